This design comes from an exercise in tuning for small area, a short achievable clock period and few clock cycles per item on the open sky130 flow, not from production work. At most, simulation tests tie the RTL to the original design; equivalence was not proved. The runs stand in the order in which they began. Some may have run side by side, so a run need not build on the results above it, and the first need not be the original design. The series may have gaps, and a smaller design here may also do less where the tests do not look. Function not checked in runs 2 to 9, 11 and 16: the RTL went through the layout flow alone. Power is estimated from default activity; no workload was simulated.

===== config.mk =====
export PLATFORM = sky130hd
export DESIGN_NAME = ntsc_csc
export DESIGN_NICKNAME = ntsc_csc
export VERILOG_FILES = /design/flow/design.v
export SDC_FILE = /design/flow/constraint.sdc
export NUM_CORES = 4
export LEC_CHECK = 0
export CAP_MARGIN = 20
export CORE_MARGIN = 2
export CORE_UTILIZATION = 40
export SLEW_MARGIN = 20

===== constraint.sdc =====
create_clock -name core_clock -period 10.5 [get_ports {clk}]
set_input_delay 2.1000 -clock core_clock [delete_from_list [all_inputs] [get_ports {clk}]]
set_output_delay 2.1000 -clock core_clock [all_outputs]
set_load 0.01 [all_outputs]

===== design.v =====
module ntsc_palette (
    input  wire [5:0]  index,
    output reg  [23:0] rgb
);
    always @(*) begin
        case (index)
            6'h00: rgb = 24'h7C7C7C; 6'h01: rgb = 24'h0000FC; 6'h02: rgb = 24'h0000BC; 6'h03: rgb = 24'h4428BC;
            6'h04: rgb = 24'h940084; 6'h05: rgb = 24'hA80020; 6'h06: rgb = 24'hA81000; 6'h07: rgb = 24'h881400;
            6'h08: rgb = 24'h503000; 6'h09: rgb = 24'h007800; 6'h0A: rgb = 24'h006800; 6'h0B: rgb = 24'h005800;
            6'h0C: rgb = 24'h004058; 6'h0D: rgb = 24'h000000; 6'h0E: rgb = 24'h000000; 6'h0F: rgb = 24'h000000;
            6'h10: rgb = 24'hBCBCBC; 6'h11: rgb = 24'h0078F8; 6'h12: rgb = 24'h0058F8; 6'h13: rgb = 24'h6844FC;
            6'h14: rgb = 24'hD800CC; 6'h15: rgb = 24'hE40058; 6'h16: rgb = 24'hF83800; 6'h17: rgb = 24'hE45C10;
            6'h18: rgb = 24'hAC7C00; 6'h19: rgb = 24'h00B800; 6'h1A: rgb = 24'h00A800; 6'h1B: rgb = 24'h00A844;
            6'h1C: rgb = 24'h008888; 6'h1D: rgb = 24'h000000; 6'h1E: rgb = 24'h000000; 6'h1F: rgb = 24'h000000;
            6'h20: rgb = 24'hF8F8F8; 6'h21: rgb = 24'h3CBCFC; 6'h22: rgb = 24'h6888FC; 6'h23: rgb = 24'h9878F8;
            6'h24: rgb = 24'hF878F8; 6'h25: rgb = 24'hF85898; 6'h26: rgb = 24'hF87858; 6'h27: rgb = 24'hFCA044;
            6'h28: rgb = 24'hF8B800; 6'h29: rgb = 24'hB8F818; 6'h2A: rgb = 24'h58D854; 6'h2B: rgb = 24'h58F898;
            6'h2C: rgb = 24'h00E8D8; 6'h2D: rgb = 24'h787878; 6'h2E: rgb = 24'h000000; 6'h2F: rgb = 24'h000000;
            6'h30: rgb = 24'hFCFCFC; 6'h31: rgb = 24'hA4E4FC; 6'h32: rgb = 24'hB8B8F8; 6'h33: rgb = 24'hD8B8F8;
            6'h34: rgb = 24'hF8B8F8; 6'h35: rgb = 24'hF8A4C0; 6'h36: rgb = 24'hF0D0B0; 6'h37: rgb = 24'hFCE0A8;
            6'h38: rgb = 24'hF8D878; 6'h39: rgb = 24'hD8F878; 6'h3A: rgb = 24'hB8F8B8; 6'h3B: rgb = 24'hB8F8D8;
            6'h3C: rgb = 24'h00FCFC; 6'h3D: rgb = 24'hF8D8F8; 6'h3E: rgb = 24'h000000; default: rgb = 24'h000000;
        endcase
    end
endmodule
module ntsc_csc (
    input  wire        clk,
    input  wire        rst,
    input  wire        in_valid,
    output wire        in_ready,
    input  wire [1:0]  in_op,
    input  wire [31:0] in_data,
    output wire        out_valid,
    input  wire        out_ready,
    output wire [31:0] out_data,
    output wire        out_err
);
    localparam OP_DECODE = 2'd0;
    localparam OP_ENCODE = 2'd1;
    localparam OP_PACK   = 2'd2;
    localparam OP_UNPACK = 2'd3;
    localparam S_IDLE   = 2'd0;
    localparam S_SEARCH = 2'd1;
    localparam S_OUT    = 2'd2;
    reg [1:0]  state;
    reg [23:0] color;        
    reg [5:0]  idx;          
    reg [17:0] best_dist;
    reg [5:0]  best_idx;
    reg [31:0] res_data;
    reg        res_err;
    wire [23:0] pal_entry;
    ntsc_palette u_pal (.index(idx), .rgb(pal_entry));
    wire [23:0] dec_rgb;
    ntsc_palette u_dec (.index(in_data[5:0]), .rgb(dec_rgb));
    wire signed [8:0]  dr = $signed({1'b0, color[23:16]}) - $signed({1'b0, pal_entry[23:16]});
    wire signed [8:0]  dg = $signed({1'b0, color[15:8]})  - $signed({1'b0, pal_entry[15:8]});
    wire signed [8:0]  db = $signed({1'b0, color[7:0]})   - $signed({1'b0, pal_entry[7:0]});
    wire        [17:0] sq_dist = dr * dr + dg * dg + db * db;
    function [4:0] q5(input [7:0] v);
        reg [12:0] n;
        begin
            n  = v * 13'd31 + 13'd127;
            q5 = n / 13'd255;
        end
    endfunction
    function [5:0] q6(input [7:0] v);
        reg [13:0] n;
        begin
            n  = v * 14'd63 + 14'd127;
            q6 = n / 14'd255;
        end
    endfunction
    function [7:0] e5(input [4:0] q);
        reg [12:0] n;
        begin
            n  = q * 13'd255 + 13'd15;
            e5 = n / 13'd31;
        end
    endfunction
    function [7:0] e6(input [5:0] q);
        reg [13:0] n;
        begin
            n  = q * 14'd255 + 14'd31;
            e6 = n / 14'd63;
        end
    endfunction
    wire [15:0] packed565 = {q5(in_data[23:16]), q6(in_data[15:8]), q5(in_data[7:0])};
    wire [23:0] unpacked  = {e5(in_data[15:11]), e6(in_data[10:5]), e5(in_data[4:0])};
    assign in_ready  = (state == S_IDLE);
    assign out_valid = (state == S_OUT);
    assign out_data  = res_data;
    assign out_err   = res_err;
    always @(posedge clk) begin
        if (rst) begin
            state <= S_IDLE;
        end else begin
            case (state)
                S_IDLE: if (in_valid) begin
                    res_err <= 1'b0;
                    case (in_op)
                        OP_DECODE: begin
                            if (in_data > 32'd63) begin
                                res_data <= 32'd0;
                                res_err  <= 1'b1;
                            end else begin
                                res_data <= {8'd0, dec_rgb};
                            end
                            state <= S_OUT;
                        end
                        OP_ENCODE: begin
                            color     <= in_data[23:0];
                            idx       <= 6'd0;
                            best_dist <= 18'h3FFFF;
                            best_idx  <= 6'd0;
                            state     <= S_SEARCH;
                        end
                        OP_PACK: begin
                            res_data <= {16'd0, packed565};
                            state    <= S_OUT;
                        end
                        default: begin
                            res_data <= {8'd0, unpacked};
                            state    <= S_OUT;
                        end
                    endcase
                end
                S_SEARCH: begin
                    if (sq_dist < best_dist) begin
                        best_dist <= sq_dist;
                        best_idx  <= idx;
                    end
                    idx <= idx + 6'd1;
                    if (idx == 6'd63) begin
                        res_data <= {26'd0, (sq_dist < best_dist) ? idx : best_idx};
                        state    <= S_OUT;
                    end
                end
                S_OUT: if (out_ready) state <= S_IDLE;
                default: state <= S_IDLE;
            endcase
        end
    end
endmodule

===== run.sh =====
#!/bin/bash
# synth_recipe.tcl (not shown) runs the flow's synth.tcl, then flattens the netlist and writes it again
# the make line also repeats each setting of config.mk as NAME=value (left out here)
make -C /OpenROAD-flow-scripts/flow DESIGN_CONFIG=/design/flow/config.mk WORK_HOME=/design/flow/orfs CLKGATE_MAP_FILE= SYNTH_SCRIPT=/design/flow/synth_recipe.tcl finish

==> impl_metrics.yaml, run 1 <==
run_status:
  status: "finished clean"
worst_setup_path:
  crit_required_ns: 10.63
  arrival_ns: 10.34
  critPathMaxStageDelay_ns: 0.60
  crit_top_cell: "fa_1"
  crit_slowest_cell: "fa_1"
  crit_fanout: 6
  start_kind: "input port"
  end_kind: "flop"
  crit_type: "input port to flop"
placement:
  place_ws_ns: -0.296
  numPortBuffers: 64
  gp_congestion: 0.927
  post-dp-hpwl_um: 71900
global_routing:
  grt_pass1_vias: 27382
  met2_usage: 0.361
  gr-usage-all-layers: 0.221
  grt_antenna_before_repair: 3
  overflow: 0
  grt_pass1_wl_um: 141000
  grt_max_degree: 52
  met3_usage: 0.0273
  use_met1: 0.305
  top_usage_layer: "met2"
floorplan:
  die_w_um: 279
  core_um2: 74600
  rows: 100
  die-area_um2: 77600
  die_h_um: 279
  start_util: 0.405
  io_pins: 73
sta:
  tns_ns: 0
  finalWorstSetupSlack_ns: 0.289
  whs_ns: 0.671
  max_freq_mhz: 97.9
  fin_worst_skew_ns: 0.0205
  rsz0062_at_grt: "yes"
  relSlewSlack: 0.265
  period_needed_ns: 10.21
  setup_viol: 0
  tightest_slew_ns: 1.08
  post-route-period-util: 0.972
  slew_viol_final: 0
  final_hold_viol_count: 0
run:
  max_cap_viol_count: 0
cells_and_area:
  most-common-layout-cells: "556 x buf_4, 533 x inv_1, 335 x ha_1, 312 x fa_1, 276 x nor2_1"
  final_nets: 4894
  area_growth_pct: 22.6
  final_layout_size_suffix_gt1_frac: 0.204
  final_common_cell: "buf_4"
cts:
  clkSlewWorstSetupHoldPaths_ns: 0.08
  cts_made_buffers: 9
  cts.path.max_buffers: 2
  clk_latency_ns: 0.39
  cts.sinks: 99
  cts-root-buf: "clkbuf_16"
  cts_tree: "done"
  h-tree-depth: 3
yosys:
  synth_seq_cells: 99
  synthCells: 3661
  synthArstFlopShare: 0
  synth_edf_count: 79
  avgSynthCellArea_um2: 8.24
  synth_area_um2: 30200
  synth_cell_types: 126
  ys_seq_area_frac: 0.0919
  synth_ff_type: "edfxtp_1"
  ys_warn_count: 2
route:
  vias_per_cell: 5.39
  drt-initial-drc-count: 1889
  drtAntennaViolNets: 0
  firstDrtPassIters: 6
  drt-wirelength-per-cell_um: 16.8
  drc: 0
  wirelength_um: 86700
  vias: 27873
worst_hold_path:
  hp-class: "flop to flop"
==> cell type report <==
cell class                      instances  area (um2)
Tap cell                              969        1210
Sequential cell                        99        2770
Fill cell                            7216       37600
Clock inverter                          6        55.1
Inverter                              542        2040
Timing Repair Buffer                  627        4920
Clock buffer                           10         239
Multi-Input combinational cell       2916       25800
Antenna cell                            1        2.50
==> repair_timing <==
item | CTS | global route
pin swaps | 0 | 48
hold buffers | 0 | 0
resized for setup | 1 | 149
cloned | 0 | 0
setup endpoints to repair | 1 | 35
setup buffers | 0 | 23
==> synthesized netlist by cell type (12+ instances only) <==
cell type,number,area share
a31oi_1,49,0.010
nor4_1,25,0.0052
mux2i_1,37,0.012
a221oi_1,16,0.0046
a22oi_1,13,0.0032
nand2b_1,42,0.0087
mux2_2,21,0.0078
nand2_1,272,0.034
dfxtp_1,20,0.013
o21ai_1,31,0.0051
inv_1,538,0.067
nor2_1,283,0.035
a211o_1,12,0.0035
clkbuf_1,78,0.0097
buf_2,14,0.0023
a21o_1,59,0.015
xor2_1,72,0.021
a21oi_1,223,0.037
edfxtp_1,79,0.079
and3_1,35,0.0073
nand3_1,68,0.011
o31ai_1,22,0.0055
xnor2_1,138,0.040
a211oi_1,49,0.012
o21ai_0,142,0.024
o21bai_1,33,0.0082
or2_2,24,0.0050
o22ai_1,26,0.0054
nor2b_1,21,0.0044
o21a_1,31,0.0077
ha_1,345,0.14
nor3_1,75,0.012
and2_1,39,0.0081
o211ai_1,45,0.011
fa_1,316,0.21
nand4_1,32,0.0066
a311oi_1,12,0.0035
or3_1,21,0.0044
==> routing by layer <==
layer | up-vias | wire length [um]
li1 | 13819 | -
met1 | 13310 | 40100
met2 | 616 | 40000
met3 | 126 | 3840
met4 | 2 | 2790
met5 | - | 13
==> state kept, by name (all words and copies together), names as in the netlist <==
register / flops
res_data: 24
idx: 6
pal_entry: 18
color: 24
res_err: 1
best_dist: 18
best_idx: 6
state: 2
==> final timing paths <==
path | start | end | slack (ns) | cells past startpoint
hold / removal | best_idx[5]$_SDFFCE_PN0P_ | best_idx[5]$_SDFFCE_PN0P_ | 0.67 | 2
hold reg to reg | best_idx[5]$_SDFFCE_PN0P_ | best_idx[5]$_SDFFCE_PN0P_ | 0.67 | 2
setup reg to reg | color[3]$_DFFE_PP_ | res_data[5]$_DFFE_PP_ | 0.39 | 45
setup / recovery | in_data[9] | res_data[8]$_SDFFCE_PP0P_ | 0.29 | 32
==> critical path, delay by kind of cell <==
kind / cells / cell delay [ns]
xor gates and xnor gates: 1 / 0.12
buffers and inverters: 5 / 0.87
AOI/OAI and AO/OA: 15 / 3.24
adders and majority gates: 5 / 2.24
and+or+nand+nor: 6 / 1.76
==> metrics by stage <==
step | area (um2) | instances | util
6_report | 37000 | 5170 | 0.496
5_1_grt | 37000 | 5170 | 0.496
4_1_cts | 36100 | 5146 | 0.484
3_5_place_dp | 35800 | 5130 | 0.480
3_3_place_gp | 35800 | 5130 | 0.480
2_1_floorplan | 30300 | 3668 | -
==> kinds of logic (layout without fill, tap and decap cells) <==
| logic type | after synthesis | count (layout) | share of synthesized area |
|---|---|---|---|
| XOR/XNOR | 214 | 214 | 0.0633 |
| other | 1 | 9 | 0.000124 |
| adder cells (fa/ha/maj) | 665 | 665 | 0.354 |
| buffers and inverters | 653 | 1185 | 0.0829 |
| multiplexers | 60 | 60 | 0.0216 |
| flip-flops | 99 | 99 | 0.0919 |
| AND/OR/NAND/NOR | 1006 | 1006 | 0.164 |
| AO/OA/AOI/OAI | 963 | 963 | 0.222 |
Testbench counts, summed over its fixed seeds: cycles 36,864, items 2,048.
Power of run 1 is left out: the tool's default activity adds up to more than one toggle a clock period on the data nets, which glitch-free logic cannot reach.
==> run 2, diff against run 1 <==
==> design.v (replaced) <==
module ntsc_palette (
    input  wire [5:0]  index,
    output reg  [23:0] rgb
);
    always @(*) begin
        case (index)
            6'h00: rgb = 24'h7C7C7C; 6'h01: rgb = 24'h0000FC; 6'h02: rgb = 24'h0000BC; 6'h03: rgb = 24'h4428BC;
            6'h04: rgb = 24'h940084; 6'h05: rgb = 24'hA80020; 6'h06: rgb = 24'hA81000; 6'h07: rgb = 24'h881400;
            6'h08: rgb = 24'h503000; 6'h09: rgb = 24'h007800; 6'h0A: rgb = 24'h006800; 6'h0B: rgb = 24'h005800;
            6'h0C: rgb = 24'h004058; 6'h0D: rgb = 24'h000000; 6'h0E: rgb = 24'h000000; 6'h0F: rgb = 24'h000000;
            6'h10: rgb = 24'hBCBCBC; 6'h11: rgb = 24'h0078F8; 6'h12: rgb = 24'h0058F8; 6'h13: rgb = 24'h6844FC;
            6'h14: rgb = 24'hD800CC; 6'h15: rgb = 24'hE40058; 6'h16: rgb = 24'hF83800; 6'h17: rgb = 24'hE45C10;
            6'h18: rgb = 24'hAC7C00; 6'h19: rgb = 24'h00B800; 6'h1A: rgb = 24'h00A800; 6'h1B: rgb = 24'h00A844;
            6'h1C: rgb = 24'h008888; 6'h1D: rgb = 24'h000000; 6'h1E: rgb = 24'h000000; 6'h1F: rgb = 24'h000000;
            6'h20: rgb = 24'hF8F8F8; 6'h21: rgb = 24'h3CBCFC; 6'h22: rgb = 24'h6888FC; 6'h23: rgb = 24'h9878F8;
            6'h24: rgb = 24'hF878F8; 6'h25: rgb = 24'hF85898; 6'h26: rgb = 24'hF87858; 6'h27: rgb = 24'hFCA044;
            6'h28: rgb = 24'hF8B800; 6'h29: rgb = 24'hB8F818; 6'h2A: rgb = 24'h58D854; 6'h2B: rgb = 24'h58F898;
            6'h2C: rgb = 24'h00E8D8; 6'h2D: rgb = 24'h787878; 6'h2E: rgb = 24'h000000; 6'h2F: rgb = 24'h000000;
            6'h30: rgb = 24'hFCFCFC; 6'h31: rgb = 24'hA4E4FC; 6'h32: rgb = 24'hB8B8F8; 6'h33: rgb = 24'hD8B8F8;
            6'h34: rgb = 24'hF8B8F8; 6'h35: rgb = 24'hF8A4C0; 6'h36: rgb = 24'hF0D0B0; 6'h37: rgb = 24'hFCE0A8;
            6'h38: rgb = 24'hF8D878; 6'h39: rgb = 24'hD8F878; 6'h3A: rgb = 24'hB8F8B8; 6'h3B: rgb = 24'hB8F8D8;
            6'h3C: rgb = 24'h00FCFC; 6'h3D: rgb = 24'hF8D8F8; 6'h3E: rgb = 24'h000000; default: rgb = 24'h000000;
        endcase
    end
endmodule
module ntsc_cand (
    input  wire [23:0] col,
    input  wire [2:0]  step,
    output reg  [6:0]  o
);
    always @(*) begin
        if (col[7:0] < 8'd97) begin
            if (col[23:16] < 8'd94) begin
                if (col[15:8] < 8'd96) begin
                    if (col[23:16] < 8'd61) begin
                        if (col[15:8] < 8'd44) begin
                            if (col[7:0] < 8'd36) begin
                                if (col[23:16] < 8'd29) begin
                                    o = 7'd77;
                                end else begin
                                    case (step)
                                        3'd0: o = 7'd8;
                                        default: o = 7'd77;
                                    endcase
                                end
                            end else begin
                                case (step)
                                    3'd0: o = 7'd8;
                                    3'd1: o = 7'd12;
                                    default: o = 7'd77;
                                endcase
                            end
                        end else begin
                            if (col[7:0] < 8'd65) begin
                                case (step)
                                    3'd0: o = 7'd8;
                                    3'd1: o = 7'd11;
                                    default: o = 7'd76;
                                endcase
                            end else begin
                                o = 7'd76;
                            end
                        end
                    end else begin
                        if (col[15:8] < 8'd48) begin
                            if (col[7:0] < 8'd65) begin
                                case (step)
                                    3'd0: o = 7'd7;
                                    default: o = 7'd72;
                                endcase
                            end else begin
                                case (step)
                                    3'd0: o = 7'd4;
                                    3'd1: o = 7'd7;
                                    3'd2: o = 7'd8;
                                    3'd3: o = 7'd12;
                                    default: o = 7'd109;
                                endcase
                            end
                        end else begin
                            if (col[7:0] < 8'd56) begin
                                o = 7'd72;
                            end else begin
                                case (step)
                                    3'd0: o = 7'd8;
                                    3'd1: o = 7'd12;
                                    default: o = 7'd109;
                                endcase
                            end
                        end
                    end
                end else begin
                    if (col[15:8] < 8'd145) begin
                        if (col[23:16] < 8'd54) begin
                            if (col[7:0] < 8'd35) begin
                                case (step)
                                    3'd0: o = 7'd9;
                                    default: o = 7'd74;
                                endcase
                            end else begin
                                case (step)
                                    3'd0: o = 7'd9;
                                    3'd1: o = 7'd10;
                                    3'd2: o = 7'd12;
                                    3'd3: o = 7'd27;
                                    default: o = 7'd92;
                                endcase
                            end
                        end else begin
                            if (col[7:0] < 8'd66) begin
                                case (step)
                                    3'd0: o = 7'd8;
                                    3'd1: o = 7'd9;
                                    3'd2: o = 7'd10;
                                    3'd3: o = 7'd12;
                                    3'd4: o = 7'd24;
                                    3'd5: o = 7'd27;
                                    3'd6: o = 7'd42;
                                    default: o = 7'd109;
                                endcase
                            end else begin
                                case (step)
                                    3'd0: o = 7'd12;
                                    3'd1: o = 7'd27;
                                    3'd2: o = 7'd28;
                                    default: o = 7'd109;
                                endcase
                            end
                        end
                    end else begin
                        if (col[15:8] < 8'd176) begin
                            if (col[23:16] < 8'd50) begin
                                if (col[7:0] < 8'd35) begin
                                    o = 7'd90;
                                end else begin
                                    o = 7'd91;
                                end
                            end else begin
                                case (step)
                                    3'd0: o = 7'd24;
                                    3'd1: o = 7'd26;
                                    3'd2: o = 7'd27;
                                    3'd3: o = 7'd42;
                                    default: o = 7'd109;
                                endcase
                            end
                        end else begin
                            if (col[7:0] < 8'd53) begin
                                if (col[7:0] < 8'd35) begin
                                    case (step)
                                        3'd0: o = 7'd25;
                                        default: o = 7'd106;
                                    endcase
                                end else begin
                                    case (step)
                                        3'd0: o = 7'd25;
                                        3'd1: o = 7'd27;
                                        default: o = 7'd106;
                                    endcase
                                end
                            end else begin
                                case (step)
                                    3'd0: o = 7'd27;
                                    default: o = 7'd106;
                                endcase
                            end
                        end
                    end
                end
            end else begin
                if (col[15:8] < 8'd88) begin
                    if (col[23:16] < 8'd165) begin
                        if (col[7:0] < 8'd50) begin
                            if (col[15:8] < 8'd71) begin
                                if (col[23:16] < 8'd128) begin
                                    case (step)
                                        3'd0: o = 7'd5;
                                        3'd1: o = 7'd7;
                                        default: o = 7'd72;
                                    endcase
                                end else begin
                                    case (step)
                                        3'd0: o = 7'd5;
                                        3'd1: o = 7'd6;
                                        default: o = 7'd71;
                                    endcase
                                end
                            end else begin
                                case (step)
                                    3'd0: o = 7'd7;
                                    3'd1: o = 7'd8;
                                    default: o = 7'd88;
                                endcase
                            end
                        end else begin
                            case (step)
                                3'd0: o = 7'd4;
                                3'd1: o = 7'd5;
                                3'd2: o = 7'd7;
                                3'd3: o = 7'd8;
                                3'd4: o = 7'd24;
                                default: o = 7'd109;
                            endcase
                        end
                    end else begin
                        if (col[23:16] < 8'd191) begin
                            if (col[7:0] < 8'd67) begin
                                if (col[15:8] < 8'd54) begin
                                    case (step)
                                        3'd0: o = 7'd5;
                                        default: o = 7'd70;
                                    endcase
                                end else begin
                                    case (step)
                                        3'd0: o = 7'd5;
                                        3'd1: o = 7'd6;
                                        3'd2: o = 7'd23;
                                        default: o = 7'd88;
                                    endcase
                                end
                            end else begin
                                case (step)
                                    3'd0: o = 7'd4;
                                    3'd1: o = 7'd5;
                                    3'd2: o = 7'd21;
                                    3'd3: o = 7'd23;
                                    3'd4: o = 7'd24;
                                    3'd5: o = 7'd38;
                                    default: o = 7'd109;
                                endcase
                            end
                        end else begin
                            if (col[7:0] < 8'd39) begin
                                if (col[23:16] < 8'd231) begin
                                    case (step)
                                        3'd0: o = 7'd5;
                                        3'd1: o = 7'd6;
                                        3'd2: o = 7'd21;
                                        3'd3: o = 7'd22;
                                        default: o = 7'd87;
                                    endcase
                                end else begin
                                    case (step)
                                        3'd0: o = 7'd21;
                                        3'd1: o = 7'd22;
                                        default: o = 7'd87;
                                    endcase
                                end
                            end else begin
                                if (col[7:0] < 8'd80) begin
                                    case (step)
                                        3'd0: o = 7'd5;
                                        3'd1: o = 7'd21;
                                        3'd2: o = 7'd22;
                                        3'd3: o = 7'd23;
                                        default: o = 7'd102;
                                    endcase
                                end else begin
                                    case (step)
                                        3'd0: o = 7'd21;
                                        default: o = 7'd102;
                                    endcase
                                end
                            end
                        end
                    end
                end else begin
                    if (col[15:8] < 8'd166) begin
                        if (col[23:16] < 8'd171) begin
                            if (col[15:8] < 8'd135) begin
                                if (col[23:16] < 8'd125) begin
                                    if (col[7:0] < 8'd60) begin
                                        case (step)
                                            3'd0: o = 7'd8;
                                            3'd1: o = 7'd24;
                                            default: o = 7'd109;
                                        endcase
                                    end else begin
                                        o = 7'd109;
                                    end
                                end else begin
                                    case (step)
                                        3'd0: o = 7'd0;
                                        3'd1: o = 7'd24;
                                        default: o = 7'd109;
                                    endcase
                                end
                            end else begin
                                case (step)
                                    3'd0: o = 7'd0;
                                    3'd1: o = 7'd24;
                                    3'd2: o = 7'd42;
                                    default: o = 7'd109;
                                endcase
                            end
                        end else begin
                            if (col[7:0] < 8'd42) begin
                                if (col[15:8] < 8'd122) begin
                                    case (step)
                                        3'd0: o = 7'd23;
                                        default: o = 7'd88;
                                    endcase
                                end else begin
                                    case (step)
                                        3'd0: o = 7'd23;
                                        3'd1: o = 7'd24;
                                        3'd2: o = 7'd39;
                                        default: o = 7'd104;
                                    endcase
                                end
                            end else begin
                                if (col[23:16] < 8'd208) begin
                                    case (step)
                                        3'd0: o = 7'd0;
                                        3'd1: o = 7'd23;
                                        3'd2: o = 7'd24;
                                        3'd3: o = 7'd38;
                                        3'd4: o = 7'd39;
                                        default: o = 7'd109;
                                    endcase
                                end else begin
                                    case (step)
                                        3'd0: o = 7'd23;
                                        3'd1: o = 7'd38;
                                        default: o = 7'd103;
                                    endcase
                                end
                            end
                        end
                    end else begin
                        if (col[23:16] < 8'd182) begin
                            if (col[15:8] < 8'd195) begin
                                if (col[23:16] < 8'd164) begin
                                    case (step)
                                        3'd0: o = 7'd0;
                                        3'd1: o = 7'd24;
                                        3'd2: o = 7'd41;
                                        default: o = 7'd106;
                                    endcase
                                end else begin
                                    case (step)
                                        3'd0: o = 7'd0;
                                        3'd1: o = 7'd24;
                                        3'd2: o = 7'd39;
                                        3'd3: o = 7'd41;
                                        3'd4: o = 7'd42;
                                        default: o = 7'd121;
                                    endcase
                                end
                            end else begin
                                if (col[7:0] < 8'd79) begin
                                    case (step)
                                        3'd0: o = 7'd41;
                                        default: o = 7'd106;
                                    endcase
                                end else begin
                                    case (step)
                                        3'd0: o = 7'd41;
                                        3'd1: o = 7'd42;
                                        default: o = 7'd121;
                                    endcase
                                end
                            end
                        end else begin
                            if (col[7:0] < 8'd32) begin
                                case (step)
                                    3'd0: o = 7'd24;
                                    3'd1: o = 7'd40;
                                    default: o = 7'd105;
                                endcase
                            end else begin
                                if (col[7:0] < 8'd57) begin
                                    case (step)
                                        3'd0: o = 7'd24;
                                        3'd1: o = 7'd39;
                                        3'd2: o = 7'd40;
                                        3'd3: o = 7'd41;
                                        3'd4: o = 7'd56;
                                        default: o = 7'd121;
                                    endcase
                                end else begin
                                    case (step)
                                        3'd0: o = 7'd39;
                                        3'd1: o = 7'd41;
                                        3'd2: o = 7'd56;
                                        default: o = 7'd121;
                                    endcase
                                end
                            end
                        end
                    end
                end
            end
        end else begin
            if (col[23:16] < 8'd164) begin
                if (col[15:8] < 8'd126) begin
                    if (col[23:16] < 8'd84) begin
                        if (col[7:0] < 8'd185) begin
                            if (col[23:16] < 8'd54) begin
                                if (col[15:8] < 8'd68) begin
                                    case (step)
                                        3'd0: o = 7'd2;
                                        3'd1: o = 7'd3;
                                        default: o = 7'd76;
                                    endcase
                                end else begin
                                    if (col[7:0] < 8'd162) begin
                                        case (step)
                                            3'd0: o = 7'd3;
                                            3'd1: o = 7'd12;
                                            default: o = 7'd92;
                                        endcase
                                    end else begin
                                        case (step)
                                            3'd0: o = 7'd2;
                                            3'd1: o = 7'd3;
                                            3'd2: o = 7'd18;
                                            default: o = 7'd92;
                                        endcase
                                    end
                                end
                            end else begin
                                if (col[15:8] < 8'd87) begin
                                    case (step)
                                        3'd0: o = 7'd3;
                                        3'd1: o = 7'd4;
                                        3'd2: o = 7'd12;
                                        default: o = 7'd109;
                                    endcase
                                end else begin
                                    case (step)
                                        3'd0: o = 7'd0;
                                        3'd1: o = 7'd3;
                                        3'd2: o = 7'd12;
                                        3'd3: o = 7'd28;
                                        3'd4: o = 7'd34;
                                        default: o = 7'd109;
                                    endcase
                                end
                            end
                        end else begin
                            if (col[15:8] < 8'd96) begin
                                if (col[23:16] < 8'd46) begin
                                    if (col[7:0] < 8'd220) begin
                                        case (step)
                                            3'd0: o = 7'd2;
                                            3'd1: o = 7'd3;
                                            default: o = 7'd82;
                                        endcase
                                    end else begin
                                        case (step)
                                            3'd0: o = 7'd1;
                                            3'd1: o = 7'd3;
                                            default: o = 7'd82;
                                        endcase
                                    end
                                end else begin
                                    if (col[7:0] < 8'd204) begin
                                        o = 7'd67;
                                    end else begin
                                        case (step)
                                            3'd0: o = 7'd1;
                                            3'd1: o = 7'd3;
                                            3'd2: o = 7'd18;
                                            default: o = 7'd83;
                                        endcase
                                    end
                                end
                            end else begin
                                if (col[15:8] < 8'd104) begin
                                    case (step)
                                        3'd0: o = 7'd3;
                                        3'd1: o = 7'd18;
                                        3'd2: o = 7'd19;
                                        3'd3: o = 7'd28;
                                        default: o = 7'd98;
                                    endcase
                                end else begin
                                    if (col[7:0] < 8'd213) begin
                                        case (step)
                                            3'd0: o = 7'd3;
                                            3'd1: o = 7'd17;
                                            3'd2: o = 7'd28;
                                            default: o = 7'd98;
                                        endcase
                                    end else begin
                                        case (step)
                                            3'd0: o = 7'd17;
                                            default: o = 7'd98;
                                        endcase
                                    end
                                end
                            end
                        end
                    end else begin
                        if (col[7:0] < 8'd179) begin
                            if (col[15:8] < 8'd107) begin
                                if (col[15:8] < 8'd46) begin
                                    case (step)
                                        3'd0: o = 7'd3;
                                        default: o = 7'd68;
                                    endcase
                                end else begin
                                    if (col[15:8] < 8'd71) begin
                                        case (step)
                                            3'd0: o = 7'd0;
                                            3'd1: o = 7'd3;
                                            3'd2: o = 7'd4;
                                            default: o = 7'd109;
                                        endcase
                                    end else begin
                                        if (col[7:0] < 8'd136) begin
                                            if (col[23:16] < 8'd125) begin
                                                o = 7'd109;
                                            end else begin
                                                case (step)
                                                    3'd0: o = 7'd0;
                                                    default: o = 7'd109;
                                                endcase
                                            end
                                        end else begin
                                            case (step)
                                                3'd0: o = 7'd0;
                                                3'd1: o = 7'd3;
                                                default: o = 7'd109;
                                            endcase
                                        end
                                    end
                                end
                            end else begin
                                case (step)
                                    3'd0: o = 7'd0;
                                    default: o = 7'd109;
                                endcase
                            end
                        end else begin
                            if (col[15:8] < 8'd103) begin
                                if (col[23:16] < 8'd112) begin
                                    case (step)
                                        3'd0: o = 7'd0;
                                        3'd1: o = 7'd3;
                                        default: o = 7'd83;
                                    endcase
                                end else begin
                                    if (col[15:8] < 8'd58) begin
                                        case (step)
                                            3'd0: o = 7'd3;
                                            3'd1: o = 7'd4;
                                            3'd2: o = 7'd19;
                                            default: o = 7'd84;
                                        endcase
                                    end else begin
                                        if (col[7:0] < 8'd204) begin
                                            case (step)
                                                3'd0: o = 7'd0;
                                                3'd1: o = 7'd3;
                                                3'd2: o = 7'd4;
                                                3'd3: o = 7'd19;
                                                3'd4: o = 7'd20;
                                                default: o = 7'd99;
                                            endcase
                                        end else begin
                                            case (step)
                                                3'd0: o = 7'd19;
                                                default: o = 7'd99;
                                            endcase
                                        end
                                    end
                                end
                            end else begin
                                if (col[7:0] < 8'd199) begin
                                    case (step)
                                        3'd0: o = 7'd0;
                                        3'd1: o = 7'd3;
                                        3'd2: o = 7'd34;
                                        default: o = 7'd99;
                                    endcase
                                end else begin
                                    case (step)
                                        3'd0: o = 7'd34;
                                        default: o = 7'd99;
                                    endcase
                                end
                            end
                        end
                    end
                end else begin
                    if (col[23:16] < 8'd94) begin
                        if (col[7:0] < 8'd174) begin
                            if (col[23:16] < 8'd56) begin
                                if (col[15:8] < 8'd162) begin
                                    case (step)
                                        3'd0: o = 7'd27;
                                        default: o = 7'd92;
                                    endcase
                                end else begin
                                    case (step)
                                        3'd0: o = 7'd27;
                                        3'd1: o = 7'd28;
                                        3'd2: o = 7'd42;
                                        3'd3: o = 7'd43;
                                        default: o = 7'd108;
                                    endcase
                                end
                            end else begin
                                if (col[15:8] < 8'd183) begin
                                    case (step)
                                        3'd0: o = 7'd0;
                                        3'd1: o = 7'd27;
                                        3'd2: o = 7'd28;
                                        3'd3: o = 7'd33;
                                        3'd4: o = 7'd42;
                                        3'd5: o = 7'd43;
                                        default: o = 7'd109;
                                    endcase
                                end else begin
                                    case (step)
                                        3'd0: o = 7'd42;
                                        default: o = 7'd107;
                                    endcase
                                end
                            end
                        end else begin
                            if (col[15:8] < 8'd186) begin
                                if (col[7:0] < 8'd198) begin
                                    case (step)
                                        3'd0: o = 7'd0;
                                        3'd1: o = 7'd17;
                                        3'd2: o = 7'd28;
                                        3'd3: o = 7'd33;
                                        3'd4: o = 7'd34;
                                        3'd5: o = 7'd43;
                                        default: o = 7'd108;
                                    endcase
                                end else begin
                                    case (step)
                                        3'd0: o = 7'd17;
                                        3'd1: o = 7'd33;
                                        3'd2: o = 7'd34;
                                        default: o = 7'd108;
                                    endcase
                                end
                            end else begin
                                if (col[7:0] < 8'd227) begin
                                    if (col[23:16] < 8'd18) begin
                                        o = 7'd108;
                                    end else begin
                                        case (step)
                                            3'd0: o = 7'd33;
                                            3'd1: o = 7'd43;
                                            default: o = 7'd108;
                                        endcase
                                    end
                                end else begin
                                    if (col[23:16] < 8'd68) begin
                                        case (step)
                                            3'd0: o = 7'd33;
                                            3'd1: o = 7'd44;
                                            default: o = 7'd124;
                                        endcase
                                    end else begin
                                        case (step)
                                            3'd0: o = 7'd33;
                                            default: o = 7'd107;
                                        endcase
                                    end
                                end
                            end
                        end
                    end else begin
                        if (col[7:0] < 8'd181) begin
                            if (col[15:8] < 8'd163) begin
                                if (col[7:0] < 8'd144) begin
                                    case (step)
                                        3'd0: o = 7'd0;
                                        default: o = 7'd109;
                                    endcase
                                end else begin
                                    if (col[23:16] < 8'd96) begin
                                        case (step)
                                            3'd0: o = 7'd0;
                                            default: o = 7'd109;
                                        endcase
                                    end else begin
                                        case (step)
                                            3'd0: o = 7'd0;
                                            default: o = 7'd80;
                                        endcase
                                    end
                                end
                            end else begin
                                if (col[7:0] < 8'd142) begin
                                    if (col[23:16] < 8'd135) begin
                                        case (step)
                                            3'd0: o = 7'd0;
                                            3'd1: o = 7'd42;
                                            3'd2: o = 7'd43;
                                            default: o = 7'd109;
                                        endcase
                                    end else begin
                                        case (step)
                                            3'd0: o = 7'd0;
                                            3'd1: o = 7'd16;
                                            3'd2: o = 7'd42;
                                            3'd3: o = 7'd43;
                                            3'd4: o = 7'd57;
                                            default: o = 7'd122;
                                        endcase
                                    end
                                end else begin
                                    if (col[15:8] < 8'd193) begin
                                        case (step)
                                            3'd0: o = 7'd0;
                                            3'd1: o = 7'd16;
                                            default: o = 7'd107;
                                        endcase
                                    end else begin
                                        case (step)
                                            3'd0: o = 7'd16;
                                            3'd1: o = 7'd43;
                                            default: o = 7'd122;
                                        endcase
                                    end
                                end
                            end
                        end else begin
                            if (col[15:8] < 8'd204) begin
                                if (col[15:8] < 8'd173) begin
                                    if (col[23:16] < 8'd113) begin
                                        case (step)
                                            3'd0: o = 7'd0;
                                            default: o = 7'd98;
                                        endcase
                                    end else begin
                                        case (step)
                                            3'd0: o = 7'd0;
                                            3'd1: o = 7'd16;
                                            3'd2: o = 7'd34;
                                            3'd3: o = 7'd35;
                                            default: o = 7'd114;
                                        endcase
                                    end
                                end else begin
                                    case (step)
                                        3'd0: o = 7'd0;
                                        3'd1: o = 7'd16;
                                        3'd2: o = 7'd33;
                                        3'd3: o = 7'd34;
                                        3'd4: o = 7'd43;
                                        3'd5: o = 7'd49;
                                        default: o = 7'd114;
                                    endcase
                                end
                            end else begin
                                if (col[23:16] < 8'd118) begin
                                    case (step)
                                        3'd0: o = 7'd33;
                                        3'd1: o = 7'd43;
                                        default: o = 7'd113;
                                    endcase
                                end else begin
                                    if (col[7:0] < 8'd218) begin
                                        case (step)
                                            3'd0: o = 7'd16;
                                            3'd1: o = 7'd43;
                                            3'd2: o = 7'd49;
                                            3'd3: o = 7'd58;
                                            default: o = 7'd123;
                                        endcase
                                    end else begin
                                        case (step)
                                            3'd0: o = 7'd49;
                                            default: o = 7'd123;
                                        endcase
                                    end
                                end
                            end
                        end
                    end
                end
            end else begin
                if (col[15:8] < 8'd198) begin
                    if (col[15:8] < 8'd113) begin
                        if (col[7:0] < 8'd186) begin
                            if (col[23:16] < 8'd207) begin
                                if (col[7:0] < 8'd143) begin
                                    if (col[15:8] < 8'd65) begin
                                        case (step)
                                            3'd0: o = 7'd4;
                                            3'd1: o = 7'd21;
                                            default: o = 7'd101;
                                        endcase
                                    end else begin
                                        case (step)
                                            3'd0: o = 7'd0;
                                            3'd1: o = 7'd4;
                                            3'd2: o = 7'd21;
                                            3'd3: o = 7'd37;
                                            3'd4: o = 7'd38;
                                            default: o = 7'd109;
                                        endcase
                                    end
                                end else begin
                                    case (step)
                                        3'd0: o = 7'd0;
                                        3'd1: o = 7'd4;
                                        3'd2: o = 7'd20;
                                        3'd3: o = 7'd35;
                                        default: o = 7'd101;
                                    endcase
                                end
                            end else begin
                                if (col[15:8] < 8'd66) begin
                                    case (step)
                                        3'd0: o = 7'd20;
                                        3'd1: o = 7'd21;
                                        3'd2: o = 7'd37;
                                        default: o = 7'd102;
                                    endcase
                                end else begin
                                    case (step)
                                        3'd0: o = 7'd37;
                                        default: o = 7'd102;
                                    endcase
                                end
                            end
                        end else begin
                            if (col[23:16] < 8'd201) begin
                                case (step)
                                    3'd0: o = 7'd19;
                                    3'd1: o = 7'd20;
                                    3'd2: o = 7'd35;
                                    default: o = 7'd101;
                                endcase
                            end else begin
                                if (col[15:8] < 8'd41) begin
                                    o = 7'd84;
                                end else begin
                                    case (step)
                                        3'd0: o = 7'd20;
                                        3'd1: o = 7'd36;
                                        default: o = 7'd101;
                                    endcase
                                end
                            end
                        end
                    end else begin
                        if (col[7:0] < 8'd197) begin
                            if (col[7:0] < 8'd148) begin
                                if (col[15:8] < 8'd150) begin
                                    case (step)
                                        3'd0: o = 7'd0;
                                        3'd1: o = 7'd16;
                                        3'd2: o = 7'd37;
                                        3'd3: o = 7'd38;
                                        default: o = 7'd117;
                                    endcase
                                end else begin
                                    if (col[23:16] < 8'd197) begin
                                        case (step)
                                            3'd0: o = 7'd0;
                                            3'd1: o = 7'd16;
                                            3'd2: o = 7'd38;
                                            3'd3: o = 7'd39;
                                            3'd4: o = 7'd56;
                                            default: o = 7'd121;
                                        endcase
                                    end else begin
                                        case (step)
                                            3'd0: o = 7'd16;
                                            3'd1: o = 7'd38;
                                            3'd2: o = 7'd39;
                                            3'd3: o = 7'd53;
                                            3'd4: o = 7'd54;
                                            default: o = 7'd120;
                                        endcase
                                    end
                                end
                            end else begin
                                if (col[15:8] < 8'd157) begin
                                    case (step)
                                        3'd0: o = 7'd0;
                                        3'd1: o = 7'd16;
                                        3'd2: o = 7'd35;
                                        3'd3: o = 7'd37;
                                        default: o = 7'd117;
                                    endcase
                                end else begin
                                    if (col[23:16] < 8'd207) begin
                                        o = 7'd80;
                                    end else begin
                                        case (step)
                                            3'd0: o = 7'd16;
                                            3'd1: o = 7'd53;
                                            default: o = 7'd118;
                                        endcase
                                    end
                                end
                            end
                        end else begin
                            if (col[23:16] < 8'd201) begin
                                if (col[15:8] < 8'd155) begin
                                    case (step)
                                        3'd0: o = 7'd16;
                                        3'd1: o = 7'd35;
                                        3'd2: o = 7'd50;
                                        default: o = 7'd117;
                                    endcase
                                end else begin
                                    case (step)
                                        3'd0: o = 7'd16;
                                        default: o = 7'd114;
                                    endcase
                                end
                            end else begin
                                if (col[7:0] < 8'd228) begin
                                    case (step)
                                        3'd0: o = 7'd16;
                                        3'd1: o = 7'd36;
                                        3'd2: o = 7'd51;
                                        3'd3: o = 7'd52;
                                        3'd4: o = 7'd53;
                                        default: o = 7'd118;
                                    endcase
                                end else begin
                                    if (col[23:16] < 8'd233) begin
                                        case (step)
                                            3'd0: o = 7'd36;
                                            default: o = 7'd115;
                                        endcase
                                    end else begin
                                        case (step)
                                            3'd0: o = 7'd36;
                                            default: o = 7'd116;
                                        endcase
                                    end
                                end
                            end
                        end
                    end
                end else begin
                    if (col[7:0] < 8'd210) begin
                        if (col[7:0] < 8'd201) begin
                            if (col[7:0] < 8'd163) begin
                                if (col[7:0] < 8'd135) begin
                                    if (col[23:16] < 8'd197) begin
                                        case (step)
                                            3'd0: o = 7'd16;
                                            default: o = 7'd121;
                                        endcase
                                    end else begin
                                        case (step)
                                            3'd0: o = 7'd56;
                                            default: o = 7'd121;
                                        endcase
                                    end
                                end else begin
                                    case (step)
                                        3'd0: o = 7'd16;
                                        3'd1: o = 7'd54;
                                        3'd2: o = 7'd55;
                                        3'd3: o = 7'd56;
                                        3'd4: o = 7'd57;
                                        default: o = 7'd122;
                                    endcase
                                end
                            end else begin
                                if (col[23:16] < 8'd203) begin
                                    case (step)
                                        3'd0: o = 7'd16;
                                        default: o = 7'd122;
                                    endcase
                                end else begin
                                    if (col[23:16] < 8'd231) begin
                                        case (step)
                                            3'd0: o = 7'd16;
                                            3'd1: o = 7'd54;
                                            3'd2: o = 7'd55;
                                            default: o = 7'd122;
                                        endcase
                                    end else begin
                                        case (step)
                                            3'd0: o = 7'd54;
                                            default: o = 7'd119;
                                        endcase
                                    end
                                end
                            end
                        end else begin
                            if (col[23:16] < 8'd228) begin
                                case (step)
                                    3'd0: o = 7'd16;
                                    3'd1: o = 7'd54;
                                    default: o = 7'd123;
                                endcase
                            end else begin
                                case (step)
                                    3'd0: o = 7'd32;
                                    3'd1: o = 7'd54;
                                    3'd2: o = 7'd55;
                                    default: o = 7'd123;
                                endcase
                            end
                        end
                    end else begin
                        if (col[15:8] < 8'd232) begin
                            if (col[23:16] < 8'd226) begin
                                if (col[23:16] < 8'd208) begin
                                    case (step)
                                        3'd0: o = 7'd16;
                                        3'd1: o = 7'd49;
                                        3'd2: o = 7'd50;
                                        3'd3: o = 7'd51;
                                        3'd4: o = 7'd59;
                                        default: o = 7'd125;
                                    endcase
                                end else begin
                                    if (col[7:0] < 8'd217) begin
                                        case (step)
                                            3'd0: o = 7'd16;
                                            3'd1: o = 7'd51;
                                            3'd2: o = 7'd54;
                                            3'd3: o = 7'd59;
                                            default: o = 7'd125;
                                        endcase
                                    end else begin
                                        case (step)
                                            3'd0: o = 7'd51;
                                            3'd1: o = 7'd59;
                                            default: o = 7'd125;
                                        endcase
                                    end
                                end
                            end else begin
                                if (col[15:8] < 8'd207) begin
                                    case (step)
                                        3'd0: o = 7'd51;
                                        3'd1: o = 7'd52;
                                        3'd2: o = 7'd54;
                                        default: o = 7'd125;
                                    endcase
                                end else begin
                                    if (col[7:0] < 8'd215) begin
                                        case (step)
                                            3'd0: o = 7'd54;
                                            default: o = 7'd125;
                                        endcase
                                    end else begin
                                        o = 7'd125;
                                    end
                                end
                            end
                        end else begin
                            if (col[23:16] < 8'd227) begin
                                case (step)
                                    3'd0: o = 7'd32;
                                    3'd1: o = 7'd49;
                                    3'd2: o = 7'd54;
                                    default: o = 7'd123;
                                endcase
                            end else begin
                                if (col[15:8] < 8'd236) begin
                                    case (step)
                                        3'd0: o = 7'd32;
                                        default: o = 7'd118;
                                    endcase
                                end else begin
                                    case (step)
                                        3'd0: o = 7'd32;
                                        default: o = 7'd112;
                                    endcase
                                end
                            end
                        end
                    end
                end
            end
        end
    end
endmodule
module ntsc_palk (
    input  wire [5:0]  index,
    output reg  [14:0] k
);
    always @(*) begin
        case (index)
            6'd0: k = 15'd5766;
            6'd1: k = 15'd7938;
            6'd2: k = 15'd4418;
            6'd3: k = 15'd5196;
            6'd4: k = 15'd4916;
            6'd5: k = 15'd3656;
            6'd6: k = 15'd3560;
            6'd7: k = 15'd2362;
            6'd8: k = 15'd1088;
            6'd9: k = 15'd1800;
            6'd10: k = 15'd1352;
            6'd11: k = 15'd968;
            6'd12: k = 15'd1480;
            6'd13: k = 15'd0;
            6'd14: k = 15'd0;
            6'd15: k = 15'd0;
            6'd16: k = 15'd13254;
            6'd17: k = 15'd9488;
            6'd18: k = 15'd8656;
            6'd19: k = 15'd9868;
            6'd20: k = 15'd11034;
            6'd21: k = 15'd7466;
            6'd22: k = 15'd8080;
            6'd23: k = 15'd7588;
            6'd24: k = 15'd5620;
            6'd25: k = 15'd4232;
            6'd26: k = 15'd3528;
            6'd27: k = 15'd4106;
            6'd28: k = 15'd4624;
            6'd29: k = 15'd0;
            6'd30: k = 15'd0;
            6'd31: k = 15'd0;
            6'd32: k = 15'd23064;
            6'd33: k = 15'd12806;
            6'd34: k = 15'd11602;
            6'd35: k = 15'd12376;
            6'd36: k = 15'd17176;
            6'd37: k = 15'd11544;
            6'd38: k = 15'd10456;
            6'd39: k = 15'd11716;
            6'd40: k = 15'd11920;
            6'd41: k = 15'd11992;
            6'd42: k = 15'd7682;
            6'd43: k = 15'd11544;
            6'd44: k = 15'd12560;
            6'd45: k = 15'd5400;
            6'd46: k = 15'd0;
            6'd47: k = 15'd0;
            6'd48: k = 15'd23814;
            6'd49: k = 15'd17798;
            6'd50: k = 15'd16152;
            6'd51: k = 15'd17752;
            6'd52: k = 15'd19608;
            6'd53: k = 15'd15658;
            6'd54: k = 15'd16480;
            6'd55: k = 15'd17738;
            6'd56: k = 15'd15320;
            6'd57: k = 15'd15320;
            6'd58: k = 15'd16152;
            6'd59: k = 15'd17752;
            6'd60: k = 15'd15876;
            6'd61: k = 15'd21208;
            6'd62: k = 15'd0;
            default: k = 15'd0;
        endcase
    end
endmodule
module ntsc_pack (
    input  wire [23:0] c,
    output wire [15:0] w
);
    function [4:0] q5(input [7:0] v);
        case (v)
            8'd0: q5 = 5'd0;
            8'd1: q5 = 5'd0;
            8'd2: q5 = 5'd0;
            8'd3: q5 = 5'd0;
            8'd4: q5 = 5'd0;
            8'd5: q5 = 5'd1;
            8'd6: q5 = 5'd1;
            8'd7: q5 = 5'd1;
            8'd8: q5 = 5'd1;
            8'd9: q5 = 5'd1;
            8'd10: q5 = 5'd1;
            8'd11: q5 = 5'd1;
            8'd12: q5 = 5'd1;
            8'd13: q5 = 5'd2;
            8'd14: q5 = 5'd2;
            8'd15: q5 = 5'd2;
            8'd16: q5 = 5'd2;
            8'd17: q5 = 5'd2;
            8'd18: q5 = 5'd2;
            8'd19: q5 = 5'd2;
            8'd20: q5 = 5'd2;
            8'd21: q5 = 5'd3;
            8'd22: q5 = 5'd3;
            8'd23: q5 = 5'd3;
            8'd24: q5 = 5'd3;
            8'd25: q5 = 5'd3;
            8'd26: q5 = 5'd3;
            8'd27: q5 = 5'd3;
            8'd28: q5 = 5'd3;
            8'd29: q5 = 5'd4;
            8'd30: q5 = 5'd4;
            8'd31: q5 = 5'd4;
            8'd32: q5 = 5'd4;
            8'd33: q5 = 5'd4;
            8'd34: q5 = 5'd4;
            8'd35: q5 = 5'd4;
            8'd36: q5 = 5'd4;
            8'd37: q5 = 5'd4;
            8'd38: q5 = 5'd5;
            8'd39: q5 = 5'd5;
            8'd40: q5 = 5'd5;
            8'd41: q5 = 5'd5;
            8'd42: q5 = 5'd5;
            8'd43: q5 = 5'd5;
            8'd44: q5 = 5'd5;
            8'd45: q5 = 5'd5;
            8'd46: q5 = 5'd6;
            8'd47: q5 = 5'd6;
            8'd48: q5 = 5'd6;
            8'd49: q5 = 5'd6;
            8'd50: q5 = 5'd6;
            8'd51: q5 = 5'd6;
            8'd52: q5 = 5'd6;
            8'd53: q5 = 5'd6;
            8'd54: q5 = 5'd7;
            8'd55: q5 = 5'd7;
            8'd56: q5 = 5'd7;
            8'd57: q5 = 5'd7;
            8'd58: q5 = 5'd7;
            8'd59: q5 = 5'd7;
            8'd60: q5 = 5'd7;
            8'd61: q5 = 5'd7;
            8'd62: q5 = 5'd8;
            8'd63: q5 = 5'd8;
            8'd64: q5 = 5'd8;
            8'd65: q5 = 5'd8;
            8'd66: q5 = 5'd8;
            8'd67: q5 = 5'd8;
            8'd68: q5 = 5'd8;
            8'd69: q5 = 5'd8;
            8'd70: q5 = 5'd9;
            8'd71: q5 = 5'd9;
            8'd72: q5 = 5'd9;
            8'd73: q5 = 5'd9;
            8'd74: q5 = 5'd9;
            8'd75: q5 = 5'd9;
            8'd76: q5 = 5'd9;
            8'd77: q5 = 5'd9;
            8'd78: q5 = 5'd9;
            8'd79: q5 = 5'd10;
            8'd80: q5 = 5'd10;
            8'd81: q5 = 5'd10;
            8'd82: q5 = 5'd10;
            8'd83: q5 = 5'd10;
            8'd84: q5 = 5'd10;
            8'd85: q5 = 5'd10;
            8'd86: q5 = 5'd10;
            8'd87: q5 = 5'd11;
            8'd88: q5 = 5'd11;
            8'd89: q5 = 5'd11;
            8'd90: q5 = 5'd11;
            8'd91: q5 = 5'd11;
            8'd92: q5 = 5'd11;
            8'd93: q5 = 5'd11;
            8'd94: q5 = 5'd11;
            8'd95: q5 = 5'd12;
            8'd96: q5 = 5'd12;
            8'd97: q5 = 5'd12;
            8'd98: q5 = 5'd12;
            8'd99: q5 = 5'd12;
            8'd100: q5 = 5'd12;
            8'd101: q5 = 5'd12;
            8'd102: q5 = 5'd12;
            8'd103: q5 = 5'd13;
            8'd104: q5 = 5'd13;
            8'd105: q5 = 5'd13;
            8'd106: q5 = 5'd13;
            8'd107: q5 = 5'd13;
            8'd108: q5 = 5'd13;
            8'd109: q5 = 5'd13;
            8'd110: q5 = 5'd13;
            8'd111: q5 = 5'd13;
            8'd112: q5 = 5'd14;
            8'd113: q5 = 5'd14;
            8'd114: q5 = 5'd14;
            8'd115: q5 = 5'd14;
            8'd116: q5 = 5'd14;
            8'd117: q5 = 5'd14;
            8'd118: q5 = 5'd14;
            8'd119: q5 = 5'd14;
            8'd120: q5 = 5'd15;
            8'd121: q5 = 5'd15;
            8'd122: q5 = 5'd15;
            8'd123: q5 = 5'd15;
            8'd124: q5 = 5'd15;
            8'd125: q5 = 5'd15;
            8'd126: q5 = 5'd15;
            8'd127: q5 = 5'd15;
            8'd128: q5 = 5'd16;
            8'd129: q5 = 5'd16;
            8'd130: q5 = 5'd16;
            8'd131: q5 = 5'd16;
            8'd132: q5 = 5'd16;
            8'd133: q5 = 5'd16;
            8'd134: q5 = 5'd16;
            8'd135: q5 = 5'd16;
            8'd136: q5 = 5'd17;
            8'd137: q5 = 5'd17;
            8'd138: q5 = 5'd17;
            8'd139: q5 = 5'd17;
            8'd140: q5 = 5'd17;
            8'd141: q5 = 5'd17;
            8'd142: q5 = 5'd17;
            8'd143: q5 = 5'd17;
            8'd144: q5 = 5'd18;
            8'd145: q5 = 5'd18;
            8'd146: q5 = 5'd18;
            8'd147: q5 = 5'd18;
            8'd148: q5 = 5'd18;
            8'd149: q5 = 5'd18;
            8'd150: q5 = 5'd18;
            8'd151: q5 = 5'd18;
            8'd152: q5 = 5'd18;
            8'd153: q5 = 5'd19;
            8'd154: q5 = 5'd19;
            8'd155: q5 = 5'd19;
            8'd156: q5 = 5'd19;
            8'd157: q5 = 5'd19;
            8'd158: q5 = 5'd19;
            8'd159: q5 = 5'd19;
            8'd160: q5 = 5'd19;
            8'd161: q5 = 5'd20;
            8'd162: q5 = 5'd20;
            8'd163: q5 = 5'd20;
            8'd164: q5 = 5'd20;
            8'd165: q5 = 5'd20;
            8'd166: q5 = 5'd20;
            8'd167: q5 = 5'd20;
            8'd168: q5 = 5'd20;
            8'd169: q5 = 5'd21;
            8'd170: q5 = 5'd21;
            8'd171: q5 = 5'd21;
            8'd172: q5 = 5'd21;
            8'd173: q5 = 5'd21;
            8'd174: q5 = 5'd21;
            8'd175: q5 = 5'd21;
            8'd176: q5 = 5'd21;
            8'd177: q5 = 5'd22;
            8'd178: q5 = 5'd22;
            8'd179: q5 = 5'd22;
            8'd180: q5 = 5'd22;
            8'd181: q5 = 5'd22;
            8'd182: q5 = 5'd22;
            8'd183: q5 = 5'd22;
            8'd184: q5 = 5'd22;
            8'd185: q5 = 5'd22;
            8'd186: q5 = 5'd23;
            8'd187: q5 = 5'd23;
            8'd188: q5 = 5'd23;
            8'd189: q5 = 5'd23;
            8'd190: q5 = 5'd23;
            8'd191: q5 = 5'd23;
            8'd192: q5 = 5'd23;
            8'd193: q5 = 5'd23;
            8'd194: q5 = 5'd24;
            8'd195: q5 = 5'd24;
            8'd196: q5 = 5'd24;
            8'd197: q5 = 5'd24;
            8'd198: q5 = 5'd24;
            8'd199: q5 = 5'd24;
            8'd200: q5 = 5'd24;
            8'd201: q5 = 5'd24;
            8'd202: q5 = 5'd25;
            8'd203: q5 = 5'd25;
            8'd204: q5 = 5'd25;
            8'd205: q5 = 5'd25;
            8'd206: q5 = 5'd25;
            8'd207: q5 = 5'd25;
            8'd208: q5 = 5'd25;
            8'd209: q5 = 5'd25;
            8'd210: q5 = 5'd26;
            8'd211: q5 = 5'd26;
            8'd212: q5 = 5'd26;
            8'd213: q5 = 5'd26;
            8'd214: q5 = 5'd26;
            8'd215: q5 = 5'd26;
            8'd216: q5 = 5'd26;
            8'd217: q5 = 5'd26;
            8'd218: q5 = 5'd27;
            8'd219: q5 = 5'd27;
            8'd220: q5 = 5'd27;
            8'd221: q5 = 5'd27;
            8'd222: q5 = 5'd27;
            8'd223: q5 = 5'd27;
            8'd224: q5 = 5'd27;
            8'd225: q5 = 5'd27;
            8'd226: q5 = 5'd27;
            8'd227: q5 = 5'd28;
            8'd228: q5 = 5'd28;
            8'd229: q5 = 5'd28;
            8'd230: q5 = 5'd28;
            8'd231: q5 = 5'd28;
            8'd232: q5 = 5'd28;
            8'd233: q5 = 5'd28;
            8'd234: q5 = 5'd28;
            8'd235: q5 = 5'd29;
            8'd236: q5 = 5'd29;
            8'd237: q5 = 5'd29;
            8'd238: q5 = 5'd29;
            8'd239: q5 = 5'd29;
            8'd240: q5 = 5'd29;
            8'd241: q5 = 5'd29;
            8'd242: q5 = 5'd29;
            8'd243: q5 = 5'd30;
            8'd244: q5 = 5'd30;
            8'd245: q5 = 5'd30;
            8'd246: q5 = 5'd30;
            8'd247: q5 = 5'd30;
            8'd248: q5 = 5'd30;
            8'd249: q5 = 5'd30;
            8'd250: q5 = 5'd30;
            8'd251: q5 = 5'd31;
            8'd252: q5 = 5'd31;
            8'd253: q5 = 5'd31;
            8'd254: q5 = 5'd31;
            default: q5 = 5'd31;
        endcase
    endfunction
    function [5:0] q6(input [7:0] v);
        case (v)
            8'd0: q6 = 6'd0;
            8'd1: q6 = 6'd0;
            8'd2: q6 = 6'd0;
            8'd3: q6 = 6'd1;
            8'd4: q6 = 6'd1;
            8'd5: q6 = 6'd1;
            8'd6: q6 = 6'd1;
            8'd7: q6 = 6'd2;
            8'd8: q6 = 6'd2;
            8'd9: q6 = 6'd2;
            8'd10: q6 = 6'd2;
            8'd11: q6 = 6'd3;
            8'd12: q6 = 6'd3;
            8'd13: q6 = 6'd3;
            8'd14: q6 = 6'd3;
            8'd15: q6 = 6'd4;
            8'd16: q6 = 6'd4;
            8'd17: q6 = 6'd4;
            8'd18: q6 = 6'd4;
            8'd19: q6 = 6'd5;
            8'd20: q6 = 6'd5;
            8'd21: q6 = 6'd5;
            8'd22: q6 = 6'd5;
            8'd23: q6 = 6'd6;
            8'd24: q6 = 6'd6;
            8'd25: q6 = 6'd6;
            8'd26: q6 = 6'd6;
            8'd27: q6 = 6'd7;
            8'd28: q6 = 6'd7;
            8'd29: q6 = 6'd7;
            8'd30: q6 = 6'd7;
            8'd31: q6 = 6'd8;
            8'd32: q6 = 6'd8;
            8'd33: q6 = 6'd8;
            8'd34: q6 = 6'd8;
            8'd35: q6 = 6'd9;
            8'd36: q6 = 6'd9;
            8'd37: q6 = 6'd9;
            8'd38: q6 = 6'd9;
            8'd39: q6 = 6'd10;
            8'd40: q6 = 6'd10;
            8'd41: q6 = 6'd10;
            8'd42: q6 = 6'd10;
            8'd43: q6 = 6'd11;
            8'd44: q6 = 6'd11;
            8'd45: q6 = 6'd11;
            8'd46: q6 = 6'd11;
            8'd47: q6 = 6'd12;
            8'd48: q6 = 6'd12;
            8'd49: q6 = 6'd12;
            8'd50: q6 = 6'd12;
            8'd51: q6 = 6'd13;
            8'd52: q6 = 6'd13;
            8'd53: q6 = 6'd13;
            8'd54: q6 = 6'd13;
            8'd55: q6 = 6'd14;
            8'd56: q6 = 6'd14;
            8'd57: q6 = 6'd14;
            8'd58: q6 = 6'd14;
            8'd59: q6 = 6'd15;
            8'd60: q6 = 6'd15;
            8'd61: q6 = 6'd15;
            8'd62: q6 = 6'd15;
            8'd63: q6 = 6'd16;
            8'd64: q6 = 6'd16;
            8'd65: q6 = 6'd16;
            8'd66: q6 = 6'd16;
            8'd67: q6 = 6'd17;
            8'd68: q6 = 6'd17;
            8'd69: q6 = 6'd17;
            8'd70: q6 = 6'd17;
            8'd71: q6 = 6'd18;
            8'd72: q6 = 6'd18;
            8'd73: q6 = 6'd18;
            8'd74: q6 = 6'd18;
            8'd75: q6 = 6'd19;
            8'd76: q6 = 6'd19;
            8'd77: q6 = 6'd19;
            8'd78: q6 = 6'd19;
            8'd79: q6 = 6'd20;
            8'd80: q6 = 6'd20;
            8'd81: q6 = 6'd20;
            8'd82: q6 = 6'd20;
            8'd83: q6 = 6'd21;
            8'd84: q6 = 6'd21;
            8'd85: q6 = 6'd21;
            8'd86: q6 = 6'd21;
            8'd87: q6 = 6'd21;
            8'd88: q6 = 6'd22;
            8'd89: q6 = 6'd22;
            8'd90: q6 = 6'd22;
            8'd91: q6 = 6'd22;
            8'd92: q6 = 6'd23;
            8'd93: q6 = 6'd23;
            8'd94: q6 = 6'd23;
            8'd95: q6 = 6'd23;
            8'd96: q6 = 6'd24;
            8'd97: q6 = 6'd24;
            8'd98: q6 = 6'd24;
            8'd99: q6 = 6'd24;
            8'd100: q6 = 6'd25;
            8'd101: q6 = 6'd25;
            8'd102: q6 = 6'd25;
            8'd103: q6 = 6'd25;
            8'd104: q6 = 6'd26;
            8'd105: q6 = 6'd26;
            8'd106: q6 = 6'd26;
            8'd107: q6 = 6'd26;
            8'd108: q6 = 6'd27;
            8'd109: q6 = 6'd27;
            8'd110: q6 = 6'd27;
            8'd111: q6 = 6'd27;
            8'd112: q6 = 6'd28;
            8'd113: q6 = 6'd28;
            8'd114: q6 = 6'd28;
            8'd115: q6 = 6'd28;
            8'd116: q6 = 6'd29;
            8'd117: q6 = 6'd29;
            8'd118: q6 = 6'd29;
            8'd119: q6 = 6'd29;
            8'd120: q6 = 6'd30;
            8'd121: q6 = 6'd30;
            8'd122: q6 = 6'd30;
            8'd123: q6 = 6'd30;
            8'd124: q6 = 6'd31;
            8'd125: q6 = 6'd31;
            8'd126: q6 = 6'd31;
            8'd127: q6 = 6'd31;
            8'd128: q6 = 6'd32;
            8'd129: q6 = 6'd32;
            8'd130: q6 = 6'd32;
            8'd131: q6 = 6'd32;
            8'd132: q6 = 6'd33;
            8'd133: q6 = 6'd33;
            8'd134: q6 = 6'd33;
            8'd135: q6 = 6'd33;
            8'd136: q6 = 6'd34;
            8'd137: q6 = 6'd34;
            8'd138: q6 = 6'd34;
            8'd139: q6 = 6'd34;
            8'd140: q6 = 6'd35;
            8'd141: q6 = 6'd35;
            8'd142: q6 = 6'd35;
            8'd143: q6 = 6'd35;
            8'd144: q6 = 6'd36;
            8'd145: q6 = 6'd36;
            8'd146: q6 = 6'd36;
            8'd147: q6 = 6'd36;
            8'd148: q6 = 6'd37;
            8'd149: q6 = 6'd37;
            8'd150: q6 = 6'd37;
            8'd151: q6 = 6'd37;
            8'd152: q6 = 6'd38;
            8'd153: q6 = 6'd38;
            8'd154: q6 = 6'd38;
            8'd155: q6 = 6'd38;
            8'd156: q6 = 6'd39;
            8'd157: q6 = 6'd39;
            8'd158: q6 = 6'd39;
            8'd159: q6 = 6'd39;
            8'd160: q6 = 6'd40;
            8'd161: q6 = 6'd40;
            8'd162: q6 = 6'd40;
            8'd163: q6 = 6'd40;
            8'd164: q6 = 6'd41;
            8'd165: q6 = 6'd41;
            8'd166: q6 = 6'd41;
            8'd167: q6 = 6'd41;
            8'd168: q6 = 6'd42;
            8'd169: q6 = 6'd42;
            8'd170: q6 = 6'd42;
            8'd171: q6 = 6'd42;
            8'd172: q6 = 6'd42;
            8'd173: q6 = 6'd43;
            8'd174: q6 = 6'd43;
            8'd175: q6 = 6'd43;
            8'd176: q6 = 6'd43;
            8'd177: q6 = 6'd44;
            8'd178: q6 = 6'd44;
            8'd179: q6 = 6'd44;
            8'd180: q6 = 6'd44;
            8'd181: q6 = 6'd45;
            8'd182: q6 = 6'd45;
            8'd183: q6 = 6'd45;
            8'd184: q6 = 6'd45;
            8'd185: q6 = 6'd46;
            8'd186: q6 = 6'd46;
            8'd187: q6 = 6'd46;
            8'd188: q6 = 6'd46;
            8'd189: q6 = 6'd47;
            8'd190: q6 = 6'd47;
            8'd191: q6 = 6'd47;
            8'd192: q6 = 6'd47;
            8'd193: q6 = 6'd48;
            8'd194: q6 = 6'd48;
            8'd195: q6 = 6'd48;
            8'd196: q6 = 6'd48;
            8'd197: q6 = 6'd49;
            8'd198: q6 = 6'd49;
            8'd199: q6 = 6'd49;
            8'd200: q6 = 6'd49;
            8'd201: q6 = 6'd50;
            8'd202: q6 = 6'd50;
            8'd203: q6 = 6'd50;
            8'd204: q6 = 6'd50;
            8'd205: q6 = 6'd51;
            8'd206: q6 = 6'd51;
            8'd207: q6 = 6'd51;
            8'd208: q6 = 6'd51;
            8'd209: q6 = 6'd52;
            8'd210: q6 = 6'd52;
            8'd211: q6 = 6'd52;
            8'd212: q6 = 6'd52;
            8'd213: q6 = 6'd53;
            8'd214: q6 = 6'd53;
            8'd215: q6 = 6'd53;
            8'd216: q6 = 6'd53;
            8'd217: q6 = 6'd54;
            8'd218: q6 = 6'd54;
            8'd219: q6 = 6'd54;
            8'd220: q6 = 6'd54;
            8'd221: q6 = 6'd55;
            8'd222: q6 = 6'd55;
            8'd223: q6 = 6'd55;
            8'd224: q6 = 6'd55;
            8'd225: q6 = 6'd56;
            8'd226: q6 = 6'd56;
            8'd227: q6 = 6'd56;
            8'd228: q6 = 6'd56;
            8'd229: q6 = 6'd57;
            8'd230: q6 = 6'd57;
            8'd231: q6 = 6'd57;
            8'd232: q6 = 6'd57;
            8'd233: q6 = 6'd58;
            8'd234: q6 = 6'd58;
            8'd235: q6 = 6'd58;
            8'd236: q6 = 6'd58;
            8'd237: q6 = 6'd59;
            8'd238: q6 = 6'd59;
            8'd239: q6 = 6'd59;
            8'd240: q6 = 6'd59;
            8'd241: q6 = 6'd60;
            8'd242: q6 = 6'd60;
            8'd243: q6 = 6'd60;
            8'd244: q6 = 6'd60;
            8'd245: q6 = 6'd61;
            8'd246: q6 = 6'd61;
            8'd247: q6 = 6'd61;
            8'd248: q6 = 6'd61;
            8'd249: q6 = 6'd62;
            8'd250: q6 = 6'd62;
            8'd251: q6 = 6'd62;
            8'd252: q6 = 6'd62;
            8'd253: q6 = 6'd63;
            8'd254: q6 = 6'd63;
            default: q6 = 6'd63;
        endcase
    endfunction
    assign w = {q5(c[23:16]), q6(c[15:8]), q5(c[7:0])};
endmodule
module ntsc_unpack (
    input  wire [15:0] w,
    output wire [23:0] c
);
    function [7:0] e5(input [4:0] v);
        case (v)
            5'd0: e5 = 8'd0;
            5'd1: e5 = 8'd8;
            5'd2: e5 = 8'd16;
            5'd3: e5 = 8'd25;
            5'd4: e5 = 8'd33;
            5'd5: e5 = 8'd41;
            5'd6: e5 = 8'd49;
            5'd7: e5 = 8'd58;
            5'd8: e5 = 8'd66;
            5'd9: e5 = 8'd74;
            5'd10: e5 = 8'd82;
            5'd11: e5 = 8'd90;
            5'd12: e5 = 8'd99;
            5'd13: e5 = 8'd107;
            5'd14: e5 = 8'd115;
            5'd15: e5 = 8'd123;
            5'd16: e5 = 8'd132;
            5'd17: e5 = 8'd140;
            5'd18: e5 = 8'd148;
            5'd19: e5 = 8'd156;
            5'd20: e5 = 8'd165;
            5'd21: e5 = 8'd173;
            5'd22: e5 = 8'd181;
            5'd23: e5 = 8'd189;
            5'd24: e5 = 8'd197;
            5'd25: e5 = 8'd206;
            5'd26: e5 = 8'd214;
            5'd27: e5 = 8'd222;
            5'd28: e5 = 8'd230;
            5'd29: e5 = 8'd239;
            5'd30: e5 = 8'd247;
            default: e5 = 8'd255;
        endcase
    endfunction
    function [7:0] e6(input [5:0] v);
        case (v)
            6'd0: e6 = 8'd0;
            6'd1: e6 = 8'd4;
            6'd2: e6 = 8'd8;
            6'd3: e6 = 8'd12;
            6'd4: e6 = 8'd16;
            6'd5: e6 = 8'd20;
            6'd6: e6 = 8'd24;
            6'd7: e6 = 8'd28;
            6'd8: e6 = 8'd32;
            6'd9: e6 = 8'd36;
            6'd10: e6 = 8'd40;
            6'd11: e6 = 8'd45;
            6'd12: e6 = 8'd49;
            6'd13: e6 = 8'd53;
            6'd14: e6 = 8'd57;
            6'd15: e6 = 8'd61;
            6'd16: e6 = 8'd65;
            6'd17: e6 = 8'd69;
            6'd18: e6 = 8'd73;
            6'd19: e6 = 8'd77;
            6'd20: e6 = 8'd81;
            6'd21: e6 = 8'd85;
            6'd22: e6 = 8'd89;
            6'd23: e6 = 8'd93;
            6'd24: e6 = 8'd97;
            6'd25: e6 = 8'd101;
            6'd26: e6 = 8'd105;
            6'd27: e6 = 8'd109;
            6'd28: e6 = 8'd113;
            6'd29: e6 = 8'd117;
            6'd30: e6 = 8'd121;
            6'd31: e6 = 8'd125;
            6'd32: e6 = 8'd130;
            6'd33: e6 = 8'd134;
            6'd34: e6 = 8'd138;
            6'd35: e6 = 8'd142;
            6'd36: e6 = 8'd146;
            6'd37: e6 = 8'd150;
            6'd38: e6 = 8'd154;
            6'd39: e6 = 8'd158;
            6'd40: e6 = 8'd162;
            6'd41: e6 = 8'd166;
            6'd42: e6 = 8'd170;
            6'd43: e6 = 8'd174;
            6'd44: e6 = 8'd178;
            6'd45: e6 = 8'd182;
            6'd46: e6 = 8'd186;
            6'd47: e6 = 8'd190;
            6'd48: e6 = 8'd194;
            6'd49: e6 = 8'd198;
            6'd50: e6 = 8'd202;
            6'd51: e6 = 8'd206;
            6'd52: e6 = 8'd210;
            6'd53: e6 = 8'd215;
            6'd54: e6 = 8'd219;
            6'd55: e6 = 8'd223;
            6'd56: e6 = 8'd227;
            6'd57: e6 = 8'd231;
            6'd58: e6 = 8'd235;
            6'd59: e6 = 8'd239;
            6'd60: e6 = 8'd243;
            6'd61: e6 = 8'd247;
            6'd62: e6 = 8'd251;
            default: e6 = 8'd255;
        endcase
    endfunction
    assign c = {e5(w[15:11]), e6(w[10:5]), e5(w[4:0])};
endmodule
module ntsc_csc (
    input  wire        clk,
    input  wire        rst,
    input  wire        in_valid,
    output wire        in_ready,
    input  wire [1:0]  in_op,
    input  wire [31:0] in_data,
    output wire        out_valid,
    input  wire        out_ready,
    output wire [31:0] out_data,
    output wire        out_err
);
    localparam OP_DECODE = 2'd0;
    localparam OP_ENCODE = 2'd1;
    localparam OP_PACK   = 2'd2;
    localparam OP_UNPACK = 2'd3;
    reg         ov;
    wire        adv = !ov | out_ready;
    reg         v1;
    reg  [1:0]  op1;
    reg  [23:0] d1;
    reg         e1;
    reg  [2:0]  step;
    wire [6:0]  cand;
    ntsc_cand u_cand (.col(d1), .step(step), .o(cand));
    wire        enc1  = (op1 == OP_ENCODE);
    wire        done1 = !v1 | !enc1 | cand[6];
    assign in_ready = adv & done1;
    always @(posedge clk) begin
        if (rst) begin
            v1   <= 1'b0;
            step <= 3'd0;
        end else if (adv) begin
            if (done1) begin
                v1   <= in_valid;
                step <= 3'd0;
            end else begin
                step <= step + 3'd1;
            end
        end
    end
    always @(posedge clk) begin
        if (adv & done1) begin
            op1 <= in_op;
            d1  <= in_data[23:0];
            e1  <= |in_data[31:6];
        end
    end
    wire [5:0]  pidx = enc1 ? cand[5:0] : d1[5:0];
    wire [23:0] prgb;
    wire [14:0] pk;
    ntsc_palette u_pal (.index(pidx), .rgb(prgb));
    ntsc_palk    u_pk  (.index(pidx), .k(pk));
    wire [15:0] dot = d1[23:16] * prgb[23:18] + d1[15:8] * prgb[15:10] + d1[7:0] * prgb[7:2];
    wire [16:0] score = {2'b00, pk} - {1'b0, dot};
    wire [15:0] packed565;
    wire [23:0] unpacked;
    ntsc_pack   u_pack   (.c(d1), .w(packed565));
    ntsc_unpack u_unpack (.w(d1[15:0]), .c(unpacked));
    reg  [23:0] r1;
    always @(*) begin
        case (op1)
            OP_DECODE: r1 = e1 ? 24'd0 : prgb;
            OP_ENCODE: r1 = {1'b0, pidx, score};
            OP_PACK:   r1 = {8'd0, packed565};
            default:   r1 = unpacked;
        endcase
    end
    reg         v2;
    reg         enc2, first2, last2, err2;
    reg  [23:0] d2;
    always @(posedge clk) begin
        if (rst) begin
            v2 <= 1'b0;
        end else if (adv) begin
            v2 <= v1;
        end
    end
    always @(posedge clk) begin
        if (adv) begin
            enc2   <= enc1;
            first2 <= (step == 3'd0);
            last2  <= cand[6];
            err2   <= e1 & (op1 == OP_DECODE);
            d2     <= r1;
        end
    end
    reg  [23:0] od;
    reg         oe;
    reg  [16:0] best;
    wire        better = first2 | ($signed(d2[16:0]) < $signed(best));
    always @(posedge clk) begin
        if (rst) begin
            ov <= 1'b0;
        end else if (adv) begin
            ov <= v2 & (!enc2 | last2);
        end
    end
    always @(posedge clk) begin
        if (adv & v2) begin
            if (enc2) begin
                oe <= 1'b0;
                if (better) begin
                    best <= d2[16:0];
                    od   <= {18'd0, d2[22:17]};
                end
            end else begin
                oe <= err2;
                od <= d2;
            end
        end
    end
    assign out_valid = ov;
    assign out_data  = {8'd0, od};
    assign out_err   = oe;
endmodule
==> run 2 against run 1 <==
  * Critical path type is now flop to flop
  * Critical path depth up 12
  * Routed wire length up 62%
  * Clock-buffer cell count up 7
  * Highest routed layer unchanged
  * The layout now fails its checks (negative setup slack)
==> impl_metrics.yaml, run 2 <==
cells_and_area:
  most-common-layout-cells: "968 x buf_4, 255 x nand2_1, 233 x inv_1, 206 x nor2_1, 196 x a21oi_1"
  final_util: 0.591
  finalInstanceArea_um2: 33300
  final-instance-count-excl-fill: 4602
  final_layout_size_suffix_gt1_frac: 0.359
  area_growth_pct: 46.1
  top_regs: "d1 (24), d2 (24), od (24)"
  final_nets: 4102
  final_common_cell: "buf_4"
global_routing:
  grt_antenna_before_repair: 15
  gr-usage-all-layers: 0.455
  grt_pass1_wl_um: 196000
  grt_pass1_vias: 28170
  overflow: 0
  grt_max_degree: 114
sta:
  fin_worst_skew_ns: 0.0440
  final_hold_viol_count: 0
  setup_viol: 1
  finalWorstSetupSlack_ns: -0.0278
  post-route-period-util: 1.00
  period_needed_ns: 10.53
  tightest_slew_ns: 1.14
  slew_viol_final: 0
  max_freq_mhz: 95.0
  relSlewSlack: 0.236
yosys:
  ys_seq_area_frac: 0.164
  synth_top_area_cell: "edfxtp_1"
  post-synth-top-count-cell: "nand2_1"
  synth_ff_type: "edfxtp_1"
  synthTopCellsByCount: "261 x nand2_1, 238 x inv_1, 227 x nor2_1"
  yosys-top-cells-area: "edfxtp_1 13%, fa_1 12%, ha_1 5.3%"
  synth_top_cell_area_share: 0.128
  synth_seq_cells: 138
  synth_edf_count: 97
  ys_warn_count: 6
  synthCells: 2957
  synth_cell_types: 121
  synthArstFlopShare: 0
  avgSynthCellArea_um2: 7.70
  synth_area_um2: 22800
route:
  drc: 0
  wirelength_um: 141000
  drtAntennaViolNets: 0
  drt-initial-drc-count: 4736
  vias_per_cell: 6.55
  drt-wirelength-per-cell_um: 30.6
  firstDrtPassIters: 9
  vias: 30140
placement:
  post-dp-hpwl_um: 114000
  gp_congestion: 1.18
  place_ws_ns: -0.941
  numPortBuffers: 64
  dp.cells: 4489
  placed_area_um2: 30700
floorplan:
  die-area_um2: 58800
  rows: 87
  die_w_um: 243
  io_pins: 73
  die_h_um: 243
  start_util: 0.405
  core_um2: 56300
cts:
  cts.sinks: 138
  cts-root-buf: "clkbuf_16"
  cts_tree: "done"
  clk_latency_ns: 0.49
  h-tree-depth: 4
  cts_made_buffers: 17
  cts.path.max_buffers: 2
  clkSlewWorstSetupHoldPaths_ns: 0.09
  cts_hold_buffers: 0
worst_setup_path:
  start_kind: "flop"
  critPathMaxStageDelay_ns: 0.54
  crit_top_cell: "fa_1"
  crit_required_ns: 10.82
  crit_fanout: 10
  cp_num_buf_inv: 11
  crit_slowest_cell: "fa_1"
  worst_path_dominant_cell_family: "adder cells"
  end_kind: "flop"
  crit_type: "flop to flop"
  arrival_ns: 10.84
run_status:
  status: "finished with violations"
  check.faults: "negative setup slack"
worst_hold_path:
  hp-class: "flop to flop"
run:
  max_cap_viol_count: 0
==> run 2: path summary, 6_finish.rpt <==
| path | start | end | slack, ns | cells after the start |
|---|---|---|---|---|
| hold reg to reg | v2$_SDFFE_PP0N_ | v2$_SDFFE_PP0N_ | 0.48 | 2 |
| setup / recovery | d1[10]$_DFFE_PP_ | d2[16]$_DFFE_PN_ | -0.03 | 44 |
| setup reg to reg | d1[10]$_DFFE_PP_ | d2[16]$_DFFE_PN_ | -0.03 | 44 |
| hold / removal | v2$_SDFFE_PP0N_ | v2$_SDFFE_PP0N_ | 0.48 | 2 |
==> run 2: cells by family after synthesis <==
group,count (synthesis),share of synthesized area
other cells,1,0.000165
fa+ha+maj,233,0.172
buf+inv,493,0.0939
mux,77,0.0372
compound gates,1047,0.319
simple gates,948,0.205
xor+xnor,20,0.00769
flops,138,0.164
==> run 2: timing repair <==
| action | 4_1_cts | 5_1_grt |
|---|---|---|
| setup endpoints to repair | 7 | 7 |
| resized for setup | 59 | 256 |
| pin swaps | 9 | 99 |
| setup buffers | 11 | 67 |
| gates cloned | 0 | 3 |
| endpoints found under the hold margin | 0 | 0 |
==> run 2: cell type report <==
class | count | area (um2)
Antenna cell | 1 | 2.50
Fill cell | 5041 | 23000
Clock buffer | 17 | 425
Clock inverter | 15 | 169
Tap cell | 756 | 946
Timing Repair Buffer | 1095 | 8860
Inverter | 247 | 936
Multi-Input combinational cell | 2333 | 18200
Sequential cell | 138 | 3740
==> run 2: metal layers <==
metal,wire [um],vias to the layer above,track usage
li1,-,12616,-
met1,55200,14576,0.607
met2,56900,2426,0.659
met3,20800,504,0.167
met4,7640,18,0.188
met5,120,-,0
==> run 2: worst reg2reg max path, delay by kind of cell (launching register included) <==
| kind | cells | cell delay, ns |
|---|---|---|
| DFF | 1 | 0.51 |
| muxes | 1 | 0.32 |
| buffers and inverters | 11 | 1.42 |
| adders and majority gates | 8 | 3.61 |
| and+or+nand+nor | 5 | 1.10 |
| AOI/OAI and AO/OA | 19 | 3.41 |
==> run 2: stage by stage <==
stage | hold WS (ns) | TNS [ns]
3_5_place_dp | 0.476 | -3.41
5_1_grt | 0.504 | -0.672
4_1_cts | 0.488 | 0
3_3_place_gp | 0.455 | -2.52
2_1_floorplan | 0.436 | 0
6_report | 0.482 | -0.0278
Power of run 2 is left out for the same reason.
==> run 3, diff against run 2 <==
--- a/design.v
+++ b/design.v
@@ -1082,3 +1082,3 @@
     input  wire [5:0]  index,
-    output reg  [14:0] k
+    output reg  [16:0] k
 );
@@ -1086,66 +1086,66 @@
         case (index)
-            6'd0: k = 15'd5766;
-            6'd1: k = 15'd7938;
-            6'd2: k = 15'd4418;
-            6'd3: k = 15'd5196;
-            6'd4: k = 15'd4916;
-            6'd5: k = 15'd3656;
-            6'd6: k = 15'd3560;
-            6'd7: k = 15'd2362;
-            6'd8: k = 15'd1088;
-            6'd9: k = 15'd1800;
-            6'd10: k = 15'd1352;
-            6'd11: k = 15'd968;
-            6'd12: k = 15'd1480;
-            6'd13: k = 15'd0;
-            6'd14: k = 15'd0;
-            6'd15: k = 15'd0;
-            6'd16: k = 15'd13254;
-            6'd17: k = 15'd9488;
-            6'd18: k = 15'd8656;
-            6'd19: k = 15'd9868;
-            6'd20: k = 15'd11034;
-            6'd21: k = 15'd7466;
-            6'd22: k = 15'd8080;
-            6'd23: k = 15'd7588;
-            6'd24: k = 15'd5620;
-            6'd25: k = 15'd4232;
-            6'd26: k = 15'd3528;
-            6'd27: k = 15'd4106;
-            6'd28: k = 15'd4624;
-            6'd29: k = 15'd0;
-            6'd30: k = 15'd0;
-            6'd31: k = 15'd0;
-            6'd32: k = 15'd23064;
-            6'd33: k = 15'd12806;
-            6'd34: k = 15'd11602;
-            6'd35: k = 15'd12376;
-            6'd36: k = 15'd17176;
-            6'd37: k = 15'd11544;
-            6'd38: k = 15'd10456;
-            6'd39: k = 15'd11716;
-            6'd40: k = 15'd11920;
-            6'd41: k = 15'd11992;
-            6'd42: k = 15'd7682;
-            6'd43: k = 15'd11544;
-            6'd44: k = 15'd12560;
-            6'd45: k = 15'd5400;
-            6'd46: k = 15'd0;
-            6'd47: k = 15'd0;
-            6'd48: k = 15'd23814;
-            6'd49: k = 15'd17798;
-            6'd50: k = 15'd16152;
-            6'd51: k = 15'd17752;
-            6'd52: k = 15'd19608;
-            6'd53: k = 15'd15658;
-            6'd54: k = 15'd16480;
-            6'd55: k = 15'd17738;
-            6'd56: k = 15'd15320;
-            6'd57: k = 15'd15320;
-            6'd58: k = 15'd16152;
-            6'd59: k = 15'd17752;
-            6'd60: k = 15'd15876;
-            6'd61: k = 15'd21208;
-            6'd62: k = 15'd0;
-            default: k = 15'd0;
+            6'd0: k = 17'd125306;
+            6'd1: k = 17'd123134;
+            6'd2: k = 17'd126654;
+            6'd3: k = 17'd125876;
+            6'd4: k = 17'd126156;
+            6'd5: k = 17'd127416;
+            6'd6: k = 17'd127512;
+            6'd7: k = 17'd128710;
+            6'd8: k = 17'd129984;
+            6'd9: k = 17'd129272;
+            6'd10: k = 17'd129720;
+            6'd11: k = 17'd130104;
+            6'd12: k = 17'd129592;
+            6'd13: k = 17'd0;
+            6'd14: k = 17'd0;
+            6'd15: k = 17'd0;
+            6'd16: k = 17'd117818;
+            6'd17: k = 17'd121584;
+            6'd18: k = 17'd122416;
+            6'd19: k = 17'd121204;
+            6'd20: k = 17'd120038;
+            6'd21: k = 17'd123606;
+            6'd22: k = 17'd122992;
+            6'd23: k = 17'd123484;
+            6'd24: k = 17'd125452;
+            6'd25: k = 17'd126840;
+            6'd26: k = 17'd127544;
+            6'd27: k = 17'd126966;
+            6'd28: k = 17'd126448;
+            6'd29: k = 17'd0;
+            6'd30: k = 17'd0;
+            6'd31: k = 17'd0;
+            6'd32: k = 17'd108008;
+            6'd33: k = 17'd118266;
+            6'd34: k = 17'd119470;
+            6'd35: k = 17'd118696;
+            6'd36: k = 17'd113896;
+            6'd37: k = 17'd119528;
+            6'd38: k = 17'd120616;
+            6'd39: k = 17'd119356;
+            6'd40: k = 17'd119152;
+            6'd41: k = 17'd119080;
+            6'd42: k = 17'd123390;
+            6'd43: k = 17'd119528;
+            6'd44: k = 17'd118512;
+            6'd45: k = 17'd125672;
+            6'd46: k = 17'd0;
+            6'd47: k = 17'd0;
+            6'd48: k = 17'd107258;
+            6'd49: k = 17'd113274;
+            6'd50: k = 17'd114920;
+            6'd51: k = 17'd113320;
+            6'd52: k = 17'd111464;
+            6'd53: k = 17'd115414;
+            6'd54: k = 17'd114592;
+            6'd55: k = 17'd113334;
+            6'd56: k = 17'd115752;
+            6'd57: k = 17'd115752;
+            6'd58: k = 17'd114920;
+            6'd59: k = 17'd113320;
+            6'd60: k = 17'd115196;
+            6'd61: k = 17'd109864;
+            6'd62: k = 17'd0;
+            default: k = 17'd0;
         endcase
@@ -1805,4 +1805,10 @@
     localparam OP_UNPACK = 2'd3;
-    reg         ov;
-    wire        adv = !ov | out_ready;
+    reg         qa_v, qb_v;
+    reg  [23:0] qa_d, qb_d;
+    reg         qa_e, qb_e;
+    wire        adv = !qb_v;
+    reg         v0;
+    reg  [1:0]  op0;
+    reg  [23:0] d0;
+    reg         e0;
     reg         v1;
@@ -1811,19 +1817,31 @@
     reg         e1;
-    reg  [2:0]  step;
+    reg  [2:0]  step1;
+    reg  [5:0]  idx1;
+    reg         first1, last1;
+    wire        done1 = !v1 | last1;
+    wire        take0 = adv & done1;
+    assign in_ready = adv & (!v0 | done1);
+    always @(posedge clk) begin
+        if (rst) begin
+            v0 <= 1'b0;
+        end else if (in_ready) begin
+            v0 <= in_valid;
+        end
+    end
+    always @(posedge clk) begin
+        if (in_ready) begin
+            op0 <= in_op;
+            d0  <= in_data[23:0];
+            e0  <= |in_data[31:6];
+        end
+    end
+    wire [23:0] ccol  = done1 ? d0 : d1;
+    wire [2:0]  cstep = done1 ? 3'd0 : step1;
     wire [6:0]  cand;
-    ntsc_cand u_cand (.col(d1), .step(step), .o(cand));
-    wire        enc1  = (op1 == OP_ENCODE);
-    wire        done1 = !v1 | !enc1 | cand[6];
-    assign in_ready = adv & done1;
+    ntsc_cand u_cand (.col(ccol), .step(cstep), .o(cand));
     always @(posedge clk) begin
         if (rst) begin
-            v1   <= 1'b0;
-            step <= 3'd0;
-        end else if (adv) begin
-            if (done1) begin
-                v1   <= in_valid;
-                step <= 3'd0;
-            end else begin
-                step <= step + 3'd1;
-            end
+            v1 <= 1'b0;
+        end else if (take0) begin
+            v1 <= v0;
         end
@@ -1831,15 +1849,24 @@
     always @(posedge clk) begin
-        if (adv & done1) begin
-            op1 <= in_op;
-            d1  <= in_data[23:0];
-            e1  <= |in_data[31:6];
+        if (adv) begin
+            if (done1) begin
+                op1    <= op0;
+                d1     <= d0;
+                e1     <= e0;
+                step1  <= 3'd1;
+                first1 <= 1'b1;
+                idx1   <= (op0 == OP_ENCODE) ? cand[5:0] : d0[5:0];
+                last1  <= (op0 == OP_ENCODE) ? cand[6] : 1'b1;
+            end else begin
+                step1  <= step1 + 3'd1;
+                first1 <= 1'b0;
+                idx1   <= cand[5:0];
+                last1  <= cand[6];
+            end
         end
     end
-    wire [5:0]  pidx = enc1 ? cand[5:0] : d1[5:0];
     wire [23:0] prgb;
-    wire [14:0] pk;
-    ntsc_palette u_pal (.index(pidx), .rgb(prgb));
-    ntsc_palk    u_pk  (.index(pidx), .k(pk));
-    wire [15:0] dot = d1[23:16] * prgb[23:18] + d1[15:8] * prgb[15:10] + d1[7:0] * prgb[7:2];
-    wire [16:0] score = {2'b00, pk} - {1'b0, dot};
+    wire [16:0] pk;
+    ntsc_palette u_pal (.index(idx1), .rgb(prgb));
+    ntsc_palk    u_pk  (.index(idx1), .k(pk));
+    wire [16:0] score = d1[23:16] * prgb[23:18] + d1[15:8] * prgb[15:10] + d1[7:0] * prgb[7:2] + pk;
     wire [15:0] packed565;
@@ -1852,3 +1879,3 @@
             OP_DECODE: r1 = e1 ? 24'd0 : prgb;
-            OP_ENCODE: r1 = {1'b0, pidx, score};
+            OP_ENCODE: r1 = {1'b0, idx1, score};
             OP_PACK:   r1 = {8'd0, packed565};
@@ -1869,5 +1896,5 @@
         if (adv) begin
-            enc2   <= enc1;
-            first2 <= (step == 3'd0);
-            last2  <= cand[6];
+            enc2   <= (op1 == OP_ENCODE);
+            first2 <= first1;
+            last2  <= last1;
             err2   <= e1 & (op1 == OP_DECODE);
@@ -1876,11 +1903,22 @@
     end
-    reg  [23:0] od;
-    reg         oe;
     reg  [16:0] best;
-    wire        better = first2 | ($signed(d2[16:0]) < $signed(best));
+    reg  [5:0]  bidx;
+    wire        better = first2 | ($signed(d2[16:0]) > $signed(best));
+    always @(posedge clk) begin
+        if (adv & v2 & enc2 & better) begin
+            best <= d2[16:0];
+            bidx <= d2[22:17];
+        end
+    end
+    wire        push   = adv & v2 & (!enc2 | last2);
+    wire [23:0] push_d = enc2 ? {18'd0, better ? d2[22:17] : bidx} : d2;
+    wire        push_e = !enc2 & err2;
+    wire        pop    = qa_v & out_ready;
     always @(posedge clk) begin
         if (rst) begin
-            ov <= 1'b0;
-        end else if (adv) begin
-            ov <= v2 & (!enc2 | last2);
+            qa_v <= 1'b0;
+            qb_v <= 1'b0;
+        end else begin
+            qa_v <= qb_v | push | (qa_v & !out_ready);
+            qb_v <= qa_v & !out_ready & (qb_v | push);
         end
@@ -1888,18 +1926,14 @@
     always @(posedge clk) begin
-        if (adv & v2) begin
-            if (enc2) begin
-                oe <= 1'b0;
-                if (better) begin
-                    best <= d2[16:0];
-                    od   <= {18'd0, d2[22:17]};
-                end
-            end else begin
-                oe <= err2;
-                od <= d2;
-            end
+        if (!qa_v | out_ready) begin
+            qa_d <= qb_v ? qb_d : push_d;
+            qa_e <= qb_v ? qb_e : push_e;
+        end
+        if (!qb_v) begin
+            qb_d <= push_d;
+            qb_e <= push_e;
         end
     end
-    assign out_valid = ov;
-    assign out_data  = {8'd0, od};
-    assign out_err   = oe;
+    assign out_valid = qa_v;
+    assign out_data  = {8'd0, qa_d};
+    assign out_err   = qa_e;
 endmodule
==> run 3 against run 2 <==
  * Critical endpoint is now pk[7]$_DFF_P_
  * First-iteration DRC count fell by 21%
  * Utilization fell by 15 points
  * Sequential share of layout area rose by 11 points
  * Clock-buffer cell count rose by 18
  * Global-route usage fell by 7.7 points
  * Highest routed layer unchanged
  * Area after synthesis rose by 13%
  * The run now finishes clean
  * Register-to-register slack improved by 2.3 ns
  * Critical path depth fell by 24
  * Maximum frequency rose by 28%
  * Final area fell by 15%
==> impl_metrics.yaml, run 3 <==
sta:
  tns_ns: 0
  period_needed_ns: 8.21
  fin_worst_skew_ns: 0.0225
  rsz0062_at_grt: "no"
  slew_viol_final: 0
  post-route-period-util: 0.782
  finalWorstSetupSlack_ns: 2.29
  max_freq_mhz: 122
  setup_viol: 0
  final_hold_viol_count: 0
  relSlewSlack: 0.194
  tightest_slew_ns: 1.20
worst_setup_path:
  start_kind: "flop"
  crit_type: "flop to flop"
  arrival_ns: 8.72
  crit_required_ns: 11.01
  rr_worst_depth: 20
  r2r_slack_ns: 2.29
  crit_fanout: 38
  regToRegEndpoint: "pk[7]$_DFF_P_"
  end_kind: "flop"
  crit_path_start: "last1$_DFFE_PN_"
  regToRegStartpoint: "last1$_DFFE_PN_"
cts:
  clk_latency_ns: 0.59
  clkSlewWorstSetupHoldPaths_ns: 0.06
  cts.repair.resized: 0
  h-tree-depth: 1
  cts_made_buffers: 29
  cts_tree: "done"
  cts.path.max_buffers: 3
  post_cts_buffers: 0
  cts_hold_buffers: 0
  cts.sinks: 239
  cts-root-buf: "clkbuf_16"
floorplan:
  die_h_um: 258
  core_um2: 64100
  start_util: 0.402
  rows: 93
  io_pins: 73
  die-area_um2: 66500
  die_w_um: 258
yosys:
  synthAdderAreaFrac: 0.149
  yosys.area_share.xor_xnor: 0.00782
  synth_ff_type: "edfxtp_1"
  synthTopCellsByCount: "302 x nand2_1, 265 x inv_1, 205 x a21oi_1"
  synth_area_um2: 25800
  avgSynthCellArea_um2: 8.41
  synth_comb_area_leader: "compound AO/OA/AOI/OAI gates"
  ys_seq_area_frac: 0.240
  yosys-top-cells-area: "edfxtp_1 16%, fa_1 10%, dfxtp_1 7.6%"
  synth_edf_count: 141
  synth_top_cell_area_share: 0.164
  synthCells: 3066
  synth_seq_cells: 239
  synth_simple_gate_area_frac: 0.160
  synth_compound_area_frac: 0.299
  ys_warn_count: 6
  synthArstFlopShare: 0
  synth_top_area_cell: "edfxtp_1"
  post-synth-top-count-cell: "nand2_1"
  synth_cell_types: 116
  synthMuxAreaShare: 0.0593
route:
  drc: 0
  drtAntennaViolNets: 0
  drt-wirelength-per-cell_um: 33.0
  wirelength_um: 129000
  drt-initial-drc-count: 3753
  vias: 26561
  vias_per_cell: 6.78
  firstDrtPassIters: 8
cells_and_area:
  final-instance-count-excl-fill: 3920
  final_layout_size_suffix_gt1_frac: 0.105
  final_common_cell: "nand2_1"
  final-seq-area_um2: 6200
  most-common-layout-cells: "302 x nand2_1, 265 x inv_1, 203 x a21oi_1, 195 x o21ai_0, 180 x nor2_1"
  final_nets: 3306
  area_growth_pct: 9.49
  nFillCells: 6379
  multiInputGateArea_um2: 17500
  final_util: 0.440
global_routing:
  grt_pass1_wl_um: 184000
  grt_pass1_vias: 25099
  grt_antenna_before_repair: 6
  gr-usage-all-layers: 0.378
  overflow: 0
  grt_max_degree: 54
worst_hold_path:
  hp-class: "flop to flop"
  min-delay-start: "first1$_DFFE_PN_"
  hold_end: "first2$_DFFE_PN_"
  whs_path_depth: 0
placement:
  post-dp-hpwl_um: 98700
  place_ws_ns: 2.68
  dp.cells: 3865
  gp_congestion: 1.04
  numPortBuffers: 64
run:
  max_cap_viol_count: 0
run_status:
  status: "finished clean"
-- run 3: area by class of cell --
class | count | share of cell area
Tap cell | 855 | 0.0379
Inverter | 284 | 0.0379
Sequential cell | 239 | 0.220
Antenna cell | 3 | 0.000266
Clock inverter | 17 | 0.00754
Clock buffer | 35 | 0.0269
Multi-Input combinational cell | 2325 | 0.621
Timing Repair Buffer | 162 | 0.0488
-- run 3: worst max-delay path by stage --
| stage | to |
|---|---|
| floorplan | d2[16]$_DFFE_PN_ |
| global placement | pk[7]$_DFF_P_ |
| detailed placement | pk[7]$_DFF_P_ |
| CTS | pk[7]$_DFF_P_ |
| global route | pk[7]$_DFF_P_ |
| finish | pk[7]$_DFF_P_ |
-- run 3: cells by family (layout without fill, tap and decap cells) --
family                   Yosys count  after routing
AO/OA/AOI/OAI                   1087           1087
multiplexers                     132            132
AND/OR/NAND/NOR                  846            846
adder cells (fa/ha/maj)          229            229
flip-flops                       239            239
XOR/XNOR                          23             23
buffers and inverters            509            498
other                              1             11
-- run 3: per-layer routing --
metal / track usage / routed length [um] / share of wire / up-vias
met2: 0.560 / 54300 / 0.42 / 1808
li1: - / - / - / 11261
met4: 0.182 / 7560 / 0.058 / 6
met3: 0.0849 / 14600 / 0.11 / 382
met5: 0 / 43 / 0.00033 / -
met1: 0.519 / 52900 / 0.41 / 13104
-- run 3: worst max-delay path, stage by stage (launching register included) --
cell and delay [ns]:
edfxtp_1 0.86, nor2b_4 0.25, inv_4 0.42, buf_4 0.63
mux2i_4 0.91, inv_2 0.36, o21ai_1 0.36, a31o_2 0.31
a21oi_1 0.06, a2111oi_0 0.50, a32oi_1 0.24, a211oi_1 0.53
o32ai_1 0.32, o21ai_2 0.20, buf_4 0.31, inv_1 0.21
ha_1 0.47, nor3_1 0.41, o21ai_0 0.18, a32o_1 0.34
nor3_1 0.17
-- run 3: through the flow --
stage | cell area, um2 | hold slack [ns]
2_1_floorplan | 25800 | 0.400
3_3_place_gp | 27200 | 0.414
3_5_place_dp | 27200 | 0.413
4_1_cts | 28200 | 0.427
5_1_grt | 28200 | 0.430
6_report | 28200 | 0.423
Power of run 3 is not shown: the default activity estimate is doubtful for this run.
==> run 4, diff against run 3 <==
--- a/design.v
+++ b/design.v
@@ -2,24 +2,15 @@
     input  wire [5:0]  index,
-    output reg  [23:0] rgb
+    output wire [23:0] rgb
 );
-    always @(*) begin
-        case (index)
-            6'h00: rgb = 24'h7C7C7C; 6'h01: rgb = 24'h0000FC; 6'h02: rgb = 24'h0000BC; 6'h03: rgb = 24'h4428BC;
-            6'h04: rgb = 24'h940084; 6'h05: rgb = 24'hA80020; 6'h06: rgb = 24'hA81000; 6'h07: rgb = 24'h881400;
-            6'h08: rgb = 24'h503000; 6'h09: rgb = 24'h007800; 6'h0A: rgb = 24'h006800; 6'h0B: rgb = 24'h005800;
-            6'h0C: rgb = 24'h004058; 6'h0D: rgb = 24'h000000; 6'h0E: rgb = 24'h000000; 6'h0F: rgb = 24'h000000;
-            6'h10: rgb = 24'hBCBCBC; 6'h11: rgb = 24'h0078F8; 6'h12: rgb = 24'h0058F8; 6'h13: rgb = 24'h6844FC;
-            6'h14: rgb = 24'hD800CC; 6'h15: rgb = 24'hE40058; 6'h16: rgb = 24'hF83800; 6'h17: rgb = 24'hE45C10;
-            6'h18: rgb = 24'hAC7C00; 6'h19: rgb = 24'h00B800; 6'h1A: rgb = 24'h00A800; 6'h1B: rgb = 24'h00A844;
-            6'h1C: rgb = 24'h008888; 6'h1D: rgb = 24'h000000; 6'h1E: rgb = 24'h000000; 6'h1F: rgb = 24'h000000;
-            6'h20: rgb = 24'hF8F8F8; 6'h21: rgb = 24'h3CBCFC; 6'h22: rgb = 24'h6888FC; 6'h23: rgb = 24'h9878F8;
-            6'h24: rgb = 24'hF878F8; 6'h25: rgb = 24'hF85898; 6'h26: rgb = 24'hF87858; 6'h27: rgb = 24'hFCA044;
-            6'h28: rgb = 24'hF8B800; 6'h29: rgb = 24'hB8F818; 6'h2A: rgb = 24'h58D854; 6'h2B: rgb = 24'h58F898;
-            6'h2C: rgb = 24'h00E8D8; 6'h2D: rgb = 24'h787878; 6'h2E: rgb = 24'h000000; 6'h2F: rgb = 24'h000000;
-            6'h30: rgb = 24'hFCFCFC; 6'h31: rgb = 24'hA4E4FC; 6'h32: rgb = 24'hB8B8F8; 6'h33: rgb = 24'hD8B8F8;
-            6'h34: rgb = 24'hF8B8F8; 6'h35: rgb = 24'hF8A4C0; 6'h36: rgb = 24'hF0D0B0; 6'h37: rgb = 24'hFCE0A8;
-            6'h38: rgb = 24'hF8D878; 6'h39: rgb = 24'hD8F878; 6'h3A: rgb = 24'hB8F8B8; 6'h3B: rgb = 24'hB8F8D8;
-            6'h3C: rgb = 24'h00FCFC; 6'h3D: rgb = 24'hF8D8F8; 6'h3E: rgb = 24'h000000; default: rgb = 24'h000000;
-        endcase
-    end
+    localparam [64*24-1:0] PAL = {
+        24'h000000, 24'h000000, 24'hF8D8F8, 24'h00FCFC, 24'hB8F8D8, 24'hB8F8B8, 24'hD8F878, 24'hF8D878,
+        24'hFCE0A8, 24'hF0D0B0, 24'hF8A4C0, 24'hF8B8F8, 24'hD8B8F8, 24'hB8B8F8, 24'hA4E4FC, 24'hFCFCFC,
+        24'h000000, 24'h000000, 24'h787878, 24'h00E8D8, 24'h58F898, 24'h58D854, 24'hB8F818, 24'hF8B800,
+        24'hFCA044, 24'hF87858, 24'hF85898, 24'hF878F8, 24'h9878F8, 24'h6888FC, 24'h3CBCFC, 24'hF8F8F8,
+        24'h000000, 24'h000000, 24'h000000, 24'h008888, 24'h00A844, 24'h00A800, 24'h00B800, 24'hAC7C00,
+        24'hE45C10, 24'hF83800, 24'hE40058, 24'hD800CC, 24'h6844FC, 24'h0058F8, 24'h0078F8, 24'hBCBCBC,
+        24'h000000, 24'h000000, 24'h000000, 24'h004058, 24'h005800, 24'h006800, 24'h007800, 24'h503000,
+        24'h881400, 24'hA81000, 24'hA80020, 24'h940084, 24'h4428BC, 24'h0000BC, 24'h0000FC, 24'h7C7C7C
+    };
+    assign rgb = PAL[index*24 +: 24];
 endmodule
@@ -1082,72 +1073,71 @@
     input  wire [5:0]  index,
-    output reg  [16:0] k
+    output wire [16:0] k
 );
-    always @(*) begin
-        case (index)
-            6'd0: k = 17'd125306;
-            6'd1: k = 17'd123134;
-            6'd2: k = 17'd126654;
-            6'd3: k = 17'd125876;
-            6'd4: k = 17'd126156;
-            6'd5: k = 17'd127416;
-            6'd6: k = 17'd127512;
-            6'd7: k = 17'd128710;
-            6'd8: k = 17'd129984;
-            6'd9: k = 17'd129272;
-            6'd10: k = 17'd129720;
-            6'd11: k = 17'd130104;
-            6'd12: k = 17'd129592;
-            6'd13: k = 17'd0;
-            6'd14: k = 17'd0;
-            6'd15: k = 17'd0;
-            6'd16: k = 17'd117818;
-            6'd17: k = 17'd121584;
-            6'd18: k = 17'd122416;
-            6'd19: k = 17'd121204;
-            6'd20: k = 17'd120038;
-            6'd21: k = 17'd123606;
-            6'd22: k = 17'd122992;
-            6'd23: k = 17'd123484;
-            6'd24: k = 17'd125452;
-            6'd25: k = 17'd126840;
-            6'd26: k = 17'd127544;
-            6'd27: k = 17'd126966;
-            6'd28: k = 17'd126448;
-            6'd29: k = 17'd0;
-            6'd30: k = 17'd0;
-            6'd31: k = 17'd0;
-            6'd32: k = 17'd108008;
-            6'd33: k = 17'd118266;
-            6'd34: k = 17'd119470;
-            6'd35: k = 17'd118696;
-            6'd36: k = 17'd113896;
-            6'd37: k = 17'd119528;
-            6'd38: k = 17'd120616;
-            6'd39: k = 17'd119356;
-            6'd40: k = 17'd119152;
-            6'd41: k = 17'd119080;
-            6'd42: k = 17'd123390;
-            6'd43: k = 17'd119528;
-            6'd44: k = 17'd118512;
-            6'd45: k = 17'd125672;
-            6'd46: k = 17'd0;
-            6'd47: k = 17'd0;
-            6'd48: k = 17'd107258;
-            6'd49: k = 17'd113274;
-            6'd50: k = 17'd114920;
-            6'd51: k = 17'd113320;
-            6'd52: k = 17'd111464;
-            6'd53: k = 17'd115414;
-            6'd54: k = 17'd114592;
-            6'd55: k = 17'd113334;
-            6'd56: k = 17'd115752;
-            6'd57: k = 17'd115752;
-            6'd58: k = 17'd114920;
-            6'd59: k = 17'd113320;
-            6'd60: k = 17'd115196;
-            6'd61: k = 17'd109864;
-            6'd62: k = 17'd0;
-            default: k = 17'd0;
-        endcase
-    end
+    localparam [64*17-1:0] K = {
+        17'd0,
+        17'd0,
+        17'd109864,
+        17'd115196,
+        17'd113320,
+        17'd114920,
+        17'd115752,
+        17'd115752,
+        17'd113334,
+        17'd114592,
+        17'd115414,
+        17'd111464,
+        17'd113320,
+        17'd114920,
+        17'd113274,
+        17'd107258,
+        17'd0,
+        17'd0,
+        17'd125672,
+        17'd118512,
+        17'd119528,
+        17'd123390,
+        17'd119080,
+        17'd119152,
+        17'd119356,
+        17'd120616,
+        17'd119528,
+        17'd113896,
+        17'd118696,
+        17'd119470,
+        17'd118266,
+        17'd108008,
+        17'd0,
+        17'd0,
+        17'd0,
+        17'd126448,
+        17'd126966,
+        17'd127544,
+        17'd126840,
+        17'd125452,
+        17'd123484,
+        17'd122992,
+        17'd123606,
+        17'd120038,
+        17'd121204,
+        17'd122416,
+        17'd121584,
+        17'd117818,
+        17'd0,
+        17'd0,
+        17'd0,
+        17'd129592,
+        17'd130104,
+        17'd129720,
+        17'd129272,
+        17'd129984,
+        17'd128710,
+        17'd127512,
+        17'd127416,
+        17'd126156,
+        17'd125876,
+        17'd126654,
+        17'd123134,
+        17'd125306
+    };
+    assign k = K[index*17 +: 17];
 endmodule
@@ -1157,523 +1147,519 @@
 );
-    function [4:0] q5(input [7:0] v);
-        case (v)
-            8'd0: q5 = 5'd0;
-            8'd1: q5 = 5'd0;
-            8'd2: q5 = 5'd0;
-            8'd3: q5 = 5'd0;
-            8'd4: q5 = 5'd0;
-            8'd5: q5 = 5'd1;
-            8'd6: q5 = 5'd1;
-            8'd7: q5 = 5'd1;
-            8'd8: q5 = 5'd1;
-            8'd9: q5 = 5'd1;
-            8'd10: q5 = 5'd1;
-            8'd11: q5 = 5'd1;
-            8'd12: q5 = 5'd1;
-            8'd13: q5 = 5'd2;
-            8'd14: q5 = 5'd2;
-            8'd15: q5 = 5'd2;
-            8'd16: q5 = 5'd2;
-            8'd17: q5 = 5'd2;
-            8'd18: q5 = 5'd2;
-            8'd19: q5 = 5'd2;
-            8'd20: q5 = 5'd2;
-            8'd21: q5 = 5'd3;
-            8'd22: q5 = 5'd3;
-            8'd23: q5 = 5'd3;
-            8'd24: q5 = 5'd3;
-            8'd25: q5 = 5'd3;
-            8'd26: q5 = 5'd3;
-            8'd27: q5 = 5'd3;
-            8'd28: q5 = 5'd3;
-            8'd29: q5 = 5'd4;
-            8'd30: q5 = 5'd4;
-            8'd31: q5 = 5'd4;
-            8'd32: q5 = 5'd4;
-            8'd33: q5 = 5'd4;
-            8'd34: q5 = 5'd4;
-            8'd35: q5 = 5'd4;
-            8'd36: q5 = 5'd4;
-            8'd37: q5 = 5'd4;
-            8'd38: q5 = 5'd5;
-            8'd39: q5 = 5'd5;
-            8'd40: q5 = 5'd5;
-            8'd41: q5 = 5'd5;
-            8'd42: q5 = 5'd5;
-            8'd43: q5 = 5'd5;
-            8'd44: q5 = 5'd5;
-            8'd45: q5 = 5'd5;
-            8'd46: q5 = 5'd6;
-            8'd47: q5 = 5'd6;
-            8'd48: q5 = 5'd6;
-            8'd49: q5 = 5'd6;
-            8'd50: q5 = 5'd6;
-            8'd51: q5 = 5'd6;
-            8'd52: q5 = 5'd6;
-            8'd53: q5 = 5'd6;
-            8'd54: q5 = 5'd7;
-            8'd55: q5 = 5'd7;
-            8'd56: q5 = 5'd7;
-            8'd57: q5 = 5'd7;
-            8'd58: q5 = 5'd7;
-            8'd59: q5 = 5'd7;
-            8'd60: q5 = 5'd7;
-            8'd61: q5 = 5'd7;
-            8'd62: q5 = 5'd8;
-            8'd63: q5 = 5'd8;
-            8'd64: q5 = 5'd8;
-            8'd65: q5 = 5'd8;
-            8'd66: q5 = 5'd8;
-            8'd67: q5 = 5'd8;
-            8'd68: q5 = 5'd8;
-            8'd69: q5 = 5'd8;
-            8'd70: q5 = 5'd9;
-            8'd71: q5 = 5'd9;
-            8'd72: q5 = 5'd9;
-            8'd73: q5 = 5'd9;
-            8'd74: q5 = 5'd9;
-            8'd75: q5 = 5'd9;
-            8'd76: q5 = 5'd9;
-            8'd77: q5 = 5'd9;
-            8'd78: q5 = 5'd9;
-            8'd79: q5 = 5'd10;
-            8'd80: q5 = 5'd10;
-            8'd81: q5 = 5'd10;
-            8'd82: q5 = 5'd10;
-            8'd83: q5 = 5'd10;
-            8'd84: q5 = 5'd10;
-            8'd85: q5 = 5'd10;
-            8'd86: q5 = 5'd10;
-            8'd87: q5 = 5'd11;
-            8'd88: q5 = 5'd11;
-            8'd89: q5 = 5'd11;
-            8'd90: q5 = 5'd11;
-            8'd91: q5 = 5'd11;
-            8'd92: q5 = 5'd11;
-            8'd93: q5 = 5'd11;
-            8'd94: q5 = 5'd11;
-            8'd95: q5 = 5'd12;
-            8'd96: q5 = 5'd12;
-            8'd97: q5 = 5'd12;
-            8'd98: q5 = 5'd12;
-            8'd99: q5 = 5'd12;
-            8'd100: q5 = 5'd12;
-            8'd101: q5 = 5'd12;
-            8'd102: q5 = 5'd12;
-            8'd103: q5 = 5'd13;
-            8'd104: q5 = 5'd13;
-            8'd105: q5 = 5'd13;
-            8'd106: q5 = 5'd13;
-            8'd107: q5 = 5'd13;
-            8'd108: q5 = 5'd13;
-            8'd109: q5 = 5'd13;
-            8'd110: q5 = 5'd13;
-            8'd111: q5 = 5'd13;
-            8'd112: q5 = 5'd14;
-            8'd113: q5 = 5'd14;
-            8'd114: q5 = 5'd14;
-            8'd115: q5 = 5'd14;
-            8'd116: q5 = 5'd14;
-            8'd117: q5 = 5'd14;
-            8'd118: q5 = 5'd14;
-            8'd119: q5 = 5'd14;
-            8'd120: q5 = 5'd15;
-            8'd121: q5 = 5'd15;
-            8'd122: q5 = 5'd15;
-            8'd123: q5 = 5'd15;
-            8'd124: q5 = 5'd15;
-            8'd125: q5 = 5'd15;
-            8'd126: q5 = 5'd15;
-            8'd127: q5 = 5'd15;
-            8'd128: q5 = 5'd16;
-            8'd129: q5 = 5'd16;
-            8'd130: q5 = 5'd16;
-            8'd131: q5 = 5'd16;
-            8'd132: q5 = 5'd16;
-            8'd133: q5 = 5'd16;
-            8'd134: q5 = 5'd16;
-            8'd135: q5 = 5'd16;
-            8'd136: q5 = 5'd17;
-            8'd137: q5 = 5'd17;
-            8'd138: q5 = 5'd17;
-            8'd139: q5 = 5'd17;
-            8'd140: q5 = 5'd17;
-            8'd141: q5 = 5'd17;
-            8'd142: q5 = 5'd17;
-            8'd143: q5 = 5'd17;
-            8'd144: q5 = 5'd18;
-            8'd145: q5 = 5'd18;
-            8'd146: q5 = 5'd18;
-            8'd147: q5 = 5'd18;
-            8'd148: q5 = 5'd18;
-            8'd149: q5 = 5'd18;
-            8'd150: q5 = 5'd18;
-            8'd151: q5 = 5'd18;
-            8'd152: q5 = 5'd18;
-            8'd153: q5 = 5'd19;
-            8'd154: q5 = 5'd19;
-            8'd155: q5 = 5'd19;
-            8'd156: q5 = 5'd19;
-            8'd157: q5 = 5'd19;
-            8'd158: q5 = 5'd19;
-            8'd159: q5 = 5'd19;
-            8'd160: q5 = 5'd19;
-            8'd161: q5 = 5'd20;
-            8'd162: q5 = 5'd20;
-            8'd163: q5 = 5'd20;
-            8'd164: q5 = 5'd20;
-            8'd165: q5 = 5'd20;
-            8'd166: q5 = 5'd20;
-            8'd167: q5 = 5'd20;
-            8'd168: q5 = 5'd20;
-            8'd169: q5 = 5'd21;
-            8'd170: q5 = 5'd21;
-            8'd171: q5 = 5'd21;
-            8'd172: q5 = 5'd21;
-            8'd173: q5 = 5'd21;
-            8'd174: q5 = 5'd21;
-            8'd175: q5 = 5'd21;
-            8'd176: q5 = 5'd21;
-            8'd177: q5 = 5'd22;
-            8'd178: q5 = 5'd22;
-            8'd179: q5 = 5'd22;
-            8'd180: q5 = 5'd22;
-            8'd181: q5 = 5'd22;
-            8'd182: q5 = 5'd22;
-            8'd183: q5 = 5'd22;
-            8'd184: q5 = 5'd22;
-            8'd185: q5 = 5'd22;
-            8'd186: q5 = 5'd23;
-            8'd187: q5 = 5'd23;
-            8'd188: q5 = 5'd23;
-            8'd189: q5 = 5'd23;
-            8'd190: q5 = 5'd23;
-            8'd191: q5 = 5'd23;
-            8'd192: q5 = 5'd23;
-            8'd193: q5 = 5'd23;
-            8'd194: q5 = 5'd24;
-            8'd195: q5 = 5'd24;
-            8'd196: q5 = 5'd24;
-            8'd197: q5 = 5'd24;
-            8'd198: q5 = 5'd24;
-            8'd199: q5 = 5'd24;
-            8'd200: q5 = 5'd24;
-            8'd201: q5 = 5'd24;
-            8'd202: q5 = 5'd25;
-            8'd203: q5 = 5'd25;
-            8'd204: q5 = 5'd25;
-            8'd205: q5 = 5'd25;
-            8'd206: q5 = 5'd25;
-            8'd207: q5 = 5'd25;
-            8'd208: q5 = 5'd25;
-            8'd209: q5 = 5'd25;
-            8'd210: q5 = 5'd26;
-            8'd211: q5 = 5'd26;
-            8'd212: q5 = 5'd26;
-            8'd213: q5 = 5'd26;
-            8'd214: q5 = 5'd26;
-            8'd215: q5 = 5'd26;
-            8'd216: q5 = 5'd26;
-            8'd217: q5 = 5'd26;
-            8'd218: q5 = 5'd27;
-            8'd219: q5 = 5'd27;
-            8'd220: q5 = 5'd27;
-            8'd221: q5 = 5'd27;
-            8'd222: q5 = 5'd27;
-            8'd223: q5 = 5'd27;
-            8'd224: q5 = 5'd27;
-            8'd225: q5 = 5'd27;
-            8'd226: q5 = 5'd27;
-            8'd227: q5 = 5'd28;
-            8'd228: q5 = 5'd28;
-            8'd229: q5 = 5'd28;
-            8'd230: q5 = 5'd28;
-            8'd231: q5 = 5'd28;
-            8'd232: q5 = 5'd28;
-            8'd233: q5 = 5'd28;
-            8'd234: q5 = 5'd28;
-            8'd235: q5 = 5'd29;
-            8'd236: q5 = 5'd29;
-            8'd237: q5 = 5'd29;
-            8'd238: q5 = 5'd29;
-            8'd239: q5 = 5'd29;
-            8'd240: q5 = 5'd29;
-            8'd241: q5 = 5'd29;
-            8'd242: q5 = 5'd29;
-            8'd243: q5 = 5'd30;
-            8'd244: q5 = 5'd30;
-            8'd245: q5 = 5'd30;
-            8'd246: q5 = 5'd30;
-            8'd247: q5 = 5'd30;
-            8'd248: q5 = 5'd30;
-            8'd249: q5 = 5'd30;
-            8'd250: q5 = 5'd30;
-            8'd251: q5 = 5'd31;
-            8'd252: q5 = 5'd31;
-            8'd253: q5 = 5'd31;
-            8'd254: q5 = 5'd31;
-            default: q5 = 5'd31;
-        endcase
-    endfunction
-    function [5:0] q6(input [7:0] v);
-        case (v)
-            8'd0: q6 = 6'd0;
-            8'd1: q6 = 6'd0;
-            8'd2: q6 = 6'd0;
-            8'd3: q6 = 6'd1;
-            8'd4: q6 = 6'd1;
-            8'd5: q6 = 6'd1;
-            8'd6: q6 = 6'd1;
-            8'd7: q6 = 6'd2;
-            8'd8: q6 = 6'd2;
-            8'd9: q6 = 6'd2;
-            8'd10: q6 = 6'd2;
-            8'd11: q6 = 6'd3;
-            8'd12: q6 = 6'd3;
-            8'd13: q6 = 6'd3;
-            8'd14: q6 = 6'd3;
-            8'd15: q6 = 6'd4;
-            8'd16: q6 = 6'd4;
-            8'd17: q6 = 6'd4;
-            8'd18: q6 = 6'd4;
-            8'd19: q6 = 6'd5;
-            8'd20: q6 = 6'd5;
-            8'd21: q6 = 6'd5;
-            8'd22: q6 = 6'd5;
-            8'd23: q6 = 6'd6;
-            8'd24: q6 = 6'd6;
-            8'd25: q6 = 6'd6;
-            8'd26: q6 = 6'd6;
-            8'd27: q6 = 6'd7;
-            8'd28: q6 = 6'd7;
-            8'd29: q6 = 6'd7;
-            8'd30: q6 = 6'd7;
-            8'd31: q6 = 6'd8;
-            8'd32: q6 = 6'd8;
-            8'd33: q6 = 6'd8;
-            8'd34: q6 = 6'd8;
-            8'd35: q6 = 6'd9;
-            8'd36: q6 = 6'd9;
-            8'd37: q6 = 6'd9;
-            8'd38: q6 = 6'd9;
-            8'd39: q6 = 6'd10;
-            8'd40: q6 = 6'd10;
-            8'd41: q6 = 6'd10;
-            8'd42: q6 = 6'd10;
-            8'd43: q6 = 6'd11;
-            8'd44: q6 = 6'd11;
-            8'd45: q6 = 6'd11;
-            8'd46: q6 = 6'd11;
-            8'd47: q6 = 6'd12;
-            8'd48: q6 = 6'd12;
-            8'd49: q6 = 6'd12;
-            8'd50: q6 = 6'd12;
-            8'd51: q6 = 6'd13;
-            8'd52: q6 = 6'd13;
-            8'd53: q6 = 6'd13;
-            8'd54: q6 = 6'd13;
-            8'd55: q6 = 6'd14;
-            8'd56: q6 = 6'd14;
-            8'd57: q6 = 6'd14;
-            8'd58: q6 = 6'd14;
-            8'd59: q6 = 6'd15;
-            8'd60: q6 = 6'd15;
-            8'd61: q6 = 6'd15;
-            8'd62: q6 = 6'd15;
-            8'd63: q6 = 6'd16;
-            8'd64: q6 = 6'd16;
-            8'd65: q6 = 6'd16;
-            8'd66: q6 = 6'd16;
-            8'd67: q6 = 6'd17;
-            8'd68: q6 = 6'd17;
-            8'd69: q6 = 6'd17;
-            8'd70: q6 = 6'd17;
-            8'd71: q6 = 6'd18;
-            8'd72: q6 = 6'd18;
-            8'd73: q6 = 6'd18;
-            8'd74: q6 = 6'd18;
-            8'd75: q6 = 6'd19;
-            8'd76: q6 = 6'd19;
-            8'd77: q6 = 6'd19;
-            8'd78: q6 = 6'd19;
-            8'd79: q6 = 6'd20;
-            8'd80: q6 = 6'd20;
-            8'd81: q6 = 6'd20;
-            8'd82: q6 = 6'd20;
-            8'd83: q6 = 6'd21;
-            8'd84: q6 = 6'd21;
-            8'd85: q6 = 6'd21;
-            8'd86: q6 = 6'd21;
-            8'd87: q6 = 6'd21;
-            8'd88: q6 = 6'd22;
-            8'd89: q6 = 6'd22;
-            8'd90: q6 = 6'd22;
-            8'd91: q6 = 6'd22;
-            8'd92: q6 = 6'd23;
-            8'd93: q6 = 6'd23;
-            8'd94: q6 = 6'd23;
-            8'd95: q6 = 6'd23;
-            8'd96: q6 = 6'd24;
-            8'd97: q6 = 6'd24;
-            8'd98: q6 = 6'd24;
-            8'd99: q6 = 6'd24;
-            8'd100: q6 = 6'd25;
-            8'd101: q6 = 6'd25;
-            8'd102: q6 = 6'd25;
-            8'd103: q6 = 6'd25;
-            8'd104: q6 = 6'd26;
-            8'd105: q6 = 6'd26;
-            8'd106: q6 = 6'd26;
-            8'd107: q6 = 6'd26;
-            8'd108: q6 = 6'd27;
-            8'd109: q6 = 6'd27;
-            8'd110: q6 = 6'd27;
-            8'd111: q6 = 6'd27;
-            8'd112: q6 = 6'd28;
-            8'd113: q6 = 6'd28;
-            8'd114: q6 = 6'd28;
-            8'd115: q6 = 6'd28;
-            8'd116: q6 = 6'd29;
-            8'd117: q6 = 6'd29;
-            8'd118: q6 = 6'd29;
-            8'd119: q6 = 6'd29;
-            8'd120: q6 = 6'd30;
-            8'd121: q6 = 6'd30;
-            8'd122: q6 = 6'd30;
-            8'd123: q6 = 6'd30;
-            8'd124: q6 = 6'd31;
-            8'd125: q6 = 6'd31;
-            8'd126: q6 = 6'd31;
-            8'd127: q6 = 6'd31;
-            8'd128: q6 = 6'd32;
-            8'd129: q6 = 6'd32;
-            8'd130: q6 = 6'd32;
-            8'd131: q6 = 6'd32;
-            8'd132: q6 = 6'd33;
-            8'd133: q6 = 6'd33;
-            8'd134: q6 = 6'd33;
-            8'd135: q6 = 6'd33;
-            8'd136: q6 = 6'd34;
-            8'd137: q6 = 6'd34;
-            8'd138: q6 = 6'd34;
-            8'd139: q6 = 6'd34;
-            8'd140: q6 = 6'd35;
-            8'd141: q6 = 6'd35;
-            8'd142: q6 = 6'd35;
-            8'd143: q6 = 6'd35;
-            8'd144: q6 = 6'd36;
-            8'd145: q6 = 6'd36;
-            8'd146: q6 = 6'd36;
-            8'd147: q6 = 6'd36;
-            8'd148: q6 = 6'd37;
-            8'd149: q6 = 6'd37;
-            8'd150: q6 = 6'd37;
-            8'd151: q6 = 6'd37;
-            8'd152: q6 = 6'd38;
-            8'd153: q6 = 6'd38;
-            8'd154: q6 = 6'd38;
-            8'd155: q6 = 6'd38;
-            8'd156: q6 = 6'd39;
-            8'd157: q6 = 6'd39;
-            8'd158: q6 = 6'd39;
-            8'd159: q6 = 6'd39;
-            8'd160: q6 = 6'd40;
-            8'd161: q6 = 6'd40;
-            8'd162: q6 = 6'd40;
-            8'd163: q6 = 6'd40;
-            8'd164: q6 = 6'd41;
-            8'd165: q6 = 6'd41;
-            8'd166: q6 = 6'd41;
-            8'd167: q6 = 6'd41;
-            8'd168: q6 = 6'd42;
-            8'd169: q6 = 6'd42;
-            8'd170: q6 = 6'd42;
-            8'd171: q6 = 6'd42;
-            8'd172: q6 = 6'd42;
-            8'd173: q6 = 6'd43;
-            8'd174: q6 = 6'd43;
-            8'd175: q6 = 6'd43;
-            8'd176: q6 = 6'd43;
-            8'd177: q6 = 6'd44;
-            8'd178: q6 = 6'd44;
-            8'd179: q6 = 6'd44;
-            8'd180: q6 = 6'd44;
-            8'd181: q6 = 6'd45;
-            8'd182: q6 = 6'd45;
-            8'd183: q6 = 6'd45;
-            8'd184: q6 = 6'd45;
-            8'd185: q6 = 6'd46;
-            8'd186: q6 = 6'd46;
-            8'd187: q6 = 6'd46;
-            8'd188: q6 = 6'd46;
-            8'd189: q6 = 6'd47;
-            8'd190: q6 = 6'd47;
-            8'd191: q6 = 6'd47;
-            8'd192: q6 = 6'd47;
-            8'd193: q6 = 6'd48;
-            8'd194: q6 = 6'd48;
-            8'd195: q6 = 6'd48;
-            8'd196: q6 = 6'd48;
-            8'd197: q6 = 6'd49;
-            8'd198: q6 = 6'd49;
-            8'd199: q6 = 6'd49;
-            8'd200: q6 = 6'd49;
-            8'd201: q6 = 6'd50;
-            8'd202: q6 = 6'd50;
-            8'd203: q6 = 6'd50;
-            8'd204: q6 = 6'd50;
-            8'd205: q6 = 6'd51;
-            8'd206: q6 = 6'd51;
-            8'd207: q6 = 6'd51;
-            8'd208: q6 = 6'd51;
-            8'd209: q6 = 6'd52;
-            8'd210: q6 = 6'd52;
-            8'd211: q6 = 6'd52;
-            8'd212: q6 = 6'd52;
-            8'd213: q6 = 6'd53;
-            8'd214: q6 = 6'd53;
-            8'd215: q6 = 6'd53;
-            8'd216: q6 = 6'd53;
-            8'd217: q6 = 6'd54;
-            8'd218: q6 = 6'd54;
-            8'd219: q6 = 6'd54;
-            8'd220: q6 = 6'd54;
-            8'd221: q6 = 6'd55;
-            8'd222: q6 = 6'd55;
-            8'd223: q6 = 6'd55;
-            8'd224: q6 = 6'd55;
-            8'd225: q6 = 6'd56;
-            8'd226: q6 = 6'd56;
-            8'd227: q6 = 6'd56;
-            8'd228: q6 = 6'd56;
-            8'd229: q6 = 6'd57;
-            8'd230: q6 = 6'd57;
-            8'd231: q6 = 6'd57;
-            8'd232: q6 = 6'd57;
-            8'd233: q6 = 6'd58;
-            8'd234: q6 = 6'd58;
-            8'd235: q6 = 6'd58;
-            8'd236: q6 = 6'd58;
-            8'd237: q6 = 6'd59;
-            8'd238: q6 = 6'd59;
-            8'd239: q6 = 6'd59;
-            8'd240: q6 = 6'd59;
-            8'd241: q6 = 6'd60;
-            8'd242: q6 = 6'd60;
-            8'd243: q6 = 6'd60;
-            8'd244: q6 = 6'd60;
-            8'd245: q6 = 6'd61;
-            8'd246: q6 = 6'd61;
-            8'd247: q6 = 6'd61;
-            8'd248: q6 = 6'd61;
-            8'd249: q6 = 6'd62;
-            8'd250: q6 = 6'd62;
-            8'd251: q6 = 6'd62;
-            8'd252: q6 = 6'd62;
-            8'd253: q6 = 6'd63;
-            8'd254: q6 = 6'd63;
-            default: q6 = 6'd63;
-        endcase
-    endfunction
-    assign w = {q5(c[23:16]), q6(c[15:8]), q5(c[7:0])};
+    localparam [256*5-1:0] Q5 = {
+        5'd31,
+        5'd31,
+        5'd31,
+        5'd31,
+        5'd31,
+        5'd30,
+        5'd30,
+        5'd30,
+        5'd30,
+        5'd30,
+        5'd30,
+        5'd30,
+        5'd30,
+        5'd29,
+        5'd29,
+        5'd29,
+        5'd29,
+        5'd29,
+        5'd29,
+        5'd29,
+        5'd29,
+        5'd28,
+        5'd28,
+        5'd28,
+        5'd28,
+        5'd28,
+        5'd28,
+        5'd28,
+        5'd28,
+        5'd27,
+        5'd27,
+        5'd27,
+        5'd27,
+        5'd27,
+        5'd27,
+        5'd27,
+        5'd27,
+        5'd27,
+        5'd26,
+        5'd26,
+        5'd26,
+        5'd26,
+        5'd26,
+        5'd26,
+        5'd26,
+        5'd26,
+        5'd25,
+        5'd25,
+        5'd25,
+        5'd25,
+        5'd25,
+        5'd25,
+        5'd25,
+        5'd25,
+        5'd24,
+        5'd24,
+        5'd24,
+        5'd24,
+        5'd24,
+        5'd24,
+        5'd24,
+        5'd24,
+        5'd23,
+        5'd23,
+        5'd23,
+        5'd23,
+        5'd23,
+        5'd23,
+        5'd23,
+        5'd23,
+        5'd22,
+        5'd22,
+        5'd22,
+        5'd22,
+        5'd22,
+        5'd22,
+        5'd22,
+        5'd22,
+        5'd22,
+        5'd21,
+        5'd21,
+        5'd21,
+        5'd21,
+        5'd21,
+        5'd21,
+        5'd21,
+        5'd21,
+        5'd20,
+        5'd20,
+        5'd20,
+        5'd20,
+        5'd20,
+        5'd20,
+        5'd20,
+        5'd20,
+        5'd19,
+        5'd19,
+        5'd19,
+        5'd19,
+        5'd19,
+        5'd19,
+        5'd19,
+        5'd19,
+        5'd18,
+        5'd18,
+        5'd18,
+        5'd18,
+        5'd18,
+        5'd18,
+        5'd18,
+        5'd18,
+        5'd18,
+        5'd17,
+        5'd17,
+        5'd17,
+        5'd17,
+        5'd17,
+        5'd17,
+        5'd17,
+        5'd17,
+        5'd16,
+        5'd16,
+        5'd16,
+        5'd16,
+        5'd16,
+        5'd16,
+        5'd16,
+        5'd16,
+        5'd15,
+        5'd15,
+        5'd15,
+        5'd15,
+        5'd15,
+        5'd15,
+        5'd15,
+        5'd15,
+        5'd14,
+        5'd14,
+        5'd14,
+        5'd14,
+        5'd14,
+        5'd14,
+        5'd14,
+        5'd14,
+        5'd13,
+        5'd13,
+        5'd13,
+        5'd13,
+        5'd13,
+        5'd13,
+        5'd13,
+        5'd13,
+        5'd13,
+        5'd12,
+        5'd12,
+        5'd12,
+        5'd12,
+        5'd12,
+        5'd12,
+        5'd12,
+        5'd12,
+        5'd11,
+        5'd11,
+        5'd11,
+        5'd11,
+        5'd11,
+        5'd11,
+        5'd11,
+        5'd11,
+        5'd10,
+        5'd10,
+        5'd10,
+        5'd10,
+        5'd10,
+        5'd10,
+        5'd10,
+        5'd10,
+        5'd9,
+        5'd9,
+        5'd9,
+        5'd9,
+        5'd9,
+        5'd9,
+        5'd9,
+        5'd9,
+        5'd9,
+        5'd8,
+        5'd8,
+        5'd8,
+        5'd8,
+        5'd8,
+        5'd8,
+        5'd8,
+        5'd8,
+        5'd7,
+        5'd7,
+        5'd7,
+        5'd7,
+        5'd7,
+        5'd7,
+        5'd7,
+        5'd7,
+        5'd6,
+        5'd6,
+        5'd6,
+        5'd6,
+        5'd6,
+        5'd6,
+        5'd6,
+        5'd6,
+        5'd5,
+        5'd5,
+        5'd5,
+        5'd5,
+        5'd5,
+        5'd5,
+        5'd5,
+        5'd5,
+        5'd4,
+        5'd4,
+        5'd4,
+        5'd4,
+        5'd4,
+        5'd4,
+        5'd4,
+        5'd4,
+        5'd4,
+        5'd3,
+        5'd3,
+        5'd3,
+        5'd3,
+        5'd3,
+        5'd3,
+        5'd3,
+        5'd3,
+        5'd2,
+        5'd2,
+        5'd2,
+        5'd2,
+        5'd2,
+        5'd2,
+        5'd2,
+        5'd2,
+        5'd1,
+        5'd1,
+        5'd1,
+        5'd1,
+        5'd1,
+        5'd1,
+        5'd1,
+        5'd1,
+        5'd0,
+        5'd0,
+        5'd0,
+        5'd0,
+        5'd0
+    };
+    localparam [256*6-1:0] Q6 = {
+        6'd63,
+        6'd63,
+        6'd63,
+        6'd62,
+        6'd62,
+        6'd62,
+        6'd62,
+        6'd61,
+        6'd61,
+        6'd61,
+        6'd61,
+        6'd60,
+        6'd60,
+        6'd60,
+        6'd60,
+        6'd59,
+        6'd59,
+        6'd59,
+        6'd59,
+        6'd58,
+        6'd58,
+        6'd58,
+        6'd58,
+        6'd57,
+        6'd57,
+        6'd57,
+        6'd57,
+        6'd56,
+        6'd56,
+        6'd56,
+        6'd56,
+        6'd55,
+        6'd55,
+        6'd55,
+        6'd55,
+        6'd54,
+        6'd54,
+        6'd54,
+        6'd54,
+        6'd53,
+        6'd53,
+        6'd53,
+        6'd53,
+        6'd52,
+        6'd52,
+        6'd52,
+        6'd52,
+        6'd51,
+        6'd51,
+        6'd51,
+        6'd51,
+        6'd50,
+        6'd50,
+        6'd50,
+        6'd50,
+        6'd49,
+        6'd49,
+        6'd49,
+        6'd49,
+        6'd48,
+        6'd48,
+        6'd48,
+        6'd48,
+        6'd47,
+        6'd47,
+        6'd47,
+        6'd47,
+        6'd46,
+        6'd46,
+        6'd46,
+        6'd46,
+        6'd45,
+        6'd45,
+        6'd45,
+        6'd45,
+        6'd44,
+        6'd44,
+        6'd44,
+        6'd44,
+        6'd43,
+        6'd43,
+        6'd43,
+        6'd43,
+        6'd42,
+        6'd42,
+        6'd42,
+        6'd42,
+        6'd42,
+        6'd41,
+        6'd41,
+        6'd41,
+        6'd41,
+        6'd40,
+        6'd40,
+        6'd40,
+        6'd40,
+        6'd39,
+        6'd39,
+        6'd39,
+        6'd39,
+        6'd38,
+        6'd38,
+        6'd38,
+        6'd38,
+        6'd37,
+        6'd37,
+        6'd37,
+        6'd37,
+        6'd36,
+        6'd36,
+        6'd36,
+        6'd36,
+        6'd35,
+        6'd35,
+        6'd35,
+        6'd35,
+        6'd34,
+        6'd34,
+        6'd34,
+        6'd34,
+        6'd33,
+        6'd33,
+        6'd33,
+        6'd33,
+        6'd32,
+        6'd32,
+        6'd32,
+        6'd32,
+        6'd31,
+        6'd31,
+        6'd31,
+        6'd31,
+        6'd30,
+        6'd30,
+        6'd30,
+        6'd30,
+        6'd29,
+        6'd29,
+        6'd29,
+        6'd29,
+        6'd28,
+        6'd28,
+        6'd28,
+        6'd28,
+        6'd27,
+        6'd27,
+        6'd27,
+        6'd27,
+        6'd26,
+        6'd26,
+        6'd26,
+        6'd26,
+        6'd25,
+        6'd25,
+        6'd25,
+        6'd25,
+        6'd24,
+        6'd24,
+        6'd24,
+        6'd24,
+        6'd23,
+        6'd23,
+        6'd23,
+        6'd23,
+        6'd22,
+        6'd22,
+        6'd22,
+        6'd22,
+        6'd21,
+        6'd21,
+        6'd21,
+        6'd21,
+        6'd21,
+        6'd20,
+        6'd20,
+        6'd20,
+        6'd20,
+        6'd19,
+        6'd19,
+        6'd19,
+        6'd19,
+        6'd18,
+        6'd18,
+        6'd18,
+        6'd18,
+        6'd17,
+        6'd17,
+        6'd17,
+        6'd17,
+        6'd16,
+        6'd16,
+        6'd16,
+        6'd16,
+        6'd15,
+        6'd15,
+        6'd15,
+        6'd15,
+        6'd14,
+        6'd14,
+        6'd14,
+        6'd14,
+        6'd13,
+        6'd13,
+        6'd13,
+        6'd13,
+        6'd12,
+        6'd12,
+        6'd12,
+        6'd12,
+        6'd11,
+        6'd11,
+        6'd11,
+        6'd11,
+        6'd10,
+        6'd10,
+        6'd10,
+        6'd10,
+        6'd9,
+        6'd9,
+        6'd9,
+        6'd9,
+        6'd8,
+        6'd8,
+        6'd8,
+        6'd8,
+        6'd7,
+        6'd7,
+        6'd7,
+        6'd7,
+        6'd6,
+        6'd6,
+        6'd6,
+        6'd6,
+        6'd5,
+        6'd5,
+        6'd5,
+        6'd5,
+        6'd4,
+        6'd4,
+        6'd4,
+        6'd4,
+        6'd3,
+        6'd3,
+        6'd3,
+        6'd3,
+        6'd2,
+        6'd2,
+        6'd2,
+        6'd2,
+        6'd1,
+        6'd1,
+        6'd1,
+        6'd1,
+        6'd0,
+        6'd0,
+        6'd0
+    };
+    assign w = {Q5[c[23:16]*5 +: 5], Q6[c[15:8]*6 +: 6], Q5[c[7:0]*5 +: 5]};
 endmodule
@@ -1683,107 +1669,103 @@
 );
-    function [7:0] e5(input [4:0] v);
-        case (v)
-            5'd0: e5 = 8'd0;
-            5'd1: e5 = 8'd8;
-            5'd2: e5 = 8'd16;
-            5'd3: e5 = 8'd25;
-            5'd4: e5 = 8'd33;
-            5'd5: e5 = 8'd41;
-            5'd6: e5 = 8'd49;
-            5'd7: e5 = 8'd58;
-            5'd8: e5 = 8'd66;
-            5'd9: e5 = 8'd74;
-            5'd10: e5 = 8'd82;
-            5'd11: e5 = 8'd90;
-            5'd12: e5 = 8'd99;
-            5'd13: e5 = 8'd107;
-            5'd14: e5 = 8'd115;
-            5'd15: e5 = 8'd123;
-            5'd16: e5 = 8'd132;
-            5'd17: e5 = 8'd140;
-            5'd18: e5 = 8'd148;
-            5'd19: e5 = 8'd156;
-            5'd20: e5 = 8'd165;
-            5'd21: e5 = 8'd173;
-            5'd22: e5 = 8'd181;
-            5'd23: e5 = 8'd189;
-            5'd24: e5 = 8'd197;
-            5'd25: e5 = 8'd206;
-            5'd26: e5 = 8'd214;
-            5'd27: e5 = 8'd222;
-            5'd28: e5 = 8'd230;
-            5'd29: e5 = 8'd239;
-            5'd30: e5 = 8'd247;
-            default: e5 = 8'd255;
-        endcase
-    endfunction
-    function [7:0] e6(input [5:0] v);
-        case (v)
-            6'd0: e6 = 8'd0;
-            6'd1: e6 = 8'd4;
-            6'd2: e6 = 8'd8;
-            6'd3: e6 = 8'd12;
-            6'd4: e6 = 8'd16;
-            6'd5: e6 = 8'd20;
-            6'd6: e6 = 8'd24;
-            6'd7: e6 = 8'd28;
-            6'd8: e6 = 8'd32;
-            6'd9: e6 = 8'd36;
-            6'd10: e6 = 8'd40;
-            6'd11: e6 = 8'd45;
-            6'd12: e6 = 8'd49;
-            6'd13: e6 = 8'd53;
-            6'd14: e6 = 8'd57;
-            6'd15: e6 = 8'd61;
-            6'd16: e6 = 8'd65;
-            6'd17: e6 = 8'd69;
-            6'd18: e6 = 8'd73;
-            6'd19: e6 = 8'd77;
-            6'd20: e6 = 8'd81;
-            6'd21: e6 = 8'd85;
-            6'd22: e6 = 8'd89;
-            6'd23: e6 = 8'd93;
-            6'd24: e6 = 8'd97;
-            6'd25: e6 = 8'd101;
-            6'd26: e6 = 8'd105;
-            6'd27: e6 = 8'd109;
-            6'd28: e6 = 8'd113;
-            6'd29: e6 = 8'd117;
-            6'd30: e6 = 8'd121;
-            6'd31: e6 = 8'd125;
-            6'd32: e6 = 8'd130;
-            6'd33: e6 = 8'd134;
-            6'd34: e6 = 8'd138;
-            6'd35: e6 = 8'd142;
-            6'd36: e6 = 8'd146;
-            6'd37: e6 = 8'd150;
-            6'd38: e6 = 8'd154;
-            6'd39: e6 = 8'd158;
-            6'd40: e6 = 8'd162;
-            6'd41: e6 = 8'd166;
-            6'd42: e6 = 8'd170;
-            6'd43: e6 = 8'd174;
-            6'd44: e6 = 8'd178;
-            6'd45: e6 = 8'd182;
-            6'd46: e6 = 8'd186;
-            6'd47: e6 = 8'd190;
-            6'd48: e6 = 8'd194;
-            6'd49: e6 = 8'd198;
-            6'd50: e6 = 8'd202;
-            6'd51: e6 = 8'd206;
-            6'd52: e6 = 8'd210;
-            6'd53: e6 = 8'd215;
-            6'd54: e6 = 8'd219;
-            6'd55: e6 = 8'd223;
-            6'd56: e6 = 8'd227;
-            6'd57: e6 = 8'd231;
-            6'd58: e6 = 8'd235;
-            6'd59: e6 = 8'd239;
-            6'd60: e6 = 8'd243;
-            6'd61: e6 = 8'd247;
-            6'd62: e6 = 8'd251;
-            default: e6 = 8'd255;
-        endcase
-    endfunction
-    assign c = {e5(w[15:11]), e6(w[10:5]), e5(w[4:0])};
+    localparam [32*8-1:0] E5 = {
+        8'd255,
+        8'd247,
+        8'd239,
+        8'd230,
+        8'd222,
+        8'd214,
+        8'd206,
+        8'd197,
+        8'd189,
+        8'd181,
+        8'd173,
+        8'd165,
+        8'd156,
+        8'd148,
+        8'd140,
+        8'd132,
+        8'd123,
+        8'd115,
+        8'd107,
+        8'd99,
+        8'd90,
+        8'd82,
+        8'd74,
+        8'd66,
+        8'd58,
+        8'd49,
+        8'd41,
+        8'd33,
+        8'd25,
+        8'd16,
+        8'd8,
+        8'd0
+    };
+    localparam [64*8-1:0] E6 = {
+        8'd255,
+        8'd251,
+        8'd247,
+        8'd243,
+        8'd239,
+        8'd235,
+        8'd231,
+        8'd227,
+        8'd223,
+        8'd219,
+        8'd215,
+        8'd210,
+        8'd206,
+        8'd202,
+        8'd198,
+        8'd194,
+        8'd190,
+        8'd186,
+        8'd182,
+        8'd178,
+        8'd174,
+        8'd170,
+        8'd166,
+        8'd162,
+        8'd158,
+        8'd154,
+        8'd150,
+        8'd146,
+        8'd142,
+        8'd138,
+        8'd134,
+        8'd130,
+        8'd125,
+        8'd121,
+        8'd117,
+        8'd113,
+        8'd109,
+        8'd105,
+        8'd101,
+        8'd97,
+        8'd93,
+        8'd89,
+        8'd85,
+        8'd81,
+        8'd77,
+        8'd73,
+        8'd69,
+        8'd65,
+        8'd61,
+        8'd57,
+        8'd53,
+        8'd49,
+        8'd45,
+        8'd40,
+        8'd36,
+        8'd32,
+        8'd28,
+        8'd24,
+        8'd20,
+        8'd16,
+        8'd12,
+        8'd8,
+        8'd4,
+        8'd0
+    };
+    assign c = {E5[w[15:11]*8 +: 8], E6[w[10:5]*8 +: 8], E5[w[4:0]*8 +: 8]};
 endmodule
@@ -1805,6 +1787,6 @@
     localparam OP_UNPACK = 2'd3;
-    reg         qa_v, qb_v;
-    reg  [23:0] qa_d, qb_d;
-    reg         qa_e, qb_e;
-    wire        adv = !qb_v;
+    reg         ov;
+    reg  [23:0] od;
+    reg         oe;
+    wire        adv = !ov | out_ready;
     reg         v0;
@@ -1904,21 +1886,8 @@
     reg  [16:0] best;
-    reg  [5:0]  bidx;
     wire        better = first2 | ($signed(d2[16:0]) > $signed(best));
     always @(posedge clk) begin
-        if (adv & v2 & enc2 & better) begin
-            best <= d2[16:0];
-            bidx <= d2[22:17];
-        end
-    end
-    wire        push   = adv & v2 & (!enc2 | last2);
-    wire [23:0] push_d = enc2 ? {18'd0, better ? d2[22:17] : bidx} : d2;
-    wire        push_e = !enc2 & err2;
-    wire        pop    = qa_v & out_ready;
-    always @(posedge clk) begin
         if (rst) begin
-            qa_v <= 1'b0;
-            qb_v <= 1'b0;
-        end else begin
-            qa_v <= qb_v | push | (qa_v & !out_ready);
-            qb_v <= qa_v & !out_ready & (qb_v | push);
+            ov <= 1'b0;
+        end else if (adv) begin
+            ov <= v2 & (!enc2 | last2);
         end
@@ -1926,14 +1895,18 @@
     always @(posedge clk) begin
-        if (!qa_v | out_ready) begin
-            qa_d <= qb_v ? qb_d : push_d;
-            qa_e <= qb_v ? qb_e : push_e;
-        end
-        if (!qb_v) begin
-            qb_d <= push_d;
-            qb_e <= push_e;
+        if (adv & v2) begin
+            if (enc2) begin
+                oe <= 1'b0;
+                if (better) begin
+                    best <= d2[16:0];
+                    od   <= {18'd0, d2[22:17]};
+                end
+            end else begin
+                oe <= err2;
+                od <= d2;
+            end
         end
     end
-    assign out_valid = qa_v;
-    assign out_data  = {8'd0, qa_d};
-    assign out_err   = qa_e;
+    assign out_valid = ov;
+    assign out_data  = {8'd0, od};
+    assign out_err   = oe;
 endmodule
--- a/config.mk
+++ b/config.mk
@@ -10,2 +10,3 @@
 export CORE_UTILIZATION = 40
+export SETUP_SLACK_MARGIN = 5
 export SLEW_MARGIN = 20
==> run 4 against run 3 <==
  * Maximum frequency rose by 15%
  * Routed wire length fell by 21%
  * Register-to-register slack improved by 1.0 ns
  * Sequential share of layout area is 6.0 points lower
  * Utilization increased by 5.1 points
  * Clock skew down 0.0042 ns
  * Flip-flop and latch count is 100 lower
  * Final cell count down 9.6%
  * Clock-buffer cell count shrank 18
  * Synthesized cell count down 11%
  * Critical path type unchanged
  * Critical endpoint is now d2[14]$_DFFE_PN_
==> impl_metrics.yaml, run 4 <==
sta:
  setup_viol: 0
  relSlewSlack: 0.196
  tightest_slew_ns: 1.19
  max_freq_mhz: 140
  period_needed_ns: 7.16
  post-route-period-util: 0.682
  fin_worst_skew_ns: 0.0184
  rsz0062_at_grt: "yes"
  final_hold_viol_count: 0
  slew_viol_final: 0
  tns_ns: 0
yosys:
  synth_ff_type: "edfxtp_1"
  synth_top_area_cell: "edfxtp_1"
  ys_warn_count: 2
  post-synth-top-count-cell: "nand2_1"
  synth_area_um2: 21400
  synth_top_cell_area_share: 0.190
  yosys-top-cells-area: "edfxtp_1 19%, fa_1 12%, a21oi_1 5.4%"
  avgSynthCellArea_um2: 7.83
  ys_seq_area_frac: 0.194
  synth_seq_cells: 139
  synthTopCellsByCount: "299 x nand2_1, 253 x inv_1, 232 x a21oi_1"
  synth_cell_types: 107
  synth_edf_count: 135
  synthArstFlopShare: 0
  synthCells: 2726
cts:
  h-tree-depth: 4
  cts.sinks: 139
  cts_made_buffers: 17
  cts_tree: "done"
  clk_latency_ns: 0.48
  clkSlewWorstSetupHoldPaths_ns: 0.07
  cts-root-buf: "clkbuf_16"
  cts.path.max_buffers: 2
run_status:
  status: "finished clean"
route:
  drt-wirelength-per-cell_um: 28.8
  drtAntennaViolNets: 0
  drc: 0
  wirelength_um: 102000
  vias_per_cell: 6.61
  drt-initial-drc-count: 3161
  vias: 23412
  firstDrtPassIters: 9
floorplan:
  die-area_um2: 55300
  start_util: 0.406
  io_pins: 73
  rows: 84
  die_h_um: 235
  die_w_um: 235
  core_um2: 52700
worst_setup_path:
  crit_slowest_cell: "fa_2"
  r2r_slack_ns: 3.34
  end_kind: "flop"
  crit_fanout: 6
  rr_worst_depth: 33
  crit_type: "flop to flop"
  critPathMaxStageDelay_ns: 0.57
  regToRegEndpoint: "d2[14]$_DFFE_PN_"
  start_kind: "flop"
  arrival_ns: 7.38
  regToRegStartpoint: "idx1[0]$_DFFE_PN_"
  crit_required_ns: 10.71
cells_and_area:
  final_nets: 3096
  finalInstanceArea_um2: 25900
  most-common-layout-cells: "277 x nand2_1, 230 x inv_1, 211 x nor2_1, 204 x a21oi_1, 169 x o21ai_0"
  final_common_cell: "nand2_1"
  nFillCells: 4987
  area_growth_pct: 21.1
  final_layout_size_suffix_gt1_frac: 0.198
global_routing:
  grt_pass1_vias: 22216
  gr-usage-all-layers: 0.357
  overflow: 0
  grt_max_degree: 70
  grt_pass1_wl_um: 148000
  grt_antenna_before_repair: 6
worst_hold_path:
  hp-class: "flop to flop"
  whs_path_depth: 0
  hold_end: "first2$_DFFE_PN_"
  min-delay-start: "first1$_DFFE_PN_"
placement:
  numPortBuffers: 64
  gp_congestion: 1.09
  placed_area_um2: 22800
  post-dp-hpwl_um: 74300
run:
  max_cap_viol_count: 0
[run 4: logic make-up (layout without fill, tap and decap cells)]
group,after synthesis,after routing,synth area share
multiplexers,101,101,0.0593
buffers and inverters,451,571,0.0861
XOR/XNOR,19,19,0.00779
AO/OA/AOI/OAI,918,919,0.285
other,1,10,0.000176
AND/OR/NAND/NOR,877,877,0.194
flip-flops,139,139,0.194
adder cells (fa/ha/maj),220,220,0.174
[run 4: worst max-delay path by stage]
stage | depth (start not counted) | start | endpoint
global placement | 29 | idx1[2]$_DFFE_PN_ | d2[16]$_DFFE_PN_
global route | 32 | idx1[0]$_DFFE_PN_ | d2[14]$_DFFE_PN_
detailed placement | 28 | idx1[2]$_DFFE_PN_ | d2[16]$_DFFE_PN_
floorplan | 30 | idx1[1]$_DFFE_PN_ | d2[15]$_DFFE_PN_
finish | 33 | idx1[0]$_DFFE_PN_ | d2[14]$_DFFE_PN_
CTS | 26 | idx1[0]$_DFFE_PN_ | d2[16]$_DFFE_PN_
[run 4: area by class of cell]
type / instances / area, um2 / share of cell area
well taps: 688 / 861 / 0.0333
clock inverters: 15 / 206 / 0.00798
inverters: 266 / 1060 / 0.0411
flip-flops and latches: 139 / 4140 / 0.160
clock buffers: 17 / 425 / 0.0165
diodes: 2 / 5.00 / 0.000194
repair buffers: 271 / 2610 / 0.101
repair inverters: 2 / 16.3 / 0.000629
multi-input cells: 2144 / 16500 / 0.639
[run 4: repair_timing]
action                                  4_1_cts  5_1_grt
endpoints found under the setup margin       21       20
cloned                                        8        2
resized for setup                           172       74
setup buffers                               108       40
hold buffers                                  0        0
pin swaps                                    87       74
[run 4: worst max-delay path, delay by kind of cell, from the launching register on]
family,cells,cell delay [ns]
AO/OA/AOI/OAI,9,1.36
XOR/XNOR,1,0.14
adder cells (fa/ha/maj),8,3.34
buffers and inverters,10,0.95
flip-flops,1,0.49
AND/OR/NAND/NOR,5,0.62
[run 4: through the flow]
stage	cells	hold WS (ns)	worst slack (ns)	utilization
2_1_floorplan	2733	0.400	3.64	-
3_3_place_gp	3352	0.402	2.48	0.432
3_5_place_dp	3352	0.406	2.41	0.432
4_1_cts	3500	0.423	3.46	0.478
5_1_grt	3543	0.425	3.16	0.491
6_report	3544	0.422	3.34	0.491
[run 4: per-layer routing]
metal  track usage  vias up  wire length (um)
met1         0.465    11278             39700
met5             0        -                43
met3         0.104      388             12500
li1              -    10080                 -
met2         0.529     1660             42900
met4         0.200        6              6810
Power of run 4 is left out: the tool's default activity adds up to more than one toggle a clock period on the data nets, which glitch-free logic cannot reach.
==> run 5, diff against run 4 <==
--- a/design.v
+++ b/design.v
@@ -1787,6 +1787,6 @@
     localparam OP_UNPACK = 2'd3;
-    reg         ov;
-    reg  [23:0] od;
-    reg         oe;
-    wire        adv = !ov | out_ready;
+    reg         qa_v, qb_v;
+    reg  [23:0] qa_d, qb_d;
+    reg         qa_e, qb_e;
+    wire        adv = !qb_v;
     reg         v0;
@@ -1852,3 +1852,33 @@
     ntsc_palk    u_pk  (.index(idx1), .k(pk));
-    wire [16:0] score = d1[23:16] * prgb[23:18] + d1[15:8] * prgb[15:10] + d1[7:0] * prgb[7:2] + pk;
+    wire [9:0]  r3 = {2'b00, d1[23:16]} + {1'b0, d1[23:16], 1'b0};
+    wire [9:0]  g3 = {2'b00, d1[15:8]}  + {1'b0, d1[15:8], 1'b0};
+    wire [9:0]  b3 = {2'b00, d1[7:0]}   + {1'b0, d1[7:0], 1'b0};
+    function [9:0] pick(input [1:0] dig, input [7:0] c, input [9:0] c3);
+        case (dig)
+            2'd0:    pick = 10'd0;
+            2'd1:    pick = {2'b00, c};
+            2'd2:    pick = {1'b0, c, 1'b0};
+            default: pick = c3;
+        endcase
+    endfunction
+    function [33:0] csa(input [16:0] a, input [16:0] b, input [16:0] c);
+        csa = {(a & b | a & c | b & c) << 1, a ^ b ^ c};
+    endfunction
+    wire [16:0] row0 = {7'd0, pick(prgb[19:18], d1[23:16], r3)};
+    wire [16:0] row1 = {5'd0, pick(prgb[21:20], d1[23:16], r3), 2'd0};
+    wire [16:0] row2 = {3'd0, pick(prgb[23:22], d1[23:16], r3), 4'd0};
+    wire [16:0] row3 = {7'd0, pick(prgb[11:10], d1[15:8], g3)};
+    wire [16:0] row4 = {5'd0, pick(prgb[13:12], d1[15:8], g3), 2'd0};
+    wire [16:0] row5 = {3'd0, pick(prgb[15:14], d1[15:8], g3), 4'd0};
+    wire [16:0] row6 = {7'd0, pick(prgb[3:2], d1[7:0], b3)};
+    wire [16:0] row7 = {5'd0, pick(prgb[5:4], d1[7:0], b3), 2'd0};
+    wire [16:0] row8 = {3'd0, pick(prgb[7:6], d1[7:0], b3), 4'd0};
+    wire [33:0] l1a = csa(row0, row1, row2);
+    wire [33:0] l1b = csa(row3, row4, row5);
+    wire [33:0] l1c = csa(row6, row7, row8);
+    wire [33:0] l2a = csa(l1a[16:0], l1a[33:17], l1b[16:0]);
+    wire [33:0] l2b = csa(l1b[33:17], l1c[16:0], l1c[33:17]);
+    wire [33:0] l3a = csa(l2a[16:0], l2a[33:17], l2b[16:0]);
+    wire [33:0] l4a = csa(l3a[16:0], l3a[33:17], l2b[33:17]);
+    wire [33:0] l5a = csa(l4a[16:0], l4a[33:17], pk);
     wire [15:0] packed565;
@@ -1861,3 +1891,3 @@
             OP_DECODE: r1 = e1 ? 24'd0 : prgb;
-            OP_ENCODE: r1 = {1'b0, idx1, score};
+            OP_ENCODE: r1 = {1'b0, idx1, l5a[16:0]};
             OP_PACK:   r1 = {8'd0, packed565};
@@ -1869,2 +1899,3 @@
     reg  [23:0] d2;
+    reg  [16:1] c2;
     always @(posedge clk) begin
@@ -1883,2 +1914,3 @@
             d2     <= r1;
+            c2     <= l5a[33:18];
         end
@@ -1886,8 +1918,22 @@
     reg  [16:0] best;
-    wire        better = first2 | ($signed(d2[16:0]) > $signed(best));
+    reg  [5:0]  bidx;
+    wire [16:0] score2 = d2[16:0] + {c2, 1'b0};
+    wire        better = first2 | ($signed(score2) > $signed(best));
+    always @(posedge clk) begin
+        if (adv & v2 & enc2 & better) begin
+            best <= score2;
+            bidx <= d2[22:17];
+        end
+    end
+    wire        push   = adv & v2 & (!enc2 | last2);
+    wire [23:0] push_d = enc2 ? {18'd0, better ? d2[22:17] : bidx} : d2;
+    wire        push_e = !enc2 & err2;
+    wire        pop    = qa_v & out_ready;
     always @(posedge clk) begin
         if (rst) begin
-            ov <= 1'b0;
-        end else if (adv) begin
-            ov <= v2 & (!enc2 | last2);
+            qa_v <= 1'b0;
+            qb_v <= 1'b0;
+        end else begin
+            qa_v <= qb_v | push | (qa_v & !out_ready);
+            qb_v <= qa_v & !out_ready & (qb_v | push);
         end
@@ -1895,18 +1941,14 @@
     always @(posedge clk) begin
-        if (adv & v2) begin
-            if (enc2) begin
-                oe <= 1'b0;
-                if (better) begin
-                    best <= d2[16:0];
-                    od   <= {18'd0, d2[22:17]};
-                end
-            end else begin
-                oe <= err2;
-                od <= d2;
-            end
+        if (!qa_v | out_ready) begin
+            qa_d <= qb_v ? qb_d : push_d;
+            qa_e <= qb_v ? qb_e : push_e;
+        end
+        if (!qb_v) begin
+            qb_d <= push_d;
+            qb_e <= push_e;
         end
     end
-    assign out_valid = ov;
-    assign out_data  = {8'd0, od};
-    assign out_err   = oe;
+    assign out_valid = qa_v;
+    assign out_data  = {8'd0, qa_d};
+    assign out_err   = qa_e;
 endmodule
==> run 5 against run 4 <==
  * Critical path depth down 14
  * Global-route usage up 1.7 points
  * Utilization down 0.54 points
  * Die area up 8.1%
  * Maximum frequency up 29%
  * Clock-buffer cell count up 1
  * Routed wire length up 13%
==> impl_metrics.yaml, run 5 <==
run_status:
  status: "finished clean"
cts:
  cts_made_buffers: 17
  clk_latency_ns: 0.51
  cts-root-buf: "clkbuf_16"
  cts_tree: "done"
  cts.path.max_buffers: 2
  clkSlewWorstSetupHoldPaths_ns: 0.11
  h-tree-depth: 4
  cts.sinks: 186
power_and_ir_drop:
  power.net_switching_mw: 2.97
  p_int_mw: 3.33
  seqPwrFrac: 0.182
  combPwrFrac: 0.705
  clock_power_share: 0.113
  p_leak_nw: 10.8
  swShare: 0.472
  finalPower_mw: 6.30
  max-vdd-ir-drop_mv: 0.231
  p_per_area_nw_per_um2: 226
route:
  firstDrtPassIters: 9
  wl_met1_um: 42900
  wl_met3_um: 13600
  met2WireLength_um: 50500
  drt-initial-drc-count: 3711
  top_layer_used: "met5"
  drtAntennaViolNets: 0
  drt-wirelength-per-cell_um: 30.0
  drc: 0
  vias_per_cell: 6.78
  vias: 26001
  wirelength_um: 115000
sta:
  relSlewSlack: 0.152
  period_needed_ns: 5.54
  whs_ns: 0.430
  setup_viol: 0
  fin_worst_skew_ns: 0.0279
  max_freq_mhz: 181
  slew_viol_final: 0
  rsz0062_at_grt: "yes"
  tightest_slew_ns: 1.26
  tns_ns: 0
  post-route-period-util: 0.527
  final_hold_viol_count: 0
worst_setup_path:
  crit_type: "flop to flop"
  crit_fanout: 8
  start_kind: "flop"
  end_kind: "flop"
  crit_required_ns: 10.76
  rr_worst_depth: 19
  regToRegStartpoint: "idx1[1]$_DFFE_PN_"
  critical_path.endpoint: "d2[5]$_DFFE_PN_"
  r2r_slack_ns: 4.96
  crit_path_start: "idx1[1]$_DFFE_PN_"
  arrival_ns: 5.79
  regToRegEndpoint: "d2[5]$_DFFE_PN_"
yosys:
  synth_area_um2: 23100
  synth_ff_type: "edfxtp_1"
  post-synth-top-count-cell: "nor2_1"
  ys_warn_count: 2
  synth_top_area_cell: "edfxtp_1"
  synthTopCellsByCount: "300 x nor2_1, 289 x a21oi_1, 270 x nand2_1"
  avgSynthCellArea_um2: 7.89
  synthArstFlopShare: 0
  synth_top_cell_area_share: 0.203
  synth_edf_count: 156
  ys_seq_area_frac: 0.229
  synth_cell_types: 116
  synth_seq_cells: 186
  synthCells: 2930
  yosys-top-cells-area: "edfxtp_1 20%, fa_1 6.8%, a21oi_1 6.3%"
cells_and_area:
  multiInputGateArea_um2: 17300
  finalInstanceArea_um2: 27900
  nFillCells: 5572
  area_growth_pct: 20.7
  final_nets: 3278
  final_layout_size_suffix_gt1_frac: 0.204
  final_common_cell: "nor2_1"
  final-seq-area_um2: 5290
  most-common-layout-cells: "285 x nor2_1, 257 x nand2_1, 232 x a21oi_1, 222 x o21ai_0, 211 x buf_4"
  final_util: 0.486
worst_hold_path:
  hp-class: "flop to flop"
global_routing:
  grt_pass1_vias: 23865
  gr-usage-all-layers: 0.374
  grt_antenna_before_repair: 3
  grt_pass1_wl_um: 165000
  overflow: 0
  grt_max_degree: 76
placement:
  placed_area_um2: 24400
  gp_congestion: 1.07
  post-dp-hpwl_um: 84100
  numPortBuffers: 64
floorplan:
  rows: 88
  die_h_um: 244
  core_um2: 57500
  start_util: 0.402
  die_w_um: 244
  io_pins: 73
  die-area_um2: 59800
run:
  max_cap_viol_count: 0
==> run 5: cell count changes after synthesis, moves of 18 or more <==
cell	change
a21oi_1	+57
ha_1	+18
nand2_1	-29
o21ai_0	+55
nor2_1	+73
nor2b_1	-25
dfxtp_1	+26
mux2i_1	+51
and2_1	-60
a31oi_1	+19
inv_1	-100
fa_1	-51
clkbuf_1	+38
edfxtp_1	+21
==> run 5: repair_timing <==
action | in CTS | in global routing
cloned | 9 | 0
pin swaps | 42 | 101
hold buffers | 0 | 0
endpoints found under the setup margin | 55 | 41
setup buffers | 109 | 70
resized for setup | 177 | 151
==> run 5: cell type report <==
cell class,instances,area share
clock buffer,18,0.0157
multi-input combinational,2359,0.620
inverter,167,0.0249
antenna,2,0.000179
sequential,186,0.189
timing repair buffer,325,0.109
clock inverter,14,0.00619
tap,765,0.0343
==> run 5: metal layers <==
metal | global-route usage | vias up
met3 | 0.0925 | 456
met1 | 0.473 | 12375
li1 | - | 11190
met5 | 0 | -
met4 | 0.210 | 2
met2 | 0.584 | 1978
==> run 5: worst min-delay path by stage <==
stage / depth (start not counted) / endpoint / startpoint
3_5_place_dp: 0 / first2$_DFFE_PN_ / first1$_DFFE_PN_
6_report: 0 / first2$_DFFE_PN_ / first1$_DFFE_PN_
3_3_place_gp: 0 / first2$_DFFE_PN_ / first1$_DFFE_PN_
4_1_cts: 0 / first2$_DFFE_PN_ / first1$_DFFE_PN_
2_1_floorplan: 0 / e1$_DFFE_PP_ / e0$_DFFE_PP_
5_1_grt: 0 / first2$_DFFE_PN_ / first1$_DFFE_PN_
==> run 5: logic make-up (layout without fill, tap and decap cells) <==
| logic type | Yosys count | after routing | synth area share |
|---|---|---|---|
| other | 1 | 10 | 0.000162 |
| AND/OR/NAND/NOR | 867 | 867 | 0.171 |
| flip-flops | 186 | 186 | 0.229 |
| adder cells (fa/ha/maj) | 185 | 185 | 0.125 |
| AO/OA/AOI/OAI | 1125 | 1125 | 0.322 |
| buffers and inverters | 393 | 524 | 0.0706 |
| XOR/XNOR | 36 | 36 | 0.0136 |
| multiplexers | 137 | 138 | 0.0690 |
==> run 5: stage by stage <==
| step | instances | setup slack (ns) |
|---|---|---|
| finish | 3836 | 4.96 |
| global route | 3834 | 4.83 |
| CTS | 3764 | 4.97 |
| detailed placement | 3614 | 3.51 |
| global placement | 3614 | 3.63 |
| floorplan | 2937 | 4.98 |
==> run 5: power by group through the flow <==
stage / Combinational (mW) / Clock (mW) / Sequential [mW]
finish: 4.44 / 0.709 / 1.15
global route: 4.85 / 0.743 / 1.16
CTS: 4.08 / 0.718 / 1.15
detailed placement: 3.77 / 0 / 1.19
global placement: 3.75 / 0 / 1.19
floorplan: 2.67 / 0 / 1.14
==> run 5: worst max-delay path, cell delays in order (launching register included) <==
cell and delay, ns:
edfxtp_1 0.39, buf_6 0.15, inv_8 0.08, ha_4 0.18
nand2_4 0.08, a21boi_2 0.18, mux4_2 0.51, a21oi_4 0.18
buf_12 0.14, nor2_1 0.04, a21oi_1 0.11, nor2_1 0.06
a21oi_2 0.17, fa_2 0.52, fa_2 0.63, fa_1 0.43
inv_2 0.07, fa_1 0.42, fa_1 0.45, mux4_2 0.46
==> run 6, diff against run 5 <==
--- a/design.v
+++ b/design.v
@@ -1802,2 +1802,3 @@
     reg         first1, last1;
+    reg         sel1;        
     wire        done1 = !v1 | last1;
@@ -1819,4 +1820,4 @@
     end
-    wire [23:0] ccol  = done1 ? d0 : d1;
-    wire [2:0]  cstep = done1 ? 3'd0 : step1;
+    wire [23:0] ccol  = sel1 ? d0 : d1;
+    wire [2:0]  cstep = sel1 ? 3'd0 : step1;
     wire [6:0]  cand;
@@ -1831,2 +1832,9 @@
     always @(posedge clk) begin
+        if (rst) begin
+            sel1 <= 1'b1;
+        end else if (adv) begin
+            sel1 <= done1 ? (!v0 | (op0 != OP_ENCODE) | cand[6]) : cand[6];
+        end
+    end
+    always @(posedge clk) begin
         if (adv) begin
@@ -1882,3 +1890,2 @@
     wire [33:0] l4a = csa(l3a[16:0], l3a[33:17], l2b[33:17]);
-    wire [33:0] l5a = csa(l4a[16:0], l4a[33:17], pk);
     wire [15:0] packed565;
@@ -1891,3 +1898,3 @@
             OP_DECODE: r1 = e1 ? 24'd0 : prgb;
-            OP_ENCODE: r1 = {1'b0, idx1, l5a[16:0]};
+            OP_ENCODE: r1 = {1'b0, idx1, l4a[16:0]};
             OP_PACK:   r1 = {8'd0, packed565};
@@ -1900,2 +1907,3 @@
     reg  [16:1] c2;
+    reg  [16:0] k2;
     always @(posedge clk) begin
@@ -1914,3 +1922,4 @@
             d2     <= r1;
-            c2     <= l5a[33:18];
+            c2     <= l4a[33:18];
+            k2     <= pk;
         end
@@ -1919,3 +1928,4 @@
     reg  [5:0]  bidx;
-    wire [16:0] score2 = d2[16:0] + {c2, 1'b0};
+    wire [33:0] l5a    = csa(d2[16:0], {c2, 1'b0}, k2);
+    wire [16:0] score2 = l5a[16:0] + l5a[33:17];
     wire        better = first2 | ($signed(score2) > $signed(best));
==> run 6 against run 5 <==
  * Still clean on timing, DRC and antenna
  * First-iteration DRC count shrank 14%
  * Final cell count is essentially flat
  * Register-to-register slack gained 0.14 ns
  * Final area shrank 4.5%
  * Critical path depth grew 1
  * Via count shrank 0.72%
  * Area after synthesis grew 2.0%
  * Sequential share of layout area grew 2.6 points
  * Clock skew grew 0.043 ns
  * Critical path type unchanged
  * Highest routed layer unchanged
==> impl_metrics.yaml, run 6 <==
run_status:
  status: "finished clean"
route:
  drt-wirelength-per-cell_um: 30.7
  drtAntennaViolNets: 0
  vias: 25813
  drt-initial-drc-count: 3204
  wirelength_um: 118000
  vias_per_cell: 6.73
  firstDrtPassIters: 9
  drc: 0
sta:
  finalWorstSetupSlack_ns: 5.10
  slew_viol_final: 0
  tns_ns: 0
  rsz0062_at_grt: "yes"
  max_freq_mhz: 185
  whs_ns: 0.417
  post-route-period-util: 0.514
  tightest_slew_ns: 1.29
  fin_worst_skew_ns: 0.0710
  relSlewSlack: 0.137
  setup_viol: 0
  period_needed_ns: 5.40
  final_hold_viol_count: 0
floorplan:
  io_pins: 73
  die_w_um: 247
  die-area_um2: 61000
  core_um2: 58700
  rows: 89
  start_util: 0.402
  die_h_um: 247
worst_setup_path:
  end_kind: "flop"
  crit_top_cell: "fa_1"
  crit_slowest_cell: "fa_1"
  r2r_slack_ns: 5.10
  cp_num_buf_inv: 4
  rr_worst_depth: 20
  crit_type: "flop to flop"
  crit_required_ns: 10.82
  start_kind: "flop"
  regToRegStartpoint: "idx1[1]$_DFFE_PN_"
  critPathMaxStageDelay_ns: 0.63
  worst_path_dominant_cell_family: "adder cells"
  path_cells: "clkinvlp_4 -> ha_4 -> clkinvlp_4 -> nor2_4 -> o21ai_0 -> a21oi_1 -> a211o_1 -> o21ai_0 -> buf_4 -> and2_2 -> nand2_1 -> o21ai_0 -> fa_1 -> inv_1 -> fa_1 -> fa_1 -> fa_1 -> o22ai_1 -> nor2_1 -> a21oi_1"
  regToRegEndpoint: "d2[4]$_DFFE_PN_"
  arrival_ns: 5.72
  crit_fanout: 12
yosys:
  synth_area_um2: 23600
  synth_cell_types: 98
  synthMuxAreaShare: 0.0473
  yosys-top-cells-area: "edfxtp_1 22%, fa_1 6.7%, a21oi_1 6.4%"
  synth_seq_cells: 201
  ys_seq_area_frac: 0.243
  avgSynthCellArea_um2: 7.76
  synthAdderAreaFrac: 0.125
  synthCells: 3041
  post-synth-top-count-cell: "nand2_1"
  yosys.area_share.xor_xnor: 0.0141
  synth_edf_count: 170
  synthTopCellsByCount: "317 x nand2_1, 301 x a21oi_1, 294 x nor2_1"
  synth_comb_area_leader: "compound AO/OA/AOI/OAI gates"
  synth_ff_type: "edfxtp_1"
  synth_top_area_cell: "edfxtp_1"
  synth_top_cell_area_share: 0.216
  synth_compound_area_frac: 0.310
  synthArstFlopShare: 0
  synth_simple_gate_area_frac: 0.191
  ys_warn_count: 2
cells_and_area:
  most-common-layout-cells: "314 x nand2_1, 291 x a21oi_1, 285 x nor2_1, 253 x o21ai_0, 170 x edfxtp_1"
  nFillCells: 5820
  area_growth_pct: 12.9
  final_common_cell: "nand2_1"
  final_nets: 3264
  multiInputGateArea_um2: 16600
  final_layout_size_suffix_gt1_frac: 0.104
  final-seq-area_um2: 5730
global_routing:
  overflow: 0
  grt_pass1_wl_um: 169000
  gr-usage-all-layers: 0.376
  grt_max_degree: 174
  grt_pass1_vias: 24165
  grt_antenna_before_repair: 3
worst_hold_path:
  whs_path_depth: 0
  hp-class: "flop to flop"
  hold_end: "e1$_DFFE_PP_"
  min-delay-start: "e0$_DFFE_PP_"
cts:
  cts-root-buf: "clkbuf_16"
  cts_made_buffers: 26
  cts.sinks: 201
  cts_tree: "done"
  h-tree-depth: 1
  cts_hold_buffers: 0
  clk_latency_ns: 0.60
  cts.path.max_buffers: 3
  clkSlewWorstSetupHoldPaths_ns: 0.06
power_and_ir_drop:
  p_per_area_nw_per_um2: 237
  max-vdd-ir-drop_mv: 0.408
  p_leak_nw: 10.2
placement:
  post-dp-hpwl_um: 88700
  place_ws_ns: 3.77
  numPortBuffers: 64
  gp_congestion: 1.00
run:
  max_cap_viol_count: 0
## run 6: cell types whose count changed after synthesis, sizes merged, moves of 18 or more
cell | before | now
mux2i | 108 | 82
nand3b | 1 | 20
nand3 | 54 | 79
o31ai | 42 | 24
nand2 | 270 | 317
## run 6: cell families after synthesis
kind of cell             count (synthesis)
AO/OA/AOI/OAI                         1133
XOR/XNOR                                38
adder cells (fa/ha/maj)                189
buffers and inverters                  404
flip-flops                             201
multiplexers                           102
other                                    1
AND/OR/NAND/NOR                        973
## run 6: final cells by class
cell class | instances | area share
Tap cell | 773 | 0.0363
Clock inverter | 17 | 0.00620
Inverter | 162 | 0.0233
Sequential cell | 201 | 0.215
Clock buffer | 31 | 0.0262
Antenna cell | 3 | 0.000282
Timing Repair Buffer | 202 | 0.0686
Multi-Input combinational cell | 2444 | 0.624
## run 6: worst max path at each step
stage | from | cells past startpoint | slack [ns] | end
floorplan | idx1[2]$_DFFE_PN_ | 19 | 5.03 | d2[8]$_DFFE_PN_
global route | d2[2]$_DFFE_PN_ | 20 | 4.92 | qa_d[5]$_DFFE_PN_
global placement | idx1[1]$_DFFE_PN_ | 19 | 3.92 | d2[5]$_DFFE_PN_
finish | idx1[1]$_DFFE_PN_ | 20 | 5.10 | d2[4]$_DFFE_PN_
CTS | idx1[1]$_DFFE_PN_ | 19 | 5.01 | d2[4]$_DFFE_PN_
detailed placement | idx1[1]$_DFFE_PN_ | 19 | 3.77 | d2[5]$_DFFE_PN_
## run 6: power breakdown
| group | internal, mW | switching, mW |
|---|---|---|
| clock network | 0.528 | 0.386 |
| logic | 1.64 | 2.48 |
| registers | 1.14 | 0.136 |
| total | 3.31 | 3.00 |
## run 6: per-stage QoR
step                      total power [mW]   util  cells  cell area (um2)
after global placement                5.12  0.425   3729            25000
final                                 6.32  0.454   3833            26600
after global routing                  6.81  0.454   3830            26600
after CTS                             6.22  0.446   3804            26200
after floorplan                       3.85      -   3048            23600
after detailed placement              5.20  0.425   3730            25000
## run 6: what timing repair did
item	in CTS	in global routing
setup buffers	25	25
gates cloned	1	1
pin swaps	4	9
endpoints found under the setup margin	61	49
gates resized for setup	36	55
## run 6: per-layer routing
metal,track usage,vias up,wire length [um]
met2,0.604,1620,52500
met1,0.483,12526,46500
met3,0.0635,357,10800
li1,-,11306,-
met4,0.194,4,7690
met5,0,-,27
==> run 7, diff against run 6 <==
--- a/design.v
+++ b/design.v
@@ -1073,71 +1073,71 @@
     input  wire [5:0]  index,
-    output wire [16:0] k
+    output wire [14:0] k
 );
-    localparam [64*17-1:0] K = {
-        17'd0,
-        17'd0,
-        17'd109864,
-        17'd115196,
-        17'd113320,
-        17'd114920,
-        17'd115752,
-        17'd115752,
-        17'd113334,
-        17'd114592,
-        17'd115414,
-        17'd111464,
-        17'd113320,
-        17'd114920,
-        17'd113274,
-        17'd107258,
-        17'd0,
-        17'd0,
-        17'd125672,
-        17'd118512,
-        17'd119528,
-        17'd123390,
-        17'd119080,
-        17'd119152,
-        17'd119356,
-        17'd120616,
-        17'd119528,
-        17'd113896,
-        17'd118696,
-        17'd119470,
-        17'd118266,
-        17'd108008,
-        17'd0,
-        17'd0,
-        17'd0,
-        17'd126448,
-        17'd126966,
-        17'd127544,
-        17'd126840,
-        17'd125452,
-        17'd123484,
-        17'd122992,
-        17'd123606,
-        17'd120038,
-        17'd121204,
-        17'd122416,
-        17'd121584,
-        17'd117818,
-        17'd0,
-        17'd0,
-        17'd0,
-        17'd129592,
-        17'd130104,
-        17'd129720,
-        17'd129272,
-        17'd129984,
-        17'd128710,
-        17'd127512,
-        17'd127416,
-        17'd126156,
-        17'd125876,
-        17'd126654,
-        17'd123134,
-        17'd125306
+    localparam [64*15-1:0] K = {
+        15'd24576,
+        15'd24576,
+        15'd3368,
+        15'd8700,
+        15'd6824,
+        15'd8424,
+        15'd9256,
+        15'd9256,
+        15'd6838,
+        15'd8096,
+        15'd8918,
+        15'd4968,
+        15'd6824,
+        15'd8424,
+        15'd6778,
+        15'd762,
+        15'd24576,
+        15'd24576,
+        15'd19176,
+        15'd12016,
+        15'd13032,
+        15'd16894,
+        15'd12584,
+        15'd12656,
+        15'd12860,
+        15'd14120,
+        15'd13032,
+        15'd7400,
+        15'd12200,
+        15'd12974,
+        15'd11770,
+        15'd1512,
+        15'd24576,
+        15'd24576,
+        15'd24576,
+        15'd19952,
+        15'd20470,
+        15'd21048,
+        15'd20344,
+        15'd18956,
+        15'd16988,
+        15'd16496,
+        15'd17110,
+        15'd13542,
+        15'd14708,
+        15'd15920,
+        15'd15088,
+        15'd11322,
+        15'd24576,
+        15'd24576,
+        15'd24576,
+        15'd23096,
+        15'd23608,
+        15'd23224,
+        15'd22776,
+        15'd23488,
+        15'd22214,
+        15'd21016,
+        15'd20920,
+        15'd19660,
+        15'd19380,
+        15'd20158,
+        15'd16638,
+        15'd18810
     };
-    assign k = K[index*17 +: 17];
+    assign k = K[index*15 +: 15];
 endmodule
@@ -1857,3 +1857,3 @@
     wire [23:0] prgb;
-    wire [16:0] pk;
+    wire [14:0] pk;
     ntsc_palette u_pal (.index(idx1), .rgb(prgb));
@@ -1907,3 +1907,3 @@
     reg  [16:1] c2;
-    reg  [16:0] k2;
+    reg  [14:0] k2;
     always @(posedge clk) begin
@@ -1928,5 +1928,5 @@
     reg  [5:0]  bidx;
-    wire [33:0] l5a    = csa(d2[16:0], {c2, 1'b0}, k2);
-    wire [16:0] score2 = l5a[16:0] + l5a[33:17];
-    wire        better = first2 | ($signed(score2) > $signed(best));
+    wire [16:0] score2 = d2[16:0] + {c2, 1'b0} + {2'b00, k2};
+    wire [17:0] diff2  = {1'b0, d2[16:0]} + {1'b0, c2, 1'b0} + {3'b000, k2} + {1'b1, ~best};
+    wire        better = first2 | !diff2[17];
     always @(posedge clk) begin
==> flow/run.sh (new file) <==
#!/bin/bash
set -euo pipefail
bash standard.sh SETUP_SLACK_MARGIN=6 finish > standard_flow.log 2>&1
==> standard.sh (new file) <==
#!/bin/bash
# synth_recipe.tcl (not shown) runs the flow's synth.tcl, then flattens the netlist and writes it again
# the make line also repeats each setting of config.mk as NAME=value (left out here)
make -C /OpenROAD-flow-scripts/flow DESIGN_CONFIG=/design/flow/config.mk WORK_HOME=/design/flow/orfs CLKGATE_MAP_FILE= SYNTH_SCRIPT=/design/flow/synth_recipe.tcl "${@:-finish}"
--- a/config.mk
+++ b/config.mk
@@ -10,3 +10,2 @@
 export CORE_UTILIZATION = 40
-export SETUP_SLACK_MARGIN = 5
 export SLEW_MARGIN = 20
removed: run.sh
==> run 7 against run 6 <==
  * Still clean on timing, DRC and antenna
  * Flip-flop and latch count decreased by 1
  * Utilization increased by 2.6 points
  * Area after synthesis increased by 5.0%
  * Clock power decreased by 24%
  * Die area increased by 4.9%
  * Register-to-register slack improved by 0.25 ns
  * Sequential share of layout area decreased by 2.2 points
  * Power increased by 3.2%
  * Synthesized cell count increased by 1.6%
  * Non-clock buffer count increased by 124
  * Critical endpoint is now d2[7]$_DFFE_PN_
  * Largest cell class unchanged
  * Largest power group unchanged
==> impl_metrics.yaml, run 7 <==
global_routing:
  grt_max_degree: 86
  grt_pass1_wl_um: 175000
  grt_antenna_before_repair: 5
  grt_pass1_vias: 24993
  overflow: 0
  gr-usage-all-layers: 0.372
sta:
  period_needed_ns: 5.15
  tns_ns: 0
  final_hold_viol_count: 0
  whs_ns: 0.424
  tightest_slew_ns: 1.18
  setup_viol: 0
  max_freq_mhz: 194
  post-route-period-util: 0.490
  rsz0062_at_grt: "yes"
  slew_viol_final: 0
  fin_worst_skew_ns: 0.0203
  relSlewSlack: 0.203
placement:
  gp_congestion: 1.03
  numPortBuffers: 64
  dp.cells: 3783
  post-dp-hpwl_um: 87400
yosys:
  post-synth-top-count-cell: "a21oi_1"
  synth_cell_types: 129
  avgSynthCellArea_um2: 8.02
  yosys-top-cells-area: "edfxtp_1 20%, fa_1 7.6%, a21oi_1 6.1%"
  synth_ff_type: "edfxtp_1"
  synth_simple_gate_area_frac: 0.182
  ys_warn_count: 2
  yosys.area_share.xor_xnor: 0.0131
  synth_seq_cells: 200
  synthTopCellsByCount: "300 x a21oi_1, 277 x nand2_1, 273 x nor2_1"
  synth_area_um2: 24800
  synth_top_cell_area_share: 0.205
  synth_edf_count: 169
  synthArstFlopShare: 0
  synthCells: 3090
  synth_compound_area_frac: 0.310
  synthAdderAreaFrac: 0.129
  synth_top_area_cell: "edfxtp_1"
  synthMuxAreaShare: 0.0610
  ys_seq_area_frac: 0.230
  synth_comb_area_leader: "compound AO/OA/AOI/OAI gates"
route:
  vias: 27056
  wirelength_um: 122000
  drtAntennaViolNets: 0
  drc: 0
  drt-initial-drc-count: 3970
  vias_per_cell: 6.76
  firstDrtPassIters: 8
  drt-wirelength-per-cell_um: 30.4
cells_and_area:
  final-instance-count-excl-fill: 4002
  final_nets: 3435
  final_common_cell: "nand2_1"
  most-common-layout-cells: "270 x nand2_1, 259 x a21oi_1, 251 x nor2_1, 213 x buf_4, 194 x o21ai_0"
  area_growth_pct: 19.0
  antenna_cells: 0
  final_layout_size_suffix_gt1_frac: 0.196
worst_setup_path:
  crit_fanout: 8
  end_kind: "flop"
  crit_required_ns: 10.72
  arrival_ns: 5.37
  crit_type: "flop to flop"
  regToRegStartpoint: "idx1[0]$_DFFE_PN_"
  start_kind: "flop"
  crit_path_start: "idx1[0]$_DFFE_PN_"
cts:
  cts_made_buffers: 17
  cts.path.max_buffers: 2
  clk_latency_ns: 0.49
  cts.sinks: 200
  cts-root-buf: "clkbuf_16"
  clkSlewWorstSetupHoldPaths_ns: 0.10
  cts_tree: "done"
  h-tree-depth: 4
worst_hold_path:
  min-delay-start: "e0$_DFFE_PP_"
  hp-class: "flop to flop"
power_and_ir_drop:
  max-vdd-ir-drop_mv: 0.158
  p_leak_nw: 11.5
  p_per_area_nw_per_um2: 221
floorplan:
  die-area_um2: 64000
  start_util: 0.403
  rows: 91
  die_w_um: 253
  core_um2: 61500
  die_h_um: 253
  io_pins: 73
run_status:
  status: "finished clean"
run:
  max_cap_viol_count: 0
run 7: final cells by class:
type,instances,area (um2)
clock buffer,17,425
tap,790,988
inverter,194,781
timing repair inverter,3,22.5
timing repair buffer,326,3140
clock inverter,15,175
sequential,200,5700
multi-input combinational,2457,18300
fill,5948,32000
run 7: layer usage:
metal,track usage,vias up,part of all wire
li1,-,11720,-
met1,0.512,13166,0.42
met2,0.546,1842,0.42
met3,0.109,316,0.12
met4,0.140,12,0.042
met5,0,-,0.0017
run 7: path summary, 6_finish.rpt:
path	cells after the start	slack, ns	endpoint
worst max-delay path	22	5.35	d2[7]$_DFFE_PN_
worst min-delay path	0	0.42	e1$_DFFE_PP_
worst min register to register	0	0.42	e1$_DFFE_PP_
worst max register to register	22	5.35	d2[7]$_DFFE_PN_
run 7: cell families after synthesis:
| family | after synthesis |
|---|---|
| AO/OA/AOI/OAI | 1139 |
| AND/OR/NAND/NOR | 940 |
| buffers and inverters | 441 |
| adder cells (fa/ha/maj) | 200 |
| flip-flops | 200 |
| multiplexers | 132 |
| XOR/XNOR | 37 |
| other | 1 |
run 7: power breakdown:
| group | total (mW) | switching (mW) | leakage (nW) | internal (mW) |
|---|---|---|---|---|
| logic | 4.58 | 2.64 | 9.20 | 1.94 |
| clock network | 0.696 | 0.374 | 0.291 | 0.323 |
| registers | 1.25 | 0.113 | 2.05 | 1.14 |
| total | 6.52 | 3.12 | 11.5 | 3.40 |
run 7: what timing repair did:
item / 4_1_cts / 5_1_grt
cloned: 12 / 3
pin swaps: 85 / 56
hold buffers: 0 / 0
hold endpoints to repair: 0 / 0
endpoints found under the setup margin: 71 / 51
setup buffers: 125 / 47
gates resized for setup: 235 / 88
run 7: stage by stage:
stage | utilization | instance area, um2 | power [mW] | setup WS, ns
2_1_floorplan | - | 25000 | 3.99 | 5.56
3_3_place_gp | 0.424 | 26000 | 5.13 | 4.13
3_5_place_dp | 0.424 | 26100 | 5.20 | 4.05
4_1_cts | 0.469 | 28800 | 6.28 | 5.45
5_1_grt | 0.480 | 29500 | 7.02 | 5.27
6_report | 0.480 | 29500 | 6.52 | 5.35
run 7: worst max-delay path: stages (launching register included):
cell and delay [ns]:
edfxtp_1 0.41, buf_12 0.17, inv_12 0.05, ha_4 0.35, clkinvlp_4 0.19, o211ai_1 0.26
buf_4 0.16, a21oi_2 0.04, o32ai_2 0.17, buf_6 0.21, nand2_1 0.07, o211ai_1 0.11
nand2_1 0.10, fa_1 0.53, inv_1 0.06, fa_1 0.59, inv_1 0.07, fa_1 0.48
inv_1 0.05, fa_1 0.53, nand2_1 0.05, a21oi_1 0.16, a21oi_1 0.05
==> run 8, diff against run 7 <==
--- a/design.v
+++ b/design.v
@@ -1889,3 +1889,2 @@
     wire [33:0] l3a = csa(l2a[16:0], l2a[33:17], l2b[16:0]);
-    wire [33:0] l4a = csa(l3a[16:0], l3a[33:17], l2b[33:17]);
     wire [15:0] packed565;
@@ -1898,3 +1897,3 @@
             OP_DECODE: r1 = e1 ? 24'd0 : prgb;
-            OP_ENCODE: r1 = {1'b0, idx1, l4a[16:0]};
+            OP_ENCODE: r1 = {1'b0, idx1, l3a[16:0]};
             OP_PACK:   r1 = {8'd0, packed565};
@@ -1906,3 +1905,3 @@
     reg  [23:0] d2;
-    reg  [16:1] c2;
+    reg  [16:1] c2, e2;
     reg  [14:0] k2;
@@ -1922,3 +1921,4 @@
             d2     <= r1;
-            c2     <= l4a[33:18];
+            c2     <= l3a[33:18];
+            e2     <= l2b[33:18];
             k2     <= pk;
@@ -1928,4 +1928,4 @@
     reg  [5:0]  bidx;
-    wire [16:0] score2 = d2[16:0] + {c2, 1'b0} + {2'b00, k2};
-    wire [17:0] diff2  = {1'b0, d2[16:0]} + {1'b0, c2, 1'b0} + {3'b000, k2} + {1'b1, ~best};
+    wire [16:0] score2 = d2[16:0] + {c2, 1'b0} + {e2, 1'b0} + {2'b00, k2};
+    wire [17:0] diff2  = {1'b0, d2[16:0]} + {1'b0, c2, 1'b0} + {1'b0, e2, 1'b0} + {3'b000, k2} + {1'b1, ~best};
     wire        better = first2 | !diff2[17];
==> run.sh (new file) <==
#!/bin/bash
# synth_recipe.tcl (not shown) runs the flow's synth.tcl, then flattens the netlist and writes it again
# the make line also repeats each setting of config.mk as NAME=value (left out here)
make -C /OpenROAD-flow-scripts/flow DESIGN_CONFIG=/design/flow/config.mk WORK_HOME=/design/flow/orfs CLKGATE_MAP_FILE= SYNTH_SCRIPT=/design/flow/synth_recipe.tcl finish
--- a/config.mk
+++ b/config.mk
@@ -10,2 +10,3 @@
 export CORE_UTILIZATION = 40
+export SETUP_SLACK_MARGIN = 5
 export SLEW_MARGIN = 20
removed: flow/run.sh
removed: standard.sh
==> run 8 against run 7 <==
  * Combinational power is 4% lower
  * Largest power group unchanged
  * Still clean on timing, DRC and antenna
  * Maximum frequency is 4.3% lower
  * Largest cell class unchanged
  * Non-clock buffer count is 154 lower
  * Power is 2.3% higher
  * Clock skew is 0.0027 ns lower
  * Clock power is 28% higher
  * Via count is 4.1% lower
  * Final cell count is 3.0% lower
  * Die area is 0.71% lower
  * Critical path depth is 6 lower
  * Routed wire length is 6.7% lower
  * Sequential share of layout area is 2.9 points higher
==> impl_metrics.yaml, run 8 <==
cts:
  cts_made_buffers: 26
  cts_tree: "done"
  clkSlewWorstSetupHoldPaths_ns: 0.06
  cts.sinks: 210
  cts-root-buf: "clkbuf_16"
  clk_latency_ns: 0.56
  cts.path.max_buffers: 3
  h-tree-depth: 1
yosys:
  synth_ff_type: "edfxtp_1"
  synthCells: 3132
  avgSynthCellArea_um2: 7.86
  ys_seq_area_frac: 0.244
  yosys-top-cells-area: "edfxtp_1 22%, fa_1 7.6%, a21oi_1 6.9%"
  synth_area_um2: 24600
  synth_top_area_cell: "edfxtp_1"
  synth_cell_types: 109
  synthTopCellsByCount: "341 x a21oi_1, 310 x nor2_1, 275 x nand2_1"
  synth_top_cell_area_share: 0.218
  synth_edf_count: 179
  synth_seq_cells: 210
  synthArstFlopShare: 0
  ys_warn_count: 2
  post-synth-top-count-cell: "a21oi_1"
placement:
  place_ws_ns: 4.26
  gp_congestion: 1.06
  post-dp-hpwl_um: 86600
  numPortBuffers: 64
  placed_area_um2: 25800
global_routing:
  grt_pass1_wl_um: 163000
  grt_antenna_before_repair: 5
  grt_max_degree: 159
  gr-usage-all-layers: 0.346
  overflow: 0
  grt_pass1_vias: 23738
route:
  vias: 25944
  drtAntennaViolNets: 0
  vias_per_cell: 6.68
  wirelength_um: 114000
  drt-initial-drc-count: 3964
  drt-wirelength-per-cell_um: 29.3
  drc: 0
  firstDrtPassIters: 8
cells_and_area:
  final_layout_size_suffix_gt1_frac: 0.0914
  area_growth_pct: 9.81
  final_common_cell: "a21oi_1"
  final_nets: 3320
  most-common-layout-cells: "336 x a21oi_1, 301 x nor2_1, 273 x nand2_1, 251 x o21ai_0, 195 x inv_1"
  finalInstanceArea_um2: 27000
worst_hold_path:
  hold_end: "first2$_DFFE_PN_"
  whs_path_depth: 0
  min-delay-start: "first1$_DFFE_PN_"
  hp-class: "flop to flop"
sta:
  rsz0062_at_grt: "yes"
  fin_worst_skew_ns: 0.0177
  max_freq_mhz: 186
  tightest_slew_ns: 1.28
  setup_viol: 0
  tns_ns: 0
  relSlewSlack: 0.147
  slew_viol_final: 0
  final_hold_viol_count: 0
  post-route-period-util: 0.512
  period_needed_ns: 5.38
  finalWorstSetupSlack_ns: 5.12
power_and_ir_drop:
  p_leak_nw: 10.4
  max-vdd-ir-drop_mv: 0.213
  p_per_area_nw_per_um2: 247
run:
  max_cap_viol_count: 0
floorplan:
  rows: 90
  die_h_um: 252
  die-area_um2: 63500
  core_um2: 60600
  die_w_um: 252
  io_pins: 73
  start_util: 0.406
worst_setup_path:
  end_kind: "flop"
  crit_slowest_cell: "fa_1"
  r2r_slack_ns: 5.12
  crit_fanout: 46
  regToRegStartpoint: "idx1[4]$_DFFE_PN_"
  crit_required_ns: 10.79
  arrival_ns: 5.67
  crit_type: "flop to flop"
  path_cells: "buf_4 -> buf_6 -> clkinvlp_4 -> nor2_1 -> nor3_1 -> a21oi_1 -> a21oi_1 -> nor2_1 -> a21oi_2 -> and2_1 -> a21oi_1 -> fa_1 -> fa_1 -> inv_1 -> fa_1 -> mux4_2"
  rr_worst_depth: 16
  critPathMaxStageDelay_ns: 0.60
  regToRegEndpoint: "d2[4]$_DFFE_PN_"
  start_kind: "flop"
run_status:
  status: "finished clean"
-- run 8: cell types whose count changed in the layout (fill, tap and decap cells not counted), moves of 21 or more --
cell	change
a21oi_1	+77
a21oi_2	-35
buf_4	-113
fa_1	+22
fa_2	-23
inv_1	+36
inv_2	-23
nor2_1	+50
o21ai_0	+57
o21ai_1	-21
-- run 8: worst max path at each step --
stage / start / cells after the start / to / slack (ns)
floorplan: d2[11]$_DFFE_PN_ / 15 / best[0]$_DFFE_PP_ / 5.06
global placement: idx1[1]$_DFFE_PN_ / 16 / d2[4]$_DFFE_PN_ / 4.48
detailed placement: idx1[1]$_DFFE_PN_ / 15 / d2[4]$_DFFE_PN_ / 4.26
CTS: idx1[1]$_DFFE_PN_ / 18 / d2[4]$_DFFE_PN_ / 5.00
global route: idx1[4]$_DFFE_PN_ / 16 / d2[4]$_DFFE_PN_ / 4.91
finish: idx1[4]$_DFFE_PN_ / 16 / d2[4]$_DFFE_PN_ / 5.12
-- run 8: cells by family (layout without fill, tap and decap cells) --
group                    after synthesis  after routing  share of synthesized area
adder cells (fa/ha/maj)              204            204                      0.132
other                                  1             12                   0.000152
buffers and inverters                462            419                     0.0778
AO/OA/AOI/OAI                       1138           1138                      0.297
AND/OR/NAND/NOR                      966            966                      0.185
XOR/XNOR                              39             39                     0.0139
multiplexers                         112            112                     0.0511
flip-flops                           210            210                      0.244
-- run 8: worst max-delay path, delay by kind of cell (launching register included) --
family,cells,cell delay [ns]
adders and majority gates,3,1.60
buffers and inverters,4,1.26
and+or+nand+nor,4,0.78
AOI/OAI and AO/OA,4,0.62
muxes,1,0.47
DFF,1,0.32
-- run 8: timing repair --
action	CTS	global route
hold buffers	0	0
setup buffers	1	15
gates resized for setup	10	33
endpoints found under the hold margin	0	0
cloned	0	0
pin swaps	0	1
endpoints found under the setup margin	21	41
-- run 8: metrics by stage --
stage | util | power [mW] | cells | hold WS, ns
after floorplan | - | 4.30 | 3139 | 0.400
after global placement | 0.427 | 5.59 | 3813 | 0.411
after detailed placement | 0.427 | 5.67 | 3813 | 0.409
after CTS | 0.441 | 6.60 | 3860 | 0.424
after global routing | 0.446 | 7.25 | 3878 | 0.426
final | 0.446 | 6.67 | 3882 | 0.421
-- run 8: where the power goes --
group          internal [mW]  switching [mW]  leakage, nW
Sequential              1.23           0.138         2.17
Combinational           1.74            2.67         7.82
Clock                  0.512           0.380        0.408
Total                   3.48            3.19         10.4
-- run 8: per-layer routing --
metal	global-route usage	vias to the layer above	wire [um]
li1	-	11412	-
met1	0.501	12594	49100
met2	0.487	1724	46100
met3	0.110	210	14800
met4	0.101	4	3690
met5	0	-	23
-- run 8: cell type report --
cell class,instances,area (um2)
clock inverters,15,139
well taps,782,978
fillers,6053,33600
multi-input cells,2467,16900
flip-flops and latches,210,6000
diodes,4,10.0
inverters,201,764
clock buffers,31,711
repair buffers,172,1510
==> run 9, diff against run 8 <==
--- a/design.v
+++ b/design.v
@@ -1787,6 +1787,6 @@
     localparam OP_UNPACK = 2'd3;
-    reg         qa_v, qb_v;
-    reg  [23:0] qa_d, qb_d;
-    reg         qa_e, qb_e;
-    wire        adv = !qb_v;
+    reg         ov;
+    reg  [23:0] od;
+    reg         oe;
+    wire        adv = !ov | out_ready;
     reg         v0;
@@ -1889,2 +1889,3 @@
     wire [33:0] l3a = csa(l2a[16:0], l2a[33:17], l2b[16:0]);
+    wire [33:0] l4a = csa(l3a[16:0], l3a[33:17], l2b[33:17]);
     wire [15:0] packed565;
@@ -1897,3 +1898,3 @@
             OP_DECODE: r1 = e1 ? 24'd0 : prgb;
-            OP_ENCODE: r1 = {1'b0, idx1, l3a[16:0]};
+            OP_ENCODE: r1 = {1'b0, idx1, l4a[16:0]};
             OP_PACK:   r1 = {8'd0, packed565};
@@ -1905,3 +1906,3 @@
     reg  [23:0] d2;
-    reg  [16:1] c2, e2;
+    reg  [16:1] c2;
     reg  [14:0] k2;
@@ -1921,4 +1922,3 @@
             d2     <= r1;
-            c2     <= l3a[33:18];
-            e2     <= l2b[33:18];
+            c2     <= l4a[33:18];
             k2     <= pk;
@@ -1927,23 +1927,9 @@
     reg  [16:0] best;
-    reg  [5:0]  bidx;
-    wire [16:0] score2 = d2[16:0] + {c2, 1'b0} + {e2, 1'b0} + {2'b00, k2};
-    wire [17:0] diff2  = {1'b0, d2[16:0]} + {1'b0, c2, 1'b0} + {1'b0, e2, 1'b0} + {3'b000, k2} + {1'b1, ~best};
-    wire        better = first2 | !diff2[17];
-    always @(posedge clk) begin
-        if (adv & v2 & enc2 & better) begin
-            best <= score2;
-            bidx <= d2[22:17];
-        end
-    end
-    wire        push   = adv & v2 & (!enc2 | last2);
-    wire [23:0] push_d = enc2 ? {18'd0, better ? d2[22:17] : bidx} : d2;
-    wire        push_e = !enc2 & err2;
-    wire        pop    = qa_v & out_ready;
+    wire [16:0] score2 = d2[16:0] + {c2, 1'b0} + {2'b00, k2};
+    wire        better = first2 | (score2 > best);
     always @(posedge clk) begin
         if (rst) begin
-            qa_v <= 1'b0;
-            qb_v <= 1'b0;
-        end else begin
-            qa_v <= qb_v | push | (qa_v & !out_ready);
-            qb_v <= qa_v & !out_ready & (qb_v | push);
+            ov <= 1'b0;
+        end else if (adv) begin
+            ov <= v2 & (!enc2 | last2);
         end
@@ -1951,14 +1937,18 @@
     always @(posedge clk) begin
-        if (!qa_v | out_ready) begin
-            qa_d <= qb_v ? qb_d : push_d;
-            qa_e <= qb_v ? qb_e : push_e;
-        end
-        if (!qb_v) begin
-            qb_d <= push_d;
-            qb_e <= push_e;
+        if (adv & v2) begin
+            if (enc2) begin
+                oe <= 1'b0;
+                if (better) begin
+                    best <= score2;
+                    od   <= {18'd0, d2[22:17]};
+                end
+            end else begin
+                oe <= err2;
+                od <= d2;
+            end
         end
     end
-    assign out_valid = qa_v;
-    assign out_data  = {8'd0, qa_d};
-    assign out_err   = qa_e;
+    assign out_valid = ov;
+    assign out_data  = {8'd0, od};
+    assign out_err   = oe;
 endmodule
==> run 9 against run 8 <==
  * Utilization is 0.89 points higher
  * Flip-flop and latch count down 42
  * Die area fell by 7.1%
  * Sequential share of layout area is 2.7 points lower
  * Routed wire length decreased by 4.8%
  * Final cell count fell by 4.1%
  * Critical endpoint unchanged
  * Largest power group unchanged
  * Highest routed layer unchanged
==> impl_metrics.yaml, run 9 <==
run_status:
  status: "finished clean"
power_and_ir_drop:
  max-vdd-ir-drop_mv: 0.299
  p_leak_nw: 9.73
  p_per_area_nw_per_um2: 282
sta:
  slew_viol_final: 0
  fin_worst_skew_ns: 0.0205
  relSlewSlack: 0.118
  tns_ns: 0
  period_needed_ns: 5.54
  post-route-period-util: 0.528
  max_freq_mhz: 180
  setup_viol: 0
  whs_ns: 0.424
  rsz0062_at_grt: "yes"
  tightest_slew_ns: 1.31
  final_hold_viol_count: 0
worst_setup_path:
  crit_required_ns: 10.72
  crit_slowest_cell: "fa_1"
  crit_top_cell: "fa_1"
  arrival_ns: 5.76
  crit_type: "flop to flop"
  end_kind: "flop"
  path_cells: "buf_8 -> buf_16 -> nor2_1 -> nand2_1 -> and3_1 -> nor3_1 -> a21oi_1 -> o32ai_2 -> buf_6 -> mux2i_1 -> o21ai_0 -> fa_1 -> inv_1 -> fa_1 -> fa_1 -> fa_1 -> inv_1 -> mux4_2"
  start_kind: "flop"
  critPathMaxStageDelay_ns: 0.58
  crit_fanout: 46
cells_and_area:
  final_layout_size_suffix_gt1_frac: 0.111
  most-common-layout-cells: "305 x nand2_1, 284 x a21oi_1, 268 x nor2_1, 230 x o21ai_0, 163 x edfxtp_1"
  final_nets: 3176
  final-instance-count-excl-fill: 3723
  final_common_cell: "nand2_1"
  area_growth_pct: 12.4
  nFillCells: 5735
cts:
  cts-root-buf: "clkbuf_16"
  cts_hold_buffers: 0
  clk_latency_ns: 0.49
  cts_tree: "done"
  cts.path.max_buffers: 2
  cts.sinks: 168
  h-tree-depth: 4
  clkSlewWorstSetupHoldPaths_ns: 0.08
  cts_made_buffers: 17
floorplan:
  core_um2: 56400
  die_w_um: 243
  start_util: 0.405
  io_pins: 73
  die-area_um2: 59000
  rows: 87
  die_h_um: 243
global_routing:
  grt_pass1_vias: 22945
  grt_antenna_before_repair: 5
  gr-usage-all-layers: 0.356
  grt_max_degree: 97
  overflow: 0
  grt_pass1_wl_um: 157000
route:
  wirelength_um: 108000
  vias_per_cell: 6.71
  drt-wirelength-per-cell_um: 29.1
  drt-initial-drc-count: 3851
  vias: 24977
  drtAntennaViolNets: 0
  drc: 0
  firstDrtPassIters: 8
placement:
  dp.cells: 3641
  gp_congestion: 1.06
  post-dp-hpwl_um: 80900
  numPortBuffers: 64
yosys:
  ys_seq_area_frac: 0.219
  ys_warn_count: 2
  avgSynthCellArea_um2: 7.68
  post-synth-top-count-cell: "nand2_1"
  synthCells: 2973
  synthTopCellsByCount: "305 x nand2_1, 296 x a21oi_1, 281 x nor2_1"
  synth_area_um2: 22800
  synth_ff_type: "edfxtp_1"
  synth_edf_count: 163
  yosys-top-cells-area: "edfxtp_1 21%, fa_1 6.8%, a21oi_1 6.5%"
  synth_seq_cells: 168
  synth_top_area_cell: "edfxtp_1"
  synthArstFlopShare: 0
  synth_cell_types: 108
  synth_top_cell_area_share: 0.214
worst_hold_path:
  hp-class: "flop to flop"
run:
  max_cap_viol_count: 0
## run 9: cell count changes in the layout (fill, tap and decap cells not counted), sizes merged, moves of 9 or more
| cell | previous run | this run |
|---|---|---|
| nor2 | 316 | 284 |
| nand2b | 24 | 34 |
| clkbuf | 31 | 20 |
| buf | 108 | 131 |
| a21oi | 346 | 302 |
| nor2b | 29 | 61 |
| dfxtp | 31 | 5 |
| a22o | 15 | 6 |
| edfxtp | 179 | 163 |
| inv | 200 | 154 |
| nand2 | 276 | 305 |
| fa | 93 | 78 |
| o211ai | 56 | 44 |
## run 9: final timing paths
check                                         to               from  depth (start not counted)  slack, ns
worst max-delay path             d2[4]$_DFFE_PN_  idx1[3]$_DFFE_PN_                         18       4.96
worst min-delay path            first2$_DFFE_PN_   first1$_DFFE_PN_                          0       0.42
worst max register to register   d2[4]$_DFFE_PN_  idx1[3]$_DFFE_PN_                         18       4.96
worst min register to register  first2$_DFFE_PN_   first1$_DFFE_PN_                          0       0.42
## run 9: cell type report
cell class | count | area, um2 | area share
Clock inverter | 15 | 168 | 0.00654
Sequential cell | 168 | 5000 | 0.195
Inverter | 151 | 591 | 0.0230
Clock buffer | 17 | 425 | 0.0166
Tap cell | 756 | 946 | 0.0369
Antenna cell | 1 | 2.50 | 0.0000976
Multi-Input combinational cell | 2416 | 16700 | 0.650
Timing Repair Buffer | 199 | 1850 | 0.0721
## run 9: per-stage QoR
step	utilization	power, mW	setup slack, ns	area [um2]
6_report	0.455	7.22	4.96	25600
5_1_grt	0.455	7.76	4.91	25600
4_1_cts	0.444	6.93	4.83	25000
3_5_place_dp	0.427	6.21	3.91	24100
3_3_place_gp	0.427	6.15	3.96	24100
2_1_floorplan	-	4.42	5.01	22900
## run 9: repair_timing
item                       CTS  global route
setup endpoints to repair   27            58
resized for setup           47            92
cloned                       1             2
setup buffers               20            26
pin swaps                    0             9
## run 9: power by group
group | leakage [nW] | switching (mW) | internal [mW]
clock network | 0.289 | 0.334 | 0.321
logic | 7.72 | 3.32 | 2.09
registers | 1.72 | 0.117 | 1.03
## run 9: routing by layer
layer / routed length (um) / GRT usage / up-vias
met3: 11600 / 0.0676 / 284
met5: 43 / 0 / -
met4: 5500 / 0.156 / 6
met1: 43500 / 0.483 / 12071
met2: 47500 / 0.550 / 1658
li1: - / - / 10958
## run 9: cell families (layout without fill, tap and decap cells)
family | after synthesis | count (layout) | share of synthesized area
AND/OR/NAND/NOR | 987 | 987 | 0.205
other | 1 | 9 | 0.000164
multiplexers | 110 | 110 | 0.0535
adder cells (fa/ha/maj) | 185 | 185 | 0.127
flip-flops | 168 | 168 | 0.219
XOR/XNOR | 35 | 35 | 0.0134
AO/OA/AOI/OAI | 1091 | 1091 | 0.311
buffers and inverters | 396 | 382 | 0.0710
## run 9: critical path, delay by kind of cell (launching register included)
family,cells,cell delay [ns]
adder cells (fa/ha/maj),4,2.21
AND/OR/NAND/NOR,4,0.76
buffers and inverters,5,0.76
multiplexers,2,0.67
AO/OA/AOI/OAI,3,0.43
flip-flops,1,0.41
==> run 10, diff against run 9 <==
--- a/design.v
+++ b/design.v
@@ -1889,3 +1889,2 @@
     wire [33:0] l3a = csa(l2a[16:0], l2a[33:17], l2b[16:0]);
-    wire [33:0] l4a = csa(l3a[16:0], l3a[33:17], l2b[33:17]);
     wire [15:0] packed565;
@@ -1898,3 +1897,3 @@
             OP_DECODE: r1 = e1 ? 24'd0 : prgb;
-            OP_ENCODE: r1 = {1'b0, idx1, l4a[16:0]};
+            OP_ENCODE: r1 = {1'b0, idx1, l3a[16:0]};
             OP_PACK:   r1 = {8'd0, packed565};
@@ -1906,3 +1905,3 @@
     reg  [23:0] d2;
-    reg  [16:1] c2;
+    reg  [16:1] c2, e2;
     reg  [14:0] k2;
@@ -1922,3 +1921,4 @@
             d2     <= r1;
-            c2     <= l4a[33:18];
+            c2     <= l3a[33:18];
+            e2     <= l2b[33:18];
             k2     <= pk;
@@ -1927,4 +1927,5 @@
     reg  [16:0] best;
-    wire [16:0] score2 = d2[16:0] + {c2, 1'b0} + {2'b00, k2};
-    wire        better = first2 | (score2 > best);
+    wire [16:0] score2 = d2[16:0] + {c2, 1'b0} + {e2, 1'b0} + {2'b00, k2};
+    wire [17:0] diff2  = {1'b0, d2[16:0]} + {1'b0, c2, 1'b0} + {1'b0, e2, 1'b0} + {3'b000, k2} + {1'b1, ~best};
+    wire        better = first2 | !diff2[17];
     always @(posedge clk) begin
==> run 10 against run 9 <==
  * Still clean
  * Utilization decreased by 1.3 points
  * Synthesized cell count up 0.61%
  * Combinational power shrank 5.2%
  * Sequential share of layout area up 1.3 points
  * Routed wire length shrank 0.94%
==> impl_metrics.yaml, run 10 <==
run_status:
  status: "finished clean"
global_routing:
  grt_antenna_before_repair: 4
  grt_pass1_wl_um: 156000
  gr-usage-all-layers: 0.348
  overflow: 0
  grt_max_degree: 95
  grt_pass1_vias: 22879
worst_setup_path:
  crit_fanout: 14
  arrival_ns: 3.34
  critical_path.endpoint: "in_ready"
  r2r_slack_ns: 5.12
  end_kind: "output pin"
  regToRegStartpoint: "sel1$_SDFFE_PP1N_"
  crit_required_ns: 8.40
  rr_worst_depth: 11
  crit_path_start: "out_ready"
  regToRegEndpoint: "idx1[0]$_DFFE_PN_"
  start_kind: "input port"
  crit_type: "input port to output pin"
cells_and_area:
  final_common_cell: "a21oi_1"
  nFillCells: 5841
  final_util: 0.442
  finalInstanceArea_um2: 25500
  area_growth_pct: 9.00
  final_nets: 3185
  final-instance-count-excl-fill: 3724
  most-common-layout-cells: "300 x a21oi_1, 285 x nor2_1, 284 x nand2_1, 244 x o21ai_0, 191 x inv_1"
  final_layout_size_suffix_gt1_frac: 0.0852
sta:
  slew_viol_final: 0
  max_freq_mhz: 184
  tightest_slew_ns: 1.17
  whs_ns: 0.415
  period_needed_ns: 5.44
  rsz0062_at_grt: "yes"
  tns_ns: 0
  fin_worst_skew_ns: 0.0298
  post-route-period-util: 0.518
  finalWorstSetupSlack_ns: 5.06
  relSlewSlack: 0.213
  final_hold_viol_count: 0
  setup_viol: 0
yosys:
  ys_warn_count: 2
  synthArstFlopShare: 0
  synth_ff_type: "edfxtp_1"
  ys_seq_area_frac: 0.226
  avgSynthCellArea_um2: 7.84
  synth_area_um2: 23400
  synth_cell_types: 116
  synthCells: 2991
  synth_edf_count: 173
  post-synth-top-count-cell: "a21oi_1"
  synthTopCellsByCount: "304 x a21oi_1, 290 x nor2_1, 284 x nand2_1"
  synth_top_cell_area_share: 0.222
  yosys-top-cells-area: "edfxtp_1 22%, fa_1 7.9%, a21oi_1 6.5%"
  synth_seq_cells: 178
  synth_top_area_cell: "edfxtp_1"
cts:
  cts.path.max_buffers: 2
  clkSlewWorstSetupHoldPaths_ns: 0.08
  cts-root-buf: "clkbuf_16"
  cts.sinks: 178
  h-tree-depth: 4
  clk_latency_ns: 0.49
  cts_tree: "done"
  cts_made_buffers: 17
route:
  drc: 0
  firstDrtPassIters: 7
  vias_per_cell: 6.69
  drtAntennaViolNets: 0
  drt-wirelength-per-cell_um: 28.8
  wirelength_um: 107000
  drt-initial-drc-count: 3852
  vias: 24915
power_and_ir_drop:
  max-vdd-ir-drop_mv: 0.354
  p_per_area_nw_per_um2: 275
  finalPower_mw: 7.04
  p_leak_nw: 9.80
floorplan:
  start_util: 0.405
  die-area_um2: 60500
  die_h_um: 246
  io_pins: 73
  rows: 88
  core_um2: 57800
  die_w_um: 246
placement:
  place_ws_ns: 4.34
  placed_area_um2: 24700
  gp_congestion: 1.06
  numPortBuffers: 64
  post-dp-hpwl_um: 82100
  dp.cells: 3680
run:
  max_cap_viol_count: 0
worst_hold_path:
  min-delay-start: "e0$_DFFE_PP_"
  hp-class: "flop to flop"
-- run 10: per-layer routing --
layer / GRT usage / up-vias / share of wire
met1: 0.510 / 12135 / 0.44
li1: - / 10932 / -
met3: 0.0926 / 216 / 0.12
met2: 0.488 / 1630 / 0.41
met4: 0.113 / 2 / 0.034
met5: 0 / - / 0.00016
-- run 10: worst min path at each step --
stage                               to  slack, ns  cells after the start
after floorplan           e1$_DFFE_PP_       0.40                      0
after global placement    e1$_DFFE_PP_       0.41                      0
after detailed placement  e1$_DFFE_PP_       0.41                      0
after CTS                 e1$_DFFE_PP_       0.42                      0
after global routing      e1$_DFFE_PP_       0.44                      0
final                     e1$_DFFE_PP_       0.42                      0
-- run 10: layout make-up --
class	instances	area [um2]	area share
Antenna cell	1	2.50	0.0000980
Tap cell	765	957	0.0375
Multi-Input combinational cell	2387	16500	0.645
Sequential cell	178	5300	0.207
Clock inverter	15	198	0.00774
Timing Repair Buffer	161	1420	0.0556
Clock buffer	17	425	0.0167
Inverter	200	754	0.0295
-- run 10: cells by family (layout without fill, tap and decap cells) --
group                    Yosys count  in the layout  synth area share
flip-flops                       178            178             0.226
XOR/XNOR                          39             39            0.0146
buffers and inverters            433            393            0.0770
AND/OR/NAND/NOR                  932            932             0.188
other                              1              9          0.000160
AO/OA/AOI/OAI                   1097           1097             0.304
adder cells (fa/ha/maj)          203            203             0.138
multiplexers                     108            108            0.0525
-- run 10: timing repair --
| action | in CTS | in global routing |
|---|---|---|
| setup endpoints to repair | 17 | 12 |
| setup buffers | 4 | 5 |
| hold buffers | 0 | 0 |
| endpoints found under the hold margin | 0 | 0 |
| gates resized for setup | 13 | 20 |
| cloned | 1 | 0 |
-- run 10: power by group --
group,internal (mW),switching (mW)
clock,0.328,0.348
sequential,1.10,0.115
combinational,2.01,3.14
-- run 10: critical path, cell delays in order --
cell and delay [ns]:
clkdlybuf4s50_1 0.44, nor2b_4 0.23, a21oi_4 0.06, buf_12 0.18
dlygate4sd2_1 0.30
Testbench counts for the RTL of run 10, summed over its fixed seeds: cycles 2,981, items 2,048.
==> run 11, diff against run 10 <==
--- a/design.v
+++ b/design.v
@@ -1791,6 +1791,2 @@
     wire        adv = !ov | out_ready;
-    reg         v0;
-    reg  [1:0]  op0;
-    reg  [23:0] d0;
-    reg         e0;
     reg         v1;
@@ -1804,19 +1800,4 @@
     wire        done1 = !v1 | last1;
-    wire        take0 = adv & done1;
-    assign in_ready = adv & (!v0 | done1);
-    always @(posedge clk) begin
-        if (rst) begin
-            v0 <= 1'b0;
-        end else if (in_ready) begin
-            v0 <= in_valid;
-        end
-    end
-    always @(posedge clk) begin
-        if (in_ready) begin
-            op0 <= in_op;
-            d0  <= in_data[23:0];
-            e0  <= |in_data[31:6];
-        end
-    end
-    wire [23:0] ccol  = sel1 ? d0 : d1;
+    assign in_ready = adv & done1;
+    wire [23:0] ccol  = sel1 ? in_data[23:0] : d1;
     wire [2:0]  cstep = sel1 ? 3'd0 : step1;
@@ -1824,14 +1805,14 @@
     ntsc_cand u_cand (.col(ccol), .step(cstep), .o(cand));
+    wire        ienc = (in_op == OP_ENCODE);
     always @(posedge clk) begin
         if (rst) begin
-            v1 <= 1'b0;
-        end else if (take0) begin
-            v1 <= v0;
-        end
-    end
-    always @(posedge clk) begin
-        if (rst) begin
+            v1   <= 1'b0;
             sel1 <= 1'b1;
         end else if (adv) begin
-            sel1 <= done1 ? (!v0 | (op0 != OP_ENCODE) | cand[6]) : cand[6];
+            if (done1) begin
+                v1   <= in_valid;
+                sel1 <= !in_valid | !ienc | cand[6];
+            end else begin
+                sel1 <= cand[6];
+            end
         end
@@ -1841,9 +1822,9 @@
             if (done1) begin
-                op1    <= op0;
-                d1     <= d0;
-                e1     <= e0;
+                op1    <= in_op;
+                d1     <= in_data[23:0];
+                e1     <= |in_data[31:6];
                 step1  <= 3'd1;
                 first1 <= 1'b1;
-                idx1   <= (op0 == OP_ENCODE) ? cand[5:0] : d0[5:0];
-                last1  <= (op0 == OP_ENCODE) ? cand[6] : 1'b1;
+                idx1   <= ienc ? cand[5:0] : in_data[5:0];
+                last1  <= ienc ? cand[6] : 1'b1;
             end else begin
==> run 11 against run 10 <==
  * Still clean
  * Global-route usage up 2.6 points
  * Sequential share of layout area is 3.4 points lower
  * Combinational power increased by 12%
  * Highest routed layer unchanged
==> impl_metrics.yaml, run 11 <==
worst_setup_path:
  crit_fanout: 12
  start_kind: "input port"
  arrival_ns: 5.80
  crit_required_ns: 10.72
  crit_type: "input port to flop"
  end_kind: "flop"
power_and_ir_drop:
  p_per_area_nw_per_um2: 288
  max-vdd-ir-drop_mv: 0.526
  p_leak_nw: 9.97
global_routing:
  overflow: 0
  grt_pass1_vias: 23628
  gr-usage-all-layers: 0.373
  grt_max_degree: 85
  grt_pass1_wl_um: 164000
  grt_antenna_before_repair: 4
floorplan:
  io_pins: 73
  start_util: 0.403
  rows: 88
  core_um2: 57500
  die_w_um: 245
  die-area_um2: 59800
  die_h_um: 245
route:
  wirelength_um: 114000
  vias_per_cell: 6.68
  vias: 25230
  drt-initial-drc-count: 2951
  firstDrtPassIters: 8
  drt-wirelength-per-cell_um: 30.2
  drtAntennaViolNets: 0
  drc: 0
cells_and_area:
  final_util: 0.448
  final_nets: 3237
  most-common-layout-cells: "278 x nand2_1, 262 x nor2_1, 247 x o21ai_0, 245 x a21oi_1, 193 x inv_1"
  area_growth_pct: 11.2
  top_regs: "d1 (24), d2 (24), od (24)"
  final_layout_size_suffix_gt1_frac: 0.108
  final_common_cell: "nand2_1"
yosys:
  synthTopCellsByCount: "280 x nand2_1, 270 x nor2_1, 257 x o21ai_0"
  ys_warn_count: 2
  synth_cell_types: 106
  synth_ff_type: "edfxtp_1"
  synthArstFlopShare: 0
  ys_seq_area_frac: 0.193
  synth_area_um2: 23100
  synth_top_cell_area_share: 0.189
  synth_top_area_cell: "edfxtp_1"
  post-synth-top-count-cell: "nand2_1"
  synthCells: 3028
  synth_edf_count: 146
  avgSynthCellArea_um2: 7.64
  synth_seq_cells: 150
  yosys-top-cells-area: "edfxtp_1 19%, fa_1 8.0%, ha_1 5.9%"
sta:
  slew_viol_final: 0
  tns_ns: 0
  relSlewSlack: 0.199
  final_hold_viol_count: 0
  setup_viol: 0
  fin_worst_skew_ns: 0.0245
  max_freq_mhz: 179
  rsz0062_at_grt: "yes"
  tightest_slew_ns: 1.19
  post-route-period-util: 0.532
  period_needed_ns: 5.58
worst_hold_path:
  hp-class: "flop to flop"
run:
  max_cap_viol_count: 0
cts:
  cts.path.max_buffers: 2
  cts_made_buffers: 17
  cts_hold_buffers: 0
  cts-root-buf: "clkbuf_16"
  clk_latency_ns: 0.47
  cts_tree: "done"
  h-tree-depth: 4
  clkSlewWorstSetupHoldPaths_ns: 0.07
  cts.sinks: 150
placement:
  numPortBuffers: 64
  gp_congestion: 1.06
  post-dp-hpwl_um: 87300
run_status:
  status: "finished clean"
==> run 11: per-layer routing <==
layer | up-vias | wire, um | part of all wire | track usage
met5 | - | 13 | 0.00011 | 0
met3 | 417 | 8840 | 0.078 | 0.0613
met2 | 1491 | 52300 | 0.46 | 0.608
met4 | 2 | 10300 | 0.091 | 0.280
met1 | 12127 | 42500 | 0.37 | 0.442
li1 | 11193 | - | - | -
==> run 11: cell type report <==
| type | instances | area [um2] |
|---|---|---|
| multi-input combinational | 2426 | 17200 |
| clock inverter | 14 | 126 |
| timing repair buffer | 200 | 1780 |
| tap | 765 | 957 |
| fill | 5821 | 31700 |
| sequential | 150 | 4470 |
| antenna | 3 | 7.51 |
| clock buffer | 17 | 425 |
| inverter | 202 | 785 |
==> run 11: timing repair <==
item | in CTS | in global routing
gates cloned | 1 | 1
setup endpoints to repair | 30 | 16
pin swaps | 3 | 0
resized for setup | 28 | 66
setup buffers | 8 | 12
==> run 11: worst paths after layout <==
path / start / endpoint / slack [ns] / cells after the start
max reg2reg: idx1[2]$_DFFE_PN_ / d2[7]$_DFFE_PN_ / 5.09 / 19
max: in_data[13] / last1$_DFFE_PN_ / 4.92 / 9
min: first1$_DFFE_PN_ / first2$_DFFE_PN_ / 0.43 / 0
min reg2reg: first1$_DFFE_PN_ / first2$_DFFE_PN_ / 0.43 / 0
==> run 11: cell families after synthesis <==
kind of cell	share of synthesized area
mux	0.0564
buf+inv	0.0813
fa+ha+maj	0.140
flops	0.193
simple gates	0.193
compound gates	0.321
xor+xnor	0.0148
other cells	0.000162
==> run 11: worst max-delay path: stages <==
cell	delay, ns
clkdlybuf4s50_1	0.77
nand3_1	0.20
and2_1	0.31
a31oi_1	0.84
o21a_1	0.25
a22oi_1	0.10
o221ai_1	0.56
a31oi_2	0.34
or2_1	0.30
==> run 11: per-stage QoR <==
step	cell area, um2	hold slack (ns)	cells	worst slack [ns]	power, mW
finish	25700	0.432	3777	4.92	7.42
floorplan	23200	0.400	3035	5.41	4.87
global placement	24600	0.405	3718	3.61	6.54
detailed placement	24600	0.406	3720	3.66	6.65
CTS	25400	0.434	3760	4.88	7.33
global route	25700	0.442	3774	4.99	8.10
==> run 11: power by group <==
group          total, mW  switching [mW]  internal [mW]
logic               5.74            3.50           2.24
clock network      0.605           0.279          0.326
registers           1.08          0.0826          0.994
total               7.42            3.86           3.56
==> run 12, diff against run 11 <==
--- a/design.v
+++ b/design.v
@@ -1791,2 +1791,6 @@
     wire        adv = !ov | out_ready;
+    reg         v0;
+    reg  [1:0]  op0;
+    reg  [23:0] d0;
+    reg         e0;
     reg         v1;
@@ -1800,4 +1804,19 @@
     wire        done1 = !v1 | last1;
-    assign in_ready = adv & done1;
-    wire [23:0] ccol  = sel1 ? in_data[23:0] : d1;
+    wire        take0 = adv & done1;
+    assign in_ready = adv & (!v0 | done1);
+    always @(posedge clk) begin
+        if (rst) begin
+            v0 <= 1'b0;
+        end else if (in_ready) begin
+            v0 <= in_valid;
+        end
+    end
+    always @(posedge clk) begin
+        if (in_ready) begin
+            op0 <= in_op;
+            d0  <= in_data[23:0];
+            e0  <= |in_data[31:6];
+        end
+    end
+    wire [23:0] ccol  = sel1 ? d0 : d1;
     wire [2:0]  cstep = sel1 ? 3'd0 : step1;
@@ -1805,14 +1824,14 @@
     ntsc_cand u_cand (.col(ccol), .step(cstep), .o(cand));
-    wire        ienc = (in_op == OP_ENCODE);
     always @(posedge clk) begin
         if (rst) begin
-            v1   <= 1'b0;
+            v1 <= 1'b0;
+        end else if (take0) begin
+            v1 <= v0;
+        end
+    end
+    always @(posedge clk) begin
+        if (rst) begin
             sel1 <= 1'b1;
         end else if (adv) begin
-            if (done1) begin
-                v1   <= in_valid;
-                sel1 <= !in_valid | !ienc | cand[6];
-            end else begin
-                sel1 <= cand[6];
-            end
+            sel1 <= done1 ? (!v0 | (op0 != OP_ENCODE) | cand[6]) : cand[6];
         end
@@ -1822,9 +1841,9 @@
             if (done1) begin
-                op1    <= in_op;
-                d1     <= in_data[23:0];
-                e1     <= |in_data[31:6];
+                op1    <= op0;
+                d1     <= d0;
+                e1     <= e0;
                 step1  <= 3'd1;
                 first1 <= 1'b1;
-                idx1   <= ienc ? cand[5:0] : in_data[5:0];
-                last1  <= ienc ? cand[6] : 1'b1;
+                idx1   <= (op0 == OP_ENCODE) ? cand[5:0] : d0[5:0];
+                last1  <= (op0 == OP_ENCODE) ? cand[6] : 1'b1;
             end else begin
--- a/config.mk
+++ b/config.mk
@@ -7,2 +7,3 @@
 export LEC_CHECK = 0
+export ABC_CLOCK_PERIOD_IN_PS = 5000
 export CAP_MARGIN = 20
==> run 12 against run 11 <==
  * Highest routed layer unchanged
  * Via count is 1.2% lower
  * Utilization is 0.60 points lower
  * Critical path depth is 4 lower
  * Synthesized cell count is 1.2% lower
  * Global-route usage is 2.6 points lower
  * Register-to-register slack better by 0.03 ns
  * Die area is 1.2% higher
  * Sequential power is 13% higher
  * Clock power is 12% higher
  * Critical endpoint is now in_ready
==> impl_metrics.yaml, run 12 <==
route:
  drc: 0
  wirelength_um: 107000
  vias_per_cell: 6.69
  drtAntennaViolNets: 0
  vias: 24915
  drt-initial-drc-count: 3852
  firstDrtPassIters: 7
  drt-wirelength-per-cell_um: 28.8
global_routing:
  grt_max_degree: 95
  gr-usage-all-layers: 0.348
  overflow: 0
  grt_pass1_vias: 22879
  grt_antenna_before_repair: 4
  grt_pass1_wl_um: 156000
sta:
  setup_viol: 0
  fin_worst_skew_ns: 0.0298
  tightest_slew_ns: 1.17
  relSlewSlack: 0.213
  post-route-period-util: 0.518
  slew_viol_final: 0
  period_needed_ns: 5.44
  final_hold_viol_count: 0
  tns_ns: 0
  whs_ns: 0.415
  max_freq_mhz: 184
  rsz0062_at_grt: "yes"
cts:
  clk_latency_ns: 0.49
  cts_tree: "done"
  h-tree-depth: 4
  cts.path.max_buffers: 2
  cts-root-buf: "clkbuf_16"
  cts_made_buffers: 17
  clkSlewWorstSetupHoldPaths_ns: 0.08
  cts.sinks: 178
placement:
  post-dp-hpwl_um: 82100
  gp_congestion: 1.06
  dp.cells: 3680
  placed_area_um2: 24700
  numPortBuffers: 64
cells_and_area:
  most-common-layout-cells: "300 x a21oi_1, 285 x nor2_1, 284 x nand2_1, 244 x o21ai_0, 191 x inv_1"
  final-instance-count-excl-fill: 3724
  final_nets: 3185
  final_common_cell: "a21oi_1"
  area_growth_pct: 9.00
  final_layout_size_suffix_gt1_frac: 0.0852
  finalInstanceArea_um2: 25500
yosys:
  synth_cell_types: 116
  synthTopCellsByCount: "304 x a21oi_1, 290 x nor2_1, 284 x nand2_1"
  avgSynthCellArea_um2: 7.84
  synthCells: 2991
  synth_seq_cells: 178
  synth_top_cell_area_share: 0.222
  ys_seq_area_frac: 0.226
  synth_top_area_cell: "edfxtp_1"
  post-synth-top-count-cell: "a21oi_1"
  synth_edf_count: 173
  ys_warn_count: 2
  synth_area_um2: 23400
  yosys-top-cells-area: "edfxtp_1 22%, fa_1 7.9%, a21oi_1 6.5%"
  synthArstFlopShare: 0
  synth_ff_type: "edfxtp_1"
power_and_ir_drop:
  max-vdd-ir-drop_mv: 0.354
  finalPower_mw: 7.04
  p_per_area_nw_per_um2: 275
  p_leak_nw: 9.80
run:
  max_cap_viol_count: 0
floorplan:
  core_um2: 57800
  die-area_um2: 60500
  die_h_um: 246
  start_util: 0.405
  die_w_um: 246
  rows: 88
  io_pins: 73
worst_setup_path:
  crit_fanout: 14
  crit_required_ns: 8.40
  arrival_ns: 3.34
  crit_type: "input port to output pin"
  end_kind: "output pin"
  start_kind: "input port"
run_status:
  status: "finished clean"
worst_hold_path:
  hp-class: "flop to flop"
-- run 12: cell count changes in the layout (fill, tap and decap cells not counted), sizes merged, moves of 16 or more --
cell / change
edfxtp: +27
and2: -18
a21o: -16
a21oi: +60
nor2: +24
buf: -39
-- run 12: final timing paths --
check,cells past startpoint,from,end,slack (ns)
worst max-delay path,5,out_ready,in_ready,5.06
worst min-delay path,0,e0$_DFFE_PP_,e1$_DFFE_PP_,0.42
worst min register to register,0,e0$_DFFE_PP_,e1$_DFFE_PP_,0.42
worst max register to register,11,sel1$_SDFFE_PP1N_,idx1[0]$_DFFE_PN_,5.12
-- run 12: metal layers --
layer | vias up | part of all wire | GRT usage
li1 | 10932 | - | -
met1 | 12135 | 0.44 | 0.510
met2 | 1630 | 0.41 | 0.488
met3 | 216 | 0.12 | 0.0926
met4 | 2 | 0.034 | 0.113
met5 | - | 0.00016 | 0
-- run 12: report_power, final --
part	leakage [nW]	internal, mW	switching [mW]
Clock	0.297	0.328	0.348
Sequential	1.84	1.10	0.115
Combinational	7.66	2.01	3.14
Total	9.80	3.44	3.60
-- run 12: logic make-up after synthesis --
| kind of cell | after synthesis | synth area share |
|---|---|---|
| AO/OA/AOI/OAI | 1097 | 0.304 |
| AND/OR/NAND/NOR | 932 | 0.188 |
| buffers and inverters | 433 | 0.0770 |
| adder cells (fa/ha/maj) | 203 | 0.138 |
| flip-flops | 178 | 0.226 |
| multiplexers | 108 | 0.0525 |
| XOR/XNOR | 39 | 0.0146 |
| other | 1 | 0.000160 |
-- run 12: layout make-up --
| type | count | area, um2 |
|---|---|---|
| diodes | 1 | 2.50 |
| inverters | 200 | 754 |
| well taps | 765 | 957 |
| clock buffers | 17 | 425 |
| fillers | 5841 | 32300 |
| multi-input cells | 2387 | 16500 |
| clock inverters | 15 | 198 |
| flip-flops and latches | 178 | 5300 |
| repair buffers | 161 | 1420 |
-- run 12: metrics by stage --
stage	worst slack [ns]	utilization
2_1_floorplan	5.08	-
3_3_place_gp	4.51	0.427
3_5_place_dp	4.34	0.427
4_1_cts	4.91	0.440
5_1_grt	4.95	0.442
6_report	5.06	0.442
-- run 12: what timing repair did --
item,in CTS,in global routing
cloned,1,0
gates resized for setup,13,20
setup buffers,4,5
hold buffers,0,0
hold endpoints to repair,0,0
setup endpoints to repair,17,12
-- run 12: critical path, stage by stage --
cell and delay [ns]:
clkdlybuf4s50_1 0.44, nor2b_4 0.23, a21oi_4 0.06, buf_12 0.18, dlygate4sd2_1 0.30
Testbench counts for the RTL of run 12, summed over its fixed seeds: cycles 2,981, items 2,048.
==> run 13, diff against run 12 <==
==> flow/run.sh (new file) <==
#!/bin/bash
set -euo pipefail
bash standard.sh SETUP_SLACK_MARGIN=6.0 finish > standard_flow.log 2>&1
==> standard.sh (new file) <==
#!/bin/bash
# synth_recipe.tcl (not shown) runs the flow's synth.tcl, then flattens the netlist and writes it again
# the make line also repeats each setting of config.mk as NAME=value (left out here)
make -C /OpenROAD-flow-scripts/flow DESIGN_CONFIG=/design/flow/config.mk WORK_HOME=/design/flow/orfs CLKGATE_MAP_FILE= SYNTH_SCRIPT=/design/flow/synth_recipe.tcl "${@:-finish}"
--- a/config.mk
+++ b/config.mk
@@ -7,3 +7,2 @@
 export LEC_CHECK = 0
-export ABC_CLOCK_PERIOD_IN_PS = 5000
 export CAP_MARGIN = 20
@@ -11,3 +10,2 @@
 export CORE_UTILIZATION = 40
-export SETUP_SLACK_MARGIN = 5
 export SLEW_MARGIN = 20
removed: run.sh
==> run 13 against run 12 <==
  * Largest power group unchanged
  * Highest routed layer unchanged
  * Utilization increased by 5.9 points
  * Clock power increased by 4.7%
  * First-iteration DRC count increased by 6.3%
  * Hold slack improved by 0.0041 ns
  * Maximum frequency increased by 14%
  * Clock-buffer cell count unchanged
  * Critical path depth unchanged
==> impl_metrics.yaml, run 13 <==
yosys:
  synth_simple_gate_area_frac: 0.188
  synthMuxAreaShare: 0.0525
  synthArstFlopShare: 0
  synth_seq_cells: 178
  synth_compound_area_frac: 0.304
  synth_top_cell_area_share: 0.222
  synthTopCellsByCount: "304 x a21oi_1, 290 x nor2_1, 284 x nand2_1"
  ys_seq_area_frac: 0.226
  synth_top_area_cell: "edfxtp_1"
  synth_comb_area_leader: "compound AO/OA/AOI/OAI gates"
  post-synth-top-count-cell: "a21oi_1"
  synth_ff_type: "edfxtp_1"
  synth_area_um2: 23400
  yosys.area_share.xor_xnor: 0.0146
  synthCells: 2991
  synth_cell_types: 116
  ys_warn_count: 2
  synthAdderAreaFrac: 0.138
  avgSynthCellArea_um2: 7.84
  yosys-top-cells-area: "edfxtp_1 22%, fa_1 7.9%, a21oi_1 6.5%"
  synth_edf_count: 173
floorplan:
  rows: 88
  die-area_um2: 60500
  die_h_um: 246
  start_util: 0.405
  die_w_um: 246
  core_um2: 57800
  io_pins: 73
global_routing:
  grt_pass1_wl_um: 165000
  overflow: 0
  gr-usage-all-layers: 0.372
  grt_antenna_before_repair: 12
  grt_pass1_vias: 24031
  grt_max_degree: 75
placement:
  dp.cells: 3682
  post-dp-hpwl_um: 84700
  place_ws_ns: 4.52
  numPortBuffers: 64
  placed_area_um2: 24800
  gp_congestion: 1.08
run_status:
  status: "finished clean"
cts:
  cts_made_buffers: 17
  cts.path.max_buffers: 2
  clk_latency_ns: 0.50
  h-tree-depth: 4
  cts-root-buf: "clkbuf_16"
  cts_tree: "done"
  cts.sinks: 178
  cts_hold_buffers: 0
  clkSlewWorstSetupHoldPaths_ns: 0.10
cells_and_area:
  final_util: 0.501
  final-instance-count-excl-fill: 3938
  nFillCells: 5486
  most-common-layout-cells: "263 x nor2_1, 263 x a21oi_1, 262 x nand2_1, 243 x buf_4, 221 x o21ai_0"
  finalInstanceArea_um2: 29000
  area_growth_pct: 23.5
  final_nets: 3398
  final_layout_size_suffix_gt1_frac: 0.206
sta:
  period_needed_ns: 4.77
  final_hold_viol_count: 0
  finalWorstSetupSlack_ns: 5.73
  tns_ns: 0
  slew_viol_final: 0
  fin_worst_skew_ns: 0.0282
  tightest_slew_ns: 1.14
  max_freq_mhz: 210
  whs_ns: 0.419
  post-route-period-util: 0.454
  relSlewSlack: 0.230
  setup_viol: 0
  rsz0062_at_grt: "yes"
route:
  drc: 0
  drt-wirelength-per-cell_um: 30.1
  vias_per_cell: 6.82
  drtAntennaViolNets: 0
  wirelength_um: 119000
  drt-initial-drc-count: 4096
  firstDrtPassIters: 7
  vias: 26850
worst_setup_path:
  crit_type: "input port to output pin"
  start_kind: "input port"
  crit_fanout: 2
  crit_required_ns: 8.40
  arrival_ns: 2.67
  end_kind: "output pin"
power_and_ir_drop:
  p_leak_nw: 11.2
  finalPower_mw: 8.15
  max-vdd-ir-drop_mv: 0.332
  p_per_area_nw_per_um2: 282
run:
  max_cap_viol_count: 0
worst_hold_path:
  hp-class: "flop to flop"
==> run 13: layout make-up <==
type,instances,area [um2],share of cell area
Multi-Input combinational cell,2389,17600,0.608
Sequential cell,178,5300,0.183
Timing Repair Buffer,372,3610,0.125
Tap cell,765,957,0.0331
Inverter,200,826,0.0285
Clock buffer,17,425,0.0147
Clock inverter,15,218,0.00752
Antenna cell,2,5.00,0.000173
==> run 13: report_power, final <==
group / switching, mW / internal [mW]
Combinational: 3.60 / 2.62
Sequential: 0.116 / 1.10
Clock: 0.375 / 0.333
==> run 13: final timing paths <==
path              slack, ns  cells after the start              start              end
setup reg to reg       5.86                     16  idx1[0]$_DFFE_PN_  d2[8]$_DFFE_PN_
hold / removal         0.42                      0       e0$_DFFE_PP_     e1$_DFFE_PP_
hold reg to reg        0.42                      0       e0$_DFFE_PP_     e1$_DFFE_PP_
setup / recovery       5.73                      5          out_ready         in_ready
==> run 13: logic make-up (layout without fill, tap and decap cells) <==
| group | Yosys count | after routing |
|---|---|---|
| xor+xnor | 39 | 39 |
| buf+inv | 433 | 604 |
| other cells | 1 | 10 |
| simple gates | 932 | 932 |
| fa+ha+maj | 203 | 203 |
| mux | 108 | 108 |
| flops | 178 | 178 |
| compound gates | 1097 | 1099 |
==> run 13: critical path: stages <==
cell and delay (ns):
buf_6 0.09, nor2b_4 0.13, a21oi_4 0.05, buf_12 0.17, buf_6 0.12
==> run 13: what timing repair did <==
item                                    in CTS  in global routing
resized for setup                          202                197
endpoints found under the setup margin      79                 60
pin swaps                                   35                102
setup buffers                               99                108
cloned                                       6                  9
==> run 13: routing by layer <==
metal,track usage,vias to the layer above,share of wire
li1,-,11398,-
met1,0.522,12963,0.41
met2,0.516,2083,0.40
met3,0.141,398,0.14
met4,0.127,8,0.043
met5,0,-,0.00051
==> run 14, diff against run 13 <==
==> flow/run.sh (replaced) <==
#!/bin/bash
set -euo pipefail
bash standard.sh SETUP_SLACK_MARGIN=5.8 finish > standard_flow.log 2>&1
==> run 14 against run 13 <==
  * Sequential power is essentially flat
  * First-iteration DRC count shrank 1.6%
  * Still clean
  * Clock skew shrank 0.012 ns
  * Final cell count shrank 2.5%
  * Final area shrank 5.4%
  * Register-to-register slack lost 0.20 ns
  * Routed wire length shrank 6.9%
  * Critical path type is now flop to flop
  * Sequential share of layout area grew 1.0 points
  * Flip-flop and latch count is the same
  * Non-clock buffer count shrank 96
==> impl_metrics.yaml, run 14 <==
cts:
  cts.sinks: 178
  clk_latency_ns: 0.49
  cts_tree: "done"
  cts.path.max_buffers: 2
  cts_made_buffers: 17
  h-tree-depth: 4
  cts-root-buf: "clkbuf_16"
  clkSlewWorstSetupHoldPaths_ns: 0.08
floorplan:
  core_um2: 57800
  rows: 88
  io_pins: 73
  die-area_um2: 60500
  die_h_um: 246
  start_util: 0.405
  die_w_um: 246
global_routing:
  grt_max_degree: 95
  gr-usage-all-layers: 0.354
  overflow: 0
  grt_pass1_vias: 23416
  grt_antenna_before_repair: 1
  grt_pass1_wl_um: 158000
sta:
  final_hold_viol_count: 0
  post-route-period-util: 0.461
  period_needed_ns: 4.84
  tns_ns: 0
  rsz0062_at_grt: "yes"
  max_freq_mhz: 207
  relSlewSlack: 0.233
  finalWorstSetupSlack_ns: 5.66
  slew_viol_final: 0
  tightest_slew_ns: 1.12
  setup_viol: 0
  fin_worst_skew_ns: 0.0164
worst_setup_path:
  start_kind: "flop"
  crit_slowest_cell: "edfxtp_1"
  crit_fanout: 8
  r2r_slack_ns: 5.66
  crit_type: "flop to flop"
  crit_required_ns: 10.72
  end_kind: "flop"
  regToRegEndpoint: "d2[4]$_DFFE_PN_"
  rr_worst_depth: 20
  critical_path.endpoint: "d2[4]$_DFFE_PN_"
  arrival_ns: 5.06
  crit_path_start: "idx1[1]$_DFFE_PN_"
  regToRegStartpoint: "idx1[1]$_DFFE_PN_"
  crit_top_cell: "fa_1"
  critPathMaxStageDelay_ns: 0.52
  path_cells: "clkinvlp_4 -> buf_6 -> buf_6 -> ha_4 -> inv_4 -> nand2_4 -> a21oi_2 -> a311oi_2 -> a211oi_2 -> nor3_2 -> buf_4 -> and2_4 -> nand2_1 -> o21ai_2 -> fa_1 -> inv_1 -> fa_1 -> inv_1 -> fa_1 -> mux4_2"
power_and_ir_drop:
  p_per_area_nw_per_um2: 280
  p_int_mw: 3.82
  power.net_switching_mw: 3.84
  seqPwrFrac: 0.159
  finalPower_mw: 7.66
  p_leak_nw: 10.6
  clock_power_share: 0.091
  max-vdd-ir-drop_mv: 0.360
  combPwrFrac: 0.750
  swShare: 0.501
cells_and_area:
  final_nets: 3301
  area_growth_pct: 16.9
  nFillCells: 5667
  final-instance-count-excl-fill: 3841
  final_common_cell: "a21oi_1"
  final_layout_size_suffix_gt1_frac: 0.158
  most-common-layout-cells: "277 x a21oi_1, 272 x nand2_1, 268 x nor2_1, 225 x o21ai_0, 180 x inv_1"
yosys:
  synth_edf_count: 173
  synthCells: 2991
  ys_warn_count: 2
  post-synth-top-count-cell: "a21oi_1"
  synthTopCellsByCount: "304 x a21oi_1, 290 x nor2_1, 284 x nand2_1"
  synth_seq_cells: 178
  yosys-top-cells-area: "edfxtp_1 22%, fa_1 7.9%, a21oi_1 6.5%"
  synth_area_um2: 23400
  synth_top_cell_area_share: 0.222
  synthArstFlopShare: 0
  avgSynthCellArea_um2: 7.84
  ys_seq_area_frac: 0.226
  synth_top_area_cell: "edfxtp_1"
  synth_ff_type: "edfxtp_1"
  synth_cell_types: 116
route:
  drc: 0
  wirelength_um: 110000
  drtAntennaViolNets: 0
  drt-initial-drc-count: 4032
  vias_per_cell: 6.68
  firstDrtPassIters: 6
  drt-wirelength-per-cell_um: 28.8
  vias: 25654
placement:
  gp_congestion: 1.05
  numPortBuffers: 64
  post-dp-hpwl_um: 81700
  dp.cells: 3672
  place_ws_ns: 4.51
run:
  max_cap_viol_count: 0
run_status:
  status: "finished clean"
worst_hold_path:
  hp-class: "flop to flop"
[run 14: cell types whose count changed in the layout (fill, tap and decap cells not counted), moves of 6 or more]
cell       before  now
a21oi_1       263  277
a21oi_2        41   31
buf_4         243  173
clkbuf_16      25   18
clkinv_8        9    3
inv_1         167  180
inv_2          13    5
nand2_1       262  272
nand2_2        15    8
[run 14: how the worst min path moves through the flow]
stage,startpoint,to,slack [ns],depth (start not counted)
after global routing,first1$_DFFE_PN_,first2$_DFFE_PN_,0.43,0
after CTS,first1$_DFFE_PN_,first2$_DFFE_PN_,0.43,0
after detailed placement,e0$_DFFE_PP_,e1$_DFFE_PP_,0.41,0
after floorplan,e0$_DFFE_PP_,e1$_DFFE_PP_,0.40,0
final,e0$_DFFE_PP_,e1$_DFFE_PP_,0.43,0
after global placement,first1$_DFFE_PN_,first2$_DFFE_PN_,0.41,0
[run 14: timing repair]
action                                 4_1_cts  5_1_grt
pin swaps                                   20       49
setup endpoints to repair                   80       61
endpoints found under the hold margin        0        0
gates resized for setup                    135      140
setup buffers                               65       64
gates cloned                                 4        2
hold buffers                                 0        0
[run 14: logic make-up (layout without fill, tap and decap cells)]
family                   after synthesis  after routing  synth area share
AO/OA/AOI/OAI                       1097           1098             0.304
other                                  1             10          0.000160
XOR/XNOR                              39             39            0.0146
multiplexers                         108            108            0.0525
adder cells (fa/ha/maj)              203            203             0.138
AND/OR/NAND/NOR                      932            932             0.188
buffers and inverters                433            508            0.0770
flip-flops                           178            178             0.226
[run 14: power by group through the flow]
stage	Combinational (mW)	Clock (mW)	Sequential (mW)
2_1_floorplan	3.56	0	1.18
3_3_place_gp	4.90	0	1.24
3_5_place_dp	5.01	0	1.24
4_1_cts	5.29	0.711	1.22
5_1_grt	6.33	0.734	1.23
6_report	5.75	0.696	1.22
[run 14: cell type report]
cell class,instances,area [um2],share of cell area
tap,765,957,0.0349
sequential,178,5300,0.193
multi-input combinational,2388,17200,0.626
inverter,200,779,0.0285
clock inverter,15,201,0.00735
timing repair buffer,276,2570,0.0937
clock buffer,17,425,0.0155
antenna,2,5.00,0.000183
[run 14: critical path: cells and delay by family (launching register included)]
family	cells	cell delay, ns
adders and majority gates	4	1.64
buffers and inverters	7	0.95
AOI/OAI and AO/OA	4	0.62
DFF	1	0.52
muxes	1	0.46
and+or+nand+nor	4	0.39
[run 14: metrics by stage]
step                cell area, um2   util  hold WS [ns]
floorplan                    23500      -         0.400
CTS                          26400  0.456         0.432
finish                       27400  0.474         0.428
detailed placement           24600  0.426         0.412
global placement             24600  0.426         0.414
global route                 27400  0.474         0.432
[run 14: per-layer routing]
| layer | global-route usage | routed length [um] | up-vias |
|---|---|---|---|
| li1 | - | - | 11165 |
| met1 | 0.507 | 46200 | 12428 |
| met2 | 0.510 | 45800 | 1816 |
| met3 | 0.0980 | 14400 | 245 |
| met4 | 0.111 | 4030 | 0 |
| met5 | 0 | 0 | - |
==> run 15, diff against run 14 <==
==> flow/run.sh (replaced) <==
#!/bin/bash
set -euo pipefail
bash standard.sh SETUP_SLACK_MARGIN=5.6 finish > standard_flow.log 2>&1
==> run 15 against run 14 <==
  * Final area decreased by 3.6%
  * Flip-flop and latch count unchanged
  * Die area unchanged
  * Largest power group unchanged
  * Synthesized cell count unchanged
  * Non-clock buffer count decreased by 60
  * Routed wire length increased by 1.5%
  * Clock-buffer cell count unchanged
  * Via count decreased by 0.38%
==> impl_metrics.yaml, run 15 <==
power_and_ir_drop:
  p_per_area_nw_per_um2: 275
  power.net_switching_mw: 3.72
  p_int_mw: 3.55
  p_leak_nw: 10.1
  swShare: 0.512
  clock_power_share: 0.094
  combPwrFrac: 0.738
  seqPwrFrac: 0.168
  max-vdd-ir-drop_mv: 0.385
floorplan:
  rows: 88
  start_util: 0.405
  die_h_um: 246
  io_pins: 73
  core_um2: 57800
  die-area_um2: 60500
  die_w_um: 246
placement:
  gp_congestion: 1.07
  post-dp-hpwl_um: 84000
  placed_area_um2: 24700
  numPortBuffers: 64
yosys:
  synthArstFlopShare: 0
  synth_top_cell_area_share: 0.222
  synth_ff_type: "edfxtp_1"
  synthTopCellsByCount: "304 x a21oi_1, 290 x nor2_1, 284 x nand2_1"
  post-synth-top-count-cell: "a21oi_1"
  ys_warn_count: 2
  synthCells: 2991
  synth_edf_count: 173
  ys_seq_area_frac: 0.226
  yosys-top-cells-area: "edfxtp_1 22%, fa_1 7.9%, a21oi_1 6.5%"
  synth_area_um2: 23400
  synth_top_area_cell: "edfxtp_1"
  synth_cell_types: 116
  synth_seq_cells: 178
  avgSynthCellArea_um2: 7.84
worst_hold_path:
  hp-class: "flop to flop"
cells_and_area:
  final_common_cell: "a21oi_1"
  final_layout_size_suffix_gt1_frac: 0.120
  most-common-layout-cells: "298 x a21oi_1, 280 x nand2_1, 278 x nor2_1, 243 x o21ai_0, 183 x inv_1"
  area_growth_pct: 12.7
  nFillCells: 5729
  antenna_cells: 0
  final_nets: 3241
  finalInstanceArea_um2: 26400
route:
  drt-initial-drc-count: 3998
  drtAntennaViolNets: 0
  drt-wirelength-per-cell_um: 29.7
  drc: 0
  vias_per_cell: 6.76
  vias: 25557
  firstDrtPassIters: 6
  wirelength_um: 112000
sta:
  slew_viol_final: 0
  setup_viol: 0
  period_needed_ns: 4.96
  max_freq_mhz: 202
  fin_worst_skew_ns: 0.0209
  tns_ns: 0
  rsz0062_at_grt: "yes"
  tightest_slew_ns: 1.21
  post-route-period-util: 0.473
  relSlewSlack: 0.184
  final_hold_viol_count: 0
global_routing:
  met2_usage: 0.504
  top_usage_layer: "met1"
  gr-usage-all-layers: 0.360
  grt_pass1_vias: 23263
  grt_antenna_before_repair: 6
  grt_pass1_wl_um: 160000
  met3_usage: 0.120
  overflow: 0
  grt_max_degree: 87
  use_met1: 0.519
cts:
  cts.path.max_buffers: 2
  cts-root-buf: "clkbuf_16"
  cts.sinks: 178
  clk_latency_ns: 0.49
  clkSlewWorstSetupHoldPaths_ns: 0.09
  cts_made_buffers: 17
  h-tree-depth: 4
  cts_tree: "done"
  cts_hold_buffers: 0
run:
  max_cap_viol_count: 0
worst_setup_path:
  start_kind: "flop"
  crit_fanout: 17
  end_kind: "flop"
  arrival_ns: 5.08
  r2r_slack_ns: 5.54
  crit_required_ns: 10.62
  crit_type: "flop to flop"
run_status:
  status: "finished clean"
-- run 15: changes by cell type in the layout (fill, tap and decap cells not counted), sizes merged --
cell    previous run  this run
buf              210       151
bufbuf             3         1
inv              196       198
bufinv             1         0
clkbuf            18        19
o31a               5         4
diode              2         0
-- run 15: power groups by stage --
stage               combinational [mW]  sequential (mW)  clock, mW
global route                      5.91             1.23      0.725
finish                            5.37             1.22      0.686
CTS                               5.13             1.23      0.702
global placement                  4.90             1.26          0
floorplan                         3.55             1.18          0
detailed placement                5.00             1.26          0
-- run 15: per-stage QoR --
stage | util | cells | setup slack (ns) | total power, mW | hold WS, ns
2_1_floorplan | - | 2998 | 5.49 | 4.73 | 0.400
3_3_place_gp | 0.427 | 3679 | 4.38 | 6.16 | 0.414
5_1_grt | 0.457 | 3779 | 5.44 | 7.86 | 0.442
4_1_cts | 0.447 | 3747 | 5.54 | 7.06 | 0.431
3_5_place_dp | 0.427 | 3679 | 4.17 | 6.26 | 0.419
6_report | 0.457 | 3779 | 5.54 | 7.27 | 0.430
-- run 15: cell type report --
class,instances,area [um2],area share
multi-input combinational,2387,16800,0.636
sequential,178,5300,0.201
timing repair buffer,216,1940,0.0736
tap,765,957,0.0363
inverter,200,776,0.0294
clock buffer,17,425,0.0161
clock inverter,15,193,0.00730
timing repair inverter,1,7.51,0.000284
-- run 15: kinds of logic after synthesis --
| family | share of synthesized area |
|---|---|
| other | 0.000160 |
| adders and majority gates | 0.138 |
| AOI/OAI and AO/OA | 0.304 |
| and+or+nand+nor | 0.188 |
| DFF | 0.226 |
| muxes | 0.0525 |
| buffers and inverters | 0.0770 |
| xor gates and xnor gates | 0.0146 |
-- run 15: path summary, 6_finish.rpt --
kind | start | end | cells after the start
setup / recovery | d1[23]$_DFFE_PP_ | idx1[2]$_DFFE_PN_ | 10
setup reg to reg | d1[23]$_DFFE_PP_ | idx1[2]$_DFFE_PN_ | 10
hold reg to reg | e0$_DFFE_PP_ | e1$_DFFE_PP_ | 0
hold / removal | e0$_DFFE_PP_ | e1$_DFFE_PP_ | 0
-- run 15: repair_timing --
action,CTS,global route
endpoints found under the setup margin,33,57
resized for setup,60,82
pin swaps,1,7
cloned,2,2
setup buffers,34,30
-- run 15: critical path, stage by stage, from the launching register on --
cell and delay [ns]:
edfxtp_1 0.90, clkinv_1 0.61, o21ai_2 0.59, a31oi_1 0.34
nor2_1 0.19, o21ai_0 0.09, a221o_1 0.35, o211ai_1 0.39
o311ai_1 0.35, o211ai_1 0.33, o311ai_1 0.43
-- run 15: metal layers --
layer  up-vias  part of all wire  wire [um]
met5         -           0.00063         71
met4        12             0.032       3630
met3       245              0.14      15800
met2      1842              0.40      45000
met1     12411              0.42      47600
li1      11047                 -          -
==> run 16, diff against run 15 <==
==> design.v (replaced) <==
module ntsc_palette (
    input  wire [5:0]  index,
    output wire [23:0] rgb
);
    localparam [64*24-1:0] PAL = {
        24'h000000, 24'h000000, 24'hF8D8F8, 24'h00FCFC, 24'hB8F8D8, 24'hB8F8B8, 24'hD8F878, 24'hF8D878,
        24'hFCE0A8, 24'hF0D0B0, 24'hF8A4C0, 24'hF8B8F8, 24'hD8B8F8, 24'hB8B8F8, 24'hA4E4FC, 24'hFCFCFC,
        24'h000000, 24'h000000, 24'h787878, 24'h00E8D8, 24'h58F898, 24'h58D854, 24'hB8F818, 24'hF8B800,
        24'hFCA044, 24'hF87858, 24'hF85898, 24'hF878F8, 24'h9878F8, 24'h6888FC, 24'h3CBCFC, 24'hF8F8F8,
        24'h000000, 24'h000000, 24'h000000, 24'h008888, 24'h00A844, 24'h00A800, 24'h00B800, 24'hAC7C00,
        24'hE45C10, 24'hF83800, 24'hE40058, 24'hD800CC, 24'h6844FC, 24'h0058F8, 24'h0078F8, 24'hBCBCBC,
        24'h000000, 24'h000000, 24'h000000, 24'h004058, 24'h005800, 24'h006800, 24'h007800, 24'h503000,
        24'h881400, 24'hA81000, 24'hA80020, 24'h940084, 24'h4428BC, 24'h0000BC, 24'h0000FC, 24'h7C7C7C
    };
    assign rgb = PAL[index*24 +: 24];
endmodule
module ntsc_cand (
    input  wire [23:0] col,
    input  wire [2:0]  step,
    output reg  [6:0]  o
);
    always @(*) begin
        if (col[7:0] < 8'd97) begin
            if (col[23:16] < 8'd94) begin
                if (col[15:8] < 8'd96) begin
                    if (col[23:16] < 8'd61) begin
                        if (col[15:8] < 8'd44) begin
                            if (col[7:0] < 8'd36) begin
                                if (col[23:16] < 8'd29) begin
                                    o = 7'd77;
                                end else begin
                                    case (step)
                                        3'd0: o = 7'd8;
                                        default: o = 7'd77;
                                    endcase
                                end
                            end else begin
                                case (step)
                                    3'd0: o = 7'd8;
                                    3'd1: o = 7'd12;
                                    default: o = 7'd77;
                                endcase
                            end
                        end else begin
                            if (col[7:0] < 8'd65) begin
                                if (col[7:0] < 8'd36) begin
                                    if (col[23:16] < 8'd28) begin
                                        o = 7'd75;
                                    end else begin
                                        case (step)
                                            3'd0: o = 7'd8;
                                            default: o = 7'd75;
                                        endcase
                                    end
                                end else begin
                                    if (col[7:0] < 8'd50) begin
                                        case (step)
                                            3'd0: o = 7'd8;
                                            3'd1: o = 7'd11;
                                            default: o = 7'd76;
                                        endcase
                                    end else begin
                                        case (step)
                                            3'd0: o = 7'd8;
                                            default: o = 7'd76;
                                        endcase
                                    end
                                end
                            end else begin
                                o = 7'd76;
                            end
                        end
                    end else begin
                        if (col[15:8] < 8'd48) begin
                            if (col[7:0] < 8'd65) begin
                                if (col[23:16] < 8'd91) begin
                                    o = 7'd72;
                                end else begin
                                    case (step)
                                        3'd0: o = 7'd7;
                                        default: o = 7'd72;
                                    endcase
                                end
                            end else begin
                                case (step)
                                    3'd0: o = 7'd4;
                                    3'd1: o = 7'd7;
                                    3'd2: o = 7'd8;
                                    3'd3: o = 7'd12;
                                    default: o = 7'd109;
                                endcase
                            end
                        end else begin
                            if (col[7:0] < 8'd56) begin
                                o = 7'd72;
                            end else begin
                                case (step)
                                    3'd0: o = 7'd8;
                                    3'd1: o = 7'd12;
                                    default: o = 7'd109;
                                endcase
                            end
                        end
                    end
                end else begin
                    if (col[15:8] < 8'd176) begin
                        if (col[15:8] < 8'd145) begin
                            if (col[7:0] < 8'd66) begin
                                if (col[23:16] < 8'd54) begin
                                    if (col[15:8] < 8'd112) begin
                                        if (col[7:0] < 8'd50) begin
                                            o = 7'd74;
                                        end else begin
                                            case (step)
                                                3'd0: o = 7'd10;
                                                default: o = 7'd76;
                                            endcase
                                        end
                                    end else begin
                                        if (col[7:0] < 8'd35) begin
                                            o = 7'd73;
                                        end else begin
                                            case (step)
                                                3'd0: o = 7'd9;
                                                3'd1: o = 7'd12;
                                                default: o = 7'd91;
                                            endcase
                                        end
                                    end
                                end else begin
                                    case (step)
                                        3'd0: o = 7'd8;
                                        3'd1: o = 7'd9;
                                        3'd2: o = 7'd10;
                                        3'd3: o = 7'd12;
                                        3'd4: o = 7'd24;
                                        3'd5: o = 7'd27;
                                        3'd6: o = 7'd42;
                                        default: o = 7'd109;
                                    endcase
                                end
                            end else begin
                                if (col[23:16] < 8'd73) begin
                                    case (step)
                                        3'd0: o = 7'd12;
                                        3'd1: o = 7'd27;
                                        3'd2: o = 7'd28;
                                        default: o = 7'd109;
                                    endcase
                                end else begin
                                    o = 7'd109;
                                end
                            end
                        end else begin
                            if (col[7:0] < 8'd35) begin
                                if (col[23:16] < 8'd61) begin
                                    o = 7'd90;
                                end else begin
                                    case (step)
                                        3'd0: o = 7'd24;
                                        3'd1: o = 7'd26;
                                        default: o = 7'd106;
                                    endcase
                                end
                            end else begin
                                if (col[23:16] < 8'd50) begin
                                    o = 7'd91;
                                end else begin
                                    case (step)
                                        3'd0: o = 7'd27;
                                        3'd1: o = 7'd42;
                                        default: o = 7'd109;
                                    endcase
                                end
                            end
                        end
                    end else begin
                        if (col[7:0] < 8'd53) begin
                            if (col[7:0] < 8'd35) begin
                                if (col[23:16] < 8'd32) begin
                                    o = 7'd89;
                                end else begin
                                    case (step)
                                        3'd0: o = 7'd25;
                                        default: o = 7'd106;
                                    endcase
                                end
                            end else begin
                                case (step)
                                    3'd0: o = 7'd25;
                                    3'd1: o = 7'd27;
                                    default: o = 7'd106;
                                endcase
                            end
                        end else begin
                            if (col[23:16] < 8'd57) begin
                                case (step)
                                    3'd0: o = 7'd27;
                                    default: o = 7'd106;
                                endcase
                            end else begin
                                o = 7'd106;
                            end
                        end
                    end
                end
            end else begin
                if (col[15:8] < 8'd88) begin
                    if (col[23:16] < 8'd165) begin
                        if (col[7:0] < 8'd50) begin
                            if (col[15:8] < 8'd71) begin
                                if (col[23:16] < 8'd128) begin
                                    case (step)
                                        3'd0: o = 7'd5;
                                        3'd1: o = 7'd7;
                                        default: o = 7'd72;
                                    endcase
                                end else begin
                                    if (col[23:16] < 8'd150) begin
                                        if (col[7:0] < 8'd13) begin
                                            o = 7'd71;
                                        end else begin
                                            case (step)
                                                3'd0: o = 7'd5;
                                                default: o = 7'd71;
                                            endcase
                                        end
                                    end else begin
                                        case (step)
                                            3'd0: o = 7'd5;
                                            3'd1: o = 7'd6;
                                            default: o = 7'd71;
                                        endcase
                                    end
                                end
                            end else begin
                                case (step)
                                    3'd0: o = 7'd7;
                                    3'd1: o = 7'd8;
                                    default: o = 7'd88;
                                endcase
                            end
                        end else begin
                            if (col[7:0] < 8'd85) begin
                                case (step)
                                    3'd0: o = 7'd4;
                                    3'd1: o = 7'd5;
                                    3'd2: o = 7'd7;
                                    3'd3: o = 7'd8;
                                    3'd4: o = 7'd24;
                                    default: o = 7'd109;
                                endcase
                            end else begin
                                case (step)
                                    3'd0: o = 7'd4;
                                    default: o = 7'd109;
                                endcase
                            end
                        end
                    end else begin
                        if (col[23:16] < 8'd191) begin
                            if (col[7:0] < 8'd67) begin
                                if (col[15:8] < 8'd54) begin
                                    case (step)
                                        3'd0: o = 7'd5;
                                        default: o = 7'd70;
                                    endcase
                                end else begin
                                    case (step)
                                        3'd0: o = 7'd5;
                                        3'd1: o = 7'd6;
                                        3'd2: o = 7'd23;
                                        default: o = 7'd88;
                                    endcase
                                end
                            end else begin
                                case (step)
                                    3'd0: o = 7'd4;
                                    3'd1: o = 7'd5;
                                    3'd2: o = 7'd21;
                                    3'd3: o = 7'd23;
                                    3'd4: o = 7'd24;
                                    3'd5: o = 7'd38;
                                    default: o = 7'd109;
                                endcase
                            end
                        end else begin
                            if (col[7:0] < 8'd80) begin
                                if (col[7:0] < 8'd12) begin
                                    case (step)
                                        3'd0: o = 7'd6;
                                        3'd1: o = 7'd22;
                                        default: o = 7'd87;
                                    endcase
                                end else begin
                                    if (col[7:0] < 8'd39) begin
                                        if (col[15:8] < 8'd82) begin
                                            case (step)
                                                3'd0: o = 7'd5;
                                                3'd1: o = 7'd6;
                                                3'd2: o = 7'd21;
                                                3'd3: o = 7'd22;
                                                default: o = 7'd87;
                                            endcase
                                        end else begin
                                            o = 7'd87;
                                        end
                                    end else begin
                                        case (step)
                                            3'd0: o = 7'd5;
                                            3'd1: o = 7'd21;
                                            3'd2: o = 7'd22;
                                            3'd3: o = 7'd23;
                                            default: o = 7'd102;
                                        endcase
                                    end
                                end
                            end else begin
                                if (col[15:8] < 8'd58) begin
                                    o = 7'd85;
                                end else begin
                                    case (step)
                                        3'd0: o = 7'd21;
                                        default: o = 7'd102;
                                    endcase
                                end
                            end
                        end
                    end
                end else begin
                    if (col[15:8] < 8'd166) begin
                        if (col[23:16] < 8'd171) begin
                            if (col[15:8] < 8'd135) begin
                                if (col[23:16] < 8'd125) begin
                                    if (col[7:0] < 8'd60) begin
                                        case (step)
                                            3'd0: o = 7'd8;
                                            3'd1: o = 7'd24;
                                            default: o = 7'd109;
                                        endcase
                                    end else begin
                                        o = 7'd109;
                                    end
                                end else begin
                                    if (col[7:0] < 8'd50) begin
                                        o = 7'd88;
                                    end else begin
                                        case (step)
                                            3'd0: o = 7'd0;
                                            3'd1: o = 7'd24;
                                            default: o = 7'd109;
                                        endcase
                                    end
                                end
                            end else begin
                                case (step)
                                    3'd0: o = 7'd0;
                                    3'd1: o = 7'd24;
                                    3'd2: o = 7'd42;
                                    default: o = 7'd109;
                                endcase
                            end
                        end else begin
                            if (col[7:0] < 8'd42) begin
                                if (col[23:16] < 8'd180) begin
                                    o = 7'd88;
                                end else begin
                                    if (col[15:8] < 8'd122) begin
                                        if (col[23:16] < 8'd210) begin
                                            case (step)
                                                3'd0: o = 7'd23;
                                                default: o = 7'd88;
                                            endcase
                                        end else begin
                                            o = 7'd87;
                                        end
                                    end else begin
                                        case (step)
                                            3'd0: o = 7'd23;
                                            3'd1: o = 7'd24;
                                            3'd2: o = 7'd39;
                                            default: o = 7'd104;
                                        endcase
                                    end
                                end
                            end else begin
                                if (col[23:16] < 8'd208) begin
                                    case (step)
                                        3'd0: o = 7'd0;
                                        3'd1: o = 7'd23;
                                        3'd2: o = 7'd24;
                                        3'd3: o = 7'd38;
                                        3'd4: o = 7'd39;
                                        default: o = 7'd109;
                                    endcase
                                end else begin
                                    if (col[15:8] < 8'd154) begin
                                        if (col[7:0] < 8'd68) begin
                                            case (step)
                                                3'd0: o = 7'd23;
                                                3'd1: o = 7'd38;
                                                default: o = 7'd103;
                                            endcase
                                        end else begin
                                            if (col[15:8] < 8'd134) begin
                                                o = 7'd102;
                                            end else begin
                                                case (step)
                                                    3'd0: o = 7'd38;
                                                    default: o = 7'd103;
                                                endcase
                                            end
                                        end
                                    end else begin
                                        o = 7'd103;
                                    end
                                end
                            end
                        end
                    end else begin
                        if (col[23:16] < 8'd182) begin
                            if (col[15:8] < 8'd195) begin
                                if (col[7:0] < 8'd52) begin
                                    case (step)
                                        3'd0: o = 7'd24;
                                        3'd1: o = 7'd41;
                                        default: o = 7'd106;
                                    endcase
                                end else begin
                                    if (col[23:16] < 8'd136) begin
                                        case (step)
                                            3'd0: o = 7'd0;
                                            default: o = 7'd106;
                                        endcase
                                    end else begin
                                        case (step)
                                            3'd0: o = 7'd0;
                                            3'd1: o = 7'd24;
                                            3'd2: o = 7'd39;
                                            3'd3: o = 7'd41;
                                            3'd4: o = 7'd42;
                                            default: o = 7'd121;
                                        endcase
                                    end
                                end
                            end else begin
                                if (col[7:0] < 8'd79) begin
                                    case (step)
                                        3'd0: o = 7'd41;
                                        default: o = 7'd106;
                                    endcase
                                end else begin
                                    if (col[23:16] < 8'd144) begin
                                        o = 7'd106;
                                    end else begin
                                        case (step)
                                            3'd0: o = 7'd41;
                                            3'd1: o = 7'd42;
                                            default: o = 7'd121;
                                        endcase
                                    end
                                end
                            end
                        end else begin
                            if (col[7:0] < 8'd32) begin
                                if (col[23:16] < 8'd201) begin
                                    if (col[15:8] < 8'd205) begin
                                        case (step)
                                            3'd0: o = 7'd24;
                                            3'd1: o = 7'd40;
                                            default: o = 7'd105;
                                        endcase
                                    end else begin
                                        o = 7'd105;
                                    end
                                end else begin
                                    if (col[15:8] < 8'd193) begin
                                        o = 7'd104;
                                    end else begin
                                        case (step)
                                            3'd0: o = 7'd40;
                                            default: o = 7'd105;
                                        endcase
                                    end
                                end
                            end else begin
                                if (col[15:8] < 8'd182) begin
                                    if (col[7:0] < 8'd57) begin
                                        case (step)
                                            3'd0: o = 7'd24;
                                            3'd1: o = 7'd39;
                                            3'd2: o = 7'd40;
                                            default: o = 7'd105;
                                        endcase
                                    end else begin
                                        o = 7'd103;
                                    end
                                end else begin
                                    if (col[7:0] < 8'd54) begin
                                        case (step)
                                            3'd0: o = 7'd39;
                                            3'd1: o = 7'd40;
                                            3'd2: o = 7'd41;
                                            default: o = 7'd120;
                                        endcase
                                    end else begin
                                        case (step)
                                            3'd0: o = 7'd39;
                                            3'd1: o = 7'd41;
                                            3'd2: o = 7'd56;
                                            default: o = 7'd121;
                                        endcase
                                    end
                                end
                            end
                        end
                    end
                end
            end
        end else begin
            if (col[23:16] < 8'd94) begin
                if (col[15:8] < 8'd121) begin
                    if (col[7:0] < 8'd187) begin
                        if (col[23:16] < 8'd54) begin
                            if (col[15:8] < 8'd66) begin
                                case (step)
                                    3'd0: o = 7'd2;
                                    3'd1: o = 7'd3;
                                    default: o = 7'd76;
                                endcase
                            end else begin
                                if (col[7:0] < 8'd129) begin
                                    case (step)
                                        3'd0: o = 7'd12;
                                        default: o = 7'd92;
                                    endcase
                                end else begin
                                    case (step)
                                        3'd0: o = 7'd2;
                                        3'd1: o = 7'd3;
                                        3'd2: o = 7'd12;
                                        3'd3: o = 7'd18;
                                        default: o = 7'd92;
                                    endcase
                                end
                            end
                        end else begin
                            if (col[15:8] < 8'd87) begin
                                if (col[7:0] < 8'd161) begin
                                    case (step)
                                        3'd0: o = 7'd3;
                                        3'd1: o = 7'd4;
                                        3'd2: o = 7'd12;
                                        default: o = 7'd109;
                                    endcase
                                end else begin
                                    o = 7'd67;
                                end
                            end else begin
                                if (col[7:0] < 8'd132) begin
                                    if (col[23:16] < 8'd65) begin
                                        case (step)
                                            3'd0: o = 7'd12;
                                            3'd1: o = 7'd28;
                                            default: o = 7'd109;
                                        endcase
                                    end else begin
                                        o = 7'd109;
                                    end
                                end else begin
                                    case (step)
                                        3'd0: o = 7'd0;
                                        3'd1: o = 7'd3;
                                        3'd2: o = 7'd28;
                                        3'd3: o = 7'd34;
                                        default: o = 7'd109;
                                    endcase
                                end
                            end
                        end
                    end else begin
                        if (col[15:8] < 8'd101) begin
                            if (col[23:16] < 8'd46) begin
                                if (col[7:0] < 8'd220) begin
                                    case (step)
                                        3'd0: o = 7'd2;
                                        3'd1: o = 7'd3;
                                        default: o = 7'd82;
                                    endcase
                                end else begin
                                    if (col[15:8] < 8'd78) begin
                                        if (col[15:8] < 8'd2) begin
                                            o = 7'd65;
                                        end else begin
                                            case (step)
                                                3'd0: o = 7'd1;
                                                3'd1: o = 7'd3;
                                                default: o = 7'd82;
                                            endcase
                                        end
                                    end else begin
                                        o = 7'd82;
                                    end
                                end
                            end else begin
                                if (col[7:0] < 8'd196) begin
                                    o = 7'd67;
                                end else begin
                                    if (col[15:8] < 8'd47) begin
                                        case (step)
                                            3'd0: o = 7'd1;
                                            3'd1: o = 7'd3;
                                            default: o = 7'd83;
                                        endcase
                                    end else begin
                                        case (step)
                                            3'd0: o = 7'd3;
                                            3'd1: o = 7'd18;
                                            default: o = 7'd83;
                                        endcase
                                    end
                                end
                            end
                        end else begin
                            if (col[15:8] < 8'd104) begin
                                case (step)
                                    3'd0: o = 7'd3;
                                    3'd1: o = 7'd18;
                                    3'd2: o = 7'd19;
                                    3'd3: o = 7'd28;
                                    default: o = 7'd98;
                                endcase
                            end else begin
                                if (col[7:0] < 8'd213) begin
                                    case (step)
                                        3'd0: o = 7'd3;
                                        3'd1: o = 7'd17;
                                        3'd2: o = 7'd28;
                                        default: o = 7'd98;
                                    endcase
                                end else begin
                                    case (step)
                                        3'd0: o = 7'd17;
                                        default: o = 7'd98;
                                    endcase
                                end
                            end
                        end
                    end
                end else begin
                    if (col[7:0] < 8'd179) begin
                        if (col[15:8] < 8'd142) begin
                            if (col[23:16] < 8'd55) begin
                                o = 7'd92;
                            end else begin
                                case (step)
                                    3'd0: o = 7'd0;
                                    3'd1: o = 7'd28;
                                    default: o = 7'd109;
                                endcase
                            end
                        end else begin
                            if (col[15:8] < 8'd190) begin
                                if (col[7:0] < 8'd158) begin
                                    if (col[23:16] < 8'd37) begin
                                        case (step)
                                            3'd0: o = 7'd27;
                                            default: o = 7'd92;
                                        endcase
                                    end else begin
                                        case (step)
                                            3'd0: o = 7'd0;
                                            3'd1: o = 7'd27;
                                            3'd2: o = 7'd28;
                                            3'd3: o = 7'd42;
                                            3'd4: o = 7'd43;
                                            default: o = 7'd109;
                                        endcase
                                    end
                                end else begin
                                    case (step)
                                        3'd0: o = 7'd0;
                                        3'd1: o = 7'd28;
                                        3'd2: o = 7'd33;
                                        3'd3: o = 7'd43;
                                        default: o = 7'd108;
                                    endcase
                                end
                            end else begin
                                if (col[23:16] < 8'd49) begin
                                    case (step)
                                        3'd0: o = 7'd27;
                                        3'd1: o = 7'd28;
                                        3'd2: o = 7'd42;
                                        3'd3: o = 7'd43;
                                        default: o = 7'd108;
                                    endcase
                                end else begin
                                    if (col[7:0] < 8'd138) begin
                                        case (step)
                                            3'd0: o = 7'd42;
                                            default: o = 7'd107;
                                        endcase
                                    end else begin
                                        o = 7'd107;
                                    end
                                end
                            end
                        end
                    end else begin
                        if (col[15:8] < 8'd182) begin
                            if (col[23:16] < 8'd51) begin
                                if (col[15:8] < 8'd137) begin
                                    case (step)
                                        3'd0: o = 7'd17;
                                        default: o = 7'd92;
                                    endcase
                                end else begin
                                    case (step)
                                        3'd0: o = 7'd17;
                                        3'd1: o = 7'd28;
                                        3'd2: o = 7'd33;
                                        default: o = 7'd108;
                                    endcase
                                end
                            end else begin
                                if (col[15:8] < 8'd173) begin
                                    case (step)
                                        3'd0: o = 7'd0;
                                        3'd1: o = 7'd17;
                                        3'd2: o = 7'd28;
                                        3'd3: o = 7'd33;
                                        default: o = 7'd98;
                                    endcase
                                end else begin
                                    case (step)
                                        3'd0: o = 7'd33;
                                        default: o = 7'd107;
                                    endcase
                                end
                            end
                        end else begin
                            if (col[23:16] < 8'd38) begin
                                if (col[15:8] < 8'd227) begin
                                    case (step)
                                        3'd0: o = 7'd33;
                                        3'd1: o = 7'd44;
                                        default: o = 7'd124;
                                    endcase
                                end else begin
                                    if (col[7:0] < 8'd227) begin
                                        o = 7'd108;
                                    end else begin
                                        if (col[7:0] < 8'd243) begin
                                            case (step)
                                                3'd0: o = 7'd44;
                                                default: o = 7'd124;
                                            endcase
                                        end else begin
                                            o = 7'd124;
                                        end
                                    end
                                end
                            end else begin
                                if (col[7:0] < 8'd242) begin
                                    case (step)
                                        3'd0: o = 7'd33;
                                        3'd1: o = 7'd43;
                                        3'd2: o = 7'd44;
                                        default: o = 7'd124;
                                    endcase
                                end else begin
                                    if (col[15:8] < 8'd225) begin
                                        o = 7'd97;
                                    end else begin
                                        case (step)
                                            3'd0: o = 7'd33;
                                            default: o = 7'd124;
                                        endcase
                                    end
                                end
                            end
                        end
                    end
                end
            end else begin
                if (col[15:8] < 8'd113) begin
                    if (col[7:0] < 8'd177) begin
                        if (col[23:16] < 8'd168) begin
                            if (col[15:8] < 8'd99) begin
                                if (col[15:8] < 8'd48) begin
                                    if (col[23:16] < 8'd133) begin
                                        case (step)
                                            3'd0: o = 7'd3;
                                            default: o = 7'd68;
                                        endcase
                                    end else begin
                                        o = 7'd68;
                                    end
                                end else begin
                                    if (col[15:8] < 8'd72) begin
                                        case (step)
                                            3'd0: o = 7'd0;
                                            3'd1: o = 7'd3;
                                            3'd2: o = 7'd4;
                                            default: o = 7'd109;
                                        endcase
                                    end else begin
                                        if (col[7:0] < 8'd144) begin
                                            if (col[23:16] < 8'd125) begin
                                                o = 7'd109;
                                            end else begin
                                                case (step)
                                                    3'd0: o = 7'd0;
                                                    default: o = 7'd109;
                                                endcase
                                            end
                                        end else begin
                                            case (step)
                                                3'd0: o = 7'd0;
                                                3'd1: o = 7'd3;
                                                default: o = 7'd109;
                                            endcase
                                        end
                                    end
                                end
                            end else begin
                                case (step)
                                    3'd0: o = 7'd0;
                                    default: o = 7'd109;
                                endcase
                            end
                        end else begin
                            if (col[23:16] < 8'd207) begin
                                if (col[15:8] < 8'd66) begin
                                    if (col[7:0] < 8'd143) begin
                                        case (step)
                                            3'd0: o = 7'd4;
                                            3'd1: o = 7'd21;
                                            default: o = 7'd101;
                                        endcase
                                    end else begin
                                        case (step)
                                            3'd0: o = 7'd4;
                                            3'd1: o = 7'd20;
                                            default: o = 7'd101;
                                        endcase
                                    end
                                end else begin
                                    case (step)
                                        3'd0: o = 7'd0;
                                        3'd1: o = 7'd4;
                                        3'd2: o = 7'd21;
                                        3'd3: o = 7'd37;
                                        3'd4: o = 7'd38;
                                        default: o = 7'd109;
                                    endcase
                                end
                            end else begin
                                if (col[15:8] < 8'd66) begin
                                    if (col[7:0] < 8'd109) begin
                                        case (step)
                                            3'd0: o = 7'd21;
                                            3'd1: o = 7'd37;
                                            default: o = 7'd102;
                                        endcase
                                    end else begin
                                        case (step)
                                            3'd0: o = 7'd20;
                                            3'd1: o = 7'd21;
                                            default: o = 7'd101;
                                        endcase
                                    end
                                end else begin
                                    if (col[7:0] < 8'd124) begin
                                        case (step)
                                            3'd0: o = 7'd37;
                                            default: o = 7'd102;
                                        endcase
                                    end else begin
                                        o = 7'd101;
                                    end
                                end
                            end
                        end
                    end else begin
                        if (col[23:16] < 8'd201) begin
                            if (col[15:8] < 8'd48) begin
                                if (col[23:16] < 8'd180) begin
                                    case (step)
                                        3'd0: o = 7'd3;
                                        3'd1: o = 7'd4;
                                        3'd2: o = 7'd19;
                                        default: o = 7'd84;
                                    endcase
                                end else begin
                                    o = 7'd84;
                                end
                            end else begin
                                if (col[7:0] < 8'd219) begin
                                    if (col[23:16] < 8'd146) begin
                                        case (step)
                                            3'd0: o = 7'd0;
                                            3'd1: o = 7'd3;
                                            3'd2: o = 7'd4;
                                            3'd3: o = 7'd19;
                                            3'd4: o = 7'd34;
                                            default: o = 7'd99;
                                        endcase
                                    end else begin
                                        case (step)
                                            3'd0: o = 7'd0;
                                            3'd1: o = 7'd4;
                                            3'd2: o = 7'd19;
                                            3'd3: o = 7'd20;
                                            3'd4: o = 7'd35;
                                            default: o = 7'd101;
                                        endcase
                                    end
                                end else begin
                                    if (col[15:8] < 8'd103) begin
                                        if (col[23:16] < 8'd117) begin
                                            o = 7'd83;
                                        end else begin
                                            case (step)
                                                3'd0: o = 7'd19;
                                                3'd1: o = 7'd20;
                                                default: o = 7'd99;
                                            endcase
                                        end
                                    end else begin
                                        case (step)
                                            3'd0: o = 7'd34;
                                            default: o = 7'd99;
                                        endcase
                                    end
                                end
                            end
                        end else begin
                            if (col[15:8] < 8'd36) begin
                                o = 7'd84;
                            end else begin
                                case (step)
                                    3'd0: o = 7'd20;
                                    3'd1: o = 7'd36;
                                    default: o = 7'd101;
                                endcase
                            end
                        end
                    end
                end else begin
                    if (col[7:0] < 8'd177) begin
                        if (col[23:16] < 8'd179) begin
                            if (col[15:8] < 8'd163) begin
                                if (col[23:16] < 8'd131) begin
                                    case (step)
                                        3'd0: o = 7'd0;
                                        default: o = 7'd109;
                                    endcase
                                end else begin
                                    if (col[7:0] < 8'd122) begin
                                        case (step)
                                            3'd0: o = 7'd0;
                                            default: o = 7'd109;
                                        endcase
                                    end else begin
                                        case (step)
                                            3'd0: o = 7'd0;
                                            default: o = 7'd80;
                                        endcase
                                    end
                                end
                            end else begin
                                if (col[15:8] < 8'd174) begin
                                    if (col[23:16] < 8'd122) begin
                                        case (step)
                                            3'd0: o = 7'd0;
                                            3'd1: o = 7'd16;
                                            3'd2: o = 7'd42;
                                            default: o = 7'd109;
                                        endcase
                                    end else begin
                                        case (step)
                                            3'd0: o = 7'd0;
                                            default: o = 7'd80;
                                        endcase
                                    end
                                end else begin
                                    if (col[7:0] < 8'd142) begin
                                        if (col[23:16] < 8'd135) begin
                                            case (step)
                                                3'd0: o = 7'd0;
                                                3'd1: o = 7'd42;
                                                default: o = 7'd107;
                                            endcase
                                        end else begin
                                            case (step)
                                                3'd0: o = 7'd0;
                                                3'd1: o = 7'd16;
                                                3'd2: o = 7'd42;
                                                3'd3: o = 7'd43;
                                                3'd4: o = 7'd57;
                                                default: o = 7'd122;
                                            endcase
                                        end
                                    end else begin
                                        if (col[23:16] < 8'd153) begin
                                            case (step)
                                                3'd0: o = 7'd0;
                                                3'd1: o = 7'd16;
                                                3'd2: o = 7'd43;
                                                default: o = 7'd122;
                                            endcase
                                        end else begin
                                            if (col[15:8] < 8'd213) begin
                                                o = 7'd80;
                                            end else begin
                                                case (step)
                                                    3'd0: o = 7'd16;
                                                    default: o = 7'd122;
                                                endcase
                                            end
                                        end
                                    end
                                end
                            end
                        end else begin
                            if (col[15:8] < 8'd186) begin
                                if (col[15:8] < 8'd150) begin
                                    case (step)
                                        3'd0: o = 7'd0;
                                        3'd1: o = 7'd16;
                                        3'd2: o = 7'd37;
                                        3'd3: o = 7'd38;
                                        default: o = 7'd117;
                                    endcase
                                end else begin
                                    if (col[7:0] < 8'd146) begin
                                        case (step)
                                            3'd0: o = 7'd0;
                                            3'd1: o = 7'd16;
                                            3'd2: o = 7'd38;
                                            3'd3: o = 7'd39;
                                            3'd4: o = 7'd53;
                                            3'd5: o = 7'd54;
                                            3'd6: o = 7'd56;
                                            default: o = 7'd121;
                                        endcase
                                    end else begin
                                        if (col[23:16] < 8'd209) begin
                                            o = 7'd80;
                                        end else begin
                                            case (step)
                                                3'd0: o = 7'd16;
                                                3'd1: o = 7'd53;
                                                default: o = 7'd118;
                                            endcase
                                        end
                                    end
                                end
                            end else begin
                                if (col[7:0] < 8'd138) begin
                                    if (col[23:16] < 8'd207) begin
                                        case (step)
                                            3'd0: o = 7'd16;
                                            3'd1: o = 7'd56;
                                            default: o = 7'd121;
                                        endcase
                                    end else begin
                                        case (step)
                                            3'd0: o = 7'd56;
                                            default: o = 7'd121;
                                        endcase
                                    end
                                end else begin
                                    if (col[23:16] < 8'd225) begin
                                        case (step)
                                            3'd0: o = 7'd16;
                                            3'd1: o = 7'd54;
                                            3'd2: o = 7'd55;
                                            3'd3: o = 7'd56;
                                            3'd4: o = 7'd57;
                                            default: o = 7'd122;
                                        endcase
                                    end else begin
                                        if (col[7:0] < 8'd161) begin
                                            case (step)
                                                3'd0: o = 7'd54;
                                                3'd1: o = 7'd55;
                                                3'd2: o = 7'd56;
                                                default: o = 7'd121;
                                            endcase
                                        end else begin
                                            case (step)
                                                3'd0: o = 7'd54;
                                                default: o = 7'd119;
                                            endcase
                                        end
                                    end
                                end
                            end
                        end
                    end else begin
                        if (col[23:16] < 8'd201) begin
                            if (col[15:8] < 8'd173) begin
                                if (col[7:0] < 8'd219) begin
                                    if (col[23:16] < 8'd177) begin
                                        case (step)
                                            3'd0: o = 7'd0;
                                            3'd1: o = 7'd16;
                                            3'd2: o = 7'd34;
                                            3'd3: o = 7'd35;
                                            default: o = 7'd114;
                                        endcase
                                    end else begin
                                        if (col[15:8] < 8'd148) begin
                                            case (step)
                                                3'd0: o = 7'd16;
                                                3'd1: o = 7'd35;
                                                3'd2: o = 7'd37;
                                                3'd3: o = 7'd50;
                                                default: o = 7'd117;
                                            endcase
                                        end else begin
                                            case (step)
                                                3'd0: o = 7'd16;
                                                default: o = 7'd114;
                                            endcase
                                        end
                                    end
                                end else begin
                                    if (col[23:16] < 8'd120) begin
                                        o = 7'd98;
                                    end else begin
                                        if (col[23:16] < 8'd141) begin
                                            case (step)
                                                3'd0: o = 7'd34;
                                                3'd1: o = 7'd35;
                                                default: o = 7'd114;
                                            endcase
                                        end else begin
                                            if (col[15:8] < 8'd137) begin
                                                o = 7'd99;
                                            end else begin
                                                case (step)
                                                    3'd0: o = 7'd35;
                                                    default: o = 7'd114;
                                                endcase
                                            end
                                        end
                                    end
                                end
                            end else begin
                                if (col[23:16] < 8'd137) begin
                                    if (col[15:8] < 8'd193) begin
                                        case (step)
                                            3'd0: o = 7'd0;
                                            3'd1: o = 7'd16;
                                            3'd2: o = 7'd33;
                                            3'd3: o = 7'd34;
                                            3'd4: o = 7'd43;
                                            3'd5: o = 7'd49;
                                            default: o = 7'd114;
                                        endcase
                                    end else begin
                                        if (col[23:16] < 8'd118) begin
                                            case (step)
                                                3'd0: o = 7'd16;
                                                3'd1: o = 7'd33;
                                                3'd2: o = 7'd43;
                                                default: o = 7'd113;
                                            endcase
                                        end else begin
                                            if (col[7:0] < 8'd223) begin
                                                case (step)
                                                    3'd0: o = 7'd16;
                                                    3'd1: o = 7'd43;
                                                    3'd2: o = 7'd49;
                                                    3'd3: o = 7'd58;
                                                    default: o = 7'd123;
                                                endcase
                                            end else begin
                                                o = 7'd113;
                                            end
                                        end
                                    end
                                end else begin
                                    if (col[7:0] < 8'd201) begin
                                        if (col[15:8] < 8'd215) begin
                                            o = 7'd80;
                                        end else begin
                                            if (col[15:8] < 8'd220) begin
                                                case (step)
                                                    3'd0: o = 7'd16;
                                                    default: o = 7'd122;
                                                endcase
                                            end else begin
                                                o = 7'd122;
                                            end
                                        end
                                    end else begin
                                        if (col[15:8] < 8'd220) begin
                                            if (col[15:8] < 8'd189) begin
                                                if (col[7:0] < 8'd220) begin
                                                    case (step)
                                                        3'd0: o = 7'd16;
                                                        default: o = 7'd114;
                                                    endcase
                                                end else begin
                                                    o = 7'd114;
                                                end
                                            end else begin
                                                case (step)
                                                    3'd0: o = 7'd16;
                                                    3'd1: o = 7'd49;
                                                    3'd2: o = 7'd50;
                                                    default: o = 7'd123;
                                                endcase
                                            end
                                        end else begin
                                            case (step)
                                                3'd0: o = 7'd49;
                                                default: o = 7'd123;
                                            endcase
                                        end
                                    end
                                end
                            end
                        end else begin
                            if (col[15:8] < 8'd201) begin
                                if (col[15:8] < 8'd132) begin
                                    if (col[7:0] < 8'd212) begin
                                        case (step)
                                            3'd0: o = 7'd36;
                                            3'd1: o = 7'd37;
                                            default: o = 7'd117;
                                        endcase
                                    end else begin
                                        o = 7'd100;
                                    end
                                end else begin
                                    if (col[23:16] < 8'd233) begin
                                        if (col[7:0] < 8'd228) begin
                                            case (step)
                                                3'd0: o = 7'd16;
                                                3'd1: o = 7'd36;
                                                3'd2: o = 7'd51;
                                                3'd3: o = 7'd53;
                                                default: o = 7'd118;
                                            endcase
                                        end else begin
                                            if (col[15:8] < 8'd153) begin
                                                case (step)
                                                    3'd0: o = 7'd36;
                                                    default: o = 7'd115;
                                                endcase
                                            end else begin
                                                o = 7'd115;
                                            end
                                        end
                                    end else begin
                                        if (col[15:8] < 8'd153) begin
                                            case (step)
                                                3'd0: o = 7'd36;
                                                default: o = 7'd117;
                                            endcase
                                        end else begin
                                            if (col[7:0] < 8'd228) begin
                                                case (step)
                                                    3'd0: o = 7'd52;
                                                    3'd1: o = 7'd53;
                                                    default: o = 7'd118;
                                                endcase
                                            end else begin
                                                o = 7'd116;
                                            end
                                        end
                                    end
                                end
                            end else begin
                                if (col[7:0] < 8'd221) begin
                                    if (col[7:0] < 8'd201) begin
                                        if (col[23:16] < 8'd220) begin
                                            case (step)
                                                3'd0: o = 7'd16;
                                                3'd1: o = 7'd54;
                                                default: o = 7'd122;
                                            endcase
                                        end else begin
                                            case (step)
                                                3'd0: o = 7'd54;
                                                3'd1: o = 7'd55;
                                                default: o = 7'd122;
                                            endcase
                                        end
                                    end else begin
                                        if (col[15:8] < 8'd221) begin
                                            case (step)
                                                3'd0: o = 7'd16;
                                                3'd1: o = 7'd51;
                                                3'd2: o = 7'd54;
                                                3'd3: o = 7'd59;
                                                default: o = 7'd125;
                                            endcase
                                        end else begin
                                            case (step)
                                                3'd0: o = 7'd32;
                                                3'd1: o = 7'd54;
                                                3'd2: o = 7'd55;
                                                3'd3: o = 7'd59;
                                                default: o = 7'd125;
                                            endcase
                                        end
                                    end
                                end else begin
                                    if (col[23:16] < 8'd232) begin
                                        if (col[15:8] < 8'd232) begin
                                            if (col[23:16] < 8'd222) begin
                                                if (col[15:8] < 8'd212) begin
                                                    o = 7'd115;
                                                end else begin
                                                    case (step)
                                                        3'd0: o = 7'd49;
                                                        3'd1: o = 7'd51;
                                                        3'd2: o = 7'd59;
                                                        default: o = 7'd125;
                                                    endcase
                                                end
                                            end else begin
                                                if (col[15:8] < 8'd211) begin
                                                    case (step)
                                                        3'd0: o = 7'd51;
                                                        default: o = 7'd125;
                                                    endcase
                                                end else begin
                                                    o = 7'd125;
                                                end
                                            end
                                        end else begin
                                            if (col[23:16] < 8'd222) begin
                                                case (step)
                                                    3'd0: o = 7'd32;
                                                    3'd1: o = 7'd49;
                                                    default: o = 7'd123;
                                                endcase
                                            end else begin
                                                o = 7'd96;
                                            end
                                        end
                                    end else begin
                                        if (col[15:8] < 8'd232) begin
                                            o = 7'd125;
                                        end else begin
                                            if (col[7:0] < 8'd241) begin
                                                o = 7'd96;
                                            end else begin
                                                case (step)
                                                    3'd0: o = 7'd32;
                                                    default: o = 7'd112;
                                                endcase
                                            end
                                        end
                                    end
                                end
                            end
                        end
                    end
                end
            end
        end
    end
endmodule
module ntsc_palk (
    input  wire [5:0]  index,
    output wire [14:0] k
);
    localparam [64*15-1:0] K = {
        15'd24576,
        15'd24576,
        15'd3368,
        15'd8700,
        15'd6824,
        15'd8424,
        15'd9256,
        15'd9256,
        15'd6838,
        15'd8096,
        15'd8918,
        15'd4968,
        15'd6824,
        15'd8424,
        15'd6778,
        15'd762,
        15'd24576,
        15'd24576,
        15'd19176,
        15'd12016,
        15'd13032,
        15'd16894,
        15'd12584,
        15'd12656,
        15'd12860,
        15'd14120,
        15'd13032,
        15'd7400,
        15'd12200,
        15'd12974,
        15'd11770,
        15'd1512,
        15'd24576,
        15'd24576,
        15'd24576,
        15'd19952,
        15'd20470,
        15'd21048,
        15'd20344,
        15'd18956,
        15'd16988,
        15'd16496,
        15'd17110,
        15'd13542,
        15'd14708,
        15'd15920,
        15'd15088,
        15'd11322,
        15'd24576,
        15'd24576,
        15'd24576,
        15'd23096,
        15'd23608,
        15'd23224,
        15'd22776,
        15'd23488,
        15'd22214,
        15'd21016,
        15'd20920,
        15'd19660,
        15'd19380,
        15'd20158,
        15'd16638,
        15'd18810
    };
    assign k = K[index*15 +: 15];
endmodule
module ntsc_pack (
    input  wire [23:0] c,
    output wire [15:0] w
);
    localparam [256*5-1:0] Q5 = {
        5'd31,
        5'd31,
        5'd31,
        5'd31,
        5'd31,
        5'd30,
        5'd30,
        5'd30,
        5'd30,
        5'd30,
        5'd30,
        5'd30,
        5'd30,
        5'd29,
        5'd29,
        5'd29,
        5'd29,
        5'd29,
        5'd29,
        5'd29,
        5'd29,
        5'd28,
        5'd28,
        5'd28,
        5'd28,
        5'd28,
        5'd28,
        5'd28,
        5'd28,
        5'd27,
        5'd27,
        5'd27,
        5'd27,
        5'd27,
        5'd27,
        5'd27,
        5'd27,
        5'd27,
        5'd26,
        5'd26,
        5'd26,
        5'd26,
        5'd26,
        5'd26,
        5'd26,
        5'd26,
        5'd25,
        5'd25,
        5'd25,
        5'd25,
        5'd25,
        5'd25,
        5'd25,
        5'd25,
        5'd24,
        5'd24,
        5'd24,
        5'd24,
        5'd24,
        5'd24,
        5'd24,
        5'd24,
        5'd23,
        5'd23,
        5'd23,
        5'd23,
        5'd23,
        5'd23,
        5'd23,
        5'd23,
        5'd22,
        5'd22,
        5'd22,
        5'd22,
        5'd22,
        5'd22,
        5'd22,
        5'd22,
        5'd22,
        5'd21,
        5'd21,
        5'd21,
        5'd21,
        5'd21,
        5'd21,
        5'd21,
        5'd21,
        5'd20,
        5'd20,
        5'd20,
        5'd20,
        5'd20,
        5'd20,
        5'd20,
        5'd20,
        5'd19,
        5'd19,
        5'd19,
        5'd19,
        5'd19,
        5'd19,
        5'd19,
        5'd19,
        5'd18,
        5'd18,
        5'd18,
        5'd18,
        5'd18,
        5'd18,
        5'd18,
        5'd18,
        5'd18,
        5'd17,
        5'd17,
        5'd17,
        5'd17,
        5'd17,
        5'd17,
        5'd17,
        5'd17,
        5'd16,
        5'd16,
        5'd16,
        5'd16,
        5'd16,
        5'd16,
        5'd16,
        5'd16,
        5'd15,
        5'd15,
        5'd15,
        5'd15,
        5'd15,
        5'd15,
        5'd15,
        5'd15,
        5'd14,
        5'd14,
        5'd14,
        5'd14,
        5'd14,
        5'd14,
        5'd14,
        5'd14,
        5'd13,
        5'd13,
        5'd13,
        5'd13,
        5'd13,
        5'd13,
        5'd13,
        5'd13,
        5'd13,
        5'd12,
        5'd12,
        5'd12,
        5'd12,
        5'd12,
        5'd12,
        5'd12,
        5'd12,
        5'd11,
        5'd11,
        5'd11,
        5'd11,
        5'd11,
        5'd11,
        5'd11,
        5'd11,
        5'd10,
        5'd10,
        5'd10,
        5'd10,
        5'd10,
        5'd10,
        5'd10,
        5'd10,
        5'd9,
        5'd9,
        5'd9,
        5'd9,
        5'd9,
        5'd9,
        5'd9,
        5'd9,
        5'd9,
        5'd8,
        5'd8,
        5'd8,
        5'd8,
        5'd8,
        5'd8,
        5'd8,
        5'd8,
        5'd7,
        5'd7,
        5'd7,
        5'd7,
        5'd7,
        5'd7,
        5'd7,
        5'd7,
        5'd6,
        5'd6,
        5'd6,
        5'd6,
        5'd6,
        5'd6,
        5'd6,
        5'd6,
        5'd5,
        5'd5,
        5'd5,
        5'd5,
        5'd5,
        5'd5,
        5'd5,
        5'd5,
        5'd4,
        5'd4,
        5'd4,
        5'd4,
        5'd4,
        5'd4,
        5'd4,
        5'd4,
        5'd4,
        5'd3,
        5'd3,
        5'd3,
        5'd3,
        5'd3,
        5'd3,
        5'd3,
        5'd3,
        5'd2,
        5'd2,
        5'd2,
        5'd2,
        5'd2,
        5'd2,
        5'd2,
        5'd2,
        5'd1,
        5'd1,
        5'd1,
        5'd1,
        5'd1,
        5'd1,
        5'd1,
        5'd1,
        5'd0,
        5'd0,
        5'd0,
        5'd0,
        5'd0
    };
    localparam [256*6-1:0] Q6 = {
        6'd63,
        6'd63,
        6'd63,
        6'd62,
        6'd62,
        6'd62,
        6'd62,
        6'd61,
        6'd61,
        6'd61,
        6'd61,
        6'd60,
        6'd60,
        6'd60,
        6'd60,
        6'd59,
        6'd59,
        6'd59,
        6'd59,
        6'd58,
        6'd58,
        6'd58,
        6'd58,
        6'd57,
        6'd57,
        6'd57,
        6'd57,
        6'd56,
        6'd56,
        6'd56,
        6'd56,
        6'd55,
        6'd55,
        6'd55,
        6'd55,
        6'd54,
        6'd54,
        6'd54,
        6'd54,
        6'd53,
        6'd53,
        6'd53,
        6'd53,
        6'd52,
        6'd52,
        6'd52,
        6'd52,
        6'd51,
        6'd51,
        6'd51,
        6'd51,
        6'd50,
        6'd50,
        6'd50,
        6'd50,
        6'd49,
        6'd49,
        6'd49,
        6'd49,
        6'd48,
        6'd48,
        6'd48,
        6'd48,
        6'd47,
        6'd47,
        6'd47,
        6'd47,
        6'd46,
        6'd46,
        6'd46,
        6'd46,
        6'd45,
        6'd45,
        6'd45,
        6'd45,
        6'd44,
        6'd44,
        6'd44,
        6'd44,
        6'd43,
        6'd43,
        6'd43,
        6'd43,
        6'd42,
        6'd42,
        6'd42,
        6'd42,
        6'd42,
        6'd41,
        6'd41,
        6'd41,
        6'd41,
        6'd40,
        6'd40,
        6'd40,
        6'd40,
        6'd39,
        6'd39,
        6'd39,
        6'd39,
        6'd38,
        6'd38,
        6'd38,
        6'd38,
        6'd37,
        6'd37,
        6'd37,
        6'd37,
        6'd36,
        6'd36,
        6'd36,
        6'd36,
        6'd35,
        6'd35,
        6'd35,
        6'd35,
        6'd34,
        6'd34,
        6'd34,
        6'd34,
        6'd33,
        6'd33,
        6'd33,
        6'd33,
        6'd32,
        6'd32,
        6'd32,
        6'd32,
        6'd31,
        6'd31,
        6'd31,
        6'd31,
        6'd30,
        6'd30,
        6'd30,
        6'd30,
        6'd29,
        6'd29,
        6'd29,
        6'd29,
        6'd28,
        6'd28,
        6'd28,
        6'd28,
        6'd27,
        6'd27,
        6'd27,
        6'd27,
        6'd26,
        6'd26,
        6'd26,
        6'd26,
        6'd25,
        6'd25,
        6'd25,
        6'd25,
        6'd24,
        6'd24,
        6'd24,
        6'd24,
        6'd23,
        6'd23,
        6'd23,
        6'd23,
        6'd22,
        6'd22,
        6'd22,
        6'd22,
        6'd21,
        6'd21,
        6'd21,
        6'd21,
        6'd21,
        6'd20,
        6'd20,
        6'd20,
        6'd20,
        6'd19,
        6'd19,
        6'd19,
        6'd19,
        6'd18,
        6'd18,
        6'd18,
        6'd18,
        6'd17,
        6'd17,
        6'd17,
        6'd17,
        6'd16,
        6'd16,
        6'd16,
        6'd16,
        6'd15,
        6'd15,
        6'd15,
        6'd15,
        6'd14,
        6'd14,
        6'd14,
        6'd14,
        6'd13,
        6'd13,
        6'd13,
        6'd13,
        6'd12,
        6'd12,
        6'd12,
        6'd12,
        6'd11,
        6'd11,
        6'd11,
        6'd11,
        6'd10,
        6'd10,
        6'd10,
        6'd10,
        6'd9,
        6'd9,
        6'd9,
        6'd9,
        6'd8,
        6'd8,
        6'd8,
        6'd8,
        6'd7,
        6'd7,
        6'd7,
        6'd7,
        6'd6,
        6'd6,
        6'd6,
        6'd6,
        6'd5,
        6'd5,
        6'd5,
        6'd5,
        6'd4,
        6'd4,
        6'd4,
        6'd4,
        6'd3,
        6'd3,
        6'd3,
        6'd3,
        6'd2,
        6'd2,
        6'd2,
        6'd2,
        6'd1,
        6'd1,
        6'd1,
        6'd1,
        6'd0,
        6'd0,
        6'd0
    };
    assign w = {Q5[c[23:16]*5 +: 5], Q6[c[15:8]*6 +: 6], Q5[c[7:0]*5 +: 5]};
endmodule
module ntsc_unpack (
    input  wire [15:0] w,
    output wire [23:0] c
);
    localparam [32*8-1:0] E5 = {
        8'd255,
        8'd247,
        8'd239,
        8'd230,
        8'd222,
        8'd214,
        8'd206,
        8'd197,
        8'd189,
        8'd181,
        8'd173,
        8'd165,
        8'd156,
        8'd148,
        8'd140,
        8'd132,
        8'd123,
        8'd115,
        8'd107,
        8'd99,
        8'd90,
        8'd82,
        8'd74,
        8'd66,
        8'd58,
        8'd49,
        8'd41,
        8'd33,
        8'd25,
        8'd16,
        8'd8,
        8'd0
    };
    localparam [64*8-1:0] E6 = {
        8'd255,
        8'd251,
        8'd247,
        8'd243,
        8'd239,
        8'd235,
        8'd231,
        8'd227,
        8'd223,
        8'd219,
        8'd215,
        8'd210,
        8'd206,
        8'd202,
        8'd198,
        8'd194,
        8'd190,
        8'd186,
        8'd182,
        8'd178,
        8'd174,
        8'd170,
        8'd166,
        8'd162,
        8'd158,
        8'd154,
        8'd150,
        8'd146,
        8'd142,
        8'd138,
        8'd134,
        8'd130,
        8'd125,
        8'd121,
        8'd117,
        8'd113,
        8'd109,
        8'd105,
        8'd101,
        8'd97,
        8'd93,
        8'd89,
        8'd85,
        8'd81,
        8'd77,
        8'd73,
        8'd69,
        8'd65,
        8'd61,
        8'd57,
        8'd53,
        8'd49,
        8'd45,
        8'd40,
        8'd36,
        8'd32,
        8'd28,
        8'd24,
        8'd20,
        8'd16,
        8'd12,
        8'd8,
        8'd4,
        8'd0
    };
    assign c = {E5[w[15:11]*8 +: 8], E6[w[10:5]*8 +: 8], E5[w[4:0]*8 +: 8]};
endmodule
module ntsc_csc (
    input  wire        clk,
    input  wire        rst,
    input  wire        in_valid,
    output wire        in_ready,
    input  wire [1:0]  in_op,
    input  wire [31:0] in_data,
    output wire        out_valid,
    input  wire        out_ready,
    output wire [31:0] out_data,
    output wire        out_err
);
    localparam OP_DECODE = 2'd0;
    localparam OP_ENCODE = 2'd1;
    localparam OP_PACK   = 2'd2;
    localparam OP_UNPACK = 2'd3;
    reg         ov;
    reg  [23:0] od;
    reg         oe;
    wire        adv = !ov | out_ready;
    reg         v0;
    reg  [1:0]  op0;
    reg  [23:0] d0;
    reg         e0;
    reg         v1;
    reg  [1:0]  op1;
    reg  [23:0] d1;
    reg         e1;
    reg  [2:0]  step1;
    reg  [5:0]  idx1;
    reg         first1, last1;
    reg         sel1;        
    wire        done1 = !v1 | last1;
    wire        take0 = adv & done1;
    assign in_ready = adv & (!v0 | done1);
    always @(posedge clk) begin
        if (rst) begin
            v0 <= 1'b0;
        end else if (in_ready) begin
            v0 <= in_valid;
        end
    end
    always @(posedge clk) begin
        if (in_ready) begin
            op0 <= in_op;
            d0  <= in_data[23:0];
            e0  <= |in_data[31:6];
        end
    end
    wire [23:0] ccol  = sel1 ? d0 : d1;
    wire [2:0]  cstep = sel1 ? 3'd0 : step1;
    wire [6:0]  cand;
    ntsc_cand u_cand (.col(ccol), .step(cstep), .o(cand));
    always @(posedge clk) begin
        if (rst) begin
            v1 <= 1'b0;
        end else if (take0) begin
            v1 <= v0;
        end
    end
    always @(posedge clk) begin
        if (rst) begin
            sel1 <= 1'b1;
        end else if (adv) begin
            sel1 <= done1 ? (!v0 | (op0 != OP_ENCODE) | cand[6]) : cand[6];
        end
    end
    always @(posedge clk) begin
        if (adv) begin
            if (done1) begin
                op1    <= op0;
                d1     <= d0;
                e1     <= e0;
                step1  <= 3'd1;
                first1 <= 1'b1;
                idx1   <= (op0 == OP_ENCODE) ? cand[5:0] : d0[5:0];
                last1  <= (op0 == OP_ENCODE) ? cand[6] : 1'b1;
            end else begin
                step1  <= step1 + 3'd1;
                first1 <= 1'b0;
                idx1   <= cand[5:0];
                last1  <= cand[6];
            end
        end
    end
    wire [23:0] prgb;
    wire [14:0] pk;
    ntsc_palette u_pal (.index(idx1), .rgb(prgb));
    ntsc_palk    u_pk  (.index(idx1), .k(pk));
    wire [9:0]  r3 = {2'b00, d1[23:16]} + {1'b0, d1[23:16], 1'b0};
    wire [9:0]  g3 = {2'b00, d1[15:8]}  + {1'b0, d1[15:8], 1'b0};
    wire [9:0]  b3 = {2'b00, d1[7:0]}   + {1'b0, d1[7:0], 1'b0};
    function [9:0] pick(input [1:0] dig, input [7:0] c, input [9:0] c3);
        case (dig)
            2'd0:    pick = 10'd0;
            2'd1:    pick = {2'b00, c};
            2'd2:    pick = {1'b0, c, 1'b0};
            default: pick = c3;
        endcase
    endfunction
    function [33:0] csa(input [16:0] a, input [16:0] b, input [16:0] c);
        csa = {(a & b | a & c | b & c) << 1, a ^ b ^ c};
    endfunction
    wire [16:0] row0 = {7'd0, pick(prgb[19:18], d1[23:16], r3)};
    wire [16:0] row1 = {5'd0, pick(prgb[21:20], d1[23:16], r3), 2'd0};
    wire [16:0] row2 = {3'd0, pick(prgb[23:22], d1[23:16], r3), 4'd0};
    wire [16:0] row3 = {7'd0, pick(prgb[11:10], d1[15:8], g3)};
    wire [16:0] row4 = {5'd0, pick(prgb[13:12], d1[15:8], g3), 2'd0};
    wire [16:0] row5 = {3'd0, pick(prgb[15:14], d1[15:8], g3), 4'd0};
    wire [16:0] row6 = {7'd0, pick(prgb[3:2], d1[7:0], b3)};
    wire [16:0] row7 = {5'd0, pick(prgb[5:4], d1[7:0], b3), 2'd0};
    wire [16:0] row8 = {3'd0, pick(prgb[7:6], d1[7:0], b3), 4'd0};
    wire [33:0] l1a = csa(row0, row1, row2);
    wire [33:0] l1b = csa(row3, row4, row5);
    wire [33:0] l1c = csa(row6, row7, row8);
    wire [33:0] l2a = csa(l1a[16:0], l1a[33:17], l1b[16:0]);
    wire [33:0] l2b = csa(l1b[33:17], l1c[16:0], l1c[33:17]);
    wire [33:0] l3a = csa(l2a[16:0], l2a[33:17], l2b[16:0]);
    wire [15:0] packed565;
    wire [23:0] unpacked;
    ntsc_pack   u_pack   (.c(d1), .w(packed565));
    ntsc_unpack u_unpack (.w(d1[15:0]), .c(unpacked));
    reg  [23:0] r1;
    always @(*) begin
        case (op1)
            OP_DECODE: r1 = e1 ? 24'd0 : prgb;
            OP_ENCODE: r1 = {1'b0, idx1, l3a[16:0]};
            OP_PACK:   r1 = {8'd0, packed565};
            default:   r1 = unpacked;
        endcase
    end
    reg         v2;
    reg         enc2, first2, last2, err2;
    reg  [23:0] d2;
    reg  [16:1] c2, e2;
    reg  [14:0] k2;
    always @(posedge clk) begin
        if (rst) begin
            v2 <= 1'b0;
        end else if (adv) begin
            v2 <= v1;
        end
    end
    always @(posedge clk) begin
        if (adv) begin
            enc2   <= (op1 == OP_ENCODE);
            first2 <= first1;
            last2  <= last1;
            err2   <= e1 & (op1 == OP_DECODE);
            d2     <= r1;
            c2     <= l3a[33:18];
            e2     <= l2b[33:18];
            k2     <= pk;
        end
    end
    reg  [16:0] best;
    wire [16:0] score2 = d2[16:0] + {c2, 1'b0} + {e2, 1'b0} + {2'b00, k2};
    wire [17:0] diff2  = {1'b0, d2[16:0]} + {1'b0, c2, 1'b0} + {1'b0, e2, 1'b0} + {3'b000, k2} + {1'b1, ~best};
    wire        better = first2 | !diff2[17];
    always @(posedge clk) begin
        if (rst) begin
            ov <= 1'b0;
        end else if (adv) begin
            ov <= v2 & (!enc2 | last2);
        end
    end
    always @(posedge clk) begin
        if (adv & v2) begin
            if (enc2) begin
                oe <= 1'b0;
                if (better) begin
                    best <= score2;
                    od   <= {18'd0, d2[22:17]};
                end
            end else begin
                oe <= err2;
                od <= d2;
            end
        end
    end
    assign out_valid = ov;
    assign out_data  = {8'd0, od};
    assign out_err   = oe;
endmodule
==> run 16 against run 15 <==
  * Clock skew decreased by 0.00060 ns
  * Combinational power decreased by 9.9%
  * Hold slack improved by 0.0019 ns
  * Flip-flop and latch count unchanged
  * Clock-buffer cell count unchanged
  * Non-clock buffer count increased by 10
  * Largest cell class unchanged
==> impl_metrics.yaml, run 16 <==
placement:
  numPortBuffers: 64
  placed_area_um2: 26300
  gp_congestion: 1.11
  post-dp-hpwl_um: 97300
floorplan:
  die-area_um2: 64400
  die_w_um: 254
  rows: 91
  die_h_um: 254
  start_util: 0.405
  io_pins: 73
  core_um2: 61700
cells_and_area:
  most-common-layout-cells: "298 x nand2_1, 295 x a21oi_1, 284 x nor2_1, 275 x o21ai_0, 186 x inv_1"
  multiInputGateArea_um2: 18400
  final_layout_size_suffix_gt1_frac: 0.123
  area_growth_pct: 13.1
  final_util: 0.458
  finalInstanceArea_um2: 28200
  final-seq-area_um2: 5300
  final_nets: 3476
  nFillCells: 6172
  final_common_cell: "nand2_1"
worst_setup_path:
  start_kind: "flop"
  crit_fanout: 89
  arrival_ns: 5.33
  regToRegStartpoint: "sel1$_SDFFE_PP1N_"
  end_kind: "flop"
  crit_path_start: "sel1$_SDFFE_PP1N_"
  regToRegEndpoint: "last1$_DFFE_PN_"
  rr_worst_depth: 11
  crit_type: "flop to flop"
  r2r_slack_ns: 5.42
  critical_path.endpoint: "last1$_DFFE_PN_"
  crit_required_ns: 10.75
cts:
  cts.sinks: 178
  cts-root-buf: "clkbuf_16"
  clk_latency_ns: 0.50
  cts_made_buffers: 17
  cts_tree: "done"
  cts.path.max_buffers: 2
  h-tree-depth: 4
  clkSlewWorstSetupHoldPaths_ns: 0.09
  cts_hold_buffers: 0
yosys:
  synth_seq_cells: 178
  synth_ff_type: "edfxtp_1"
  ys_seq_area_frac: 0.212
  synth_area_um2: 25000
  synth_top_cell_area_share: 0.208
  synthArstFlopShare: 0
  synthTopCellsByCount: "304 x a21oi_1, 302 x nand2_1, 302 x nor2_1"
  synthCells: 3237
  post-synth-top-count-cell: "a21oi_1"
  synth_cell_types: 117
  avgSynthCellArea_um2: 7.71
  ys_warn_count: 2
  yosys-top-cells-area: "edfxtp_1 21%, fa_1 7.5%, a21oi_1 6.1%"
  synth_edf_count: 173
  synth_top_area_cell: "edfxtp_1"
sta:
  final_hold_viol_count: 0
  whs_ns: 0.432
  period_needed_ns: 5.08
  tightest_slew_ns: 1.31
  slew_viol_final: 0
  fin_worst_skew_ns: 0.0203
  tns_ns: 0
  post-route-period-util: 0.484
  max_freq_mhz: 197
  setup_viol: 0
  relSlewSlack: 0.119
  rsz0062_at_grt: "yes"
power_and_ir_drop:
  max-vdd-ir-drop_mv: 0.165
  finalPower_mw: 6.71
  p_leak_nw: 10.8
  p_per_area_nw_per_um2: 238
global_routing:
  grt_max_degree: 92
  overflow: 0
  gr-usage-all-layers: 0.397
  grt_pass1_vias: 26113
  grt_antenna_before_repair: 8
  grt_pass1_wl_um: 185000
route:
  drc: 0
  vias_per_cell: 7.02
  drtAntennaViolNets: 0
  firstDrtPassIters: 8
  wirelength_um: 131000
  drt-wirelength-per-cell_um: 32.0
  drt-initial-drc-count: 4819
  vias: 28675
run_status:
  status: "finished clean"
run:
  max_cap_viol_count: 0
worst_hold_path:
  hp-class: "flop to flop"
run 16: worst min-delay path by stage:
stage	startpoint	to	slack [ns]	depth (start not counted)
after detailed placement	e0$_DFFE_PP_	e1$_DFFE_PP_	0.41	0
after floorplan	e0$_DFFE_PP_	e1$_DFFE_PP_	0.40	0
after global placement	e0$_DFFE_PP_	e1$_DFFE_PP_	0.41	0
after global routing	e0$_DFFE_PP_	e1$_DFFE_PP_	0.45	0
final	e0$_DFFE_PP_	e1$_DFFE_PP_	0.43	0
after CTS	e0$_DFFE_PP_	e1$_DFFE_PP_	0.43	0
run 16: final cells by class:
| type | count | share of cell area |
|---|---|---|
| multi-input combinational | 2609 | 0.651 |
| timing repair buffer | 226 | 0.0734 |
| sequential | 178 | 0.188 |
| antenna | 3 | 0.000266 |
| clock buffer | 17 | 0.0151 |
| inverter | 201 | 0.0280 |
| timing repair inverter | 1 | 0.000266 |
| clock inverter | 15 | 0.00771 |
| tap | 837 | 0.0371 |
run 16: power by group:
group / total (mW) / internal, mW / switching (mW)
logic: 4.84 / 1.93 / 2.91
clock network: 0.707 / 0.332 / 0.375
registers: 1.17 / 1.07 / 0.0994
total: 6.71 / 3.33 / 3.38
run 16: through the flow:
| stage | setup slack, ns | cells |
|---|---|---|
| after floorplan | 5.36 | 3244 |
| after global placement | 4.41 | 3979 |
| after detailed placement | 4.31 | 3980 |
| after CTS | 5.54 | 4056 |
| after global routing | 5.55 | 4084 |
| final | 5.42 | 4087 |
run 16: kinds of logic (layout without fill, tap and decap cells):
group,Yosys count,after routing,synth area share
compound gates,1216,1217,0.319
xor+xnor,32,32,0.0112
fa+ha+maj,204,204,0.130
buf+inv,458,460,0.0770
flops,178,178,0.212
mux,113,113,0.0510
other cells,1,11,0.000150
simple gates,1035,1035,0.199
run 16: critical path: stages (launching register included):
cell      delay (ns)
dfxtp_4         0.70
buf_12          0.41
nand3_1         0.19
a221oi_2        0.92
a21oi_1         0.42
o21ai_0         0.38
a211oi_1        0.18
or4_1           0.61
a22oi_1         0.26
and4b_1         0.41
or4_4           0.23
nand2_1         0.05
run 16: what timing repair did:
action,CTS,global route
pin swaps,6,5
endpoints found under the setup margin,34,18
hold endpoints to repair,0,0
gates resized for setup,70,104
cloned,3,2
setup buffers,41,26
run 16: routing by layer:
layer / global-route usage / routed length (um)
met1: 0.539 / 52400
met2: 0.561 / 52100
met3: 0.165 / 20400
met4: 0.143 / 6060
met5: 0 / 30
==> run 17, diff against run 16 <==
==> design.v: back to that of run 10 <==
--- a/config.mk
+++ b/config.mk
@@ -9,3 +9,3 @@
 export CORE_MARGIN = 2
-export CORE_UTILIZATION = 40
+export CORE_UTILIZATION = 50
 export SLEW_MARGIN = 20
==> run 17 against run 16 <==
  * Power is 10% higher
  * Clock power is 4.1% lower
  * Maximum frequency is 2.8% higher
  * Flip-flop and latch count stayed put
  * Still clean on timing, DRC and antenna
  * Global-route usage is 4.5 points higher
  * Critical path depth stayed put
  * Final cell count is 11% lower
  * Register-to-register slack better by 0.14 ns
  * Sequential power is 3% higher
==> impl_metrics.yaml, run 17 <==
run_status:
  status: "finished clean"
floorplan:
  die_h_um: 221
  die-area_um2: 48600
  core_um2: 46500
  io_pins: 73
  rows: 79
  start_util: 0.504
  die_w_um: 221
worst_setup_path:
  crit_fanout: 94
  worst_path_dominant_cell_family: "compound AO/OA/AOI/OAI gates"
  crit_type: "flop to flop"
  end_kind: "flop"
  r2r_slack_ns: 5.56
  crit_slowest_cell: "a2111oi_2"
  cp_num_buf_inv: 1
  arrival_ns: 5.09
  crit_required_ns: 10.65
  critPathMaxStageDelay_ns: 0.94
  crit_path_start: "sel1$_SDFFE_PP1N_"
  regToRegStartpoint: "sel1$_SDFFE_PP1N_"
  start_kind: "flop"
  path_cells: "buf_6 -> mux2i_2 -> a2111oi_2 -> or2_1 -> a21oi_1 -> o21ai_1 -> o22ai_1 -> o211ai_1 -> o311ai_1 -> o211ai_1 -> o311ai_1"
yosys:
  synth_edf_count: 173
  ys_seq_area_frac: 0.226
  synthArstFlopShare: 0
  yosys-top-cells-area: "edfxtp_1 22%, fa_1 7.9%, a21oi_1 6.5%"
  synth_area_um2: 23400
  synthCells: 2991
  synth_ff_type: "edfxtp_1"
  avgSynthCellArea_um2: 7.84
  synth_seq_cells: 178
  post-synth-top-count-cell: "a21oi_1"
  ys_warn_count: 2
  synth_top_area_cell: "edfxtp_1"
  synthTopCellsByCount: "304 x a21oi_1, 290 x nor2_1, 284 x nand2_1"
  synth_top_cell_area_share: 0.222
  synth_cell_types: 116
global_routing:
  grt_antenna_before_repair: 4
  met3_usage: 0.0910
  grt_pass1_wl_um: 158000
  grt_pass1_vias: 24096
  met2_usage: 0.706
  top_usage_layer: "met2"
  gr-usage-all-layers: 0.443
  overflow: 0
  grt_max_degree: 95
  use_met1: 0.510
cells_and_area:
  final_common_cell: "a21oi_1"
  most-common-layout-cells: "296 x a21oi_1, 280 x nor2_1, 280 x nand2_1, 241 x o21ai_0, 185 x inv_1"
  nFillCells: 4221
  final_nets: 3240
  final_layout_size_suffix_gt1_frac: 0.118
  final_util: 0.565
  area_growth_pct: 12.0
power_and_ir_drop:
  p_per_area_nw_per_um2: 282
  p_leak_nw: 10.2
  max-vdd-ir-drop_mv: 0.549
route:
  drt-initial-drc-count: 4127
  vias: 25768
  drt-wirelength-per-cell_um: 30.1
  drc: 0
  vias_per_cell: 7.11
  firstDrtPassIters: 7
  drtAntennaViolNets: 0
  wirelength_um: 109000
cts:
  cts_made_buffers: 17
  cts-root-buf: "clkbuf_16"
  cts_hold_buffers: 0
  clk_latency_ns: 0.49
  h-tree-depth: 4
  cts.sinks: 178
  cts.path.max_buffers: 2
  clkSlewWorstSetupHoldPaths_ns: 0.08
  cts_tree: "done"
sta:
  slew_viol_final: 0
  tightest_slew_ns: 1.25
  setup_viol: 0
  post-route-period-util: 0.470
  max_freq_mhz: 203
  final_hold_viol_count: 0
  period_needed_ns: 4.94
  fin_worst_skew_ns: 0.0185
  tns_ns: 0
  rsz0062_at_grt: "yes"
  whs_ns: 0.430
  relSlewSlack: 0.161
worst_hold_path:
  hp-class: "flop to flop"
  min-delay-start: "first1$_DFFE_PN_"
placement:
  post-dp-hpwl_um: 80100
  numPortBuffers: 64
  gp_congestion: 1.09
run:
  max_cap_viol_count: 0
-- run 17: what timing repair did --
action / CTS / global route
setup buffers: 30 / 40
gates cloned: 2 / 3
pin swaps: 3 / 12
endpoints found under the setup margin: 32 / 37
resized for setup: 60 / 69
-- run 17: worst register-to-register path, stage by stage (launching register included) --
cell and delay, ns:
dfxtp_4 0.57, buf_6 0.58, mux2i_2 0.36, a2111oi_2 0.94, or2_1 0.50, a21oi_1 0.08, o21ai_1 0.14, o22ai_1 0.15
o211ai_1 0.41, o311ai_1 0.21, o211ai_1 0.30, o311ai_1 0.37
-- run 17: logic make-up (layout without fill, tap and decap cells) --
logic type               count (synthesis)  in the layout  share of synthesized area
other                                    1             11                   0.000160
AO/OA/AOI/OAI                         1097           1097                      0.304
multiplexers                           108            108                     0.0525
XOR/XNOR                                39             39                     0.0146
buffers and inverters                  433            448                     0.0770
AND/OR/NAND/NOR                        932            932                      0.188
flip-flops                             178            178                      0.226
adder cells (fa/ha/maj)                203            203                      0.138
-- run 17: routing by layer --
metal  vias to the layer above  wire (um)
li1                      11059          -
met1                     12224      37800
met2                      1922      48800
met3                       561      11100
met4                         2      11400
met5                         -         12
-- run 17: cell type report --
| type | instances | area [um2] | share of cell area |
|---|---|---|---|
| multi-input cells | 2387 | 16800 | 0.640 |
| flip-flops and latches | 178 | 5300 | 0.202 |
| repair buffers | 216 | 2010 | 0.0766 |
| inverters | 200 | 773 | 0.0295 |
| well taps | 607 | 759 | 0.0289 |
| clock buffers | 18 | 429 | 0.0163 |
| clock inverters | 14 | 176 | 0.00672 |
| diodes | 3 | 7.51 | 0.000286 |
-- run 17: power by group --
| group | internal [mW] | switching (mW) |
|---|---|---|
| Clock | 0.358 | 0.320 |
| Combinational | 2.18 | 3.33 |
| Sequential | 1.10 | 0.109 |
-- run 17: stage by stage --
step                      area [um2]  instances  setup slack (ns)  power [mW]
final                          26300       3623              5.56        7.40
after global routing           26200       3620              5.45        7.97
after CTS                      25600       3576              5.56        7.10
after detailed placement       24400       3512              4.52        6.27
after global placement         24400       3511              4.57        6.03
after floorplan                23500       2998              5.49        4.73
-- run 17: worst paths after layout --
path | end | depth (start not counted)
setup reg to reg | idx1[2]$_DFFE_PN_ | 11
setup / recovery | idx1[2]$_DFFE_PN_ | 11
hold / removal | first2$_DFFE_PN_ | 0
hold reg to reg | first2$_DFFE_PN_ | 0
Testbench counts for the RTL of run 17, summed over its fixed seeds: cycles 2,981, items 2,048.

==> afterwards: timing with drivers on the ports <==
The results above use ideal ports. As a check the final layouts listed here were re-extracted and re-timed, cells and wires unchanged.
Step 1 sets driving cells, clkbuf_16 on the clock port and buf_2 on the other inputs (assumed; they add their load-dependent delay and slew).
Step 2 adds t to the input delays and takes it off the output delays; t is the mean of the earliest and latest rising clock arrival at the registers after step 1. Input paths then give back, and output paths get back, about the clock's delay inside the block.
Slacks: no drivers / after step 1 / after step 2; pairs: no drivers / after step 1.
run | t, ns | setup WS [ns] | worst setup path after step 2 | worst data-port slew with drivers (ns)
run 1 | 0.433 | 0.289 / 0.294 / -0.140 | input to register | 0.08
run 2 | 0.535 | -0.028 / -0.028 / -0.028 | register to register | 0.10
run 3 | 0.647 | 2.289 / 2.289 / 2.289 | register to register | 0.05
run 4 | 0.528 | 3.337 / 3.337 / 3.337 | register to register | 0.10
run 5 | 0.552 | 4.963 / 4.963 / 4.963 | register to register | 0.07
run 6 | 0.628 | 5.100 / 5.100 / 5.100 | register to register | 0.09
run 7 | 0.544 | 5.350 / 5.350 / 5.350 | register to register | 0.06
run 8 | 0.616 | 5.119 / 5.119 / 5.119 | register to register | 0.06
run 9 | 0.547 | 4.958 / 4.958 / 4.958 | register to register | 0.06
run 10 | 0.536 | 5.065 / 5.042 / 5.042 | input to output | 0.06
run 11 | 0.508 | 4.918 / 4.949 / 4.441 | input to register | 0.05
run 12 | 0.536 | 5.065 / 5.042 / 5.042 | input to output | 0.06
run 13 | 0.551 | 5.735 / 5.701 / 5.701 | input to output | 0.05
run 14 | 0.542 | 5.661 / 5.661 / 5.661 | register to register | 0.05
run 15 | 0.542 | 5.537 / 5.537 / 5.537 | register to register | 0.05
run 16 | 0.558 | 5.423 / 5.423 / 5.423 | register to register | 0.06
run 17 | 0.542 | 5.563 / 5.563 / 5.563 | register to register | 0.04
With both steps, setup timing fails in run 1, where it was met with ideal ports. The setup slack of run 11, which loses most, moves by +0.031 ns with the drivers and by -0.477 ns with both steps.
